What follows belongs to an exercise in optimizing a design on an open flow for small area, a short achievable clock period and few clock cycles per item; a production flow would make more cautious choices. In this exercise RTL edits were held to simulation tests only and were not proved equivalent to the original. Order is by start time. A run may have started before the one above it ended, and the first run may already hold edits. Not every run is shown, and edits may drop behaviour that the tests do not exercise. Power and IR drop assume default switching activity.

**flow/run.sh**
```bash
#!/bin/bash
# synth_recipe.tcl (not shown) runs the flow's synth.tcl, then flattens the netlist and writes it again
# the make line also repeats each setting of config.mk as NAME=value (left out here)
make -C /OpenROAD-flow-scripts/flow DESIGN_CONFIG=/design/flow/config.mk WORK_HOME=/design/flow/orfs CLKGATE_MAP_FILE= SYNTH_SCRIPT=/design/flow/synth_recipe.tcl finish
```
**flow/config.mk**
```make
export PLATFORM = sky130hd
export DESIGN_NAME = bc5_block_decoder
export DESIGN_NICKNAME = bc5_block_decoder
export VERILOG_FILES = /design/flow/design.v
export SDC_FILE = /design/flow/constraint.sdc
export NUM_CORES = 4
export LEC_CHECK = 0
export CAP_MARGIN = 20
export CORE_MARGIN = 2
export CORE_UTILIZATION = 40
export SLEW_MARGIN = 20
```
**flow/constraint.sdc**
```tcl
create_clock -name core_clock -period 16.0 [get_ports {clk}]
set_input_delay 3.2000 -clock core_clock [delete_from_list [all_inputs] [get_ports {clk}]]
set_output_delay 3.2000 -clock core_clock [all_outputs]
set_load 0.01 [all_outputs]
```
**flow/design.v**
```verilog
module bc5_block_decoder (
    input  wire         clk,
    input  wire         rst,
    input  wire         in_valid,
    output wire         in_ready,
    input  wire [63:0]  in_red,
    input  wire [63:0]  in_green,
    input  wire         in_normal,
    output wire         out_valid,
    input  wire         out_ready,
    output wire [383:0] out_rgb
);
    localparam [31:0] F_ZERO = 32'h0000_0000;
    localparam [31:0] F_ONE  = 32'h3F80_0000;
    localparam [31:0] F_TWO  = 32'h4000_0000;
    localparam [31:0] F_255  = 32'h437F_0000;
    function [31:0] u8_to_f;
        input [7:0] x;
        integer k;
        reg [7:0] e;
        reg [22:0] frac;
        begin
            u8_to_f = F_ZERO;
            if (x != 8'd0) begin
                e = 8'd0;
                for (k = 0; k < 8; k = k + 1)
                    if (x[k]) e = k[7:0];
                frac = ({15'd0, x} << (23 - e));
                u8_to_f = {1'b0, 8'd127 + e, frac};
            end
        end
    endfunction
    function [31:0] f_mul;
        input [31:0] a;
        input [31:0] b;
        reg [47:0] p;
        reg [23:0] sig;
        reg        g, st;
        reg [9:0]  e;
        reg [24:0] r;
        begin
            if (a[30:23] == 8'd0 || b[30:23] == 8'd0) begin
                f_mul = F_ZERO;
            end else begin
                p = {1'b1, a[22:0]} * {1'b1, b[22:0]};
                e = {2'b00, a[30:23]} + {2'b00, b[30:23]} - 10'd127;
                if (p[47]) begin
                    sig = p[47:24];
                    g   = p[23];
                    st  = |p[22:0];
                    e   = e + 10'd1;
                end else begin
                    sig = p[46:23];
                    g   = p[22];
                    st  = |p[21:0];
                end
                r = {1'b0, sig} + {24'd0, (g & (st | sig[0]))};
                if (r[24]) begin
                    e = e + 10'd1;
                    r = r >> 1;
                end
                f_mul = {a[31] ^ b[31], e[7:0], r[22:0]};
            end
        end
    endfunction
    function [31:0] f_add;
        input [31:0] a;
        input [31:0] b;
        reg [31:0] hi_op, lo_op;
        reg [7:0]  d;
        reg [73:0] sh;
        reg [51:0] ma, mb, s;
        reg        lost;
        reg [5:0]  lz;
        integer    k;
        reg [23:0] sig;
        reg        g, st;
        reg [9:0]  e;
        reg [24:0] r;
        begin
            if (a[30:23] == 8'd0) begin
                f_add = (b[30:23] == 8'd0) ? F_ZERO : b;
            end else if (b[30:23] == 8'd0) begin
                f_add = a;
            end else begin
                if (a[30:0] >= b[30:0]) begin
                    hi_op = a; lo_op = b;
                end else begin
                    hi_op = b; lo_op = a;
                end
                d = hi_op[30:23] - lo_op[30:23];
                if (d > 8'd50) begin
                    sh   = 74'd0;
                    lost = 1'b1;
                end else begin
                    sh   = {1'b1, lo_op[22:0], 50'd0} >> d;
                    lost = |sh[23:0];
                end
                ma = {1'b0, 1'b1, hi_op[22:0], 26'd0, 1'b0};
                mb = {1'b0, sh[73:24], lost};
                if (hi_op[31] == lo_op[31]) s = ma + mb;
                else                        s = ma - mb;
                e = {2'b00, hi_op[30:23]};
                if (s == 52'd0) begin
                    f_add = F_ZERO;
                end else begin
                    if (s[51]) begin
                        sig = s[51:28];
                        g   = s[27];
                        st  = |s[26:0];
                        e   = e + 10'd1;
                    end else begin
                        lz = 6'd0;
                        for (k = 0; k < 51; k = k + 1)
                            if (s[k]) lz = 6'd50 - k[5:0];
                        s   = s << lz;
                        e   = e - {4'd0, lz};
                        sig = s[50:27];
                        g   = s[26];
                        st  = |s[25:0];
                    end
                    r = {1'b0, sig} + {24'd0, (g & (st | sig[0]))};
                    if (r[24]) begin
                        e = e + 10'd1;
                        r = r >> 1;
                    end
                    f_add = {hi_op[31], e[7:0], r[22:0]};
                end
            end
        end
    endfunction
    function [7:0] f_floor8;
        input [31:0] a;
        reg [23:0] m;
        begin
            if (a[30:23] < 8'd127) begin
                f_floor8 = 8'd0;
            end else begin
                m = {1'b1, a[22:0]} >> (8'd150 - a[30:23]);
                f_floor8 = m[7:0];
            end
        end
    endfunction
    localparam [4:0] S_IDLE   = 5'd0,
                     S_DIV_R0 = 5'd1,
                     S_DIV_R1 = 5'd2,
                     S_M0     = 5'd3,
                     S_M1     = 5'd4,
                     S_ADD    = 5'd5,
                     S_DIV_V  = 5'd6,
                     S_STORE  = 5'd7,
                     S_T_LOAD = 5'd8,
                     S_T_QR   = 5'd9,
                     S_T_QG   = 5'd10,
                     S_T_X2   = 5'd11,
                     S_T_NX   = 5'd12,
                     S_T_Y2   = 5'd13,
                     S_T_NY   = 5'd14,
                     S_T_XX   = 5'd15,
                     S_T_YY   = 5'd16,
                     S_T_T    = 5'd17,
                     S_T_RAD  = 5'd18,
                     S_T_SQRT = 5'd19,
                     S_T_Z1   = 5'd20,
                     S_T_DIV2 = 5'd21,
                     S_T_QB   = 5'd22,
                     S_T_NEXT = 5'd23,
                     S_OUT    = 5'd24;
    reg [4:0]  state;
    reg        chan;           
    reg [2:0]  code;           
    reg [3:0]  tex;            
    reg [63:0] blk_r, blk_g;
    reg        normal;
    reg [31:0] pal_r [0:7];    
    reg [31:0] pal_g [0:7];    
    reg [31:0] r0, r1, m0, m1, v;
    reg [31:0] c0, c1, tmp, nx, ny, xx, yy, t, rad, z;
    reg [7:0]  pix_r [0:15];
    reg [7:0]  pix_g [0:15];
    reg [7:0]  pix_b [0:15];
    wire [63:0] blk  = chan ? blk_g : blk_r;
    wire [7:0]  ref0 = blk[7:0];
    wire [7:0]  ref1 = blk[15:8];
    wire        six  = (ref0 > ref1);
    wire [2:0]  step  = code - 3'd1;
    wire [2:0]  w0    = six ? (3'd7 - step) : (3'd5 - step);
    wire [31:0] w0_f  = u8_to_f({5'd0, w0});
    wire [31:0] w1_f  = u8_to_f({5'd0, step});
    wire [31:0] den_f = six ? 32'h40E0_0000 : 32'h40A0_0000;    
    wire [2:0]  code_r = blk_r[16 + 3*tex +: 3];
    wire [2:0]  code_g = blk_g[16 + 3*tex +: 3];
    reg [31:0] mul_a, mul_b;
    always @(*) begin
        case (state)
            S_M0:    begin mul_a = r0;  mul_b = w0_f;  end
            S_M1:    begin mul_a = r1;  mul_b = w1_f;  end
            S_T_QR:  begin mul_a = c0;  mul_b = F_255; end
            S_T_QG:  begin mul_a = c1;  mul_b = F_255; end
            S_T_X2:  begin mul_a = F_TWO; mul_b = c0;  end
            S_T_Y2:  begin mul_a = F_TWO; mul_b = c1;  end
            S_T_XX:  begin mul_a = nx;  mul_b = nx;    end
            S_T_YY:  begin mul_a = ny;  mul_b = ny;    end
            default: begin mul_a = v;   mul_b = F_255; end
        endcase
    end
    wire [31:0] mul_y = f_mul(mul_a, mul_b);
    wire [7:0]  quant = f_floor8(mul_y);
    reg [31:0] add_a, add_b;
    always @(*) begin
        case (state)
            S_T_NX:  begin add_a = tmp;   add_b = {1'b1, F_ONE[30:0]}; end
            S_T_NY:  begin add_a = tmp;   add_b = {1'b1, F_ONE[30:0]}; end
            S_T_T:   begin add_a = F_ONE; add_b = {~xx[31], xx[30:0]}; end
            S_T_RAD: begin add_a = t;     add_b = {~yy[31], yy[30:0]}; end
            S_T_Z1:  begin add_a = z;     add_b = F_ONE; end
            default: begin add_a = m0;    add_b = m1; end
        endcase
    end
    wire [31:0] add_y = f_add(add_a, add_b);
    reg         div_start;
    reg  [31:0] div_a, div_b;
    reg  [25:0] div_rem;
    reg  [26:0] div_q;
    reg  [23:0] div_mb;
    reg  [9:0]  div_e;
    reg         div_zero;
    reg  [4:0]  div_cnt;
    reg         div_busy;
    wire        div_done = div_busy && (div_cnt == 5'd27);
    always @(*) begin
        div_start = 1'b0;
        div_a     = F_ZERO;
        div_b     = F_255;
        case (state)
            S_DIV_R0: begin div_start = !div_busy; div_a = u8_to_f(ref0); end
            S_DIV_R1: begin div_start = !div_busy; div_a = u8_to_f(ref1); end
            S_ADD:    begin div_start = 1'b1; div_a = add_y; div_b = den_f; end
            S_T_Z1:   begin div_start = 1'b1; div_a = add_y; div_b = F_TWO; end
            default:  ;
        endcase
    end
    wire [25:0] div_trial = div_rem - {2'b00, div_mb};
    wire        div_bit   = (div_rem >= {2'b00, div_mb});
    always @(posedge clk) begin
        if (rst) begin
            div_busy <= 1'b0;
            div_cnt  <= 5'd0;
        end else if (div_start) begin
            div_busy <= 1'b1;
            div_cnt  <= 5'd0;
            div_rem  <= {2'b00, 1'b1, div_a[22:0]};
            div_mb   <= {1'b1, div_b[22:0]};
            div_q    <= 27'd0;
            div_e    <= {2'b00, div_a[30:23]} - {2'b00, div_b[30:23]} + 10'd127;
            div_zero <= (div_a[30:23] == 8'd0);
        end else if (div_busy && !div_done) begin
            div_q   <= {div_q[25:0], div_bit};
            div_rem <= (div_bit ? div_trial : div_rem) << 1;
            div_cnt <= div_cnt + 5'd1;
        end else if (div_done) begin
            div_busy <= 1'b0;
        end
    end
    reg [31:0] div_y;
    reg [23:0] dq_sig;
    reg        dq_g, dq_st;
    reg [9:0]  dq_e;
    reg [24:0] dq_r;
    always @(*) begin
        dq_e = div_e;
        if (div_q[26]) begin
            dq_sig = div_q[26:3];
            dq_g   = div_q[2];
            dq_st  = (|div_q[1:0]) | (div_rem != 26'd0);
        end else begin
            dq_sig = div_q[25:2];
            dq_g   = div_q[1];
            dq_st  = div_q[0] | (div_rem != 26'd0);
            dq_e   = div_e - 10'd1;
        end
        dq_r = {1'b0, dq_sig} + {24'd0, (dq_g & (dq_st | dq_sig[0]))};
        if (dq_r[24]) begin
            dq_e = dq_e + 10'd1;
            dq_r = dq_r >> 1;
        end
        div_y = div_zero ? F_ZERO : {1'b0, dq_e[7:0], dq_r[22:0]};
    end
    wire        sq_start = (state == S_T_RAD);
    reg  [51:0] sq_x;          
    reg  [27:0] sq_rem;        
    reg  [25:0] sq_root;
    reg  [9:0]  sq_e;
    reg         sq_zero;
    reg  [4:0]  sq_cnt;
    reg         sq_busy;
    wire        sq_done = sq_busy && (sq_cnt == 5'd26);
    wire [29:0] sq_acc   = {sq_rem, sq_x[51:50]};
    wire [29:0] sq_trial = {2'b00, sq_root, 2'b01};
    wire        sq_bit   = (sq_acc >= sq_trial);
    always @(posedge clk) begin
        if (rst) begin
            sq_busy <= 1'b0;
            sq_cnt  <= 5'd0;
        end else if (sq_start) begin
            sq_busy <= 1'b1;
            sq_cnt  <= 5'd0;
            sq_rem  <= 28'd0;
            sq_root <= 26'd0;
            sq_zero <= add_y[31] || (add_y[30:23] == 8'd0);
            if (add_y[23]) begin
                sq_x <= {1'b0, 1'b1, add_y[22:0], 27'd0};
                sq_e <= ({2'b00, add_y[30:23]} + 10'd127) >> 1;
            end else begin
                sq_x <= {1'b1, add_y[22:0], 28'd0};
                sq_e <= ({2'b00, add_y[30:23]} + 10'd126) >> 1;
            end
        end else if (sq_busy && !sq_done) begin
            sq_rem  <= sq_bit ? sq_acc[27:0] - sq_trial[27:0] : sq_acc[27:0];
            sq_root <= {sq_root[24:0], sq_bit};
            sq_x    <= sq_x << 2;
            sq_cnt  <= sq_cnt + 5'd1;
        end else if (sq_done) begin
            sq_busy <= 1'b0;
        end
    end
    reg [31:0] sq_y;
    reg        sq_g, sq_st;
    reg [24:0] sq_r;
    reg [9:0]  sq_ee;
    always @(*) begin
        sq_g  = sq_root[1];
        sq_st = sq_root[0] | (sq_rem != 28'd0);
        sq_r  = {1'b0, sq_root[25:2]} + {24'd0, (sq_g & (sq_st | sq_root[2]))};
        sq_ee = sq_e;
        if (sq_r[24]) begin
            sq_ee = sq_e + 10'd1;
            sq_r  = sq_r >> 1;
        end
        sq_y = sq_zero ? F_ZERO : {1'b0, sq_ee[7:0], sq_r[22:0]};
    end
    integer i;
    always @(posedge clk) begin
        if (rst) begin
            state <= S_IDLE;
            chan  <= 1'b0;
            code  <= 3'd0;
            tex   <= 4'd0;
        end else begin
            case (state)
                S_IDLE: if (in_valid) begin
                    blk_r  <= in_red;
                    blk_g  <= in_green;
                    normal <= in_normal;
                    chan   <= 1'b0;
                    state  <= S_DIV_R0;
                end
                S_DIV_R0: if (div_done) begin
                    r0    <= div_y;
                    state <= S_DIV_R1;
                end
                S_DIV_R1: if (div_done) begin
                    r1    <= div_y;
                    code  <= 3'd2;
                    state <= S_M0;
                end
                S_M0: begin
                    if (!six && code == 3'd6) begin
                        v     <= F_ZERO;
                        state <= S_STORE;
                    end else if (!six && code == 3'd7) begin
                        v     <= F_ONE;
                        state <= S_STORE;
                    end else begin
                        m0    <= mul_y;
                        state <= S_M1;
                    end
                end
                S_M1: begin
                    m1    <= mul_y;
                    state <= S_ADD;
                end
                S_ADD: state <= S_DIV_V;
                S_DIV_V: if (div_done) begin
                    v     <= div_y;
                    state <= S_STORE;
                end
                S_STORE: begin
                    if (chan) begin
                        pal_g[code] <= v;
                        pal_g[0]    <= r0;
                        pal_g[1]    <= r1;
                    end else begin
                        pal_r[code] <= v;
                        pal_r[0]    <= r0;
                        pal_r[1]    <= r1;
                    end
                    if (code != 3'd7) begin
                        code  <= code + 3'd1;
                        state <= S_M0;
                    end else if (!chan) begin
                        chan  <= 1'b1;
                        state <= S_DIV_R0;
                    end else begin
                        tex   <= 4'd0;
                        state <= S_T_LOAD;
                    end
                end
                S_T_LOAD: begin
                    c0    <= pal_r[code_r];
                    c1    <= pal_g[code_g];
                    state <= S_T_QR;
                end
                S_T_QR: begin
                    pix_r[tex] <= quant;
                    state      <= S_T_QG;
                end
                S_T_QG: begin
                    pix_g[tex] <= quant;
                    if (normal) begin
                        state <= S_T_X2;
                    end else begin
                        pix_b[tex] <= 8'd0;
                        state      <= S_T_NEXT;
                    end
                end
                S_T_X2:  begin tmp <= mul_y; state <= S_T_NX; end
                S_T_NX:  begin nx  <= add_y; state <= S_T_Y2; end
                S_T_Y2:  begin tmp <= mul_y; state <= S_T_NY; end
                S_T_NY:  begin ny  <= add_y; state <= S_T_XX; end
                S_T_XX:  begin xx  <= mul_y; state <= S_T_YY; end
                S_T_YY:  begin yy  <= mul_y; state <= S_T_T;  end
                S_T_T:   begin t   <= add_y; state <= S_T_RAD; end
                S_T_RAD: begin rad <= add_y; state <= S_T_SQRT; end
                S_T_SQRT: if (sq_done) begin
                    z     <= sq_y;
                    state <= S_T_Z1;
                end
                S_T_Z1: state <= S_T_DIV2;
                S_T_DIV2: if (div_done) begin
                    v     <= div_y;       
                    state <= S_T_QB;
                end
                S_T_QB: begin
                    pix_b[tex] <= quant;
                    state      <= S_T_NEXT;
                end
                S_T_NEXT: begin
                    if (tex == 4'd15) begin
                        state <= S_OUT;
                    end else begin
                        tex   <= tex + 4'd1;
                        state <= S_T_LOAD;
                    end
                end
                S_OUT: if (out_ready) state <= S_IDLE;
                default: state <= S_IDLE;
            endcase
        end
    end
    assign in_ready  = (state == S_IDLE);
    assign out_valid = (state == S_OUT);
    genvar gi;
    generate
        for (gi = 0; gi < 16; gi = gi + 1) begin : g_texel
            assign out_rgb[24*gi +: 24] = {pix_b[gi], pix_g[gi], pix_r[gi]};
        end
    endgenerate
endmodule
```
==> flow_metrics.tcl, run 1 <==
set metrics [dict create \
    busiest_layer "met2" \
    grtUsageMet1 0.408 \
    p_per_area_nw_per_um2 211 \
    path_clk_slew_ns 0.06 \
    final_cell_count_no_fill 14100 \
    cts_tree "built" \
    synthTopCellsByCount "1602 x edfxtp_1, 1198 x nand2_1, 819 x nor2_1" \
    path_common_cell "buf_4" \
    ir_drop_v 0.000658 \
    tightest_slew_ns 1.23 \
    antenna_found_initial 11 \
    cpMaxStageDelayCell "o21ai_0" \
    met2_usage 0.470 \
    yosys.area.top_type_share 0.455 \
    nets 11400 \
    ys_seq_area_frac 0.459 \
    worstPathRequired_ns 16.59 \
    hold_viol_final 0 \
    place_ws_ns -0.329 \
    synth_seq_cells 1627 \
    ys.flop_type "edfxtp_1" \
    maxSlewHeadroom 0.171 \
    path_class "flop to flop" \
    clockBufferDepth 3 \
    power_switching_mw 13.0 \
    die_area_um2 269000 \
    grt_max_degree 76 \
    worstSetupEndpointType "flop" \
    post_drt_wl_per_cell_um 28.8 \
    fp.coreArea_um2 263000 \
    power.leakage_nw 47.5 \
    wl_mm 407 \
    nFillCells 23900 \
    worst_hold_path.num_cells 2 \
    min_period_ns 15.44 \
    root_buffer "clkbuf_16" \
    clock_skew_ns 0.0921 \
    switching_share 0.487 \
    cts_hold_buf 0 \
    cts_buffers 172 \
    synth_warnings 1 \
    clock_latency_ns 0.85 \
    dp_cells 13800 \
    place_area_um2 119000 \
    port_buffers 518 \
    max_stage_delay_ns 0.63 \
    startpoint_type "flop" \
    pwr-share-clk 0.151 \
    status "finished clean" \
    fin_util 0.479 \
    viasPerCell 6.01 \
    worst_slack_ns 0.555 \
    areaGrowthSynthToFinish_pct 18.9 \
    drc 0 \
    vias 84900 \
    yosysMostFrequentCell "edfxtp_1" \
    die_x_um 518 \
    synth_cells 9557 \
    fp.dieH_um 518 \
    synth_enable_flop_cells 1602 \
    power_frac_comb 0.623 \
    final_area_um2 126000 \
    io_pins 519 \
    p_seq_frac 0.226 \
    drive_above_1_share 0.151 \
    netlist_top_cells_area "edfxtp_1 45%, fa_1 9.2%, ha_1 4.3%" \
    initial_core_util 0.403 \
    finalSetupViolCount 0 \
    grt_pass1_vias 83400 \
    reg2reg_depth 67 \
    cp_max_fo 44 \
    grt_pass1_wl_mm 586 \
    num_rows 188 \
    ys_types 144 \
    cts_sinks 1627 \
    ant_nets 0 \
    synth_area_per_cell_um2 11.1 \
    slew_viol_final 0 \
    drt_iter0_drc 9956 \
    first_pass_iters 8 \
    grtUsageMet3 0.0477 \
    gp_congestion 0.971 \
    hpwl_mm 307 \
    hold_slack_ns 0.546 \
    internal_power_mw 13.6 \
    netlist_area_um2 106000 \
    drv_cap 0 \
    grt.overflow.total 0 \
    cts-htree-levels 4 \
    synthArstFlopShare 0 \
    gr-usage-all-layers 0.295 \
    synth_top_cell_by_area "edfxtp_1" \
    min_path_type "flop to flop" \
    arrival_ns 16.03 \
    finalCritPeriodShare 0.965 \
    fmax_ghz 0.0647 \
]
==> metrics by stage <==
step / TNS [ns] / power, mW
global route: -0.175 / 28.0
floorplan: 0 / 15.7
detailed placement: -0.644 / 21.6
CTS: -0.0151 / 25.7
global placement: -58.64 / 21.5
finish: 0 / 26.6
==> state kept, by name (all words and copies together), names as in the netlist, 64 cells and up <==
signal and cells:
blk_g 64, blk_r 64, pal_g 248, pal_r 248, pix_b 128, pix_g 128
pix_r 128
==> power groups by stage <==
stage	clock network, mW	logic, mW	registers [mW]
finish	4.03	16.6	6.01
global route	4.24	17.7	6.02
CTS	4.08	15.6	6.01
detailed placement	0	15.5	6.10
global placement	0	15.4	6.09
floorplan	0	9.69	6.06
==> critical path, delay by kind of cell (launching register included) <==
kind                       cells  cell delay [ns]
xor gates and xnor gates       1             0.10
adders and majority gates      6             1.73
AOI/OAI and AO/OA             25             6.41
and+or+nand+nor               19             3.56
buffers and inverters         15             2.82
muxes                          1             0.17
DFF                            1             0.33
==> layer usage <==
metal	up-vias	wire, um	part of all wire
met5	-	0	0
met4	0	15000	0.037
met3	659	34500	0.085
met2	4341	188000	0.46
met1	43100	169000	0.42
li1	36800	-	-
==> final cells by class <==
class	count	area [um2]	area share
antenna	4	10.0	0.0000796
clock buffer	219	4510	0.0359
clock inverter	103	1210	0.00960
inverter	824	3120	0.0248
multi-input combinational	6587	52700	0.419
sequential	1627	48600	0.386
tap	3515	4400	0.0350
timing repair buffer	1250	11300	0.0895
==> path summary, 6_finish.rpt <==
path,from,slack (ns),endpoint
min,sq_x[33],0.55,sq_x[35]
min reg2reg,sq_x[33],0.55,sq_x[35]
max,state[1],0.56,div_e[7]
max reg2reg,state[1],0.56,div_e[7]
==> logic make-up after synthesis <==
logic type                 after synthesis  share of synthesized area
AOI/OAI and AO/OA                     1898                      0.130
xor gates and xnor gates               262                     0.0218
buffers and inverters                 1350                     0.0518
other                                    1                  0.0000354
and+or+nand+nor                       3104                      0.134
adders and majority gates              849                      0.135
muxes                                  466                     0.0684
DFF                                   1627                      0.459
==> cell usage in the layout (no fill, tap or decap), drive strengths merged, types with 91 or more instances in the layout <==
cell           instances
edfxtp              1602
nand3                196
a21oi                371
mux2i                163
nor2                 827
mux2                 108
and3                 104
buf                  732
o21ai                342
nor3                 240
mux4                 195
inv                  820
xnor2                161
nand2               1201
a22oi                 91
clkbuf               220
a21o                  97
clkdlybuf4s50        517
fa                   487
xor2                 101
ha                   362
a211oi                99
nand4                104
==> repair_timing <==
item,CTS,global route
gates resized for setup,10,104
setup buffers,5,27
cloned,1,2
endpoints found under the setup margin,3,457
pin swaps,4,28
Testbench counts, summed over its fixed seeds: cycles 689,440, items 480.
==> run 2: changes to the inputs <==
==> flow/design.v (replaced) <==
module bc5_block_decoder (
    input  wire         clk,
    input  wire         rst,
    input  wire         in_valid,
    output wire         in_ready,
    input  wire [63:0]  in_red,
    input  wire [63:0]  in_green,
    input  wire         in_normal,
    output wire         out_valid,
    input  wire         out_ready,
    output wire [383:0] out_rgb
);
    function [24:0] rne24;
        input [23:0] m;
        input        g;
        input        st;
        begin
            rne24 = {1'b0, m} + {24'd0, g & (st | m[0])};
        end
    endfunction
    function [30:0] f_prod;
        input [7:0] a;
        input [2:0] w;
        reg [2:0]  p;
        reg [7:0]  ar;
        reg [24:0] m0;
        reg [26:0] pp;
        reg [23:0] mt;
        reg        g, st;
        reg [5:0]  e;
        reg [24:0] r;
        integer k;
        begin
            p = 3'd0;
            for (k = 0; k < 8; k = k + 1)
                if (a[k]) p = k[2:0];
            ar = (a << (3'd7 - p)) | (a >> (p + 3'd1));
            m0 = {1'b0, ar, ar, ar} + 25'd1;
            pp = (w[0] ? {2'b00, m0} : 27'd0) + (w[1] ? {1'b0, m0, 1'b0} : 27'd0)
               + (w[2] ? {m0, 2'b00} : 27'd0);
            if (pp[26]) begin
                mt = pp[26:3]; g = pp[2]; st = |pp[1:0]; e = {3'd0, p} + 6'd27;
            end else if (pp[25]) begin
                mt = pp[25:2]; g = pp[1]; st = pp[0];    e = {3'd0, p} + 6'd26;
            end else if (pp[24]) begin
                mt = pp[24:1]; g = pp[0]; st = 1'b0;     e = {3'd0, p} + 6'd25;
            end else begin
                mt = pp[23:0]; g = 1'b0;  st = 1'b0;     e = {3'd0, p} + 6'd24;
            end
            r = rne24(mt, g, st);
            if (r[24]) begin
                mt = 24'h800000; e = e + 6'd1;
            end else begin
                mt = r[23:0];
            end
            f_prod = {(a != 8'd0) && (w != 3'd0), e, mt};
        end
    endfunction
    function [30:0] f_sum;
        input [30:0] x;
        input [30:0] y;
        reg [30:0] bg, sm;
        reg [5:0]  d;
        reg [36:0] sh;
        reg [27:0] s;
        reg [23:0] mt;
        reg        g, st;
        reg [5:0]  e;
        reg [24:0] r;
        begin
            if (!x[30]) begin
                f_sum = y;
            end else if (!y[30]) begin
                f_sum = x;
            end else begin
                if (x[29:24] >= y[29:24]) begin bg = x; sm = y; end
                else begin bg = y; sm = x; end
                d  = bg[29:24] - sm[29:24];
                sh = {sm[23:0], 13'd0} >> d;
                s  = {1'b0, bg[23:0], 3'b000} + {1'b0, sh[36:11], |sh[10:0]};
                e  = bg[29:24];
                if (s[27]) begin
                    mt = s[27:4]; g = s[3]; st = |s[2:0]; e = e + 6'd1;
                end else begin
                    mt = s[26:3]; g = s[2]; st = |s[1:0];
                end
                r = rne24(mt, g, st);
                if (r[24]) begin
                    mt = 24'h800000; e = e + 6'd1;
                end else begin
                    mt = r[23:0];
                end
                f_sum = {1'b1, e, mt};
            end
        end
    endfunction
    function [30:0] f_div;
        input [30:0] x;
        input [2:0]  dv;
        reg [27:0] n;
        reg [25:0] q;
        reg [2:0]  r;
        reg [3:0]  r2;
        reg [23:0] mt;
        reg        g, st;
        reg [5:0]  e;
        reg [24:0] rr;
        integer k;
        begin
            n = {x[23:0], 4'd0};
            r = 3'd0;
            q = 26'd0;
            for (k = 27; k >= 0; k = k - 1) begin
                r2 = {r, n[k]};
                if (r2 >= {1'b0, dv}) begin
                    if (k < 26) q[k] = 1'b1;
                    r = r2 - {1'b0, dv};
                end else begin
                    r = r2[2:0];
                end
            end
            if (q[25]) begin
                mt = q[25:2]; g = q[1]; st = q[0] | (r != 3'd0); e = x[29:24] - 6'd2;
            end else begin
                mt = q[24:1]; g = q[0]; st = (r != 3'd0);        e = x[29:24] - 6'd3;
            end
            rr = rne24(mt, g, st);
            if (rr[24]) begin
                mt = 24'h800000; e = e + 6'd1;
            end else begin
                mt = rr[23:0];
            end
            f_div = {x[30], e, mt};
        end
    endfunction
    function [7:0] f_quant;
        input [30:0] c;
        reg [31:0] y;
        reg [23:0] mt;
        reg        g, st;
        reg [24:0] r;
        reg [32:0] z;
        reg [5:0]  sh;
        begin
            y = {c[23:0], 8'd0} - {8'd0, c[23:0]};
            if (y[31]) begin
                mt = y[31:8]; g = y[7]; st = |y[6:0];
                r  = rne24(mt, g, st);
                z  = {r, 8'd0};
            end else begin
                mt = y[30:7]; g = y[6]; st = |y[5:0];
                r  = rne24(mt, g, st);
                z  = {1'b0, r, 7'd0};
            end
            sh = 6'd55 - c[29:24];
            f_quant = c[30] ? (z >> sh) : 8'd0;
        end
    endfunction
    function [30:0] f_norm24;
        input [23:0] v;
        input [5:0]  eb;
        reg [4:0]  lz;
        integer k;
        begin
            lz = 5'd0;
            for (k = 0; k < 24; k = k + 1)
                if (v[k]) lz = 5'd23 - k[4:0];
            f_norm24 = {v != 24'd0, eb - {1'b0, lz}, v << lz};
        end
    endfunction
    function [30:0] f_one_minus;
        input [30:0] x;
        reg [5:0]  shn;
        reg [23:0] q;
        reg        g, st;
        reg [24:0] qr;
        reg [24:0] dv;
        reg [47:0] ext;
        begin
            if (!x[30]) begin
                f_one_minus = {1'b1, 6'd32, 24'h800000};                
            end else if (x[29:24] == 6'd33) begin
                f_one_minus = {1'b1, 6'd32, 24'h800000};
            end else if (x[29:24] == 6'd32) begin
                f_one_minus = f_norm24({1'b0, x[22:0]}, 6'd32);
            end else if (x[29:24] == 6'd31) begin
                dv = 25'h1000000 - {1'b0, x[23:0]};
                f_one_minus = f_norm24(dv[23:0], 6'd31);
            end else begin
                shn = 6'd31 - x[29:24];           
                ext = {x[23:0], 24'd0} >> shn;
                q   = ext[47:24];
                g   = ext[23];
                st  = |ext[22:0];
                qr  = {1'b0, q} + {24'd0, g & (st | q[0])};
                dv  = 25'h1000000 - qr;
                f_one_minus = {1'b1, 6'd31, dv[23:0]};
            end
        end
    endfunction
    function [30:0] f_sq;
        input [30:0] x;
        reg [47:0] p;
        reg [23:0] mt;
        reg        g, st;
        reg [5:0]  e;
        reg [24:0] r;
        begin
            p = x[23:0] * x[23:0];
            e = {x[28:24], 1'b0} - 6'd32;
            if (p[47]) begin
                mt = p[47:24]; g = p[23]; st = |p[22:0]; e = e + 6'd1;
            end else begin
                mt = p[46:23]; g = p[22]; st = |p[21:0];
            end
            r = rne24(mt, g, st);
            if (r[24]) begin
                mt = 24'h800000; e = e + 6'd1;
            end else begin
                mt = r[23:0];
            end
            f_sq = {x[30], e, mt};
        end
    endfunction
    function [2:0] f_dtab;
        input [6:0] idx;
        reg [2:0] dsel;
        begin
            dsel = 3'd0;
            case (idx)
                7'd1: dsel = 3'd2;
                7'd2: dsel = 3'd1;
                7'd3: dsel = 3'd3;
                7'd5: dsel = 3'd3;
                7'd7: dsel = 3'd3;
                7'd9: dsel = 3'd3;
                7'd11: dsel = 3'd1;
                7'd12: dsel = 3'd1;
                7'd13: dsel = 3'd2;
                7'd14: dsel = 3'd1;
                7'd15: dsel = 3'd3;
                7'd17: dsel = 3'd2;
                7'd18: dsel = 3'd1;
                7'd19: dsel = 3'd3;
                7'd21: dsel = 3'd4;
                7'd22: dsel = 3'd1;
                7'd23: dsel = 3'd2;
                7'd25: dsel = 3'd2;
                7'd26: dsel = 3'd1;
                7'd27: dsel = 3'd3;
                7'd28: dsel = 3'd1;
                7'd29: dsel = 3'd3;
                7'd30: dsel = 3'd1;
                7'd31: dsel = 3'd3;
                7'd33: dsel = 3'd3;
                7'd35: dsel = 3'd3;
                7'd37: dsel = 3'd3;
                7'd39: dsel = 3'd3;
                7'd40: dsel = 3'd1;
                7'd41: dsel = 3'd3;
                7'd43: dsel = 3'd3;
                7'd44: dsel = 3'd1;
                7'd45: dsel = 3'd2;
                7'd47: dsel = 3'd2;
                7'd48: dsel = 3'd1;
                7'd49: dsel = 3'd2;
                7'd51: dsel = 3'd2;
                7'd52: dsel = 3'd1;
                7'd53: dsel = 3'd2;
                7'd55: dsel = 3'd2;
                7'd56: dsel = 3'd1;
                7'd57: dsel = 3'd3;
                7'd58: dsel = 3'd1;
                7'd59: dsel = 3'd3;
                7'd61: dsel = 3'd2;
                7'd62: dsel = 3'd1;
                7'd63: dsel = 3'd3;
                7'd65: dsel = 3'd2;
                7'd67: dsel = 3'd2;
                7'd69: dsel = 3'd3;
                7'd71: dsel = 3'd2;
                7'd73: dsel = 3'd3;
                7'd74: dsel = 3'd1;
                7'd75: dsel = 3'd3;
                7'd77: dsel = 3'd3;
                7'd79: dsel = 3'd3;
                7'd81: dsel = 3'd2;
                7'd83: dsel = 3'd3;
                7'd85: dsel = 3'd3;
                7'd86: dsel = 3'd1;
                7'd87: dsel = 3'd3;
                7'd88: dsel = 3'd1;
                7'd89: dsel = 3'd3;
                7'd91: dsel = 3'd2;
                7'd92: dsel = 3'd1;
                7'd93: dsel = 3'd1;
                7'd95: dsel = 3'd2;
                7'd97: dsel = 3'd1;
                7'd98: dsel = 3'd1;
                7'd99: dsel = 3'd2;
                7'd101: dsel = 3'd2;
                7'd102: dsel = 3'd1;
                7'd103: dsel = 3'd2;
                7'd105: dsel = 3'd2;
                7'd106: dsel = 3'd1;
                7'd107: dsel = 3'd2;
                7'd109: dsel = 3'd2;
                7'd110: dsel = 3'd1;
                7'd111: dsel = 3'd2;
                7'd112: dsel = 3'd1;
                7'd113: dsel = 3'd3;
                7'd115: dsel = 3'd2;
                7'd116: dsel = 3'd1;
                7'd117: dsel = 3'd3;
                7'd118: dsel = 3'd1;
                7'd119: dsel = 3'd2;
                7'd120: dsel = 3'd1;
                7'd121: dsel = 3'd3;
                7'd122: dsel = 3'd1;
                7'd123: dsel = 3'd3;
                7'd124: dsel = 3'd1;
                7'd125: dsel = 3'd3;
                7'd126: dsel = 3'd1;
                7'd127: dsel = 3'd2;
                default: dsel = 3'd0;
            endcase
            f_dtab = dsel;
        end
    endfunction
    function [7:0] f_blue;
        input        neg;
        input [30:0] rad;
        reg [5:0]  s;
        reg [39:0] prod;
        reg [15:0] xi;
        reg [7:0]  r;
        reg [17:0] rm;
        reg [17:0] tr;
        reg [7:0]  n0;
        reg        ok, near;
        reg [2:0]  dd;
        reg [19:0] cs;
        integer i;
        begin
            if (neg || !rad[30] || rad[29:24] < 6'd16) begin
                f_blue = 8'd127;
            end else begin
                s    = 6'd55 - rad[29:24];                  
                prod = rad[23:0] * 40'd65025;
                xi   = prod >> s;
                r    = 8'd0;
                rm   = 18'd0;
                for (i = 7; i >= 0; i = i - 1) begin
                    rm = {rm[15:0], xi[2*i+1 -: 2]};
                    tr = {8'd0, r, 2'b01};
                    if (rm >= tr) begin
                        rm = rm - tr;
                        r  = {r[6:0], 1'b1};
                    end else begin
                        r  = {r[6:0], 1'b0};
                    end
                end
                n0 = ({1'b0, r} + 9'd1) >> 1;
                ok = 1'b1;
                for (i = 19; i < 40; i = i + 1)
                    if (i < s && !prod[i]) ok = 1'b0;
                dd   = f_dtab(r[7:1]);
                cs   = {1'b0, prod[18:0]} + dd * 20'd65025;
                near = (rm == {9'd0, r, 1'b0}) && !r[0] && ok && cs[19];
                f_blue = 8'd127 + n0 + {7'd0, near};
            end
        end
    endfunction
    function [31:0] f_rad;
        input [30:0] t;
        input [30:0] y;
        reg [5:0]  d;
        reg [49:0] sh;
        reg [26:0] df;
        reg [4:0]  lz;
        reg [26:0] nm;
        reg [23:0] mt;
        reg        g, st;
        reg [5:0]  e;
        reg [24:0] r;
        integer k;
        begin
            if (!y[30]) begin
                f_rad = {1'b0, t};
            end else if (!t[30] || (y[29:0] > t[29:0])) begin
                f_rad = {1'b1, 31'd0};
            end else begin
                d  = t[29:24] - y[29:24];
                sh = {y[23:0], 26'd0} >> d;
                df = {t[23:0], 3'b000} - {sh[49:24], |sh[23:0]};
                lz = 5'd0;
                for (k = 0; k < 27; k = k + 1)
                    if (df[k]) lz = 5'd26 - k[4:0];
                nm = df << lz;
                e  = t[29:24] - {1'b0, lz};
                mt = nm[26:3]; g = nm[2]; st = |nm[1:0];
                r  = rne24(mt, g, st);
                if (r[24]) begin
                    mt = 24'h800000; e = e + 6'd1;
                end else begin
                    mt = r[23:0];
                end
                f_rad = {1'b0, df != 27'd0, e, mt};
            end
        end
    endfunction
    function [30:0] f_chan;
        input [7:0] a;
        input [7:0] b;
        input [2:0] cd;
        reg        six;
        reg [2:0]  wa, wb, dv;
        reg [30:0] s;
        begin
            six = (a > b);
            if (cd == 3'd0) begin
                wa = 3'd1; wb = 3'd0;
            end else if (cd == 3'd1) begin
                wa = 3'd0; wb = 3'd1;
            end else begin
                wa = six ? (3'd0 - cd) : (3'd6 - cd);    
                wb = cd - 3'd1;
            end
            dv = six ? 3'd7 : 3'd5;
            s  = f_sum(f_prod(a, wa), f_prod(b, wb));
            if (cd[2:1] == 2'b00)
                f_chan = s;
            else if (!six && cd == 3'd6)
                f_chan = 31'd0;
            else if (!six && cd == 3'd7)
                f_chan = {1'b1, 6'd32, 24'h800000};
            else
                f_chan = f_div(s, dv);
        end
    endfunction
    function [30:0] f_nx;
        input [30:0] c;
        begin
            f_nx = f_one_minus({c[30], c[29:24] + 6'd1, c[23:0]});
        end
    endfunction
    function [34:0] f_sum_a;
        input [30:0] x;
        input [30:0] y;
        reg [30:0] bg, sm;
        reg [5:0]  d;
        reg [36:0] sh;
        begin
            if (!x[30]) begin
                f_sum_a = {y[30:24], 1'b0, y[23:0], 3'b000};
            end else if (!y[30]) begin
                f_sum_a = {x[30:24], 1'b0, x[23:0], 3'b000};
            end else begin
                if (x[29:24] >= y[29:24]) begin bg = x; sm = y; end
                else begin bg = y; sm = x; end
                d  = bg[29:24] - sm[29:24];
                sh = {sm[23:0], 13'd0} >> d;
                f_sum_a = {1'b1, bg[29:24],
                           {1'b0, bg[23:0], 3'b000} + {1'b0, sh[36:11], |sh[10:0]}};
            end
        end
    endfunction
    function [30:0] f_sum_b;
        input [34:0] v;
        reg [27:0] s;
        reg [23:0] mt;
        reg        g, st;
        reg [5:0]  e;
        reg [24:0] r;
        begin
            s = v[27:0];
            e = v[33:28];
            if (s[27]) begin
                mt = s[27:4]; g = s[3]; st = |s[2:0]; e = e + 6'd1;
            end else begin
                mt = s[26:3]; g = s[2]; st = |s[1:0];
            end
            r = rne24(mt, g, st);
            if (r[24]) begin
                mt = 24'h800000; e = e + 6'd1;
            end else begin
                mt = r[23:0];
            end
            f_sum_b = {v[34], e, mt};
        end
    endfunction
    function [14:0] f_div_a;
        input [23:0] m;
        input [2:0]  dv;
        reg [27:0] n;
        reg [25:0] q;
        reg [2:0]  r;
        reg [3:0]  r2;
        integer k;
        begin
            n = {m, 4'd0};
            r = 3'd0;
            q = 26'd0;
            for (k = 27; k >= 14; k = k - 1) begin
                r2 = {r, n[k]};
                if (r2 >= {1'b0, dv}) begin
                    if (k < 26) q[k] = 1'b1;
                    r = r2 - {1'b0, dv};
                end else begin
                    r = r2[2:0];
                end
            end
            f_div_a = {r, q[25:14]};
        end
    endfunction
    function [30:0] f_div_b;
        input [30:0] x;
        input [2:0]  dv;
        input [14:0] pa;
        reg [27:0] n;
        reg [25:0] q;
        reg [2:0]  r;
        reg [3:0]  r2;
        reg [23:0] mt;
        reg        g, st;
        reg [5:0]  e;
        reg [24:0] rr;
        integer k;
        begin
            n = {x[23:0], 4'd0};
            r = pa[14:12];
            q = {pa[11:0], 14'd0};
            for (k = 13; k >= 0; k = k - 1) begin
                r2 = {r, n[k]};
                if (r2 >= {1'b0, dv}) begin
                    q[k] = 1'b1;
                    r = r2 - {1'b0, dv};
                end else begin
                    r = r2[2:0];
                end
            end
            if (q[25]) begin
                mt = q[25:2]; g = q[1]; st = q[0] | (r != 3'd0); e = x[29:24] - 6'd2;
            end else begin
                mt = q[24:1]; g = q[0]; st = (r != 3'd0);        e = x[29:24] - 6'd3;
            end
            rr = rne24(mt, g, st);
            if (rr[24]) begin
                mt = 24'h800000; e = e + 6'd1;
            end else begin
                mt = rr[23:0];
            end
            f_div_b = {x[30], e, mt};
        end
    endfunction
    function [33:0] f_rad_a;
        input [30:0] t;
        input [30:0] y;
        reg [5:0]  d;
        reg [49:0] sh;
        begin
            if (!y[30]) begin
                f_rad_a = {1'b0, t[29:24], t[30] ? {t[23:0], 3'b000} : 27'd0};
            end else if (!t[30] || (y[29:0] > t[29:0])) begin
                f_rad_a = {1'b1, 33'd0};
            end else begin
                d  = t[29:24] - y[29:24];
                sh = {y[23:0], 26'd0} >> d;
                f_rad_a = {1'b0, t[29:24], {t[23:0], 3'b000} - {sh[49:24], |sh[23:0]}};
            end
        end
    endfunction
    function [31:0] f_rad_b;
        input [33:0] v;
        reg [26:0] df;
        reg [4:0]  lz;
        reg [26:0] nm;
        reg [23:0] mt;
        reg        g, st;
        reg [5:0]  e;
        reg [24:0] r;
        integer k;
        begin
            df = v[26:0];
            lz = 5'd0;
            for (k = 0; k < 27; k = k + 1)
                if (df[k]) lz = 5'd26 - k[4:0];
            nm = df << lz;
            e  = v[32:27] - {1'b0, lz};
            mt = nm[26:3]; g = nm[2]; st = |nm[1:0];
            r  = rne24(mt, g, st);
            if (r[24]) begin
                mt = 24'h800000; e = e + 6'd1;
            end else begin
                mt = r[23:0];
            end
            f_rad_b = {v[33], !v[33] && (df != 27'd0), e, mt};
        end
    endfunction
    function [21:0] f_blue_a;
        input        neg;
        input [30:0] rad;
        reg [5:0]  s;
        reg [39:0] prod;
        reg [15:0] xi;
        reg        ok;
        reg [3:0]  cz;
        reg [19:0] cs;
        integer i;
        begin
            s    = 6'd55 - rad[29:24];
            prod = rad[23:0] * 40'd65025;
            xi   = prod >> s;
            ok = 1'b1;
            for (i = 19; i < 40; i = i + 1)
                if (i < s && !prod[i]) ok = 1'b0;
            for (i = 1; i <= 4; i = i + 1) begin
                cs = {1'b0, prod[18:0]} + i * 20'd65025;
                cz[i-1] = ok && cs[19];
            end
            f_blue_a = {!(neg || !rad[30] || rad[29:24] < 6'd16), cz, 1'b0, xi};
        end
    endfunction
    function [7:0] f_blue_b;
        input [21:0] v;
        reg [15:0] xi;
        reg [7:0]  r;
        reg [17:0] rm;
        reg [17:0] tr;
        reg [7:0]  n0;
        reg [2:0]  dd;
        reg        near, cz;
        integer i;
        begin
            xi = v[15:0];
            r    = 8'd0;
            rm   = 18'd0;
            for (i = 7; i >= 0; i = i - 1) begin
                rm = {rm[15:0], xi[2*i+1 -: 2]};
                tr = {8'd0, r, 2'b01};
                if (rm >= tr) begin
                    rm = rm - tr;
                    r  = {r[6:0], 1'b1};
                end else begin
                    r  = {r[6:0], 1'b0};
                end
            end
            n0 = ({1'b0, r} + 9'd1) >> 1;
            dd = f_dtab(r[7:1]);
            case (dd)
                3'd1: cz = v[17];
                3'd2: cz = v[18];
                3'd3: cz = v[19];
                3'd4: cz = v[20];
                default: cz = 1'b0;
            endcase
            near = (rm == {9'd0, r, 1'b0}) && !r[0] && cz;
            f_blue_b = v[21] ? 8'd127 + n0 + {7'd0, near} : 8'd127;
        end
    endfunction
    localparam NST = 12;             
    reg  [3:0]   fidx;               
    reg          fsrc;               
    reg  [1:0]   outst;              
    reg  [4:0]   cap;                
    reg  [63:0]  ir_red, ir_green;
    reg          ir_normal;
    reg  [NST-1:0] vld;
    reg  [383:0] out_sr;
    wire         ov      = cap[4];
    wire         rdy     = !fsrc && (fidx == 4'd15) && !outst[1];
    assign in_ready  = rdy;
    assign out_valid = ov;
    assign out_rgb   = out_sr;
    wire         acc     = in_valid && rdy;
    wire         take    = ov && out_ready;
    wire         res_v   = vld[NST-1];
    wire         flush   = res_v && ov && !out_ready;
    wire         cap_in  = res_v && (!ov || out_ready);
    wire         feed    = fsrc || (in_valid && (fidx != 4'd15 || !outst[1]));
    wire [1:0]   outst_n = outst + {1'b0, acc} - {1'b0, take};
    wire [63:0]  src_r = fsrc ? ir_red   : in_red;
    wire [63:0]  src_g = fsrc ? ir_green : in_green;
    wire         src_n = fsrc ? ir_normal : in_normal;
    always @(posedge clk) begin
        if (acc) begin
            ir_red    <= in_red;
            ir_green  <= in_green;
            ir_normal <= in_normal;
        end
        if (rst) begin
            fidx  <= 4'd0;
            fsrc  <= 1'b0;
            outst <= 2'd0;
            cap   <= 5'd0;
            vld   <= {NST{1'b0}};
        end else begin
            outst <= outst_n;
            if (take)
                cap <= {4'd0, cap_in};
            else if (cap_in)
                cap <= cap + 5'd1;
            if (flush) begin
                vld  <= {NST{1'b0}};
                fidx <= 4'd0;
                fsrc <= outst_n[1];
            end else begin
                vld <= {vld[NST-2:0], feed};
                if (feed) begin
                    fidx <= fidx + 4'd1;
                    if (fidx == 4'd15) fsrc <= 1'b0;
                end
            end
        end
        if (cap_in)
            out_sr <= {res, out_sr[383:24]};
    end
    reg [7:0] s0_ar, s0_br, s0_ag, s0_bg;
    reg [2:0] s0_cr, s0_cg;
    reg       s0_nm;
    always @(posedge clk) begin
        s0_ar <= src_r[7:0];
        s0_br <= src_r[15:8];
        s0_ag <= src_g[7:0];
        s0_bg <= src_g[15:8];
        s0_cr <= src_r[16 + 3*fidx +: 3];
        s0_cg <= src_g[16 + 3*fidx +: 3];
        s0_nm <= src_n;
    end
    function [10:0] f_sel;
        input [7:0] a;
        input [7:0] b;
        input [2:0] cd;
        reg six;
        reg [1:0] kd;
        reg [2:0] wa, wb;
        begin
            six = (a > b);
            if (cd == 3'd0) begin
                wa = 3'd1; wb = 3'd0; kd = 2'd1;
            end else if (cd == 3'd1) begin
                wa = 3'd0; wb = 3'd1; kd = 2'd1;
            end else begin
                wa = six ? (3'd0 - cd) : (3'd6 - cd);
                wb = cd - 3'd1;
                kd = (!six && cd == 3'd6) ? 2'd2 : (!six && cd == 3'd7) ? 2'd3 : 2'd0;
            end
            f_sel = {kd, six, wa, wb};
        end
    endfunction
    wire [10:0] sel_r = f_sel(s0_ar, s0_br, s0_cr);
    wire [10:0] sel_g = f_sel(s0_ag, s0_bg, s0_cg);
    reg [30:0] s1_pa_r, s1_pb_r, s1_pa_g, s1_pb_g;
    reg [2:0]  s1_k_r, s1_k_g;
    reg        s1_nm;
    always @(posedge clk) begin
        s1_pa_r <= f_prod(s0_ar, sel_r[5:3]);
        s1_pb_r <= f_prod(s0_br, sel_r[2:0]);
        s1_pa_g <= f_prod(s0_ag, sel_g[5:3]);
        s1_pb_g <= f_prod(s0_bg, sel_g[2:0]);
        s1_k_r  <= sel_r[8:6];
        s1_k_g  <= sel_g[8:6];
        s1_nm   <= s0_nm;
    end
    reg [34:0] s2_sa_r, s2_sa_g;
    reg [2:0]  s2_k_r, s2_k_g;
    reg        s2_nm;
    always @(posedge clk) begin
        s2_sa_r <= f_sum_a(s1_pa_r, s1_pb_r);
        s2_sa_g <= f_sum_a(s1_pa_g, s1_pb_g);
        s2_k_r  <= s1_k_r;
        s2_k_g  <= s1_k_g;
        s2_nm   <= s1_nm;
    end
    reg [30:0] s3_s_r, s3_s_g;
    reg [2:0]  s3_k_r, s3_k_g;
    reg        s3_nm;
    always @(posedge clk) begin
        s3_s_r <= f_sum_b(s2_sa_r);
        s3_s_g <= f_sum_b(s2_sa_g);
        s3_k_r <= s2_k_r;
        s3_k_g <= s2_k_g;
        s3_nm  <= s2_nm;
    end
    reg [30:0] s4_s_r, s4_s_g;
    reg [14:0] s4_d_r, s4_d_g;
    reg [2:0]  s4_k_r, s4_k_g;
    reg        s4_nm;
    always @(posedge clk) begin
        s4_s_r <= s3_s_r;
        s4_s_g <= s3_s_g;
        s4_d_r <= f_div_a(s3_s_r[23:0], s3_k_r[0] ? 3'd7 : 3'd5);
        s4_d_g <= f_div_a(s3_s_g[23:0], s3_k_g[0] ? 3'd7 : 3'd5);
        s4_k_r <= s3_k_r;
        s4_k_g <= s3_k_g;
        s4_nm  <= s3_nm;
    end
    function [30:0] f_cfin;
        input [30:0] s;
        input [14:0] d;
        input [2:0]  k;
        begin
            case (k[2:1])
                2'd0: f_cfin = f_div_b(s, k[0] ? 3'd7 : 3'd5, d);
                2'd1: f_cfin = s;
                2'd2: f_cfin = 31'd0;
                default: f_cfin = {1'b1, 6'd32, 24'h800000};
            endcase
        end
    endfunction
    reg [30:0] s5_c_r, s5_c_g;
    reg        s5_nm;
    always @(posedge clk) begin
        s5_c_r <= f_cfin(s4_s_r, s4_d_r, s4_k_r);
        s5_c_g <= f_cfin(s4_s_g, s4_d_g, s4_k_g);
        s5_nm  <= s4_nm;
    end
    reg [7:0]  s6_q_r, s6_q_g;
    reg [30:0] s6_n_r, s6_n_g;
    reg        s6_nm;
    always @(posedge clk) begin
        s6_q_r <= f_quant(s5_c_r);
        s6_q_g <= f_quant(s5_c_g);
        s6_n_r <= f_nx(s5_c_r);
        s6_n_g <= f_nx(s5_c_g);
        s6_nm  <= s5_nm;
    end
    reg [7:0]  s7_q_r, s7_q_g;
    reg [30:0] s7_x_r, s7_x_g;
    reg        s7_nm;
    always @(posedge clk) begin
        s7_q_r <= s6_q_r;
        s7_q_g <= s6_q_g;
        s7_x_r <= f_sq(s6_n_r);
        s7_x_g <= f_sq(s6_n_g);
        s7_nm  <= s6_nm;
    end
    reg [7:0]  s8_q_r, s8_q_g;
    reg [30:0] s8_t, s8_y;
    reg        s8_nm;
    always @(posedge clk) begin
        s8_q_r <= s7_q_r;
        s8_q_g <= s7_q_g;
        s8_t   <= f_one_minus(s7_x_r);
        s8_y   <= s7_x_g;
        s8_nm  <= s7_nm;
    end
    reg [7:0]  s9_q_r, s9_q_g;
    reg [33:0] s9_ra;
    reg        s9_nm;
    always @(posedge clk) begin
        s9_q_r <= s8_q_r;
        s9_q_g <= s8_q_g;
        s9_ra  <= f_rad_a(s8_t, s8_y);
        s9_nm  <= s8_nm;
    end
    reg [7:0]  s10_q_r, s10_q_g;
    reg [31:0] s10_rad;
    reg        s10_nm;
    always @(posedge clk) begin
        s10_q_r <= s9_q_r;
        s10_q_g <= s9_q_g;
        s10_rad <= f_rad_b(s9_ra);
        s10_nm  <= s9_nm;
    end
    reg [7:0]  s11_q_r, s11_q_g;
    reg [21:0] s11_b;
    reg        s11_nm;
    always @(posedge clk) begin
        s11_q_r <= s10_q_r;
        s11_q_g <= s10_q_g;
        s11_b   <= f_blue_a(s10_rad[31], s10_rad[30:0]);
        s11_nm  <= s10_nm;
    end
    wire [23:0] res = {s11_nm ? f_blue_b(s11_b) : 8'd0, s11_q_g, s11_q_r};
endmodule
==> flow_metrics.tcl, run 2 <==
set metrics [dict create \
    synth_area_per_cell_um2 8.88 \
    drc 0 \
    synthTopCellsByCount "1644 x inv_1, 1472 x nand2_1, 1250 x nor2_1" \
    yosys.area.top_type_share 0.150 \
    yosysMostFrequentCell "inv_1" \
    finalCritPeriodShare 0.956 \
    areaGrowthSynthToFinish_pct 12.3 \
    die_area_um2 361000 \
    slew_viol_final 0 \
    fin_util 0.450 \
    hpwl_mm 317 \
    first_pass_iters 8 \
    synth_cells 16000 \
    cts-htree-levels 4 \
    worstSetupEndpointType "flop" \
    clockBufferDepth 4 \
    clock_latency_ns 0.93 \
    mostFrequentLayoutCell "inv_1" \
    viasPerCell 5.45 \
    grt_max_degree 128 \
    ys_types 121 \
    grt_pass1_vias 113000 \
    synth_seq_cells 1388 \
    num_rows 219 \
    tightest_slew_ns 1.18 \
    hold_viol_final 0 \
    drive_above_1_share 0.0793 \
    cts_buffers 169 \
    hold_start "s3_s_r[0]" \
    synthArstFlopShare 0 \
    hold_slack_ns 0.256 \
    ant_nets 0 \
    worstReg2RegStart "s4_k_r[0]" \
    final_area_um2 160000 \
    gr-usage-all-layers 0.217 \
    grt_pass1_wl_mm 641 \
    die_x_um 601 \
    ys_seq_area_frac 0.231 \
    cts_tree "built" \
    initial_core_util 0.401 \
    port_buffers 518 \
    path_class "flop to flop" \
    synth_enable_flop_cells 513 \
    antenna_found_initial 11 \
    max_stage_delay_ns 0.42 \
    reg_top3 "out_sr x384, ir_green x64, ir_red x64" \
    worst_hold_path.num_cells 0 \
    min_period_ns 15.29 \
    path_common_cell "ha_4" \
    reg2reg_slack_ns 0.71 \
    cts_sinks 1388 \
    drv_cap 0 \
    nFillCells 34700 \
    cp_max_fo 6 \
    maxSlewHeadroom 0.209 \
    fmax_ghz 0.0654 \
    netlist_area_um2 142000 \
    clock_skew_ns 0.116 \
    post_drt_wl_per_cell_um 19.0 \
    wl_mm 402 \
    whs_endpoint "s4_s_r[0]" \
    path_clk_slew_ns 0.06 \
    gp_congestion 0.935 \
    worstPathRequired_ns 16.87 \
    synth_warnings 1 \
    fp.coreArea_um2 355000 \
    r2r_end "s5_c_r[28]" \
    top_register "out_sr" \
    vias 115000 \
    min_path_type "flop to flop" \
    netlist_top_cells_area "fa_1 15%, dfxtp_1 12%, edfxtp_1 11%" \
    drt_iter0_drc 8503 \
    ys.flop_type "dfxtp_1" \
    reg2reg_depth 82 \
    final_cell_count_no_fill 21200 \
    startpoint_type "flop" \
    nets 18500 \
    status "finished clean" \
    grt.overflow.total 0 \
    synth_top_cell_by_area "fa_1" \
    largest_register_ffs 384 \
    finalSetupViolCount 0 \
    mostFrequentLayoutCells "1635 x inv_1, 1471 x nand2_1, 1227 x nor2_1" \
    root_buffer "clkbuf_16" \
    dp_cells 20800 \
    cpMaxStageDelayCell "fa_2" \
    io_pins 519 \
    place_area_um2 153000 \
    arrival_ns 16.16 \
    fp.dieH_um 601 \
]
==> run 2: cell types whose count changed after synthesis, sizes merged, moves of 303 or more <==
cell    previous run  this run
inv              816      1655
nor2             825      1250
mux2i            163       851
ha               362      1057
clkbuf           332       638
dfxtp             25       875
and2              90       455
edfxtp          1602       513
o21ai            342       645
xnor2            161       651
a21oi            371      1000
fa               487      1064
==> run 2: cells by family after synthesis <==
| group | share of synthesized area |
|---|---|
| AOI/OAI and AO/OA | 0.146 |
| xor gates and xnor gates | 0.0590 |
| adders and majority gates | 0.242 |
| buffers and inverters | 0.0639 |
| DFF | 0.231 |
| muxes | 0.0995 |
| other | 0.0000263 |
| and+or+nand+nor | 0.158 |
==> run 2: worst max path at each step <==
stage | to | cells after the start | from | slack (ns)
after global placement | s5_c_r[9] | 83 | s4_k_r[0] | -0.09
after floorplan | s5_c_r[29] | 84 | s4_k_r[0] | -0.17
after CTS | s5_c_g[21] | 81 | s4_k_g[0] | 0.01
after detailed placement | s5_c_r[17] | 83 | s4_k_r[0] | -0.34
final | s5_c_r[28] | 82 | s4_k_r[0] | 0.71
after global routing | s5_c_g[29] | 82 | s4_k_g[0] | -0.16
==> run 2: cell type report <==
| class | instances | area [um2] | share of cell area |
|---|---|---|---|
| Multi-Input combinational cell | 12200 | 102000 | 0.635 |
| Sequential cell | 1388 | 32900 | 0.206 |
| Timing Repair Buffer | 815 | 7450 | 0.0466 |
| Inverter | 1671 | 6290 | 0.0394 |
| Tap cell | 4751 | 5940 | 0.0372 |
| Clock buffer | 228 | 4870 | 0.0305 |
| Clock inverter | 82 | 877 | 0.00548 |
| Antenna cell | 8 | 20.0 | 0.000125 |
==> run 2: through the flow <==
step                      TNS [ns]  setup WS [ns]
after floorplan             -0.194         -0.167
after CTS                        0         0.0117
after global routing         -1.29         -0.161
final                            0          0.709
after detailed placement     -3.27         -0.338
after global placement      -0.283        -0.0909
==> run 2: layer usage <==
layer / global-route usage / part of all wire
met5: 0 / 0.00010
met4: 0.0649 / 0.032
met3: 0.0210 / 0.048
met2: 0.361 / 0.46
met1: 0.299 / 0.46
==> run 2: repair_timing <==
item | 4_1_cts | 5_1_grt
hold buffers | 0 | 0
setup buffers | 2 | 42
setup endpoints to repair | 25 | 68
cloned | 0 | 1
gates resized for setup | 7 | 81
pin swaps | 2 | 55
==> run 2: worst max-delay path: cells and delay by family (launching register included) <==
| kind | cells | cell delay, ns |
|---|---|---|
| AOI/OAI and AO/OA | 20 | 3.78 |
| xor gates and xnor gates | 10 | 1.65 |
| adders and majority gates | 21 | 4.73 |
| buffers and inverters | 7 | 0.67 |
| DFF | 1 | 0.36 |
| muxes | 1 | 0.28 |
| and+or+nand+nor | 23 | 3.73 |
Testbench counts for the RTL of run 2, summed over its fixed seeds: cycles 7,784, items 480.
Power of run 2 is left out: the tool's default activity adds up to more than one toggle a clock period on the data nets, which glitch-free logic cannot reach.
==> run 3: changes to the inputs <==
--- a/flow/config.mk
+++ b/flow/config.mk
@@ -5,6 +5,7 @@
 export SDC_FILE = /design/flow/constraint.sdc
 export NUM_CORES = 4
 export LEC_CHECK = 0
+export ABC_AREA = 1
 export CAP_MARGIN = 20
 export CORE_MARGIN = 2
 export CORE_UTILIZATION = 40
==> flow_metrics.tcl, run 3 <==
set metrics [dict create \
    die_area_um2 360000 \
    netlist_area_um2 142000 \
    hpwl_mm 326 \
    yosysMostFrequentCell "nand2_1" \
    drt_iter0_drc 8992 \
    synth_comb_area_leader "adder cells" \
    finalCritPeriodShare 0.920 \
    slew_viol_final 0 \
    initial_core_util 0.402 \
    cts_buffers 168 \
    synth_warnings 1 \
    fin_util 0.447 \
    grt.overflow.total 0 \
    cp_max_fo 5 \
    first_pass_iters 7 \
    nets 22200 \
    cts-htree-levels 4 \
    viasPerCell 5.08 \
    synth_enable_flop_cells 513 \
    cts_hold_buf 0 \
    tightest_slew_ns 1.03 \
    status "finished clean" \
    drc 0 \
    synth_area_per_cell_um2 7.21 \
    grt_max_degree 107 \
    clockBufferDepth 4 \
    synthTopCellsByCount "4382 x nand2_1, 3577 x inv_1, 2080 x o21ai_0" \
    max_stage_delay_ns 0.36 \
    synth_seq_cells 1388 \
    gr-usage-all-layers 0.224 \
    largest_register_ffs 384 \
    wl_mm 409 \
    die_x_um 600 \
    grt_pass1_wl_mm 654 \
    synth.mux.area_fraction 0.00953 \
    drv_cap 0 \
    num_rows 218 \
    mostFrequentLayoutCells "4362 x nand2_1, 3570 x inv_1, 2075 x o21ai_0" \
    synth_top_cell_by_area "fa_1" \
    fp.dieH_um 600 \
    fmax_ghz 0.0679 \
    min_period_ns 14.72 \
    synth_cells 19700 \
    reg_top3 "out_sr x384, ir_green x64, ir_red x64" \
    synth_simple_gate_area_frac 0.213 \
    path_class "flop to flop" \
    post_drt_wl_per_cell_um 16.5 \
    worstPathRequired_ns 16.76 \
    ant_nets 0 \
    reg2reg_slack_ns 1.28 \
    root_buffer "clkbuf_16" \
    ys.flop_type "dfxtp_1" \
    clock_skew_ns 0.114 \
    areaGrowthSynthToFinish_pct 11.1 \
    startpoint_type "flop" \
    min_path_type "flop to flop" \
    finalSetupViolCount 0 \
    cts_sinks 1388 \
    yosys.area.top_type_share 0.150 \
    drive_above_1_share 0.0389 \
    mostFrequentLayoutCell "nand2_1" \
    ys_seq_area_frac 0.232 \
    synth_fa_ha_area_frac 0.243 \
    cts_tree "built" \
    hold_viol_final 0 \
    grt_pass1_vias 121000 \
    top_register "out_sr" \
    cpMaxStageDelayCell "dfxtp_4" \
    worstSetupEndpointType "flop" \
    vias 126000 \
    path_clk_slew_ns 0.06 \
    fp.coreArea_um2 353000 \
    path_common_cell "ha_1" \
    netlist_top_cells_area "fa_1 15%, dfxtp_1 12%, nand2_1 12%" \
    synthArstFlopShare 0 \
    port_buffers 518 \
    arrival_ns 15.49 \
    synthXorXnorAreaFrac 0.0418 \
    gp_congestion 0.955 \
    ys_types 79 \
    antenna_found_initial 16 \
    maxSlewHeadroom 0.314 \
    nFillCells 36300 \
    io_pins 519 \
    clock_latency_ns 0.90 \
    synth-compound-area-share 0.147 \
]
## run 3: cell count changes after synthesis, moves of 257 or more
cell     previous run  this run
and2_1            452        12
inv_1            1644      3577
mux2i_1           850       133
nand2_1          1472      4382
nand3_1           275       662
nor2_1           1250      1507
o21ai_0           628      2080
xnor2_1           650       155
## run 3: critical path: cells and delay by family, from the launching register on
| family | cells | cell delay (ns) |
|---|---|---|
| and+or+nand+nor | 54 | 6.50 |
| adders and majority gates | 24 | 5.02 |
| buffers and inverters | 19 | 1.57 |
| AOI/OAI and AO/OA | 6 | 0.74 |
| xor gates and xnor gates | 2 | 0.41 |
| DFF | 1 | 0.36 |
## run 3: cells by family (layout without fill, tap and decap cells)
family | Yosys count | count (layout)
AOI/OAI and AO/OA | 3756 | 3756
xor gates and xnor gates | 677 | 677
adders and majority gates | 2121 | 2121
buffers and inverters | 4280 | 4619
DFF | 1388 | 1388
muxes | 135 | 135
other | 1 | 7
and+or+nand+nor | 7333 | 7333
## run 3: cell type report
class                      count  area (um2)  area share
timing repair buffer         688        6470      0.0410
multi-input combinational  14000       93200       0.591
tap                         4730        5920      0.0375
antenna                        5        12.5   0.0000793
inverter                    3628       13600      0.0864
clock buffer                 209        4580      0.0290
sequential                  1388       32900       0.209
clock inverter                92         975     0.00618
timing repair inverter         2        12.5   0.0000793
## run 3: worst paths after layout
check / end / from / depth (start not counted)
setup / recovery: s5_c_r[9] / s4_k_r[0] / 105
hold / removal: s8_y[30] / s7_x_g[30] / 0
setup reg to reg: s5_c_r[9] / s4_k_r[0] / 105
hold reg to reg: s8_y[30] / s7_x_g[30] / 0
## run 3: per-stage QoR
stage               TNS, ns  cell area (um2)  worst slack [ns]  cells  hold WS (ns)
floorplan                 0           142000              1.49  19700         0.310
global placement          0           152000             0.519  24400         0.310
detailed placement        0           152000             0.498  24400         0.312
CTS                       0           157000             0.456  24700         0.274
global route         -0.737           158000            -0.106  24800         0.297
finish                    0           158000              1.28  24800         0.280
## run 3: repair_timing
| item | 4_1_cts | 5_1_grt |
|---|---|---|
| setup buffers | 0 | 14 |
| resized for setup | 0 | 63 |
| setup endpoints to repair | 0 | 61 |
## run 3: routing by layer
metal,track usage,share of wire
met5,0,0.00027
met4,0.0671,0.031
met3,0.0281,0.054
met2,0.378,0.47
met1,0.298,0.45
Power of run 3 is left out for the same reason.
==> run 4: changes to the inputs <==
--- a/flow/design.v
+++ b/flow/design.v
@@ -346,7 +346,7 @@
                 f_blue = 8'd127;
             end else begin
                 s    = 6'd55 - rad[29:24];                  
-                prod = rad[23:0] * 40'd65025;
+                prod = f_m65025(rad[23:0]);
                 xi   = prod >> s;
                 r    = 8'd0;
                 rm   = 18'd0;
@@ -444,6 +444,87 @@
             f_nx = f_one_minus({c[30], c[29:24] + 6'd1, c[23:0]});
         end
     endfunction
+    function [30:0] f_prod2;
+        input [7:0] a;
+        input [2:0] w;
+        reg [2:0]  p;
+        reg [7:0]  ar;
+        reg [8:0]  lo;
+        reg [10:0] xw;
+        reg [26:0] pp;
+        reg [23:0] mt;
+        reg        g, st;
+        reg [5:0]  e;
+        reg [24:0] r;
+        integer k;
+        begin
+            p = 3'd0;
+            for (k = 0; k < 8; k = k + 1)
+                if (a[k]) p = k[2:0];
+            ar = (a << (3'd7 - p)) | (a >> (p + 3'd1));
+            xw = ar * w;
+            pp = {xw, 16'd0} + {8'd0, xw, 8'd0} + {16'd0, xw} + {24'd0, w};
+            if (pp[26]) begin
+                mt = pp[26:3]; g = pp[2]; st = |pp[1:0]; e = {3'd0, p} + 6'd27;
+            end else if (pp[25]) begin
+                mt = pp[25:2]; g = pp[1]; st = pp[0];    e = {3'd0, p} + 6'd26;
+            end else if (pp[24]) begin
+                mt = pp[24:1]; g = pp[0]; st = 1'b0;     e = {3'd0, p} + 6'd25;
+            end else begin
+                mt = pp[23:0]; g = 1'b0;  st = 1'b0;     e = {3'd0, p} + 6'd24;
+            end
+            r = rne24(mt, g, st);
+            if (r[24]) begin
+                mt = 24'h800000; e = e + 6'd1;
+            end else begin
+                mt = r[23:0];
+            end
+            f_prod2 = {(a != 8'd0) && (w != 3'd0), e, mt};
+        end
+    endfunction
+    function [47:0] f_sqr24;
+        input [23:0] x;
+        reg [47:0] acc;
+        integer i, j;
+        begin
+            acc = 48'd0;
+            for (i = 0; i < 24; i = i + 1)
+                acc[2*i] = x[i];
+            for (i = 0; i < 23; i = i + 1)
+                acc = acc + ((x[i] ? ({24'd0, x} >> (i + 1)) : 48'd0) << (2*i + 2));
+            f_sqr24 = acc;
+        end
+    endfunction
+    function [30:0] f_sq2;
+        input [30:0] x;
+        reg [47:0] p;
+        reg [23:0] mt;
+        reg        g, st;
+        reg [5:0]  e;
+        reg [24:0] r;
+        begin
+            p = f_sqr24(x[23:0]);
+            e = {x[28:24], 1'b0} - 6'd32;
+            if (p[47]) begin
+                mt = p[47:24]; g = p[23]; st = |x[11:0]; e = e + 6'd1;
+            end else begin
+                mt = p[46:23]; g = p[22]; st = |x[10:0];
+            end
+            r = rne24(mt, g, st);
+            if (r[24]) begin
+                mt = 24'h800000; e = e + 6'd1;
+            end else begin
+                mt = r[23:0];
+            end
+            f_sq2 = {x[30], e, mt};
+        end
+    endfunction
+    function [39:0] f_m65025;
+        input [23:0] m;
+        begin
+            f_m65025 = {m, 16'd0} - {7'd0, m, 9'd0} + {16'd0, m};
+        end
+    endfunction
     function [34:0] f_sum_a;
         input [30:0] x;
         input [30:0] y;
@@ -609,7 +690,7 @@
         integer i;
         begin
             s    = 6'd55 - rad[29:24];
-            prod = rad[23:0] * 40'd65025;
+            prod = f_m65025(rad[23:0]);
             xi   = prod >> s;
             ok = 1'b1;
             for (i = 19; i < 40; i = i + 1)
@@ -658,7 +739,285 @@
             f_blue_b = v[21] ? 8'd127 + n0 + {7'd0, near} : 8'd127;
         end
     endfunction
-    localparam NST = 12;             
+    function [26:0] f_q7;
+        input [27:0] n;
+        reg [29:0] nn;
+        reg [29:0] q;
+        reg [2:0]  r, d;
+        reg [3:0]  s;
+        reg        c;
+        integer i;
+        begin
+            nn = {2'b00, n};
+            r  = 3'd0;
+            q  = 30'd0;
+            for (i = 9; i >= 0; i = i - 1) begin
+                d = nn[3*i +: 3];
+                s = {1'b0, r} + {1'b0, d};
+                c = (s >= 4'd7);
+                q[3*i +: 3] = r + {2'b00, c};
+                r = c ? (s - 4'd7) : s[2:0];
+            end
+            f_q7 = {r != 3'd0, q[25:0]};
+        end
+    endfunction
+    function [26:0] f_q5;
+        input [27:0] n;
+        reg [27:0] q;
+        reg [2:0]  r;
+        reg [3:0]  h;
+        reg [4:0]  s;
+        reg [1:0]  f;
+        integer i;
+        begin
+            r = 3'd0;
+            q = 28'd0;
+            for (i = 6; i >= 0; i = i - 1) begin
+                h = n[4*i +: 4];
+                s = {2'b00, r} + {1'b0, h};
+                f = (s >= 5'd15) ? 2'd3 : (s >= 5'd10) ? 2'd2 : (s >= 5'd5) ? 2'd1 : 2'd0;
+                q[4*i +: 4] = {r, 1'b0} + {1'b0, r} + {2'b00, f};
+                r = s - {f, 2'b00} - {3'b000, f};
+            end
+            f_q5 = {r != 3'd0, q[25:0]};
+        end
+    endfunction
+    function [30:0] f_div_fin;
+        input [30:0] x;
+        input [26:0] qq;
+        reg [25:0] q;
+        reg [23:0] mt;
+        reg        g, st;
+        reg [5:0]  e;
+        reg [24:0] rr;
+        begin
+            q = qq[25:0];
+            if (q[25]) begin
+                mt = q[25:2]; g = q[1]; st = q[0] | qq[26]; e = x[29:24] - 6'd2;
+            end else begin
+                mt = q[24:1]; g = q[0]; st = qq[26];        e = x[29:24] - 6'd3;
+            end
+            rr = rne24(mt, g, st);
+            if (rr[24]) begin
+                mt = 24'h800000; e = e + 6'd1;
+            end else begin
+                mt = rr[23:0];
+            end
+            f_div_fin = {x[30], e, mt};
+        end
+    endfunction
+    function [12:0] f_c7x10;
+        input [2:0]    r0;
+        input [9:0] bits;
+        reg [2:0] r;
+        reg [3:0] r2;
+        reg [9:0] q;
+        integer k;
+        begin
+            r = r0;
+            for (k = 9; k >= 0; k = k - 1) begin
+                r2 = {r, bits[k]};
+                q[k] = (r2 >= 4'd7);
+                r = q[k] ? r2 - 4'd7 : r2[2:0];
+            end
+            f_c7x10 = {r, q};
+        end
+    endfunction
+    function [12:0] f_c5x10;
+        input [2:0]    r0;
+        input [9:0] bits;
+        reg [2:0] r;
+        reg [3:0] r2;
+        reg [9:0] q;
+        integer k;
+        begin
+            r = r0;
+            for (k = 9; k >= 0; k = k - 1) begin
+                r2 = {r, bits[k]};
+                q[k] = (r2 >= 4'd5);
+                r = q[k] ? r2 - 4'd5 : r2[2:0];
+            end
+            f_c5x10 = {r, q};
+        end
+    endfunction
+    function [10:0] f_c7x8;
+        input [2:0]    r0;
+        input [7:0] bits;
+        reg [2:0] r;
+        reg [3:0] r2;
+        reg [7:0] q;
+        integer k;
+        begin
+            r = r0;
+            for (k = 7; k >= 0; k = k - 1) begin
+                r2 = {r, bits[k]};
+                q[k] = (r2 >= 4'd7);
+                r = q[k] ? r2 - 4'd7 : r2[2:0];
+            end
+            f_c7x8 = {r, q};
+        end
+    endfunction
+    function [10:0] f_c5x8;
+        input [2:0]    r0;
+        input [7:0] bits;
+        reg [2:0] r;
+        reg [3:0] r2;
+        reg [7:0] q;
+        integer k;
+        begin
+            r = r0;
+            for (k = 7; k >= 0; k = k - 1) begin
+                r2 = {r, bits[k]};
+                q[k] = (r2 >= 4'd5);
+                r = q[k] ? r2 - 4'd5 : r2[2:0];
+            end
+            f_c5x8 = {r, q};
+        end
+    endfunction
+    function [12:0] f_dc10;
+        input [2:0] r0;
+        input [9:0] bits;
+        input       d7;
+        begin
+            f_dc10 = d7 ? f_c7x10(r0, bits) : f_c5x10(r0, bits);
+        end
+    endfunction
+    function [10:0] f_dc8;
+        input [2:0] r0;
+        input [7:0] bits;
+        input       d7;
+        begin
+            f_dc8 = d7 ? f_c7x8(r0, bits) : f_c5x8(r0, bits);
+        end
+    endfunction
+    function [17:0] f_prA;
+        input [7:0] a;
+        input [2:0] w;
+        reg [2:0]  p;
+        reg [7:0]  ar;
+        integer k;
+        begin
+            p = 3'd0;
+            for (k = 0; k < 8; k = k + 1)
+                if (a[k]) p = k[2:0];
+            ar = (a << (3'd7 - p)) | (a >> (p + 3'd1));
+            f_prA = {(a != 8'd0) && (w != 3'd0), p, w, {3'd0, ar} * {8'd0, w}};
+        end
+    endfunction
+    function [30:0] f_prB;
+        input [17:0] v;
+        reg [10:0] xw;
+        reg [2:0]  w, p;
+        reg [26:0] pp;
+        reg [23:0] mt;
+        reg        g, st;
+        reg [5:0]  e;
+        reg [24:0] r;
+        begin
+            xw = v[10:0];
+            w  = v[13:11];
+            p  = v[16:14];
+            pp = {xw, 16'd0} + {8'd0, xw, 8'd0} + {16'd0, xw} + {24'd0, w};
+            if (pp[26]) begin
+                mt = pp[26:3]; g = pp[2]; st = |pp[1:0]; e = {3'd0, p} + 6'd27;
+            end else if (pp[25]) begin
+                mt = pp[25:2]; g = pp[1]; st = pp[0];    e = {3'd0, p} + 6'd26;
+            end else if (pp[24]) begin
+                mt = pp[24:1]; g = pp[0]; st = 1'b0;     e = {3'd0, p} + 6'd25;
+            end else begin
+                mt = pp[23:0]; g = 1'b0;  st = 1'b0;     e = {3'd0, p} + 6'd24;
+            end
+            r = rne24(mt, g, st);
+            if (r[24]) begin
+                mt = 24'h800000; e = e + 6'd1;
+            end else begin
+                mt = r[23:0];
+            end
+            f_prB = {v[17], e, mt};
+        end
+    endfunction
+    function [30:0] f_sqr_fin;
+        input [30:0] x;
+        input [47:0] p;
+        reg [23:0] mt;
+        reg        g, st;
+        reg [5:0]  e;
+        reg [24:0] r;
+        begin
+            e = {x[28:24], 1'b0} - 6'd32;
+            if (p[47]) begin
+                mt = p[47:24]; g = p[23]; st = |x[11:0]; e = e + 6'd1;
+            end else begin
+                mt = p[46:23]; g = p[22]; st = |x[10:0];
+            end
+            r = rne24(mt, g, st);
+            if (r[24]) begin
+                mt = 24'h800000; e = e + 6'd1;
+            end else begin
+                mt = r[23:0];
+            end
+            f_sqr_fin = {x[30], e, mt};
+        end
+    endfunction
+    function [13:0] f_isqA;
+        input [15:0] xi;
+        reg [7:0]  r;
+        reg [17:0] rm, tr;
+        integer i;
+        begin
+            r  = 8'd0;
+            rm = 18'd0;
+            for (i = 7; i >= 4; i = i - 1) begin
+                rm = {rm[15:0], xi[2*i+1 -: 2]};
+                tr = {8'd0, r, 2'b01};
+                if (rm >= tr) begin
+                    rm = rm - tr;
+                    r  = {r[6:0], 1'b1};
+                end else begin
+                    r  = {r[6:0], 1'b0};
+                end
+            end
+            f_isqA = {r[3:0], rm[9:0]};
+        end
+    endfunction
+    function [7:0] f_isqB;
+        input [21:0] v;
+        input [13:0] h;
+        reg [15:0] xi;
+        reg [7:0]  r;
+        reg [17:0] rm, tr;
+        reg [7:0]  n0;
+        reg [2:0]  dd;
+        reg        near, cz;
+        integer i;
+        begin
+            xi = v[15:0];
+            r  = {4'd0, h[13:10]};
+            rm = {8'd0, h[9:0]};
+            for (i = 3; i >= 0; i = i - 1) begin
+                rm = {rm[15:0], xi[2*i+1 -: 2]};
+                tr = {8'd0, r, 2'b01};
+                if (rm >= tr) begin
+                    rm = rm - tr;
+                    r  = {r[6:0], 1'b1};
+                end else begin
+                    r  = {r[6:0], 1'b0};
+                end
+            end
+            n0 = ({1'b0, r} + 9'd1) >> 1;
+            dd = f_dtab(r[7:1]);
+            case (dd)
+                3'd1: cz = v[17];
+                3'd2: cz = v[18];
+                3'd3: cz = v[19];
+                3'd4: cz = v[20];
+                default: cz = 1'b0;
+            endcase
+            near = (rm == {9'd0, r, 1'b0}) && !r[0] && cz;
+            f_isqB = v[21] ? 8'd127 + n0 + {7'd0, near} : 8'd127;
+        end
+    endfunction
+    localparam NST = 16;             
     reg  [3:0]   fidx;               
     reg          fsrc;               
     reg  [1:0]   outst;              
@@ -750,127 +1109,739 @@
     endfunction
     wire [10:0] sel_r = f_sel(s0_ar, s0_br, s0_cr);
     wire [10:0] sel_g = f_sel(s0_ag, s0_bg, s0_cg);
-    reg [30:0] s1_pa_r, s1_pb_r, s1_pa_g, s1_pb_g;
+    reg [17:0] s1_pa_r, s1_pb_r, s1_pa_g, s1_pb_g;
     reg [2:0]  s1_k_r, s1_k_g;
     reg        s1_nm;
     always @(posedge clk) begin
-        s1_pa_r <= f_prod(s0_ar, sel_r[5:3]);
-        s1_pb_r <= f_prod(s0_br, sel_r[2:0]);
-        s1_pa_g <= f_prod(s0_ag, sel_g[5:3]);
-        s1_pb_g <= f_prod(s0_bg, sel_g[2:0]);
+        s1_pa_r <= f_prA(s0_ar, sel_r[5:3]);
+        s1_pb_r <= f_prA(s0_br, sel_r[2:0]);
+        s1_pa_g <= f_prA(s0_ag, sel_g[5:3]);
+        s1_pb_g <= f_prA(s0_bg, sel_g[2:0]);
         s1_k_r  <= sel_r[8:6];
         s1_k_g  <= sel_g[8:6];
         s1_nm   <= s0_nm;
     end
-    reg [34:0] s2_sa_r, s2_sa_g;
+    reg [30:0] s2_pa_r, s2_pb_r, s2_pa_g, s2_pb_g;
     reg [2:0]  s2_k_r, s2_k_g;
     reg        s2_nm;
     always @(posedge clk) begin
-        s2_sa_r <= f_sum_a(s1_pa_r, s1_pb_r);
-        s2_sa_g <= f_sum_a(s1_pa_g, s1_pb_g);
+        s2_pa_r <= f_prB(s1_pa_r);
+        s2_pb_r <= f_prB(s1_pb_r);
+        s2_pa_g <= f_prB(s1_pa_g);
+        s2_pb_g <= f_prB(s1_pb_g);
         s2_k_r  <= s1_k_r;
         s2_k_g  <= s1_k_g;
         s2_nm   <= s1_nm;
     end
-    reg [30:0] s3_s_r, s3_s_g;
+    reg [34:0] s3_sa_r, s3_sa_g;
     reg [2:0]  s3_k_r, s3_k_g;
     reg        s3_nm;
     always @(posedge clk) begin
-        s3_s_r <= f_sum_b(s2_sa_r);
-        s3_s_g <= f_sum_b(s2_sa_g);
-        s3_k_r <= s2_k_r;
-        s3_k_g <= s2_k_g;
-        s3_nm  <= s2_nm;
+        s3_sa_r <= f_sum_a(s2_pa_r, s2_pb_r);
+        s3_sa_g <= f_sum_a(s2_pa_g, s2_pb_g);
+        s3_k_r  <= s2_k_r;
+        s3_k_g  <= s2_k_g;
+        s3_nm   <= s2_nm;
     end
     reg [30:0] s4_s_r, s4_s_g;
-    reg [14:0] s4_d_r, s4_d_g;
     reg [2:0]  s4_k_r, s4_k_g;
     reg        s4_nm;
     always @(posedge clk) begin
-        s4_s_r <= s3_s_r;
-        s4_s_g <= s3_s_g;
-        s4_d_r <= f_div_a(s3_s_r[23:0], s3_k_r[0] ? 3'd7 : 3'd5);
-        s4_d_g <= f_div_a(s3_s_g[23:0], s3_k_g[0] ? 3'd7 : 3'd5);
+        s4_s_r <= f_sum_b(s3_sa_r);
+        s4_s_g <= f_sum_b(s3_sa_g);
         s4_k_r <= s3_k_r;
         s4_k_g <= s3_k_g;
         s4_nm  <= s3_nm;
     end
+    reg [30:0] s5_s_r, s5_s_g;
+    reg [12:0] s5_d_r, s5_d_g;
+    reg [2:0]  s5_k_r, s5_k_g;
+    reg        s5_nm;
+    always @(posedge clk) begin
+        s5_s_r <= s4_s_r;
+        s5_s_g <= s4_s_g;
+        s5_d_r <= f_dc10(3'd0, s4_s_r[23:14], s4_k_r[0]);
+        s5_d_g <= f_dc10(3'd0, s4_s_g[23:14], s4_k_g[0]);
+        s5_k_r <= s4_k_r;
+        s5_k_g <= s4_k_g;
+        s5_nm  <= s4_nm;
+    end
+    reg [30:0] s6_s_r, s6_s_g;
+    reg [7:0]  s6_qh_r, s6_qh_g;
+    reg [12:0] s6_d_r, s6_d_g;
+    reg [2:0]  s6_k_r, s6_k_g;
+    reg        s6_nm;
+    always @(posedge clk) begin
+        s6_s_r  <= s5_s_r;
+        s6_s_g  <= s5_s_g;
+        s6_qh_r <= s5_d_r[7:0];
+        s6_qh_g <= s5_d_g[7:0];
+        s6_d_r  <= f_dc10(s5_d_r[12:10], s5_s_r[13:4], s5_k_r[0]);
+        s6_d_g  <= f_dc10(s5_d_g[12:10], s5_s_g[13:4], s5_k_g[0]);
+        s6_k_r  <= s5_k_r;
+        s6_k_g  <= s5_k_g;
+        s6_nm   <= s5_nm;
+    end
     function [30:0] f_cfin;
         input [30:0] s;
-        input [14:0] d;
+        input [7:0]  qh;
+        input [12:0] d;
         input [2:0]  k;
+        reg [10:0] t;
         begin
+            t = f_dc8(d[12:10], {s[3:0], 4'd0}, k[0]);
             case (k[2:1])
-                2'd0: f_cfin = f_div_b(s, k[0] ? 3'd7 : 3'd5, d);
+                2'd0: f_cfin = f_div_fin(s, {t[10:8] != 3'd0, qh, d[9:0], t[7:0]});
                 2'd1: f_cfin = s;
                 2'd2: f_cfin = 31'd0;
                 default: f_cfin = {1'b1, 6'd32, 24'h800000};
             endcase
         end
     endfunction
-    reg [30:0] s5_c_r, s5_c_g;
-    reg        s5_nm;
-    always @(posedge clk) begin
-        s5_c_r <= f_cfin(s4_s_r, s4_d_r, s4_k_r);
-        s5_c_g <= f_cfin(s4_s_g, s4_d_g, s4_k_g);
-        s5_nm  <= s4_nm;
-    end
-    reg [7:0]  s6_q_r, s6_q_g;
-    reg [30:0] s6_n_r, s6_n_g;
-    reg        s6_nm;
-    always @(posedge clk) begin
-        s6_q_r <= f_quant(s5_c_r);
-        s6_q_g <= f_quant(s5_c_g);
-        s6_n_r <= f_nx(s5_c_r);
-        s6_n_g <= f_nx(s5_c_g);
-        s6_nm  <= s5_nm;
-    end
-    reg [7:0]  s7_q_r, s7_q_g;
-    reg [30:0] s7_x_r, s7_x_g;
+    reg [30:0] s7_c_r, s7_c_g;
     reg        s7_nm;
     always @(posedge clk) begin
-        s7_q_r <= s6_q_r;
-        s7_q_g <= s6_q_g;
-        s7_x_r <= f_sq(s6_n_r);
-        s7_x_g <= f_sq(s6_n_g);
+        s7_c_r <= f_cfin(s6_s_r, s6_qh_r, s6_d_r, s6_k_r);
+        s7_c_g <= f_cfin(s6_s_g, s6_qh_g, s6_d_g, s6_k_g);
         s7_nm  <= s6_nm;
     end
     reg [7:0]  s8_q_r, s8_q_g;
-    reg [30:0] s8_t, s8_y;
+    reg [30:0] s8_n_r, s8_n_g;
     reg        s8_nm;
     always @(posedge clk) begin
-        s8_q_r <= s7_q_r;
-        s8_q_g <= s7_q_g;
-        s8_t   <= f_one_minus(s7_x_r);
-        s8_y   <= s7_x_g;
+        s8_q_r <= f_quant(s7_c_r);
+        s8_q_g <= f_quant(s7_c_g);
+        s8_n_r <= f_nx(s7_c_r);
+        s8_n_g <= f_nx(s7_c_g);
         s8_nm  <= s7_nm;
     end
+    wire [47:0] sq_s_r, sq_c_r, sq_s_g, sq_c_g;
+    sq24_csa u_sq_r (.x(s8_n_r[23:0]), .s(sq_s_r), .c(sq_c_r));
+    sq24_csa u_sq_g (.x(s8_n_g[23:0]), .s(sq_s_g), .c(sq_c_g));
     reg [7:0]  s9_q_r, s9_q_g;
-    reg [33:0] s9_ra;
+    reg [30:0] s9_x_r, s9_x_g;
     reg        s9_nm;
     always @(posedge clk) begin
         s9_q_r <= s8_q_r;
         s9_q_g <= s8_q_g;
-        s9_ra  <= f_rad_a(s8_t, s8_y);
+        s9_x_r <= f_sqr_fin(s8_n_r, sq_s_r + sq_c_r);
+        s9_x_g <= f_sqr_fin(s8_n_g, sq_s_g + sq_c_g);
         s9_nm  <= s8_nm;
     end
     reg [7:0]  s10_q_r, s10_q_g;
-    reg [31:0] s10_rad;
+    reg [30:0] s10_t, s10_y;
     reg        s10_nm;
     always @(posedge clk) begin
         s10_q_r <= s9_q_r;
         s10_q_g <= s9_q_g;
-        s10_rad <= f_rad_b(s9_ra);
+        s10_t   <= f_one_minus(s9_x_r);
+        s10_y   <= s9_x_g;
         s10_nm  <= s9_nm;
     end
     reg [7:0]  s11_q_r, s11_q_g;
-    reg [21:0] s11_b;
+    reg [33:0] s11_ra;
     reg        s11_nm;
     always @(posedge clk) begin
         s11_q_r <= s10_q_r;
         s11_q_g <= s10_q_g;
-        s11_b   <= f_blue_a(s10_rad[31], s10_rad[30:0]);
+        s11_ra  <= f_rad_a(s10_t, s10_y);
         s11_nm  <= s10_nm;
     end
-    wire [23:0] res = {s11_nm ? f_blue_b(s11_b) : 8'd0, s11_q_g, s11_q_r};
+    reg [7:0]  s12_q_r, s12_q_g;
+    reg [31:0] s12_rad;
+    reg        s12_nm;
+    always @(posedge clk) begin
+        s12_q_r <= s11_q_r;
+        s12_q_g <= s11_q_g;
+        s12_rad <= f_rad_b(s11_ra);
+        s12_nm  <= s11_nm;
+    end
+    reg [7:0]  s13_q_r, s13_q_g;
+    reg [21:0] s13_b;
+    reg        s13_nm;
+    always @(posedge clk) begin
+        s13_q_r <= s12_q_r;
+        s13_q_g <= s12_q_g;
+        s13_b   <= f_blue_a(s12_rad[31], s12_rad[30:0]);
+        s13_nm  <= s12_nm;
+    end
+    reg [7:0]  s14_q_r, s14_q_g;
+    reg [21:0] s14_b;
+    reg [13:0] s14_h;
+    reg        s14_nm;
+    always @(posedge clk) begin
+        s14_q_r <= s13_q_r;
+        s14_q_g <= s13_q_g;
+        s14_b   <= s13_b;
+        s14_h   <= f_isqA(s13_b[15:0]);
+        s14_nm  <= s13_nm;
+    end
+    reg [23:0] s15_res;
+    always @(posedge clk)
+        s15_res <= {s14_nm ? f_isqB(s14_b, s14_h) : 8'd0, s14_q_g, s14_q_r};
+    wire [23:0] res = s15_res;
+endmodule
+module sq24_csa (
+    input  wire [23:0] x,
+    output wire [47:0] s,
+    output wire [47:0] c
+);
+    wire w1 = (x[0] & x[17]) ^ (x[1] & x[16]);
+    wire w2 = (x[0] & x[17]) & (x[1] & x[16]);
+    wire w3 = (x[0] & x[18]) ^ (x[1] & x[17]);
+    wire w4 = (x[0] & x[18]) & (x[1] & x[17]);
+    wire w5 = (x[0] & x[19]) ^ (x[1] & x[18]) ^ (x[2] & x[17]);
+    wire w6 = ((x[0] & x[19]) & (x[1] & x[18])) | ((x[0] & x[19]) & (x[2] & x[17])) | ((x[1] & x[18]) & (x[2] & x[17]));
+    wire w7 = (x[3] & x[16]) ^ (x[4] & x[15]);
+    wire w8 = (x[3] & x[16]) & (x[4] & x[15]);
+    wire w9 = (x[0] & x[20]) ^ (x[1] & x[19]) ^ (x[2] & x[18]);
+    wire w10 = ((x[0] & x[20]) & (x[1] & x[19])) | ((x[0] & x[20]) & (x[2] & x[18])) | ((x[1] & x[19]) & (x[2] & x[18]));
+    wire w11 = (x[3] & x[17]) ^ (x[4] & x[16]);
+    wire w12 = (x[3] & x[17]) & (x[4] & x[16]);
+    wire w13 = (x[0] & x[21]) ^ (x[1] & x[20]) ^ (x[2] & x[19]);
+    wire w14 = ((x[0] & x[21]) & (x[1] & x[20])) | ((x[0] & x[21]) & (x[2] & x[19])) | ((x[1] & x[20]) & (x[2] & x[19]));
+    wire w15 = (x[3] & x[18]) ^ (x[4] & x[17]) ^ (x[5] & x[16]);
+    wire w16 = ((x[3] & x[18]) & (x[4] & x[17])) | ((x[3] & x[18]) & (x[5] & x[16])) | ((x[4] & x[17]) & (x[5] & x[16]));
+    wire w17 = (x[6] & x[15]) ^ (x[7] & x[14]);
+    wire w18 = (x[6] & x[15]) & (x[7] & x[14]);
+    wire w19 = (x[0] & x[22]) ^ (x[1] & x[21]) ^ (x[2] & x[20]);
+    wire w20 = ((x[0] & x[22]) & (x[1] & x[21])) | ((x[0] & x[22]) & (x[2] & x[20])) | ((x[1] & x[21]) & (x[2] & x[20]));
+    wire w21 = (x[3] & x[19]) ^ (x[4] & x[18]) ^ (x[5] & x[17]);
+    wire w22 = ((x[3] & x[19]) & (x[4] & x[18])) | ((x[3] & x[19]) & (x[5] & x[17])) | ((x[4] & x[18]) & (x[5] & x[17]));
+    wire w23 = (x[6] & x[16]) ^ (x[7] & x[15]);
+    wire w24 = (x[6] & x[16]) & (x[7] & x[15]);
+    wire w25 = (x[0] & x[23]) ^ (x[1] & x[22]) ^ (x[2] & x[21]);
+    wire w26 = ((x[0] & x[23]) & (x[1] & x[22])) | ((x[0] & x[23]) & (x[2] & x[21])) | ((x[1] & x[22]) & (x[2] & x[21]));
+    wire w27 = (x[3] & x[20]) ^ (x[4] & x[19]) ^ (x[5] & x[18]);
+    wire w28 = ((x[3] & x[20]) & (x[4] & x[19])) | ((x[3] & x[20]) & (x[5] & x[18])) | ((x[4] & x[19]) & (x[5] & x[18]));
+    wire w29 = (x[6] & x[17]) ^ (x[7] & x[16]) ^ (x[8] & x[15]);
+    wire w30 = ((x[6] & x[17]) & (x[7] & x[16])) | ((x[6] & x[17]) & (x[8] & x[15])) | ((x[7] & x[16]) & (x[8] & x[15]));
+    wire w31 = (x[9] & x[14]) ^ (x[10] & x[13]);
+    wire w32 = (x[9] & x[14]) & (x[10] & x[13]);
+    wire w33 = (x[1] & x[23]) ^ (x[2] & x[22]) ^ (x[3] & x[21]);
+    wire w34 = ((x[1] & x[23]) & (x[2] & x[22])) | ((x[1] & x[23]) & (x[3] & x[21])) | ((x[2] & x[22]) & (x[3] & x[21]));
+    wire w35 = (x[4] & x[20]) ^ (x[5] & x[19]) ^ (x[6] & x[18]);
+    wire w36 = ((x[4] & x[20]) & (x[5] & x[19])) | ((x[4] & x[20]) & (x[6] & x[18])) | ((x[5] & x[19]) & (x[6] & x[18]));
+    wire w37 = (x[7] & x[17]) ^ (x[8] & x[16]) ^ (x[9] & x[15]);
+    wire w38 = ((x[7] & x[17]) & (x[8] & x[16])) | ((x[7] & x[17]) & (x[9] & x[15])) | ((x[8] & x[16]) & (x[9] & x[15]));
+    wire w39 = (x[2] & x[23]) ^ (x[3] & x[22]) ^ (x[4] & x[21]);
+    wire w40 = ((x[2] & x[23]) & (x[3] & x[22])) | ((x[2] & x[23]) & (x[4] & x[21])) | ((x[3] & x[22]) & (x[4] & x[21]));
+    wire w41 = (x[5] & x[20]) ^ (x[6] & x[19]) ^ (x[7] & x[18]);
+    wire w42 = ((x[5] & x[20]) & (x[6] & x[19])) | ((x[5] & x[20]) & (x[7] & x[18])) | ((x[6] & x[19]) & (x[7] & x[18]));
+    wire w43 = (x[8] & x[17]) ^ (x[9] & x[16]) ^ (x[10] & x[15]);
+    wire w44 = ((x[8] & x[17]) & (x[9] & x[16])) | ((x[8] & x[17]) & (x[10] & x[15])) | ((x[9] & x[16]) & (x[10] & x[15]));
+    wire w45 = (x[3] & x[23]) ^ (x[4] & x[22]) ^ (x[5] & x[21]);
+    wire w46 = ((x[3] & x[23]) & (x[4] & x[22])) | ((x[3] & x[23]) & (x[5] & x[21])) | ((x[4] & x[22]) & (x[5] & x[21]));
+    wire w47 = (x[6] & x[20]) ^ (x[7] & x[19]) ^ (x[8] & x[18]);
+    wire w48 = ((x[6] & x[20]) & (x[7] & x[19])) | ((x[6] & x[20]) & (x[8] & x[18])) | ((x[7] & x[19]) & (x[8] & x[18]));
+    wire w49 = (x[4] & x[23]) ^ (x[5] & x[22]) ^ (x[6] & x[21]);
+    wire w50 = ((x[4] & x[23]) & (x[5] & x[22])) | ((x[4] & x[23]) & (x[6] & x[21])) | ((x[5] & x[22]) & (x[6] & x[21]));
+    wire w51 = (x[7] & x[20]) ^ (x[8] & x[19]) ^ (x[9] & x[18]);
+    wire w52 = ((x[7] & x[20]) & (x[8] & x[19])) | ((x[7] & x[20]) & (x[9] & x[18])) | ((x[8] & x[19]) & (x[9] & x[18]));
+    wire w53 = (x[5] & x[23]) ^ (x[6] & x[22]) ^ (x[7] & x[21]);
+    wire w54 = ((x[5] & x[23]) & (x[6] & x[22])) | ((x[5] & x[23]) & (x[7] & x[21])) | ((x[6] & x[22]) & (x[7] & x[21]));
+    wire w55 = (x[6] & x[23]) ^ (x[7] & x[22]) ^ (x[8] & x[21]);
+    wire w56 = ((x[6] & x[23]) & (x[7] & x[22])) | ((x[6] & x[23]) & (x[8] & x[21])) | ((x[7] & x[22]) & (x[8] & x[21]));
+    wire w57 = (x[0] & x[11]) ^ (x[1] & x[10]);
+    wire w58 = (x[0] & x[11]) & (x[1] & x[10]);
+    wire w59 = (x[0] & x[12]) ^ (x[1] & x[11]);
+    wire w60 = (x[0] & x[12]) & (x[1] & x[11]);
+    wire w61 = (x[0] & x[13]) ^ (x[1] & x[12]) ^ (x[2] & x[11]);
+    wire w62 = ((x[0] & x[13]) & (x[1] & x[12])) | ((x[0] & x[13]) & (x[2] & x[11])) | ((x[1] & x[12]) & (x[2] & x[11]));
+    wire w63 = (x[3] & x[10]) ^ (x[4] & x[9]);
+    wire w64 = (x[3] & x[10]) & (x[4] & x[9]);
+    wire w65 = (x[0] & x[14]) ^ (x[1] & x[13]) ^ (x[2] & x[12]);
+    wire w66 = ((x[0] & x[14]) & (x[1] & x[13])) | ((x[0] & x[14]) & (x[2] & x[12])) | ((x[1] & x[13]) & (x[2] & x[12]));
+    wire w67 = (x[3] & x[11]) ^ (x[4] & x[10]);
+    wire w68 = (x[3] & x[11]) & (x[4] & x[10]);
+    wire w69 = (x[0] & x[15]) ^ (x[1] & x[14]) ^ (x[2] & x[13]);
+    wire w70 = ((x[0] & x[15]) & (x[1] & x[14])) | ((x[0] & x[15]) & (x[2] & x[13])) | ((x[1] & x[14]) & (x[2] & x[13]));
+    wire w71 = (x[3] & x[12]) ^ (x[4] & x[11]) ^ (x[5] & x[10]);
+    wire w72 = ((x[3] & x[12]) & (x[4] & x[11])) | ((x[3] & x[12]) & (x[5] & x[10])) | ((x[4] & x[11]) & (x[5] & x[10]));
+    wire w73 = (x[6] & x[9]) ^ (x[7] & x[8]);
+    wire w74 = (x[6] & x[9]) & (x[7] & x[8]);
+    wire w75 = (x[0] & x[16]) ^ (x[1] & x[15]) ^ (x[2] & x[14]);
+    wire w76 = ((x[0] & x[16]) & (x[1] & x[15])) | ((x[0] & x[16]) & (x[2] & x[14])) | ((x[1] & x[15]) & (x[2] & x[14]));
+    wire w77 = (x[3] & x[13]) ^ (x[4] & x[12]) ^ (x[5] & x[11]);
+    wire w78 = ((x[3] & x[13]) & (x[4] & x[12])) | ((x[3] & x[13]) & (x[5] & x[11])) | ((x[4] & x[12]) & (x[5] & x[11]));
+    wire w79 = (x[6] & x[10]) ^ (x[7] & x[9]);
+    wire w80 = (x[6] & x[10]) & (x[7] & x[9]);
+    wire w81 = (x[2] & x[15]) ^ (x[3] & x[14]) ^ (x[4] & x[13]);
+    wire w82 = ((x[2] & x[15]) & (x[3] & x[14])) | ((x[2] & x[15]) & (x[4] & x[13])) | ((x[3] & x[14]) & (x[4] & x[13]));
+    wire w83 = (x[5] & x[12]) ^ (x[6] & x[11]) ^ (x[7] & x[10]);
+    wire w84 = ((x[5] & x[12]) & (x[6] & x[11])) | ((x[5] & x[12]) & (x[7] & x[10])) | ((x[6] & x[11]) & (x[7] & x[10]));
+    wire w85 = (x[8] & x[9]) ^ x[9] ^ w1;
+    wire w86 = ((x[8] & x[9]) & x[9]) | ((x[8] & x[9]) & w1) | (x[9] & w1);
+    wire w87 = (x[2] & x[16]) ^ (x[3] & x[15]) ^ (x[4] & x[14]);
+    wire w88 = ((x[2] & x[16]) & (x[3] & x[15])) | ((x[2] & x[16]) & (x[4] & x[14])) | ((x[3] & x[15]) & (x[4] & x[14]));
+    wire w89 = (x[5] & x[13]) ^ (x[6] & x[12]) ^ (x[7] & x[11]);
+    wire w90 = ((x[5] & x[13]) & (x[6] & x[12])) | ((x[5] & x[13]) & (x[7] & x[11])) | ((x[6] & x[12]) & (x[7] & x[11]));
+    wire w91 = (x[8] & x[10]) ^ w2 ^ w3;
+    wire w92 = ((x[8] & x[10]) & w2) | ((x[8] & x[10]) & w3) | (w2 & w3);
+    wire w93 = (x[5] & x[14]) ^ (x[6] & x[13]) ^ (x[7] & x[12]);
+    wire w94 = ((x[5] & x[14]) & (x[6] & x[13])) | ((x[5] & x[14]) & (x[7] & x[12])) | ((x[6] & x[13]) & (x[7] & x[12]));
+    wire w95 = (x[8] & x[11]) ^ (x[9] & x[10]) ^ x[10];
+    wire w96 = ((x[8] & x[11]) & (x[9] & x[10])) | ((x[8] & x[11]) & x[10]) | ((x[9] & x[10]) & x[10]);
+    wire w97 = w4 ^ w5 ^ w7;
+    wire w98 = (w4 & w5) | (w4 & w7) | (w5 & w7);
+    wire w99 = (x[5] & x[15]) ^ (x[6] & x[14]) ^ (x[7] & x[13]);
+    wire w100 = ((x[5] & x[15]) & (x[6] & x[14])) | ((x[5] & x[15]) & (x[7] & x[13])) | ((x[6] & x[14]) & (x[7] & x[13]));
+    wire w101 = (x[8] & x[12]) ^ (x[9] & x[11]) ^ w6;
+    wire w102 = ((x[8] & x[12]) & (x[9] & x[11])) | ((x[8] & x[12]) & w6) | ((x[9] & x[11]) & w6);
+    wire w103 = w8 ^ w9 ^ w11;
+    wire w104 = (w8 & w9) | (w8 & w11) | (w9 & w11);
+    wire w105 = (x[8] & x[13]) ^ (x[9] & x[12]) ^ (x[10] & x[11]);
+    wire w106 = ((x[8] & x[13]) & (x[9] & x[12])) | ((x[8] & x[13]) & (x[10] & x[11])) | ((x[9] & x[12]) & (x[10] & x[11]));
+    wire w107 = x[11] ^ w10 ^ w12;
+    wire w108 = (x[11] & w10) | (x[11] & w12) | (w10 & w12);
+    wire w109 = w13 ^ w15 ^ w17;
+    wire w110 = (w13 & w15) | (w13 & w17) | (w15 & w17);
+    wire w111 = (x[8] & x[14]) ^ (x[9] & x[13]) ^ (x[10] & x[12]);
+    wire w112 = ((x[8] & x[14]) & (x[9] & x[13])) | ((x[8] & x[14]) & (x[10] & x[12])) | ((x[9] & x[13]) & (x[10] & x[12]));
+    wire w113 = w14 ^ w16 ^ w18;
+    wire w114 = (w14 & w16) | (w14 & w18) | (w16 & w18);
+    wire w115 = w19 ^ w21 ^ w23;
+    wire w116 = (w19 & w21) | (w19 & w23) | (w21 & w23);
+    wire w117 = (x[11] & x[12]) ^ x[12] ^ w20;
+    wire w118 = ((x[11] & x[12]) & x[12]) | ((x[11] & x[12]) & w20) | (x[12] & w20);
+    wire w119 = w22 ^ w24 ^ w25;
+    wire w120 = (w22 & w24) | (w22 & w25) | (w24 & w25);
+    wire w121 = w27 ^ w29 ^ w31;
+    wire w122 = (w27 & w29) | (w27 & w31) | (w29 & w31);
+    wire w123 = (x[10] & x[14]) ^ (x[11] & x[13]) ^ w26;
+    wire w124 = ((x[10] & x[14]) & (x[11] & x[13])) | ((x[10] & x[14]) & w26) | ((x[11] & x[13]) & w26);
+    wire w125 = w28 ^ w30 ^ w32;
+    wire w126 = (w28 & w30) | (w28 & w32) | (w30 & w32);
+    wire w127 = w33 ^ w35 ^ w37;
+    wire w128 = (w33 & w35) | (w33 & w37) | (w35 & w37);
+    wire w129 = (x[11] & x[14]) ^ (x[12] & x[13]) ^ x[13];
+    wire w130 = ((x[11] & x[14]) & (x[12] & x[13])) | ((x[11] & x[14]) & x[13]) | ((x[12] & x[13]) & x[13]);
+    wire w131 = w34 ^ w36 ^ w38;
+    wire w132 = (w34 & w36) | (w34 & w38) | (w36 & w38);
+    wire w133 = w39 ^ w41 ^ w43;
+    wire w134 = (w39 & w41) | (w39 & w43) | (w41 & w43);
+    wire w135 = (x[9] & x[17]) ^ (x[10] & x[16]) ^ (x[11] & x[15]);
+    wire w136 = ((x[9] & x[17]) & (x[10] & x[16])) | ((x[9] & x[17]) & (x[11] & x[15])) | ((x[10] & x[16]) & (x[11] & x[15]));
+    wire w137 = (x[12] & x[14]) ^ w40 ^ w42;
+    wire w138 = ((x[12] & x[14]) & w40) | ((x[12] & x[14]) & w42) | (w40 & w42);
+    wire w139 = w44 ^ w45 ^ w47;
+    wire w140 = (w44 & w45) | (w44 & w47) | (w45 & w47);
+    wire w141 = (x[10] & x[17]) ^ (x[11] & x[16]) ^ (x[12] & x[15]);
+    wire w142 = ((x[10] & x[17]) & (x[11] & x[16])) | ((x[10] & x[17]) & (x[12] & x[15])) | ((x[11] & x[16]) & (x[12] & x[15]));
+    wire w143 = (x[13] & x[14]) ^ x[14] ^ w46;
+    wire w144 = ((x[13] & x[14]) & x[14]) | ((x[13] & x[14]) & w46) | (x[14] & w46);
+    wire w145 = w48 ^ w49 ^ w51;
+    wire w146 = (w48 & w49) | (w48 & w51) | (w49 & w51);
+    wire w147 = (x[8] & x[20]) ^ (x[9] & x[19]) ^ (x[10] & x[18]);
+    wire w148 = ((x[8] & x[20]) & (x[9] & x[19])) | ((x[8] & x[20]) & (x[10] & x[18])) | ((x[9] & x[19]) & (x[10] & x[18]));
+    wire w149 = (x[11] & x[17]) ^ (x[12] & x[16]) ^ (x[13] & x[15]);
+    wire w150 = ((x[11] & x[17]) & (x[12] & x[16])) | ((x[11] & x[17]) & (x[13] & x[15])) | ((x[12] & x[16]) & (x[13] & x[15]));
+    wire w151 = w50 ^ w52 ^ w53;
+    wire w152 = (w50 & w52) | (w50 & w53) | (w52 & w53);
+    wire w153 = (x[9] & x[20]) ^ (x[10] & x[19]) ^ (x[11] & x[18]);
+    wire w154 = ((x[9] & x[20]) & (x[10] & x[19])) | ((x[9] & x[20]) & (x[11] & x[18])) | ((x[10] & x[19]) & (x[11] & x[18]));
+    wire w155 = (x[12] & x[17]) ^ (x[13] & x[16]) ^ (x[14] & x[15]);
+    wire w156 = ((x[12] & x[17]) & (x[13] & x[16])) | ((x[12] & x[17]) & (x[14] & x[15])) | ((x[13] & x[16]) & (x[14] & x[15]));
+    wire w157 = x[15] ^ w54 ^ w55;
+    wire w158 = (x[15] & w54) | (x[15] & w55) | (w54 & w55);
+    wire w159 = (x[7] & x[23]) ^ (x[8] & x[22]) ^ (x[9] & x[21]);
+    wire w160 = ((x[7] & x[23]) & (x[8] & x[22])) | ((x[7] & x[23]) & (x[9] & x[21])) | ((x[8] & x[22]) & (x[9] & x[21]));
+    wire w161 = (x[10] & x[20]) ^ (x[11] & x[19]) ^ (x[12] & x[18]);
+    wire w162 = ((x[10] & x[20]) & (x[11] & x[19])) | ((x[10] & x[20]) & (x[12] & x[18])) | ((x[11] & x[19]) & (x[12] & x[18]));
+    wire w163 = (x[13] & x[17]) ^ (x[14] & x[16]) ^ w56;
+    wire w164 = ((x[13] & x[17]) & (x[14] & x[16])) | ((x[13] & x[17]) & w56) | ((x[14] & x[16]) & w56);
+    wire w165 = (x[8] & x[23]) ^ (x[9] & x[22]) ^ (x[10] & x[21]);
+    wire w166 = ((x[8] & x[23]) & (x[9] & x[22])) | ((x[8] & x[23]) & (x[10] & x[21])) | ((x[9] & x[22]) & (x[10] & x[21]));
+    wire w167 = (x[11] & x[20]) ^ (x[12] & x[19]) ^ (x[13] & x[18]);
+    wire w168 = ((x[11] & x[20]) & (x[12] & x[19])) | ((x[11] & x[20]) & (x[13] & x[18])) | ((x[12] & x[19]) & (x[13] & x[18]));
+    wire w169 = (x[14] & x[17]) ^ (x[15] & x[16]) ^ x[16];
+    wire w170 = ((x[14] & x[17]) & (x[15] & x[16])) | ((x[14] & x[17]) & x[16]) | ((x[15] & x[16]) & x[16]);
+    wire w171 = (x[9] & x[23]) ^ (x[10] & x[22]) ^ (x[11] & x[21]);
+    wire w172 = ((x[9] & x[23]) & (x[10] & x[22])) | ((x[9] & x[23]) & (x[11] & x[21])) | ((x[10] & x[22]) & (x[11] & x[21]));
+    wire w173 = (x[12] & x[20]) ^ (x[13] & x[19]) ^ (x[14] & x[18]);
+    wire w174 = ((x[12] & x[20]) & (x[13] & x[19])) | ((x[12] & x[20]) & (x[14] & x[18])) | ((x[13] & x[19]) & (x[14] & x[18]));
+    wire w175 = (x[10] & x[23]) ^ (x[11] & x[22]) ^ (x[12] & x[21]);
+    wire w176 = ((x[10] & x[23]) & (x[11] & x[22])) | ((x[10] & x[23]) & (x[12] & x[21])) | ((x[11] & x[22]) & (x[12] & x[21]));
+    wire w177 = (x[13] & x[20]) ^ (x[14] & x[19]) ^ (x[15] & x[18]);
+    wire w178 = ((x[13] & x[20]) & (x[14] & x[19])) | ((x[13] & x[20]) & (x[15] & x[18])) | ((x[14] & x[19]) & (x[15] & x[18]));
+    wire w179 = (x[11] & x[23]) ^ (x[12] & x[22]) ^ (x[13] & x[21]);
+    wire w180 = ((x[11] & x[23]) & (x[12] & x[22])) | ((x[11] & x[23]) & (x[13] & x[21])) | ((x[12] & x[22]) & (x[13] & x[21]));
+    wire w181 = (x[12] & x[23]) ^ (x[13] & x[22]) ^ (x[14] & x[21]);
+    wire w182 = ((x[12] & x[23]) & (x[13] & x[22])) | ((x[12] & x[23]) & (x[14] & x[21])) | ((x[13] & x[22]) & (x[14] & x[21]));
+    wire w183 = (x[0] & x[7]) ^ (x[1] & x[6]);
+    wire w184 = (x[0] & x[7]) & (x[1] & x[6]);
+    wire w185 = (x[0] & x[8]) ^ (x[1] & x[7]);
+    wire w186 = (x[0] & x[8]) & (x[1] & x[7]);
+    wire w187 = (x[0] & x[9]) ^ (x[1] & x[8]) ^ (x[2] & x[7]);
+    wire w188 = ((x[0] & x[9]) & (x[1] & x[8])) | ((x[0] & x[9]) & (x[2] & x[7])) | ((x[1] & x[8]) & (x[2] & x[7]));
+    wire w189 = (x[3] & x[6]) ^ (x[4] & x[5]);
+    wire w190 = (x[3] & x[6]) & (x[4] & x[5]);
+    wire w191 = (x[0] & x[10]) ^ (x[1] & x[9]) ^ (x[2] & x[8]);
+    wire w192 = ((x[0] & x[10]) & (x[1] & x[9])) | ((x[0] & x[10]) & (x[2] & x[8])) | ((x[1] & x[9]) & (x[2] & x[8]));
+    wire w193 = (x[3] & x[7]) ^ (x[4] & x[6]);
+    wire w194 = (x[3] & x[7]) & (x[4] & x[6]);
+    wire w195 = (x[2] & x[9]) ^ (x[3] & x[8]) ^ (x[4] & x[7]);
+    wire w196 = ((x[2] & x[9]) & (x[3] & x[8])) | ((x[2] & x[9]) & (x[4] & x[7])) | ((x[3] & x[8]) & (x[4] & x[7]));
+    wire w197 = (x[5] & x[6]) ^ x[6] ^ w57;
+    wire w198 = ((x[5] & x[6]) & x[6]) | ((x[5] & x[6]) & w57) | (x[6] & w57);
+    wire w199 = (x[2] & x[10]) ^ (x[3] & x[9]) ^ (x[4] & x[8]);
+    wire w200 = ((x[2] & x[10]) & (x[3] & x[9])) | ((x[2] & x[10]) & (x[4] & x[8])) | ((x[3] & x[9]) & (x[4] & x[8]));
+    wire w201 = (x[5] & x[7]) ^ w58 ^ w59;
+    wire w202 = ((x[5] & x[7]) & w58) | ((x[5] & x[7]) & w59) | (w58 & w59);
+    wire w203 = (x[5] & x[8]) ^ (x[6] & x[7]) ^ x[7];
+    wire w204 = ((x[5] & x[8]) & (x[6] & x[7])) | ((x[5] & x[8]) & x[7]) | ((x[6] & x[7]) & x[7]);
+    wire w205 = w60 ^ w61 ^ w63;
+    wire w206 = (w60 & w61) | (w60 & w63) | (w61 & w63);
+    wire w207 = (x[5] & x[9]) ^ (x[6] & x[8]) ^ w62;
+    wire w208 = ((x[5] & x[9]) & (x[6] & x[8])) | ((x[5] & x[9]) & w62) | ((x[6] & x[8]) & w62);
+    wire w209 = w64 ^ w65 ^ w67;
+    wire w210 = (w64 & w65) | (w64 & w67) | (w65 & w67);
+    wire w211 = x[8] ^ w66 ^ w68;
+    wire w212 = (x[8] & w66) | (x[8] & w68) | (w66 & w68);
+    wire w213 = w69 ^ w71 ^ w73;
+    wire w214 = (w69 & w71) | (w69 & w73) | (w71 & w73);
+    wire w215 = w70 ^ w72 ^ w74;
+    wire w216 = (w70 & w72) | (w70 & w74) | (w72 & w74);
+    wire w217 = w75 ^ w77 ^ w79;
+    wire w218 = (w75 & w77) | (w75 & w79) | (w77 & w79);
+    wire w219 = w76 ^ w78 ^ w80;
+    wire w220 = (w76 & w78) | (w76 & w80) | (w78 & w80);
+    wire w221 = w81 ^ w83 ^ w85;
+    wire w222 = (w81 & w83) | (w81 & w85) | (w83 & w85);
+    wire w223 = w82 ^ w84 ^ w86;
+    wire w224 = (w82 & w84) | (w82 & w86) | (w84 & w86);
+    wire w225 = w87 ^ w89 ^ w91;
+    wire w226 = (w87 & w89) | (w87 & w91) | (w89 & w91);
+    wire w227 = w88 ^ w90 ^ w92;
+    wire w228 = (w88 & w90) | (w88 & w92) | (w90 & w92);
+    wire w229 = w93 ^ w95 ^ w97;
+    wire w230 = (w93 & w95) | (w93 & w97) | (w95 & w97);
+    wire w231 = w94 ^ w96 ^ w98;
+    wire w232 = (w94 & w96) | (w94 & w98) | (w96 & w98);
+    wire w233 = w99 ^ w101 ^ w103;
+    wire w234 = (w99 & w101) | (w99 & w103) | (w101 & w103);
+    wire w235 = w100 ^ w102 ^ w104;
+    wire w236 = (w100 & w102) | (w100 & w104) | (w102 & w104);
+    wire w237 = w105 ^ w107 ^ w109;
+    wire w238 = (w105 & w107) | (w105 & w109) | (w107 & w109);
+    wire w239 = w106 ^ w108 ^ w110;
+    wire w240 = (w106 & w108) | (w106 & w110) | (w108 & w110);
+    wire w241 = w111 ^ w113 ^ w115;
+    wire w242 = (w111 & w113) | (w111 & w115) | (w113 & w115);
+    wire w243 = w112 ^ w114 ^ w116;
+    wire w244 = (w112 & w114) | (w112 & w116) | (w114 & w116);
+    wire w245 = w117 ^ w119 ^ w121;
+    wire w246 = (w117 & w119) | (w117 & w121) | (w119 & w121);
+    wire w247 = w118 ^ w120 ^ w122;
+    wire w248 = (w118 & w120) | (w118 & w122) | (w120 & w122);
+    wire w249 = w123 ^ w125 ^ w127;
+    wire w250 = (w123 & w125) | (w123 & w127) | (w125 & w127);
+    wire w251 = w124 ^ w126 ^ w128;
+    wire w252 = (w124 & w126) | (w124 & w128) | (w126 & w128);
+    wire w253 = w129 ^ w131 ^ w133;
+    wire w254 = (w129 & w131) | (w129 & w133) | (w131 & w133);
+    wire w255 = w130 ^ w132 ^ w134;
+    wire w256 = (w130 & w132) | (w130 & w134) | (w132 & w134);
+    wire w257 = w135 ^ w137 ^ w139;
+    wire w258 = (w135 & w137) | (w135 & w139) | (w137 & w139);
+    wire w259 = w136 ^ w138 ^ w140;
+    wire w260 = (w136 & w138) | (w136 & w140) | (w138 & w140);
+    wire w261 = w141 ^ w143 ^ w145;
+    wire w262 = (w141 & w143) | (w141 & w145) | (w143 & w145);
+    wire w263 = w142 ^ w144 ^ w146;
+    wire w264 = (w142 & w144) | (w142 & w146) | (w144 & w146);
+    wire w265 = w147 ^ w149 ^ w151;
+    wire w266 = (w147 & w149) | (w147 & w151) | (w149 & w151);
+    wire w267 = w148 ^ w150 ^ w152;
+    wire w268 = (w148 & w150) | (w148 & w152) | (w150 & w152);
+    wire w269 = w153 ^ w155 ^ w157;
+    wire w270 = (w153 & w155) | (w153 & w157) | (w155 & w157);
+    wire w271 = w154 ^ w156 ^ w158;
+    wire w272 = (w154 & w156) | (w154 & w158) | (w156 & w158);
+    wire w273 = w159 ^ w161 ^ w163;
+    wire w274 = (w159 & w161) | (w159 & w163) | (w161 & w163);
+    wire w275 = w160 ^ w162 ^ w164;
+    wire w276 = (w160 & w162) | (w160 & w164) | (w162 & w164);
+    wire w277 = w165 ^ w167 ^ w169;
+    wire w278 = (w165 & w167) | (w165 & w169) | (w167 & w169);
+    wire w279 = (x[15] & x[17]) ^ w166 ^ w168;
+    wire w280 = ((x[15] & x[17]) & w166) | ((x[15] & x[17]) & w168) | (w166 & w168);
+    wire w281 = w170 ^ w171 ^ w173;
+    wire w282 = (w170 & w171) | (w170 & w173) | (w171 & w173);
+    wire w283 = (x[16] & x[17]) ^ x[17] ^ w172;
+    wire w284 = ((x[16] & x[17]) & x[17]) | ((x[16] & x[17]) & w172) | (x[17] & w172);
+    wire w285 = w174 ^ w175 ^ w177;
+    wire w286 = (w174 & w175) | (w174 & w177) | (w175 & w177);
+    wire w287 = (x[14] & x[20]) ^ (x[15] & x[19]) ^ (x[16] & x[18]);
+    wire w288 = ((x[14] & x[20]) & (x[15] & x[19])) | ((x[14] & x[20]) & (x[16] & x[18])) | ((x[15] & x[19]) & (x[16] & x[18]));
+    wire w289 = w176 ^ w178 ^ w179;
+    wire w290 = (w176 & w178) | (w176 & w179) | (w178 & w179);
+    wire w291 = (x[15] & x[20]) ^ (x[16] & x[19]) ^ (x[17] & x[18]);
+    wire w292 = ((x[15] & x[20]) & (x[16] & x[19])) | ((x[15] & x[20]) & (x[17] & x[18])) | ((x[16] & x[19]) & (x[17] & x[18]));
+    wire w293 = x[18] ^ w180 ^ w181;
+    wire w294 = (x[18] & w180) | (x[18] & w181) | (w180 & w181);
+    wire w295 = (x[13] & x[23]) ^ (x[14] & x[22]) ^ (x[15] & x[21]);
+    wire w296 = ((x[13] & x[23]) & (x[14] & x[22])) | ((x[13] & x[23]) & (x[15] & x[21])) | ((x[14] & x[22]) & (x[15] & x[21]));
+    wire w297 = (x[16] & x[20]) ^ (x[17] & x[19]) ^ w182;
+    wire w298 = ((x[16] & x[20]) & (x[17] & x[19])) | ((x[16] & x[20]) & w182) | ((x[17] & x[19]) & w182);
+    wire w299 = (x[14] & x[23]) ^ (x[15] & x[22]) ^ (x[16] & x[21]);
+    wire w300 = ((x[14] & x[23]) & (x[15] & x[22])) | ((x[14] & x[23]) & (x[16] & x[21])) | ((x[15] & x[22]) & (x[16] & x[21]));
+    wire w301 = (x[17] & x[20]) ^ (x[18] & x[19]) ^ x[19];
+    wire w302 = ((x[17] & x[20]) & (x[18] & x[19])) | ((x[17] & x[20]) & x[19]) | ((x[18] & x[19]) & x[19]);
+    wire w303 = (x[15] & x[23]) ^ (x[16] & x[22]) ^ (x[17] & x[21]);
+    wire w304 = ((x[15] & x[23]) & (x[16] & x[22])) | ((x[15] & x[23]) & (x[17] & x[21])) | ((x[16] & x[22]) & (x[17] & x[21]));
+    wire w305 = (x[16] & x[23]) ^ (x[17] & x[22]) ^ (x[18] & x[21]);
+    wire w306 = ((x[16] & x[23]) & (x[17] & x[22])) | ((x[16] & x[23]) & (x[18] & x[21])) | ((x[17] & x[22]) & (x[18] & x[21]));
+    wire w307 = (x[0] & x[5]) ^ (x[1] & x[4]);
+    wire w308 = (x[0] & x[5]) & (x[1] & x[4]);
+    wire w309 = (x[0] & x[6]) ^ (x[1] & x[5]);
+    wire w310 = (x[0] & x[6]) & (x[1] & x[5]);
+    wire w311 = (x[2] & x[5]) ^ (x[3] & x[4]) ^ x[4];
+    wire w312 = ((x[2] & x[5]) & (x[3] & x[4])) | ((x[2] & x[5]) & x[4]) | ((x[3] & x[4]) & x[4]);
+    wire w313 = (x[2] & x[6]) ^ (x[3] & x[5]) ^ w184;
+    wire w314 = ((x[2] & x[6]) & (x[3] & x[5])) | ((x[2] & x[6]) & w184) | ((x[3] & x[5]) & w184);
+    wire w315 = x[5] ^ w186 ^ w187;
+    wire w316 = (x[5] & w186) | (x[5] & w187) | (w186 & w187);
+    wire w317 = w188 ^ w190 ^ w191;
+    wire w318 = (w188 & w190) | (w188 & w191) | (w190 & w191);
+    wire w319 = w192 ^ w194 ^ w195;
+    wire w320 = (w192 & w194) | (w192 & w195) | (w194 & w195);
+    wire w321 = w196 ^ w198 ^ w199;
+    wire w322 = (w196 & w198) | (w196 & w199) | (w198 & w199);
+    wire w323 = w200 ^ w202 ^ w203;
+    wire w324 = (w200 & w202) | (w200 & w203) | (w202 & w203);
+    wire w325 = w204 ^ w206 ^ w207;
+    wire w326 = (w204 & w206) | (w204 & w207) | (w206 & w207);
+    wire w327 = w208 ^ w210 ^ w211;
+    wire w328 = (w208 & w210) | (w208 & w211) | (w210 & w211);
+    wire w329 = w212 ^ w214 ^ w215;
+    wire w330 = (w212 & w214) | (w212 & w215) | (w214 & w215);
+    wire w331 = w216 ^ w218 ^ w219;
+    wire w332 = (w216 & w218) | (w216 & w219) | (w218 & w219);
+    wire w333 = w220 ^ w222 ^ w223;
+    wire w334 = (w220 & w222) | (w220 & w223) | (w222 & w223);
+    wire w335 = w224 ^ w226 ^ w227;
+    wire w336 = (w224 & w226) | (w224 & w227) | (w226 & w227);
+    wire w337 = w228 ^ w230 ^ w231;
+    wire w338 = (w228 & w230) | (w228 & w231) | (w230 & w231);
+    wire w339 = w232 ^ w234 ^ w235;
+    wire w340 = (w232 & w234) | (w232 & w235) | (w234 & w235);
+    wire w341 = w236 ^ w238 ^ w239;
+    wire w342 = (w236 & w238) | (w236 & w239) | (w238 & w239);
+    wire w343 = w240 ^ w242 ^ w243;
+    wire w344 = (w240 & w242) | (w240 & w243) | (w242 & w243);
+    wire w345 = w244 ^ w246 ^ w247;
+    wire w346 = (w244 & w246) | (w244 & w247) | (w246 & w247);
+    wire w347 = w248 ^ w250 ^ w251;
+    wire w348 = (w248 & w250) | (w248 & w251) | (w250 & w251);
+    wire w349 = w252 ^ w254 ^ w255;
+    wire w350 = (w252 & w254) | (w252 & w255) | (w254 & w255);
+    wire w351 = w256 ^ w258 ^ w259;
+    wire w352 = (w256 & w258) | (w256 & w259) | (w258 & w259);
+    wire w353 = w260 ^ w262 ^ w263;
+    wire w354 = (w260 & w262) | (w260 & w263) | (w262 & w263);
+    wire w355 = w264 ^ w266 ^ w267;
+    wire w356 = (w264 & w266) | (w264 & w267) | (w266 & w267);
+    wire w357 = w268 ^ w270 ^ w271;
+    wire w358 = (w268 & w270) | (w268 & w271) | (w270 & w271);
+    wire w359 = w272 ^ w274 ^ w275;
+    wire w360 = (w272 & w274) | (w272 & w275) | (w274 & w275);
+    wire w361 = w276 ^ w278 ^ w279;
+    wire w362 = (w276 & w278) | (w276 & w279) | (w278 & w279);
+    wire w363 = w280 ^ w282 ^ w283;
+    wire w364 = (w280 & w282) | (w280 & w283) | (w282 & w283);
+    wire w365 = w284 ^ w286 ^ w287;
+    wire w366 = (w284 & w286) | (w284 & w287) | (w286 & w287);
+    wire w367 = w288 ^ w290 ^ w291;
+    wire w368 = (w288 & w290) | (w288 & w291) | (w290 & w291);
+    wire w369 = w292 ^ w294 ^ w295;
+    wire w370 = (w292 & w294) | (w292 & w295) | (w294 & w295);
+    wire w371 = w296 ^ w298 ^ w299;
+    wire w372 = (w296 & w298) | (w296 & w299) | (w298 & w299);
+    wire w373 = (x[18] & x[20]) ^ w300 ^ w302;
+    wire w374 = ((x[18] & x[20]) & w300) | ((x[18] & x[20]) & w302) | (w300 & w302);
+    wire w375 = (x[19] & x[20]) ^ x[20] ^ w304;
+    wire w376 = ((x[19] & x[20]) & x[20]) | ((x[19] & x[20]) & w304) | (x[20] & w304);
+    wire w377 = (x[17] & x[23]) ^ (x[18] & x[22]) ^ (x[19] & x[21]);
+    wire w378 = ((x[17] & x[23]) & (x[18] & x[22])) | ((x[17] & x[23]) & (x[19] & x[21])) | ((x[18] & x[22]) & (x[19] & x[21]));
+    wire w379 = (x[18] & x[23]) ^ (x[19] & x[22]) ^ (x[20] & x[21]);
+    wire w380 = ((x[18] & x[23]) & (x[19] & x[22])) | ((x[18] & x[23]) & (x[20] & x[21])) | ((x[19] & x[22]) & (x[20] & x[21]));
+    wire w381 = (x[0] & x[3]) ^ (x[1] & x[2]);
+    wire w382 = (x[0] & x[3]) & (x[1] & x[2]);
+    wire w383 = (x[0] & x[4]) ^ (x[1] & x[3]);
+    wire w384 = (x[0] & x[4]) & (x[1] & x[3]);
+    wire w385 = (x[2] & x[3]) ^ x[3] ^ w307;
+    wire w386 = ((x[2] & x[3]) & x[3]) | ((x[2] & x[3]) & w307) | (x[3] & w307);
+    wire w387 = (x[2] & x[4]) ^ w308 ^ w309;
+    wire w388 = ((x[2] & x[4]) & w308) | ((x[2] & x[4]) & w309) | (w308 & w309);
+    wire w389 = w183 ^ w310 ^ w311;
+    wire w390 = (w183 & w310) | (w183 & w311) | (w310 & w311);
+    wire w391 = w185 ^ w312 ^ w313;
+    wire w392 = (w185 & w312) | (w185 & w313) | (w312 & w313);
+    wire w393 = w189 ^ w314 ^ w315;
+    wire w394 = (w189 & w314) | (w189 & w315) | (w314 & w315);
+    wire w395 = w193 ^ w316 ^ w317;
+    wire w396 = (w193 & w316) | (w193 & w317) | (w316 & w317);
+    wire w397 = w197 ^ w318 ^ w319;
+    wire w398 = (w197 & w318) | (w197 & w319) | (w318 & w319);
+    wire w399 = w201 ^ w320 ^ w321;
+    wire w400 = (w201 & w320) | (w201 & w321) | (w320 & w321);
+    wire w401 = w205 ^ w322 ^ w323;
+    wire w402 = (w205 & w322) | (w205 & w323) | (w322 & w323);
+    wire w403 = w209 ^ w324 ^ w325;
+    wire w404 = (w209 & w324) | (w209 & w325) | (w324 & w325);
+    wire w405 = w213 ^ w326 ^ w327;
+    wire w406 = (w213 & w326) | (w213 & w327) | (w326 & w327);
+    wire w407 = w217 ^ w328 ^ w329;
+    wire w408 = (w217 & w328) | (w217 & w329) | (w328 & w329);
+    wire w409 = w221 ^ w330 ^ w331;
+    wire w410 = (w221 & w330) | (w221 & w331) | (w330 & w331);
+    wire w411 = w225 ^ w332 ^ w333;
+    wire w412 = (w225 & w332) | (w225 & w333) | (w332 & w333);
+    wire w413 = w229 ^ w334 ^ w335;
+    wire w414 = (w229 & w334) | (w229 & w335) | (w334 & w335);
+    wire w415 = w233 ^ w336 ^ w337;
+    wire w416 = (w233 & w336) | (w233 & w337) | (w336 & w337);
+    wire w417 = w237 ^ w338 ^ w339;
+    wire w418 = (w237 & w338) | (w237 & w339) | (w338 & w339);
+    wire w419 = w241 ^ w340 ^ w341;
+    wire w420 = (w241 & w340) | (w241 & w341) | (w340 & w341);
+    wire w421 = w245 ^ w342 ^ w343;
+    wire w422 = (w245 & w342) | (w245 & w343) | (w342 & w343);
+    wire w423 = w249 ^ w344 ^ w345;
+    wire w424 = (w249 & w344) | (w249 & w345) | (w344 & w345);
+    wire w425 = w253 ^ w346 ^ w347;
+    wire w426 = (w253 & w346) | (w253 & w347) | (w346 & w347);
+    wire w427 = w257 ^ w348 ^ w349;
+    wire w428 = (w257 & w348) | (w257 & w349) | (w348 & w349);
+    wire w429 = w261 ^ w350 ^ w351;
+    wire w430 = (w261 & w350) | (w261 & w351) | (w350 & w351);
+    wire w431 = w265 ^ w352 ^ w353;
+    wire w432 = (w265 & w352) | (w265 & w353) | (w352 & w353);
+    wire w433 = w269 ^ w354 ^ w355;
+    wire w434 = (w269 & w354) | (w269 & w355) | (w354 & w355);
+    wire w435 = w273 ^ w356 ^ w357;
+    wire w436 = (w273 & w356) | (w273 & w357) | (w356 & w357);
+    wire w437 = w277 ^ w358 ^ w359;
+    wire w438 = (w277 & w358) | (w277 & w359) | (w358 & w359);
+    wire w439 = w281 ^ w360 ^ w361;
+    wire w440 = (w281 & w360) | (w281 & w361) | (w360 & w361);
+    wire w441 = w285 ^ w362 ^ w363;
+    wire w442 = (w285 & w362) | (w285 & w363) | (w362 & w363);
+    wire w443 = w289 ^ w364 ^ w365;
+    wire w444 = (w289 & w364) | (w289 & w365) | (w364 & w365);
+    wire w445 = w293 ^ w366 ^ w367;
+    wire w446 = (w293 & w366) | (w293 & w367) | (w366 & w367);
+    wire w447 = w297 ^ w368 ^ w369;
+    wire w448 = (w297 & w368) | (w297 & w369) | (w368 & w369);
+    wire w449 = w301 ^ w370 ^ w371;
+    wire w450 = (w301 & w370) | (w301 & w371) | (w370 & w371);
+    wire w451 = w303 ^ w372 ^ w373;
+    wire w452 = (w303 & w372) | (w303 & w373) | (w372 & w373);
+    wire w453 = w305 ^ w374 ^ w375;
+    wire w454 = (w305 & w374) | (w305 & w375) | (w374 & w375);
+    wire w455 = w306 ^ w376 ^ w377;
+    wire w456 = (w306 & w376) | (w306 & w377) | (w376 & w377);
+    wire w457 = x[21] ^ w378 ^ w379;
+    wire w458 = (x[21] & w378) | (x[21] & w379) | (w378 & w379);
+    wire w459 = (x[19] & x[23]) ^ (x[20] & x[22]) ^ w380;
+    wire w460 = ((x[19] & x[23]) & (x[20] & x[22])) | ((x[19] & x[23]) & w380) | ((x[20] & x[22]) & w380);
+    wire w461 = (x[20] & x[23]) ^ (x[21] & x[22]) ^ x[22];
+    wire w462 = ((x[20] & x[23]) & (x[21] & x[22])) | ((x[20] & x[23]) & x[22]) | ((x[21] & x[22]) & x[22]);
+    assign s[0] = x[0];
+    assign c[0] = 1'b0;
+    assign s[1] = 1'b0;
+    assign c[1] = 1'b0;
+    assign s[2] = (x[0] & x[1]);
+    assign c[2] = x[1];
+    assign s[3] = (x[0] & x[2]);
+    assign c[3] = 1'b0;
+    assign s[4] = x[2];
+    assign c[4] = w381;
+    assign s[5] = w382;
+    assign c[5] = w383;
+    assign s[6] = w384;
+    assign c[6] = w385;
+    assign s[7] = w386;
+    assign c[7] = w387;
+    assign s[8] = w388;
+    assign c[8] = w389;
+    assign s[9] = w390;
+    assign c[9] = w391;
+    assign s[10] = w392;
+    assign c[10] = w393;
+    assign s[11] = w394;
+    assign c[11] = w395;
+    assign s[12] = w396;
+    assign c[12] = w397;
+    assign s[13] = w398;
+    assign c[13] = w399;
+    assign s[14] = w400;
+    assign c[14] = w401;
+    assign s[15] = w402;
+    assign c[15] = w403;
+    assign s[16] = w404;
+    assign c[16] = w405;
+    assign s[17] = w406;
+    assign c[17] = w407;
+    assign s[18] = w408;
+    assign c[18] = w409;
+    assign s[19] = w410;
+    assign c[19] = w411;
+    assign s[20] = w412;
+    assign c[20] = w413;
+    assign s[21] = w414;
+    assign c[21] = w415;
+    assign s[22] = w416;
+    assign c[22] = w417;
+    assign s[23] = w418;
+    assign c[23] = w419;
+    assign s[24] = w420;
+    assign c[24] = w421;
+    assign s[25] = w422;
+    assign c[25] = w423;
+    assign s[26] = w424;
+    assign c[26] = w425;
+    assign s[27] = w426;
+    assign c[27] = w427;
+    assign s[28] = w428;
+    assign c[28] = w429;
+    assign s[29] = w430;
+    assign c[29] = w431;
+    assign s[30] = w432;
+    assign c[30] = w433;
+    assign s[31] = w434;
+    assign c[31] = w435;
+    assign s[32] = w436;
+    assign c[32] = w437;
+    assign s[33] = w438;
+    assign c[33] = w439;
+    assign s[34] = w440;
+    assign c[34] = w441;
+    assign s[35] = w442;
+    assign c[35] = w443;
+    assign s[36] = w444;
+    assign c[36] = w445;
+    assign s[37] = w446;
+    assign c[37] = w447;
+    assign s[38] = w448;
+    assign c[38] = w449;
+    assign s[39] = w450;
+    assign c[39] = w451;
+    assign s[40] = w452;
+    assign c[40] = w453;
+    assign s[41] = w454;
+    assign c[41] = w455;
+    assign s[42] = w456;
+    assign c[42] = w457;
+    assign s[43] = w458;
+    assign c[43] = w459;
+    assign s[44] = w460;
+    assign c[44] = w461;
+    assign s[45] = (x[21] & x[23]);
+    assign c[45] = w462;
+    assign s[46] = (x[22] & x[23]);
+    assign c[46] = x[23];
+    assign s[47] = 1'b0;
+    assign c[47] = 1'b0;
 endmodule
==> flow_metrics.tcl, run 4 <==
set metrics [dict create \
    viasPerCell 5.18 \
    die_area_um2 334000 \
    io_pins 519 \
    grt_pass1_wl_mm 636 \
    worstSetupEndpointType "flop" \
    path_clk_slew_ns 0.06 \
    wl_met1_mm 185 \
    startpoint_type "flop" \
    cpMaxStageDelayCell "inv_1" \
    fmax_ghz 0.0960 \
    path_common_cell "nand2_1" \
    ys.flop_type "dfxtp_1" \
    setup_tns_ns 0 \
    fin_util 0.451 \
    hold_viol_final 0 \
    vias 123000 \
    synthArstFlopShare 0 \
    root_buffer "clkbuf_16" \
    num_rows 210 \
    status "finished clean" \
    path_class "flop to flop" \
    cts_hold_buf 0 \
    die_x_um 578 \
    top_layer_used "met5" \
    nets 20700 \
    largest_register_ffs 384 \
    nFillCells 34000 \
    finalCritPeriodShare 0.651 \
    synth_top_cell_by_area "dfxtp_1" \
    post_drt_wl_per_cell_um 16.9 \
    cp_max_fo 25 \
    min_path_type "flop to flop" \
    cts_tree "built" \
    reg_top3 "out_sr x384, ir_green x64, ir_red x64" \
    cts-htree-levels 4 \
    yosys.area.top_type_share 0.172 \
    initial_core_util 0.402 \
    fp.coreArea_um2 327000 \
    hpwl_mm 315 \
    rsz0062_at_grt "no" \
    mostFrequentLayoutCells "4777 x nand2_1, 3042 x inv_1, 1839 x o21ai_0" \
    gp_congestion 0.964 \
    fp.dieH_um 578 \
    areaGrowthSynthToFinish_pct 12.0 \
    maxSlewHeadroom 0.285 \
    wl_mm 404 \
    synth_warnings 1 \
    synth_seq_cells 1642 \
    ant_nets 0 \
    yosysMostFrequentCell "nand2_1" \
    netlist_area_um2 132000 \
    reg2reg_slack_ns 5.59 \
    grt_pass1_vias 115000 \
    port_buffers 518 \
    cts_sinks 1642 \
    clockBufferDepth 4 \
    drv_cap 0 \
    slew_viol_final 0 \
    drt_iter0_drc 10800 \
    cts_resized 0 \
    ys_seq_area_frac 0.289 \
    first_pass_iters 6 \
    cts_setup_buffers 0 \
    drc 0 \
    grt_max_degree 145 \
    synth_cells 19100 \
    ys_types 83 \
    antenna_found_initial 22 \
    tightest_slew_ns 1.07 \
    worstPathRequired_ns 16.78 \
    cts_buffers 191 \
    grt.overflow.total 0 \
    clock_latency_ns 0.93 \
    dr_wl_met3_mm 25.7 \
    max_stage_delay_ns 0.66 \
    synthTopCellsByCount "4779 x nand2_1, 3045 x inv_1, 1841 x o21ai_0" \
    gr-usage-all-layers 0.235 \
    arrival_ns 11.20 \
    synth_enable_flop_cells 513 \
    hold_slack_ns 0.293 \
    clock_skew_ns 0.0576 \
    wl_met2_mm 181 \
    drive_above_1_share 0.0410 \
    synth_area_per_cell_um2 6.88 \
    top_register "out_sr" \
    finalSetupViolCount 0 \
    min_period_ns 10.41 \
    netlist_top_cells_area "dfxtp_1 17%, nand2_1 14%, edfxtp_1 12%" \
    mostFrequentLayoutCell "nand2_1" \
]
## run 4: cell count changes in the layout (fill, tap and decap cells not counted), moves of 236 or more
cell,delta
ha_1,-251
nand3_1,+473
nand2_1,+415
o21ai_0,-236
inv_1,-528
fa_1,-628
dfxtp_1,+262
## run 4: final cells by class
| class | instances | area [um2] | share of cell area |
|---|---|---|---|
| well taps | 4346 | 5440 | 0.0369 |
| inverters | 3108 | 11700 | 0.0791 |
| diodes | 4 | 10.0 | 0.0000678 |
| multi-input cells | 13700 | 79500 | 0.539 |
| flip-flops and latches | 1642 | 38000 | 0.258 |
| clock buffers | 240 | 5280 | 0.0358 |
| repair buffers | 663 | 6290 | 0.0427 |
| clock inverters | 111 | 1340 | 0.00906 |
## run 4: through the flow
| step | cell area [um2] | cells | setup slack [ns] |
|---|---|---|---|
| global route | 148000 | 23800 | 4.51 |
| global placement | 141000 | 23500 | 5.60 |
| detailed placement | 141000 | 23500 | 5.72 |
| CTS | 148000 | 23800 | 5.65 |
| finish | 148000 | 23800 | 5.59 |
| floorplan | 132000 | 19100 | 4.70 |
## run 4: logic make-up (layout without fill, tap and decap cells)
logic type                 Yosys count  count (layout)  synth area share
other                                1               6         0.0000285
buffers and inverters             3776            4122             0.109
adders and majority gates         1239            1239             0.143
xor gates and xnor gates           649             649            0.0432
and+or+nand+nor                   8163            8163             0.258
muxes                              117             117           0.00891
DFF                               1642            1642             0.289
AOI/OAI and AO/OA                 3549            3549             0.150
## run 4: path summary, 6_finish.rpt
path	start	end	depth (start not counted)
worst min-delay path	s3_k_g[0]	s4_k_g[0]	0
worst min register to register	s3_k_g[0]	s4_k_g[0]	0
worst max-delay path	s14_h[10]	s15_res[18]	48
worst max register to register	s14_h[10]	s15_res[18]	48
## run 4: routing by layer
layer / up-vias / track usage
met5: - / 0
met3: 561 / 0.0313
met1: 56900 / 0.321
li1: 62300 / -
met4: 20 / 0.0689
met2: 3603 / 0.385
## run 4: worst max-delay path, delay by kind of cell (launching register included)
family | cells | cell delay, ns
compound gates | 9 | 1.88
xor+xnor | 1 | 0.18
fa+ha+maj | 6 | 2.20
buf+inv | 6 | 1.85
flops | 1 | 0.62
simple gates | 26 | 3.52
Testbench counts for the RTL of run 4, summed over its fixed seeds: cycles 7,816, items 480.
Power of run 4 is left out for the same reason.
==> run 5: changes to the inputs <==
--- a/flow/design.v
+++ b/flow/design.v
@@ -806,38 +806,276 @@
             f_div_fin = {x[30], e, mt};
         end
     endfunction
-    function [12:0] f_c7x10;
+    function [30:0] f_nx2c;
+        input [30:0] x;
+        reg [4-1:0] shn;
+        reg [23:0] q, v;
+        reg        g, st;
+        reg [24:0] qr;
+        reg [24:0] dv;
+        reg [23+10:0] ext;
+        begin
+            if (!x[30] || x[29:24] == 6'd33) begin
+                f_nx2c = {1'b1, 6'd32, 24'h800000};                
+            end else if (x[29:25] == 5'b10000 || x[29:24] == 6'd31) begin
+                v = !x[24] ? {1'b0, x[22:0]} : (~x[23:0] + 24'd1);
+                f_nx2c = f_norm24(v, x[29:24]);
+            end else begin
+                shn = 6'd31 - x[29:24];           
+                ext = {x[23:0], 10'd0} >> shn;
+                q   = ext[23+10:10];
+                g   = ext[10-1];
+                st  = |ext[10-2:0];
+                qr  = {1'b0, q} + {24'd0, g & (st | q[0])};
+                dv  = 25'h1000000 - qr;
+                f_nx2c = {1'b1, 6'd31, dv[23:0]};
+            end
+        end
+    endfunction
+    function [30:0] f_om2;
+        input [30:0] x;
+        reg [5-1:0] shn;
+        reg [23:0] q, v;
+        reg        g, st;
+        reg [24:0] qr;
+        reg [24:0] dv;
+        reg [23+22:0] ext;
+        begin
+            if (!x[30] || x[29:24] == 6'd33) begin
+                f_om2 = {1'b1, 6'd32, 24'h800000};                
+            end else if (x[29:25] == 5'b10000 || x[29:24] == 6'd31) begin
+                v = !x[24] ? {1'b0, x[22:0]} : (~x[23:0] + 24'd1);
+                f_om2 = f_norm24(v, x[29:24]);
+            end else begin
+                shn = 6'd31 - x[29:24];           
+                ext = {x[23:0], 22'd0} >> shn;
+                q   = ext[23+22:22];
+                g   = ext[22-1];
+                st  = |ext[22-2:0];
+                qr  = {1'b0, q} + {24'd0, g & (st | q[0])};
+                dv  = 25'h1000000 - qr;
+                f_om2 = {1'b1, 6'd31, dv[23:0]};
+            end
+        end
+    endfunction
+    function [30:0] f_nx2;
+        input [30:0] c;
+        begin
+            f_nx2 = f_nx2c({c[30], c[29:24] + 6'd1, c[23:0]});
+        end
+    endfunction
+    function [7:0] f_quant2;
+        input [30:0] c;
+        reg [31:0] y;
+        reg [5:0]  sh;
+        reg [33:0] msk;
+        reg        ones;
+        integer i;
+        begin
+            y  = {c[23:0], 8'd0} - {8'd0, c[23:0]};
+            sh = 6'd55 - c[29:24];
+            ones = 1'b1;
+            for (i = 6; i < 34; i = i + 1)
+                if (i < sh && (i >= 7 || !y[31]) && !(i < 32 && y[i])) ones = 1'b0;
+            f_quant2 = c[30] ? (y >> sh) + {7'd0, ones} : 8'd0;
+        end
+    endfunction
+    function [17:0] f_prA;
+        input [7:0] a;
+        input [2:0] w;
+        reg [2:0]  p;
+        reg [7:0]  ar;
+        integer k;
+        begin
+            p = 3'd0;
+            for (k = 0; k < 8; k = k + 1)
+                if (a[k]) p = k[2:0];
+            ar = (a << (3'd7 - p)) | (a >> (p + 3'd1));
+            f_prA = {(a != 8'd0) && (w != 3'd0), p, w, {3'd0, ar} * {8'd0, w}};
+        end
+    endfunction
+    function [30:0] f_prB;
+        input [17:0] v;
+        reg [10:0] xw;
+        reg [2:0]  w, p;
+        reg [26:0] pp;
+        reg [23:0] mt;
+        reg        g, st;
+        reg [5:0]  e;
+        reg [24:0] r;
+        begin
+            xw = v[10:0];
+            w  = v[13:11];
+            p  = v[16:14];
+            pp = {xw, 16'd0} + {8'd0, xw, 8'd0} + {16'd0, xw} + {24'd0, w};
+            if (pp[26]) begin
+                mt = pp[26:3]; g = pp[2]; st = |pp[1:0]; e = {3'd0, p} + 6'd27;
+            end else if (pp[25]) begin
+                mt = pp[25:2]; g = pp[1]; st = pp[0];    e = {3'd0, p} + 6'd26;
+            end else if (pp[24]) begin
+                mt = pp[24:1]; g = pp[0]; st = 1'b0;     e = {3'd0, p} + 6'd25;
+            end else begin
+                mt = pp[23:0]; g = 1'b0;  st = 1'b0;     e = {3'd0, p} + 6'd24;
+            end
+            r = rne24(mt, g, st);
+            if (r[24]) begin
+                mt = 24'h800000; e = e + 6'd1;
+            end else begin
+                mt = r[23:0];
+            end
+            f_prB = {v[17], e, mt};
+        end
+    endfunction
+    function [30:0] f_sqr_fin;
+        input [30:0] x;
+        input [47:0] p;
+        reg [23:0] mt;
+        reg        g, st;
+        reg [5:0]  e;
+        reg [24:0] r;
+        begin
+            e = {x[28:24], 1'b0} - 6'd32;
+            if (p[47]) begin
+                mt = p[47:24]; g = p[23]; st = |x[11:0]; e = e + 6'd1;
+            end else begin
+                mt = p[46:23]; g = p[22]; st = |x[10:0];
+            end
+            r = rne24(mt, g, st);
+            if (r[24]) begin
+                mt = 24'h800000; e = e + 6'd1;
+            end else begin
+                mt = r[23:0];
+            end
+            f_sqr_fin = {x[30], e, mt};
+        end
+    endfunction
+    function [13:0] f_isqA;
+        input [15:0] xi;
+        reg [7:0]  r;
+        reg [17:0] rm, tr;
+        integer i;
+        begin
+            r  = 8'd0;
+            rm = 18'd0;
+            for (i = 7; i >= 4; i = i - 1) begin
+                rm = {rm[15:0], xi[2*i+1 -: 2]};
+                tr = {8'd0, r, 2'b01};
+                if (rm >= tr) begin
+                    rm = rm - tr;
+                    r  = {r[6:0], 1'b1};
+                end else begin
+                    r  = {r[6:0], 1'b0};
+                end
+            end
+            f_isqA = {r[3:0], rm[9:0]};
+        end
+    endfunction
+    function [7:0] f_isqB;
+        input [21:0] v;
+        input [13:0] h;
+        reg [15:0] xi;
+        reg [7:0]  r;
+        reg [17:0] rm, tr;
+        reg [7:0]  n0;
+        reg [2:0]  dd;
+        reg        near, cz;
+        integer i;
+        begin
+            xi = v[15:0];
+            r  = {4'd0, h[13:10]};
+            rm = {8'd0, h[9:0]};
+            for (i = 3; i >= 0; i = i - 1) begin
+                rm = {rm[15:0], xi[2*i+1 -: 2]};
+                tr = {8'd0, r, 2'b01};
+                if (rm >= tr) begin
+                    rm = rm - tr;
+                    r  = {r[6:0], 1'b1};
+                end else begin
+                    r  = {r[6:0], 1'b0};
+                end
+            end
+            n0 = ({1'b0, r} + 9'd1) >> 1;
+            dd = f_dtab(r[7:1]);
+            case (dd)
+                3'd1: cz = v[17];
+                3'd2: cz = v[18];
+                3'd3: cz = v[19];
+                3'd4: cz = v[20];
+                default: cz = 1'b0;
+            endcase
+            near = (rm == {9'd0, r, 1'b0}) && !r[0] && cz;
+            f_isqB = v[21] ? 8'd127 + n0 + {7'd0, near} : 8'd127;
+        end
+    endfunction
+    function [30:0] f_prB2;
+        input [17:0] v;
+        reg [10:0] xw;
+        reg [2:0]  w, p;
+        reg [11:0] pa, pb;
+        reg [10:0] pc;
+        reg [26:0] pp;
+        reg [23:0] mt;
+        reg        g, st;
+        reg [5:0]  e;
+        reg [24:0] r;
+        begin
+            xw = v[10:0];
+            w  = v[13:11];
+            p  = v[16:14];
+            pa = {1'b0, xw} + {9'd0, w};
+            pb = {1'b0, xw} + {8'd0, pa[11:8]};
+            pc = xw + {7'd0, pb[11:8]};
+            pp = {pc, pb[7:0], pa[7:0]};
+            if (pp[26]) begin
+                mt = pp[26:3]; g = pp[2]; st = |pp[1:0]; e = {3'd0, p} + 6'd27;
+            end else if (pp[25]) begin
+                mt = pp[25:2]; g = pp[1]; st = pp[0];    e = {3'd0, p} + 6'd26;
+            end else if (pp[24]) begin
+                mt = pp[24:1]; g = pp[0]; st = 1'b0;     e = {3'd0, p} + 6'd25;
+            end else begin
+                mt = pp[23:0]; g = 1'b0;  st = 1'b0;     e = {3'd0, p} + 6'd24;
+            end
+            r = rne24(mt, g, st);
+            if (r[24]) begin
+                mt = 24'h800000; e = e + 6'd1;
+            end else begin
+                mt = r[23:0];
+            end
+            f_prB2 = {v[17], e, mt};
+        end
+    endfunction
+    function [6:0] f_c7x4;
         input [2:0]    r0;
-        input [9:0] bits;
+        input [3:0] bits;
         reg [2:0] r;
         reg [3:0] r2;
-        reg [9:0] q;
+        reg [3:0] q;
         integer k;
         begin
             r = r0;
-            for (k = 9; k >= 0; k = k - 1) begin
+            for (k = 3; k >= 0; k = k - 1) begin
                 r2 = {r, bits[k]};
                 q[k] = (r2 >= 4'd7);
                 r = q[k] ? r2 - 4'd7 : r2[2:0];
             end
-            f_c7x10 = {r, q};
+            f_c7x4 = {r, q};
         end
     endfunction
-    function [12:0] f_c5x10;
+    function [6:0] f_c5x4;
         input [2:0]    r0;
-        input [9:0] bits;
+        input [3:0] bits;
         reg [2:0] r;
         reg [3:0] r2;
-        reg [9:0] q;
+        reg [3:0] q;
         integer k;
         begin
             r = r0;
-            for (k = 9; k >= 0; k = k - 1) begin
+            for (k = 3; k >= 0; k = k - 1) begin
                 r2 = {r, bits[k]};
                 q[k] = (r2 >= 4'd5);
                 r = q[k] ? r2 - 4'd5 : r2[2:0];
             end
-            f_c5x10 = {r, q};
+            f_c5x4 = {r, q};
         end
     endfunction
     function [10:0] f_c7x8;
@@ -874,12 +1112,12 @@
             f_c5x8 = {r, q};
         end
     endfunction
-    function [12:0] f_dc10;
+    function [6:0] f_dc4;
         input [2:0] r0;
-        input [9:0] bits;
+        input [3:0] bits;
         input       d7;
         begin
-            f_dc10 = d7 ? f_c7x10(r0, bits) : f_c5x10(r0, bits);
+            f_dc4 = d7 ? f_c7x4(r0, bits) : f_c5x4(r0, bits);
         end
     endfunction
     function [10:0] f_dc8;
@@ -890,65 +1128,51 @@
             f_dc8 = d7 ? f_c7x8(r0, bits) : f_c5x8(r0, bits);
         end
     endfunction
-    function [17:0] f_prA;
-        input [7:0] a;
-        input [2:0] w;
-        reg [2:0]  p;
-        reg [7:0]  ar;
-        integer k;
-        begin
-            p = 3'd0;
-            for (k = 0; k < 8; k = k + 1)
-                if (a[k]) p = k[2:0];
-            ar = (a << (3'd7 - p)) | (a >> (p + 3'd1));
-            f_prA = {(a != 8'd0) && (w != 3'd0), p, w, {3'd0, ar} * {8'd0, w}};
-        end
-    endfunction
-    function [30:0] f_prB;
-        input [17:0] v;
-        reg [10:0] xw;
-        reg [2:0]  w, p;
-        reg [26:0] pp;
-        reg [23:0] mt;
-        reg        g, st;
-        reg [5:0]  e;
-        reg [24:0] r;
+    function [61:0] f_sum_ord;
+        input [30:0] x;
+        input [30:0] y;
         begin
-            xw = v[10:0];
-            w  = v[13:11];
-            p  = v[16:14];
-            pp = {xw, 16'd0} + {8'd0, xw, 8'd0} + {16'd0, xw} + {24'd0, w};
-            if (pp[26]) begin
-                mt = pp[26:3]; g = pp[2]; st = |pp[1:0]; e = {3'd0, p} + 6'd27;
-            end else if (pp[25]) begin
-                mt = pp[25:2]; g = pp[1]; st = pp[0];    e = {3'd0, p} + 6'd26;
-            end else if (pp[24]) begin
-                mt = pp[24:1]; g = pp[0]; st = 1'b0;     e = {3'd0, p} + 6'd25;
-            end else begin
-                mt = pp[23:0]; g = 1'b0;  st = 1'b0;     e = {3'd0, p} + 6'd24;
-            end
-            r = rne24(mt, g, st);
-            if (r[24]) begin
-                mt = 24'h800000; e = e + 6'd1;
+            if (!x[30])
+                f_sum_ord = {y, x};
+            else if (!y[30])
+                f_sum_ord = {x, y};
+            else if (x[29:24] >= y[29:24])
+                f_sum_ord = {x, y};
+            else
+                f_sum_ord = {y, x};
+        end
+    endfunction
+    function [34:0] f_sum_al;
+        input [61:0] v;
+        reg [30:0] bg, sm;
+        reg [5:0]  d;
+        reg [36:0] sh;
+        begin
+            bg = v[61:31];
+            sm = v[30:0];
+            if (!sm[30]) begin
+                f_sum_al = {bg[30:24], 1'b0, bg[23:0], 3'b000};
             end else begin
-                mt = r[23:0];
+                d  = bg[29:24] - sm[29:24];
+                sh = {sm[23:0], 13'd0} >> d;
+                f_sum_al = {1'b1, bg[29:24],
+                            {1'b0, bg[23:0], 3'b000} + {1'b0, sh[36:11], |sh[10:0]}};
             end
-            f_prB = {v[17], e, mt};
         end
     endfunction
-    function [30:0] f_sqr_fin;
+    function [30:0] f_sqr_fin2;
         input [30:0] x;
-        input [47:0] p;
+        input [25:0] p;
         reg [23:0] mt;
         reg        g, st;
         reg [5:0]  e;
         reg [24:0] r;
         begin
             e = {x[28:24], 1'b0} - 6'd32;
-            if (p[47]) begin
-                mt = p[47:24]; g = p[23]; st = |x[11:0]; e = e + 6'd1;
+            if (p[25]) begin
+                mt = p[25:2]; g = p[1]; st = |x[11:0]; e = e + 6'd1;
             end else begin
-                mt = p[46:23]; g = p[22]; st = |x[10:0];
+                mt = p[24:1]; g = p[0]; st = |x[10:0];
             end
             r = rne24(mt, g, st);
             if (r[24]) begin
@@ -956,10 +1180,10 @@
             end else begin
                 mt = r[23:0];
             end
-            f_sqr_fin = {x[30], e, mt};
+            f_sqr_fin2 = {x[30], e, mt};
         end
     endfunction
-    function [13:0] f_isqA;
+    function [15:0] f_isqA6;
         input [15:0] xi;
         reg [7:0]  r;
         reg [17:0] rm, tr;
@@ -967,7 +1191,7 @@
         begin
             r  = 8'd0;
             rm = 18'd0;
-            for (i = 7; i >= 4; i = i - 1) begin
+            for (i = 7; i >= 2; i = i - 1) begin
                 rm = {rm[15:0], xi[2*i+1 -: 2]};
                 tr = {8'd0, r, 2'b01};
                 if (rm >= tr) begin
@@ -977,12 +1201,12 @@
                     r  = {r[6:0], 1'b0};
                 end
             end
-            f_isqA = {r[3:0], rm[9:0]};
+            f_isqA6 = {r[5:0], rm[9:0]};
         end
     endfunction
-    function [7:0] f_isqB;
+    function [7:0] f_isqB2;
         input [21:0] v;
-        input [13:0] h;
+        input [15:0] h;
         reg [15:0] xi;
         reg [7:0]  r;
         reg [17:0] rm, tr;
@@ -992,9 +1216,9 @@
         integer i;
         begin
             xi = v[15:0];
-            r  = {4'd0, h[13:10]};
+            r  = {2'd0, h[15:10]};
             rm = {8'd0, h[9:0]};
-            for (i = 3; i >= 0; i = i - 1) begin
+            for (i = 1; i >= 0; i = i - 1) begin
                 rm = {rm[15:0], xi[2*i+1 -: 2]};
                 tr = {8'd0, r, 2'b01};
                 if (rm >= tr) begin
@@ -1014,7 +1238,7 @@
                 default: cz = 1'b0;
             endcase
             near = (rm == {9'd0, r, 1'b0}) && !r[0] && cz;
-            f_isqB = v[21] ? 8'd127 + n0 + {7'd0, near} : 8'd127;
+            f_isqB2 = v[21] ? 8'd127 + n0 + {7'd0, near} : 8'd127;
         end
     endfunction
     localparam NST = 16;             
@@ -1121,77 +1345,80 @@
         s1_k_g  <= sel_g[8:6];
         s1_nm   <= s0_nm;
     end
-    reg [30:0] s2_pa_r, s2_pb_r, s2_pa_g, s2_pb_g;
+    reg [61:0] s2_o_r, s2_o_g;
     reg [2:0]  s2_k_r, s2_k_g;
     reg        s2_nm;
     always @(posedge clk) begin
-        s2_pa_r <= f_prB(s1_pa_r);
-        s2_pb_r <= f_prB(s1_pb_r);
-        s2_pa_g <= f_prB(s1_pa_g);
-        s2_pb_g <= f_prB(s1_pb_g);
-        s2_k_r  <= s1_k_r;
-        s2_k_g  <= s1_k_g;
-        s2_nm   <= s1_nm;
+        s2_o_r <= f_sum_ord(f_prB(s1_pa_r), f_prB(s1_pb_r));
+        s2_o_g <= f_sum_ord(f_prB(s1_pa_g), f_prB(s1_pb_g));
+        s2_k_r <= s1_k_r;
+        s2_k_g <= s1_k_g;
+        s2_nm  <= s1_nm;
     end
     reg [34:0] s3_sa_r, s3_sa_g;
     reg [2:0]  s3_k_r, s3_k_g;
     reg        s3_nm;
     always @(posedge clk) begin
-        s3_sa_r <= f_sum_a(s2_pa_r, s2_pb_r);
-        s3_sa_g <= f_sum_a(s2_pa_g, s2_pb_g);
+        s3_sa_r <= f_sum_al(s2_o_r);
+        s3_sa_g <= f_sum_al(s2_o_g);
         s3_k_r  <= s2_k_r;
         s3_k_g  <= s2_k_g;
         s3_nm   <= s2_nm;
     end
+    wire [30:0] sum_r = f_sum_b(s3_sa_r);
+    wire [30:0] sum_g = f_sum_b(s3_sa_g);
     reg [30:0] s4_s_r, s4_s_g;
+    reg [6:0]  s4_d_r, s4_d_g;
     reg [2:0]  s4_k_r, s4_k_g;
     reg        s4_nm;
     always @(posedge clk) begin
-        s4_s_r <= f_sum_b(s3_sa_r);
-        s4_s_g <= f_sum_b(s3_sa_g);
+        s4_s_r <= sum_r;
+        s4_s_g <= sum_g;
+        s4_d_r <= f_dc4(3'd0, sum_r[23:20], s3_k_r[0]);
+        s4_d_g <= f_dc4(3'd0, sum_g[23:20], s3_k_g[0]);
         s4_k_r <= s3_k_r;
         s4_k_g <= s3_k_g;
         s4_nm  <= s3_nm;
     end
     reg [30:0] s5_s_r, s5_s_g;
-    reg [12:0] s5_d_r, s5_d_g;
+    reg [12:0] s5_d_r, s5_d_g;       
     reg [2:0]  s5_k_r, s5_k_g;
     reg        s5_nm;
+    wire [10:0] d5_r = f_dc8(s4_d_r[6:4], s4_s_r[19:12], s4_k_r[0]);
+    wire [10:0] d5_g = f_dc8(s4_d_g[6:4], s4_s_g[19:12], s4_k_g[0]);
     always @(posedge clk) begin
         s5_s_r <= s4_s_r;
         s5_s_g <= s4_s_g;
-        s5_d_r <= f_dc10(3'd0, s4_s_r[23:14], s4_k_r[0]);
-        s5_d_g <= f_dc10(3'd0, s4_s_g[23:14], s4_k_g[0]);
+        s5_d_r <= {d5_r[10:8], s4_d_r[1:0], d5_r[7:0]};
+        s5_d_g <= {d5_g[10:8], s4_d_g[1:0], d5_g[7:0]};
         s5_k_r <= s4_k_r;
         s5_k_g <= s4_k_g;
         s5_nm  <= s4_nm;
     end
     reg [30:0] s6_s_r, s6_s_g;
-    reg [7:0]  s6_qh_r, s6_qh_g;
-    reg [12:0] s6_d_r, s6_d_g;
+    reg [20:0] s6_d_r, s6_d_g;       
     reg [2:0]  s6_k_r, s6_k_g;
     reg        s6_nm;
+    wire [10:0] d6_r = f_dc8(s5_d_r[12:10], s5_s_r[11:4], s5_k_r[0]);
+    wire [10:0] d6_g = f_dc8(s5_d_g[12:10], s5_s_g[11:4], s5_k_g[0]);
     always @(posedge clk) begin
-        s6_s_r  <= s5_s_r;
-        s6_s_g  <= s5_s_g;
-        s6_qh_r <= s5_d_r[7:0];
-        s6_qh_g <= s5_d_g[7:0];
-        s6_d_r  <= f_dc10(s5_d_r[12:10], s5_s_r[13:4], s5_k_r[0]);
-        s6_d_g  <= f_dc10(s5_d_g[12:10], s5_s_g[13:4], s5_k_g[0]);
-        s6_k_r  <= s5_k_r;
-        s6_k_g  <= s5_k_g;
-        s6_nm   <= s5_nm;
+        s6_s_r <= s5_s_r;
+        s6_s_g <= s5_s_g;
+        s6_d_r <= {d6_r[10:8], s5_d_r[9:0], d6_r[7:0]};
+        s6_d_g <= {d6_g[10:8], s5_d_g[9:0], d6_g[7:0]};
+        s6_k_r <= s5_k_r;
+        s6_k_g <= s5_k_g;
+        s6_nm  <= s5_nm;
     end
     function [30:0] f_cfin;
         input [30:0] s;
-        input [7:0]  qh;
-        input [12:0] d;
+        input [20:0] d;
         input [2:0]  k;
         reg [10:0] t;
         begin
-            t = f_dc8(d[12:10], {s[3:0], 4'd0}, k[0]);
+            t = f_dc8(d[20:18], {s[3:0], 4'd0}, k[0]);
             case (k[2:1])
-                2'd0: f_cfin = f_div_fin(s, {t[10:8] != 3'd0, qh, d[9:0], t[7:0]});
+                2'd0: f_cfin = f_div_fin(s, {t[10:8] != 3'd0, d[17:0], t[7:0]});
                 2'd1: f_cfin = s;
                 2'd2: f_cfin = 31'd0;
                 default: f_cfin = {1'b1, 6'd32, 24'h800000};
@@ -1201,31 +1428,36 @@
     reg [30:0] s7_c_r, s7_c_g;
     reg        s7_nm;
     always @(posedge clk) begin
-        s7_c_r <= f_cfin(s6_s_r, s6_qh_r, s6_d_r, s6_k_r);
-        s7_c_g <= f_cfin(s6_s_g, s6_qh_g, s6_d_g, s6_k_g);
+        s7_c_r <= f_cfin(s6_s_r, s6_d_r, s6_k_r);
+        s7_c_g <= f_cfin(s6_s_g, s6_d_g, s6_k_g);
         s7_nm  <= s6_nm;
     end
     reg [7:0]  s8_q_r, s8_q_g;
     reg [30:0] s8_n_r, s8_n_g;
     reg        s8_nm;
     always @(posedge clk) begin
-        s8_q_r <= f_quant(s7_c_r);
-        s8_q_g <= f_quant(s7_c_g);
-        s8_n_r <= f_nx(s7_c_r);
-        s8_n_g <= f_nx(s7_c_g);
+        s8_q_r <= f_quant2(s7_c_r);
+        s8_q_g <= f_quant2(s7_c_g);
+        s8_n_r <= f_nx2(s7_c_r);
+        s8_n_g <= f_nx2(s7_c_g);
         s8_nm  <= s7_nm;
     end
     wire [47:0] sq_s_r, sq_c_r, sq_s_g, sq_c_g;
     sq24_csa u_sq_r (.x(s8_n_r[23:0]), .s(sq_s_r), .c(sq_c_r));
     sq24_csa u_sq_g (.x(s8_n_g[23:0]), .s(sq_s_g), .c(sq_c_g));
+    wire [47:0] sq_p_r = sq_s_r + sq_c_r;
+    wire [47:0] sq_p_g = sq_s_g + sq_c_g;
     reg [7:0]  s9_q_r, s9_q_g;
-    reg [30:0] s9_x_r, s9_x_g;
+    reg [30:0] s9_n_r, s9_n_g;
+    reg [25:0] s9_p_r, s9_p_g;
     reg        s9_nm;
     always @(posedge clk) begin
         s9_q_r <= s8_q_r;
         s9_q_g <= s8_q_g;
-        s9_x_r <= f_sqr_fin(s8_n_r, sq_s_r + sq_c_r);
-        s9_x_g <= f_sqr_fin(s8_n_g, sq_s_g + sq_c_g);
+        s9_n_r <= s8_n_r;
+        s9_n_g <= s8_n_g;
+        s9_p_r <= sq_p_r[47:22];
+        s9_p_g <= sq_p_g[47:22];
         s9_nm  <= s8_nm;
     end
     reg [7:0]  s10_q_r, s10_q_g;
@@ -1234,8 +1466,8 @@
     always @(posedge clk) begin
         s10_q_r <= s9_q_r;
         s10_q_g <= s9_q_g;
-        s10_t   <= f_one_minus(s9_x_r);
-        s10_y   <= s9_x_g;
+        s10_t   <= f_om2(f_sqr_fin2(s9_n_r, s9_p_r));
+        s10_y   <= f_sqr_fin2(s9_n_g, s9_p_g);
         s10_nm  <= s9_nm;
     end
     reg [7:0]  s11_q_r, s11_q_g;
@@ -1267,18 +1499,18 @@
     end
     reg [7:0]  s14_q_r, s14_q_g;
     reg [21:0] s14_b;
-    reg [13:0] s14_h;
+    reg [15:0] s14_h;
     reg        s14_nm;
     always @(posedge clk) begin
         s14_q_r <= s13_q_r;
         s14_q_g <= s13_q_g;
         s14_b   <= s13_b;
-        s14_h   <= f_isqA(s13_b[15:0]);
+        s14_h   <= f_isqA6(s13_b[15:0]);
         s14_nm  <= s13_nm;
     end
     reg [23:0] s15_res;
     always @(posedge clk)
-        s15_res <= {s14_nm ? f_isqB(s14_b, s14_h) : 8'd0, s14_q_g, s14_q_r};
+        s15_res <= {s14_nm ? f_isqB2(s14_b, s14_h) : 8'd0, s14_q_g, s14_q_r};
     wire [23:0] res = s15_res;
 endmodule
 module sq24_csa (
==> flow_metrics.tcl, run 5 <==
set metrics [dict create \
    grt_max_degree 145 \
    vias 110000 \
    arrival_ns 9.28 \
    antenna_found_initial 18 \
    synthArstFlopShare 0 \
    netlist_top_cells_area "dfxtp_1 19%, nand2_1 13%, edfxtp_1 12%" \
    maxSlewHeadroom 0.254 \
    synth_cells 17200 \
    cp_max_fo 59 \
    drv_cap 0 \
    nets 18900 \
    cts_sinks 1680 \
    netlist_area_um2 124000 \
    mostFrequentLayoutCell "nand2_1" \
    hold_viol_final 0 \
    synth_enable_flop_cells 513 \
    port_buffers 518 \
    gr-usage-all-layers 0.216 \
    cpMaxStageDelayCell "inv_1" \
    fin_util 0.455 \
    viasPerCell 5.02 \
    ant_nets 0 \
    mostFrequentLayoutCells "4194 x nand2_1, 2695 x inv_1, 1793 x o21ai_0" \
    ys_types 95 \
    areaGrowthSynthToFinish_pct 12.9 \
    synth_area_per_cell_um2 7.22 \
    synth-compound-area-share 0.150 \
    cts_buffers 198 \
    initial_core_util 0.403 \
    setup_tns_ns 0 \
    largest_register_ffs 384 \
    cts_resized 0 \
    top_register "out_sr" \
    cts-htree-levels 4 \
    ys.flop_type "dfxtp_1" \
    drive_above_1_share 0.0429 \
    fmax_ghz 0.117 \
    cts_setup_buffers 0 \
    min_period_ns 8.52 \
    synth_comb_area_leader "simple AND/OR/NAND/NOR gates" \
    grt_pass1_vias 105000 \
    hpwl_mm 275 \
    worstReg2RegStart "s1_pa_g[0]" \
    root_buffer "clkbuf_16" \
    synth_simple_gate_area_frac 0.226 \
    num_rows 204 \
    ff_latch_area_um2 38800 \
    gp_congestion 0.929 \
    max_stage_delay_ns 0.66 \
    yosys.area.top_type_share 0.188 \
    synthXorXnorAreaFrac 0.0476 \
    synth.mux.area_fraction 0.0118 \
    grt.overflow.total 0 \
    hold_start "s8_n_r[25]" \
    synth_top_cell_by_area "dfxtp_1" \
    wl_mm 349 \
    synth_fa_ha_area_frac 0.152 \
    worstSetupEndpointType "flop" \
    synth_seq_cells 1680 \
    min_path_type "flop to flop" \
    die_x_um 562 \
    rsz0062_at_grt "no" \
    synth_warnings 5 \
    clock_latency_ns 0.89 \
    clockBufferDepth 4 \
    cts_hold_buf 0 \
    worstPathRequired_ns 16.75 \
    synthTopCellsByCount "4196 x nand2_1, 2697 x inv_1, 1793 x o21ai_0" \
    startpoint_type "flop" \
    hold_slack_ns 0.261 \
    status "finished clean" \
    nFillCells 31200 \
    fp.coreArea_um2 309000 \
    die_area_um2 316000 \
    finalSetupViolCount 0 \
    path_clk_slew_ns 0.06 \
    grt_pass1_wl_mm 558 \
    first_pass_iters 8 \
    finalCritPeriodShare 0.533 \
    io_pins 519 \
    crit_start "s1_pa_g[0]" \
    fp.dieH_um 562 \
    ys_seq_area_frac 0.312 \
    tightest_slew_ns 1.11 \
    post_drt_wl_per_cell_um 16.0 \
    drc 0 \
    cts_tree "built" \
    place_ws_ns 7.53 \
    reg_top3 "out_sr x384, ir_green x64, ir_red x64" \
    slew_viol_final 0 \
    drt_iter0_drc 7185 \
    yosysMostFrequentCell "nand2_1" \
    path_class "flop to flop" \
    multi_input_area_um2 73100 \
    clock_skew_ns 0.0814 \
    worst_slack_ns 7.48 \
    path_common_cell "nand2_1" \
]
-- run 5: cell types whose count changed after synthesis, moves of 38 or more --
cell	previous run	this run
clkbuf_1	548	476
nand4_1	179	122
nand3_1	1123	638
a21oi_1	817	743
inv_1	3045	2697
a31oi_1	121	79
o21ai_1	86	44
o21ai_0	1841	1793
nand2_1	4779	4196
o22ai_1	110	66
dfxtp_1	1129	1167
nor2_1	1501	1348
-- run 5: per-stage QoR --
stage	instance area [um2]	instances
2_1_floorplan	124000	17200
3_3_place_gp	134000	21400
3_5_place_dp	134000	21400
4_1_cts	140000	21800
5_1_grt	141000	21800
6_report	141000	21800
-- run 5: worst max-delay path, delay by kind of cell, from the launching register on --
kind / cells / cell delay (ns)
compound gates: 12 / 2.06
fa+ha+maj: 4 / 0.89
buf+inv: 8 / 2.10
flops: 1 / 0.35
simple gates: 18 / 2.97
-- run 5: cells by family (layout without fill, tap and decap cells) --
family,Yosys count,in the layout
flops,1680,1680
xor+xnor,673,673
fa+ha+maj,1244,1244
mux,147,147
simple gates,6827,6827
other cells,1,17
buf+inv,3329,3780
compound gates,3328,3328
-- run 5: layout make-up --
| class | instances | share of cell area |
|---|---|---|
| diodes | 15 | 0.000267 |
| clock buffers | 247 | 0.0386 |
| clock inverters | 121 | 0.0103 |
| inverters | 2766 | 0.0740 |
| multi-input cells | 12200 | 0.520 |
| flip-flops and latches | 1680 | 0.276 |
| well taps | 4120 | 0.0367 |
| repair buffers | 646 | 0.0439 |
-- run 5: final timing paths --
kind	endpoint	slack, ns	cells past startpoint
worst max-delay path	s2_o_g[32]	7.48	42
worst min-delay path	s9_n_r[25]	0.26	0
worst max register to register	s2_o_g[32]	7.48	42
worst min register to register	s9_n_r[25]	0.26	0
-- run 5: routing by layer --
| metal | global-route usage | wire [um] | part of all wire | vias up |
|---|---|---|---|---|
| met5 | 0 | 109 | 0.00031 | - |
| met4 | 0.0697 | 11400 | 0.033 | 16 |
| met3 | 0.0256 | 17200 | 0.049 | 553 |
| met2 | 0.374 | 165000 | 0.47 | 2633 |
| met1 | 0.277 | 155000 | 0.44 | 50200 |
| li1 | - | - | - | 56300 |
Testbench counts for the RTL of run 5, summed over its fixed seeds: cycles 7,816, items 480.
Power of run 5 is left out for the same reason.
==> run 6: changes to the inputs <==
--- a/flow/config.mk
+++ b/flow/config.mk
@@ -8,5 +8,5 @@
 export ABC_AREA = 1
 export CAP_MARGIN = 20
 export CORE_MARGIN = 2
-export CORE_UTILIZATION = 40
+export CORE_UTILIZATION = 60
 export SLEW_MARGIN = 20
==> flow_metrics.tcl, run 6 <==
set metrics [dict create \
    startpoint_type "flop" \
    cts_resized 0 \
    cts_sinks 1680 \
    yosys.area.top_type_share 0.188 \
    synth_top_cell_by_area "dfxtp_1" \
    ys_types 95 \
    cts-htree-levels 4 \
    port_buffers 518 \
    first_pass_iters 6 \
    maxSlewHeadroom 0.208 \
    synth_enable_flop_cells 513 \
    worst_hold_path.num_cells 0 \
    reg2reg_slack_ns 7.41 \
    path_clk_slew_ns 0.07 \
    gr-usage-all-layers 0.309 \
    grt_pass1_wl_mm 535 \
    rsz0062_at_grt "no" \
    areaGrowthSynthToFinish_pct 11.1 \
    die_area_um2 211000 \
    cp_max_fo 64 \
    reg2reg_depth 48 \
    drv_cap 0 \
    arrival_ns 9.29 \
    hold_viol_final 0 \
    largest_register_ffs 384 \
    netlist_area_um2 124000 \
    nFillCells 18400 \
    setup_tns_ns 0 \
    reg_top3 "out_sr x384, ir_green x64, ir_red x64" \
    path_common_cell "nand2_1" \
    netlist_top_cells_area "dfxtp_1 19%, nand2_1 13%, edfxtp_1 12%" \
    gp_congestion 0.985 \
    post_drt_wl_per_cell_um 16.5 \
    antenna_found_initial 10 \
    crit_start "s9_p_r[25]" \
    drt_iter0_drc 8997 \
    mostFrequentLayoutCells "4195 x nand2_1, 2694 x inv_1, 1793 x o21ai_0" \
    wl_mm 335 \
    top_register "out_sr" \
    ff_latch_area_um2 38800 \
    drive_above_1_share 0.0413 \
    yosysMostFrequentCell "nand2_1" \
    whs_endpoint "s6_s_g[21]" \
    status "finished clean" \
    max_stage_delay_ns 0.59 \
    grt_max_degree 161 \
    hold_start "s5_s_g[21]" \
    cts_setup_buffers 0 \
    io_pins 519 \
    finalSetupViolCount 0 \
    fin_util 0.669 \
    cts_hold_buf 0 \
    ys.flop_type "dfxtp_1" \
    synth_cells 17200 \
    fp.coreArea_um2 207000 \
    clockBufferDepth 3 \
    cts_tree "built" \
    min_period_ns 8.59 \
    die_x_um 459 \
    mostFrequentLayoutCell "nand2_1" \
    ys_seq_area_frac 0.312 \
    worstSetupEndpointType "flop" \
    grt.overflow.total 0 \
    cts_buffers 178 \
    fp.dieH_um 459 \
    fmax_ghz 0.116 \
    clock_latency_ns 0.87 \
    worstPathRequired_ns 16.69 \
    nets 18900 \
    finalCritPeriodShare 0.537 \
    viasPerCell 5.48 \
    vias 111000 \
    synthArstFlopShare 0 \
    tightest_slew_ns 1.19 \
    hpwl_mm 261 \
    grt_pass1_vias 104000 \
    synth_seq_cells 1680 \
    root_buffer "clkbuf_16" \
    clock_skew_ns 0.0727 \
    initial_core_util 0.602 \
    multi_input_area_um2 73100 \
    synth_area_per_cell_um2 7.22 \
    num_rows 167 \
    min_path_type "flop to flop" \
    path_class "flop to flop" \
    drc 0 \
    ant_nets 0 \
    worstReg2RegStart "s9_p_r[25]" \
    r2r_end "s10_t[23]" \
    slew_viol_final 0 \
    synth_warnings 5 \
    synthTopCellsByCount "4196 x nand2_1, 2697 x inv_1, 1793 x o21ai_0" \
    cpMaxStageDelayCell "inv_2" \
]
[run 6: cell counts after synthesis]
Identical to the previous run, type by type.
[run 6: worst max-delay path by stage]
stage                endpoint  slack [ns]  depth (start not counted)
finish              s10_t[23]        7.41                         48
global route        s10_t[23]        6.23                         51
CTS                 s10_t[23]        7.52                         48
detailed placement  s10_t[23]        7.59                         48
global placement    s10_t[23]        7.62                         51
floorplan              cap[3]        4.01                          7
[run 6: routing by layer]
layer  global-route usage  vias to the layer above  share of wire  wire (um)
li1                     -                    56200              -          -
met1                0.397                    50900           0.43     143000
met2                0.532                     3611           0.48     160000
met3               0.0382                      704          0.059      19900
met4                0.114                       18          0.037      12400
met5                    0                        -        0.00038        127
[run 6: logic make-up (layout without fill, tap and decap cells)]
kind of cell               Yosys count  in the layout  synth area share
AOI/OAI and AO/OA                 3328           3328             0.150
other                                1              7         0.0000301
buffers and inverters             3329           3744             0.101
DFF                               1680           1680             0.312
xor gates and xnor gates           673            673            0.0476
adders and majority gates         1244           1244             0.152
muxes                              147            147            0.0118
and+or+nand+nor                   6827           6827             0.226
[run 6: cell type report]
cell class	instances	share of cell area
Clock inverter	113	0.0105
Timing Repair Buffer	643	0.0446
Antenna cell	5	0.0000905
Inverter	2766	0.0752
Multi-Input combinational cell	12200	0.529
Tap cell	2704	0.0245
Sequential cell	1680	0.280
Clock buffer	222	0.0360
[run 6: critical path, delay by kind of cell (launching register included)]
kind / cells / cell delay [ns]
compound gates: 19 / 2.95
fa+ha+maj: 4 / 0.77
buf+inv: 5 / 1.37
flops: 1 / 0.31
mux: 1 / 0.20
simple gates: 19 / 2.80
[run 6: stage by stage]
| stage | area [um2] | hold slack [ns] | worst slack [ns] | cells |
|---|---|---|---|---|
| global route | 138000 | 0.309 | 6.23 | 20400 |
| global placement | 132000 | 0.310 | 7.62 | 20000 |
| floorplan | 124000 | 0.310 | 4.01 | 17200 |
| detailed placement | 132000 | 0.312 | 7.59 | 20000 |
| finish | 138000 | 0.304 | 7.41 | 20400 |
| CTS | 138000 | 0.295 | 7.52 | 20300 |
Power of run 6 is left out for the same reason.
==> run 7: changes to the inputs <==
--- a/flow/design.v
+++ b/flow/design.v
@@ -1241,7 +1241,163 @@
             f_isqB2 = v[21] ? 8'd127 + n0 + {7'd0, near} : 8'd127;
         end
     endfunction
-    localparam NST = 16;             
+    function [9:0] f_c7x7;
+        input [2:0]    r0;
+        input [6:0] bits;
+        reg [2:0] r;
+        reg [3:0] r2;
+        reg [6:0] q;
+        integer k;
+        begin
+            r = r0;
+            for (k = 6; k >= 0; k = k - 1) begin
+                r2 = {r, bits[k]};
+                q[k] = (r2 >= 4'd7);
+                r = q[k] ? r2 - 4'd7 : r2[2:0];
+            end
+            f_c7x7 = {r, q};
+        end
+    endfunction
+    function [9:0] f_c5x7;
+        input [2:0]    r0;
+        input [6:0] bits;
+        reg [2:0] r;
+        reg [3:0] r2;
+        reg [6:0] q;
+        integer k;
+        begin
+            r = r0;
+            for (k = 6; k >= 0; k = k - 1) begin
+                r2 = {r, bits[k]};
+                q[k] = (r2 >= 4'd5);
+                r = q[k] ? r2 - 4'd5 : r2[2:0];
+            end
+            f_c5x7 = {r, q};
+        end
+    endfunction
+    function [9:0] f_dc7;
+        input [2:0] r0;
+        input [6:0] bits;
+        input       d7;
+        begin
+            f_dc7 = d7 ? f_c7x7(r0, bits) : f_c5x7(r0, bits);
+        end
+    endfunction
+    function [57:0] f_sum_sh;
+        input [61:0] v;
+        reg [30:0] bg, sm;
+        reg [5:0]  d;
+        reg [36:0] sh;
+        begin
+            bg = v[61:31];
+            sm = v[30:0];
+            d  = bg[29:24] - sm[29:24];
+            sh = {sm[23:0], 13'd0} >> d;
+            f_sum_sh = {bg, sm[30] ? {sh[36:11], |sh[10:0]} : 27'd0};
+        end
+    endfunction
+    function [34:0] f_sum_ad;
+        input [57:0] v;
+        begin
+            f_sum_ad = {v[57:51], {1'b0, v[50:27], 3'b000} + {1'b0, v[26:0]}};
+        end
+    endfunction
+    function [31:0] f_nxA;
+        input [30:0] c;
+        reg [5:0]  ex;
+        reg [3:0]  shn;
+        reg [23:0] q;
+        reg        g, st;
+        reg [24:0] qr, dv;
+        reg [33:0] ext;
+        begin
+            ex = c[29:24] + 6'd1;
+            if (!c[30] || ex == 6'd33) begin
+                f_nxA = {2'd0, 6'd32, 24'h800000};
+            end else if (ex == 6'd32 || ex == 6'd31) begin
+                f_nxA = {2'd1, ex, !ex[0] ? {1'b0, c[22:0]} : (~c[23:0] + 24'd1)};
+            end else begin
+                shn = 6'd31 - ex;
+                ext = {c[23:0], 10'd0} >> shn;
+                q   = ext[33:10];
+                g   = ext[9];
+                st  = |ext[8:0];
+                qr  = {1'b0, q} + {24'd0, g & (st | q[0])};
+                dv  = 25'h1000000 - qr;
+                f_nxA = {2'd2, 6'd31, dv[23:0]};
+            end
+        end
+    endfunction
+    function [30:0] f_nxB;
+        input [31:0] v;
+        begin
+            case (v[31:30])
+                2'd1:    f_nxB = f_norm24(v[23:0], v[29:24]);
+                2'd2:    f_nxB = {1'b1, 6'd31, v[23:0]};
+                default: f_nxB = {1'b1, 6'd32, 24'h800000};
+            endcase
+        end
+    endfunction
+    function [17:0] f_isq3;
+        input [17:0] st;
+        input [5:0]  xb;
+        reg [7:0]  r;
+        reg [17:0] rm, tr;
+        integer i;
+        begin
+            r  = st[17:10];
+            rm = {8'd0, st[9:0]};
+            for (i = 2; i >= 0; i = i - 1) begin
+                rm = {rm[15:0], xb[2*i+1 -: 2]};
+                tr = {8'd0, r, 2'b01};
+                if (rm >= tr) begin
+                    rm = rm - tr;
+                    r  = {r[6:0], 1'b1};
+                end else begin
+                    r  = {r[6:0], 1'b0};
+                end
+            end
+            f_isq3 = {r, rm[9:0]};
+        end
+    endfunction
+    function [7:0] f_isqF;
+        input [21:0] v;
+        input [17:0] h;
+        reg [15:0] xi;
+        reg [7:0]  r;
+        reg [17:0] rm, tr;
+        reg [7:0]  n0;
+        reg [2:0]  dd;
+        reg        near, cz;
+        integer i;
+        begin
+            xi = v[15:0];
+            r  = h[17:10];
+            rm = {8'd0, h[9:0]};
+            for (i = 1; i >= 0; i = i - 1) begin
+                rm = {rm[15:0], xi[2*i+1 -: 2]};
+                tr = {8'd0, r, 2'b01};
+                if (rm >= tr) begin
+                    rm = rm - tr;
+                    r  = {r[6:0], 1'b1};
+                end else begin
+                    r  = {r[6:0], 1'b0};
+                end
+            end
+            n0 = ({1'b0, r} + 9'd1) >> 1;
+            dd = f_dtab(r[7:1]);
+            case (dd)
+                3'd1: cz = v[17];
+                3'd2: cz = v[18];
+                3'd3: cz = v[19];
+                3'd4: cz = v[20];
+                default: cz = 1'b0;
+            endcase
+            near = (rm == {9'd0, r, 1'b0}) && !r[0] && cz;
+            f_isqF = v[21] ? 8'd127 + n0 + {7'd0, near} : 8'd127;
+        end
+    endfunction
+    localparam NST = 20;             
     reg  [3:0]   fidx;               
     reg          fsrc;               
     reg  [1:0]   outst;              
@@ -1345,173 +1501,217 @@
         s1_k_g  <= sel_g[8:6];
         s1_nm   <= s0_nm;
     end
-    reg [61:0] s2_o_r, s2_o_g;
+    reg [30:0] s2_pa_r, s2_pb_r, s2_pa_g, s2_pb_g;
     reg [2:0]  s2_k_r, s2_k_g;
     reg        s2_nm;
     always @(posedge clk) begin
-        s2_o_r <= f_sum_ord(f_prB(s1_pa_r), f_prB(s1_pb_r));
-        s2_o_g <= f_sum_ord(f_prB(s1_pa_g), f_prB(s1_pb_g));
-        s2_k_r <= s1_k_r;
-        s2_k_g <= s1_k_g;
-        s2_nm  <= s1_nm;
+        s2_pa_r <= f_prB(s1_pa_r);
+        s2_pb_r <= f_prB(s1_pb_r);
+        s2_pa_g <= f_prB(s1_pa_g);
+        s2_pb_g <= f_prB(s1_pb_g);
+        s2_k_r  <= s1_k_r;
+        s2_k_g  <= s1_k_g;
+        s2_nm   <= s1_nm;
     end
-    reg [34:0] s3_sa_r, s3_sa_g;
+    reg [57:0] s3_a_r, s3_a_g;
     reg [2:0]  s3_k_r, s3_k_g;
     reg        s3_nm;
     always @(posedge clk) begin
-        s3_sa_r <= f_sum_al(s2_o_r);
-        s3_sa_g <= f_sum_al(s2_o_g);
-        s3_k_r  <= s2_k_r;
-        s3_k_g  <= s2_k_g;
-        s3_nm   <= s2_nm;
+        s3_a_r <= f_sum_sh(f_sum_ord(s2_pa_r, s2_pb_r));
+        s3_a_g <= f_sum_sh(f_sum_ord(s2_pa_g, s2_pb_g));
+        s3_k_r <= s2_k_r;
+        s3_k_g <= s2_k_g;
+        s3_nm  <= s2_nm;
     end
-    wire [30:0] sum_r = f_sum_b(s3_sa_r);
-    wire [30:0] sum_g = f_sum_b(s3_sa_g);
     reg [30:0] s4_s_r, s4_s_g;
-    reg [6:0]  s4_d_r, s4_d_g;
     reg [2:0]  s4_k_r, s4_k_g;
     reg        s4_nm;
     always @(posedge clk) begin
-        s4_s_r <= sum_r;
-        s4_s_g <= sum_g;
-        s4_d_r <= f_dc4(3'd0, sum_r[23:20], s3_k_r[0]);
-        s4_d_g <= f_dc4(3'd0, sum_g[23:20], s3_k_g[0]);
+        s4_s_r <= f_sum_b(f_sum_ad(s3_a_r));
+        s4_s_g <= f_sum_b(f_sum_ad(s3_a_g));
         s4_k_r <= s3_k_r;
         s4_k_g <= s3_k_g;
         s4_nm  <= s3_nm;
     end
+    wire [9:0] d5_r = f_dc7(3'd0, s4_s_r[23:17], s4_k_r[0]);
+    wire [9:0] d5_g = f_dc7(3'd0, s4_s_g[23:17], s4_k_g[0]);
     reg [30:0] s5_s_r, s5_s_g;
-    reg [12:0] s5_d_r, s5_d_g;       
+    reg [7:0]  s5_d_r, s5_d_g;       
     reg [2:0]  s5_k_r, s5_k_g;
     reg        s5_nm;
-    wire [10:0] d5_r = f_dc8(s4_d_r[6:4], s4_s_r[19:12], s4_k_r[0]);
-    wire [10:0] d5_g = f_dc8(s4_d_g[6:4], s4_s_g[19:12], s4_k_g[0]);
     always @(posedge clk) begin
         s5_s_r <= s4_s_r;
         s5_s_g <= s4_s_g;
-        s5_d_r <= {d5_r[10:8], s4_d_r[1:0], d5_r[7:0]};
-        s5_d_g <= {d5_g[10:8], s4_d_g[1:0], d5_g[7:0]};
+        s5_d_r <= {d5_r[9:7], d5_r[4:0]};
+        s5_d_g <= {d5_g[9:7], d5_g[4:0]};
         s5_k_r <= s4_k_r;
         s5_k_g <= s4_k_g;
         s5_nm  <= s4_nm;
     end
+    wire [9:0] d6_r = f_dc7(s5_d_r[7:5], s5_s_r[16:10], s5_k_r[0]);
+    wire [9:0] d6_g = f_dc7(s5_d_g[7:5], s5_s_g[16:10], s5_k_g[0]);
     reg [30:0] s6_s_r, s6_s_g;
-    reg [20:0] s6_d_r, s6_d_g;       
+    reg [14:0] s6_d_r, s6_d_g;       
     reg [2:0]  s6_k_r, s6_k_g;
     reg        s6_nm;
-    wire [10:0] d6_r = f_dc8(s5_d_r[12:10], s5_s_r[11:4], s5_k_r[0]);
-    wire [10:0] d6_g = f_dc8(s5_d_g[12:10], s5_s_g[11:4], s5_k_g[0]);
     always @(posedge clk) begin
         s6_s_r <= s5_s_r;
         s6_s_g <= s5_s_g;
-        s6_d_r <= {d6_r[10:8], s5_d_r[9:0], d6_r[7:0]};
-        s6_d_g <= {d6_g[10:8], s5_d_g[9:0], d6_g[7:0]};
+        s6_d_r <= {d6_r[9:7], s5_d_r[4:0], d6_r[6:0]};
+        s6_d_g <= {d6_g[9:7], s5_d_g[4:0], d6_g[6:0]};
         s6_k_r <= s5_k_r;
         s6_k_g <= s5_k_g;
         s6_nm  <= s5_nm;
     end
+    wire [9:0] d7_r = f_dc7(s6_d_r[14:12], s6_s_r[9:3], s6_k_r[0]);
+    wire [9:0] d7_g = f_dc7(s6_d_g[14:12], s6_s_g[9:3], s6_k_g[0]);
+    reg [30:0] s7_s_r, s7_s_g;
+    reg [21:0] s7_d_r, s7_d_g;       
+    reg [2:0]  s7_k_r, s7_k_g;
+    reg        s7_nm;
+    always @(posedge clk) begin
+        s7_s_r <= s6_s_r;
+        s7_s_g <= s6_s_g;
+        s7_d_r <= {d7_r[9:7], s6_d_r[11:0], d7_r[6:0]};
+        s7_d_g <= {d7_g[9:7], s6_d_g[11:0], d7_g[6:0]};
+        s7_k_r <= s6_k_r;
+        s7_k_g <= s6_k_g;
+        s7_nm  <= s6_nm;
+    end
     function [30:0] f_cfin;
         input [30:0] s;
-        input [20:0] d;
+        input [21:0] d;
         input [2:0]  k;
-        reg [10:0] t;
+        reg [9:0] t;
         begin
-            t = f_dc8(d[20:18], {s[3:0], 4'd0}, k[0]);
+            t = f_dc7(d[21:19], {s[2:0], 4'd0}, k[0]);
             case (k[2:1])
-                2'd0: f_cfin = f_div_fin(s, {t[10:8] != 3'd0, d[17:0], t[7:0]});
+                2'd0: f_cfin = f_div_fin(s, {t[9:7] != 3'd0, d[18:0], t[6:0]});
                 2'd1: f_cfin = s;
                 2'd2: f_cfin = 31'd0;
                 default: f_cfin = {1'b1, 6'd32, 24'h800000};
             endcase
         end
     endfunction
-    reg [30:0] s7_c_r, s7_c_g;
-    reg        s7_nm;
-    always @(posedge clk) begin
-        s7_c_r <= f_cfin(s6_s_r, s6_d_r, s6_k_r);
-        s7_c_g <= f_cfin(s6_s_g, s6_d_g, s6_k_g);
-        s7_nm  <= s6_nm;
-    end
-    reg [7:0]  s8_q_r, s8_q_g;
-    reg [30:0] s8_n_r, s8_n_g;
+    reg [30:0] s8_c_r, s8_c_g;
     reg        s8_nm;
     always @(posedge clk) begin
-        s8_q_r <= f_quant2(s7_c_r);
-        s8_q_g <= f_quant2(s7_c_g);
-        s8_n_r <= f_nx2(s7_c_r);
-        s8_n_g <= f_nx2(s7_c_g);
+        s8_c_r <= f_cfin(s7_s_r, s7_d_r, s7_k_r);
+        s8_c_g <= f_cfin(s7_s_g, s7_d_g, s7_k_g);
         s8_nm  <= s7_nm;
     end
-    wire [47:0] sq_s_r, sq_c_r, sq_s_g, sq_c_g;
-    sq24_csa u_sq_r (.x(s8_n_r[23:0]), .s(sq_s_r), .c(sq_c_r));
-    sq24_csa u_sq_g (.x(s8_n_g[23:0]), .s(sq_s_g), .c(sq_c_g));
-    wire [47:0] sq_p_r = sq_s_r + sq_c_r;
-    wire [47:0] sq_p_g = sq_s_g + sq_c_g;
     reg [7:0]  s9_q_r, s9_q_g;
-    reg [30:0] s9_n_r, s9_n_g;
-    reg [25:0] s9_p_r, s9_p_g;
+    reg [31:0] s9_n_r, s9_n_g;
     reg        s9_nm;
     always @(posedge clk) begin
-        s9_q_r <= s8_q_r;
-        s9_q_g <= s8_q_g;
-        s9_n_r <= s8_n_r;
-        s9_n_g <= s8_n_g;
-        s9_p_r <= sq_p_r[47:22];
-        s9_p_g <= sq_p_g[47:22];
+        s9_q_r <= f_quant2(s8_c_r);
+        s9_q_g <= f_quant2(s8_c_g);
+        s9_n_r <= f_nxA(s8_c_r);
+        s9_n_g <= f_nxA(s8_c_g);
         s9_nm  <= s8_nm;
     end
     reg [7:0]  s10_q_r, s10_q_g;
-    reg [30:0] s10_t, s10_y;
+    reg [30:0] s10_n_r, s10_n_g;
     reg        s10_nm;
     always @(posedge clk) begin
         s10_q_r <= s9_q_r;
         s10_q_g <= s9_q_g;
-        s10_t   <= f_om2(f_sqr_fin2(s9_n_r, s9_p_r));
-        s10_y   <= f_sqr_fin2(s9_n_g, s9_p_g);
+        s10_n_r <= f_nxB(s9_n_r);
+        s10_n_g <= f_nxB(s9_n_g);
         s10_nm  <= s9_nm;
     end
+    wire [47:0] sq_s_r, sq_c_r, sq_s_g, sq_c_g;
+    sq24_csa u_sq_r (.x(s10_n_r[23:0]), .s(sq_s_r), .c(sq_c_r));
+    sq24_csa u_sq_g (.x(s10_n_g[23:0]), .s(sq_s_g), .c(sq_c_g));
+    wire [22:0] sq_l_r = {1'b0, sq_s_r[21:0]} + {1'b0, sq_c_r[21:0]};
+    wire [22:0] sq_l_g = {1'b0, sq_s_g[21:0]} + {1'b0, sq_c_g[21:0]};
     reg [7:0]  s11_q_r, s11_q_g;
-    reg [33:0] s11_ra;
+    reg [30:0] s11_n_r, s11_n_g;
+    reg [25:0] s11_hs_r, s11_hc_r, s11_hs_g, s11_hc_g;
+    reg        s11_ci_r, s11_ci_g;
     reg        s11_nm;
     always @(posedge clk) begin
-        s11_q_r <= s10_q_r;
-        s11_q_g <= s10_q_g;
-        s11_ra  <= f_rad_a(s10_t, s10_y);
-        s11_nm  <= s10_nm;
+        s11_q_r  <= s10_q_r;
+        s11_q_g  <= s10_q_g;
+        s11_n_r  <= s10_n_r;
+        s11_n_g  <= s10_n_g;
+        s11_hs_r <= sq_s_r[47:22];
+        s11_hc_r <= sq_c_r[47:22];
+        s11_hs_g <= sq_s_g[47:22];
+        s11_hc_g <= sq_c_g[47:22];
+        s11_ci_r <= sq_l_r[22];
+        s11_ci_g <= sq_l_g[22];
+        s11_nm   <= s10_nm;
     end
+    wire [25:0] sq_h_r = s11_hs_r + s11_hc_r + {25'd0, s11_ci_r};
+    wire [25:0] sq_h_g = s11_hs_g + s11_hc_g + {25'd0, s11_ci_g};
     reg [7:0]  s12_q_r, s12_q_g;
-    reg [31:0] s12_rad;
+    reg [30:0] s12_x, s12_y;
     reg        s12_nm;
     always @(posedge clk) begin
         s12_q_r <= s11_q_r;
         s12_q_g <= s11_q_g;
-        s12_rad <= f_rad_b(s11_ra);
+        s12_x   <= f_sqr_fin2(s11_n_r, sq_h_r);
+        s12_y   <= f_sqr_fin2(s11_n_g, sq_h_g);
         s12_nm  <= s11_nm;
     end
     reg [7:0]  s13_q_r, s13_q_g;
-    reg [21:0] s13_b;
+    reg [30:0] s13_t, s13_y;
     reg        s13_nm;
     always @(posedge clk) begin
         s13_q_r <= s12_q_r;
         s13_q_g <= s12_q_g;
-        s13_b   <= f_blue_a(s12_rad[31], s12_rad[30:0]);
+        s13_t   <= f_om2(s12_x);
+        s13_y   <= s12_y;
         s13_nm  <= s12_nm;
     end
     reg [7:0]  s14_q_r, s14_q_g;
-    reg [21:0] s14_b;
-    reg [15:0] s14_h;
+    reg [33:0] s14_ra;
     reg        s14_nm;
     always @(posedge clk) begin
         s14_q_r <= s13_q_r;
         s14_q_g <= s13_q_g;
-        s14_b   <= s13_b;
-        s14_h   <= f_isqA6(s13_b[15:0]);
+        s14_ra  <= f_rad_a(s13_t, s13_y);
         s14_nm  <= s13_nm;
     end
-    reg [23:0] s15_res;
+    reg [7:0]  s15_q_r, s15_q_g;
+    reg [31:0] s15_rad;
+    reg        s15_nm;
+    always @(posedge clk) begin
+        s15_q_r <= s14_q_r;
+        s15_q_g <= s14_q_g;
+        s15_rad <= f_rad_b(s14_ra);
+        s15_nm  <= s14_nm;
+    end
+    reg [7:0]  s16_q_r, s16_q_g;
+    reg [21:0] s16_b;
+    reg        s16_nm;
+    always @(posedge clk) begin
+        s16_q_r <= s15_q_r;
+        s16_q_g <= s15_q_g;
+        s16_b   <= f_blue_a(s15_rad[31], s15_rad[30:0]);
+        s16_nm  <= s15_nm;
+    end
+    reg [7:0]  s17_q_r, s17_q_g, s18_q_r, s18_q_g;
+    reg [21:0] s17_b, s18_b;
+    reg [17:0] s17_h, s18_h;
+    reg        s17_nm, s18_nm;
+    always @(posedge clk) begin
+        s17_q_r <= s16_q_r;
+        s17_q_g <= s16_q_g;
+        s17_b   <= s16_b;
+        s17_h   <= f_isq3(18'd0, s16_b[15:10]);
+        s17_nm  <= s16_nm;
+        s18_q_r <= s17_q_r;
+        s18_q_g <= s17_q_g;
+        s18_b   <= s17_b;
+        s18_h   <= f_isq3(s17_h, s17_b[9:4]);
+        s18_nm  <= s17_nm;
+    end
+    reg [23:0] s19_res;
     always @(posedge clk)
-        s15_res <= {s14_nm ? f_isqB2(s14_b, s14_h) : 8'd0, s14_q_g, s14_q_r};
-    wire [23:0] res = s15_res;
+        s19_res <= {s18_nm ? f_isqF(s18_b, s18_h) : 8'd0, s18_q_g, s18_q_r};
+    wire [23:0] res = s19_res;
 endmodule
 module sq24_csa (
     input  wire [23:0] x,
--- a/flow/config.mk
+++ b/flow/config.mk
@@ -8,5 +8,5 @@
 export ABC_AREA = 1
 export CAP_MARGIN = 20
 export CORE_MARGIN = 2
-export CORE_UTILIZATION = 60
+export CORE_UTILIZATION = 40
 export SLEW_MARGIN = 20
==> flow_metrics.tcl, run 7 <==
set metrics [dict create \
    crit_start "s8_c_g[25]" \
    ys_types 90 \
    num_rows 211 \
    grt_pass1_vias 108000 \
    cpLargestDelayFamily "compound AO/OA/AOI/OAI gates" \
    ys_seq_area_frac 0.350 \
    worstSetupEndpointType "flop" \
    nets 19400 \
    antenna_found_initial 20 \
    setup_tns_ns 0 \
    synth_enable_flop_cells 513 \
    path_clk_slew_ns 0.07 \
    finalCritPeriodShare 0.468 \
    yosysMostFrequentCell "nand2_1" \
    cts_hold_buf 0 \
    synth_seq_cells 2064 \
    die_area_um2 336000 \
    cts_resized 0 \
    cpMaxStageDelayCell "ha_1" \
    grt.overflow.total 0 \
    first_pass_iters 6 \
    reg2reg_depth 34 \
    clock_skew_ns 0.0757 \
    r2r_end "s9_n_g[23]" \
    yosys.area.top_type_share 0.234 \
    largest_register_ffs 384 \
    synth_cells 17800 \
    initial_core_util 0.402 \
    top_register "out_sr" \
    hold_viol_final 0 \
    die_x_um 580 \
    gr-usage-all-layers 0.210 \
    synth_top_cell_by_area "dfxtp_1" \
    vias 113000 \
    fmax_ghz 0.134 \
    mostFrequentLayoutCells "4094 x nand2_1, 2892 x inv_1, 1718 x o21ai_0" \
    fp.coreArea_um2 330000 \
    dp_cells 22200 \
    rsz0062_at_grt "no" \
    status "finished clean" \
    crit_buf_inv 6 \
    cts_buffers 225 \
    cts_tree "built" \
    wl_mm 363 \
    post_drt_wl_per_cell_um 16.1 \
    clockBufferDepth 4 \
    reg_top3 "out_sr x384, ir_green x64, ir_red x64" \
    path_class "flop to flop" \
    max_stage_delay_ns 1.10 \
    netlist_area_um2 133000 \
    place_area_um2 142000 \
    maxSlewHeadroom 0.225 \
    worstReg2RegStart "s8_c_g[25]" \
    drc 0 \
    root_buffer "clkbuf_16" \
    synthTopCellsByCount "4096 x nand2_1, 2894 x inv_1, 1719 x o21ai_0" \
    final_cell_count_no_fill 22600 \
    cts-htree-levels 4 \
    clock_latency_ns 0.94 \
    mostFrequentLayoutCell "nand2_1" \
    worstPathRequired_ns 16.77 \
    areaGrowthSynthToFinish_pct 13.1 \
    startpoint_type "flop" \
    synth_warnings 5 \
    grt_max_degree 182 \
    crit_end "s9_n_g[23]" \
    viasPerCell 5.01 \
    port_buffers 518 \
    min_path_type "flop to flop" \
    final_area_um2 150000 \
    crit_cells 34 \
    drv_cap 0 \
    cts_setup_buffers 0 \
    synthArstFlopShare 0 \
    io_pins 519 \
    ant_nets 0 \
    synth_area_per_cell_um2 7.48 \
    netlist_top_cells_area "dfxtp_1 23%, edfxtp_1 12%, nand2_1 12%" \
    drive_above_1_share 0.0435 \
    cp_max_fo 49 \
    hpwl_mm 282 \
    min_period_ns 7.48 \
    fp.dieH_um 580 \
    reg2reg_slack_ns 8.52 \
    cts_sinks 2064 \
    grt_pass1_wl_mm 580 \
    tightest_slew_ns 1.16 \
    arrival_ns 8.26 \
    gp_congestion 0.922 \
    drt_iter0_drc 8117 \
    slew_viol_final 0 \
    ys.flop_type "dfxtp_1" \
    finalSetupViolCount 0 \
]
## run 7: per-layer routing
| layer | GRT usage | part of all wire |
|---|---|---|
| met2 | 0.354 | 0.46 |
| met5 | 0 | 0.00060 |
| met4 | 0.0612 | 0.029 |
| met3 | 0.0288 | 0.055 |
| met1 | 0.278 | 0.45 |
## run 7: cell families after synthesis
family,after synthesis,synth area share
xor gates and xnor gates,668,0.0441
muxes,130,0.00989
other,1,0.0000283
adders and majority gates,1249,0.143
and+or+nand+nor,6731,0.210
DFF,2064,0.350
AOI/OAI and AO/OA,3371,0.142
buffers and inverters,3539,0.101
## run 7: worst min-delay path by stage
stage                     slack, ns    endpoint       start  cells past startpoint
after floorplan                0.31      s10_nm       s9_nm                      0
after global placement         0.31  s6_d_r[10]   s5_d_r[3]                      0
after detailed placement       0.31  s10_q_g[0]   s9_q_g[0]                      0
after CTS                      0.29   s6_s_r[9]   s5_s_r[9]                      0
after global routing           0.29  s14_q_g[5]  s13_q_g[5]                      0
final                          0.29  s14_q_g[5]  s13_q_g[5]                      0
## run 7: layout make-up
class / count / area [um2]
fillers: 33200 / 180000
repair buffers: 651 / 6200
clock buffers: 286 / 6370
well taps: 4366 / 5460
clock inverters: 122 / 1570
flip-flops and latches: 2064 / 46500
diodes: 3 / 7.51
inverters: 2962 / 11100
multi-input cells: 12200 / 72900
## run 7: per-stage QoR
step / hold slack, ns / util / worst slack [ns]
CTS: 0.285 / 0.454 / 8.64
floorplan: 0.310 / - / 4.70
global route: 0.289 / 0.454 / 7.73
detailed placement: 0.312 / 0.430 / 8.59
global placement: 0.310 / 0.430 / 8.61
finish: 0.289 / 0.454 / 8.52
## run 7: worst reg2reg max path, delay by kind of cell (launching register included)
family                     cells  cell delay (ns)
buffers and inverters          6             1.97
adders and majority gates      4             1.67
muxes                          1             0.30
DFF                            1             0.31
and+or+nand+nor                8             0.81
AOI/OAI and AO/OA             15             2.33
Testbench counts for the RTL of run 7, summed over its fixed seeds: cycles 7,848, items 480.
Power of run 7 is left out for the same reason.
==> run 8: changes to the inputs <==
--- a/flow/config.mk
+++ b/flow/config.mk
@@ -6,7 +6,7 @@
 export NUM_CORES = 4
 export LEC_CHECK = 0
 export ABC_AREA = 1
-export CAP_MARGIN = 20
+export CAP_MARGIN = 40
 export CORE_MARGIN = 2
 export CORE_UTILIZATION = 40
-export SLEW_MARGIN = 20
+export SLEW_MARGIN = 60
==> flow_metrics.tcl, run 8 <==
set metrics [dict create \
    wl_mm 363 \
    synth_seq_cells 2064 \
    port_buffers 518 \
    met2_usage 0.355 \
    startpoint_type "flop" \
    synth_enable_flop_cells 513 \
    worstPathRequired_ns 16.81 \
    top_register "out_sr" \
    fp.dieH_um 580 \
    drc 0 \
    viasPerCell 5.02 \
    gp_congestion 0.922 \
    mostFrequentLayoutCells "4087 x nand2_1, 2868 x inv_1, 1701 x o21ai_0" \
    cts_resized 0 \
    synth_warnings 5 \
    grt_pass1_vias 108000 \
    antenna_found_initial 20 \
    grt.overflow.total 0 \
    netlist_top_cells_area "dfxtp_1 23%, edfxtp_1 12%, nand2_1 12%" \
    nets 19400 \
    gr-usage-all-layers 0.210 \
    cts_sinks 2064 \
    yosys.area.top_type_share 0.234 \
    clock_skew_ns 0.0758 \
    tightest_slew_ns 0.595 \
    hpwl_mm 282 \
    cpMaxStageDelayCell "ha_2" \
    initial_core_util 0.402 \
    finalCritPeriodShare 0.406 \
    first_pass_iters 7 \
    clockBufferDepth 4 \
    ys.flop_type "dfxtp_1" \
    drv_cap 0 \
    path_class "flop to flop" \
    finalSetupViolCount 0 \
    busiest_layer "met2" \
    status "finished clean" \
    ys_types 90 \
    cts_buffers 223 \
    path_clk_slew_ns 0.07 \
    drt_iter0_drc 8318 \
    synth_top_cell_by_area "dfxtp_1" \
    reg_top3 "out_sr x384, ir_green x64, ir_red x64" \
    place_ws_ns 9.27 \
    slew_viol_final 0 \
    arrival_ns 7.31 \
    max_stage_delay_ns 0.79 \
    grtUsageMet3 0.0285 \
    min_path_type "flop to flop" \
    setup_tns_ns 0 \
    die_x_um 580 \
    synthTopCellsByCount "4096 x nand2_1, 2894 x inv_1, 1719 x o21ai_0" \
    grtUsageMet1 0.279 \
    synth_area_per_cell_um2 7.48 \
    cp_max_fo 49 \
    ys_seq_area_frac 0.350 \
    clock_latency_ns 0.94 \
    synth_cells 17800 \
    yosysMostFrequentCell "nand2_1" \
    root_buffer "clkbuf_16" \
    vias 114000 \
    ant_nets 0 \
    netlist_area_um2 133000 \
    post_drt_wl_per_cell_um 16.1 \
    hold_viol_final 0 \
    maxSlewHeadroom 0.602 \
    rsz0062_at_grt "no" \
    fmax_ghz 0.154 \
    cts_setup_buffers 0 \
    grt_pass1_wl_mm 581 \
    min_period_ns 6.50 \
    fp.coreArea_um2 330000 \
    grt_max_degree 113 \
    cts-htree-levels 4 \
    worst_hold_path.num_cells 0 \
    worstSetupEndpointType "flop" \
    hold_slack_ns 0.313 \
    num_rows 211 \
    cts_tree "built" \
    die_area_um2 336000 \
    areaGrowthSynthToFinish_pct 13.3 \
    synthArstFlopShare 0 \
    io_pins 519 \
    largest_register_ffs 384 \
    reg2reg_depth 34 \
    worst_slack_ns 9.50 \
    cts_hold_buf 0 \
    mostFrequentLayoutCell "nand2_1" \
    drive_above_1_share 0.0482 \
]
## run 8: cells by family after synthesis
| group | after synthesis | synth area share |
|---|---|---|
| AND/OR/NAND/NOR | 6731 | 0.210 |
| buffers and inverters | 3539 | 0.101 |
| AO/OA/AOI/OAI | 3371 | 0.142 |
| flip-flops | 2064 | 0.350 |
| adder cells (fa/ha/maj) | 1249 | 0.143 |
| XOR/XNOR | 668 | 0.0441 |
| multiplexers | 130 | 0.00989 |
| other | 1 | 0.0000283 |
## run 8: layer usage
layer,part of all wire,routed length (um)
met3,0.055,20000
met4,0.028,10300
met2,0.46,168000
met1,0.45,165000
met5,0.00057,207
## run 8: path summary, 6_finish.rpt
check,startpoint,end,slack [ns]
max,s8_c_g[25],s9_n_g[23],9.50
min,s12_nm,s13_nm,0.31
max reg2reg,s8_c_g[25],s9_n_g[23],9.50
min reg2reg,s12_nm,s13_nm,0.31
## run 8: layout make-up
class / count / area, um2
sequential: 2064 / 46500
inverter: 2962 / 11100
clock inverter: 127 / 1560
antenna: 6 / 15.0
multi-input combinational: 12200 / 73100
tap: 4366 / 5460
fill: 33300 / 180000
timing repair buffer: 664 / 6410
clock buffer: 286 / 6240
## run 8: critical path, delay by kind of cell, from the launching register on
kind	cells	cell delay, ns
compound gates	15	2.23
fa+ha+maj	4	1.36
buf+inv	6	1.36
flops	1	0.31
mux	1	0.25
simple gates	8	0.85
## run 8: stage by stage
stage	instances	util	cell area, um2
floorplan	17800	-	133000
global placement	22200	0.430	142000
detailed placement	22200	0.432	143000
CTS	22600	0.455	150000
global route	22600	0.455	150000
finish	22600	0.455	150000
Power of run 8 is left out for the same reason.
==> run 9: changes to the inputs <==
--- a/flow/design.v
+++ b/flow/design.v
@@ -1322,8 +1322,7 @@
                 q   = ext[33:10];
                 g   = ext[9];
                 st  = |ext[8:0];
-                qr  = {1'b0, q} + {24'd0, g & (st | q[0])};
-                dv  = 25'h1000000 - qr;
+                dv  = {1'b0, ~q} + {24'd0, !(g & (st | q[0]))};
                 f_nxA = {2'd2, 6'd31, dv[23:0]};
             end
         end
@@ -1397,7 +1396,81 @@
             f_isqF = v[21] ? 8'd127 + n0 + {7'd0, near} : 8'd127;
         end
     endfunction
-    localparam NST = 20;             
+    function [31:0] f_omA;
+        input [30:0] x;
+        reg [4:0]  shn;
+        reg [23:0] q;
+        reg        g, st;
+        reg [24:0] qr, dv;
+        reg [45:0] ext;
+        begin
+            if (!x[30] || x[29:24] == 6'd33) begin
+                f_omA = {2'd0, 6'd32, 24'h800000};
+            end else if (x[29:24] == 6'd32 || x[29:24] == 6'd31) begin
+                f_omA = {2'd1, x[29:24], !x[24] ? {1'b0, x[22:0]} : (~x[23:0] + 24'd1)};
+            end else begin
+                shn = 6'd31 - x[29:24];
+                ext = {x[23:0], 22'd0} >> shn;
+                q   = ext[45:22];
+                g   = ext[21];
+                st  = |ext[20:0];
+                dv  = {1'b0, ~q} + {24'd0, !(g & (st | q[0]))};
+                f_omA = {2'd2, 6'd31, dv[23:0]};
+            end
+        end
+    endfunction
+    function [17:0] f_isq4;
+        input [17:0] st;
+        input [7:0]  xb;
+        reg [7:0]  r;
+        reg [17:0] rm, tr;
+        integer i;
+        begin
+            r  = st[17:10];
+            rm = {8'd0, st[9:0]};
+            for (i = 3; i >= 0; i = i - 1) begin
+                rm = {rm[15:0], xb[2*i+1 -: 2]};
+                tr = {8'd0, r, 2'b01};
+                if (rm >= tr) begin
+                    rm = rm - tr;
+                    r  = {r[6:0], 1'b1};
+                end else begin
+                    r  = {r[6:0], 1'b0};
+                end
+            end
+            f_isq4 = {r, rm[9:0]};
+        end
+    endfunction
+    function [7:0] f_isqF1;
+        input [21:0] v;
+        input [17:0] h;
+        reg [7:0]  r;
+        reg [17:0] rm, tr;
+        reg [2:0]  dd;
+        reg        near, cz;
+        begin
+            r  = h[17:10];
+            rm = {6'd0, h[9:0], v[1:0]};
+            tr = {8'd0, r, 2'b01};
+            if (rm >= tr) begin
+                rm = rm - tr;
+                r  = {r[6:0], 1'b1};
+            end else begin
+                r  = {r[6:0], 1'b0};
+            end
+            dd = f_dtab(r[7:1]);
+            case (dd)
+                3'd1: cz = v[17];
+                3'd2: cz = v[18];
+                3'd3: cz = v[19];
+                3'd4: cz = v[20];
+                default: cz = 1'b0;
+            endcase
+            near = (rm == {9'd0, r, 1'b0}) && !r[0] && cz;
+            f_isqF1 = v[21] ? 8'd127 + {1'b0, r[7:1]} + {7'd0, r[0] | near} : 8'd127;
+        end
+    endfunction
+    localparam NST = 21;             
     reg  [3:0]   fidx;               
     reg          fsrc;               
     reg  [1:0]   outst;              
@@ -1600,12 +1673,12 @@
         s8_c_g <= f_cfin(s7_s_g, s7_d_g, s7_k_g);
         s8_nm  <= s7_nm;
     end
-    reg [7:0]  s9_q_r, s9_q_g;
+    reg [30:0] s9_c_r, s9_c_g;
     reg [31:0] s9_n_r, s9_n_g;
     reg        s9_nm;
     always @(posedge clk) begin
-        s9_q_r <= f_quant2(s8_c_r);
-        s9_q_g <= f_quant2(s8_c_g);
+        s9_c_r <= s8_c_r;
+        s9_c_g <= s8_c_g;
         s9_n_r <= f_nxA(s8_c_r);
         s9_n_g <= f_nxA(s8_c_g);
         s9_nm  <= s8_nm;
@@ -1614,8 +1687,8 @@
     reg [30:0] s10_n_r, s10_n_g;
     reg        s10_nm;
     always @(posedge clk) begin
-        s10_q_r <= s9_q_r;
-        s10_q_g <= s9_q_g;
+        s10_q_r <= f_quant2(s9_c_r);
+        s10_q_g <= f_quant2(s9_c_g);
         s10_n_r <= f_nxB(s9_n_r);
         s10_n_g <= f_nxB(s9_n_g);
         s10_nm  <= s9_nm;
@@ -1656,62 +1729,73 @@
         s12_nm  <= s11_nm;
     end
     reg [7:0]  s13_q_r, s13_q_g;
-    reg [30:0] s13_t, s13_y;
+    reg [31:0] s13_ta;
+    reg [30:0] s13_y;
     reg        s13_nm;
     always @(posedge clk) begin
         s13_q_r <= s12_q_r;
         s13_q_g <= s12_q_g;
-        s13_t   <= f_om2(s12_x);
+        s13_ta  <= f_omA(s12_x);
         s13_y   <= s12_y;
         s13_nm  <= s12_nm;
     end
     reg [7:0]  s14_q_r, s14_q_g;
-    reg [33:0] s14_ra;
+    reg [30:0] s14_t, s14_y;
     reg        s14_nm;
     always @(posedge clk) begin
         s14_q_r <= s13_q_r;
         s14_q_g <= s13_q_g;
-        s14_ra  <= f_rad_a(s13_t, s13_y);
+        s14_t   <= f_nxB(s13_ta);
+        s14_y   <= s13_y;
         s14_nm  <= s13_nm;
     end
     reg [7:0]  s15_q_r, s15_q_g;
-    reg [31:0] s15_rad;
+    reg [33:0] s15_ra;
     reg        s15_nm;
     always @(posedge clk) begin
         s15_q_r <= s14_q_r;
         s15_q_g <= s14_q_g;
-        s15_rad <= f_rad_b(s14_ra);
+        s15_ra  <= f_rad_a(s14_t, s14_y);
         s15_nm  <= s14_nm;
     end
     reg [7:0]  s16_q_r, s16_q_g;
-    reg [21:0] s16_b;
+    reg [31:0] s16_rad;
     reg        s16_nm;
     always @(posedge clk) begin
         s16_q_r <= s15_q_r;
         s16_q_g <= s15_q_g;
-        s16_b   <= f_blue_a(s15_rad[31], s15_rad[30:0]);
+        s16_rad <= f_rad_b(s15_ra);
         s16_nm  <= s15_nm;
     end
-    reg [7:0]  s17_q_r, s17_q_g, s18_q_r, s18_q_g;
-    reg [21:0] s17_b, s18_b;
-    reg [17:0] s17_h, s18_h;
-    reg        s17_nm, s18_nm;
+    reg [7:0]  s17_q_r, s17_q_g;
+    reg [21:0] s17_b;
+    reg        s17_nm;
     always @(posedge clk) begin
         s17_q_r <= s16_q_r;
         s17_q_g <= s16_q_g;
-        s17_b   <= s16_b;
-        s17_h   <= f_isq3(18'd0, s16_b[15:10]);
+        s17_b   <= f_blue_a(s16_rad[31], s16_rad[30:0]);
         s17_nm  <= s16_nm;
+    end
+    reg [7:0]  s18_q_r, s18_q_g, s19_q_r, s19_q_g;
+    reg [21:0] s18_b, s19_b;
+    reg [17:0] s18_h, s19_h;
+    reg        s18_nm, s19_nm;
+    always @(posedge clk) begin
         s18_q_r <= s17_q_r;
         s18_q_g <= s17_q_g;
         s18_b   <= s17_b;
-        s18_h   <= f_isq3(s17_h, s17_b[9:4]);
+        s18_h   <= f_isq4(18'd0, s17_b[15:8]);
         s18_nm  <= s17_nm;
+        s19_q_r <= s18_q_r;
+        s19_q_g <= s18_q_g;
+        s19_b   <= s18_b;
+        s19_h   <= f_isq3(s18_h, s18_b[7:2]);
+        s19_nm  <= s18_nm;
     end
-    reg [23:0] s19_res;
+    reg [23:0] s20_res;
     always @(posedge clk)
-        s19_res <= {s18_nm ? f_isqF(s18_b, s18_h) : 8'd0, s18_q_g, s18_q_r};
-    wire [23:0] res = s19_res;
+        s20_res <= {s19_nm ? f_isqF1(s19_b, s19_h) : 8'd0, s19_q_g, s19_q_r};
+    wire [23:0] res = s20_res;
 endmodule
 module sq24_csa (
     input  wire [23:0] x,
==> flow_metrics.tcl, run 9 <==
set metrics [dict create \
    ys_seq_area_frac 0.365 \
    num_rows 212 \
    path_common_cell "nand2_1" \
    finalSetupViolCount 0 \
    die_x_um 583 \
    cts-htree-levels 4 \
    max_stage_delay_ns 0.54 \
    gp_congestion 0.904 \
    fp.dieH_um 583 \
    nets 19400 \
    synth_top_cell_by_area "dfxtp_1" \
    areaGrowthSynthToFinish_pct 13.8 \
    reg2reg_depth 37 \
    yosys.area.top_type_share 0.250 \
    cpMaxStageDelayCell "inv_1" \
    initial_core_util 0.402 \
    antenna_found_initial 21 \
    clock_skew_ns 0.0670 \
    hold_viol_final 0 \
    die_area_um2 340000 \
    synthTopCellsByCount "4122 x nand2_1, 2893 x inv_1, 1696 x o21ai_0" \
    synthArstFlopShare 0 \
    viasPerCell 4.96 \
    grt_max_degree 111 \
    synth_area_per_cell_um2 7.56 \
    slew_viol_final 0 \
    io_pins 519 \
    status "finished clean" \
    final_cell_count_no_fill 22700 \
    synth_warnings 5 \
    cts_buffers 241 \
    drt_iter0_drc 7844 \
    setup_tns_ns 0 \
    hpwl_mm 277 \
    finalCritPeriodShare 0.458 \
    ys.flop_type "dfxtp_1" \
    grt.overflow.total 0 \
    worstReg2RegStart "s18_h[10]" \
    largest_register_ffs 384 \
    synth_cells 17800 \
    hold_slack_ns 0.296 \
    fp.coreArea_um2 334000 \
    gr-usage-all-layers 0.206 \
    yosysMostFrequentCell "nand2_1" \
    hold_start "s6_s_g[18]" \
    drive_above_1_share 0.0520 \
    cp_max_fo 20 \
    cts_resized 0 \
    post_drt_wl_per_cell_um 15.8 \
    netlist_area_um2 134000 \
    reg2reg_slack_ns 8.68 \
    cts_sinks 2192 \
    tightest_slew_ns 0.640 \
    drv_cap 0 \
    clock_latency_ns 0.95 \
    cts_tree "built" \
    grt_pass1_vias 107000 \
    path_class "flop to flop" \
    clockBufferDepth 4 \
    ys_types 88 \
    arrival_ns 8.14 \
    grt_pass1_wl_mm 573 \
    worst_hold_path.num_cells 0 \
    mostFrequentLayoutCell "nand2_1" \
    drc 0 \
    fmax_ghz 0.137 \
    root_buffer "clkbuf_16" \
    whs_endpoint "s7_s_g[18]" \
    reg_top3 "out_sr x384, ir_green x64, ir_red x64" \
    worstSetupEndpointType "flop" \
    synth_enable_flop_cells 513 \
    synth_seq_cells 2192 \
    top_register "out_sr" \
    startpoint_type "flop" \
    worstPathRequired_ns 16.81 \
    cts_setup_buffers 0 \
    path_clk_slew_ns 0.06 \
    vias 113000 \
    netlist_top_cells_area "dfxtp_1 25%, nand2_1 12%, edfxtp_1 11%" \
    min_path_type "flop to flop" \
    min_period_ns 7.32 \
    ant_nets 0 \
    dp_cells 22200 \
    maxSlewHeadroom 0.569 \
    first_pass_iters 8 \
    mostFrequentLayoutCells "4112 x nand2_1, 2863 x inv_1, 1685 x o21ai_0" \
    wl_mm 359 \
    cts_hold_buf 0 \
    rsz0062_at_grt "no" \
    port_buffers 518 \
]
[run 9: cell types whose count changed after synthesis, moves of 31 or more]
cell,before,now
ha_1,806,740
xor2_1,508,546
dfxtp_1,1551,1679
xnor2_1,159,127
a21oi_1,799,725
nor3_1,175,206
[run 9: stage by stage]
step	utilization	worst slack [ns]	instance area, um2
global route	0.458	7.85	153000
CTS	0.457	8.77	152000
floorplan	-	4.70	134000
finish	0.458	8.68	153000
global placement	0.430	8.43	144000
detailed placement	0.432	8.78	144000
[run 9: per-layer routing]
metal	share of wire	track usage
met5	0.00057	0
met4	0.029	0.0613
met3	0.053	0.0280
met1	0.44	0.264
met2	0.47	0.357
[run 9: logic make-up after synthesis]
kind of cell	after synthesis	synth area share
simple gates	6797	0.210
fa+ha+maj	1184	0.135
xor+xnor	673	0.0439
other cells	1	0.0000279
mux	136	0.0102
flops	2192	0.365
buf+inv	3536	0.100
compound gates	3235	0.135
[run 9: worst max-delay path by stage]
stage               slack (ns)  endpoint  startpoint
floorplan                 4.70    cap[4]   out_ready
global placement          8.43      flop   s18_h[10]
detailed placement        8.78      flop   s18_h[10]
CTS                       8.77      flop   s18_h[10]
global route              7.85      flop   s18_h[10]
finish                    8.68      flop   s18_h[10]
[run 9: worst max-delay path, delay by kind of cell (launching register included)]
family                     cells  cell delay (ns)
and+or+nand+nor               18             2.42
AOI/OAI and AO/OA             10             1.66
buffers and inverters          5             1.32
adders and majority gates      4             1.29
DFF                            1             0.50
[run 9: layout make-up]
type | instances | area (um2)
clock inverter | 123 | 1470
timing repair buffer | 665 | 6530
inverter | 2959 | 11100
multi-input combinational | 12000 | 72200
sequential | 2192 | 49000
clock buffer | 328 | 6920
fill | 33600 | 181000
tap | 4387 | 5490
antenna | 5 | 12.5
Testbench counts for the RTL of run 9, summed over its fixed seeds: cycles 7,856, items 480.
Power of run 9 is left out for the same reason.
==> run 10: changes to the inputs <==
==> flow/design.v: back to that of run 7 <==
--- a/flow/config.mk
+++ b/flow/config.mk
@@ -6,7 +6,7 @@
 export NUM_CORES = 4
 export LEC_CHECK = 0
 export ABC_AREA = 1
-export CAP_MARGIN = 40
+export CAP_MARGIN = 60
 export CORE_MARGIN = 2
 export CORE_UTILIZATION = 40
-export SLEW_MARGIN = 60
+export SLEW_MARGIN = 85
==> flow_metrics.tcl, run 10 <==
set metrics [dict create \
    ys_seq_area_frac 0.350 \
    num_rows 211 \
    max_stage_delay_ns 0.53 \
    fmax_ghz 0.115 \
    wl_mm 386 \
    die_area_um2 336000 \
    clock_skew_ns 0.0690 \
    synth_area_per_cell_um2 7.48 \
    grt_pass1_wl_mm 612 \
    synth.mux.area_fraction 0.00989 \
    ys.flop_type "dfxtp_1" \
    path_class "flop to flop" \
    yosysMostFrequentCell "nand2_1" \
    clockBufferDepth 4 \
    cts_tree "built" \
    min_period_ns 8.73 \
    synth_warnings 5 \
    hold_viol_final 0 \
    arrival_ns 9.58 \
    path_common_cell "clkdlybuf4s50_1" \
    viasPerCell 5.08 \
    ant_nets 0 \
    synthXorXnorAreaFrac 0.0441 \
    netlist_top_cells_area "dfxtp_1 23%, edfxtp_1 12%, nand2_1 12%" \
    grt_max_degree 34 \
    fp.coreArea_um2 330000 \
    synth_comb_area_leader "simple AND/OR/NAND/NOR gates" \
    synth_cells 17800 \
    clock_latency_ns 0.93 \
    reg_top3 "out_sr x384, ir_green x64, ir_red x64" \
    cp_max_fo 18 \
    initial_core_util 0.402 \
    finalCritPeriodShare 0.545 \
    rsz0062_at_grt "no" \
    vias 119000 \
    die_x_um 580 \
    grtUsageMet1 0.287 \
    synth-compound-area-share 0.142 \
    synth_enable_flop_cells 513 \
    cts_sinks 2064 \
    ff_latch_area_um2 47000 \
    mostFrequentLayoutCells "3933 x nand2_1, 2731 x inv_1, 1252 x dfxtp_1" \
    synthTopCellsByCount "4096 x nand2_1, 2894 x inv_1, 1719 x o21ai_0" \
    synth_seq_cells 2064 \
    worstSetupEndpointType "flop" \
    grt.overflow.total 0 \
    port_buffers 518 \
    cpMaxStageDelayCell "clkdlybuf4s50_1" \
    gp_congestion 0.922 \
    antenna_found_initial 21 \
    netlist_area_um2 133000 \
    final_area_um2 178000 \
    synth_simple_gate_area_frac 0.210 \
    fp.dieH_um 580 \
    status "finished clean" \
    grtUsageMet3 0.0296 \
    grt_pass1_vias 115000 \
    worst_slack_ns 7.27 \
    crit_buf_inv 16 \
    place_ws_ns 7.45 \
    areaGrowthSynthToFinish_pct 34.2 \
    gr-usage-all-layers 0.220 \
    synthArstFlopShare 0 \
    finalSetupViolCount 0 \
    top_register "out_sr" \
    drc 0 \
    slew_viol_final 0 \
    cts_hold_buf 0 \
    worstPathRequired_ns 16.85 \
    setup_tns_ns 0 \
    place_area_um2 164000 \
    hpwl_mm 302 \
    cts_resized 0 \
    reg2reg_slack_ns 7.27 \
    cts_buffers 225 \
    yosys.area.top_type_share 0.234 \
    nets 20300 \
    first_pass_iters 9 \
    path_clk_slew_ns 0.06 \
    post_drt_wl_per_cell_um 16.5 \
    cts_setup_buffers 0 \
    largest_register_ffs 384 \
    drive_above_1_share 0.225 \
    met2_usage 0.379 \
    cts-htree-levels 4 \
    startpoint_type "flop" \
    nFillCells 29900 \
    busiest_layer "met2" \
    fin_util 0.539 \
    multi_input_area_um2 91500 \
    min_path_type "flop to flop" \
    io_pins 519 \
    mostFrequentLayoutCell "nand2_1" \
    ys_types 90 \
    drt_iter0_drc 7579 \
    synth_fa_ha_area_frac 0.143 \
    drv_cap 0 \
    cpLargestDelayFamily "buffers and inverters" \
    synth_top_cell_by_area "dfxtp_1" \
    root_buffer "clkbuf_16" \
]
-- run 10: cell type report --
| type | count | area share |
|---|---|---|
| Clock inverter | 114 | 0.00796 |
| Tap cell | 4366 | 0.0307 |
| Sequential cell | 2064 | 0.264 |
| Antenna cell | 8 | 0.000112 |
| Multi-Input combinational cell | 12200 | 0.514 |
| Inverter | 2962 | 0.0652 |
| Clock buffer | 301 | 0.0362 |
| Timing Repair Buffer | 1481 | 0.0822 |
-- run 10: worst paths after layout --
path,end,from,depth (start not counted)
worst max-delay path,s14_ra[16],s13_t[24],32
worst max register to register,s14_ra[16],s13_t[24],32
worst min register to register,s5_s_r[24],s4_s_r[24],0
worst min-delay path,s5_s_r[24],s4_s_r[24],0
-- run 10: routing by layer --
metal,up-vias,wire (um)
met4,30,11600
met2,2892,186000
met3,620,19200
met1,56000,169000
met5,-,195
li1,59600,-
-- run 10: cell families after synthesis --
kind of cell    count (synthesis)
xor+xnor                      668
mux                           130
simple gates                 6731
compound gates               3371
other cells                     1
fa+ha+maj                    1249
flops                        2064
buf+inv                      3539
-- run 10: worst reg2reg max path: cells and delay by family, from the launching register on --
kind / cells / cell delay (ns)
buffers and inverters: 16 / 5.57
flip-flops: 1 / 0.29
XOR/XNOR: 1 / 0.17
adder cells (fa/ha/maj): 3 / 0.89
AND/OR/NAND/NOR: 3 / 0.30
AO/OA/AOI/OAI: 9 / 1.47
-- run 10: stage by stage --
| step | instances | hold slack [ns] |
|---|---|---|
| after floorplan | 17800 | 0.310 |
| after global placement | 22200 | 0.310 |
| after detailed placement | 22900 | 0.312 |
| after CTS | 23300 | 0.283 |
| after global routing | 23400 | 0.286 |
| final | 23400 | 0.296 |
Testbench counts for the RTL of run 10, summed over its fixed seeds: cycles 7,848, items 480.
Power of run 10 is left out for the same reason.
==> run 11: changes to the inputs <==
--- a/flow/design.v
+++ b/flow/design.v
@@ -1322,8 +1322,7 @@
                 q   = ext[33:10];
                 g   = ext[9];
                 st  = |ext[8:0];
-                qr  = {1'b0, q} + {24'd0, g & (st | q[0])};
-                dv  = 25'h1000000 - qr;
+                dv  = {1'b0, ~q} + {24'd0, !(g & (st | q[0]))};
                 f_nxA = {2'd2, 6'd31, dv[23:0]};
             end
         end
@@ -1397,7 +1396,187 @@
             f_isqF = v[21] ? 8'd127 + n0 + {7'd0, near} : 8'd127;
         end
     endfunction
-    localparam NST = 20;             
+    function [31:0] f_omA;
+        input [30:0] x;
+        reg [4:0]  shn;
+        reg [23:0] q;
+        reg        g, st;
+        reg [24:0] qr, dv;
+        reg [45:0] ext;
+        begin
+            if (!x[30] || x[29:24] == 6'd33) begin
+                f_omA = {2'd0, 6'd32, 24'h800000};
+            end else if (x[29:24] == 6'd32 || x[29:24] == 6'd31) begin
+                f_omA = {2'd1, x[29:24], !x[24] ? {1'b0, x[22:0]} : (~x[23:0] + 24'd1)};
+            end else begin
+                shn = 6'd31 - x[29:24];
+                ext = {x[23:0], 22'd0} >> shn;
+                q   = ext[45:22];
+                g   = ext[21];
+                st  = |ext[20:0];
+                dv  = {1'b0, ~q} + {24'd0, !(g & (st | q[0]))};
+                f_omA = {2'd2, 6'd31, dv[23:0]};
+            end
+        end
+    endfunction
+    function [17:0] f_isq4;
+        input [17:0] st;
+        input [7:0]  xb;
+        reg [7:0]  r;
+        reg [17:0] rm, tr;
+        integer i;
+        begin
+            r  = st[17:10];
+            rm = {8'd0, st[9:0]};
+            for (i = 3; i >= 0; i = i - 1) begin
+                rm = {rm[15:0], xb[2*i+1 -: 2]};
+                tr = {8'd0, r, 2'b01};
+                if (rm >= tr) begin
+                    rm = rm - tr;
+                    r  = {r[6:0], 1'b1};
+                end else begin
+                    r  = {r[6:0], 1'b0};
+                end
+            end
+            f_isq4 = {r, rm[9:0]};
+        end
+    endfunction
+    function [7:0] f_isqF1;
+        input [21:0] v;
+        input [17:0] h;
+        reg [7:0]  r;
+        reg [17:0] rm, tr;
+        reg [2:0]  dd;
+        reg        near, cz;
+        begin
+            r  = h[17:10];
+            rm = {6'd0, h[9:0], v[1:0]};
+            tr = {8'd0, r, 2'b01};
+            if (rm >= tr) begin
+                rm = rm - tr;
+                r  = {r[6:0], 1'b1};
+            end else begin
+                r  = {r[6:0], 1'b0};
+            end
+            dd = f_dtab(r[7:1]);
+            case (dd)
+                3'd1: cz = v[17];
+                3'd2: cz = v[18];
+                3'd3: cz = v[19];
+                3'd4: cz = v[20];
+                default: cz = 1'b0;
+            endcase
+            near = (rm == {9'd0, r, 1'b0}) && !r[0] && cz;
+            f_isqF1 = v[21] ? 8'd127 + {1'b0, r[7:1]} + {7'd0, r[0] | near} : 8'd127;
+        end
+    endfunction
+    function [8:0] f_c7x6;
+        input [2:0]    r0;
+        input [5:0] bits;
+        reg [2:0] r;
+        reg [3:0] r2;
+        reg [5:0] q;
+        integer k;
+        begin
+            r = r0;
+            for (k = 5; k >= 0; k = k - 1) begin
+                r2 = {r, bits[k]};
+                q[k] = (r2 >= 4'd7);
+                r = q[k] ? r2 - 4'd7 : r2[2:0];
+            end
+            f_c7x6 = {r, q};
+        end
+    endfunction
+    function [8:0] f_c5x6;
+        input [2:0]    r0;
+        input [5:0] bits;
+        reg [2:0] r;
+        reg [3:0] r2;
+        reg [5:0] q;
+        integer k;
+        begin
+            r = r0;
+            for (k = 5; k >= 0; k = k - 1) begin
+                r2 = {r, bits[k]};
+                q[k] = (r2 >= 4'd5);
+                r = q[k] ? r2 - 4'd5 : r2[2:0];
+            end
+            f_c5x6 = {r, q};
+        end
+    endfunction
+    function [4:0] f_c7x2;
+        input [2:0]    r0;
+        input [1:0] bits;
+        reg [2:0] r;
+        reg [3:0] r2;
+        reg [1:0] q;
+        integer k;
+        begin
+            r = r0;
+            for (k = 1; k >= 0; k = k - 1) begin
+                r2 = {r, bits[k]};
+                q[k] = (r2 >= 4'd7);
+                r = q[k] ? r2 - 4'd7 : r2[2:0];
+            end
+            f_c7x2 = {r, q};
+        end
+    endfunction
+    function [4:0] f_c5x2;
+        input [2:0]    r0;
+        input [1:0] bits;
+        reg [2:0] r;
+        reg [3:0] r2;
+        reg [1:0] q;
+        integer k;
+        begin
+            r = r0;
+            for (k = 1; k >= 0; k = k - 1) begin
+                r2 = {r, bits[k]};
+                q[k] = (r2 >= 4'd5);
+                r = q[k] ? r2 - 4'd5 : r2[2:0];
+            end
+            f_c5x2 = {r, q};
+        end
+    endfunction
+    function [8:0] f_dc6;
+        input [2:0] r0;
+        input [5:0] bits;
+        input       d7;
+        begin
+            f_dc6 = d7 ? f_c7x6(r0, bits) : f_c5x6(r0, bits);
+        end
+    endfunction
+    function [4:0] f_dc2;
+        input [2:0] r0;
+        input [1:0] bits;
+        input       d7;
+        begin
+            f_dc2 = d7 ? f_c7x2(r0, bits) : f_c5x2(r0, bits);
+        end
+    endfunction
+    function [17:0] f_isq2;
+        input [17:0] st;
+        input [3:0]  xb;
+        reg [7:0]  r;
+        reg [17:0] rm, tr;
+        integer i;
+        begin
+            r  = st[17:10];
+            rm = {8'd0, st[9:0]};
+            for (i = 1; i >= 0; i = i - 1) begin
+                rm = {rm[15:0], xb[2*i+1 -: 2]};
+                tr = {8'd0, r, 2'b01};
+                if (rm >= tr) begin
+                    rm = rm - tr;
+                    r  = {r[6:0], 1'b1};
+                end else begin
+                    r  = {r[6:0], 1'b0};
+                end
+            end
+            f_isq2 = {r, rm[9:0]};
+        end
+    endfunction
+    localparam NST = 22;             
     reg  [3:0]   fidx;               
     reg          fsrc;               
     reg  [1:0]   outst;              
@@ -1533,23 +1712,23 @@
         s4_k_g <= s3_k_g;
         s4_nm  <= s3_nm;
     end
-    wire [9:0] d5_r = f_dc7(3'd0, s4_s_r[23:17], s4_k_r[0]);
-    wire [9:0] d5_g = f_dc7(3'd0, s4_s_g[23:17], s4_k_g[0]);
+    wire [10:0] d5_r = f_dc8(3'd0, s4_s_r[23:16], s4_k_r[0]);
+    wire [10:0] d5_g = f_dc8(3'd0, s4_s_g[23:16], s4_k_g[0]);
     reg [30:0] s5_s_r, s5_s_g;
-    reg [7:0]  s5_d_r, s5_d_g;       
+    reg [8:0]  s5_d_r, s5_d_g;       
     reg [2:0]  s5_k_r, s5_k_g;
     reg        s5_nm;
     always @(posedge clk) begin
         s5_s_r <= s4_s_r;
         s5_s_g <= s4_s_g;
-        s5_d_r <= {d5_r[9:7], d5_r[4:0]};
-        s5_d_g <= {d5_g[9:7], d5_g[4:0]};
+        s5_d_r <= {d5_r[10:8], d5_r[5:0]};
+        s5_d_g <= {d5_g[10:8], d5_g[5:0]};
         s5_k_r <= s4_k_r;
         s5_k_g <= s4_k_g;
         s5_nm  <= s4_nm;
     end
-    wire [9:0] d6_r = f_dc7(s5_d_r[7:5], s5_s_r[16:10], s5_k_r[0]);
-    wire [9:0] d6_g = f_dc7(s5_d_g[7:5], s5_s_g[16:10], s5_k_g[0]);
+    wire [8:0] d6_r = f_dc6(s5_d_r[8:6], s5_s_r[15:10], s5_k_r[0]);
+    wire [8:0] d6_g = f_dc6(s5_d_g[8:6], s5_s_g[15:10], s5_k_g[0]);
     reg [30:0] s6_s_r, s6_s_g;
     reg [14:0] s6_d_r, s6_d_g;       
     reg [2:0]  s6_k_r, s6_k_g;
@@ -1557,161 +1736,187 @@
     always @(posedge clk) begin
         s6_s_r <= s5_s_r;
         s6_s_g <= s5_s_g;
-        s6_d_r <= {d6_r[9:7], s5_d_r[4:0], d6_r[6:0]};
-        s6_d_g <= {d6_g[9:7], s5_d_g[4:0], d6_g[6:0]};
+        s6_d_r <= {d6_r[8:6], s5_d_r[5:0], d6_r[5:0]};
+        s6_d_g <= {d6_g[8:6], s5_d_g[5:0], d6_g[5:0]};
         s6_k_r <= s5_k_r;
         s6_k_g <= s5_k_g;
         s6_nm  <= s5_nm;
     end
-    wire [9:0] d7_r = f_dc7(s6_d_r[14:12], s6_s_r[9:3], s6_k_r[0]);
-    wire [9:0] d7_g = f_dc7(s6_d_g[14:12], s6_s_g[9:3], s6_k_g[0]);
+    wire [8:0] d7_r = f_dc6(s6_d_r[14:12], s6_s_r[9:4], s6_k_r[0]);
+    wire [8:0] d7_g = f_dc6(s6_d_g[14:12], s6_s_g[9:4], s6_k_g[0]);
     reg [30:0] s7_s_r, s7_s_g;
-    reg [21:0] s7_d_r, s7_d_g;       
+    reg [20:0] s7_d_r, s7_d_g;       
     reg [2:0]  s7_k_r, s7_k_g;
     reg        s7_nm;
     always @(posedge clk) begin
         s7_s_r <= s6_s_r;
         s7_s_g <= s6_s_g;
-        s7_d_r <= {d7_r[9:7], s6_d_r[11:0], d7_r[6:0]};
-        s7_d_g <= {d7_g[9:7], s6_d_g[11:0], d7_g[6:0]};
+        s7_d_r <= {d7_r[8:6], s6_d_r[11:0], d7_r[5:0]};
+        s7_d_g <= {d7_g[8:6], s6_d_g[11:0], d7_g[5:0]};
         s7_k_r <= s6_k_r;
         s7_k_g <= s6_k_g;
         s7_nm  <= s6_nm;
     end
+    wire [8:0] d8_r = f_dc6(s7_d_r[20:18], {s7_s_r[3:0], 2'd0}, s7_k_r[0]);
+    wire [8:0] d8_g = f_dc6(s7_d_g[20:18], {s7_s_g[3:0], 2'd0}, s7_k_g[0]);
+    reg [30:0] s8_s_r, s8_s_g;
+    reg [26:0] s8_d_r, s8_d_g;       
+    reg [2:0]  s8_k_r, s8_k_g;
+    reg        s8_nm;
+    always @(posedge clk) begin
+        s8_s_r <= s7_s_r;
+        s8_s_g <= s7_s_g;
+        s8_d_r <= {d8_r[8:6], s7_d_r[17:0], d8_r[5:0]};
+        s8_d_g <= {d8_g[8:6], s7_d_g[17:0], d8_g[5:0]};
+        s8_k_r <= s7_k_r;
+        s8_k_g <= s7_k_g;
+        s8_nm  <= s7_nm;
+    end
     function [30:0] f_cfin;
         input [30:0] s;
-        input [21:0] d;
+        input [26:0] d;
         input [2:0]  k;
-        reg [9:0] t;
+        reg [4:0] t;
         begin
-            t = f_dc7(d[21:19], {s[2:0], 4'd0}, k[0]);
+            t = f_dc2(d[26:24], 2'd0, k[0]);
             case (k[2:1])
-                2'd0: f_cfin = f_div_fin(s, {t[9:7] != 3'd0, d[18:0], t[6:0]});
+                2'd0: f_cfin = f_div_fin(s, {t[4:2] != 3'd0, d[23:0], t[1:0]});
                 2'd1: f_cfin = s;
                 2'd2: f_cfin = 31'd0;
                 default: f_cfin = {1'b1, 6'd32, 24'h800000};
             endcase
         end
     endfunction
-    reg [30:0] s8_c_r, s8_c_g;
-    reg        s8_nm;
-    always @(posedge clk) begin
-        s8_c_r <= f_cfin(s7_s_r, s7_d_r, s7_k_r);
-        s8_c_g <= f_cfin(s7_s_g, s7_d_g, s7_k_g);
-        s8_nm  <= s7_nm;
-    end
-    reg [7:0]  s9_q_r, s9_q_g;
-    reg [31:0] s9_n_r, s9_n_g;
+    reg [30:0] s9_c_r, s9_c_g;
     reg        s9_nm;
     always @(posedge clk) begin
-        s9_q_r <= f_quant2(s8_c_r);
-        s9_q_g <= f_quant2(s8_c_g);
-        s9_n_r <= f_nxA(s8_c_r);
-        s9_n_g <= f_nxA(s8_c_g);
+        s9_c_r <= f_cfin(s8_s_r, s8_d_r, s8_k_r);
+        s9_c_g <= f_cfin(s8_s_g, s8_d_g, s8_k_g);
         s9_nm  <= s8_nm;
     end
-    reg [7:0]  s10_q_r, s10_q_g;
-    reg [30:0] s10_n_r, s10_n_g;
+    reg [30:0] s10_c_r, s10_c_g;
+    reg [31:0] s10_n_r, s10_n_g;
     reg        s10_nm;
     always @(posedge clk) begin
-        s10_q_r <= s9_q_r;
-        s10_q_g <= s9_q_g;
-        s10_n_r <= f_nxB(s9_n_r);
-        s10_n_g <= f_nxB(s9_n_g);
+        s10_c_r <= s9_c_r;
+        s10_c_g <= s9_c_g;
+        s10_n_r <= f_nxA(s9_c_r);
+        s10_n_g <= f_nxA(s9_c_g);
         s10_nm  <= s9_nm;
     end
-    wire [47:0] sq_s_r, sq_c_r, sq_s_g, sq_c_g;
-    sq24_csa u_sq_r (.x(s10_n_r[23:0]), .s(sq_s_r), .c(sq_c_r));
-    sq24_csa u_sq_g (.x(s10_n_g[23:0]), .s(sq_s_g), .c(sq_c_g));
-    wire [22:0] sq_l_r = {1'b0, sq_s_r[21:0]} + {1'b0, sq_c_r[21:0]};
-    wire [22:0] sq_l_g = {1'b0, sq_s_g[21:0]} + {1'b0, sq_c_g[21:0]};
     reg [7:0]  s11_q_r, s11_q_g;
     reg [30:0] s11_n_r, s11_n_g;
-    reg [25:0] s11_hs_r, s11_hc_r, s11_hs_g, s11_hc_g;
-    reg        s11_ci_r, s11_ci_g;
     reg        s11_nm;
     always @(posedge clk) begin
-        s11_q_r  <= s10_q_r;
-        s11_q_g  <= s10_q_g;
-        s11_n_r  <= s10_n_r;
-        s11_n_g  <= s10_n_g;
-        s11_hs_r <= sq_s_r[47:22];
-        s11_hc_r <= sq_c_r[47:22];
-        s11_hs_g <= sq_s_g[47:22];
-        s11_hc_g <= sq_c_g[47:22];
-        s11_ci_r <= sq_l_r[22];
-        s11_ci_g <= sq_l_g[22];
-        s11_nm   <= s10_nm;
+        s11_q_r <= f_quant2(s10_c_r);
+        s11_q_g <= f_quant2(s10_c_g);
+        s11_n_r <= f_nxB(s10_n_r);
+        s11_n_g <= f_nxB(s10_n_g);
+        s11_nm  <= s10_nm;
     end
-    wire [25:0] sq_h_r = s11_hs_r + s11_hc_r + {25'd0, s11_ci_r};
-    wire [25:0] sq_h_g = s11_hs_g + s11_hc_g + {25'd0, s11_ci_g};
+    wire [47:0] sq_s_r, sq_c_r, sq_s_g, sq_c_g;
+    sq24_csa u_sq_r (.x(s11_n_r[23:0]), .s(sq_s_r), .c(sq_c_r));
+    sq24_csa u_sq_g (.x(s11_n_g[23:0]), .s(sq_s_g), .c(sq_c_g));
+    wire [22:0] sq_l_r = {1'b0, sq_s_r[21:0]} + {1'b0, sq_c_r[21:0]};
+    wire [22:0] sq_l_g = {1'b0, sq_s_g[21:0]} + {1'b0, sq_c_g[21:0]};
     reg [7:0]  s12_q_r, s12_q_g;
-    reg [30:0] s12_x, s12_y;
+    reg [30:0] s12_n_r, s12_n_g;
+    reg [25:0] s12_hs_r, s12_hc_r, s12_hs_g, s12_hc_g;
+    reg        s12_ci_r, s12_ci_g;
     reg        s12_nm;
     always @(posedge clk) begin
-        s12_q_r <= s11_q_r;
-        s12_q_g <= s11_q_g;
-        s12_x   <= f_sqr_fin2(s11_n_r, sq_h_r);
-        s12_y   <= f_sqr_fin2(s11_n_g, sq_h_g);
-        s12_nm  <= s11_nm;
+        s12_q_r  <= s11_q_r;
+        s12_q_g  <= s11_q_g;
+        s12_n_r  <= s11_n_r;
+        s12_n_g  <= s11_n_g;
+        s12_hs_r <= sq_s_r[47:22];
+        s12_hc_r <= sq_c_r[47:22];
+        s12_hs_g <= sq_s_g[47:22];
+        s12_hc_g <= sq_c_g[47:22];
+        s12_ci_r <= sq_l_r[22];
+        s12_ci_g <= sq_l_g[22];
+        s12_nm   <= s11_nm;
     end
+    wire [25:0] sq_h_r = s12_hs_r + s12_hc_r + {25'd0, s12_ci_r};
+    wire [25:0] sq_h_g = s12_hs_g + s12_hc_g + {25'd0, s12_ci_g};
     reg [7:0]  s13_q_r, s13_q_g;
-    reg [30:0] s13_t, s13_y;
+    reg [30:0] s13_x, s13_y;
     reg        s13_nm;
     always @(posedge clk) begin
         s13_q_r <= s12_q_r;
         s13_q_g <= s12_q_g;
-        s13_t   <= f_om2(s12_x);
-        s13_y   <= s12_y;
+        s13_x   <= f_sqr_fin2(s12_n_r, sq_h_r);
+        s13_y   <= f_sqr_fin2(s12_n_g, sq_h_g);
         s13_nm  <= s12_nm;
     end
     reg [7:0]  s14_q_r, s14_q_g;
-    reg [33:0] s14_ra;
+    reg [31:0] s14_ta;
+    reg [30:0] s14_y;
     reg        s14_nm;
     always @(posedge clk) begin
         s14_q_r <= s13_q_r;
         s14_q_g <= s13_q_g;
-        s14_ra  <= f_rad_a(s13_t, s13_y);
+        s14_ta  <= f_omA(s13_x);
+        s14_y   <= s13_y;
         s14_nm  <= s13_nm;
     end
     reg [7:0]  s15_q_r, s15_q_g;
-    reg [31:0] s15_rad;
+    reg [30:0] s15_t, s15_y;
     reg        s15_nm;
     always @(posedge clk) begin
         s15_q_r <= s14_q_r;
         s15_q_g <= s14_q_g;
-        s15_rad <= f_rad_b(s14_ra);
+        s15_t   <= f_nxB(s14_ta);
+        s15_y   <= s14_y;
         s15_nm  <= s14_nm;
     end
     reg [7:0]  s16_q_r, s16_q_g;
-    reg [21:0] s16_b;
+    reg [33:0] s16_ra;
     reg        s16_nm;
     always @(posedge clk) begin
         s16_q_r <= s15_q_r;
         s16_q_g <= s15_q_g;
-        s16_b   <= f_blue_a(s15_rad[31], s15_rad[30:0]);
+        s16_ra  <= f_rad_a(s15_t, s15_y);
         s16_nm  <= s15_nm;
     end
-    reg [7:0]  s17_q_r, s17_q_g, s18_q_r, s18_q_g;
-    reg [21:0] s17_b, s18_b;
-    reg [17:0] s17_h, s18_h;
-    reg        s17_nm, s18_nm;
+    reg [7:0]  s17_q_r, s17_q_g;
+    reg [31:0] s17_rad;
+    reg        s17_nm;
     always @(posedge clk) begin
         s17_q_r <= s16_q_r;
         s17_q_g <= s16_q_g;
-        s17_b   <= s16_b;
-        s17_h   <= f_isq3(18'd0, s16_b[15:10]);
+        s17_rad <= f_rad_b(s16_ra);
         s17_nm  <= s16_nm;
+    end
+    reg [7:0]  s18_q_r, s18_q_g;
+    reg [21:0] s18_b;
+    reg        s18_nm;
+    always @(posedge clk) begin
         s18_q_r <= s17_q_r;
         s18_q_g <= s17_q_g;
-        s18_b   <= s17_b;
-        s18_h   <= f_isq3(s17_h, s17_b[9:4]);
+        s18_b   <= f_blue_a(s17_rad[31], s17_rad[30:0]);
         s18_nm  <= s17_nm;
     end
-    reg [23:0] s19_res;
+    reg [7:0]  s19_q_r, s19_q_g, s20_q_r, s20_q_g;
+    reg [21:0] s19_b, s20_b;
+    reg [17:0] s19_h, s20_h;
+    reg        s19_nm, s20_nm;
+    always @(posedge clk) begin
+        s19_q_r <= s18_q_r;
+        s19_q_g <= s18_q_g;
+        s19_b   <= s18_b;
+        s19_h   <= f_isq4(18'd0, s18_b[15:8]);
+        s19_nm  <= s18_nm;
+        s20_q_r <= s19_q_r;
+        s20_q_g <= s19_q_g;
+        s20_b   <= s19_b;
+        s20_h   <= f_isq2(s19_h, s19_b[7:4]);
+        s20_nm  <= s19_nm;
+    end
+    reg [23:0] s21_res;
     always @(posedge clk)
-        s19_res <= {s18_nm ? f_isqF(s18_b, s18_h) : 8'd0, s18_q_g, s18_q_r};
-    wire [23:0] res = s19_res;
+        s21_res <= {s20_nm ? f_isqF(s20_b, s20_h) : 8'd0, s20_q_g, s20_q_r};
+    wire [23:0] res = s21_res;
 endmodule
 module sq24_csa (
     input  wire [23:0] x,
--- a/flow/config.mk
+++ b/flow/config.mk
@@ -6,7 +6,7 @@
 export NUM_CORES = 4
 export LEC_CHECK = 0
 export ABC_AREA = 1
-export CAP_MARGIN = 60
+export CAP_MARGIN = 40
 export CORE_MARGIN = 2
 export CORE_UTILIZATION = 40
-export SLEW_MARGIN = 85
+export SLEW_MARGIN = 60
==> flow_metrics.tcl, run 11 <==
set metrics [dict create \
    maxSlewHeadroom 0.586 \
    cts_tree "built" \
    synth_enable_flop_cells 513 \
    drv_cap 0 \
    final_area_um2 156000 \
    grt.overflow.total 0 \
    synthXorXnorAreaFrac 0.0408 \
    netlist_top_cells_area "dfxtp_1 26%, edfxtp_1 11%, nand2_1 11%" \
    startpoint_type "flop" \
    synthArstFlopShare 0 \
    largest_register_ffs 384 \
    path_cells "buf_4 > ha_1 > inv_1 > nor3_1 > inv_1 > nor3_1 > clkdlybuf4s50_1" \
    path_class "flop to primary output" \
    antenna_found_initial 19 \
    place_area_um2 146000 \
    grt_pass1_wl_mm 576 \
    mostFrequentLayoutCell "nand2_1" \
    yosysMostFrequentCell "nand2_1" \
    port_buffers 518 \
    die_x_um 588 \
    areaGrowthSynthToFinish_pct 14.1 \
    cts_setup_buffers 0 \
    synth_warnings 5 \
    clockBufferDepth 4 \
    synth_top_cell_by_area "dfxtp_1" \
    synth_simple_gate_area_frac 0.205 \
    clock_latency_ns 0.89 \
    rsz0062_at_grt "no" \
    gp_congestion 0.920 \
    io_pins 519 \
    top_layer_used "met5" \
    vias 113000 \
    status "finished clean" \
    min_path_type "flop to flop" \
    cts_hold_buf 0 \
    worstPathRequired_ns 12.80 \
    whs_endpoint "s6_s_r[8]" \
    r2r_end "s6_d_g[12]" \
    post_drt_wl_per_cell_um 15.7 \
    path_clk_slew_ns 0.06 \
    viasPerCell 4.93 \
    fmax_ghz 0.155 \
    finalCritPeriodShare 0.403 \
    ant_nets 0 \
    drt_iter0_drc 8075 \
    synth_fa_ha_area_frac 0.133 \
    grt_max_degree 92 \
    synth_comb_area_leader "simple AND/OR/NAND/NOR gates" \
    worst_slack_ns 9.56 \
    ys.flop_type "dfxtp_1" \
    wl_mm 360 \
    cts_sinks 2312 \
    grt_pass1_vias 108000 \
    dp_cells 22500 \
    yosys.area.top_type_share 0.264 \
    worstSetupEndpointType "primary output" \
    synth_cells 17900 \
    gr-usage-all-layers 0.203 \
    hold_start "s5_s_r[8]" \
    top_register "out_sr" \
    nets 19500 \
    hold_viol_final 0 \
    reg2reg_slack_ns 10.27 \
    nFillCells 33700 \
    synth.mux.area_fraction 0.00840 \
    cp_max_fo 51 \
    ys_seq_area_frac 0.376 \
    reg2reg_depth 32 \
    cts-htree-levels 5 \
    arrival_ns 3.24 \
    min_period_ns 6.44 \
    cts_resized 0 \
    place_ws_ns 9.96 \
    slew_viol_final 0 \
    max_stage_delay_ns 0.68 \
    mostFrequentLayoutCells "4004 x nand2_1, 2870 x inv_1, 1791 x dfxtp_1" \
    first_pass_iters 7 \
    ys_types 96 \
    initial_core_util 0.402 \
    synth-compound-area-share 0.137 \
    setup_tns_ns 0 \
    die_area_um2 346000 \
    cpMaxStageDelayCell "clkdlybuf4s50_1" \
    fp.coreArea_um2 340000 \
    synthTopCellsByCount "4014 x nand2_1, 2901 x inv_1, 1799 x dfxtp_1" \
    cts_buffers 267 \
    num_rows 214 \
    clock_skew_ns 0.0474 \
    hpwl_mm 277 \
    drc 0 \
    synth_seq_cells 2312 \
    final_cell_count_no_fill 23000 \
    drive_above_1_share 0.0526 \
    wl_met1_mm 160 \
    tightest_slew_ns 0.620 \
    worst_hold_path.num_cells 0 \
    finalSetupViolCount 0 \
    reg_top3 "out_sr x384, ir_green x64, ir_red x64" \
    synth_area_per_cell_um2 7.64 \
    fp.dieH_um 588 \
    netlist_area_um2 137000 \
    worstReg2RegStart "s5_s_g[15]" \
    wl_met2_mm 169 \
    dr_wl_met3_mm 18.2 \
    root_buffer "clkbuf_16" \
]
==> run 11: cell types whose count changed after synthesis, moves of 21 or more <==
cell / change
nor3_1: +25
nor2_1: +42
o221ai_1: +26
nand3_1: +24
nand2_1: -82
xnor2_1: -45
dfxtp_1: +248
buf_2: +21
ha_1: -65
a21oi_1: -25
nand4_1: -34
==> run 11: cell families (layout without fill, tap and decap cells) <==
family / after synthesis / count (layout)
fa+ha+maj: 1184 / 1184
xor+xnor: 635 / 635
flops: 2312 / 2312
mux: 114 / 114
buf+inv: 3567 / 4106
other cells: 1 / 17
simple gates: 6737 / 6737
compound gates: 3334 / 3334
==> run 11: through the flow <==
step / util / hold slack [ns]
finish: 0.459 / 0.302
global route: 0.459 / 0.297
CTS: 0.458 / 0.295
detailed placement: 0.431 / 0.312
global placement: 0.430 / 0.310
floorplan: - / 0.310
==> run 11: metal layers <==
layer  vias to the layer above  track usage
met3                       584       0.0273
met5                         -            0
met2                      2634        0.349
li1                      58200            -
met1                     51800        0.260
met4                        26       0.0673
==> run 11: worst max path at each step <==
stage	startpoint	endpoint	slack [ns]	depth (start not counted)
floorplan	out_ready	cap[3]	4.01	7
global placement	out_ready	out_sr[82]	9.14	7
detailed placement	out_ready	out_sr[178]	9.96	8
CTS	fidx[0]	in_ready	9.45	7
global route	fidx[0]	in_ready	9.29	7
finish	fidx[0]	in_ready	9.56	7
==> run 11: layout make-up <==
type,count,area (um2),area share
multi-input combinational,12000,71900,0.461
sequential,2312,51400,0.330
inverter,2979,11200,0.0720
clock buffer,349,7510,0.0482
timing repair buffer,652,6340,0.0407
tap,4536,5680,0.0364
clock inverter,126,1770,0.0114
antenna,15,37.5,0.000241
==> run 11: worst max-delay path, delay by kind of cell, from the launching register on <==
| kind | cells | cell delay, ns |
|---|---|---|
| fa+ha+maj | 1 | 0.26 |
| buf+inv | 4 | 1.27 |
| flops | 1 | 0.30 |
| simple gates | 2 | 0.52 |
Testbench counts for the RTL of run 11, summed over its fixed seeds: cycles 7,864, items 480.
Power of run 11 is left out for the same reason.
==> run 12: changes to the inputs <==
--- a/flow/config.mk
+++ b/flow/config.mk
@@ -6,7 +6,7 @@
 export NUM_CORES = 4
 export LEC_CHECK = 0
 export ABC_AREA = 1
-export CAP_MARGIN = 40
+export CAP_MARGIN = 20
 export CORE_MARGIN = 2
 export CORE_UTILIZATION = 40
 export SLEW_MARGIN = 60
==> flow_metrics.tcl, run 12 <==
set metrics [dict create \
    num_rows 214 \
    yosysMostFrequentCell "nand2_1" \
    startpoint_type "flop" \
    worstPathRequired_ns 12.80 \
    fp.coreArea_um2 340000 \
    synth_cells 17900 \
    gp_congestion 0.920 \
    cts_resized 0 \
    wl_met2_mm 169 \
    die_x_um 588 \
    min_period_ns 6.44 \
    drc 0 \
    yosys.area.top_type_share 0.264 \
    netlist_area_um2 137000 \
    path_cells "buf_4 > ha_1 > inv_1 > nor3_1 > inv_1 > nor3_1 > clkdlybuf4s50_1" \
    gr-usage-all-layers 0.203 \
    viasPerCell 4.93 \
    ys_seq_area_frac 0.376 \
    antenna_found_initial 19 \
    cp_max_fo 51 \
    synthTopCellsByCount "4014 x nand2_1, 2901 x inv_1, 1799 x dfxtp_1" \
    first_pass_iters 7 \
    top_register "out_sr" \
    netlist_top_cells_area "dfxtp_1 26%, edfxtp_1 11%, nand2_1 11%" \
    ant_nets 0 \
    synthArstFlopShare 0 \
    setup_tns_ns 0 \
    grt_max_degree 92 \
    maxSlewHeadroom 0.586 \
    cts_setup_buffers 0 \
    synth_area_per_cell_um2 7.64 \
    wl_mm 360 \
    drv_cap 0 \
    hpwl_mm 277 \
    cts_buffers 267 \
    cts_sinks 2312 \
    ys_types 96 \
    die_area_um2 346000 \
    cts_hold_buf 0 \
    post_drt_wl_per_cell_um 15.7 \
    clock_latency_ns 0.89 \
    min_path_type "flop to flop" \
    path_class "flop to primary output" \
    io_pins 519 \
    port_buffers 518 \
    grt_pass1_vias 108000 \
    status "finished clean" \
    hold_viol_final 0 \
    path_clk_slew_ns 0.06 \
    largest_register_ffs 384 \
    nFillCells 33700 \
    hold_slack_ns 0.302 \
    cpMaxStageDelayCell "clkdlybuf4s50_1" \
    mostFrequentLayoutCells "4004 x nand2_1, 2870 x inv_1, 1791 x dfxtp_1" \
    areaGrowthSynthToFinish_pct 14.1 \
    synth_top_cell_by_area "dfxtp_1" \
    slew_viol_final 0 \
    clockBufferDepth 4 \
    drive_above_1_share 0.0526 \
    cts_tree "built" \
    synth_enable_flop_cells 513 \
    arrival_ns 3.24 \
    grt.overflow.total 0 \
    cts-htree-levels 5 \
    mostFrequentLayoutCell "nand2_1" \
    fmax_ghz 0.155 \
    rsz0062_at_grt "no" \
    dr_wl_met3_mm 18.2 \
    finalCritPeriodShare 0.403 \
    synth_seq_cells 2312 \
    fp.dieH_um 588 \
    initial_core_util 0.402 \
    worstSetupEndpointType "primary output" \
    clock_skew_ns 0.0474 \
    synth_warnings 5 \
    root_buffer "clkbuf_16" \
    grt_pass1_wl_mm 576 \
    nets 19500 \
    ys.flop_type "dfxtp_1" \
    reg_top3 "out_sr x384, ir_green x64, ir_red x64" \
    tightest_slew_ns 0.620 \
    top_layer_used "met5" \
    max_stage_delay_ns 0.68 \
    finalSetupViolCount 0 \
    wl_met1_mm 160 \
    drt_iter0_drc 8075 \
    vias 113000 \
]
-- run 12: cell counts after synthesis --
Identical to the previous run, type by type.
-- run 12: critical path, delay by kind of cell, from the launching register on --
family        cells  cell delay, ns
simple gates      2            0.52
fa+ha+maj         1            0.26
buf+inv           4            1.27
flops             1            0.30
-- run 12: layer usage --
metal	GRT usage	vias to the layer above
met4	0.0673	26
met5	0	-
met3	0.0273	584
met2	0.349	2634
met1	0.260	51800
li1	-	58200
-- run 12: cell type report --
cell class	instances	area [um2]	share of cell area
tap	4536	5680	0.0364
inverter	2979	11200	0.0720
clock buffer	349	7510	0.0482
antenna	15	37.5	0.000241
sequential	2312	51400	0.330
multi-input combinational	12000	71900	0.461
clock inverter	126	1770	0.0114
timing repair buffer	652	6340	0.0407
-- run 12: stage by stage --
stage	util	std cells	area, um2	setup slack, ns
floorplan	-	17900	137000	4.01
global placement	0.430	22500	146000	9.14
detailed placement	0.431	22500	146000	9.96
CTS	0.458	23000	156000	9.45
global route	0.459	23000	156000	9.29
finish	0.459	23000	156000	9.56
-- run 12: final timing paths --
kind                                 start          to  slack (ns)  cells after the start
worst min-delay path             s5_s_r[8]   s6_s_r[8]        0.30                      0
worst min register to register   s5_s_r[8]   s6_s_r[8]        0.30                      0
worst max-delay path               fidx[0]    in_ready        9.56                      7
worst max register to register  s5_s_g[15]  s6_d_g[12]       10.27                     32
-- run 12: logic make-up after synthesis --
| kind of cell | synth area share |
|---|---|
| AO/OA/AOI/OAI | 0.137 |
| XOR/XNOR | 0.0408 |
| adder cells (fa/ha/maj) | 0.133 |
| buffers and inverters | 0.0994 |
| flip-flops | 0.376 |
| multiplexers | 0.00840 |
| other | 0.0000274 |
| AND/OR/NAND/NOR | 0.205 |
Power of run 12 is left out for the same reason.
==> run 13: changes to the inputs <==
--- a/flow/design.v
+++ b/flow/design.v
@@ -1576,7 +1576,48 @@
             f_isq2 = {r, rm[9:0]};
         end
     endfunction
-    localparam NST = 22;             
+    function [17:0] f_isq1;
+        input [17:0] st;
+        input [1:0]  xb;
+        reg [7:0]  r;
+        reg [17:0] rm, tr;
+        begin
+            r  = st[17:10];
+            rm = {6'd0, st[9:0], xb};
+            tr = {8'd0, r, 2'b01};
+            if (rm >= tr) begin
+                rm = rm - tr;
+                r  = {r[6:0], 1'b1};
+            end else begin
+                r  = {r[6:0], 1'b0};
+            end
+            f_isq1 = {r, rm[9:0]};
+        end
+    endfunction
+    function [7:0] f_isqL;
+        input [21:0] v;
+        input [17:0] h;
+        input [2:0]  dd;
+        reg [17:0] t;
+        reg [7:0]  r;
+        reg [9:0]  rm;
+        reg        near, cz;
+        begin
+            t  = f_isq1(h, v[1:0]);
+            r  = t[17:10];
+            rm = t[9:0];
+            case (dd)
+                3'd1: cz = v[17];
+                3'd2: cz = v[18];
+                3'd3: cz = v[19];
+                3'd4: cz = v[20];
+                default: cz = 1'b0;
+            endcase
+            near = (rm == {1'b0, r, 1'b0}) && !r[0] && cz;
+            f_isqL = v[21] ? 8'd127 + {1'b0, r[7:1]} + {7'd0, r[0] | near} : 8'd127;
+        end
+    endfunction
+    localparam NST = 23;             
     reg  [3:0]   fidx;               
     reg          fsrc;               
     reg  [1:0]   outst;              
@@ -1913,10 +1954,24 @@
         s20_h   <= f_isq2(s19_h, s19_b[7:4]);
         s20_nm  <= s19_nm;
     end
-    reg [23:0] s21_res;
+    reg [7:0]  s21_q_r, s21_q_g;
+    reg [21:0] s21_b;
+    reg [17:0] s21_h;
+    reg [2:0]  s21_dd;
+    reg        s21_nm;
+    wire [17:0] h21 = f_isq1(s20_h, s20_b[3:2]);
+    always @(posedge clk) begin
+        s21_q_r <= s20_q_r;
+        s21_q_g <= s20_q_g;
+        s21_b   <= s20_b;
+        s21_h   <= h21;
+        s21_dd  <= f_dtab(h21[16:10]);
+        s21_nm  <= s20_nm;
+    end
+    reg [23:0] s22_res;
     always @(posedge clk)
-        s21_res <= {s20_nm ? f_isqF(s20_b, s20_h) : 8'd0, s20_q_g, s20_q_r};
-    wire [23:0] res = s21_res;
+        s22_res <= {s21_nm ? f_isqL(s21_b, s21_h, s21_dd) : 8'd0, s21_q_g, s21_q_r};
+    wire [23:0] res = s22_res;
 endmodule
 module sq24_csa (
     input  wire [23:0] x,
--- a/flow/config.mk
+++ b/flow/config.mk
@@ -6,7 +6,7 @@
 export NUM_CORES = 4
 export LEC_CHECK = 0
 export ABC_AREA = 1
-export CAP_MARGIN = 20
+export CAP_MARGIN = 40
 export CORE_MARGIN = 2
 export CORE_UTILIZATION = 40
 export SLEW_MARGIN = 60
==> flow_metrics.tcl, run 13 <==
set metrics [dict create \
    mostFrequentLayoutCells "4078 x nand2_1, 2835 x inv_1, 1838 x dfxtp_1" \
    path_class "flop to primary output" \
    grt_pass1_vias 108000 \
    drive_above_1_share 0.0517 \
    netlist_top_cells_area "dfxtp_1 27%, edfxtp_1 11%, nand2_1 11%" \
    finalCritPeriodShare 0.403 \
    yosysMostFrequentCell "nand2_1" \
    cpLargestDelayFamily "buffers and inverters" \
    cts_tree "built" \
    rsz0062_at_grt "no" \
    viasPerCell 4.94 \
    grt_pass1_wl_mm 581 \
    fp.coreArea_um2 343000 \
    nets 19600 \
    cts_sinks 2357 \
    cpMaxStageDelayCell "clkdlybuf4s50_1" \
    root_buffer "clkbuf_16" \
    worst_slack_ns 9.55 \
    post_drt_wl_per_cell_um 15.9 \
    worstSetupEndpointType "primary output" \
    min_period_ns 6.45 \
    first_pass_iters 6 \
    netlist_area_um2 138000 \
    hold_viol_final 0 \
    top_register "out_sr" \
    ant_nets 0 \
    synth_enable_flop_cells 513 \
    drc 0 \
    largest_register_ffs 384 \
    fmax_ghz 0.155 \
    place_ws_ns 8.78 \
    startpoint_type "flop" \
    grt_max_degree 98 \
    status "finished clean" \
    ys_types 96 \
    path_cells "clkinv_2 > nor3_1 > nand2_1 > nor2_1 > clkdlybuf4s50_1" \
    die_area_um2 349000 \
    reg_top3 "out_sr x384, ir_green x64, ir_red x64" \
    areaGrowthSynthToFinish_pct 14.1 \
    cts_resized 0 \
    slew_viol_final 0 \
    io_pins 519 \
    maxSlewHeadroom 0.556 \
    worst_hold_path.num_cells 0 \
    vias 114000 \
    wl_mm 368 \
    drt_iter0_drc 8137 \
    finalSetupViolCount 0 \
    min_path_type "flop to flop" \
    gr-usage-all-layers 0.205 \
    synth_warnings 5 \
    synth_top_cell_by_area "dfxtp_1" \
    synth_cells 17900 \
    hpwl_mm 283 \
    fin_util 0.458 \
    synth_area_per_cell_um2 7.68 \
    tightest_slew_ns 0.667 \
    cp_max_fo 18 \
    port_buffers 518 \
    synth_seq_cells 2357 \
    path_clk_slew_ns 0.06 \
    ys.flop_type "dfxtp_1" \
    reg2reg_depth 33 \
    arrival_ns 3.25 \
    cts_setup_buffers 0 \
    clockBufferDepth 4 \
    final_area_um2 157000 \
    drv_cap 0 \
    fp.dieH_um 591 \
    num_rows 215 \
    gp_congestion 0.922 \
    yosys.area.top_type_share 0.268 \
    die_x_um 591 \
    cts-htree-levels 5 \
    setup_tns_ns 0 \
    max_stage_delay_ns 0.61 \
    place_area_um2 148000 \
    initial_core_util 0.401 \
    clock_latency_ns 0.91 \
    crit_buf_inv 2 \
    clock_skew_ns 0.0497 \
    cts_hold_buf 0 \
    mostFrequentLayoutCell "nand2_1" \
    crit_cells 5 \
    cts_buffers 270 \
    ys_seq_area_frac 0.380 \
    worstPathRequired_ns 12.80 \
    grt.overflow.total 0 \
    synthArstFlopShare 0 \
    synthTopCellsByCount "4087 x nand2_1, 2860 x inv_1, 1844 x dfxtp_1" \
    antenna_found_initial 19 \
]
## run 13: cells by family after synthesis
family | share of synthesized area
multiplexers | 0.00928
AO/OA/AOI/OAI | 0.135
AND/OR/NAND/NOR | 0.204
buffers and inverters | 0.0968
XOR/XNOR | 0.0425
other | 0.0000273
adder cells (fa/ha/maj) | 0.132
flip-flops | 0.380
## run 13: final timing paths
| kind | start | end | slack [ns] |
|---|---|---|---|
| max reg2reg | s4_s_r[21] | s5_d_r[6] | 10.35 |
| min | s6_s_g[27] | s7_s_g[27] | 0.31 |
| min reg2reg | s6_s_g[27] | s7_s_g[27] | 0.31 |
| max | fidx[2] | in_ready | 9.55 |
## run 13: area by class of cell
class | instances | area, um2
Fill cell | 34200 | 186000
Clock inverter | 130 | 1690
Timing Repair Buffer | 648 | 6320
Tap cell | 4557 | 5700
Clock buffer | 361 | 7590
Multi-Input combinational cell | 12100 | 72300
Antenna cell | 24 | 60.1
Inverter | 2932 | 11100
Sequential cell | 2357 | 52300
## run 13: through the flow
stage / std cells / hold WS [ns]
floorplan: 17900 / 0.310
global placement: 22500 / 0.310
detailed placement: 22500 / 0.312
CTS: 23000 / 0.308
global route: 23100 / 0.313
finish: 23100 / 0.308
## run 13: layer usage
metal  wire (um)  vias up  track usage
li1            -    58400            -
met1      162000    52300        0.262
met2      174000     2747        0.353
met3       19100      546       0.0275
met4       12200       24       0.0696
met5         177        -            0
Testbench counts for the RTL of run 13, summed over its fixed seeds: cycles 7,872, items 480.
Power of run 13 is left out for the same reason.
==> run 14: changes to the inputs <==
--- a/flow/design.v
+++ b/flow/design.v
@@ -1627,7 +1627,7 @@
     reg  [NST-1:0] vld;
     reg  [383:0] out_sr;
     wire         ov      = cap[4];
-    wire         rdy     = !fsrc && (fidx == 4'd15) && !outst[1];
+    reg          rdy;                
     assign in_ready  = rdy;
     assign out_valid = ov;
     assign out_rgb   = out_sr;
@@ -1641,35 +1641,31 @@
     wire [63:0]  src_r = fsrc ? ir_red   : in_red;
     wire [63:0]  src_g = fsrc ? ir_green : in_green;
     wire         src_n = fsrc ? ir_normal : in_normal;
+    wire [3:0]   fidx_n  = rst ? 4'd0 : flush ? 4'd0 : feed ? fidx + 4'd1 : fidx;
+    wire         fsrc_n  = rst ? 1'b0 : flush ? outst_n[1] : (feed && fidx == 4'd15) ? 1'b0 : fsrc;
+    wire [1:0]   outst_r = rst ? 2'd0 : outst_n;
     always @(posedge clk) begin
         if (acc) begin
             ir_red    <= in_red;
             ir_green  <= in_green;
             ir_normal <= in_normal;
         end
+        fidx  <= fidx_n;
+        fsrc  <= fsrc_n;
+        outst <= outst_r;
+        rdy   <= !fsrc_n && (fidx_n == 4'd15) && !outst_r[1];
         if (rst) begin
-            fidx  <= 4'd0;
-            fsrc  <= 1'b0;
-            outst <= 2'd0;
             cap   <= 5'd0;
             vld   <= {NST{1'b0}};
         end else begin
-            outst <= outst_n;
             if (take)
                 cap <= {4'd0, cap_in};
             else if (cap_in)
                 cap <= cap + 5'd1;
-            if (flush) begin
-                vld  <= {NST{1'b0}};
-                fidx <= 4'd0;
-                fsrc <= outst_n[1];
-            end else begin
+            if (flush)
+                vld <= {NST{1'b0}};
+            else
                 vld <= {vld[NST-2:0], feed};
-                if (feed) begin
-                    fidx <= fidx + 4'd1;
-                    if (fidx == 4'd15) fsrc <= 1'b0;
-                end
-            end
         end
         if (cap_in)
             out_sr <= {res, out_sr[383:24]};
==> flow_metrics.tcl, run 14 <==
set metrics [dict create \
    cts_setup_buffers 0 \
    drt_iter0_drc 7567 \
    path_clk_slew_ns 0.06 \
    nFillCells 34200 \
    rsz0062_at_grt "no" \
    port_buffers 518 \
    arrival_ns 6.34 \
    num_rows 215 \
    drv_cap 0 \
    worstSetupEndpointType "flop" \
    drive_above_1_share 0.0582 \
    wl_mm 372 \
    wl_met1_mm 166 \
    wl_met2_mm 173 \
    cpMaxStageDelayCell "clkdlybuf4s50_1" \
    min_period_ns 5.78 \
    grt_pass1_vias 109000 \
    clock_latency_ns 0.90 \
    mostFrequentLayoutCell "nand2_1" \
    synth_top_cell_by_area "dfxtp_1" \
    path_common_cell "buf_16" \
    grt_pass1_wl_mm 590 \
    grt_max_degree 117 \
    crit_buf_inv 8 \
    die_x_um 592 \
    min_path_type "flop to flop" \
    maxSlewHeadroom 0.540 \
    cpLargestDelayFamily "buffers and inverters" \
    path_cells "clkdlybuf4s50_1 > inv_1 > nand2_1 > nand2_1 > inv_12 > buf_16 > buf_8 > buf_12 > buf_16 > buf_16" \
    initial_core_util 0.402 \
    synth_cells 18000 \
    status "finished clean" \
    slew_viol_final 0 \
    first_pass_iters 10 \
    nets 19600 \
    gp_congestion 0.916 \
    ys_seq_area_frac 0.379 \
    fp.coreArea_um2 344000 \
    top_register "out_sr" \
    dr_wl_met3_mm 19.2 \
    die_area_um2 350000 \
    gr-usage-all-layers 0.207 \
    io_pins 519 \
    vias 114000 \
    hold_viol_final 0 \
    drc 0 \
    grt.overflow.total 0 \
    netlist_area_um2 138000 \
    mostFrequentLayoutCells "4020 x nand2_1, 2848 x inv_1, 1835 x dfxtp_1" \
    finalSetupViolCount 0 \
    cp_max_fo 78 \
    tightest_slew_ns 0.688 \
    synthTopCellsByCount "4028 x nand2_1, 2874 x inv_1, 1845 x dfxtp_1" \
    cts_sinks 2358 \
    synth_seq_cells 2358 \
    synth_warnings 5 \
    finalCritPeriodShare 0.361 \
    fp.dieH_um 592 \
    clockBufferDepth 4 \
    hpwl_mm 288 \
    ys_types 102 \
    reg_top3 "out_sr x384, ir_green x64, ir_red x64" \
    netlist_top_cells_area "dfxtp_1 27%, edfxtp_1 11%, nand2_1 11%" \
    cts-htree-levels 5 \
    largest_register_ffs 384 \
    max_stage_delay_ns 0.51 \
    clock_skew_ns 0.0648 \
    worstPathRequired_ns 16.57 \
    ys.flop_type "dfxtp_1" \
    path_class "input port to flop" \
    cts_hold_buf 0 \
    cts_tree "built" \
    yosys.area.top_type_share 0.267 \
    fmax_ghz 0.173 \
    areaGrowthSynthToFinish_pct 14.0 \
    synthArstFlopShare 0 \
    ant_nets 0 \
    post_drt_wl_per_cell_um 16.1 \
    viasPerCell 4.95 \
    cts_resized 0 \
    setup_tns_ns 0 \
    cts_buffers 269 \
    synth_area_per_cell_um2 7.70 \
    antenna_found_initial 14 \
    top_layer_used "met5" \
    reg2reg_slack_ns 10.25 \
    synth_enable_flop_cells 513 \
    root_buffer "clkbuf_16" \
    yosysMostFrequentCell "nand2_1" \
    startpoint_type "input port" \
]
-- run 14: metrics by stage --
step	worst slack, ns	instances	hold slack (ns)	util	cell area [um2]
CTS	10.12	23100	0.287	0.458	157000
floorplan	4.01	18000	0.310	-	138000
global placement	9.22	22600	0.310	0.430	148000
global route	9.50	23100	0.289	0.458	157000
finish	10.22	23100	0.278	0.458	158000
detailed placement	9.31	22600	0.312	0.431	148000
-- run 14: cell families (layout without fill, tap and decap cells) --
group / count (synthesis) / count (layout) / share of synthesized area
AOI/OAI and AO/OA: 3329 / 3329 / 0.136
and+or+nand+nor: 6730 / 6730 / 0.204
buffers and inverters: 3558 / 4113 / 0.0985
adders and majority gates: 1188 / 1188 / 0.132
muxes: 115 / 115 / 0.00839
xor gates and xnor gates: 672 / 672 / 0.0428
DFF: 2358 / 2358 / 0.379
other: 1 / 5 / 0.0000271
-- run 14: layout make-up --
type | count | area [um2] | share of cell area
inverter | 2983 | 11200 | 0.0713
multi-input combinational | 12000 | 72600 | 0.461
clock inverter | 146 | 1930 | 0.0123
timing repair buffer | 645 | 6250 | 0.0397
tap | 4557 | 5700 | 0.0362
sequential | 2358 | 52400 | 0.332
antenna | 3 | 7.51 | 0.0000477
clock buffer | 339 | 7420 | 0.0471
-- run 14: worst paths after layout --
path | from | endpoint | cells past startpoint
setup reg to reg | s9_c_g[24] | s10_n_g[22] | 30
hold / removal | s12_q_g[6] | s13_q_g[6] | 0
hold reg to reg | s12_q_g[6] | s13_q_g[6] | 0
setup / recovery | out_ready | out_sr[65] | 10
-- run 14: routing by layer --
layer  track usage  up-vias
met5             0        -
met1         0.269    52300
li1              -    58500
met2         0.353     2732
met4        0.0761        2
met3        0.0249      566
Testbench counts for the RTL of run 14, summed over its fixed seeds: cycles 7,872, items 480.
Power of run 14 is left out for the same reason.
==> run 15: changes to the inputs <==
--- a/flow/config.mk
+++ b/flow/config.mk
@@ -9,4 +9,5 @@
 export CAP_MARGIN = 40
 export CORE_MARGIN = 2
 export CORE_UTILIZATION = 40
+export PLACE_DENSITY = 0.75
 export SLEW_MARGIN = 60
==> flow_metrics.tcl, run 15 <==
set metrics [dict create \
    worst_hold_path.num_cells 0 \
    cts-htree-levels 4 \
    whs_endpoint "s16_nm" \
    port_buffers 518 \
    startpoint_type "flop" \
    setup_tns_ns 0 \
    nets 19600 \
    tightest_slew_ns 0.606 \
    synth_warnings 5 \
    die_area_um2 350000 \
    ff_latch_area_um2 52400 \
    antenna_found_initial 11 \
    netlist_top_cells_area "dfxtp_1 27%, edfxtp_1 11%, nand2_1 11%" \
    drt_iter0_drc 8946 \
    drc 0 \
    io_pins 519 \
    grt_max_degree 117 \
    drive_above_1_share 0.0586 \
    slew_viol_final 0 \
    drv_cap 0 \
    grt.overflow.total 0 \
    min_period_ns 5.65 \
    hpwl_mm 285 \
    cts_resized 0 \
    worstReg2RegStart "s5_s_r[15]" \
    synth_comb_area_leader "simple AND/OR/NAND/NOR gates" \
    nFillCells 33100 \
    path_common_cell "nand2_1" \
    synthArstFlopShare 0 \
    ys_types 102 \
    cts_hold_buf 0 \
    cts_sinks 2358 \
    reg_top3 "out_sr x384, ir_green x64, ir_red x64" \
    synth-compound-area-share 0.136 \
    synth_cells 18000 \
    netlist_area_um2 138000 \
    mostFrequentLayoutCell "nand2_1" \
    wl_mm 374 \
    initial_core_util 0.402 \
    crit_buf_inv 6 \
    synth_simple_gate_area_frac 0.204 \
    gp_congestion 0.952 \
    min_path_type "flop to flop" \
    maxSlewHeadroom 0.594 \
    ant_nets 0 \
    synthXorXnorAreaFrac 0.0428 \
    largest_register_ffs 384 \
    worstSetupEndpointType "flop" \
    hold_start "s15_nm" \
    path_clk_slew_ns 0.06 \
    r2r_end "s6_d_r[12]" \
    cpMaxStageDelayCell "dfxtp_1" \
    grt_pass1_vias 111000 \
    num_rows 215 \
    cpLargestDelayFamily "XOR/XNOR gates" \
    rsz0062_at_grt "no" \
    multi_input_area_um2 72700 \
    place_ws_ns 9.44 \
    clockBufferDepth 4 \
    clock_skew_ns 0.122 \
    synth.mux.area_fraction 0.00839 \
    synth_area_per_cell_um2 7.70 \
    fp.coreArea_um2 344000 \
    ys_seq_area_frac 0.379 \
    hold_viol_final 0 \
    root_buffer "clkbuf_16" \
    max_stage_delay_ns 0.43 \
    status "finished clean" \
    cts_setup_buffers 0 \
    fp.dieH_um 592 \
    synth_seq_cells 2358 \
    first_pass_iters 8 \
    worstPathRequired_ns 16.80 \
    yosysMostFrequentCell "nand2_1" \
    finalSetupViolCount 0 \
    top_register "out_sr" \
    synthTopCellsByCount "4028 x nand2_1, 2874 x inv_1, 1845 x dfxtp_1" \
    clock_latency_ns 0.97 \
    fin_util 0.456 \
    finalCritPeriodShare 0.353 \
    reg2reg_slack_ns 10.35 \
    cp_max_fo 5 \
    vias 117000 \
    cts_tree "built" \
    arrival_ns 6.45 \
    yosys.area.top_type_share 0.267 \
    worst_slack_ns 10.35 \
    synth_top_cell_by_area "dfxtp_1" \
    areaGrowthSynthToFinish_pct 13.5 \
    die_x_um 592 \
    mostFrequentLayoutCells "4020 x nand2_1, 2852 x inv_1, 1829 x dfxtp_1" \
    ys.flop_type "dfxtp_1" \
    post_drt_wl_per_cell_um 16.2 \
    cts_buffers 244 \
    synth_fa_ha_area_frac 0.132 \
    grt_pass1_wl_mm 589 \
    synth_enable_flop_cells 513 \
    path_class "flop to flop" \
    reg2reg_depth 32 \
    viasPerCell 5.06 \
    gr-usage-all-layers 0.207 \
    fmax_ghz 0.177 \
]
run 15: cell counts after synthesis:
No cell type changed its count.
run 15: worst max path at each step:
| stage | startpoint | to | slack, ns | depth (start not counted) |
|---|---|---|---|---|
| after floorplan | out_ready | cap[3] | 4.01 | 7 |
| after global placement | out_ready | out_sr[368] | 8.54 | 8 |
| after detailed placement | out_ready | out_sr[374] | 9.44 | 9 |
| after CTS | s9_c_r[24] | s10_n_r[20] | 10.10 | 27 |
| after global routing | s5_s_r[15] | s6_d_r[12] | 9.66 | 32 |
| final | s5_s_r[15] | s6_d_r[12] | 10.35 | 32 |
run 15: area by class of cell:
type | instances | share of cell area
timing repair buffer | 655 | 0.0403
antenna | 10 | 0.000160
sequential | 2358 | 0.334
tap | 4557 | 0.0364
clock buffer | 312 | 0.0431
clock inverter | 144 | 0.0110
multi-input combinational | 12000 | 0.463
inverter | 2983 | 0.0717
run 15: cell families after synthesis:
family,Yosys count
flops,2358
compound gates,3329
simple gates,6730
mux,115
xor+xnor,672
fa+ha+maj,1188
other cells,1
buf+inv,3558
run 15: worst register-to-register path, delay by kind of cell (launching register included):
kind / cells / cell delay, ns
XOR/XNOR: 6 / 1.51
AND/OR/NAND/NOR: 8 / 1.06
buffers and inverters: 6 / 0.35
AO/OA/AOI/OAI: 6 / 0.76
flip-flops: 1 / 0.43
adder cells (fa/ha/maj): 6 / 1.39
run 15: layer usage:
layer	up-vias	wire (um)	global-route usage
li1	58400	-	-
met1	53900	157000	0.255
met2	3541	175000	0.356
met3	779	22600	0.0280
met4	0	19100	0.102
met5	-	0	0
run 15: through the flow:
| stage | hold slack, ns | area [um2] | cells |
|---|---|---|---|
| finish | 0.278 | 157000 | 23100 |
| global route | 0.282 | 157000 | 23100 |
| CTS | 0.272 | 157000 | 23000 |
| detailed placement | 0.312 | 148000 | 22600 |
| global placement | 0.310 | 148000 | 22600 |
| floorplan | 0.310 | 138000 | 18000 |
Power of run 15 is left out for the same reason.
==> run 16: changes to the inputs <==
--- a/flow/config.mk
+++ b/flow/config.mk
@@ -9,5 +9,5 @@
 export CAP_MARGIN = 40
 export CORE_MARGIN = 2
 export CORE_UTILIZATION = 40
-export PLACE_DENSITY = 0.75
+export PLACE_DENSITY = 0.92
 export SLEW_MARGIN = 60
==> flow_metrics.tcl, run 16 <==
set metrics [dict create \
    status "finished clean" \
    synth_cells 18000 \
    path_common_cell "inv_1" \
    netlist_top_cells_area "dfxtp_1 27%, edfxtp_1 11%, nand2_1 11%" \
    max_stage_delay_ns 0.84 \
    synth.mux.area_fraction 0.00839 \
    hold_start "s7_s_r[8]" \
    first_pass_iters 9 \
    cts_sinks 2358 \
    finalCritPeriodShare 0.394 \
    vias 120000 \
    reg_top3 "out_sr x384, ir_green x64, ir_red x64" \
    clockBufferDepth 4 \
    fp.coreArea_um2 344000 \
    hold_viol_final 0 \
    fin_util 0.455 \
    min_path_type "flop to flop" \
    cts_resized 0 \
    grt_pass1_vias 115000 \
    cts-htree-levels 4 \
    fmax_ghz 0.159 \
    setup_tns_ns 0 \
    hpwl_mm 277 \
    crit_buf_inv 7 \
    yosysMostFrequentCell "nand2_1" \
    synth_simple_gate_area_frac 0.204 \
    cts_hold_buf 0 \
    drive_above_1_share 0.0559 \
    rsz0062_at_grt "no" \
    cpLargestDelayFamily "simple AND/OR/NAND/NOR gates" \
    synth_enable_flop_cells 513 \
    wl_mm 369 \
    viasPerCell 5.20 \
    num_rows 215 \
    grt_pass1_wl_mm 586 \
    post_drt_wl_per_cell_um 16.0 \
    startpoint_type "flop" \
    clock_latency_ns 0.97 \
    synthXorXnorAreaFrac 0.0428 \
    synthTopCellsByCount "4028 x nand2_1, 2874 x inv_1, 1845 x dfxtp_1" \
    ys_seq_area_frac 0.379 \
    tightest_slew_ns 0.734 \
    grt_max_degree 117 \
    root_buffer "clkbuf_16" \
    drt_iter0_drc 10600 \
    synth_comb_area_leader "simple AND/OR/NAND/NOR gates" \
    nets 19600 \
    maxSlewHeadroom 0.498 \
    port_buffers 518 \
    fp.dieH_um 592 \
    drv_cap 0 \
    grt.overflow.total 0 \
    crit_cells 27 \
    largest_register_ffs 384 \
    cts_setup_buffers 0 \
    synth_warnings 5 \
    ys.flop_type "dfxtp_1" \
    worstReg2RegStart "s9_c_r[24]" \
    min_period_ns 6.30 \
    ant_nets 0 \
    netlist_area_um2 138000 \
    finalSetupViolCount 0 \
    cpMaxStageDelayCell "ha_2" \
    cts_tree "built" \
    cp_max_fo 62 \
    cts_buffers 237 \
    die_x_um 592 \
    synthArstFlopShare 0 \
    ys_types 102 \
    path_class "flop to flop" \
    arrival_ns 7.16 \
    gr-usage-all-layers 0.203 \
    slew_viol_final 0 \
    drc 0 \
    synth_area_per_cell_um2 7.70 \
    mostFrequentLayoutCell "nand2_1" \
    initial_core_util 0.402 \
    synth_top_cell_by_area "dfxtp_1" \
    mostFrequentLayoutCells "4020 x nand2_1, 2853 x inv_1, 1831 x dfxtp_1" \
    top_register "out_sr" \
    synth_fa_ha_area_frac 0.132 \
    antenna_found_initial 8 \
    gp_congestion 0.946 \
    worst_hold_path.num_cells 0 \
    synth-compound-area-share 0.136 \
    areaGrowthSynthToFinish_pct 13.1 \
    worstPathRequired_ns 16.86 \
    path_clk_slew_ns 0.07 \
    clock_skew_ns 0.105 \
    worstSetupEndpointType "flop" \
    io_pins 519 \
    reg2reg_depth 27 \
    die_area_um2 350000 \
    yosys.area.top_type_share 0.267 \
    synth_seq_cells 2358 \
    crit_start "s9_c_r[24]" \
]
[run 16: cells by family after synthesis]
kind of cell    after synthesis
compound gates             3329
fa+ha+maj                  1188
flops                      2358
simple gates               6730
other cells                   1
buf+inv                    3558
xor+xnor                    672
mux                         115
[run 16: through the flow]
stage / cell area, um2 / hold slack (ns) / setup slack, ns / instances
after floorplan: 138000 / 0.310 / 4.01 / 18000
after global placement: 147000 / 0.310 / 9.43 / 22600
after detailed placement: 148000 / 0.312 / 8.88 / 22600
after CTS: 156000 / 0.246 / 9.92 / 23000
after global routing: 156000 / 0.253 / 9.09 / 23000
final: 156000 / 0.247 / 9.70 / 23000
[run 16: final timing paths]
| check | to | slack, ns |
|---|---|---|
| max reg2reg | s10_n_r[20] | 9.70 |
| max | s10_n_r[20] | 9.70 |
| min reg2reg | s8_s_r[8] | 0.25 |
| min | s8_s_r[8] | 0.25 |
[run 16: worst register-to-register path, delay by kind of cell, from the launching register on]
family	cells	cell delay [ns]
adder cells (fa/ha/maj)	3	1.26
buffers and inverters	7	1.52
flip-flops	1	0.69
multiplexers	1	0.35
AO/OA/AOI/OAI	4	0.48
XOR/XNOR	1	0.16
AND/OR/NAND/NOR	11	1.75
[run 16: routing by layer]
| layer | share of wire | vias up | GRT usage |
|---|---|---|---|
| met5 | 0.000035 | - | 0 |
| met4 | 0.055 | 2 | 0.108 |
| met3 | 0.075 | 1061 | 0.0306 |
| met2 | 0.48 | 5111 | 0.360 |
| met1 | 0.39 | 55200 | 0.236 |
| li1 | - | 58400 | - |
[run 16: cell type report]
class                      count  area [um2]
timing repair buffer         642        6280
multi-input combinational  12000       72600
fill                       31500      187000
clock buffer                 310        6590
inverter                    2983       11200
tap                         4557        5700
clock inverter               130        1450
sequential                  2358       52400
antenna                        9        22.5
Power of run 16 is left out for the same reason.
==> run 17: changes to the inputs <==
--- a/flow/config.mk
+++ b/flow/config.mk
@@ -9,5 +9,5 @@
 export CAP_MARGIN = 40
 export CORE_MARGIN = 2
 export CORE_UTILIZATION = 40
-export PLACE_DENSITY = 0.92
+export PLACE_DENSITY = 0.85
 export SLEW_MARGIN = 60
==> flow_metrics.tcl, run 17 <==
set metrics [dict create \
    cts_sinks 2358 \
    worstPathRequired_ns 16.54 \
    ys_types 102 \
    netlist_area_um2 138000 \
    mostFrequentLayoutCell "nand2_1" \
    finalSetupViolCount 0 \
    setup_tns_ns 0 \
    rsz0062_at_grt "no" \
    cts_buffers 240 \
    num_rows 215 \
    gp_congestion 0.945 \
    cts-htree-levels 4 \
    netlist_top_cells_area "dfxtp_1 27%, edfxtp_1 11%, nand2_1 11%" \
    drt_iter0_drc 8884 \
    reg_top3 "out_sr x384, ir_green x64, ir_red x64" \
    wl_mm 367 \
    ys_seq_area_frac 0.379 \
    grt.overflow.total 0 \
    grt_max_degree 117 \
    mostFrequentLayoutCells "4021 x nand2_1, 2849 x inv_1, 1834 x dfxtp_1" \
    hold_viol_final 0 \
    min_period_ns 6.41 \
    crit_buf_inv 10 \
    cts_resized 0 \
    antenna_found_initial 17 \
    grt_pass1_wl_mm 583 \
    cts_setup_buffers 0 \
    first_pass_iters 6 \
    post_drt_wl_per_cell_um 15.9 \
    clock_skew_ns 0.0982 \
    path_cells "clkdlybuf4s50_1 > inv_1 > nand2_1 > nand2_1 > inv_12 > buf_16 > buf_12 > buf_16 > buf_16 > buf_6 > buf_8 > buf_12" \
    synthArstFlopShare 0 \
    initial_core_util 0.402 \
    synth_seq_cells 2358 \
    ys.flop_type "dfxtp_1" \
    tightest_slew_ns 0.612 \
    synth_enable_flop_cells 513 \
    top_register "out_sr" \
    grt_pass1_vias 113000 \
    gr-usage-all-layers 0.204 \
    finalCritPeriodShare 0.401 \
    clockBufferDepth 4 \
    yosys.area.top_type_share 0.267 \
    port_buffers 518 \
    hpwl_mm 278 \
    vias 118000 \
    fmax_ghz 0.156 \
    drive_above_1_share 0.0578 \
    yosysMostFrequentCell "nand2_1" \
    fp.coreArea_um2 344000 \
    synth_cells 18000 \
    maxSlewHeadroom 0.591 \
    path_clk_slew_ns 0.06 \
    die_x_um 592 \
    synth_area_per_cell_um2 7.70 \
    io_pins 519 \
    arrival_ns 6.95 \
    path_class "input port to flop" \
    ff_latch_area_um2 52400 \
    fp.dieH_um 592 \
    viasPerCell 5.13 \
    ant_nets 0 \
    drc 0 \
    synth_warnings 5 \
    cts_tree "built" \
    drv_cap 0 \
    nets 19600 \
    cpLargestDelayFamily "buffers and inverters" \
    startpoint_type "input port" \
    min_path_type "flop to flop" \
    max_stage_delay_ns 0.49 \
    cp_max_fo 76 \
    root_buffer "clkbuf_16" \
    largest_register_ffs 384 \
    status "finished clean" \
    worstSetupEndpointType "flop" \
    clock_latency_ns 0.95 \
    areaGrowthSynthToFinish_pct 13.4 \
    multi_input_area_um2 72600 \
    synthTopCellsByCount "4028 x nand2_1, 2874 x inv_1, 1845 x dfxtp_1" \
    synth_top_cell_by_area "dfxtp_1" \
    cpMaxStageDelayCell "clkdlybuf4s50_1" \
    nFillCells 32200 \
    cts_hold_buf 0 \
    die_area_um2 350000 \
    path_common_cell "buf_16" \
    slew_viol_final 0 \
]
-- run 17: cell counts after synthesis --
Identical to the previous run, type by type.
-- run 17: path summary, 6_finish.rpt --
path | start | end | slack, ns | cells past startpoint
hold reg to reg | s5_s_r[17] | s6_s_r[17] | 0.26 | 0
setup reg to reg | s5_s_r[15] | s6_d_r[12] | 10.11 | 32
hold / removal | s5_s_r[17] | s6_s_r[17] | 0.26 | 0
setup / recovery | out_ready | out_sr[286] | 9.59 | 12
-- run 17: area by class of cell --
type                            count  share of cell area
Tap cell                         4557              0.0364
Multi-Input combinational cell  12000               0.463
Timing Repair Buffer              653              0.0405
Sequential cell                  2358               0.334
Antenna cell                       18            0.000287
Clock buffer                      314              0.0440
Inverter                         2983              0.0717
Clock inverter                    137              0.0102
-- run 17: cell families (layout without fill, tap and decap cells) --
kind of cell / count (synthesis) / in the layout / synth area share
other: 1 / 20 / 0.0000271
AND/OR/NAND/NOR: 6730 / 6730 / 0.204
adder cells (fa/ha/maj): 1188 / 1188 / 0.132
buffers and inverters: 3558 / 4087 / 0.0985
XOR/XNOR: 672 / 672 / 0.0428
multiplexers: 115 / 115 / 0.00839
flip-flops: 2358 / 2358 / 0.379
AO/OA/AOI/OAI: 3329 / 3329 / 0.136
-- run 17: per-layer routing --
layer	wire length (um)	up-vias	track usage	part of all wire
li1	-	58400	-	-
met1	143000	54500	0.234	0.39
met2	178000	4266	0.360	0.49
met3	23400	1017	0.0292	0.064
met4	22200	6	0.119	0.060
met5	44	-	0	0.00012
-- run 17: stage by stage --
stage                      util  worst slack [ns]  cell area [um2]  std cells  hold slack (ns)
after floorplan               -              4.01           138000      18000            0.310
after global placement    0.430              8.49           148000      22600            0.310
after detailed placement  0.431              8.75           148000      22600            0.312
after CTS                 0.455              9.71           156000      23000            0.261
after global routing      0.456              9.42           157000      23000            0.266
final                     0.456              9.59           157000      23100            0.262
Power of run 17 is left out for the same reason.

==> separate check: timing with driven ports <==
The flow's constraints put no driver on any port. The routed layouts listed below were extracted and timed again, unchanged, in two steps.
Step 1 (the two cells are an assumption about what drives the block):
set clk [get_ports {clk}]
set_driving_cell -lib_cell sky130_fd_sc_hd__clkbuf_16 $clk
set_driving_cell -lib_cell sky130_fd_sc_hd__buf_2 [delete_from_list [all_inputs] $clk]
Step 2 moves the port delays by t, midway between the first and last clock arrival at a register: inputs arrive t later, outputs are due t later. That takes back most of the time a late clock gives input paths.
a / b / c = ideal / step 1 / step 2; a / b = the first two.
| run | t (ns) | setup WS [ns] | worst setup path at the end | pins driven straight from the clock port |
|---|---|---|---|---|
| run 1 | 0.904 | 0.555 / 0.555 / 0.555 | register to register | 1 |
| run 2 | 0.968 | 0.709 / 0.709 / 0.709 | register to register | 1 |
| run 3 | 0.944 | 1.277 / 1.277 / 1.277 | register to register | 1 |
| run 4 | 0.993 | 5.587 / 5.587 / 5.587 | register to register | 1 |
| run 5 | 0.957 | 7.477 / 7.477 / 7.477 | register to register | 1 |
| run 6 | 0.941 | 7.408 / 7.408 / 7.408 | register to register | 1 |
| run 7 | 1.002 | 8.516 / 8.516 / 8.482 | input to register | 1 |
| run 8 | 1.002 | 9.498 / 9.498 / 9.435 | input to register | 1 |
| run 9 | 1.022 | 8.676 / 8.676 / 8.676 | register to register | 1 |
| run 10 | 1.002 | 7.273 / 7.273 / 7.273 | register to register | 1 |
| run 11 | 0.982 | 9.559 / 9.452 / 9.912 | input to register | 1 |
| run 12 | 0.982 | 9.559 / 9.452 / 9.912 | input to register | 1 |
| run 13 | 0.990 | 9.549 / 9.442 / 8.933 | input to register | 1 |
| run 14 | 0.970 | 10.224 / 10.251 / 9.331 | input to register | 1 |
| run 15 | 1.012 | 10.348 / 10.341 / 9.461 | input to register | 1 |
| run 16 | 1.010 | 9.699 / 9.699 / 8.821 | input to register | 1 |
| run 17 | 1.002 | 9.589 / 9.668 / 8.667 | input to register | 1 |
After both steps setup and hold are still met in every run listed. The setup slack of run 17, which loses most, moves by +0.079 ns with the drivers and by -0.922 ns with both steps.
